This is an optimization exercise on Yosys and OpenROAD, whose aim is small area, a short achievable clock period and few clock cycles per item, not a production implementation.
RTL that was checked went through simulation tests only; none was proved equivalent to the original.
Order is by start time. A run may have started before the one above it ended, and the first run may already hold edits.
Some runs may be left out. An edit can pass the tests and still lose a function that they never use.
For runs 7 to 15, only the layout was checked, not whether the RTL still works.

==> design/flow/config.mk <==
export PLATFORM = sky130hd
export DESIGN_NAME = ldsdk_pll
export DESIGN_NICKNAME = ldsdk_pll
export VERILOG_FILES = /design/flow/design.v
export SDC_FILE = /design/flow/constraint.sdc
export NUM_CORES = 4
export LEC_CHECK = 0
export CAP_MARGIN = 20
export CORE_MARGIN = 2
export CORE_UTILIZATION = 40
export SLEW_MARGIN = 20
==> design/flow/constraint.sdc <==
create_clock -name core_clock -period 70.0 [get_ports {clk}]
set_input_delay 14.0000 -clock core_clock [delete_from_list [all_inputs] [get_ports {clk}]]
set_output_delay 14.0000 -clock core_clock [all_outputs]
set_load 0.01 [all_outputs]
==> design/flow/design.v <==
module ldsdk_divc #(
    parameter integer N = 8,
    parameter integer D = 3
) (
    input  wire         neg,
    input  wire [N-1:0] x,
    output wire [N-1:0] q,
    output wire [D-1:0] r
);
    wire [D-1:0] st [0:N];
    assign st[N] = neg ? ({{(D-1){1'b0}}, 1'b1} << (D - 1)) : {{(D-1){1'b0}}, 1'b1};
    genvar i, j, k;
    generate
        for (i = N - 1; i >= 0; i = i - 1) begin : g_bit
            wire [D-1:0] cur = st[i+1];
            wire [D-1:0] nxt;
            wire [D-1:0] qterm;
            for (j = 0; j < D; j = j + 1) begin : g_st
                localparam integer R0 = ((j % 2) == 0) ? (j / 2) : ((j + D) / 2);
                localparam integer R1 = ((j % 2) == 1) ? ((j - 1) / 2) : ((j + D - 1) / 2);
                assign nxt[j] = x[i] ? cur[R1] : cur[R0];
                assign qterm[j] = (2 * j >= D) ? cur[j] :
                                  (2 * j + 1 >= D) ? (cur[j] & x[i]) : 1'b0;
            end
            assign q[i] = |qterm;
            assign st[i] = nxt;
        end
    endgenerate
    assign r = st[0];
endmodule
module ldsdk_pll #(
    parameter integer P_TICKS   = 240000,
    parameter integer REF_POINT = 1000,
    parameter integer TC        = 10,
    parameter integer K_CLIP    = 2,
    parameter integer G_LEAD    = 3,
    parameter integer G_CLIP    = 1,
    parameter integer G_INT     = 24,
    parameter integer SCALE     = 5,
    parameter integer TRIM_BITS = 10
) (
    input  wire                 clk,
    input  wire                 rst,
    input  wire                 in_valid,
    output wire                 in_ready,
    input  wire [15:0]          in_fn,
    input  wire [31:0]          in_t,
    input  wire                 in_wait_sync,
    input  wire                 in_sf_valid,
    input  wire [15:0]          in_sf_frame,
    output reg                  done,
    output reg                  start,
    output reg  [TRIM_BITS-1:0] trim_out,
    output reg                  sat,
    output wire [31:0]          phase,
    output wire [31:0]          err,
    output reg  [15:0]          last_fn,
    output wire [31:0]          last_fts,
    output reg                  fault
);
    assign in_ready = 1'b1;
    reg        v1;
    reg [31:0] t1;
    reg [15:0] fn1;
    reg        g1;
    always @(posedge clk) begin
        v1  <= !rst && in_valid;
        t1  <= in_t;
        fn1 <= in_fn;
        g1  <= in_wait_sync && (!in_sf_valid || (in_sf_frame == in_fn));
    end
    wire [24:0] th  = t1[31:7];
    wire [6:0]  tl  = t1[6:0];
    wire [6:0]  tlp = tl - 7'd104;
    wire        bw  = (tl < 7'd104);
    wire signed [15:0] rs =
          $signed({5'd0, th[10:0]})
        + (th[11] ? 16'sd173 : 16'sd0)
        + (th[12] ? 16'sd346 : 16'sd0)
        + (th[13] ? 16'sd692 : 16'sd0)
        - (th[14] ? 16'sd491 : 16'sd0)
        + (th[15] ? 16'sd893 : 16'sd0)
        - (th[16] ? 16'sd89  : 16'sd0)
        - (th[17] ? 16'sd178 : 16'sd0)
        - (th[18] ? 16'sd356 : 16'sd0)
        - (th[19] ? 16'sd712 : 16'sd0)
        + (th[20] ? 16'sd451 : 16'sd0)
        + (th[21] ? 16'sd902 : 16'sd0)
        - (th[22] ? 16'sd71  : 16'sd0)
        - (th[23] ? 16'sd142 : 16'sd0)
        - (th[24] ? 16'sd284 : 16'sd0)
        - 16'sd7 - $signed({15'd0, bw});
    wire signed [16:0] z = $signed({rs, tlp[6]});
    wire signed [15:0] ph_hi =
          (z >= 17'sd9375)  ? rs - 16'sd5625 :
          (z >= 17'sd5625)  ? rs - 16'sd3750 :
          (z >= 17'sd1875)  ? rs - 16'sd1875 :
          (z < -17'sd1875)  ? rs + 16'sd1875 : rs;
    reg        v2;
    reg [17:0] ph2;      
    reg [24:0] th2;
    reg [15:0] fn2;
    reg        g2;
    always @(posedge clk) begin
        v2  <= !rst && v1;
        ph2 <= {ph_hi[10:0], tlp};
        th2 <= th;
        fn2 <= fn1;
        g2  <= g1;
    end
    reg signed [21:0] lp_q;      
    reg signed [25:0] u_q;       
    reg        [2:0]  v_q;
    reg        [4:0]  r_q;
    reg               flt;       
    wire signed [21:0] ph2s = {{4{ph2[17]}}, ph2};
    wire signed [21:0] lp   = lp_q + ph2s;
    wire [19:0] q10b;
    wire [4:0]  r10;
    ldsdk_divc #(.N(20), .D(5)) u_d10 (.neg(lp[21]), .x(lp[20:1]), .q(q10b), .r(r10));
    wire signed [21:0] q10  = {{2{lp[21]}}, q10b};
    wire               nz10 = !r10[0] || lp[0];           
    wire               inc  = lp[21] && nz10;             
    wire signed [21:0] lp_n = lp + ~q10 + {21'd0, !inc};
    wire [13:0] y3q;
    wire [2:0]  y3r;
    ldsdk_divc #(.N(14), .D(3)) u_y3 (.neg(ph2[17]), .x(ph2[16:3]), .q(y3q), .r(y3r));
    wire [13:0] y5q;
    wire [4:0]  y5r;
    ldsdk_divc #(.N(14), .D(5)) u_y5 (.neg(ph2[17]), .x(y3q), .q(y5q), .r(y5r));
    wire signed [25:0] pa = {{12{ph2[17]}}, y5q};
    wire [2:0] pb = y5r[4] ? 3'd4 : y5r[3] ? 3'd3 : y5r[2] ? 3'd2 : y5r[1] ? 3'd1 : 3'd0;
    wire [1:0] r3 = y3r[2] ? 2'd2 : y3r[1] ? 2'd1 : 2'd0;
    wire [4:0] pc = {r3, ph2[2:0]};
    wire [5:0] rr  = r_q + pc;
    wire       cr  = (rr >= 6'd24);
    wire [4:0] rn  = cr ? rr - 6'd24 : rr;
    wire [3:0] vv  = v_q + pb + cr;
    wire       cv  = (vv >= 4'd5);
    wire [2:0] vn  = cv ? vv - 4'd5 : vv;
    wire signed [25:0] un = u_q + pa + $signed({25'd0, cv});
    localparam signed [25:0] U_MAX = 26'sd17895697;
    localparam signed [25:0] U_MIN = -26'sd17895698;
    wire ovf_p = (un > U_MAX) || ((un == U_MAX) && ((vn != 3'd0) || (rn > 5'd7)));
    wire ovf_n = (un < U_MIN) || ((un == U_MIN) && ((vn < 3'd4) || ((vn == 3'd4) && (rn < 5'd16))));
    wire it_ovf = ovf_p || ovf_n;
    wire [24:0] fts_n = th2 - {{14{ph2[17]}}, ph2[17:7]} - {24'd0, (ph2[6:0] >= 7'd24)};
    always @(posedge clk) begin
        if (rst) begin
            lp_q <= 22'sd0;
            u_q  <= 26'sd0;
            v_q  <= 3'd0;
            r_q  <= 5'd0;
            flt  <= 1'b0;
        end else if (v2 && !flt) begin
            lp_q <= lp_n;
            if (it_ovf) begin
                flt <= 1'b1;
            end else begin
                u_q <= un;
                v_q <= vn;
                r_q <= rn;
            end
        end
    end
    reg        v3;
    reg        pw3;      
    reg        ok3;      
    reg [17:0] ph3;
    reg [17:0] q3;       
    reg        nz3;      
    reg [24:0] fts3;
    reg [15:0] fn3;
    reg        g3;
    always @(posedge clk) begin
        v3   <= !rst && v2;
        pw3  <= !flt;
        ok3  <= !flt && !it_ovf;
        ph3  <= ph2;
        q3   <= q10[17:0];
        nz3  <= nz10;
        fts3 <= fts_n;
        fn3  <= fn2;
        g3   <= g2;
    end
    wire [16:0] a3q;
    wire [2:0]  a3r;
    ldsdk_divc #(.N(17), .D(3)) u_a3 (.neg(q3[17]), .x(q3[16:0]), .q(a3q), .r(a3r));
    wire [16:0] a5q;
    wire [4:0]  a5r;
    ldsdk_divc #(.N(17), .D(5)) u_a5 (.neg(q3[17]), .x(a3q), .q(a5q), .r(a5r));
    wire signed [25:0] al = {{9{q3[17]}}, a5q};
    wire [2:0] r5 = a5r[4] ? 3'd4 : a5r[3] ? 3'd3 : a5r[2] ? 3'd2 : a5r[1] ? 3'd1 : 3'd0;
    wire n1 = u_q[25] && (r_q != 5'd0);
    wire n2 = q3[17] && (!a3r[0] || nz3);
    wire signed [4:0] clip = ph3[17] ? -5'sd2 : (ph3 != 18'd0) ? 5'sd2 : 5'sd0;
    wire signed [5:0] sg = $signed({3'd0, r5}) + $signed({5'd0, n2}) + clip
                         + $signed({3'd0, v_q}) + $signed({5'd0, n1});
    wire signed [2:0] fq = (sg < 0) ? -3'sd1 : (sg >= 10) ? 3'sd2 : (sg >= 5) ? 3'sd1 : 3'sd0;
    wire [2:0] wr = (sg < 0) ? sg + 6'sd5 : (sg >= 10) ? sg - 6'sd10 : (sg >= 5) ? sg - 6'sd5 : sg;
    wire signed [25:0] xs = u_q + al + {{23{fq[2]}}, fq};
    wire signed [25:0] e  = xs + {25'd0, (xs[25] && (wr != 3'd0))};
    wire e_hi = !e[25] && (e > 26'sd512);      
    wire e_lo = e[25] && (e < -26'sd511);      
    wire [9:0] e_neg = ~e[9:0] + 10'd1;
    reg [17:0] phase_q;
    reg [25:0] err_q;
    reg [24:0] fts_q;
    reg        fts_w;
    assign phase    = {{14{phase_q[17]}}, phase_q};
    assign err      = {{6{err_q[25]}}, err_q};
    assign last_fts = {fts_q, fts_w, fts_w, 1'b0, fts_w, 3'b000};
    always @(posedge clk) begin
        if (rst) begin
            done     <= 1'b0;
            start    <= 1'b0;
            trim_out <= {TRIM_BITS{1'b0}};
            sat      <= 1'b0;
            phase_q  <= 18'd0;
            err_q    <= 26'd0;
            last_fn  <= 16'd0;
            fts_q    <= 25'd0;
            fts_w    <= 1'b0;
            fault    <= 1'b0;
        end else begin
            done  <= v3;
            start <= v3 && ok3 && g3;
            if (v3) begin
                fault <= !ok3;
                if (pw3) phase_q <= ph3;
                if (ok3) begin
                    err_q    <= e;
                    sat      <= e_hi || e_lo;
                    trim_out <= e_lo ? 10'h1FF : e_hi ? 10'h200 : e_neg;
                    last_fn  <= fn3;
                    fts_q    <= fts3;
                    fts_w    <= 1'b1;
                end
            end
        end
    end
endmodule
==> design/flow/run.sh <==
#!/bin/bash
# synth_recipe.tcl (not shown) runs the flow's synth.tcl, then flattens the netlist and writes it again
# the make line also repeats each setting of config.mk as NAME=value (left out here)
make -C /OpenROAD-flow-scripts/flow DESIGN_CONFIG=/design/flow/config.mk WORK_HOME=/design/flow/orfs CLKGATE_MAP_FILE= SYNTH_SCRIPT=/design/flow/synth_recipe.tcl finish
==> impl_results.md, run 1 <==
- Worst hold path depth: 0
- Final setup violation count: 0
- DR vias/cell: approximately 5.4
- First-pass GRT wire length: 120600 um
- Worst path slowest cell: a221oi_1
- Syn_area_per_cell: 7.970 um^2
- Yosys warnings: 6
- CP peak stage delay: ~840 ps
- XOR/XNOR Fraction of Synth Area: 5.858%
- Max-slew violation count: 0
- Worst R2R Start: q3[17]$_DFF_P_
- Crit path max-delay family: compound AO/OA/AOI/OAI gates
- Layout cell share with drive strength beyond 1: 5.290%
- Die Area: 0.07425 mm^2
- CP startpoint kind: flop
- Worst-Margin Slew: 1049 ps
- Levels on crit path: 70
- Root buf cell: clkbuf_16
- Routed Antenna Nets: 0
- Clock-pin slew on the worst setup and hold paths: around 60 ps
- Largest net degree at the start of global routing: between 90 and 100
- Asr flop ratio synth: 0%
- Iter 0 DRT Violations: 1816
- TritonCTS Buffers: 40
- Crit path kind: flop to flop
- Total number of vias: 25250
- Critical-path maximum fanout: 20
- Cell repeated most along the worst path: ha_1
- I/O pin count: a little under 200
- Max-Cap Viols: 0
- GR Overflow Total: 0
- DRC: 0
- Hold Buf Count CTS: 0
- Initial antenna violation count: 2
- Max Buffers Root-to-Sink: 3
- Layout area overhead: 13.55%
- WL/cell: 15.93 um
- Fin. Hold Viols: 0
- Fin Setup TNS: 0 ps
- CORE AREA: 0.07149 mm^2
- Distinct cells, synth: roughly 110
- Worst hold start: g2$_DFF_P_
- CP Capture Type: flop
- Worst Hold End: g3$_DFF_P_
- CTS tree: done
- Num rows: 98
- Seq/Total Area, Yosys: around 24%
- Synth Register Bits: 350
- RR Endpoint: trim_out[5]$_SDFFE_PP0P_
- Critical path arrival: 19220 ps
- Critical path required time: 70390 ps
- Simple-gate portion of the synthesized area: 16.75%
- Slew margin rel.: 28.27%
- Min Tclk post-route: 18830 ps
- CP bufs+invs: 6
- Status: complete, no violations
- TritonRoute pass-1 iters: 6
- PortBufs: 190
- H-tree lvl count: 2
- Mux share of post-synthesis cell area: 5.988%
- Starting density of the core: 40.34%
- Register-to-Register Path Depth: 70
- Post-synthesis compound-gate area fraction: 22.11%
- Die span in y: 272.5 um
- Hold Path Class: flop to flop
- Synthesized-area fraction occupied by adder cells: 16.94%
- Post-synth top flop: dfxtp_1
- Mapped Cells: 3618
- R2r setup slk: between 50000 and 60000 ps
- EDFF count, synth: 0
- Post-CTS sizing: 0
- GP Congestion: 0.8748
- Vias in the first global route: 23320
- Fin nets: 4121
- Synthesized area: 0.02883 mm^2
- DP Wirelength: 57730 um
- Overall routing resource usage: roughly 20%
- WL final: between 70000 and 80000 um
- Chip width: between 200 and 300 um
- Main combinational cell family by area after synthesis: compound AO/OA/AOI/OAI gates
- Maximum clock rate: ~0.053 GHz
- Clk_skew: around 36 ps
- Clock latency at the later pin of the worst-skew pair: 570 ps
- Post-CTS Setup Inserts: 0
- RSZ-0062 raised after global routing: no
- Final worst path period share: a little over a quarter
- Sink count of the clock tree: 350
-- through the flow --
step           std cells  setup WS (ps)  area (um^2)  utilization (%)  hold WS (ps)
2_1_floorplan       3623          52370        28850                -         309.6
3_3_place_gp        4622          51620        31380            43.90         309.7
3_5_place_dp        4623          51380        31390            43.91         312.1
4_1_cts             4693          51260        32740            45.80         321.0
5_1_grt             4693          49400        32740            45.80         329.8
6_report            4694          51170        32740            45.80         318.3
-- synthesized netlist by cell type, types with 85 or more instances --
cell / n / area (um^2)
clkbuf_1: 115 / 431.7
a21oi_1: 296 / 1481
fa_1: 89 / 1782
nor2_1: 269 / 1010
inv_1: 405 / 1520
o21ai_0: 170 / 850.8
nand2_1: 368 / 1381
nor3_1: 85 / 425.4
xnor2_1: 128 / 1121
mux2i_1: 137 / 1371
dfxtp_1: 350 / 7007
ha_1: 248 / 3103
-- layer usage --
| metal | GRT usage [%] | share of wire [%] | vias up | routed length, um |
|---|---|---|---|---|
| met4 | 4.396 | 1.8 | 0 | 1336 |
| met1 | 26.81 | 48 | 11870 | 35700 |
| li1 | - | - | 12820 | - |
| met5 | 0 | 0 | - | 0 |
| met2 | 32.58 | 46 | 471 | 34580 |
| met3 | 2.592 | 4.2 | 84 | 3163 |
-- worst max path at each step --
stage                         startpoint                        to
after global routing      q3[17]$_DFF_P_  trim_out[3]$_SDFFE_PP0P_
after CTS                 q3[17]$_DFF_P_  trim_out[3]$_SDFFE_PP0P_
final                     q3[17]$_DFF_P_  trim_out[5]$_SDFFE_PP0P_
after floorplan           q3[17]$_DFF_P_  trim_out[9]$_SDFFE_PP0P_
after global placement    q3[17]$_DFF_P_  trim_out[6]$_SDFFE_PP0P_
after detailed placement  q3[17]$_DFF_P_  trim_out[7]$_SDFFE_PP0P_
-- layout by cell type, fill, tap and decap left out, types with 16 or more instances in the layout --
master | netlist | final
clkbuf_16 | 0 | 40
nand4_1 | 17 | 17
a21oi_1 | 296 | 296
xor2_1 | 63 | 63
or3_1 | 16 | 16
dfxtp_1 | 350 | 349
nor3_1 | 85 | 85
and2_1 | 20 | 19
o22ai_1 | 27 | 27
xnor2_1 | 128 | 127
a21o_1 | 33 | 33
fa_1 | 89 | 89
ha_1 | 248 | 248
mux2_2 | 25 | 25
nand3_1 | 71 | 71
a21boi_0 | 18 | 18
a211oi_1 | 68 | 68
o21a_1 | 22 | 22
a221oi_1 | 16 | 16
mux2i_1 | 137 | 137
clkdlybuf4s50_1 | 0 | 189
buf_4 | 29 | 23
nor2_1 | 269 | 269
and3_1 | 27 | 27
nand2_1 | 368 | 367
a31oi_1 | 20 | 20
nand2b_1 | 31 | 31
inv_1 | 405 | 405
nor2b_1 | 42 | 41
nor4_1 | 23 | 23
o211ai_1 | 31 | 31
o21bai_1 | 24 | 24
o21ai_1 | 20 | 20
o21ai_0 | 170 | 170
-- sequential cells by signal, indices dropped and copies added, names as in the netlist, 3 cells and up --
register  cells
lp_q         22
fts_q        25
trim_out     10
phase_q      18
q3           18
ph2          18
u_q          26
fn2          16
t1           32
r_q           5
err_q        26
fn1          16
ph3          18
th2          25
v_q           3
last_fn      16
fn3          16
fts3         25
-- cells by family (layout without fill, tap and decap cells) --
family                   Yosys count  after routing
XOR/XNOR                         192            192
multiplexers                     166            166
buffers and inverters            580            700
other                              2              8
AO/OA/AOI/OAI                    953            953
flip-flops                       350            350
adder cells (fa/ha/maj)          337            337
AND/OR/NAND/NOR                 1038           1038
-- final cells by class --
type / instances / area [um^2]
fill: 7073 / 38750
multi-input combinational: 2693 / 19550
antenna: 1 / 2.502
tap: 950 / 1189
sequential: 350 / 7008
clock buffer: 54 / 1114
timing repair buffer: 214 / 2081
inverter: 416 / 1562
clock inverter: 16 / 236.5
Testbench counts, summed over its fixed seeds: cycles 3,224, items 3,200.
Power of run 1 is not shown: default switching activity piles up to over one toggle a cycle in this logic, so the estimate is an artifact.
==> run 2: changes to the inputs <==
==> design/flow/design.v (replaced) <==
module ldsdk_divc #(
    parameter integer N = 8,
    parameter integer D = 3
) (
    input  wire         neg,
    input  wire [N-1:0] x,
    output wire [N-1:0] q,
    output wire [D-1:0] r
);
    wire [D-1:0] st [0:N];
    assign st[N] = neg ? ({{(D-1){1'b0}}, 1'b1} << (D - 1)) : {{(D-1){1'b0}}, 1'b1};
    genvar i, j;
    generate
        for (i = N - 1; i >= 0; i = i - 1) begin : g_bit
            wire [D-1:0] cur = st[i+1];
            wire [D-1:0] nxt;
            wire [D-1:0] qterm;
            for (j = 0; j < D; j = j + 1) begin : g_st
                localparam integer R0 = ((j % 2) == 0) ? (j / 2) : ((j + D) / 2);
                localparam integer R1 = ((j % 2) == 1) ? ((j - 1) / 2) : ((j + D - 1) / 2);
                assign nxt[j] = x[i] ? cur[R1] : cur[R0];
                assign qterm[j] = (2 * j >= D) ? cur[j] :
                                  (2 * j + 1 >= D) ? (cur[j] & x[i]) : 1'b0;
            end
            assign q[i] = |qterm;
            assign st[i] = nxt;
        end
    endgenerate
    assign r = st[0];
endmodule
module ldsdk_pll #(
    parameter integer P_TICKS   = 240000,
    parameter integer REF_POINT = 1000,
    parameter integer TC        = 10,
    parameter integer K_CLIP    = 2,
    parameter integer G_LEAD    = 3,
    parameter integer G_CLIP    = 1,
    parameter integer G_INT     = 24,
    parameter integer SCALE     = 5,
    parameter integer TRIM_BITS = 10
) (
    input  wire                 clk,
    input  wire                 rst,
    input  wire                 in_valid,
    output wire                 in_ready,
    input  wire [15:0]          in_fn,
    input  wire [31:0]          in_t,
    input  wire                 in_wait_sync,
    input  wire                 in_sf_valid,
    input  wire [15:0]          in_sf_frame,
    output reg                  done,
    output reg                  start,
    output reg  [TRIM_BITS-1:0] trim_out,
    output reg                  sat,
    output wire [31:0]          phase,
    output wire [31:0]          err,
    output reg  [15:0]          last_fn,
    output wire [31:0]          last_fts,
    output reg                  fault
);
    function [32:0] add_rc;
        input [31:0] a;
        input [31:0] b;
        input        cin;
        integer i;
        reg c;
        begin
            c = cin;
            for (i = 0; i < 32; i = i + 1) begin
                add_rc[i] = a[i] ^ b[i] ^ c;
                c = (a[i] & b[i]) | (a[i] & c) | (b[i] & c);
            end
            add_rc[32] = c;
        end
    endfunction
    function [32:0] add_pf;
        input [31:0] a;
        input [31:0] b;
        input        cin;
        integer i, l, s;
        reg [31:0] g, p, gg, pp, g2, p2;
        begin
            g = a & b;
            p = a ^ b;
            gg = g;
            pp = p;
            gg[0] = g[0] | (p[0] & cin);
            for (l = 0; l < 5; l = l + 1) begin
                g2 = gg;
                p2 = pp;
                for (i = 0; i < 32; i = i + 1) begin
                    if (((i >> l) & 1) == 1) begin
                        s = ((i >> l) << l) - 1;
                        g2[i] = gg[i] | (pp[i] & gg[s]);
                        p2[i] = pp[i] & pp[s];
                    end
                end
                gg = g2;
                pp = p2;
            end
            add_pf[0] = p[0] ^ cin;
            for (i = 1; i < 32; i = i + 1)
                add_pf[i] = p[i] ^ gg[i-1];
            add_pf[32] = gg[31];
        end
    endfunction
    function ge_u;
        input [39:0] a;
        input [39:0] b;
        integer i;
        reg r;
        begin
            r = 1'b1;
            for (i = 0; i < 40; i = i + 1)
                r = (a[i] & ~b[i]) | (~(a[i] ^ b[i]) & r);
            ge_u = r;
        end
    endfunction
    assign in_ready = 1'b1;
    reg        v1;
    reg [31:0] t1;
    reg [15:0] fn1;
    reg        g1;
    always @(posedge clk) begin
        v1  <= !rst && in_valid;
        t1  <= in_t;
        fn1 <= in_fn;
        g1  <= in_wait_sync && (!in_sf_valid || (in_sf_frame == in_fn));
    end
    wire [24:0] th = t1[31:7];
    wire [6:0]  tl = t1[6:0];
    wire [7:0]  tlp_c = add_rc({25'd0, tl}, 32'd24, 1'b0);
    wire [6:0]  tlp = tlp_c[6:0];
    wire        bw  = !tlp_c[7];
    wire [12:0] rs_a, rs_b;
wire cs_1 = th[0] ^ th[11] ^ !th[14];
wire cs_2 = (th[0] & th[11]) | (th[0] & !th[14]) | (th[11] & !th[14]);
wire cs_3 = th[1] ^ th[12] ^ !th[14];
wire cs_4 = (th[1] & th[12]) | (th[1] & !th[14]) | (th[12] & !th[14]);
wire cs_5 = !th[17] ^ th[20];
wire cs_6 = !th[17] & th[20];
wire cs_7 = th[2] ^ th[11] ^ th[13];
wire cs_8 = (th[2] & th[11]) | (th[2] & th[13]) | (th[11] & th[13]);
wire cs_9 = th[15] ^ !th[18] ^ th[21];
wire cs_10 = (th[15] & !th[18]) | (th[15] & th[21]) | (!th[18] & th[21]);
wire cs_11 = !th[22] ^ !th[23];
wire cs_12 = !th[22] & !th[23];
wire cs_13 = th[3] ^ th[11] ^ th[12];
wire cs_14 = (th[3] & th[11]) | (th[3] & th[12]) | (th[11] & th[12]);
wire cs_15 = !th[14] ^ th[15] ^ !th[16];
wire cs_16 = (!th[14] & th[15]) | (!th[14] & !th[16]) | (th[15] & !th[16]);
wire cs_17 = !th[19] ^ !th[23] ^ !th[24];
wire cs_18 = (!th[19] & !th[23]) | (!th[19] & !th[24]) | (!th[23] & !th[24]);
wire cs_19 = th[4] ^ th[12] ^ th[13];
wire cs_20 = (th[4] & th[12]) | (th[4] & th[13]) | (th[12] & th[13]);
wire cs_21 = th[15] ^ !th[16] ^ !th[17];
wire cs_22 = (th[15] & !th[16]) | (th[15] & !th[17]) | (!th[16] & !th[17]);
wire cs_23 = th[5] ^ th[11] ^ th[13];
wire cs_24 = (th[5] & th[11]) | (th[5] & th[13]) | (th[11] & th[13]);
wire cs_25 = !th[14] ^ th[15];
wire cs_26 = !th[14] & th[15];
wire cs_27 = th[6] ^ th[12] ^ !th[14];
wire cs_28 = (th[6] & th[12]) | (th[6] & !th[14]) | (th[12] & !th[14]);
wire cs_29 = th[15] ^ !th[16] ^ !th[18];
wire cs_30 = (th[15] & !th[16]) | (th[15] & !th[18]) | (!th[16] & !th[18]);
wire cs_31 = !th[19] ^ th[20];
wire cs_32 = !th[19] & th[20];
wire cs_33 = th[7] ^ th[11] ^ th[13];
wire cs_34 = (th[7] & th[11]) | (th[7] & th[13]) | (th[11] & th[13]);
wire cs_35 = !th[14] ^ !th[17] ^ !th[19];
wire cs_36 = (!th[14] & !th[17]) | (!th[14] & !th[19]) | (!th[17] & !th[19]);
wire cs_37 = th[20] ^ th[21] ^ !th[23];
wire cs_38 = (th[20] & th[21]) | (th[20] & !th[23]) | (th[21] & !th[23]);
wire cs_39 = th[8] ^ th[12] ^ !th[14];
wire cs_40 = (th[8] & th[12]) | (th[8] & !th[14]) | (th[12] & !th[14]);
wire cs_41 = th[15] ^ !th[18] ^ th[20];
wire cs_42 = (th[15] & !th[18]) | (th[15] & th[20]) | (!th[18] & th[20]);
wire cs_43 = th[21] ^ !th[24];
wire cs_44 = th[21] & !th[24];
wire cs_45 = th[9] ^ th[13] ^ th[15];
wire cs_46 = (th[9] & th[13]) | (th[9] & th[15]) | (th[13] & th[15]);
wire cs_47 = cs_1 ^ th[15] ^ !th[16];
wire cs_48 = (cs_1 & th[15]) | (cs_1 & !th[16]) | (th[15] & !th[16]);
wire cs_49 = cs_3 ^ cs_5 ^ th[21];
wire cs_50 = (cs_3 & cs_5) | (cs_3 & th[21]) | (cs_5 & th[21]);
wire cs_51 = !th[22] ^ !th[23];
wire cs_52 = !th[22] & !th[23];
wire cs_53 = cs_7 ^ cs_9 ^ cs_11;
wire cs_54 = (cs_7 & cs_9) | (cs_7 & cs_11) | (cs_9 & cs_11);
wire cs_55 = !th[24] ^ cs_4 ^ cs_6;
wire cs_56 = (!th[24] & cs_4) | (!th[24] & cs_6) | (cs_4 & cs_6);
wire cs_57 = cs_13 ^ cs_15 ^ cs_17;
wire cs_58 = (cs_13 & cs_15) | (cs_13 & cs_17) | (cs_15 & cs_17);
wire cs_59 = cs_8 ^ cs_10 ^ cs_12;
wire cs_60 = (cs_8 & cs_10) | (cs_8 & cs_12) | (cs_10 & cs_12);
wire cs_61 = cs_19 ^ cs_21 ^ !th[24];
wire cs_62 = (cs_19 & cs_21) | (cs_19 & !th[24]) | (cs_21 & !th[24]);
wire cs_63 = cs_14 ^ cs_16 ^ cs_18;
wire cs_64 = (cs_14 & cs_16) | (cs_14 & cs_18) | (cs_16 & cs_18);
wire cs_65 = cs_23 ^ cs_25 ^ !th[17];
wire cs_66 = (cs_23 & cs_25) | (cs_23 & !th[17]) | (cs_25 & !th[17]);
wire cs_67 = !th[18] ^ cs_20 ^ cs_22;
wire cs_68 = (!th[18] & cs_20) | (!th[18] & cs_22) | (cs_20 & cs_22);
wire cs_69 = cs_27 ^ cs_29 ^ cs_31;
wire cs_70 = (cs_27 & cs_29) | (cs_27 & cs_31) | (cs_29 & cs_31);
wire cs_71 = !th[22] ^ cs_24 ^ cs_26;
wire cs_72 = (!th[22] & cs_24) | (!th[22] & cs_26) | (cs_24 & cs_26);
wire cs_73 = cs_33 ^ cs_35 ^ cs_37;
wire cs_74 = (cs_33 & cs_35) | (cs_33 & cs_37) | (cs_35 & cs_37);
wire cs_75 = cs_28 ^ cs_30 ^ cs_32;
wire cs_76 = (cs_28 & cs_30) | (cs_28 & cs_32) | (cs_30 & cs_32);
wire cs_77 = cs_39 ^ cs_41 ^ cs_43;
wire cs_78 = (cs_39 & cs_41) | (cs_39 & cs_43) | (cs_41 & cs_43);
wire cs_79 = cs_34 ^ cs_36 ^ cs_38;
wire cs_80 = (cs_34 & cs_36) | (cs_34 & cs_38) | (cs_36 & cs_38);
wire cs_81 = cs_45 ^ !th[19] ^ th[21];
wire cs_82 = (cs_45 & !th[19]) | (cs_45 & th[21]) | (!th[19] & th[21]);
wire cs_83 = cs_40 ^ cs_42 ^ cs_44;
wire cs_84 = (cs_40 & cs_42) | (cs_40 & cs_44) | (cs_42 & cs_44);
wire cs_85 = cs_47 ^ th[20];
wire cs_86 = cs_47 & th[20];
wire cs_87 = cs_49 ^ cs_51 ^ cs_2;
wire cs_88 = (cs_49 & cs_51) | (cs_49 & cs_2) | (cs_51 & cs_2);
wire cs_89 = cs_53 ^ cs_55 ^ cs_50;
wire cs_90 = (cs_53 & cs_55) | (cs_53 & cs_50) | (cs_55 & cs_50);
wire cs_91 = cs_57 ^ cs_59 ^ cs_54;
wire cs_92 = (cs_57 & cs_59) | (cs_57 & cs_54) | (cs_59 & cs_54);
wire cs_93 = cs_61 ^ cs_63 ^ cs_58;
wire cs_94 = (cs_61 & cs_63) | (cs_61 & cs_58) | (cs_63 & cs_58);
wire cs_95 = cs_65 ^ cs_67 ^ cs_62;
wire cs_96 = (cs_65 & cs_67) | (cs_65 & cs_62) | (cs_67 & cs_62);
wire cs_97 = cs_69 ^ cs_71 ^ cs_66;
wire cs_98 = (cs_69 & cs_71) | (cs_69 & cs_66) | (cs_71 & cs_66);
wire cs_99 = cs_73 ^ cs_75 ^ cs_70;
wire cs_100 = (cs_73 & cs_75) | (cs_73 & cs_70) | (cs_75 & cs_70);
wire cs_101 = cs_77 ^ cs_79 ^ cs_74;
wire cs_102 = (cs_77 & cs_79) | (cs_77 & cs_74) | (cs_79 & cs_74);
wire cs_103 = cs_81 ^ cs_83 ^ cs_78;
wire cs_104 = (cs_81 & cs_83) | (cs_81 & cs_78) | (cs_83 & cs_78);
wire cs_105 = th[10] ^ cs_46 ^ cs_82;
wire cs_106 = (th[10] & cs_46) | (th[10] & cs_82) | (cs_46 & cs_82);
wire cs_107 = cs_85 ^ !th[22];
wire cs_108 = cs_85 & !th[22];
wire cs_109 = cs_87 ^ cs_48 ^ cs_86;
wire cs_110 = (cs_87 & cs_48) | (cs_87 & cs_86) | (cs_48 & cs_86);
wire cs_111 = cs_89 ^ cs_52 ^ cs_88;
wire cs_112 = (cs_89 & cs_52) | (cs_89 & cs_88) | (cs_52 & cs_88);
wire cs_113 = cs_91 ^ cs_56 ^ cs_90;
wire cs_114 = (cs_91 & cs_56) | (cs_91 & cs_90) | (cs_56 & cs_90);
wire cs_115 = cs_93 ^ cs_60 ^ cs_92;
wire cs_116 = (cs_93 & cs_60) | (cs_93 & cs_92) | (cs_60 & cs_92);
wire cs_117 = cs_95 ^ cs_64 ^ cs_94;
wire cs_118 = (cs_95 & cs_64) | (cs_95 & cs_94) | (cs_64 & cs_94);
wire cs_119 = cs_97 ^ cs_68 ^ cs_96;
wire cs_120 = (cs_97 & cs_68) | (cs_97 & cs_96) | (cs_68 & cs_96);
wire cs_121 = cs_99 ^ cs_72 ^ cs_98;
wire cs_122 = (cs_99 & cs_72) | (cs_99 & cs_98) | (cs_72 & cs_98);
wire cs_123 = cs_101 ^ cs_76 ^ cs_100;
wire cs_124 = (cs_101 & cs_76) | (cs_101 & cs_100) | (cs_76 & cs_100);
wire cs_125 = cs_103 ^ cs_80 ^ cs_102;
wire cs_126 = (cs_103 & cs_80) | (cs_103 & cs_102) | (cs_80 & cs_102);
wire cs_127 = cs_105 ^ cs_84 ^ cs_104;
wire cs_128 = (cs_105 & cs_84) | (cs_105 & cs_104) | (cs_84 & cs_104);
assign rs_a = {1'b0, cs_106, cs_127, cs_125, cs_123, cs_121, cs_119, cs_117, cs_115, cs_113, cs_111, cs_109, cs_107};
assign rs_b = {1'b0, cs_128, cs_126, cs_124, cs_122, cs_120, cs_118, cs_116, cs_114, cs_112, cs_110, cs_108, !bw};
    wire [12:0] rs = add_pf({19'd0, rs_a}, {19'd0, rs_b}, 1'b0);
    wire k1 = ge_u({27'd0, rs}, 3269) || (tlp[6] && (rs == 13'd3268));
    wire k2 = ge_u({27'd0, rs}, 5144) || (tlp[6] && (rs == 13'd5143));
    wire k3 = ge_u({27'd0, rs}, 7019) || (tlp[6] && (rs == 13'd7018));
    wire km = !(ge_u({27'd0, rs}, 1394) || (tlp[6] && (rs == 13'd1393)));
    wire [10:0] kc = km ? 11'd1592 : k3 ? 11'd236 : k2 ? 11'd63 : k1 ? 11'd1938 : 11'd1765;
    wire [10:0] ph_hi = add_rc({21'd0, rs[10:0]}, {21'd0, kc}, 1'b0);
    reg        v2;
    reg [17:0] ph2;      
    reg [24:0] th2;
    reg [15:0] fn2;
    reg        g2;
    always @(posedge clk) begin
        v2  <= !rst && v1;
        ph2 <= {ph_hi, tlp};
        th2 <= th;
        fn2 <= fn1;
        g2  <= g1;
    end
    reg [21:0] lpr;      
    reg [17:0] qr;       
    reg        ir;       
    reg        nzr;      
    reg [25:0] u_q;      
    reg [2:0]  v_q;
    reg [4:0]  r_q;
    reg        flt;      
    wire [21:0] ph2x = {{4{ph2[17]}}, ph2};
    wire [21:0] qnx  = ~{{4{qr[17]}}, qr};
    wire [21:0] l_s  = lpr ^ qnx ^ ph2x;
    wire [21:0] l_c  = (lpr & qnx) | (lpr & ph2x) | (qnx & ph2x);
    wire [21:0] lp   = add_pf({10'd0, l_s}, {10'd0, l_c[20:0], !ir}, 1'b0);
    wire [19:0] q10b;
    wire [4:0]  r10;
    ldsdk_divc #(.N(20), .D(5)) u_d10 (.neg(lp[21]), .x(lp[20:1]), .q(q10b), .r(r10));
    wire nz10 = !r10[0] || lp[0];
    wire [13:0] y3q;
    wire [2:0]  y3r;
    ldsdk_divc #(.N(14), .D(3)) u_y3 (.neg(ph2[17]), .x(ph2[16:3]), .q(y3q), .r(y3r));
    wire [13:0] y5q;
    wire [4:0]  y5r;
    ldsdk_divc #(.N(14), .D(5)) u_y5 (.neg(ph2[17]), .x(y3q), .q(y5q), .r(y5r));
    wire [2:0] pb = {y5r[4], y5r[3] | y5r[2], y5r[3] | y5r[1]};
    wire [1:0] r3 = {y3r[2], y3r[1]};
    wire [4:0] pc = {r3, ph2[2:0]};
    wire [5:0] rr = add_rc({27'd0, r_q}, {27'd0, pc}, 1'b0);
    wire       cr = rr[5] || (rr[4] && rr[3]);                  
    wire [4:0] rn = cr ? add_rc({27'd0, rr[4:0]}, 32'd8, 1'b0) : rr[4:0];    
    wire [3:0] vv = add_rc({29'd0, v_q}, {29'd0, pb}, cr);
    wire       cv = vv[3] || (vv[2] && (vv[1] || vv[0]));       
    wire [2:0] vn = cv ? add_rc({29'd0, vv[2:0]}, 32'd3, 1'b0) : vv[2:0];    
    wire [25:0] un = add_pf({6'd0, u_q}, {6'd0, {12{ph2[17]}}, y5q}, cv);
    wire [33:0] uvr = {un ^ 26'h2000000, vn, rn};
    wire ovf_p = ge_u(uvr, {26'sd17895697 ^ 26'h2000000, 3'd0, 5'd8});
    wire ovf_n = !ge_u(uvr, {-26'sd17895698 ^ 26'h2000000, 3'd4, 5'd16});
    wire it_ovf = ovf_p || ovf_n;
    wire        bw2 = ph2[6] || ph2[5] || (ph2[4] && ph2[3]);
    wire [24:0] fts_n = add_rc({7'd0, th2}, {7'd0, ~{{14{ph2[17]}}, ph2[17:7]}}, !bw2);
    always @(posedge clk) begin
        if (rst) begin
            lpr <= 22'd0;
            qr  <= 18'd0;
            ir  <= 1'b0;
            nzr <= 1'b0;
            u_q <= 26'd0;
            v_q <= 3'd0;
            r_q <= 5'd0;
            flt <= 1'b0;
        end else if (v2 && !flt) begin
            lpr <= lp;
            qr  <= {lp[21], q10b[16:0]};
            ir  <= lp[21] && nz10;
            nzr <= nz10;
            if (it_ovf) begin
                flt <= 1'b1;
            end else begin
                u_q <= un;
                v_q <= vn;
                r_q <= rn;
            end
        end
    end
    reg        v3;
    reg        pw3;      
    reg        ok3;      
    reg [17:0] ph3;
    reg [24:0] fts3;
    reg [15:0] fn3;
    reg        g3;
    always @(posedge clk) begin
        v3   <= !rst && v2;
        pw3  <= !flt;
        ok3  <= !flt && !it_ovf;
        ph3  <= ph2;
        fts3 <= fts_n;
        fn3  <= fn2;
        g3   <= g2;
    end
    wire [16:0] a3q;
    wire [2:0]  a3r;
    ldsdk_divc #(.N(17), .D(3)) u_a3 (.neg(qr[17]), .x(qr[16:0]), .q(a3q), .r(a3r));
    wire [16:0] a5q;
    wire [4:0]  a5r;
    ldsdk_divc #(.N(17), .D(5)) u_a5 (.neg(qr[17]), .x(a3q), .q(a5q), .r(a5r));
    wire [25:0] pu = add_pf({6'd0, u_q}, {6'd0, {9{qr[17]}}, a5q}, 1'b0);
    wire n1 = u_q[25] && (r_q != 5'd0);
    wire n2 = qr[17] && (!a3r[0] || nzr);
    wire [2:0] r5  = {a5r[4], a5r[3] | a5r[2], a5r[3] | a5r[1]};
    wire [2:0] cl2 = ph3[17] ? 3'd0 : (ph3 != 18'd0) ? 3'd4 : 3'd2;
    wire [3:0] sg_a = add_rc({29'd0, r5}, {29'd0, v_q}, n1);
    wire [3:0] sg2  = add_rc({28'd0, sg_a}, {29'd0, cl2}, n2);
    reg signed [2:0] fq;
    reg        [2:0] wr;
    always @* begin
        case (sg2)
            4'd0:  begin fq = -3'sd1; wr = 3'd3; end
            4'd1:  begin fq = -3'sd1; wr = 3'd4; end
            4'd2:  begin fq = 3'sd0;  wr = 3'd0; end
            4'd3:  begin fq = 3'sd0;  wr = 3'd1; end
            4'd4:  begin fq = 3'sd0;  wr = 3'd2; end
            4'd5:  begin fq = 3'sd0;  wr = 3'd3; end
            4'd6:  begin fq = 3'sd0;  wr = 3'd4; end
            4'd7:  begin fq = 3'sd1;  wr = 3'd0; end
            4'd8:  begin fq = 3'sd1;  wr = 3'd1; end
            4'd9:  begin fq = 3'sd1;  wr = 3'd2; end
            4'd10: begin fq = 3'sd1;  wr = 3'd3; end
            4'd11: begin fq = 3'sd1;  wr = 3'd4; end
            4'd12: begin fq = 3'sd2;  wr = 3'd0; end
            4'd13: begin fq = 3'sd2;  wr = 3'd1; end
            default: begin fq = 3'sd2; wr = 3'd2; end
        endcase
    end
    wire p_neg  = pu[25];
    wire p_m1   = (pu == 26'h3FFFFFF);
    wire p_m2   = (pu == 26'h3FFFFFE);
    wire p_zero = (pu == 26'd0);
    wire x_neg  = (fq == -3'sd1) ? (p_neg || p_zero) :
                  (fq == 3'sd0)  ? p_neg :
                  (fq == 3'sd1)  ? (p_neg && !p_m1) :
                                   (p_neg && !p_m1 && !p_m2);
    wire [2:0]  dd = add_rc({29'd0, fq}, 32'd0, x_neg && (wr != 3'd0));
    wire [25:0] e  = add_pf({6'd0, pu}, {6'd0, {23{dd[2]}}, dd}, 1'b0);
    wire e_hi = !e[25] && ge_u({14'd0, e}, 513);       
    wire e_lo = e[25] && !ge_u({14'd0, e}, 26'h3FFFE01);  
    wire [9:0] e_neg = add_rc({22'd0, ~e[9:0]}, 32'd0, 1'b1);
    reg [17:0] phase_q;
    reg [25:0] err_q;
    reg [24:0] fts_q;
    reg        fts_w;
    assign phase    = {{14{phase_q[17]}}, phase_q};
    assign err      = {{6{err_q[25]}}, err_q};
    assign last_fts = {fts_q, fts_w, fts_w, 1'b0, fts_w, 3'b000};
    always @(posedge clk) begin
        if (rst) begin
            done     <= 1'b0;
            start    <= 1'b0;
            trim_out <= {TRIM_BITS{1'b0}};
            sat      <= 1'b0;
            phase_q  <= 18'd0;
            err_q    <= 26'd0;
            last_fn  <= 16'd0;
            fts_q    <= 25'd0;
            fts_w    <= 1'b0;
            fault    <= 1'b0;
        end else begin
            done  <= v3;
            start <= v3 && ok3 && g3;
            if (v3) begin
                fault <= !ok3;
                if (pw3) phase_q <= ph3;
                if (ok3) begin
                    err_q    <= e;
                    sat      <= e_hi || e_lo;
                    trim_out <= e_lo ? 10'h1FF : e_hi ? 10'h200 : e_neg;
                    last_fn  <= fn3;
                    fts_q    <= fts3;
                    fts_w    <= 1'b1;
                end
            end
        end
    end
endmodule
==> impl_results.md, run 2 <==
- Clock-pin slew on the worst setup and hold paths: 60 ps (about the same)
- Top cell type by total area after synthesis: dfxtp_1
- Most frequent cells in the layout: nand2_1, dfxtp_1, inv_1
- EDFF count, synth: 0 (unchanged)
- Vias in the first global route: 20560 (-12%)
- Yosys warnings: 6 (unchanged)
- CP peak stage delay: 730 ps (-110 ps)
- Layout area overhead: 14.01%
- Critical-path maximum fanout: 31 (+55%)
- Met2 Routed Length: 32630 um (-5.7%)
- Mapped Cells: 3116 (-14%)
- R2r setup slk: 51220 ps (+50 ps)
- Critical path required time: 70490 ps (+100 ps)
- Slew margin rel.: 30.94% (+2.7 points)
- Met3 WL: 3003 um (-5.1%)
- Die Area: 0.06745 mm^2 (-9.2%)
- Post-synth top cells: nand2_1, dfxtp_1, inv_1, nor2_1, a21oi_1
- Fin Setup TNS: 0 ps (unchanged)
- Distinct cells, synth: 111 (-1.8%)
- Final core occ: 46.17% (+0.38 points)
- Worst Hold End: ph2[1]$_DFF_P_
- Synth Register Bits: 350 (unchanged)
- WL/cell: 16.53 um (+3.8%)
- Clock latency at the later pin of the worst-skew pair: 570 ps (about the same)
- Register-to-Register Path Depth: 78 (+11%)
- Most frequent cell after synthesis: nand2_1
- Routed Antenna Nets: 0 (unchanged)
- GP Congestion: 0.8824 (+0.87%)
- GR Overflow Total: 0 (unchanged)
- Starting density of the core: 40.50% (+0.16 points)
- Total number of vias: 21800 (-14%)
- Num rows: 93 (-5.1%)
- CORE AREA: 0.06458 mm^2 (-9.7%)
- Largest registers: t1 (32), err_q (26), u_q (26)
- Worst path slowest cell: a221oi_1
- Synthesized-area fraction occupied by adder cells: 17.90% (+0.96 points)
- WL met1: 30560 um (-14%)
- CP Capture Type: flop
- Worst-Margin Slew: 1030 ps (-19.14 ps)
- Seq/Total Area, Yosys: 26.79% (+2.5 points)
- Post-CTS Setup Inserts: 0 (unchanged)
- Main combinational cell family by area after synthesis: compound AO/OA/AOI/OAI gates
- Largest register FFs: 32 (unchanged)
- Max-slew violation count: 0 (unchanged)
- Max-Cap Viols: 0 (unchanged)
- Mux share of post-synthesis cell area: 7.951% (+2.0 points)
- Maximum clock rate: 0.05325 GHz (+0.27%)
- WL final: 67770 um (-9.4%)
- Fillers: 6302 (-11%)
- Hold Path Class: flop to flop
- Hold Buf Count CTS: 0 (unchanged)
- I/O pin count: 196 (unchanged)
- Post-synth top flop: dfxtp_1
- Sink count of the clock tree: 350 (unchanged)
- RSZ-0062 raised after global routing: no
- Chip width: 259.7 um (-4.7%)
- Largest reg by FF count: t1
- Cell repeated most along the worst path: mux2i_1
- Worst hold start: t1[1]$_DFF_P_
- H-tree lvl count: 2 (unchanged)
- Max Buffers Root-to-Sink: 3 (unchanged)
- Final worst path period share: 26.83% (-0.072 points)
- First-pass GRT wire length: 108800 um (-9.8%)
- Crit path kind: flop to flop
- Uppermost layer routed: met4
- Inserted Diodes: 0 (-1)
- Worst R2R Start: qr[17]$_SDFFE_PP0P_
- Min Tclk post-route: 18780 ps (-50.50 ps)
- RR Endpoint: trim_out[7]$_SDFFE_PP0P_
- Most common cell after layout, fill and taps aside: nand2_1
- Largest net degree at the start of global routing: 98 (+2.1%)
- Fin. Hold Viols: 0 (unchanged)
- Synthesized area: 0.02616 mm^2 (-9.3%)
- TritonCTS Buffers: 41 (+2.5%)
- DR vias/cell: 5.319 (-1.1%)
- DRC: 0 (unchanged)
- Fin nets: 3567 (-13%)
- Area contributors post-synth: dfxtp_1, fa_1, mux2i_1
- Status: complete, no violations
- CP startpoint kind: flop
- Clk_skew: 15.22 ps (-20.34 ps)
- Iter 0 DRT Violations: 1357 (-25%)
- Initial antenna violation count: 1 (-1)
- PortBufs: 190 (unchanged)
- DP Wirelength: 52030 um (-9.9%)
- Critical path arrival: 19260 ps (+40 ps)
- Post-synthesis compound-gate area fraction: 18.30% (-3.8 points)
- TritonRoute pass-1 iters: 5 (-1)
- Final setup violation count: 0 (unchanged)
- Overall routing resource usage: 19.82% (+0.27 points)
- CTS tree: done
- Asr flop ratio synth: 0% (unchanged)
- Post-CTS sizing: 0 (unchanged)
- Layout cell share with drive strength beyond 1: 5.641% (+0.35 points)
- Worst hold path depth: 0 (unchanged)
- XOR/XNOR Fraction of Synth Area: 4.052% (-1.8 points)
- Simple-gate portion of the synthesized area: 16.72% (-0.030 points)
- Top cell type's share of synthesized area: 26.79% (+2.5 points)
- Root buf cell: clkbuf_16
- Die span in y: 259.7 um (-4.7%)
- Syn_area_per_cell: 8.394 um^2 (+5.3%)
==> run 2: worst max-delay path by stage <==
stage	start	end	cells after the start
finish	qr[17]$_SDFFE_PP0P_	trim_out[7]$_SDFFE_PP0P_	78
CTS	qr[17]$_SDFFE_PP0P_	trim_out[7]$_SDFFE_PP0P_	78
global route	qr[17]$_SDFFE_PP0P_	trim_out[4]$_SDFFE_PP0P_	77
floorplan	qr[17]$_SDFFE_PP0P_	trim_out[8]$_SDFFE_PP0P_	77
detailed placement	qr[17]$_SDFFE_PP0P_	trim_out[7]$_SDFFE_PP0P_	78
global placement	qr[17]$_SDFFE_PP0P_	trim_out[1]$_SDFFE_PP0P_	78
==> run 2: metrics by stage <==
step / cells / setup slack [ps] / hold WS [ps] / cell area [um^2]
2_1_floorplan: 3119 / 53930 / 309.6 / 26170
3_3_place_gp: 4024 / 52000 / 309.5 / 28350
3_5_place_dp: 4024 / 51390 / 312.1 / 28350
4_1_cts: 4099 / 51360 / 314.3 / 29810
5_1_grt: 4099 / 49070 / 329.8 / 29820
6_report: 4099 / 51220 / 317.0 / 29820
==> run 2: kinds of logic (layout without fill, tap and decap cells) <==
kind of cell,count (synthesis),count (layout)
other,2,5
flip-flops,350,350
AO/OA/AOI/OAI,722,722
multiplexers,203,203
buffers and inverters,477,602
AND/OR/NAND/NOR,955,955
XOR/XNOR,121,121
adder cells (fa/ha/maj),286,286
==> run 2: worst max-delay path, delay by kind of cell (launching register included) <==
family          cells  cell delay [ps]
buf+inv             3             1080
compound gates     33             7250
fa+ha+maj           8             2550
flops               1              300
xor+xnor            3              670
mux                12             2600
simple gates       19             4210
==> run 2: final cells by class <==
cell class	count	area [um^2]	area share, %
multi-input cells	2292	17030	57.10
clock inverters	25	365.4	1.225
well taps	855	1070	3.587
clock buffers	50	1100	3.688
inverters	315	1182	3.965
repair buffers	212	2068	6.936
flip-flops and latches	350	7008	23.50
==> run 2: per-layer routing <==
layer / GRT usage, % / up-vias
met5: 0 / -
met2: 33.64 / 486
met1: 26.58 / 10250
met4: 5.380 / 0
met3: 2.359 / 85
li1: - / 10980
Testbench counts for the RTL of run 2, summed over its fixed seeds: cycles 3,224, items 3,200.
Power of run 2 is left out for the same reason.
==> run 3: changes to the inputs <==
--- a/design/flow/config.mk
+++ b/design/flow/config.mk
@@ -5,6 +5,7 @@
 export SDC_FILE = /design/flow/constraint.sdc
 export NUM_CORES = 4
 export LEC_CHECK = 0
+export ABC_AREA = 1
 export CAP_MARGIN = 20
 export CORE_MARGIN = 2
 export CORE_UTILIZATION = 40
==> impl_results.md, run 3 <==
- Hold Path Class: flop to flop
- Starting density of the core: 40.27% (-0.23 points)
- Levels on crit path: 1 (-99%)
- Chip width: 247.3 um (-4.8%)
- Layout area overhead: 17.11%
- RSZ-0062 raised after global routing: no
- Top cell type's share of synthesized area: 29.59% (+2.8 points)
- Sink count of the clock tree: 350 (unchanged)
- Num rows: 89 (-4.3%)
- Asr flop ratio synth: 0% (unchanged)
- Critical path required time: 56000 ps (-14490 ps)
- R2r setup slk: 55170 ps (+3950 ps)
- DRC: 0 (unchanged)
- WL/cell: 13.99 um (-15%)
- Distinct cells, synth: 66 (-41%)
- TritonRoute pass-1 iters: 6 (+1)
- Register-to-Register Path Depth: 96 (+23%)
- CTS tree: done
- Max Buffers Root-to-Sink: 3 (unchanged)
- Top cell type by total area after synthesis: dfxtp_1
- Post-synth top flop: dfxtp_1
- Critical-path maximum fanout: 16 (-48%)
- CP peak stage delay: 640 ps (-90 ps)
- Largest register FFs: 32 (unchanged)
- Overall routing resource usage: 19.11% (-0.71 points)
- CORE AREA: 0.05880 mm^2 (-9.0%)
- Root buf cell: clkbuf_16
- Most frequent cells in the layout: nand2_1, inv_1, dfxtp_1
- Die Area: 0.06115 mm^2 (-9.3%)
- GR Overflow Total: 0 (unchanged)
- Crit path kind: flop to output port
- Yosys warnings: 6 (unchanged)
- Worst path slowest cell: dfxtp_1
- Post-CTS Setup Inserts: 0 (unchanged)
- CP Capture Type: output port
- Seq/Total Area, Yosys: 29.59% (+2.8 points)
- Worst-path cell chain: clkdlybuf4s50_1
- CP Launch Point: phase_q[17]$_SDFFE_PP0P_
- Crit path max-delay family: flip-flops
- CP startpoint kind: flop
- Syn_area_per_cell: 7.392 um^2 (-12%)
- Status: complete, no violations
- PortBufs: 190 (unchanged)
- Post-CTS sizing: 0 (unchanged)
- Fin Setup TNS: 0 ps (unchanged)
- Largest registers: t1 (32), err_q (26), u_q (26)
- Post-synth top cells: nand2_1, inv_1, dfxtp_1, nand3_1, o21ai_0
- Synth Register Bits: 350 (unchanged)
- Critical Path Sink: phase[20]
- Iter 0 DRT Violations: 965 (-29%)
- Maximum clock rate: 0.06312 GHz (+19%)
- Critical path arrival: 1840 ps (-17420 ps)
- WL final: 58240 um (-14%)
- Vias in the first global route: 19040 (-7.4%)
- Max-slew violation count: 0 (unchanged)
- RR Endpoint: trim_out[6]$_SDFFE_PP0P_
- Synthesized area: 0.02368 mm^2 (-9.5%)
- Fin. Hold Viols: 0 (unchanged)
- Routed Antenna Nets: 0 (unchanged)
- DP Wirelength: 45970 um (-12%)
- I/O pin count: 196 (unchanged)
- Fin nets: 3713 (+4.1%)
- Final setup violation count: 0 (unchanged)
- Most common cell after layout, fill and taps aside: nand2_1
- Inserted Diodes: 0 (unchanged)
- Final worst path period share: 22.63% (-4.2 points)
- TritonCTS Buffers: 40 (-2.4%)
- Largest net degree at the start of global routing: 79 (-19%)
- Most frequent cell after synthesis: nand2_1
- Clock-pin slew on the worst setup and hold paths: 70 ps (about the same)
- Clk_skew: 19.65 ps (+4.432 ps)
- Initial antenna violation count: 1 (unchanged)
- H-tree lvl count: 2 (unchanged)
- Max-Cap Viols: 0 (unchanged)
- Largest reg by FF count: t1
- First-pass GRT wire length: 94930 um (-13%)
- Worst-Margin Slew: 849.7 ps (-179.9 ps)
- Clock latency at the later pin of the worst-skew pair: 560 ps (about the same)
- Mapped Cells: 3203 (+2.8%)
- Die span in y: 247.3 um (-4.8%)
- GP Congestion: 0.8542 (-3.2%)
- Hold Buf Count CTS: 0 (unchanged)
- CP bufs+invs: 1 (-2)
- Total number of vias: 20180 (-7.5%)
- Layout cell share with drive strength beyond 1: 4.956% (-0.69 points)
- EDFF count, synth: 0 (unchanged)
- Worst R2R Start: qr[16]$_SDFFE_PP0P_
- DR vias/cell: 4.846 (-8.9%)
- Min Tclk post-route: 15840 ps (-2937 ps)
- Slew margin rel.: 43.35% (+12 points)
- Area contributors post-synth: dfxtp_1, fa_1, nand2_1
[run 3: through the flow]
stage / hold slack (ps) / utilization, % / setup slack [ps] / instances / instance area [um^2]
2_1_floorplan: 309.6 / - / 54940 / 3206 / 23690
3_3_place_gp: 310.4 / 44.54 / 53740 / 4089 / 26190
3_5_place_dp: 312.1 / 44.54 / 53680 / 4089 / 26190
4_1_cts: 326.7 / 47.16 / 54090 / 4163 / 27730
5_1_grt: 327.4 / 47.16 / 53260 / 4163 / 27730
6_report: 325.5 / 47.16 / 54160 / 4163 / 27730
[run 3: routing by layer]
| metal | vias up | part of all wire (%) | global-route usage, % |
|---|---|---|---|
| met2 | 338 | 48 | 33.38 |
| met5 | - | 0 | 0 |
| met1 | 9180 | 46 | 25.19 |
| met4 | 0 | 1.9 | 4.403 |
| li1 | 10590 | - | - |
| met3 | 70 | 4.0 | 2.192 |
[run 3: worst min path at each step]
stage / from / to / slack [ps] / cells after the start
floorplan: fn1[0]$_DFF_P_ / fn2[0]$_DFF_P_ / 310 / 0
global placement: fn2[5]$_DFF_P_ / fn3[5]$_DFF_P_ / 310 / 0
detailed placement: fn2[0]$_DFF_P_ / fn3[0]$_DFF_P_ / 310 / 0
CTS: fn2[12]$_DFF_P_ / fn3[12]$_DFF_P_ / 330 / 0
global route: fn2[0]$_DFF_P_ / fn3[0]$_DFF_P_ / 330 / 0
finish: t1[2]$_DFF_P_ / ph2[2]$_DFF_P_ / 330 / 0
[run 3: logic make-up after synthesis]
| kind of cell | count (synthesis) | share of synthesized area [%] |
|---|---|---|
| AND/OR/NAND/NOR | 1294 | 23.59 |
| buffers and inverters | 629 | 10.52 |
| adder cells (fa/ha/maj) | 286 | 19.77 |
| AO/OA/AOI/OAI | 543 | 12.55 |
| other | 2 | 0.03172 |
| flip-flops | 350 | 29.59 |
| XOR/XNOR | 87 | 3.440 |
| multiplexers | 12 | 0.5073 |
[run 3: final cells by class]
| cell class | instances | area (um^2) |
|---|---|---|
| tap | 773 | 967.2 |
| timing repair buffer | 201 | 1979 |
| clock buffer | 52 | 1126 |
| sequential | 350 | 7008 |
| inverter | 538 | 2022 |
| clock inverter | 22 | 412.9 |
| multi-input combinational | 2227 | 14210 |
| fill | 5890 | 31070 |
Power of run 3 is left out for the same reason.
==> run 4: changes to the inputs <==
--- a/design/flow/config.mk
+++ b/design/flow/config.mk
@@ -9,4 +9,5 @@
 export CAP_MARGIN = 20
 export CORE_MARGIN = 2
 export CORE_UTILIZATION = 40
+export CTS_BUF_LIST = sky130_fd_sc_hd__clkbuf_8
 export SLEW_MARGIN = 20
==> impl_results.md, run 4 <==
- Overall routing resource usage: 19.07% (-0.035 points)
- Area contributors post-synth: dfxtp_1, fa_1, nand2_1
- Critical path required time: 56000 ps (about the same)
- GP Congestion: 0.8542 (unchanged)
- Post-synth top cells: nand2_1, inv_1, dfxtp_1, nand3_1, o21ai_0
- Worst Hold End: fn3[10]$_DFF_P_
- Fin Setup TNS: 0 ps (unchanged)
- Crit path kind: flop to output port
- Distinct cells, synth: 66 (unchanged)
- Starting density of the core: 40.27% (unchanged)
- CP peak stage delay: 640 ps (about the same)
- DP Wirelength: 45970 um (unchanged)
- Final worst path period share: 22.77% (+0.14 points)
- Clock latency at the later pin of the worst-skew pair: 680 ps (+120 ps)
- Worst path slowest cell: dfxtp_1
- Root buf cell: clkbuf_8
- Placed cell count: 4089 (unchanged)
- PortBufs: 190 (unchanged)
- Post-CTS sizing: 0 (unchanged)
- Max-slew violation count: 0 (unchanged)
- Largest registers: t1 (32), err_q (26), u_q (26)
- Worst hold start: fn2[10]$_DFF_P_
- H-tree lvl count: 2 (unchanged)
- Largest reg by FF count: t1
- Area of the multi-input gates: 0.01421 mm^2 (unchanged)
- Hold Path Class: flop to flop
- Inserted Diodes: 0 (unchanged)
- Chip width: 247.3 um (unchanged)
- Clock-pin slew on the worst setup and hold paths: 60 ps (about the same)
- Sink count of the clock tree: 350 (unchanged)
- Total number of vias: 20190 (+0.064%)
- Largest net degree at the start of global routing: 79 (unchanged)
- Slew margin rel.: 43.57% (+0.21 points)
- Register area: 0.007008 mm^2 (unchanged)
- Status: complete, no violations
- CORE AREA: 0.05880 mm^2 (unchanged)
- I/O pin count: 196 (unchanged)
- Yosys warnings: 6 (unchanged)
- CP startpoint kind: flop
- RR Endpoint: trim_out[6]$_SDFFE_PP0P_
- Asr flop ratio synth: 0% (unchanged)
- Post-CTS Setup Inserts: 0 (unchanged)
- Final setup violation count: 0 (unchanged)
- RSZ-0062 raised after global routing: no
- Max Buffers Root-to-Sink: 3 (unchanged)
- Routed Antenna Nets: 0 (unchanged)
- Hold Buf Count CTS: 0 (unchanged)
- TritonCTS Buffers: 59 (+48%)
- R2r setup slk: 55200 ps (+30 ps)
- Layout cell share with drive strength beyond 1: 5.435% (+0.48 points)
- Largest register FFs: 32 (unchanged)
- DRC: 0 (unchanged)
- TritonRoute pass-1 iters: 6 (unchanged)
- Vias in the first global route: 19140 (+0.53%)
- DR vias/cell: 4.812 (-0.70%)
- Finished Layout Cells: 4195 (+0.77%)
- Max-Cap Viols: 0 (unchanged)
- Fillers: 5937 (+0.80%)
- Top cell type by total area after synthesis: dfxtp_1
- Synthesized area: 0.02368 mm^2 (unchanged)
- Worst hold path depth: 0 (unchanged)
- Min Tclk post-route: 15940 ps (+99.70 ps)
- Critical path arrival: 1940 ps (+100 ps)
- Most common cell after layout, fill and taps aside: nand2_1
- Most frequent cells in the layout: nand2_1, inv_1, dfxtp_1
- Num rows: 89 (unchanged)
- Initial antenna violation count: 1 (unchanged)
- EDFF count, synth: 0 (unchanged)
- Layout area overhead: 15.84%
- WL final: 57980 um (-0.44%)
- Fin. Hold Viols: 0 (unchanged)
- Critical-path maximum fanout: 16 (unchanged)
- CP Capture Type: output port
- Clk_skew: 30.56 ps (+10.90 ps)
- Fin nets: 3732 (+0.51%)
- Die span in y: 247.3 um (unchanged)
- Die Area: 0.06115 mm^2 (unchanged)
- Register-to-Register Path Depth: 96 (unchanged)
- First-pass GRT wire length: 94710 um (-0.23%)
- Syn_area_per_cell: 7.392 um^2 (unchanged)
- Crit path max-delay family: flip-flops
- Post-synth top flop: dfxtp_1
- WL/cell: 13.82 um (-1.2%)
- Most frequent cell after synthesis: nand2_1
- CP bufs+invs: 1 (unchanged)
- Seq/Total Area, Yosys: 29.59% (unchanged)
- Worst-path cell chain: clkdlybuf4s50_1
- CTS tree: done
- Worst-Margin Slew: 846.5 ps (-3.216 ps)
- Top cell type's share of synthesized area: 29.59% (unchanged)
- Maximum clock rate: 0.06273 GHz (-0.63%)
- Synth Register Bits: 350 (unchanged)
- GR Overflow Total: 0 (unchanged)
- Mapped Cells: 3203 (unchanged)
- Worst R2R Start: qr[16]$_SDFFE_PP0P_
- Iter 0 DRT Violations: 966 (+0.10%)
-- run 4: cell counts after synthesis --
No cell type changed its count.
-- run 4: final cells by class --
type / count / share of cell area [%]
tap: 773 / 3.526
inverter: 538 / 7.372
clock inverter: 31 / 0.7573
clock buffer: 75 / 3.764
timing repair buffer: 201 / 7.217
sequential: 350 / 25.55
multi-input combinational: 2227 / 51.81
-- run 4: worst max path at each step --
stage / to / slack (ps) / startpoint / depth (start not counted)
finish: phase[20] / 54060 / phase_q[17]$_SDFFE_PP0P_ / 1
global route: trim_out[6]$_SDFFE_PP0P_ / 53230 / qr[16]$_SDFFE_PP0P_ / 96
CTS: phase[20] / 53970 / phase_q[17]$_SDFFE_PP0P_ / 1
detailed placement: qr[16]$_SDFFE_PP0P_ / 53680 / rst / 6
global placement: qr[16]$_SDFFE_PP0P_ / 53740 / rst / 6
floorplan: err_q[12]$_SDFFE_PP0P_ / 54940 / rst / 5
-- run 4: cell families (layout without fill, tap and decap cells) --
family / Yosys count / after routing / synth area share [%]
multiplexers: 12 / 12 / 0.5073
adder cells (fa/ha/maj): 286 / 286 / 19.77
flip-flops: 350 / 350 / 29.59
other: 2 / 5 / 0.03172
AND/OR/NAND/NOR: 1294 / 1294 / 23.59
buffers and inverters: 629 / 845 / 10.52
AO/OA/AOI/OAI: 543 / 543 / 12.55
XOR/XNOR: 87 / 87 / 3.440
-- run 4: metrics by stage --
step	utilization [%]	setup slack (ps)	hold slack, ps	area, um^2
after floorplan	-	54940	309.6	23690
after global placement	44.54	53740	310.4	26190
after detailed placement	44.54	53680	312.1	26190
after CTS	46.65	53970	325.7	27430
after global routing	46.65	53230	327.9	27430
final	46.65	54060	324.4	27430
-- run 4: routing by layer --
layer  wire length, um  share of wire, %  GRT usage [%]  up-vias
met5                 0                 0              0        -
met3              2126               3.7          2.323       79
met1             26760                46          25.00     9138
met2             27980                48          33.23      337
li1                  -                 -              -    10630
met4              1118               1.9          4.755        0
Power of run 4 is left out for the same reason.
==> run 5: changes to the inputs <==
--- a/design/flow/config.mk
+++ b/design/flow/config.mk
@@ -9,5 +9,5 @@
 export CAP_MARGIN = 20
 export CORE_MARGIN = 2
 export CORE_UTILIZATION = 40
-export CTS_BUF_LIST = sky130_fd_sc_hd__clkbuf_8
+export CTS_BUF_LIST = sky130_fd_sc_hd__clkbuf_4
 export SLEW_MARGIN = 20
==> impl_results.md, run 5 <==
- Most frequent cells in the layout: nand2_1, inv_1, dfxtp_1
- DRC: 0 (unchanged)
- Synthesized area: 0.02368 mm^2 (unchanged)
- Overall routing resource usage: 19.33% (+0.26 points)
- TritonCTS Buffers: 94 (+59%)
- Critical path arrival: 2060 ps (+120 ps)
- First-pass GRT wire length: 95520 um (+0.86%)
- Worst Hold End: ph2[1]$_DFF_P_
- Status: complete, no violations
- Maximum clock rate: 0.06225 GHz (-0.76%)
- Iter 0 DRT Violations: 1038 (+7.5%)
- CTS tree: done
- Seq/Total Area, Yosys: 29.59% (unchanged)
- Worst hold path depth: 0 (unchanged)
- Asr flop ratio synth: 0% (unchanged)
- Top cell type's share of synthesized area: 29.59% (unchanged)
- Root buf cell: clkbuf_4
- CP startpoint kind: flop
- Layout cell share with drive strength beyond 1: 6.895% (+1.5 points)
- EDFF count, synth: 0 (unchanged)
- Clock latency at the later pin of the worst-skew pair: 830 ps (+150 ps)
- Vias in the first global route: 19440 (+1.6%)
- I/O pin count: 196 (unchanged)
- Hold Path Class: flop to flop
- Largest reg by FF count: t1
- Final setup violation count: 0 (unchanged)
- Syn_area_per_cell: 7.392 um^2 (unchanged)
- DR vias/cell: 4.800 (-0.26%)
- Max-slew violation count: 0 (unchanged)
- Worst path slowest cell: dfxtp_1
- Post-CTS Setup Inserts: 0 (unchanged)
- Fin. Hold Viols: 0 (unchanged)
- Clock-pin slew on the worst setup and hold paths: 80 ps (+20 ps)
- Num rows: 89 (unchanged)
- Post-CTS sizing: 0 (unchanged)
- CP Capture Type: output port
- Distinct cells, synth: 66 (unchanged)
- Chip width: 247.3 um (unchanged)
- Worst R2R Start: qr[16]$_SDFFE_PP0P_
- Max-Cap Viols: 0 (unchanged)
- Fin Setup TNS: 0 ps (unchanged)
- Largest net degree at the start of global routing: 79 (unchanged)
- GP Congestion: 0.8542 (unchanged)
- Max Buffers Root-to-Sink: 3 (unchanged)
- TritonRoute pass-1 iters: 7 (+1)
- Top cell type by total area after synthesis: dfxtp_1
- Post-synth top flop: dfxtp_1
- CORE AREA: 0.05880 mm^2 (unchanged)
- Routed Antenna Nets: 0 (unchanged)
- Critical-path maximum fanout: 16 (unchanged)
- PortBufs: 190 (unchanged)
- Critical path required time: 56000 ps (about the same)
- Initial antenna violation count: 2 (+1)
- Hold Buf Count CTS: 0 (unchanged)
- R2r setup slk: 55250 ps (+50 ps)
- RR Endpoint: trim_out[4]$_SDFFE_PP0P_
- Die Area: 0.06115 mm^2 (unchanged)
- Min Tclk post-route: 16060 ps (+122.3 ps)
- Mapped Cells: 3203 (unchanged)
- Die span in y: 247.3 um (unchanged)
- Most common cell after layout, fill and taps aside: nand2_1
- Crit path kind: flop to output port
- Worst-Margin Slew: 849.7 ps (+3.233 ps)
- Slew margin rel.: 43.35% (-0.22 points)
- Largest register FFs: 32 (unchanged)
- WL/cell: 13.73 um (-0.63%)
- Starting density of the core: 40.27% (unchanged)
- Final worst path period share: 22.95% (+0.17 points)
- Layout area overhead: 15.53%
- Levels on crit path: 1 (unchanged)
- Fin nets: 3767 (+0.94%)
- Crit path max-delay family: flip-flops
- Register-to-Register Path Depth: 96 (unchanged)
- H-tree lvl count: 3 (+1)
- CP bufs+invs: 1 (unchanged)
- Clk_skew: 69.47 ps (+38.91 ps)
- GR Overflow Total: 0 (unchanged)
- Synth Register Bits: 350 (unchanged)
- WL final: 58450 um (+0.81%)
- Sink count of the clock tree: 350 (unchanged)
- DP Wirelength: 45970 um (unchanged)
- Total number of vias: 20430 (+1.2%)
- CP peak stage delay: 640 ps (about the same)
- Worst-path cell chain: clkdlybuf4s50_1
- Yosys warnings: 6 (unchanged)
- Post-synth top cells: nand2_1, inv_1, dfxtp_1, nand3_1, o21ai_0
- Largest registers: t1 (32), err_q (26), u_q (26)
- Most frequent cell after synthesis: nand2_1
- Worst hold start: t1[1]$_DFF_P_
- Area contributors post-synth: dfxtp_1, fa_1, nand2_1
- Fillers: 6011 (+1.2%)
- RSZ-0062 raised after global routing: no
[run 5: cell counts after synthesis]
No cell type changed its count.
[run 5: worst max-delay path by stage]
stage / start / slack [ps] / end
5_1_grt: qr[16]$_SDFFE_PP0P_ / 53280 / trim_out[6]$_SDFFE_PP0P_
2_1_floorplan: rst / 54940 / err_q[12]$_SDFFE_PP0P_
3_5_place_dp: rst / 53680 / qr[16]$_SDFFE_PP0P_
3_3_place_gp: rst / 53740 / qr[16]$_SDFFE_PP0P_
6_report: phase_q[17]$_SDFFE_PP0P_ / 53940 / phase[20]
4_1_cts: phase_q[17]$_SDFFE_PP0P_ / 53810 / phase[20]
[run 5: kinds of logic after synthesis]
logic type | share of synthesized area, %
multiplexers | 0.5073
AND/OR/NAND/NOR | 23.59
buffers and inverters | 10.52
XOR/XNOR | 3.440
AO/OA/AOI/OAI | 12.55
other | 0.03172
flip-flops | 29.59
adder cells (fa/ha/maj) | 19.77
[run 5: cell type report]
class	count	area, um^2	share of cell area, %
sequential	350	7008	25.62
inverter	538	2022	7.392
tap	773	967.2	3.536
clock buffer	132	991.0	3.623
timing repair buffer	201	1979	7.237
multi-input combinational	2227	14210	51.96
antenna	2	5.005	0.01830
clock inverter	33	168.9	0.6175
[run 5: routing by layer]
layer / wire length (um) / vias to the layer above / GRT usage [%]
li1: - / 10750 / -
met1: 26830 / 9237 / 25.09
met2: 28250 / 358 / 33.30
met3: 2212 / 84 / 2.843
met5: 0 / - / 0
met4: 1158 / 0 / 5.477
[run 5: stage by stage]
stage	cells	cell area (um^2)	setup slack (ps)	util [%]	hold slack, ps
3_3_place_gp	4089	26190	53740	44.54	310.4
2_1_floorplan	3206	23690	54940	-	309.6
6_report	4256	27350	53940	46.52	317.1
4_1_cts	4254	27350	53810	46.51	317.3
5_1_grt	4256	27350	53280	46.52	325.8
3_5_place_dp	4089	26190	53680	44.54	312.1
Power of run 5 is left out for the same reason.
==> run 6: changes to the inputs <==
==> design/flow/flow/run.sh (new file) <==
#!/bin/bash
bash standard.sh "BUFFER_PORTS_ARGS=-buffer_cell sky130_fd_sc_hd__buf_1" finish > standard_flow.log 2>&1
==> design/flow/standard.sh (new file) <==
#!/bin/bash
# synth_recipe.tcl (not shown) runs the flow's synth.tcl, then flattens the netlist and writes it again
# the make line also repeats each setting of config.mk as NAME=value (left out here)
make -C /OpenROAD-flow-scripts/flow DESIGN_CONFIG=/design/flow/config.mk WORK_HOME=/design/flow/orfs CLKGATE_MAP_FILE= SYNTH_SCRIPT=/design/flow/synth_recipe.tcl "${@:-finish}"
--- a/design/flow/config.mk
+++ b/design/flow/config.mk
@@ -9,5 +9,4 @@
 export CAP_MARGIN = 20
 export CORE_MARGIN = 2
 export CORE_UTILIZATION = 40
-export CTS_BUF_LIST = sky130_fd_sc_hd__clkbuf_4
 export SLEW_MARGIN = 20
removed: design/flow/run.sh
==> impl_results.md, run 6 <==
- PortBufs: 190 (unchanged)
- Seq/Total Area, Yosys: 29.59% (unchanged)
- Post-synth top flop: dfxtp_1
- GP Congestion: 0.8453 (-1.0%)
- Largest registers: t1 (32), err_q (26), u_q (26)
- WL final: 57750 um (-1.2%)
- Yosys warnings: 6 (unchanged)
- Fin. Hold Viols: 0 (unchanged)
- Syn_area_per_cell: 7.392 um^2 (unchanged)
- Finished Layout Cells: 4161 (-2.2%)
- Top cell type by total area after synthesis: dfxtp_1
- Die Area: 0.06115 mm^2 (unchanged)
- Worst Hold End: ph2[2]$_DFF_P_
- Synth Register Bits: 350 (unchanged)
- Starting density of the core: 40.27% (unchanged)
- Worst hold path depth: 0 (unchanged)
- Clock latency at the later pin of the worst-skew pair: 570 ps (-260 ps)
- Total number of vias: 20040 (-1.9%)
- Register-to-Register Path Depth: 97 (+1.0%)
- Most frequent cells in the layout: nand2_1, inv_1, dfxtp_1
- CTS tree: done
- Root buf cell: clkbuf_16
- Largest reg by FF count: t1
- Layout area overhead: 11.80%
- Clock-pin slew on the worst setup and hold paths: 60 ps (-20 ps)
- CP peak stage delay: 720 ps (+80 ps)
- RSZ-0062 raised after global routing: no
- Crit path kind: input port to flop
- Fin nets: 3712 (-1.5%)
- Min Tclk post-route: 15740 ps (-320.6 ps)
- GR Overflow Total: 0 (unchanged)
- Distinct cells, synth: 66 (unchanged)
- Mapped Cells: 3203 (unchanged)
- Worst R2R Start: qr[17]$_SDFFE_PP0P_
- Num rows: 89 (unchanged)
- Iter 0 DRT Violations: 1359 (+31%)
- Worst hold start: t1[2]$_DFF_P_
- R2r setup slk: 54970 ps (-280 ps)
- Post-synth top cells: nand2_1, inv_1, dfxtp_1, nand3_1, o21ai_0
- Max-slew violation count: 0 (unchanged)
- First-pass GRT wire length: 93410 um (-2.2%)
- Post-CTS Setup Inserts: 0 (unchanged)
- DP Wirelength: 45490 um (-1.0%)
- I/O pin count: 196 (unchanged)
- CP Capture Type: flop
- Chip width: 247.3 um (unchanged)
- Post-CTS sizing: 0 (unchanged)
- Worst-path cell chain: clkbuf_2 -> buf_4 -> inv_4 -> buf_4 -> o21ai_0 -> a41oi_1
- DR vias/cell: 4.817 (+0.35%)
- CP startpoint kind: input port
- Hold Path Class: flop to flop
- TritonRoute pass-1 iters: 6 (-1)
- H-tree lvl count: 2 (-1)
- Max-Cap Viols: 0 (unchanged)
- Initial antenna violation count: 0 (-2)
- Synthesized area: 0.02368 mm^2 (unchanged)
- Die span in y: 247.3 um (unchanged)
- Placed cell count: 4089 (unchanged)
- DRC: 0 (unchanged)
- Cell repeated most along the worst path: buf_4
- Inserted Diodes: 0 (-2)
- WL/cell: 13.88 um (+1.0%)
- Fin Setup TNS: 0 ps (unchanged)
- Asr flop ratio synth: 0% (unchanged)
- Layout cell share with drive strength beyond 1: 4.929% (-2.0 points)
- Most frequent cell after synthesis: nand2_1
- Critical path required time: 70460 ps (+14460 ps)
- Largest net degree at the start of global routing: 79 (unchanged)
- Vias in the first global route: 18780 (-3.4%)
- Most common cell after layout, fill and taps aside: nand2_1
- Top cell type's share of synthesized area: 29.59% (unchanged)
- CORE AREA: 0.05880 mm^2 (unchanged)
- Max Buffers Root-to-Sink: 3 (unchanged)
- Sink count of the clock tree: 350 (unchanged)
- CP bufs+invs: 4 (+3)
- Hold Buf Count CTS: 0 (unchanged)
- Slew margin rel.: 44.28% (+0.93 points)
- Worst path slowest cell: buf_4
- Crit path max-delay family: buffers and inverters
- Final setup violation count: 0 (unchanged)
- TritonCTS Buffers: 39 (-59%)
- Routed Antenna Nets: 0 (unchanged)
- EDFF count, synth: 0 (unchanged)
- Critical-path maximum fanout: 77 (+61)
- Clk_skew: 28.40 ps (-41.07 ps)
- Fillers: 5902 (-1.8%)
- Overall routing resource usage: 18.86% (-0.47 points)
- Area contributors post-synth: dfxtp_1, fa_1, nand2_1
- Worst-Margin Slew: 835.9 ps (-13.89 ps)
- Final worst path period share: 22.49% (-0.46 points)
- Critical path arrival: 16200 ps (+14140 ps)
- Largest register FFs: 32 (unchanged)
- Status: complete, no violations
- RR Endpoint: trim_out[6]$_SDFFE_PP0P_
- Maximum clock rate: 0.06352 GHz (+2.0%)
==> run 6: cell types whose count changed in the layout (fill, tap and decap cells not counted), moves of 3 or more <==
cell	delta
clkbuf_16	+39
bufinv_16	+7
clkinv_2	+4
clkbuf_1	+3
clkdlybuf4s50_1	-189
clkinv_1	-23
clkbuf_4	-132
clkbuf_8	+10
buf_1	+189
==> run 6: how the worst max path moves through the flow <==
stage / start / endpoint / slack, ps / cells past startpoint
floorplan: rst / err_q[12]$_SDFFE_PP0P_ / 54940 / 5
finish: rst / qr[0]$_SDFFE_PP0P_ / 54260 / 6
detailed placement: rst / qr[7]$_SDFFE_PP0P_ / 53710 / 6
global placement: rst / qr[7]$_SDFFE_PP0P_ / 53690 / 6
CTS: rst / qr[0]$_SDFFE_PP0P_ / 54270 / 6
global route: qr[17]$_SDFFE_PP0P_ / trim_out[5]$_SDFFE_PP0P_ / 52920 / 97
==> run 6: final cells by class <==
cell class	instances	area, um^2	area share (%)
clock buffer	52	1125	4.249
sequential	350	7008	26.47
multi-input combinational	2227	14210	53.69
timing repair buffer	201	797.0	3.011
inverter	538	2022	7.638
tap	773	967.2	3.654
clock inverter	20	340.3	1.286
==> run 6: kinds of logic after synthesis <==
kind of cell	Yosys count	synth area share [%]
compound gates	543	12.55
xor+xnor	87	3.440
fa+ha+maj	286	19.77
buf+inv	629	10.52
flops	350	29.59
mux	12	0.5073
other cells	2	0.03172
simple gates	1294	23.59
==> run 6: layer usage <==
metal / vias to the layer above / track usage, % / part of all wire, %
met2: 313 / 32.72 / 48
met1: 9082 / 24.61 / 46
met5: - / 0 / 0
met4: 0 / 3.963 / 1.4
met3: 54 / 3.115 / 4.2
li1: 10590 / - / -
==> run 6: per-stage QoR <==
step,utilization [%],setup WS (ps),area [um^2],hold slack [ps]
after global routing,45.02,52920,26470,323.4
final,45.02,54260,26470,314.0
after floorplan,-,54940,23690,309.6
after global placement,42.53,53690,25010,310.5
after detailed placement,42.53,53710,25010,312.1
after CTS,45.02,54270,26470,309.0
Power of run 6 is left out for the same reason.
==> run 7: changes to the inputs <==
--- a/design/flow/design.v
+++ b/design/flow/design.v
@@ -314,11 +314,34 @@
     wire [3:0] vv = add_rc({29'd0, v_q}, {29'd0, pb}, cr);
     wire       cv = vv[3] || (vv[2] && (vv[1] || vv[0]));       
     wire [2:0] vn = cv ? add_rc({29'd0, vv[2:0]}, 32'd3, 1'b0) : vv[2:0];    
-    wire [25:0] un = add_pf({6'd0, u_q}, {6'd0, {12{ph2[17]}}, y5q}, cv);
-    wire [33:0] uvr = {un ^ 26'h2000000, vn, rn};
-    wire ovf_p = ge_u(uvr, {26'sd17895697 ^ 26'h2000000, 3'd0, 5'd8});
-    wire ovf_n = !ge_u(uvr, {-26'sd17895698 ^ 26'h2000000, 3'd4, 5'd16});
-    wire it_ovf = ovf_p || ovf_n;
+    wire [11:0] u_hi  = u_q[25:14];
+    wire [11:0] u_hp1 = add_rc({20'd0, u_hi}, 32'd1, 1'b0);
+    wire [11:0] u_hp2 = add_rc({20'd0, u_hi}, 32'd2, 1'b0);
+    wire [11:0] u_hm1 = add_rc({20'd0, u_hi}, 32'hFFFFFFFF, 1'b0);
+    wire [11:0] u_hm2 = add_rc({20'd0, u_hi}, 32'hFFFFFFFE, 1'b0);
+    wire [14:0] un_lo = add_pf({18'd0, u_q[13:0]}, {18'd0, y5q[13:0]}, cv);
+    wire        un_up = un_lo[14] && !ph2[17];       
+    wire        un_dn = !un_lo[14] && ph2[17];       
+    wire [11:0] un_hi = un_up ? u_hp1 : un_dn ? u_hm1 : u_hi;
+    wire [25:0] un = {un_hi, un_lo[13:0]};
+    wire [11:0] hmax = 12'd1092;
+    wire [11:0] hmin = 12'hBBB;         
+    wire [21:0] lo_n = {un_lo[13:0], vn, rn};
+    wire lo_gt = ge_u({18'd0, lo_n}, {14'd4369, 3'd0, 5'd8});
+    wire lo_lt = !ge_u({18'd0, lo_n}, {14'd12014, 3'd4, 5'd16});
+    wire gt_p = ge_u({28'd0, u_hp1 ^ 12'h800}, (hmax + 12'd1) ^ 12'h800);
+    wire gt_0 = ge_u({28'd0, u_hi  ^ 12'h800}, (hmax + 12'd1) ^ 12'h800);
+    wire gt_m = ge_u({28'd0, u_hm1 ^ 12'h800}, (hmax + 12'd1) ^ 12'h800);
+    wire lt_p = !ge_u({28'd0, u_hp1 ^ 12'h800}, hmin ^ 12'h800);
+    wire lt_0 = !ge_u({28'd0, u_hi  ^ 12'h800}, hmin ^ 12'h800);
+    wire lt_m = !ge_u({28'd0, u_hm1 ^ 12'h800}, hmin ^ 12'h800);
+    wire eqx_p = (u_hp1 == hmax), eqx_0 = (u_hi == hmax), eqx_m = (u_hm1 == hmax);
+    wire eqn_p = (u_hp1 == hmin), eqn_0 = (u_hi == hmin), eqn_m = (u_hm1 == hmin);
+    wire h_gt  = un_up ? gt_p  : un_dn ? gt_m  : gt_0;
+    wire h_lt  = un_up ? lt_p  : un_dn ? lt_m  : lt_0;
+    wire h_eqx = un_up ? eqx_p : un_dn ? eqx_m : eqx_0;
+    wire h_eqn = un_up ? eqn_p : un_dn ? eqn_m : eqn_0;
+    wire it_ovf = h_gt || (h_eqx && lo_gt) || h_lt || (h_eqn && lo_lt);
     wire        bw2 = ph2[6] || ph2[5] || (ph2[4] && ph2[3]);
     wire [24:0] fts_n = add_rc({7'd0, th2}, {7'd0, ~{{14{ph2[17]}}, ph2[17:7]}}, !bw2);
     always @(posedge clk) begin
@@ -367,46 +390,58 @@
     wire [16:0] a5q;
     wire [4:0]  a5r;
     ldsdk_divc #(.N(17), .D(5)) u_a5 (.neg(qr[17]), .x(a3q), .q(a5q), .r(a5r));
-    wire [25:0] pu = add_pf({6'd0, u_q}, {6'd0, {9{qr[17]}}, a5q}, 1'b0);
+    wire [13:0] al3 = a5q[13:0];
+    wire [2:0]  r53 = {a5r[4], a5r[3] | a5r[2], a5r[3] | a5r[1]};
+    wire n23 = qr[17] && (!a3r[0] || nzr);
     wire n1 = u_q[25] && (r_q != 5'd0);
-    wire n2 = qr[17] && (!a3r[0] || nzr);
-    wire [2:0] r5  = {a5r[4], a5r[3] | a5r[2], a5r[3] | a5r[1]};
-    wire [2:0] cl2 = ph3[17] ? 3'd0 : (ph3 != 18'd0) ? 3'd4 : 3'd2;
-    wire [3:0] sg_a = add_rc({29'd0, r5}, {29'd0, v_q}, n1);
-    wire [3:0] sg2  = add_rc({28'd0, sg_a}, {29'd0, cl2}, n2);
-    reg signed [2:0] fq;
-    reg        [2:0] wr;
+    wire [2:0] cl2  = ph3[17] ? 3'd0 : (ph3 != 18'd0) ? 3'd4 : 3'd2;
+    wire [3:0] sg_a = add_rc({29'd0, r53}, {29'd0, v_q}, n1);
+    wire [3:0] sg2  = add_rc({28'd0, sg_a}, {29'd0, cl2}, n23);
+    wire [14:0] p_lo = add_rc({18'd0, u_q[13:0]}, {18'd0, al3}, 1'b0);
+    wire        p_up = p_lo[14] && !al3[13];
+    wire        p_dn = !p_lo[14] && al3[13];
+    wire [11:0] p_hi = p_up ? u_hp1 : p_dn ? u_hm1 : u_hi;
+    wire p_hneg  = p_hi[11];
+    wire p_hz    = (p_hi == 12'd0);
+    wire p_hm1   = (p_hi == 12'hFFF);
+    wire p_lones = (p_lo[13:2] == 12'hFFF);
+    wire p_lzero = (p_lo[13:2] == 12'd0);
+    wire p_z     = p_hz && p_lzero && (p_lo[1:0] == 2'd0);
+    wire p_m1    = p_hm1 && p_lones && (p_lo[1:0] == 2'd3);
+    wire p_m2    = p_hm1 && p_lones && (p_lo[1:0] == 2'd2);
+    wire sg_lt0  = !ge_u({36'd0, sg2}, 2);
+    wire sg_lt5  = !ge_u({36'd0, sg2}, 7);
+    wire sg_lt10 = !ge_u({36'd0, sg2}, 12);
+    wire s_neg   = p_z ? sg_lt0 : p_m1 ? sg_lt5 : p_m2 ? sg_lt10 : p_hneg;
+    reg [2:0] dd;
     always @* begin
-        case (sg2)
-            4'd0:  begin fq = -3'sd1; wr = 3'd3; end
-            4'd1:  begin fq = -3'sd1; wr = 3'd4; end
-            4'd2:  begin fq = 3'sd0;  wr = 3'd0; end
-            4'd3:  begin fq = 3'sd0;  wr = 3'd1; end
-            4'd4:  begin fq = 3'sd0;  wr = 3'd2; end
-            4'd5:  begin fq = 3'sd0;  wr = 3'd3; end
-            4'd6:  begin fq = 3'sd0;  wr = 3'd4; end
-            4'd7:  begin fq = 3'sd1;  wr = 3'd0; end
-            4'd8:  begin fq = 3'sd1;  wr = 3'd1; end
-            4'd9:  begin fq = 3'sd1;  wr = 3'd2; end
-            4'd10: begin fq = 3'sd1;  wr = 3'd3; end
-            4'd11: begin fq = 3'sd1;  wr = 3'd4; end
-            4'd12: begin fq = 3'sd2;  wr = 3'd0; end
-            4'd13: begin fq = 3'sd2;  wr = 3'd1; end
-            default: begin fq = 3'sd2; wr = 3'd2; end
+        case ({s_neg, sg2})
+            5'h00, 5'h01:                      dd = 3'b111;
+            5'h02, 5'h03, 5'h04, 5'h05, 5'h06: dd = 3'd0;
+            5'h07, 5'h08, 5'h09, 5'h0A, 5'h0B: dd = 3'd1;
+            5'h0C, 5'h0D, 5'h0E, 5'h0F:        dd = 3'd2;
+            5'h10, 5'h11, 5'h12:               dd = 3'd0;
+            5'h13, 5'h14, 5'h15, 5'h16, 5'h17: dd = 3'd1;
+            5'h18, 5'h19, 5'h1A, 5'h1B, 5'h1C: dd = 3'd2;
+            default:                           dd = 3'd3;
         endcase
     end
-    wire p_neg  = pu[25];
-    wire p_m1   = (pu == 26'h3FFFFFF);
-    wire p_m2   = (pu == 26'h3FFFFFE);
-    wire p_zero = (pu == 26'd0);
-    wire x_neg  = (fq == -3'sd1) ? (p_neg || p_zero) :
-                  (fq == 3'sd0)  ? p_neg :
-                  (fq == 3'sd1)  ? (p_neg && !p_m1) :
-                                   (p_neg && !p_m1 && !p_m2);
-    wire [2:0]  dd = add_rc({29'd0, fq}, 32'd0, x_neg && (wr != 3'd0));
-    wire [25:0] e  = add_pf({6'd0, pu}, {6'd0, {23{dd[2]}}, dd}, 1'b0);
-    wire e_hi = !e[25] && ge_u({14'd0, e}, 513);       
-    wire e_lo = e[25] && !ge_u({14'd0, e}, 26'h3FFFE01);  
+    wire [2:0]  e_l2  = add_rc({30'd0, p_lo[1:0]}, {30'd0, dd[1:0]}, 1'b0);
+    wire        e_c2  = e_l2[2] && !dd[2];               
+    wire        e_b2  = !e_l2[2] && dd[2];               
+    wire [12:0] e_mi  = add_rc({20'd0, p_lo[13:2]}, 32'd1, 1'b0);
+    wire [12:0] e_md  = add_rc({20'd0, p_lo[13:2]}, 32'h00000FFF, 1'b0);
+    wire [11:0] e_mid = e_c2 ? e_mi[11:0] : e_b2 ? e_md[11:0] : p_lo[13:2];
+    wire        e_ci  = e_c2 && p_lones;                 
+    wire        e_bi  = e_b2 && p_lzero;                 
+    wire        k_p2  = p_up && e_ci;
+    wire        k_p1  = (p_up && !e_ci && !e_bi) || (!p_up && !p_dn && e_ci);
+    wire        k_m1  = (p_dn && !e_ci && !e_bi) || (!p_up && !p_dn && e_bi);
+    wire        k_m2  = p_dn && e_bi;
+    wire [11:0] e_hi  = k_p2 ? u_hp2 : k_p1 ? u_hp1 : k_m1 ? u_hm1 : k_m2 ? u_hm2 : u_hi;
+    wire [25:0] e     = {e_hi, e_mid, e_l2[1:0]};
+    wire e_hi_s = !e[25] && ge_u({14'd0, e}, 513);           
+    wire e_lo_s = e[25] && !ge_u({14'd0, e}, 26'h3FFFE01);   
     wire [9:0] e_neg = add_rc({22'd0, ~e[9:0]}, 32'd0, 1'b1);
     reg [17:0] phase_q;
     reg [25:0] err_q;
@@ -435,8 +470,8 @@
                 if (pw3) phase_q <= ph3;
                 if (ok3) begin
                     err_q    <= e;
-                    sat      <= e_hi || e_lo;
-                    trim_out <= e_lo ? 10'h1FF : e_hi ? 10'h200 : e_neg;
+                    sat      <= e_hi_s || e_lo_s;
+                    trim_out <= e_lo_s ? 10'h1FF : e_hi_s ? 10'h200 : e_neg;
                     last_fn  <= fn3;
                     fts_q    <= fts3;
                     fts_w    <= 1'b1;
==> impl_results.md, run 7 <==
- Worst-Margin Slew: 1055 ps (+218.8 ps)
- WL/cell: 14.88 um (+7.2%)
- Post-synth top flop: dfxtp_1
- I/O pin count: 196 (unchanged)
- Clock-pin slew on the worst setup and hold paths: 60 ps (about the same)
- Vias in the first global route: 18920 (+0.75%)
- Clk_skew: 21.10 ps (-7.297 ps)
- Critical-path maximum fanout: 13 (-83%)
- Critical path required time: 70400 ps (-60 ps)
- PnR worst setup slack: 54270 ps (+8.600 ps)
- Placement-stage worst setup slack: 54130 ps (+428.3 ps)
- Largest registers: t1 (32), err_q (26), u_q (26)
- Most frequent cells in the layout: nand2_1, inv_1, dfxtp_1
- PortBufs: 190 (unchanged)
- Register-to-Register Path Depth: 77 (-21%)
- Most frequent cell after synthesis: nand2_1
- Inserted Diodes: 0 (unchanged)
- Largest net degree at the start of global routing: 110 (+39%)
- Layout area overhead: 10.98%
- EDFF count, synth: 0 (unchanged)
- R2r setup slk: 54270 ps (-700 ps)
- Fin. Hold Viols: 0 (unchanged)
- WL final: 61290 um (+6.1%)
- Mapped Cells: 3174 (-0.91%)
- CTS tree: done
- Top cell type's share of synthesized area: 29.52% (-0.076 points)
- Yosys warnings: 6 (unchanged)
- Largest reg by FF count: t1
- Crit path kind: flop to flop
- Most common cell after layout, fill and taps aside: nand2_1
- CP Capture Type: flop
- Root buf cell: clkbuf_16
- Asr flop ratio synth: 0% (unchanged)
- Worst hold start: fn2[11]$_DFF_P_
- Synthesized area: 0.02374 mm^2 (+0.26%)
- Maximum clock rate: 0.06355 GHz (about the same)
- Worst R2R Start: qr[17]$_SDFFE_PP0P_
- Uppermost layer routed: met4
- Die span in y: 247.6 um (+0.13%)
- Hold Path Class: flop to flop
- Worst path slowest cell: dfxtp_1
- Largest register FFs: 32 (unchanged)
- Fin Setup TNS: 0 ps (unchanged)
- Met2 Routed Length: 28760 um (+3.7%)
- Num rows: 89 (unchanged)
- TritonRoute pass-1 iters: 7 (+1)
- GP Congestion: 0.9145 (+8.2%)
- Hold Buf Count CTS: 0 (unchanged)
- Final core occ: 44.81% (-0.21 points)
- Hold slack: 323.6 ps (+9.583 ps)
- Sink count of the clock tree: 350 (unchanged)
- Chip width: 247.6 um (+0.13%)
- CP startpoint kind: flop
- Syn_area_per_cell: 7.479 um^2 (+1.2%)
- Worst Hold End: fn3[11]$_DFF_P_
- RSZ-0062 raised after global routing: no
- Die Area: 0.06131 mm^2 (+0.25%)
- Seq/Total Area, Yosys: 29.52% (-0.076 points)
- GR Overflow Total: 0 (unchanged)
- Worst hold path depth: 0 (unchanged)
- H-tree lvl count: 2 (unchanged)
- Status: complete, no violations
- CP peak stage delay: 630 ps (-90 ps)
- Max-Cap Viols: 0 (unchanged)
- Area contributors post-synth: dfxtp_1, fa_1, nand2_1
- DR vias/cell: 4.947 (+2.7%)
- Post-synth top cells: nand2_1, inv_1, dfxtp_1, o21ai_0, nor2_1
- Met3 WL: 2412 um (-1.4%)
- Overall routing resource usage: 19.91% (+1.1 points)
- Iter 0 DRT Violations: 1170 (-14%)
- Critical path arrival: 16140 ps (-60 ps)
- Top cell type by total area after synthesis: dfxtp_1
- Clock latency at the later pin of the worst-skew pair: 570 ps (about the same)
- Starting density of the core: 40.37% (+0.10 points)
- DP Wirelength: 48130 um (+5.8%)
- Final worst path period share: 22.48% (about the same)
- TritonCTS Buffers: 38 (-2.6%)
- Initial antenna violation count: 0 (unchanged)
- Post-CTS sizing: 0 (unchanged)
- Layout cell share with drive strength beyond 1: 5.258% (+0.33 points)
- Slew margin rel.: 29.69% (-15 points)
- CORE AREA: 0.05880 mm^2 (unchanged)
- Total number of vias: 20380 (+1.7%)
- WL met1: 28430 um (+6.3%)
- Max-slew violation count: 0 (unchanged)
- Min Tclk post-route: 15730 ps (-8.600 ps)
- Max Buffers Root-to-Sink: 3 (unchanged)
- Final setup violation count: 0 (unchanged)
- DRC: 0 (unchanged)
- First-pass GRT wire length: 97670 um (+4.6%)
- Routed Antenna Nets: 0 (unchanged)
- Post-CTS Setup Inserts: 0 (unchanged)
- Synth Register Bits: 350 (unchanged)
- Fillers: 5971 (+1.2%)
- RR Endpoint: trim_out[3]$_SDFFE_PP0P_
- Distinct cells, synth: 66 (unchanged)
- Fin nets: 3682 (-0.81%)
## run 7: how the worst max path moves through the flow
stage	startpoint	to	slack [ps]	cells past startpoint
after floorplan	in_fn[0]	g1$_DFF_P_	55010	5
after global placement	rst	qr[7]$_SDFFE_PP0P_	54150	5
after detailed placement	rst	qr[4]$_SDFFE_PP0P_	54130	5
after CTS	qr[17]$_SDFFE_PP0P_	trim_out[3]$_SDFFE_PP0P_	54400	76
after global routing	qr[17]$_SDFFE_PP0P_	trim_out[5]$_SDFFE_PP0P_	52740	73
final	qr[17]$_SDFFE_PP0P_	trim_out[3]$_SDFFE_PP0P_	54270	77
## run 7: worst max-delay path, delay by kind of cell, from the launching register on
family,cells,cell delay [ps]
buffers and inverters,11,1330
DFF,1,630
muxes,1,290
and+or+nand+nor,23,2830
AOI/OAI and AO/OA,24,3870
adders and majority gates,18,6640
## run 7: stage by stage
stage               instances  cell area [um^2]
detailed placement       4051             25020
global route             4120             26350
finish                   4120             26350
global placement         4051             25020
floorplan                3177             23750
CTS                      4120             26350
## run 7: layout make-up
cell class / instances / area, um^2 / area share, %
Sequential cell: 350 / 7007 / 26.60
Tap cell: 773 / 967.2 / 3.671
Inverter: 521 / 1957 / 7.428
Clock inverter: 19 / 239.0 / 0.9071
Clock buffer: 50 / 1086 / 4.122
Multi-Input combinational cell: 2208 / 14310 / 54.31
Timing Repair Buffer: 199 / 782.0 / 2.968
## run 7: kinds of logic (layout without fill, tap and decap cells)
kind of cell | count (synthesis) | in the layout | share of synthesized area (%)
simple gates | 1203 | 1203 | 22.20
compound gates | 642 | 642 | 15.09
buf+inv | 619 | 789 | 10.28
flops | 350 | 350 | 29.52
fa+ha+maj | 295 | 295 | 20.29
xor+xnor | 57 | 57 | 2.340
mux | 6 | 6 | 0.2530
other cells | 2 | 5 | 0.03164
## run 7: per-layer routing
layer / up-vias / track usage [%]
li1: 10560 / -
met1: 9315 / 26.85
met2: 420 / 33.25
met3: 86 / 2.401
met4: 0 / 6.270
met5: - / 0
Power of run 7 is left out for the same reason.
==> run 8: changes to the inputs <==
--- a/design/flow/design.v
+++ b/design/flow/design.v
@@ -290,11 +290,19 @@
     reg [2:0]  v_q;
     reg [4:0]  r_q;
     reg        flt;      
+    reg        sz;
+    wire [21:0] lpr_z = sz ? 22'd0 : lpr;
+    wire [17:0] qr_z  = sz ? 18'd0 : qr;
+    wire        ir_z  = !sz && ir;
+    wire [25:0] u_z   = sz ? 26'd0 : u_q;
+    wire [2:0]  v_z   = sz ? 3'd0 : v_q;
+    wire [4:0]  r_z   = sz ? 5'd0 : r_q;
+    wire        flt_z = !sz && flt;
     wire [21:0] ph2x = {{4{ph2[17]}}, ph2};
-    wire [21:0] qnx  = ~{{4{qr[17]}}, qr};
-    wire [21:0] l_s  = lpr ^ qnx ^ ph2x;
-    wire [21:0] l_c  = (lpr & qnx) | (lpr & ph2x) | (qnx & ph2x);
-    wire [21:0] lp   = add_pf({10'd0, l_s}, {10'd0, l_c[20:0], !ir}, 1'b0);
+    wire [21:0] qnx  = ~{{4{qr_z[17]}}, qr_z};
+    wire [21:0] l_s  = lpr_z ^ qnx ^ ph2x;
+    wire [21:0] l_c  = (lpr_z & qnx) | (lpr_z & ph2x) | (qnx & ph2x);
+    wire [21:0] lp   = add_pf({10'd0, l_s}, {10'd0, l_c[20:0], !ir_z}, 1'b0);
     wire [19:0] q10b;
     wire [4:0]  r10;
     ldsdk_divc #(.N(20), .D(5)) u_d10 (.neg(lp[21]), .x(lp[20:1]), .q(q10b), .r(r10));
@@ -308,18 +316,18 @@
     wire [2:0] pb = {y5r[4], y5r[3] | y5r[2], y5r[3] | y5r[1]};
     wire [1:0] r3 = {y3r[2], y3r[1]};
     wire [4:0] pc = {r3, ph2[2:0]};
-    wire [5:0] rr = add_rc({27'd0, r_q}, {27'd0, pc}, 1'b0);
+    wire [5:0] rr = add_rc({27'd0, r_z}, {27'd0, pc}, 1'b0);
     wire       cr = rr[5] || (rr[4] && rr[3]);                  
     wire [4:0] rn = cr ? add_rc({27'd0, rr[4:0]}, 32'd8, 1'b0) : rr[4:0];    
-    wire [3:0] vv = add_rc({29'd0, v_q}, {29'd0, pb}, cr);
+    wire [3:0] vv = add_rc({29'd0, v_z}, {29'd0, pb}, cr);
     wire       cv = vv[3] || (vv[2] && (vv[1] || vv[0]));       
     wire [2:0] vn = cv ? add_rc({29'd0, vv[2:0]}, 32'd3, 1'b0) : vv[2:0];    
-    wire [11:0] u_hi  = u_q[25:14];
+    wire [11:0] u_hi  = u_z[25:14];
     wire [11:0] u_hp1 = add_rc({20'd0, u_hi}, 32'd1, 1'b0);
     wire [11:0] u_hp2 = add_rc({20'd0, u_hi}, 32'd2, 1'b0);
     wire [11:0] u_hm1 = add_rc({20'd0, u_hi}, 32'hFFFFFFFF, 1'b0);
     wire [11:0] u_hm2 = add_rc({20'd0, u_hi}, 32'hFFFFFFFE, 1'b0);
-    wire [14:0] un_lo = add_pf({18'd0, u_q[13:0]}, {18'd0, y5q[13:0]}, cv);
+    wire [14:0] un_lo = add_pf({18'd0, u_z[13:0]}, {18'd0, y5q[13:0]}, cv);
     wire        un_up = un_lo[14] && !ph2[17];       
     wire        un_dn = !un_lo[14] && ph2[17];       
     wire [11:0] un_hi = un_up ? u_hp1 : un_dn ? u_hm1 : u_hi;
@@ -345,23 +353,19 @@
     wire        bw2 = ph2[6] || ph2[5] || (ph2[4] && ph2[3]);
     wire [24:0] fts_n = add_rc({7'd0, th2}, {7'd0, ~{{14{ph2[17]}}, ph2[17:7]}}, !bw2);
     always @(posedge clk) begin
-        if (rst) begin
-            lpr <= 22'd0;
-            qr  <= 18'd0;
-            ir  <= 1'b0;
-            nzr <= 1'b0;
-            u_q <= 26'd0;
-            v_q <= 3'd0;
-            r_q <= 5'd0;
-            flt <= 1'b0;
-        end else if (v2 && !flt) begin
+        if (rst)
+            sz <= 1'b1;
+        else if (v2)
+            sz <= 1'b0;
+    end
+    always @(posedge clk) begin
+        if (v2 && !flt_z) begin
             lpr <= lp;
             qr  <= {lp[21], q10b[16:0]};
             ir  <= lp[21] && nz10;
             nzr <= nz10;
-            if (it_ovf) begin
-                flt <= 1'b1;
-            end else begin
+            flt <= it_ovf;
+            if (!it_ovf) begin
                 u_q <= un;
                 v_q <= vn;
                 r_q <= rn;
@@ -377,8 +381,8 @@
     reg        g3;
     always @(posedge clk) begin
         v3   <= !rst && v2;
-        pw3  <= !flt;
-        ok3  <= !flt && !it_ovf;
+        pw3  <= !flt_z;
+        ok3  <= !flt_z && !it_ovf;
         ph3  <= ph2;
         fts3 <= fts_n;
         fn3  <= fn2;
==> impl_results.md, run 8 <==
- Status: complete, no violations
- Post-synth top flop: dfxtp_1
- Starting density of the core: 40.61% (+0.24 points)
- Max-slew violation count: 0 (unchanged)
- I/O pin count: 196 (unchanged)
- DR vias/cell: 4.924 (-0.47%)
- Area contributors post-synth: dfxtp_1, fa_1, edfxtp_1
- Die Area: 0.06064 mm^2 (-1.1%)
- TritonCTS Buffers: 40 (+5.3%)
- Layout cell share with drive strength beyond 1: 4.817% (-0.44 points)
- Final setup violation count: 0 (unchanged)
- Post-CTS Setup Inserts: 0 (unchanged)
- Routed Antenna Nets: 0 (unchanged)
- CORE AREA: 0.05781 mm^2 (-1.7%)
- Gr busiest metal: met2
- Critical path required time: 70490 ps (+90 ps)
- DRC: 0 (unchanged)
- Register-to-Register Path Depth: 74 (-3.9%)
- TritonRoute pass-1 iters: 7 (unchanged)
- EDFF count, synth: 76 (+76)
- PortBufs: 190 (unchanged)
- Yosys warnings: 6 (unchanged)
- Worst hold path depth: 0 (unchanged)
- WL/cell: 15.19 um (+2.1%)
- Asr flop ratio synth: 0% (unchanged)
- Chip width: 246.3 um (-0.55%)
- Synthesized area: 0.02348 mm^2 (-1.1%)
- WL final: 60180 um (-1.8%)
- Synth Register Bits: 351 (+0.29%)
- Hold Path Class: flop to flop
- Min Tclk post-route: 15410 ps (-329.5 ps)
- Fin Setup TNS: 0 ps (unchanged)
- Largest register FFs: 32 (unchanged)
- Clk_skew: 41.19 ps (+20.09 ps)
- RSZ-0062 raised after global routing: no
- Die span in y: 246.3 um (-0.55%)
- Distinct cells, synth: 68 (+3.0%)
- Overall routing resource usage: 19.85% (-0.060 points)
- Worst-Margin Slew: 917.8 ps (-136.9 ps)
- Post-CTS sizing: 0 (unchanged)
- Most common cell after layout, fill and taps aside: nand2_1
- Top cell type's share of synthesized area: 23.45% (-6.1 points)
- Final worst path period share: 22.01% (-0.47 points)
- Top cell type by total area after synthesis: dfxtp_1
- Met3 Resource Use GR: 3.181% (+0.78 points)
- H-tree lvl count: 2 (unchanged)
- Max Buffers Root-to-Sink: 3 (unchanged)
- Root buf cell: clkbuf_16
- Largest reg by FF count: t1
- Critical-path maximum fanout: 21 (+8)
- Layout area overhead: 11.40%
- Inserted Diodes: 0 (unchanged)
- First-pass GRT wire length: 96470 um (-1.2%)
- Clock-pin slew on the worst setup and hold paths: 60 ps (about the same)
- Seq/Total Area, Yosys: 33.17% (+3.7 points)
- Post-synth top cells: nand2_1, inv_1, nor2_1, dfxtp_1, nand3_1
- Cell repeated most along the worst path: nand2_1
- Hold Buf Count CTS: 0 (unchanged)
- Vias in the first global route: 18450 (-2.5%)
- Most frequent cells in the layout: nand2_1, inv_1, nor2_1
- Crit path kind: flop to flop
- Initial antenna violation count: 0 (unchanged)
- DP Wirelength: 48100 um (about the same)
- CP Capture Type: flop
- GR Overflow Total: 0 (unchanged)
- Most frequent cell after synthesis: nand2_1
- Max-Cap Viols: 0 (unchanged)
- Clock latency at the later pin of the worst-skew pair: 590 ps (+20 ps)
- Fin. Hold Viols: 0 (unchanged)
- GP Congestion: 0.9394 (+2.7%)
- Num rows: 88 (-1.1%)
- CP startpoint kind: flop
- Largest net degree at the start of global routing: 90 (-18%)
- Maximum clock rate: 0.06491 GHz (+2.1%)
- Fillers: 5830 (-2.4%)
- Slew margin rel.: 38.81% (+9.1 points)
- Fin nets: 3531 (-4.1%)
- Worst path slowest cell: a21oi_2
- Total number of vias: 19510 (-4.3%)
- M2 GR Usage: 34.38% (+1.1 points)
- CP peak stage delay: 620 ps (about the same)
- Iter 0 DRT Violations: 1252 (+7.0%)
- GR Util met1: 25.54% (-1.3 points)
- Sink count of the clock tree: 351 (+0.29%)
- Critical path arrival: 15900 ps (-240 ps)
- Syn_area_per_cell: 7.822 um^2 (+4.6%)
- Mapped Cells: 3001 (-5.5%)
- Largest registers: t1 (32), err_q (26), u_q (26)
- CTS tree: done
## run 8: cell count changes after synthesis, sizes merged, moves of 24 or more
| cell | before | now |
|---|---|---|
| nor2 | 242 | 282 |
| clkbuf | 59 | 35 |
| dfxtp | 350 | 275 |
| o21ai | 383 | 300 |
| nand2 | 616 | 572 |
| a21oi | 138 | 82 |
| edfxtp | 0 | 76 |
## run 8: cells by family (layout without fill, tap and decap cells)
group,count (synthesis),count (layout),synth area share [%]
compound gates,489,489,11.81
other cells,2,5,0.03199
xor+xnor,53,53,2.105
buf+inv,609,802,10.36
flops,351,351,33.17
mux,10,10,0.4317
fa+ha+maj,293,293,20.41
simple gates,1194,1194,21.67
## run 8: routing by layer
metal,vias to the layer above,share of wire (%)
met5,-,0
met4,0,2.1
met2,418,49
li1,10010,-
met1,8982,44
met3,95,4.8
## run 8: worst paths after layout
path              slack [ps]        startpoint                        to
hold / removal           320     t1[1]$_DFF_P_            ph2[1]$_DFF_P_
setup reg to reg       54590  qr[17]$_DFFE_PP_  trim_out[4]$_SDFFE_PP0P_
setup / recovery       54590  qr[17]$_DFFE_PP_  trim_out[4]$_SDFFE_PP0P_
hold reg to reg          320     t1[1]$_DFF_P_            ph2[1]$_DFF_P_
## run 8: through the flow
| step | worst slack [ps] | hold slack, ps | util (%) | area (um^2) | std cells |
|---|---|---|---|---|---|
| floorplan | 54960 | 309.6 | - | 23490 | 3004 |
| global placement | 54570 | 309.8 | 42.93 | 24820 | 3892 |
| detailed placement | 54590 | 312.1 | 42.93 | 24820 | 3892 |
| CTS | 54570 | 322.8 | 45.24 | 26150 | 3962 |
| global route | 53210 | 324.3 | 45.24 | 26150 | 3962 |
| finish | 54590 | 323.8 | 45.24 | 26150 | 3962 |
## run 8: area by class of cell
| class | count | area [um^2] | area share (%) |
|---|---|---|---|
| flip-flops and latches | 351 | 7789 | 29.78 |
| clock buffers | 48 | 1104 | 4.220 |
| inverters | 532 | 1999 | 7.646 |
| multi-input cells | 2044 | 13280 | 50.79 |
| well taps | 765 | 957.2 | 3.660 |
| repair buffers | 200 | 788.3 | 3.014 |
| clock inverters | 22 | 231.5 | 0.8852 |
## run 8: worst max-delay path: cells and delay by family (launching register included)
kind                     cells  cell delay [ps]
buffers and inverters        8              880
AO/OA/AOI/OAI               21             4220
AND/OR/NAND/NOR             28             3160
adder cells (fa/ha/maj)     17             6590
flip-flops                   1              470
Power of run 8 is left out for the same reason.
==> run 9: changes to the inputs <==
--- a/design/flow/design.v
+++ b/design/flow/design.v
@@ -270,7 +270,17 @@
     wire km = !(ge_u({27'd0, rs}, 1394) || (tlp[6] && (rs == 13'd1393)));
     wire [10:0] kc = km ? 11'd1592 : k3 ? 11'd236 : k2 ? 11'd63 : k1 ? 11'd1938 : 11'd1765;
     wire [10:0] ph_hi = add_rc({21'd0, rs[10:0]}, {21'd0, kc}, 1'b0);
+    wire [4:0] hs_a = add_rc({28'd0, t1[6:3]},   {28'd0, t1[10:7]},  1'b0);
+    wire [4:0] hs_b = add_rc({28'd0, t1[14:11]}, {28'd0, t1[18:15]}, t1[31]);
+    wire [4:0] hs_c = add_rc({28'd0, t1[22:19]}, {28'd0, t1[26:23]}, 1'b0);
+    wire [4:0] hs_d = add_rc({28'd0, t1[30:27]}, 32'd10, 1'b0);
+    wire [5:0] hs_e = add_rc({27'd0, hs_a}, {27'd0, hs_b}, 1'b0);
+    wire [5:0] hs_f = add_rc({27'd0, hs_c}, {27'd0, hs_d}, 1'b0);
+    wire [6:0] hs   = add_rc({26'd0, hs_e}, {26'd0, hs_f}, 1'b0);    
+    wire [4:0] hf   = add_rc({29'd0, hs[6:4]}, {28'd0, hs[3:0]}, 1'b0);  
+    wire [3:0] rho  = ge_u({35'd0, hf}, 15) ? add_rc({27'd0, hf}, 32'd17, 1'b0) : hf[3:0];
     reg        v2;
+    reg [3:0]  rho2;
     reg [17:0] ph2;      
     reg [24:0] th2;
     reg [15:0] fn2;
@@ -278,6 +288,7 @@
     always @(posedge clk) begin
         v2  <= !rst && v1;
         ph2 <= {ph_hi, tlp};
+        rho2 <= rho;
         th2 <= th;
         fn2 <= fn1;
         g2  <= g1;
@@ -307,15 +318,32 @@
     wire [4:0]  r10;
     ldsdk_divc #(.N(20), .D(5)) u_d10 (.neg(lp[21]), .x(lp[20:1]), .q(q10b), .r(r10));
     wire nz10 = !r10[0] || lp[0];
-    wire [13:0] y3q;
-    wire [2:0]  y3r;
-    ldsdk_divc #(.N(14), .D(3)) u_y3 (.neg(ph2[17]), .x(ph2[16:3]), .q(y3q), .r(y3r));
-    wire [13:0] y5q;
-    wire [4:0]  y5r;
-    ldsdk_divc #(.N(14), .D(5)) u_y5 (.neg(ph2[17]), .x(y3q), .q(y5q), .r(y5r));
-    wire [2:0] pb = {y5r[4], y5r[3] | y5r[2], y5r[3] | y5r[1]};
-    wire [1:0] r3 = {y3r[2], y3r[1]};
+    reg [2:0] pb;
+    reg [1:0] r3;
+    always @* begin
+        case (rho2)
+            4'd0:  begin pb = 3'd0; r3 = 2'd0; end
+            4'd1:  begin pb = 3'd0; r3 = 2'd1; end
+            4'd2:  begin pb = 3'd0; r3 = 2'd2; end
+            4'd3:  begin pb = 3'd1; r3 = 2'd0; end
+            4'd4:  begin pb = 3'd1; r3 = 2'd1; end
+            4'd5:  begin pb = 3'd1; r3 = 2'd2; end
+            4'd6:  begin pb = 3'd2; r3 = 2'd0; end
+            4'd7:  begin pb = 3'd2; r3 = 2'd1; end
+            4'd8:  begin pb = 3'd2; r3 = 2'd2; end
+            4'd9:  begin pb = 3'd3; r3 = 2'd0; end
+            4'd10: begin pb = 3'd3; r3 = 2'd1; end
+            4'd11: begin pb = 3'd3; r3 = 2'd2; end
+            4'd12: begin pb = 3'd4; r3 = 2'd0; end
+            4'd13: begin pb = 3'd4; r3 = 2'd1; end
+            default: begin pb = 3'd4; r3 = 2'd2; end
+        endcase
+    end
     wire [4:0] pc = {r3, ph2[2:0]};
+    wire [6:0] n_a = add_rc({25'd0, ph2[13:7]}, {28'd0, ph2[6:3]}, 1'b1);
+    wire [6:0] n7  = add_rc({25'd0, n_a}, {25'd0, 3'b111, ~rho2}, 1'b0);    
+    wire [6:0] n17 = {add_rc({29'd0, n7[6:4]}, {29'd0, n7[2:0]}, 1'b0), n7[3:0]};
+    wire [6:0] mq  = add_rc({25'd0, ~n17}, 32'd0, 1'b1);              
     wire [5:0] rr = add_rc({27'd0, r_z}, {27'd0, pc}, 1'b0);
     wire       cr = rr[5] || (rr[4] && rr[3]);                  
     wire [4:0] rn = cr ? add_rc({27'd0, rr[4:0]}, 32'd8, 1'b0) : rr[4:0];    
@@ -327,9 +355,16 @@
     wire [11:0] u_hp2 = add_rc({20'd0, u_hi}, 32'd2, 1'b0);
     wire [11:0] u_hm1 = add_rc({20'd0, u_hi}, 32'hFFFFFFFF, 1'b0);
     wire [11:0] u_hm2 = add_rc({20'd0, u_hi}, 32'hFFFFFFFE, 1'b0);
-    wire [14:0] un_lo = add_pf({18'd0, u_z[13:0]}, {18'd0, y5q[13:0]}, cv);
-    wire        un_up = un_lo[14] && !ph2[17];       
-    wire        un_dn = !un_lo[14] && ph2[17];       
+    wire [13:0] ua  = u_z[13:0];
+    wire [13:0] ub  = {{3{ph2[17]}}, ph2[17:7]};
+    wire [13:0] uc  = {{7{mq[6]}}, mq};
+    wire [13:0] u_s = ua ^ ub ^ uc;
+    wire [13:0] u_c = (ua & ub) | (ua & uc) | (ub & uc);
+    wire [14:0] un_lo = add_pf({18'd0, u_s}, {18'd0, u_c[12:0], cv}, 1'b0);
+    wire [1:0]  un_k  = {1'b0, u_c[13]} + {1'b0, un_lo[14]};
+    wire [1:0]  un_n  = {1'b0, ph2[17]} + {1'b0, mq[6]};
+    wire        un_up = (un_k == un_n + 2'd1);
+    wire        un_dn = (un_k + 2'd1 == un_n);
     wire [11:0] un_hi = un_up ? u_hp1 : un_dn ? u_hm1 : u_hi;
     wire [25:0] un = {un_hi, un_lo[13:0]};
     wire [11:0] hmax = 12'd1092;
==> impl_results.md, run 9 <==
- R2r setup slk: 53930 ps (-660 ps)
- Fin. Hold Viols: 0 (unchanged)
- GP Congestion: 0.9460 (+0.70%)
- Cell repeated most along the worst path: nand2_1
- Post-CTS sizing: 0 (unchanged)
- Worst hold start: fn1[8]$_DFF_P_
- Critical path required time: 70440 ps (-50 ps)
- Root buf cell: clkbuf_16
- Final worst path period share: 22.96% (+0.95 points)
- Clock-pin slew on the worst setup and hold paths: 60 ps (about the same)
- Max-Cap Viols: 0 (unchanged)
- CORE AREA: 0.05924 mm^2 (+2.5%)
- Hold slack: 323.3 ps (-0.5060 ps)
- RSZ-0062 raised after global routing: no
- Critical-path maximum fanout: 13 (-38%)
- Fillers: 5835 (+0.086%)
- Most common cell after layout, fill and taps aside: inv_1
- Mapped Cells: 2824 (-5.9%)
- CP startpoint kind: flop
- Max-slew violation count: 0 (unchanged)
- TritonRoute pass-1 iters: 5 (-2)
- Hold Buf Count CTS: 0 (unchanged)
- RR Endpoint: trim_out[0]$_SDFFE_PP0P_
- WL/cell: 16.53 um (+8.8%)
- Layout area overhead: 10.77%
- Routed Antenna Nets: 0 (unchanged)
- Worst Hold End: fn2[8]$_DFF_P_
- Post-synth top cells: inv_1, nand2_1, dfxtp_1, nand3_1, fa_1
- Fin Setup TNS: 0 ps (unchanged)
- Largest net degree at the start of global routing: 53 (-41%)
- First-pass GRT wire length: 101100 um (+4.7%)
- CP peak stage delay: 550 ps (-70 ps)
- Clk_skew: 24.54 ps (-16.65 ps)
- Maximum clock rate: 0.06223 GHz (-4.1%)
- Area contributors post-synth: dfxtp_1, fa_1, edfxtp_1
- EDFF count, synth: 76 (unchanged)
- Final setup violation count: 0 (unchanged)
- Critical path arrival: 16510 ps (+610 ps)
- Post-CTS Setup Inserts: 0 (unchanged)
- Hold Path Class: flop to flop
- Starting density of the core: 40.61% (about the same)
- Final core occ: 44.98% (-0.26 points)
- Synthesized area: 0.02406 mm^2 (+2.5%)
- Largest reg by FF count: t1
- DP Wirelength: 51020 um (+6.1%)
- Max Buffers Root-to-Sink: 3 (unchanged)
- Die span in y: 249.2 um (+1.2%)
- Sink count of the clock tree: 360 (+2.6%)
- Status: complete, no violations
- CTS tree: done
- Vias in the first global route: 19020 (+3.1%)
- Seq/Total Area, Yosys: 33.12% (-0.052 points)
- Worst hold path depth: 0 (unchanged)
- DRC: 0 (unchanged)
- Largest register FFs: 32 (unchanged)
- Crit path max-delay family: adder cells
- CP Capture Type: flop
- Layout cell share with drive strength beyond 1: 5.075% (+0.26 points)
- Total number of vias: 19000 (-2.6%)
- Yosys warnings: 4 (-2)
- Initial antenna violation count: 1 (+1)
- GR Overflow Total: 0 (unchanged)
- Crit path kind: flop to flop
- DR vias/cell: 5.015 (+1.8%)
- Register-to-Register Path Depth: 74 (unchanged)
- Worst path slowest cell: or4_1
- Worst-Margin Slew: 1004 ps (+86.20 ps)
- Largest registers: t1 (32), err_q (26), u_q (26)
- Most frequent cell after synthesis: inv_1
- Slew margin rel.: 32.99% (-5.8 points)
- I/O pin count: 196 (unchanged)
- Post-synth top flop: dfxtp_1
- Syn_area_per_cell: 8.518 um^2 (+8.9%)
- Overall routing resource usage: 20.25% (+0.40 points)
- Clock latency at the later pin of the worst-skew pair: 570 ps (-20 ps)
- Most frequent cells in the layout: inv_1, nand2_1, dfxtp_1
- Min Tclk post-route: 16070 ps (+663.7 ps)
- Die Area: 0.06212 mm^2 (+2.4%)
- PortBufs: 190 (unchanged)
- Top cell type's share of synthesized area: 23.63% (+0.18 points)
- Inserted Diodes: 0 (unchanged)
- CP bufs+invs: 9 (+1)
- Asr flop ratio synth: 0% (unchanged)
- Iter 0 DRT Violations: 1095 (-13%)
- H-tree lvl count: 2 (unchanged)
- Chip width: 249.2 um (+1.2%)
- Synth Register Bits: 360 (+2.6%)
- Fin nets: 3431 (-2.8%)
- TritonCTS Buffers: 39 (-2.5%)
- Num rows: 89 (+1.1%)
- Worst R2R Start: qr[17]$_DFFE_PP_
- Distinct cells, synth: 68 (unchanged)
- Top cell type by total area after synthesis: dfxtp_1
- WL final: 62620 um (+4.0%)
-- run 9: cell types whose count changed after synthesis, sizes merged, moves of 9 or more --
cell,change
dfxtp,+9
a22o,+30
fa,+46
o221ai,-9
nor2,-118
o21ai,-89
a21oi,-10
inv,+15
nand2,-68
ha,+30
-- run 9: metal layers --
metal  global-route usage (%)  wire [um]  up-vias
met5                        0         10        -
met4                    6.007       1660        2
met3                    3.657       2982       97
met2                    34.52      30030      402
met1                    26.19      27930     9077
li1                         -          -     9418
-- run 9: worst max path at each step --
| stage | startpoint | end | slack (ps) | depth (start not counted) |
|---|---|---|---|---|
| finish | qr[17]$_DFFE_PP_ | trim_out[0]$_SDFFE_PP0P_ | 53930 | 74 |
| global route | qr[17]$_DFFE_PP_ | trim_out[4]$_SDFFE_PP0P_ | 52660 | 74 |
| CTS | qr[17]$_DFFE_PP_ | trim_out[8]$_SDFFE_PP0P_ | 54140 | 74 |
| detailed placement | rst | err_q[11]$_SDFFE_PP0P_ | 53630 | 5 |
| global placement | rst | err_q[11]$_SDFFE_PP0P_ | 53710 | 5 |
| floorplan | rst | err_q[11]$_SDFFE_PP0P_ | 54920 | 6 |
-- run 9: kinds of logic after synthesis --
logic type	share of synthesized area, %
AOI/OAI and AO/OA	10.43
and+or+nand+nor	18.14
muxes	0.2497
DFF	33.12
xor gates and xnor gates	2.445
adders and majority gates	25.31
buffers and inverters	10.27
other	0.03122
-- run 9: area by class of cell --
| type | count | area (um^2) | share of cell area (%) |
|---|---|---|---|
| Clock buffer | 53 | 1132 | 4.250 |
| Inverter | 545 | 2053 | 7.706 |
| Tap cell | 773 | 967.2 | 3.630 |
| Sequential cell | 360 | 7968 | 29.90 |
| Timing Repair Buffer | 198 | 773.2 | 2.902 |
| Clock inverter | 10 | 103.9 | 0.3897 |
| Multi-Input combinational cell | 1849 | 13650 | 51.22 |
-- run 9: worst reg2reg max path, delay by kind of cell (launching register included) --
kind,cells,cell delay [ps]
buf+inv,9,1040
compound gates,17,3220
simple gates,30,4260
flops,1,430
fa+ha+maj,17,6740
mux,1,250
-- run 9: through the flow --
step	instance area, um^2	std cells	worst slack [ps]
global route	26650	3788	52660
global placement	25410	3725	53710
floorplan	24070	2827	54920
CTS	26650	3788	54140
finish	26650	3788	53930
detailed placement	25410	3725	53630
Power of run 9 is left out for the same reason.
==> run 10: changes to the inputs <==
==> design/flow/design.v: back to that of run 8 <==
--- a/design/flow/config.mk
+++ b/design/flow/config.mk
@@ -9,4 +9,6 @@
 export CAP_MARGIN = 20
 export CORE_MARGIN = 2
 export CORE_UTILIZATION = 40
+export CTS_CLUSTER_DIAMETER = 80
+export CTS_CLUSTER_SIZE = 18
 export SLEW_MARGIN = 20
==> impl_results.md, run 10 <==
- Starting density of the core: 40.61% (about the same)
- XOR/XNOR Fraction of Synth Area: 2.105% (-0.34 points)
- Top cell type by total area after synthesis: dfxtp_1
- Worst-Margin Slew: 914.2 ps (-89.80 ps)
- First-pass GRT wire length: 96030 um (-5.0%)
- RSZ-0062 raised after global routing: no
- Post-CTS Setup Inserts: 0 (unchanged)
- GP Congestion: 0.9394 (-0.70%)
- CORE AREA: 0.05781 mm^2 (-2.4%)
- Area after DPL: 0.02482 mm^2 (-2.3%)
- Critical-path maximum fanout: 16 (+3)
- Crit path kind: flop to output port
- Final worst path period share: 22.03% (-0.92 points)
- Die span in y: 246.3 um (-1.2%)
- RR Endpoint: trim_out[4]$_SDFFE_PP0P_
- DRC: 0 (unchanged)
- Fin Setup TNS: 0 ps (unchanged)
- PortBufs: 190 (unchanged)
- Most frequent cells in the layout: nand2_1, inv_1, nor2_1
- I/O pin count: 196 (unchanged)
- Total number of vias: 19360 (+1.9%)
- DP Wirelength: 48100 um (-5.7%)
- Fin nets: 3518 (+2.5%)
- Worst hold path depth: 0 (unchanged)
- Layout area overhead: 9.269%
- Seq/Total Area, Yosys: 33.17% (+0.052 points)
- Top cell type's share of synthesized area: 23.45% (-0.18 points)
- Worst-path cell chain: buf_1
- CP startpoint kind: flop
- Mux share of post-synthesis cell area: 0.4317% (+0.18 points)
- EDFF count, synth: 76 (unchanged)
- Max-slew violation count: 0 (unchanged)
- Hold slack: 319.4 ps (-3.878 ps)
- Hold Buf Count CTS: 0 (unchanged)
- Critical path required time: 56000 ps (-14440 ps)
- Hold Path Class: flop to flop
- Post-synthesis compound-gate area fraction: 11.81% (+1.4 points)
- Asr flop ratio synth: 0% (unchanged)
- Layout cell share with drive strength beyond 1: 3.943% (-1.1 points)
- Status: complete, no violations
- Max-Cap Viols: 0 (unchanged)
- Crit path max-delay family: flip-flops
- Worst Hold End: ph2[1]$_DFF_P_
- Register-to-Register Path Depth: 72 (-2.7%)
- Post-layout instance area: 0.02565 mm^2 (-3.7%)
- CP bufs+invs: 1 (-8)
- Die Area: 0.06064 mm^2 (-2.4%)
- Chip width: 246.3 um (-1.2%)
- CP Capture Type: output port
- Area contributors post-synth: dfxtp_1, fa_1, edfxtp_1
- Final setup violation count: 0 (unchanged)
- Inserted Diodes: 0 (unchanged)
- Main combinational cell family by area after synthesis: simple AND/OR/NAND/NOR gates
- CTS tree: done
- Worst R2R Start: qr[17]$_DFFE_PP_
- Overall routing resource usage: 19.67% (-0.59 points)
- Yosys warnings: 6 (+2)
- Largest reg by FF count: t1
- Simple-gate portion of the synthesized area: 21.67% (+3.5 points)
- Clock-pin slew on the worst setup and hold paths: 80 ps (+20 ps)
- Root buf cell: clkbuf_16
- Slew margin rel.: 39.05% (+6.1 points)
- Post-CTS sizing: 0 (unchanged)
- Most common cell after layout, fill and taps aside: nand2_1
- Clock latency at the later pin of the worst-skew pair: 600 ps (+30 ps)
- Iter 0 DRT Violations: 1328 (+21%)
- TritonCTS Buffers: 27 (-31%)
- Worst hold start: t1[1]$_DFF_P_
- Fillers: 5863 (+0.48%)
- Largest registers: t1 (32), err_q (26), u_q (26)
- Max Buffers Root-to-Sink: 3 (unchanged)
- R2r setup slk: 54590 ps (+660 ps)
- Min Tclk post-route: 15420 ps (-646.0 ps)
- CP Launch Point: phase_q[17]$_SDFFE_PP0P_
- Distinct cells, synth: 68 (unchanged)
- Post-synth top cells: nand2_1, inv_1, nor2_1, dfxtp_1, nand3_1
- Syn_area_per_cell: 7.822 um^2 (-8.2%)
- DR vias/cell: 4.920 (-1.9%)
- Sink count of the clock tree: 351 (-2.5%)
- TritonRoute pass-1 iters: 6 (+1)
- Routed Antenna Nets: 0 (unchanged)
- Vias in the first global route: 18240 (-4.1%)
- CP peak stage delay: 630 ps (+80 ps)
- Mapped Cells: 3001 (+6.3%)
- Largest net degree at the start of global routing: 90 (+70%)
- Most frequent cell after synthesis: nand2_1
- WL/cell: 15.21 um (-8.0%)
- Initial antenna violation count: 0 (-1)
- H-tree lvl count: 1 (-1)
- GR Overflow Total: 0 (unchanged)
- Worst path slowest cell: dfxtp_1
- Fin. Hold Viols: 0 (unchanged)
- Synthesized-area fraction occupied by adder cells: 20.41% (-4.9 points)
- Largest register FFs: 32 (unchanged)
- Synthesized area: 0.02348 mm^2 (-2.4%)
- Critical path arrival: 1420 ps (-15090 ps)
- WL final: 59830 um (-4.4%)
- Post-synth top flop: dfxtp_1
- Num rows: 88 (-1.1%)
- Synth Register Bits: 351 (-2.5%)
- Maximum clock rate: 0.06484 GHz (+4.2%)
- Clk_skew: 22.20 ps (-2.337 ps)
## run 10: cell types whose count changed in the layout (fill, tap and decap cells not counted), moves of 24 or more
cell     previous run  this run
inv_1             518       494
o21ai_0           131       198
o21ai_1            66        98
nor2_1            157       276
a22o_1             31         1
nand2_1           486       561
fa_1              196       150
ha_1              173       143
## run 10: worst max-delay path by stage
stage / end / slack [ps] / depth (start not counted)
after global placement: phase_q[12]$_SDFFE_PP0P_ / 54570 / 6
after CTS: phase[18] / 54540 / 1
after floorplan: sz$_SDFFE_PP1P_ / 54960 / 5
after detailed placement: fts_q[19]$_SDFFE_PP0P_ / 54590 / 6
final: phase[17] / 54580 / 1
after global routing: trim_out[5]$_SDFFE_PP0P_ / 53160 / 77
## run 10: cell type report
class / count / area [um^2] / area share (%)
Clock inverter: 10 / 127.6 / 0.4975
Tap cell: 765 / 957.2 / 3.732
Timing Repair Buffer: 200 / 788.3 / 3.073
Inverter: 532 / 1999 / 7.795
Sequential cell: 351 / 7789 / 30.36
Clock buffer: 33 / 708.2 / 2.761
Multi-Input combinational cell: 2044 / 13280 / 51.78
## run 10: logic make-up after synthesis
group	count (synthesis)
other cells	2
flops	351
mux	10
simple gates	1194
compound gates	489
xor+xnor	53
buf+inv	609
fa+ha+maj	293
## run 10: through the flow
stage	cells	util [%]	setup slack (ps)
2_1_floorplan	3004	-	54960
3_3_place_gp	3892	42.93	54570
3_5_place_dp	3892	42.93	54590
4_1_cts	3935	44.37	54540
5_1_grt	3935	44.37	53160
6_report	3935	44.37	54580
## run 10: per-layer routing
layer | vias to the layer above | GRT usage [%] | share of wire (%)
li1 | 9979 | - | -
met1 | 8925 | 25.80 | 45
met2 | 379 | 34.46 | 49
met3 | 77 | 2.614 | 4.5
met4 | 0 | 4.199 | 1.8
met5 | - | 0 | 0
Power of run 10 is left out for the same reason.
==> run 11: changes to the inputs <==
--- a/design/flow/design.v
+++ b/design/flow/design.v
@@ -401,7 +401,7 @@
     wire [2:0] cl2  = ph3[17] ? 3'd0 : (ph3 != 18'd0) ? 3'd4 : 3'd2;
     wire [3:0] sg_a = add_rc({29'd0, r53}, {29'd0, v_q}, n1);
     wire [3:0] sg2  = add_rc({28'd0, sg_a}, {29'd0, cl2}, n23);
-    wire [14:0] p_lo = add_rc({18'd0, u_q[13:0]}, {18'd0, al3}, 1'b0);
+    wire [14:0] p_lo = add_pf({18'd0, u_q[13:0]}, {18'd0, al3}, 1'b0);
     wire        p_up = p_lo[14] && !al3[13];
     wire        p_dn = !p_lo[14] && al3[13];
     wire [11:0] p_hi = p_up ? u_hp1 : p_dn ? u_hm1 : u_hi;
--- a/design/flow/config.mk
+++ b/design/flow/config.mk
@@ -9,6 +9,4 @@
 export CAP_MARGIN = 20
 export CORE_MARGIN = 2
 export CORE_UTILIZATION = 40
-export CTS_CLUSTER_DIAMETER = 80
-export CTS_CLUSTER_SIZE = 18
 export SLEW_MARGIN = 20
==> impl_results.md, run 11 <==
- Final setup violation count: 0 (unchanged)
- First-pass GRT wire length: 97590 um (+1.6%)
- Clk_skew: 73.04 ps (+50.84 ps)
- CP startpoint kind: flop
- Largest reg by FF count: t1
- Hold Buf Count CTS: 0 (unchanged)
- DRC: 0 (unchanged)
- Root buf cell: clkbuf_16
- Seq/Total Area, Yosys: 32.47% (-0.71 points)
- Most frequent cells in the layout: nand2_1, inv_1, dfxtp_1
- Post-layout instance area: 0.02687 mm^2 (+4.7%)
- Clock-pin slew on the worst setup and hold paths: 60 ps (-20 ps)
- Status: complete, no violations
- Chip width: 248.9 um (+1.1%)
- Fillers: 5914 (+0.87%)
- Synthesized area: 0.02399 mm^2 (+2.2%)
- GR Overflow Total: 0 (unchanged)
- CP Capture Type: output port
- Largest registers: t1 (32), err_q (26), u_q (26)
- Worst R2R Start: qr[17]$_DFFE_PP_
- Register-to-Register Path Depth: 77 (+6.9%)
- Critical path required time: 56000 ps (about the same)
- Die Area: 0.06194 mm^2 (+2.1%)
- Fin nets: 3606 (+2.5%)
- Max-Cap Viols: 0 (unchanged)
- Syn_area_per_cell: 7.803 um^2 (-0.25%)
- Post-CTS Setup Inserts: 0 (unchanged)
- Most common cell after layout, fill and taps aside: nand2_1
- GP Congestion: 0.9268 (-1.3%)
- Vias in the first global route: 18830 (+3.3%)
- Final worst path period share: 21.97% (-0.066 points)
- DR vias/cell: 4.894 (-0.53%)
- Crit path kind: flop to output port
- Worst hold start: fn2[11]$_DFF_P_
- Largest register FFs: 32 (unchanged)
- WL/cell: 14.78 um (-2.8%)
- Iter 0 DRT Violations: 1206 (-9.2%)
- CP peak stage delay: 590 ps (-40 ps)
- Crit path max-delay family: flip-flops
- Area contributors post-synth: dfxtp_1, fa_1, nand2_1
- Clock latency at the later pin of the worst-skew pair: 600 ps (about the same)
- Distinct cells, synth: 71 (+4.4%)
- Post-CTS sizing: 0 (unchanged)
- Mapped Cells: 3074 (+2.4%)
- Sink count of the clock tree: 351 (unchanged)
- Min Tclk post-route: 15380 ps (-46.00 ps)
- TritonCTS Buffers: 42 (+56%)
- Area after DPL: 0.02532 mm^2 (+2.0%)
- PortBufs: 190 (unchanged)
- WL final: 59860 um (about the same)
- Yosys warnings: 6 (unchanged)
- Worst-path cell chain: buf_1
- Initial antenna violation count: 1 (+1)
- CTS tree: done
- Total number of vias: 19820 (+2.4%)
- TritonRoute pass-1 iters: 6 (unchanged)
- Worst hold path depth: 0 (unchanged)
- Die span in y: 248.9 um (+1.1%)
- Largest net degree at the start of global routing: 45 (-50%)
- Maximum clock rate: 0.06503 GHz (+0.30%)
- Routed Antenna Nets: 0 (unchanged)
- Slew margin rel.: 40.94% (+1.9 points)
- RSZ-0062 raised after global routing: no
- CORE AREA: 0.05913 mm^2 (+2.3%)
- Starting density of the core: 40.57% (-0.045 points)
- Max-slew violation count: 0 (unchanged)
- Post-synth top cells: nand2_1, inv_1, dfxtp_1, nand3_1, o21ai_0
- DP Wirelength: 48250 um (+0.31%)
- EDFF count, synth: 76 (unchanged)
- Synth Register Bits: 351 (unchanged)
- CP Launch Point: phase_q[17]$_SDFFE_PP0P_
- CP bufs+invs: 1 (unchanged)
- Asr flop ratio synth: 0% (unchanged)
- Max Buffers Root-to-Sink: 3 (unchanged)
- Layout cell share with drive strength beyond 1: 4.824% (+0.88 points)
- Placed cell count: 3970 (+2.0%)
- Most frequent cell after synthesis: nand2_1
- Fin Setup TNS: 0 ps (unchanged)
- Num rows: 89 (+1.1%)
- Fin. Hold Viols: 0 (unchanged)
- Post-synth top flop: dfxtp_1
- I/O pin count: 196 (unchanged)
- Finished Layout Cells: 4049 (+2.9%)
- Layout area overhead: 12.01%
- Top cell type's share of synthesized area: 22.95% (-0.50 points)
- Levels on crit path: 1 (unchanged)
- H-tree lvl count: 2 (+1)
- Critical path arrival: 1380 ps (-40 ps)
- Overall routing resource usage: 19.34% (-0.33 points)
- Hold Path Class: flop to flop
- Worst path slowest cell: dfxtp_1
- Critical-path maximum fanout: 16 (unchanged)
- Top cell type by total area after synthesis: dfxtp_1
- Worst-Margin Slew: 883.8 ps (-30.36 ps)
-- run 11: final cells by class --
class                      count  area, um^2  area share [%]
antenna                        1       2.502        0.009314
timing repair buffer         198       773.2           2.878
multi-input combinational   2114       13780           51.30
tap                          773       967.2           3.600
clock buffer                  50        1174           4.368
inverter                     534        2007           7.470
clock inverter                28       372.9           1.388
sequential                   351        7787           28.99
-- run 11: kinds of logic (layout without fill, tap and decap cells) --
family / count (synthesis) / in the layout / synth area share, %
AOI/OAI and AO/OA: 475 / 475 / 11.77
xor gates and xnor gates: 65 / 65 / 2.405
and+or+nand+nor: 1262 / 1262 / 22.76
adders and majority gates: 296 / 296 / 19.85
other: 2 / 6 / 0.03131
buffers and inverters: 612 / 810 / 10.20
muxes: 11 / 11 / 0.5112
DFF: 351 / 351 / 32.47
-- run 11: through the flow --
step | util [%] | hold slack (ps) | worst slack [ps]
final | 45.44 | 322.0 | 54620
after global routing | 45.44 | 329.2 | 54470
after CTS | 45.43 | 323.8 | 54580
after detailed placement | 42.82 | 312.1 | 54080
after global placement | 42.82 | 309.9 | 54120
after floorplan | - | 309.6 | 54550
-- run 11: final timing paths --
check                             end  slack (ps)
max                         phase[24]       54620
min                   fn3[11]$_DFF_P_         320
max reg2reg  trim_out[9]$_SDFFE_PP0P_       56670
min reg2reg           fn3[11]$_DFF_P_         320
-- run 11: metal layers --
layer  wire [um]  track usage, %  vias up
met2       28650           33.81      416
li1            -               -    10280
met4        1481           5.489        0
met5           0               0        -
met1       27410           25.15     9038
met3        2324           2.257       87
Power of run 11 is left out for the same reason.
==> run 12: changes to the inputs <==
--- a/design/flow/design.v
+++ b/design/flow/design.v
@@ -277,7 +277,7 @@
     reg        g2;
     always @(posedge clk) begin
         v2  <= !rst && v1;
-        ph2 <= {ph_hi, tlp};
+        ph2 <= v1 ? {ph_hi, tlp} : 18'd0;
         th2 <= th;
         fn2 <= fn1;
         g2  <= g1;
@@ -359,17 +359,15 @@
             sz <= 1'b0;
     end
     always @(posedge clk) begin
-        if (v2 && !flt_z) begin
+        u_q <= un;
+        v_q <= vn;
+        r_q <= rn;
+        if (v2) begin
             lpr <= lp;
             qr  <= {lp[21], q10b[16:0]};
             ir  <= lp[21] && nz10;
             nzr <= nz10;
-            flt <= it_ovf;
-            if (!it_ovf) begin
-                u_q <= un;
-                v_q <= vn;
-                r_q <= rn;
-            end
+            flt <= flt_z || it_ovf;
         end
     end
     reg        v3;
--- a/design/flow/config.mk
+++ b/design/flow/config.mk
@@ -8,5 +8,8 @@
 export ABC_AREA = 1
 export CAP_MARGIN = 20
 export CORE_MARGIN = 2
-export CORE_UTILIZATION = 40
+export CORE_UTILIZATION = 70
+export CTS_CLUSTER_DIAMETER = 80
+export CTS_CLUSTER_SIZE = 18
+export PLACE_DENSITY = 0.85
 export SLEW_MARGIN = 20
==> impl_results.md, run 12 <==
- Most common cell after layout, fill and taps aside: nand2_1
- Fin nets: 3625 (+0.53%)
- Post-CTS Setup Inserts: 0 (unchanged)
- Worst-path cell chain: buf_1
- Sink count of the clock tree: 351 (unchanged)
- Asr flop ratio synth: 0% (unchanged)
- DP Wirelength: 51360 um (+6.4%)
- Yosys warnings: 6 (unchanged)
- Maximum clock rate: 0.06450 GHz (-0.81%)
- CTS tree: done
- RR Endpoint: trim_out[9]$_SDFFE_PP0P_
- Routed Antenna Nets: 0 (unchanged)
- Largest reg by FF count: t1
- Post-synth top flop: dfxtp_1
- Crit path max-delay family: flip-flops
- I/O pin count: 196 (unchanged)
- R2r setup slk: 56440 ps (-230 ps)
- TritonRoute pass-1 iters: 6 (unchanged)
- Syn_area_per_cell: 7.638 um^2 (-2.1%)
- Final setup violation count: 0 (unchanged)
- Min Tclk post-route: 15500 ps (+126.2 ps)
- Die Area: 0.03545 mm^2 (-43%)
- Levels on crit path: 1 (unchanged)
- Worst R2R Start: qr[17]$_DFFE_PP_
- GR Overflow Total: 0 (unchanged)
- H-tree lvl count: 1 (-1)
- CP startpoint kind: flop
- Crit path kind: flop to output port
- Most frequent cells in the layout: nand2_1, inv_1, dfxtp_1
- Critical Path Sink: phase[23]
- Status: complete, no violations
- TritonCTS Buffers: 27 (-36%)
- Distinct cells, synth: 70 (-1.4%)
- Top cell type's share of synthesized area: 26.02% (+3.1 points)
- Overall routing resource usage: 35.90% (+17 points)
- DRC: 0 (unchanged)
- Total number of vias: 21490 (+8.5%)
- CORE AREA: 0.03345 mm^2 (-43%)
- Synth Register Bits: 351 (unchanged)
- CP Capture Type: output port
- Post-synth top cells: nand2_1, inv_1, dfxtp_1, nand3_1, o21ai_0
- Layout cell share with drive strength beyond 1: 3.304% (-1.5 points)
- PortBufs: 190 (unchanged)
- Initial antenna violation count: 0 (-1)
- DR vias/cell: 5.782 (+18%)
- CP bufs+invs: 1 (unchanged)
- Inserted Diodes: 0 (-1)
- Hold Path Class: flop to flop
- Hold Buf Count CTS: 0 (unchanged)
- Largest net degree at the start of global routing: 73 (+62%)
- Register-to-Register Path Depth: 77 (unchanged)
- CP Launch Point: phase_q[17]$_SDFFE_PP0P_
- Critical-path maximum fanout: 16 (unchanged)
- Top cell type by total area after synthesis: dfxtp_1
- Clk_skew: 29.86 ps (-43.18 ps)
- Seq/Total Area, Yosys: 31.33% (-1.1 points)
- Max Buffers Root-to-Sink: 3 (unchanged)
- Max-slew violation count: 0 (unchanged)
- Area contributors post-synth: dfxtp_1, fa_1, nand2_1
- Vias in the first global route: 20540 (+9.1%)
- Die span in y: 188.3 um (-24%)
- Synthesized area: 0.02377 mm^2 (-0.90%)
- Most frequent cell after synthesis: nand2_1
- Max-Cap Viols: 0 (unchanged)
- WL final: 64550 um (+7.8%)
- Iter 0 DRT Violations: 1676 (+39%)
- Post-CTS sizing: 0 (unchanged)
- Worst hold path depth: 0 (unchanged)
- RSZ-0062 raised after global routing: no
- Worst path slowest cell: dfxtp_1
- Largest register FFs: 32 (unchanged)
- Final worst path period share: 22.15% (+0.18 points)
- Mapped Cells: 3112 (+1.2%)
- Clock-pin slew on the worst setup and hold paths: 80 ps (+20 ps)
- Chip width: 188.3 um (-24%)
- Largest registers: t1 (32), err_q (26), u_q (26)
- Starting density of the core: 71.07% (+30 points)
- GP Congestion: 0.9547 (+3.0%)
- Clock latency at the later pin of the worst-skew pair: 570 ps (-30 ps)
- Num rows: 67 (-25%)
- Slew margin rel.: 41.67% (+0.73 points)
- Fin Setup TNS: 0 ps (unchanged)
- CP peak stage delay: 690 ps (+100 ps)
- Worst-Margin Slew: 872.9 ps (-10.96 ps)
- Critical path arrival: 1500 ps (+120 ps)
- Fin. Hold Viols: 0 (unchanged)
- Layout area overhead: 7.280%
- First-pass GRT wire length: 102800 um (+5.3%)
- WL/cell: 17.37 um (+17%)
- Root buf cell: clkbuf_16
- Critical path required time: 56000 ps (about the same)
- EDFF count, synth: 42 (-45%)
run 12: changes by cell type in the layout (fill, tap and decap cells not counted), sizes merged, moves of 9 or more:
cell	before	now
a22o	38	1
a32o	0	35
dfxtp	275	309
edfxtp	76	42
clkbuf	50	29
nand2	698	715
nor2	185	200
inv	537	549
clkinv	18	8
or2	29	20
run 12: per-layer routing:
layer	wire length [um]	GRT usage, %	share of wire (%)
met2	31490	63.21	49
met1	25950	45.23	40
met4	2800	13.57	4.3
met5	0	0	0
met3	4309	4.414	6.7
run 12: worst min-delay path by stage:
| stage | from | end | slack (ps) |
|---|---|---|---|
| 6_report | fn2[0]$_DFF_P_ | fn3[0]$_DFF_P_ | 330 |
| 3_3_place_gp | fn2[3]$_DFF_P_ | fn3[3]$_DFF_P_ | 310 |
| 4_1_cts | fn2[0]$_DFF_P_ | fn3[0]$_DFF_P_ | 330 |
| 3_5_place_dp | fn2[0]$_DFF_P_ | fn3[0]$_DFF_P_ | 310 |
| 5_1_grt | fn2[0]$_DFF_P_ | fn3[0]$_DFF_P_ | 330 |
| 2_1_floorplan | fn1[0]$_DFF_P_ | fn2[0]$_DFF_P_ | 310 |
run 12: final cells by class:
| class | instances | area, um^2 |
|---|---|---|
| inverter | 550 | 2066 |
| sequential | 351 | 7451 |
| clock buffer | 29 | 683.2 |
| fill | 2439 | 7948 |
| tap | 448 | 560.5 |
| multi-input combinational | 2135 | 13850 |
| timing repair buffer | 195 | 750.7 |
| clock inverter | 9 | 143.9 |
run 12: cell families (layout without fill, tap and decap cells):
kind of cell               Yosys count  after routing  synth area share (%)
AOI/OAI and AO/OA                  475            475                 12.03
xor gates and xnor gates            62             62                 2.363
buffers and inverters              629            783                 10.51
other                                2              5               0.03159
DFF                                351            351                 31.33
adders and majority gates          296            296                 20.03
and+or+nand+nor                   1285           1285                 23.20
muxes                               12             12                0.5053
run 12: stage by stage:
stage               setup WS (ps)  hold slack, ps  instance area [um^2]  instances  util (%)
floorplan                   54750           309.6                 23780       3115         -
global placement            54440           310.3                 24670       3679     73.76
detailed placement          54390           312.1                 24670       3679     73.76
CTS                         54490           326.3                 25500       3717     76.23
global route                54420           331.7                 25500       3717     76.24
finish                      54500           327.3                 25500       3717     76.24
Power of run 12 is left out for the same reason.
==> run 13: changes to the inputs <==
--- a/design/flow/config.mk
+++ b/design/flow/config.mk
@@ -8,8 +8,7 @@
 export ABC_AREA = 1
 export CAP_MARGIN = 20
 export CORE_MARGIN = 2
-export CORE_UTILIZATION = 70
+export CORE_UTILIZATION = 40
 export CTS_CLUSTER_DIAMETER = 80
 export CTS_CLUSTER_SIZE = 18
-export PLACE_DENSITY = 0.85
 export SLEW_MARGIN = 20
==> impl_results.md, run 13 <==
- DRC: 0 (unchanged)
- Critical path required time: 70520 ps (+14520 ps)
- Clk_skew: 17.47 ps (-12.39 ps)
- Hold slack: 326.8 ps (-0.5170 ps)
- Die span in y: 247.8 um (+32%)
- CORE AREA: 0.05891 mm^2 (+76%)
- Clock-pin slew on the worst setup and hold paths: 70 ps (about the same)
- Final worst path period share: 22.22% (+0.069 points)
- Area after DPL: 0.02511 mm^2 (+1.8%)
- Post-CTS sizing: 0 (unchanged)
- Post-synth top flop: dfxtp_1
- Uppermost layer routed: met4
- Critical path arrival: 16070 ps (+14570 ps)
- GP Congestion: 0.9087 (-4.8%)
- Hold Path Class: flop to flop
- Total number of vias: 19900 (-7.4%)
- Max Buffers Root-to-Sink: 3 (unchanged)
- Fin Setup TNS: 0 ps (unchanged)
- Die Area: 0.06139 mm^2 (+73%)
- Met2 Routed Length: 27980 um (-11%)
- Crit path kind: input port to flop
- PortBufs: 190 (unchanged)
- Vias in the first global route: 18420 (-10%)
- DR vias/cell: 4.912 (-15%)
- Syn_area_per_cell: 7.638 um^2 (unchanged)
- Worst-path cell chain: buf_1 -> buf_4 -> nor2_2 -> buf_4 -> nand2_1 -> a21oi_4 -> nand2_1 -> nand2_1
- WL met1: 29010 um (+12%)
- TritonRoute pass-1 iters: 5 (-1)
- Fin nets: 3631 (+0.17%)
- H-tree lvl count: 1 (unchanged)
- Final core occ: 44.14% (-32 points)
- Critical-path maximum fanout: 37 (+21)
- Worst-Margin Slew: 905.6 ps (+32.69 ps)
- Yosys warnings: 6 (unchanged)
- Asr flop ratio synth: 0% (unchanged)
- Maximum clock rate: 0.06430 GHz (-0.31%)
- Largest net degree at the start of global routing: 60 (-18%)
- Min Tclk post-route: 15550 ps (+48.60 ps)
- Slew margin rel.: 39.48% (-2.2 points)
- Crit path max-delay family: simple AND/OR/NAND/NOR gates
- CTS tree: done
- Overall routing resource usage: 19.65% (-16 points)
- CP bufs+invs: 3 (+2)
- Synthesized area: 0.02377 mm^2 (unchanged)
- Cell repeated most along the worst path: nand2_1
- Largest register FFs: 32 (unchanged)
- Distinct cells, synth: 70 (unchanged)
- CP Capture Type: flop
- Most common cell after layout, fill and taps aside: nand2_1
- TritonCTS Buffers: 29 (+7.4%)
- Worst path slowest cell: nand2_1
- Top cell type by total area after synthesis: dfxtp_1
- Status: complete, no violations
- Root buf cell: clkbuf_16
- Top cell type's share of synthesized area: 26.02% (unchanged)
- Fin. Hold Viols: 0 (unchanged)
- RSZ-0062 raised after global routing: no
- Initial antenna violation count: 0 (unchanged)
- Max-Cap Viols: 0 (unchanged)
- Mapped Cells: 3112 (unchanged)
- Seq/Total Area, Yosys: 31.33% (unchanged)
- Most frequent cell after synthesis: nand2_1
- WL final: 60540 um (-6.2%)
- Post-layout instance area: 0.02600 mm^2 (+2.0%)
- Met3 WL: 2337 um (-46%)
- Layout cell share with drive strength beyond 1: 3.600% (+0.30 points)
- I/O pin count: 196 (unchanged)
- Most frequent cells in the layout: nand2_1, inv_1, dfxtp_1
- EDFF count, synth: 42 (unchanged)
- Hold Buf Count CTS: 0 (unchanged)
- Layout area overhead: 9.385%
- CP startpoint kind: input port
- Post-synth top cells: nand2_1, inv_1, dfxtp_1, nand3_1, o21ai_0
- Sink count of the clock tree: 351 (unchanged)
- GR Overflow Total: 0 (unchanged)
- Largest reg by FF count: t1
- Area contributors post-synth: dfxtp_1, fa_1, nand2_1
- Max-slew violation count: 0 (unchanged)
- CP peak stage delay: 650 ps (-40 ps)
- Routed Antenna Nets: 0 (unchanged)
- Post-CTS Setup Inserts: 0 (unchanged)
- DP Wirelength: 49390 um (-3.8%)
- First-pass GRT wire length: 96920 um (-5.7%)
- Starting density of the core: 40.35% (-31 points)
- Iter 0 DRT Violations: 1346 (-20%)
- WL/cell: 14.94 um (-14%)
- Num rows: 89 (+33%)
- Chip width: 247.8 um (+32%)
- Clock latency at the later pin of the worst-skew pair: 570 ps (about the same)
- Final setup violation count: 0 (unchanged)
- Synth Register Bits: 351 (unchanged)
- Largest registers: t1 (32), err_q (26), u_q (26)
- Inserted Diodes: 0 (unchanged)
[run 13: worst reg2reg max path: cells and delay by family (launching register included)]
| family | cells | cell delay, ps |
|---|---|---|
| adder cells (fa/ha/maj) | 13 | 3280 |
| AO/OA/AOI/OAI | 22 | 4290 |
| flip-flops | 1 | 460 |
| AND/OR/NAND/NOR | 32 | 3490 |
| multiplexers | 1 | 210 |
| buffers and inverters | 8 | 1040 |
| XOR/XNOR | 1 | 250 |
[run 13: layout make-up]
class	instances	area (um^2)
Clock inverter	12	138.9
Fill cell	6014	32910
Sequential cell	351	7448
Inverter	550	2066
Timing Repair Buffer	199	780.7
Clock buffer	31	754.5
Tap cell	773	967.2
Multi-Input combinational cell	2135	13850
[run 13: routing by layer]
metal	vias to the layer above	track usage, %
met3	76	1.979
met5	-	0
met1	9127	27.92
met2	380	32.39
met4	0	4.068
li1	10320	-
[run 13: logic make-up after synthesis]
family / after synthesis / synth area share [%]
multiplexers: 12 / 0.5053
XOR/XNOR: 62 / 2.363
buffers and inverters: 629 / 10.51
AND/OR/NAND/NOR: 1285 / 23.20
adder cells (fa/ha/maj): 296 / 20.03
flip-flops: 351 / 31.33
AO/OA/AOI/OAI: 475 / 12.03
other: 2 / 0.03159
[run 13: per-stage QoR]
| stage | setup slack, ps | std cells |
|---|---|---|
| after floorplan | 54750 | 3115 |
| after global placement | 53870 | 4008 |
| after detailed placement | 53830 | 4008 |
| after CTS | 54440 | 4051 |
| after global routing | 54240 | 4051 |
| final | 54450 | 4051 |
[run 13: final timing paths]
kind	startpoint	endpoint	slack, ps	cells after the start
worst max-delay path	rst	trim_out[6]$_SDFFE_PP0P_	54450	8
worst min-delay path	fn2[14]$_DFF_P_	fn3[14]$_DFF_P_	330	0
worst max register to register	qr[17]$_DFFE_PP_	trim_out[8]$_SDFFE_PP0P_	56850	77
worst min register to register	fn2[14]$_DFF_P_	fn3[14]$_DFF_P_	330	0
Power of run 13 is left out for the same reason.
==> run 14: changes to the inputs <==
==> design/flow/flow/run.sh (replaced) <==
#!/bin/bash
# The standard layout (standard.sh) with two changes:
#  - synthesis maps the combinational logic with flow/abc_nf.script, an
#    area-oriented ABC script (&nf with relaxed delay), in place of ORFS's
#    abc_area.script; everything else in synthesis is synth_recipe.tcl as is
#    (synth -nofsm -noshare, flatten, renames; registers untouched by ABC)
#  - the port buffers are sky130_fd_sc_hd__buf_1
# Each tool's full output stays in orfs/logs/; make's output goes to
# standard_flow.log.
set -e
here=$(pwd)
{
  echo "proc abc {args} {"
  echo "  set i [lsearch -exact \$args -script]"
  echo "  if {\$i >= 0} { lset args [expr {\$i + 1}] $here/flow/abc_nf.script }"
  echo "  yosys abc {*}\$args"
  echo "}"
  cat synth_recipe.tcl
} > synth_abc_nf.tcl
bash standard.sh "SYNTH_SCRIPT=$here/synth_abc_nf.tcl" \
  "BUFFER_PORTS_ARGS=-buffer_cell sky130_fd_sc_hd__buf_1" finish > standard_flow.log 2>&1
==> design/flow/flow/abc_nf.script (new file) <==
strash
&get -n
&fraig -x
&put
dc2
strash
&get -n
&dch -f
&nf -R 1000 -p
&put
buffer -c
topo
stime -c
upsize -c
dnsize -c
==> impl_results.md, run 14 <==
- Status: complete, no violations
- Slew margin rel.: 35.97% (-3.5 points)
- First-pass GRT wire length: 90540 um (-6.6%)
- Root buf cell: clkbuf_16
- Crit path kind: flop to flop
- Fillers: 5506 (-8.4%)
- Post-CTS Setup Inserts: 0 (unchanged)
- Inserted Diodes: 0 (unchanged)
- RSZ-0062 raised after global routing: no
- Worst-Margin Slew: 958.5 ps (+52.98 ps)
- DP Wirelength: 45410 um (-8.1%)
- Maximum clock rate: 0.06270 GHz (-2.5%)
- Worst hold start: fn2[11]$_DFF_P_
- Top cell type by total area after synthesis: dfxtp_1
- GP Congestion: 0.9155 (+0.75%)
- PortBufs: 190 (unchanged)
- Max-Cap Viols: 0 (unchanged)
- Post-CTS sizing: 0 (unchanged)
- Post-synth top flop: dfxtp_1
- DRC: 0 (unchanged)
- GR Overflow Total: 0 (unchanged)
- Largest net degree at the start of global routing: 53 (-12%)
- Layout area overhead: 8.819%
- Min Tclk post-route: 15950 ps (+397.4 ps)
- Most common cell after layout, fill and taps aside: dfxtp_1
- Sink count of the clock tree: 351 (unchanged)
- Seq/Total Area, Yosys: 32.83% (+1.5 points)
- Most frequent cells in the layout: dfxtp_1, inv_1, nand2_1
- Area contributors post-synth: dfxtp_1, fa_1, ha_1
- Largest registers: t1 (32), err_q (26), u_q (26)
- Chip width: 242.2 um (-2.3%)
- Layout cell share with drive strength beyond 1: 4.128% (+0.53 points)
- H-tree lvl count: 1 (unchanged)
- Num rows: 87 (-2.2%)
- Fin. Hold Viols: 0 (unchanged)
- TritonCTS Buffers: 27 (-6.9%)
- Initial antenna violation count: 0 (unchanged)
- Clock latency at the later pin of the worst-skew pair: 570 ps (about the same)
- Asr flop ratio synth: 0% (unchanged)
- Post-synth top cells: dfxtp_1, inv_1, nand2_1, nor2_1, a21oi_1
- WL final: 56160 um (-7.2%)
- Final core occ: 43.87% (-0.27 points)
- CP Capture Type: flop
- CP Launch Point: qr[17]$_DFFE_PP_
- Mapped Cells: 2592 (-17%)
- Clock-pin slew on the worst setup and hold paths: 80 ps (about the same)
- Clk_skew: 18.29 ps (+0.8186 ps)
- Hold Path Class: flop to flop
- Vias in the first global route: 17270 (-6.2%)
- Max Buffers Root-to-Sink: 3 (unchanged)
- Fin Setup TNS: 0 ps (unchanged)
- Synth Register Bits: 351 (unchanged)
- Max-slew violation count: 0 (unchanged)
- Critical-path maximum fanout: 19 (-49%)
- Final setup violation count: 0 (unchanged)
- Critical path required time: 70510 ps (about the same)
- Cell repeated most along the worst path: a21oi_1
- Synthesized area: 0.02269 mm^2 (-4.6%)
- Starting density of the core: 40.31% (about the same)
- Total number of vias: 17700 (-11%)
- CORE AREA: 0.05628 mm^2 (-4.5%)
- CTS tree: done
- Routed Antenna Nets: 0 (unchanged)
- Final worst path period share: 22.78% (+0.57 points)
- Worst path slowest cell: nor2b_1
- Most frequent cell after synthesis: dfxtp_1
- Overall routing resource usage: 18.87% (-0.78 points)
- Hold Buf Count CTS: 0 (unchanged)
- Yosys warnings: 6 (unchanged)
- Largest reg by FF count: t1
- Fin nets: 3067 (-16%)
- Iter 0 DRT Violations: 1178 (-12%)
- CP peak stage delay: 770 ps (+120 ps)
- Die Area: 0.05864 mm^2 (-4.5%)
- Die span in y: 242.2 um (-2.3%)
- Largest register FFs: 32 (unchanged)
- DR vias/cell: 5.102 (+3.9%)
- CP startpoint kind: flop
- Worst R2R Start: qr[17]$_DFFE_PP_
- I/O pin count: 196 (unchanged)
- EDFF count, synth: 42 (unchanged)
- Top cell type's share of synthesized area: 27.27% (+1.2 points)
- WL/cell: 16.19 um (+8.3%)
- Distinct cells, synth: 70 (unchanged)
- Syn_area_per_cell: 8.753 um^2 (+15%)
- TritonRoute pass-1 iters: 7 (+2)
- Critical path arrival: 16460 ps (+390 ps)
[run 14: cell types whose count changed after synthesis, sizes merged, moves of 77 or more]
| cell | previous run | this run |
|---|---|---|
| a21oi | 76 | 215 |
| nor2b | 0 | 77 |
| o21ai | 282 | 154 |
| nand3 | 280 | 42 |
| inv | 545 | 297 |
| nand2 | 715 | 265 |
[run 14: through the flow]
step                      area [um^2]  instances  hold WS, ps  setup slack [ps]
after floorplan                 22700       2595        309.6             55050
after global placement          23870       3428        311.0             54280
after detailed placement        23890       3429        312.1             54110
after CTS                       24680       3469        328.0             54070
after global routing            24690       3469        333.2             52270
final                           24690       3469        325.3             54050
[run 14: critical path, delay by kind of cell (launching register included)]
| kind | cells | cell delay [ps] |
|---|---|---|
| xor gates and xnor gates | 1 | 220 |
| adders and majority gates | 5 | 1730 |
| AOI/OAI and AO/OA | 29 | 5770 |
| buffers and inverters | 5 | 610 |
| muxes | 4 | 1380 |
| and+or+nand+nor | 25 | 5670 |
| DFF | 1 | 490 |
[run 14: area by class of cell]
| cell class | instances | area [um^2] | area share [%] |
|---|---|---|---|
| multi-input combinational | 1825 | 13580 | 55.02 |
| clock inverter | 9 | 100.1 | 0.4055 |
| inverter | 297 | 1115 | 4.516 |
| sequential | 351 | 7452 | 30.19 |
| timing repair buffer | 200 | 802.0 | 3.249 |
| tap | 756 | 945.9 | 3.832 |
| clock buffer | 31 | 690.7 | 2.798 |
[run 14: worst paths after layout]
kind,to,slack (ps),depth (start not counted)
setup / recovery,trim_out[9]$_SDFFE_PP0P_,54050,69
hold / removal,fn3[11]$_DFF_P_,330,0
setup reg to reg,trim_out[9]$_SDFFE_PP0P_,54050,69
hold reg to reg,fn3[11]$_DFF_P_,330,0
[run 14: cells by family (layout without fill, tap and decap cells)]
group / after synthesis / count (layout) / share of synthesized area (%)
fa+ha+maj: 296 / 296 / 20.99
xor+xnor: 66 / 66 / 2.548
buf+inv: 419 / 537 / 7.440
compound gates: 559 / 559 / 15.34
flops: 351 / 351 / 32.83
other cells: 2 / 5 / 0.03310
simple gates: 813 / 813 / 16.88
mux: 86 / 86 / 3.949
[run 14: per-layer routing]
layer / routed length (um) / vias up / track usage [%]
met5: 0 / - / 0
met4: 1298 / 0 / 4.666
met3: 1978 / 77 / 1.784
met2: 26900 / 364 / 32.53
met1: 25980 / 8382 / 25.46
li1: - / 8875 / -
Power of run 14 is left out for the same reason.
==> run 15: changes to the inputs <==
--- a/design/flow/design.v
+++ b/design/flow/design.v
@@ -277,7 +277,7 @@
     reg        g2;
     always @(posedge clk) begin
         v2  <= !rst && v1;
-        ph2 <= v1 ? {ph_hi, tlp} : 18'd0;
+        ph2 <= {ph_hi, tlp};
         th2 <= th;
         fn2 <= fn1;
         g2  <= g1;
@@ -285,28 +285,26 @@
     reg [21:0] lpr;      
     reg [17:0] qr;       
     reg        ir;       
-    reg        nzr;      
     reg [25:0] u_q;      
     reg [2:0]  v_q;
     reg [4:0]  r_q;
     reg        flt;      
-    reg        sz;
-    wire [21:0] lpr_z = sz ? 22'd0 : lpr;
-    wire [17:0] qr_z  = sz ? 18'd0 : qr;
-    wire        ir_z  = !sz && ir;
-    wire [25:0] u_z   = sz ? 26'd0 : u_q;
-    wire [2:0]  v_z   = sz ? 3'd0 : v_q;
-    wire [4:0]  r_z   = sz ? 5'd0 : r_q;
-    wire        flt_z = !sz && flt;
     wire [21:0] ph2x = {{4{ph2[17]}}, ph2};
-    wire [21:0] qnx  = ~{{4{qr_z[17]}}, qr_z};
-    wire [21:0] l_s  = lpr_z ^ qnx ^ ph2x;
-    wire [21:0] l_c  = (lpr_z & qnx) | (lpr_z & ph2x) | (qnx & ph2x);
-    wire [21:0] lp   = add_pf({10'd0, l_s}, {10'd0, l_c[20:0], !ir_z}, 1'b0);
+    wire [21:0] qnx  = ~{{4{qr[17]}}, qr};
+    wire [21:0] l_s  = lpr ^ qnx ^ ph2x;
+    wire [21:0] l_c  = (lpr & qnx) | (lpr & ph2x) | (qnx & ph2x);
+    wire [21:0] lp   = add_pf({10'd0, l_s}, {10'd0, l_c[20:0], !ir}, 1'b0);
     wire [19:0] q10b;
     wire [4:0]  r10;
     ldsdk_divc #(.N(20), .D(5)) u_d10 (.neg(lp[21]), .x(lp[20:1]), .q(q10b), .r(r10));
     wire nz10 = !r10[0] || lp[0];
+    wire [16:0] a3q;
+    wire [2:0]  a3r;
+    ldsdk_divc #(.N(17), .D(3)) u_a3 (.neg(lp[21]), .x(q10b[16:0]), .q(a3q), .r(a3r));
+    wire [16:0] a5q;
+    wire [4:0]  a5r;
+    ldsdk_divc #(.N(17), .D(5)) u_a5 (.neg(lp[21]), .x(a3q), .q(a5q), .r(a5r));
+    wire n2 = lp[21] && (!a3r[0] || nz10);
     wire [13:0] y3q;
     wire [2:0]  y3r;
     ldsdk_divc #(.N(14), .D(3)) u_y3 (.neg(ph2[17]), .x(ph2[16:3]), .q(y3q), .r(y3r));
@@ -316,18 +314,18 @@
     wire [2:0] pb = {y5r[4], y5r[3] | y5r[2], y5r[3] | y5r[1]};
     wire [1:0] r3 = {y3r[2], y3r[1]};
     wire [4:0] pc = {r3, ph2[2:0]};
-    wire [5:0] rr = add_rc({27'd0, r_z}, {27'd0, pc}, 1'b0);
+    wire [5:0] rr = add_rc({27'd0, r_q}, {27'd0, pc}, 1'b0);
     wire       cr = rr[5] || (rr[4] && rr[3]);                  
     wire [4:0] rn = cr ? add_rc({27'd0, rr[4:0]}, 32'd8, 1'b0) : rr[4:0];    
-    wire [3:0] vv = add_rc({29'd0, v_z}, {29'd0, pb}, cr);
+    wire [3:0] vv = add_rc({29'd0, v_q}, {29'd0, pb}, cr);
     wire       cv = vv[3] || (vv[2] && (vv[1] || vv[0]));       
     wire [2:0] vn = cv ? add_rc({29'd0, vv[2:0]}, 32'd3, 1'b0) : vv[2:0];    
-    wire [11:0] u_hi  = u_z[25:14];
+    wire [11:0] u_hi  = u_q[25:14];
     wire [11:0] u_hp1 = add_rc({20'd0, u_hi}, 32'd1, 1'b0);
     wire [11:0] u_hp2 = add_rc({20'd0, u_hi}, 32'd2, 1'b0);
     wire [11:0] u_hm1 = add_rc({20'd0, u_hi}, 32'hFFFFFFFF, 1'b0);
     wire [11:0] u_hm2 = add_rc({20'd0, u_hi}, 32'hFFFFFFFE, 1'b0);
-    wire [14:0] un_lo = add_pf({18'd0, u_z[13:0]}, {18'd0, y5q[13:0]}, cv);
+    wire [14:0] un_lo = add_pf({18'd0, u_q[13:0]}, {18'd0, y5q[13:0]}, cv);
     wire        un_up = un_lo[14] && !ph2[17];       
     wire        un_dn = !un_lo[14] && ph2[17];       
     wire [11:0] un_hi = un_up ? u_hp1 : un_dn ? u_hm1 : u_hi;
@@ -353,21 +351,25 @@
     wire        bw2 = ph2[6] || ph2[5] || (ph2[4] && ph2[3]);
     wire [24:0] fts_n = add_rc({7'd0, th2}, {7'd0, ~{{14{ph2[17]}}, ph2[17:7]}}, !bw2);
     always @(posedge clk) begin
-        if (rst)
-            sz <= 1'b1;
-        else if (v2)
-            sz <= 1'b0;
-    end
-    always @(posedge clk) begin
-        u_q <= un;
-        v_q <= vn;
-        r_q <= rn;
-        if (v2) begin
+        if (rst) begin
+            lpr <= 22'd0;
+            qr  <= 18'd0;
+            ir  <= 1'b0;
+            u_q <= 26'd0;
+            v_q <= 3'd0;
+            r_q <= 5'd0;
+            flt <= 1'b0;
+        end else if (v2 && !flt) begin
             lpr <= lp;
             qr  <= {lp[21], q10b[16:0]};
             ir  <= lp[21] && nz10;
-            nzr <= nz10;
-            flt <= flt_z || it_ovf;
+            if (it_ovf) begin
+                flt <= 1'b1;
+            end else begin
+                u_q <= un;
+                v_q <= vn;
+                r_q <= rn;
+            end
         end
     end
     reg        v3;
@@ -377,29 +379,26 @@
     reg [24:0] fts3;
     reg [15:0] fn3;
     reg        g3;
+    reg [13:0] al3;      
+    reg [2:0]  r53;      
+    reg        n23;
     always @(posedge clk) begin
         v3   <= !rst && v2;
-        pw3  <= !flt_z;
-        ok3  <= !flt_z && !it_ovf;
+        pw3  <= !flt;
+        ok3  <= !flt && !it_ovf;
         ph3  <= ph2;
         fts3 <= fts_n;
         fn3  <= fn2;
         g3   <= g2;
+        al3  <= a5q[13:0];
+        r53  <= {a5r[4], a5r[3] | a5r[2], a5r[3] | a5r[1]};
+        n23  <= n2;
     end
-    wire [16:0] a3q;
-    wire [2:0]  a3r;
-    ldsdk_divc #(.N(17), .D(3)) u_a3 (.neg(qr[17]), .x(qr[16:0]), .q(a3q), .r(a3r));
-    wire [16:0] a5q;
-    wire [4:0]  a5r;
-    ldsdk_divc #(.N(17), .D(5)) u_a5 (.neg(qr[17]), .x(a3q), .q(a5q), .r(a5r));
-    wire [13:0] al3 = a5q[13:0];
-    wire [2:0]  r53 = {a5r[4], a5r[3] | a5r[2], a5r[3] | a5r[1]};
-    wire n23 = qr[17] && (!a3r[0] || nzr);
     wire n1 = u_q[25] && (r_q != 5'd0);
     wire [2:0] cl2  = ph3[17] ? 3'd0 : (ph3 != 18'd0) ? 3'd4 : 3'd2;
     wire [3:0] sg_a = add_rc({29'd0, r53}, {29'd0, v_q}, n1);
     wire [3:0] sg2  = add_rc({28'd0, sg_a}, {29'd0, cl2}, n23);
-    wire [14:0] p_lo = add_pf({18'd0, u_q[13:0]}, {18'd0, al3}, 1'b0);
+    wire [14:0] p_lo = add_rc({18'd0, u_q[13:0]}, {18'd0, al3}, 1'b0);
     wire        p_up = p_lo[14] && !al3[13];
     wire        p_dn = !p_lo[14] && al3[13];
     wire [11:0] p_hi = p_up ? u_hp1 : p_dn ? u_hm1 : u_hi;
==> impl_results.md, run 15 <==
- Status: complete, no violations
- Largest reg by FF count: t1
- DP Wirelength: 43690 um (-3.8%)
- Critical-path maximum fanout: 16 (-3)
- Max-slew violation count: 0 (unchanged)
- Yosys warnings: 6 (unchanged)
- Fillers: 5512 (+0.11%)
- Maximum clock rate: 0.06480 GHz (+3.3%)
- Vias in the first global route: 16940 (-2.0%)
- Mapped Cells: 2522 (-2.7%)
- PortBufs: 190 (unchanged)
- Max-Cap Viols: 0 (unchanged)
- Overall routing resource usage: 18.69% (-0.17 points)
- I/O pin count: 196 (unchanged)
- GR Overflow Total: 0 (unchanged)
- Seq/Total Area, Yosys: 32.54% (-0.29 points)
- Routed Antenna Nets: 0 (unchanged)
- CTS tree: done
- Final setup violation count: 0 (unchanged)
- CP startpoint kind: flop
- Register-to-Register Path Depth: 68 (-1.4%)
- Fin. Hold Viols: 0 (unchanged)
- EDFF count, synth: 0 (-100%)
- Hold Path Class: flop to flop
- RSZ-0062 raised after global routing: no
- Synth Register Bits: 367 (+4.6%)
- Most frequent cell after synthesis: dfxtp_1
- Worst-path cell chain: buf_1
- Die Area: 0.05837 mm^2 (-0.46%)
- Post-CTS sizing: 0 (unchanged)
- CORE AREA: 0.05606 mm^2 (-0.39%)
- Final worst path period share: 22.05% (-0.74 points)
- Gr busiest metal: met2
- Total number of vias: 17080 (-3.5%)
- Syn_area_per_cell: 8.953 um^2 (+2.3%)
- CP peak stage delay: 640 ps (-130 ps)
- Worst-Margin Slew: 978.8 ps (+20.21 ps)
- Critical path required time: 56000 ps (-14510 ps)
- Num rows: 87 (unchanged)
- First-pass GRT wire length: 89380 um (-1.3%)
- WL final: 54840 um (-2.4%)
- Starting density of the core: 40.28% (about the same)
- Iter 0 DRT Violations: 879 (-25%)
- Area contributors post-synth: dfxtp_1, fa_1, ha_1
- Layout area overhead: 8.810% (about the same)
- Clk_skew: 14.32 ps (-3.973 ps)
- Worst path slowest cell: dfxtp_1
- Crit path max-delay family: flip-flops
- Top cell type by total area after synthesis: dfxtp_1
- Inserted Diodes: 0 (unchanged)
- GR Util met1: 25.04% (-0.42 points)
- TritonRoute pass-1 iters: 5 (-2)
- Synthesized area: 0.02258 mm^2 (-0.47%)
- Initial antenna violation count: 1 (+1)
- Final core occ: 43.83% (about the same)
- CP Capture Type: output port
- Clock latency at the later pin of the worst-skew pair: 590 ps (+20 ps)
- Slew margin rel.: 34.68% (-1.3 points)
- H-tree lvl count: 1 (unchanged)
- Worst hold path depth: 0 (unchanged)
- Largest registers: t1 (32), err_q (26), u_q (26)
- Sink count of the clock tree: 367 (+4.6%)
- Max Buffers Root-to-Sink: 3 (unchanged)
- Post-synth top flop: dfxtp_1
- Clock-pin slew on the worst setup and hold paths: 80 ps (about the same)
- GP Congestion: 0.9081 (-0.81%)
- Fin nets: 2995 (-2.3%)
- TritonCTS Buffers: 27 (unchanged)
- Top cell type's share of synthesized area: 32.54% (+5.3 points)
- M2 GR Usage: 32.13% (-0.40 points)
- Post-synth top cells: dfxtp_1, inv_1, nor2_1, nand2_1, a21oi_1
- Levels on crit path: 1 (-99%)
- Critical path arrival: 1430 ps (-15030 ps)
- Crit path kind: flop to output port
- Post-CTS Setup Inserts: 0 (unchanged)
- Distinct cells, synth: 81 (+16%)
- Die span in y: 241.6 um (-0.23%)
- Most common cell after layout, fill and taps aside: dfxtp_1
- Layout cell share with drive strength beyond 1: 5.524% (+1.4 points)
- Largest net degree at the start of global routing: 79 (+49%)
- Largest register FFs: 32 (unchanged)
- DRC: 0 (unchanged)
- Hold Buf Count CTS: 0 (unchanged)
- Chip width: 241.6 um (-0.23%)
- Hold slack: 328.2 ps (+2.913 ps)
- CP bufs+invs: 1 (-4)
- Fin Setup TNS: 0 ps (unchanged)
- Met3 Resource Use GR: 2.098% (+0.31 points)
- DR vias/cell: 5.025 (-1.5%)
- Most frequent cells in the layout: dfxtp_1, inv_1, nor2_1
- Min Tclk post-route: 15430 ps (-516.5 ps)
- Asr flop ratio synth: 0% (unchanged)
- WL/cell: 16.13 um (-0.34%)
- Root buf cell: clkbuf_16
run 15: changes by cell type after synthesis, sizes merged, moves of 12 or more:
| cell | change |
|---|---|
| nand2 | -78 |
| mux2i | +61 |
| dfxtp | +58 |
| a211oi | +45 |
| nor2b | -45 |
| nand2b | -43 |
| edfxtp | -42 |
| inv | +42 |
| o21ai | -42 |
| a21oi | -28 |
| nor3 | +17 |
| or2 | +13 |
| ha | -12 |
run 15: metrics by stage:
step                cells  setup slack (ps)  cell area, um^2
floorplan            2525             54990            22590
finish               3399             54570            24570
global route         3399             53390            24570
CTS                  3399             54510            24570
detailed placement   3360             54300            23770
global placement     3360             54290            23770
run 15: per-layer routing:
layer | vias to the layer above | wire length, um
li1 | 8597 | -
met1 | 8155 | 25360
met2 | 265 | 26500
met3 | 62 | 1769
met4 | 2 | 1194
met5 | - | 12
run 15: cell type report:
cell class,instances,area [um^2],share of cell area (%)
Sequential cell,367,7347,29.90
Tap cell,756,945.9,3.850
Timing Repair Buffer,201,799.5,3.254
Inverter,342,1285,5.230
Clock buffer,30,696.9,2.836
Clock inverter,9,100.1,0.4074
Multi-Input combinational cell,1694,13400,54.52
run 15: worst paths after layout:
kind / start / endpoint / slack [ps]
max: phase_q[17]$_SDFFE_PP0P_ / phase[18] / 54570
min: fn2[14]$_DFF_P_ / fn3[14]$_DFF_P_ / 330
min reg2reg: fn2[14]$_DFF_P_ / fn3[14]$_DFF_P_ / 330
max reg2reg: ph2[17]$_DFF_P_ / u_q[25]$_SDFFE_PP0P_ / 54670
run 15: cell families (layout without fill, tap and decap cells):
kind of cell | Yosys count | count (layout) | synth area share (%)
AOI/OAI and AO/OA | 526 | 526 | 15.33
xor gates and xnor gates | 65 | 65 | 2.554
adders and majority gates | 293 | 293 | 21.22
buffers and inverters | 464 | 582 | 8.317
DFF | 367 | 367 | 32.54
muxes | 136 | 136 | 6.284
other | 2 | 5 | 0.03326
and+or+nand+nor | 669 | 669 | 13.73
Power of run 15 is left out for the same reason.
==> run 16: changes to the inputs <==
--- a/design/flow/design.v
+++ b/design/flow/design.v
@@ -277,7 +277,7 @@
     reg        g2;
     always @(posedge clk) begin
         v2  <= !rst && v1;
-        ph2 <= {ph_hi, tlp};
+        ph2 <= v1 ? {ph_hi, tlp} : 18'd0;
         th2 <= th;
         fn2 <= fn1;
         g2  <= g1;
@@ -289,11 +289,19 @@
     reg [2:0]  v_q;
     reg [4:0]  r_q;
     reg        flt;      
+    reg        sz;
+    wire [21:0] lpr_z = sz ? 22'd0 : lpr;
+    wire [17:0] qr_z  = sz ? 18'd0 : qr;
+    wire        ir_z  = !sz && ir;
+    wire [25:0] u_z   = sz ? 26'd0 : u_q;
+    wire [2:0]  v_z   = sz ? 3'd0 : v_q;
+    wire [4:0]  r_z   = sz ? 5'd0 : r_q;
+    wire        flt_z = !sz && flt;
     wire [21:0] ph2x = {{4{ph2[17]}}, ph2};
-    wire [21:0] qnx  = ~{{4{qr[17]}}, qr};
-    wire [21:0] l_s  = lpr ^ qnx ^ ph2x;
-    wire [21:0] l_c  = (lpr & qnx) | (lpr & ph2x) | (qnx & ph2x);
-    wire [21:0] lp   = add_pf({10'd0, l_s}, {10'd0, l_c[20:0], !ir}, 1'b0);
+    wire [21:0] qnx  = ~{{4{qr_z[17]}}, qr_z};
+    wire [21:0] l_s  = lpr_z ^ qnx ^ ph2x;
+    wire [21:0] l_c  = (lpr_z & qnx) | (lpr_z & ph2x) | (qnx & ph2x);
+    wire [21:0] lp   = add_pf({10'd0, l_s}, {10'd0, l_c[20:0], !ir_z}, 1'b0);
     wire [19:0] q10b;
     wire [4:0]  r10;
     ldsdk_divc #(.N(20), .D(5)) u_d10 (.neg(lp[21]), .x(lp[20:1]), .q(q10b), .r(r10));
@@ -314,18 +322,18 @@
     wire [2:0] pb = {y5r[4], y5r[3] | y5r[2], y5r[3] | y5r[1]};
     wire [1:0] r3 = {y3r[2], y3r[1]};
     wire [4:0] pc = {r3, ph2[2:0]};
-    wire [5:0] rr = add_rc({27'd0, r_q}, {27'd0, pc}, 1'b0);
+    wire [5:0] rr = add_rc({27'd0, r_z}, {27'd0, pc}, 1'b0);
     wire       cr = rr[5] || (rr[4] && rr[3]);                  
     wire [4:0] rn = cr ? add_rc({27'd0, rr[4:0]}, 32'd8, 1'b0) : rr[4:0];    
-    wire [3:0] vv = add_rc({29'd0, v_q}, {29'd0, pb}, cr);
+    wire [3:0] vv = add_rc({29'd0, v_z}, {29'd0, pb}, cr);
     wire       cv = vv[3] || (vv[2] && (vv[1] || vv[0]));       
     wire [2:0] vn = cv ? add_rc({29'd0, vv[2:0]}, 32'd3, 1'b0) : vv[2:0];    
-    wire [11:0] u_hi  = u_q[25:14];
+    wire [11:0] u_hi  = u_z[25:14];
     wire [11:0] u_hp1 = add_rc({20'd0, u_hi}, 32'd1, 1'b0);
     wire [11:0] u_hp2 = add_rc({20'd0, u_hi}, 32'd2, 1'b0);
     wire [11:0] u_hm1 = add_rc({20'd0, u_hi}, 32'hFFFFFFFF, 1'b0);
     wire [11:0] u_hm2 = add_rc({20'd0, u_hi}, 32'hFFFFFFFE, 1'b0);
-    wire [14:0] un_lo = add_pf({18'd0, u_q[13:0]}, {18'd0, y5q[13:0]}, cv);
+    wire [14:0] un_lo = add_pf({18'd0, u_z[13:0]}, {18'd0, y5q[13:0]}, cv);
     wire        un_up = un_lo[14] && !ph2[17];       
     wire        un_dn = !un_lo[14] && ph2[17];       
     wire [11:0] un_hi = un_up ? u_hp1 : un_dn ? u_hm1 : u_hi;
@@ -351,25 +359,20 @@
     wire        bw2 = ph2[6] || ph2[5] || (ph2[4] && ph2[3]);
     wire [24:0] fts_n = add_rc({7'd0, th2}, {7'd0, ~{{14{ph2[17]}}, ph2[17:7]}}, !bw2);
     always @(posedge clk) begin
-        if (rst) begin
-            lpr <= 22'd0;
-            qr  <= 18'd0;
-            ir  <= 1'b0;
-            u_q <= 26'd0;
-            v_q <= 3'd0;
-            r_q <= 5'd0;
-            flt <= 1'b0;
-        end else if (v2 && !flt) begin
+        if (rst)
+            sz <= 1'b1;
+        else if (v2)
+            sz <= 1'b0;
+    end
+    always @(posedge clk) begin
+        u_q <= un;
+        v_q <= vn;
+        r_q <= rn;
+        if (v2) begin
             lpr <= lp;
             qr  <= {lp[21], q10b[16:0]};
             ir  <= lp[21] && nz10;
-            if (it_ovf) begin
-                flt <= 1'b1;
-            end else begin
-                u_q <= un;
-                v_q <= vn;
-                r_q <= rn;
-            end
+            flt <= flt_z || it_ovf;
         end
     end
     reg        v3;
@@ -381,11 +384,11 @@
     reg        g3;
     reg [13:0] al3;      
     reg [2:0]  r53;      
-    reg        n23;
+    reg        n23;      
     always @(posedge clk) begin
         v3   <= !rst && v2;
-        pw3  <= !flt;
-        ok3  <= !flt && !it_ovf;
+        pw3  <= !flt_z;
+        ok3  <= !flt_z && !it_ovf;
         ph3  <= ph2;
         fts3 <= fts_n;
         fn3  <= fn2;
--- a/design/flow/config.mk
+++ b/design/flow/config.mk
@@ -8,7 +8,8 @@
 export ABC_AREA = 1
 export CAP_MARGIN = 20
 export CORE_MARGIN = 2
-export CORE_UTILIZATION = 40
+export CORE_UTILIZATION = 70
 export CTS_CLUSTER_DIAMETER = 80
 export CTS_CLUSTER_SIZE = 18
+export PLACE_DENSITY = 0.85
 export SLEW_MARGIN = 20
==> impl_results.md, run 16 <==
- Worst R2R Start: ph2[17]$_SDFF_PN0_
- Distinct cells, synth: 83 (+2.5%)
- Post-CTS sizing: 0 (unchanged)
- Worst hold start: g2$_DFF_P_
- DR vias/cell: 5.857 (+17%)
- Max Buffers Root-to-Sink: 3 (unchanged)
- Hold Buf Count CTS: 0 (unchanged)
- WL final: 54160 um (-1.2%)
- Maximum clock rate: 0.06480 GHz (about the same)
- Vias in the first global route: 17230 (+1.8%)
- Final setup violation count: 0 (unchanged)
- Clock-pin slew on the worst setup and hold paths: 70 ps (about the same)
- Final worst path period share: 22.05% (about the same)
- Worst-Margin Slew: 935.7 ps (-43.07 ps)
- Post-synth top cells: dfxtp_1, inv_1, nand2_1, nor2_1, fa_1
- Most common cell after layout, fill and taps aside: dfxtp_1
- Placement-stage worst setup slack: 54330 ps (+26.90 ps)
- Largest registers: t1 (32), err_q (26), u_q (26)
- Fin Setup TNS: 0 ps (unchanged)
- TritonCTS Buffers: 25 (-7.4%)
- Crit path max-delay family: flip-flops
- Crit path kind: flop to output port
- Worst path slowest cell: dfxtp_1
- Register-to-Register Path Depth: 61 (-10%)
- GP Congestion: 0.9424 (+3.8%)
- Top cell type's share of synthesized area: 29.29% (-3.3 points)
- Slew margin rel.: 37.62% (+2.9 points)
- Clk_skew: 15.89 ps (+1.574 ps)
- Max-slew violation count: 0 (unchanged)
- PortBufs: 190 (unchanged)
- Die span in y: 182.7 um (-24%)
- CP peak stage delay: 660 ps (+20 ps)
- TritonRoute pass-1 iters: 5 (unchanged)
- First-pass GRT wire length: 86770 um (-2.9%)
- Largest reg by FF count: t1
- Area contributors post-synth: dfxtp_1, fa_1, ha_1
- Critical path arrival: 1430 ps (about the same)
- CP Launch Point: phase_q[17]$_SDFFE_PP0P_
- WL/cell: 18.48 um (+15%)
- Sink count of the clock tree: 368 (+0.27%)
- Num rows: 65 (-25%)
- Max-Cap Viols: 0 (unchanged)
- Root buf cell: clkbuf_16
- Iter 0 DRT Violations: 1187 (+35%)
- Syn_area_per_cell: 9.341 um^2 (+4.3%)
- Register area: 0.007780 mm^2 (+5.9%)
- Critical-path maximum fanout: 16 (unchanged)
- Total number of vias: 17170 (+0.51%)
- Min Tclk post-route: 15430 ps (-1.100 ps)
- Hold slack: 328.8 ps (+0.5850 ps)
- CP bufs+invs: 1 (unchanged)
- CP Capture Type: output port
- Initial antenna violation count: 1 (unchanged)
- Layout area overhead: 6.863%
- H-tree lvl count: 1 (unchanged)
- Worst-path cell chain: buf_1
- Die Area: 0.03338 mm^2 (-43%)
- Post-CTS Setup Inserts: 0 (unchanged)
- DP Wirelength: 42020 um (-3.8%)
- Fillers: 2131 (-61%)
- Largest net degree at the start of global routing: 53 (-33%)
- Critical path required time: 56000 ps (about the same)
- I/O pin count: 196 (unchanged)
- CTS tree: done
- Levels on crit path: 1 (unchanged)
- Largest register FFs: 32 (unchanged)
- Chip width: 182.7 um (-24%)
- Synth Register Bits: 368 (+0.27%)
- Most frequent cell after synthesis: dfxtp_1
- Post-synth top flop: dfxtp_1
- Worst hold path depth: 0 (unchanged)
- Area of the multi-input gates: 0.01283 mm^2 (-4.2%)
- Most frequent cells in the layout: dfxtp_1, inv_1, nand2_1
- Clock latency at the later pin of the worst-skew pair: 560 ps (-30 ps)
- Hold Path Class: flop to flop
- Yosys warnings: 6 (unchanged)
- Status: complete, no violations
- Inserted Diodes: 0 (unchanged)
- GR Overflow Total: 0 (unchanged)
- CP startpoint kind: flop
- Top cell type by total area after synthesis: dfxtp_1
- Mapped Cells: 2393 (-5.1%)
- RSZ-0062 raised after global routing: no
- EDFF count, synth: 41 (+41)
- DRC: 0 (unchanged)
- PnR worst setup slack: 54570 ps (+1.100 ps)
- CORE AREA: 0.03147 mm^2 (-44%)
- Fin. Hold Viols: 0 (unchanged)
- Fin nets: 2882 (-3.8%)
- Synthesized area: 0.02235 mm^2 (-1.0%)
- Starting density of the core: 71.02% (+31 points)
- Asr flop ratio synth: 0% (unchanged)
- Routed Antenna Nets: 0 (unchanged)
- Overall routing resource usage: 32.46% (+14 points)
- Seq/Total Area, Yosys: 34.79% (+2.3 points)
- Layout cell share with drive strength beyond 1: 4.864% (-0.66 points)
==> run 16: cell count changes in the layout (fill, tap and decap cells not counted), sizes merged, moves of 31 or more <==
cell,before,now
nor2,239,168
a211oi,61,10
a21oi,187,141
nand2b,31,74
edfxtp,0,41
dfxtp,367,327
nor2b,32,63
==> run 16: through the flow <==
stage | std cells | instance area, um^2 | utilization, %
after global placement | 2895 | 23130 | 73.48
after CTS | 2929 | 23840 | 75.74
after floorplan | 2396 | 22360 | -
final | 2931 | 23890 | 75.89
after global routing | 2931 | 23890 | 75.89
after detailed placement | 2895 | 23130 | 73.48
==> run 16: routing by layer <==
| layer | share of wire (%) | GRT usage, % | up-vias | wire length [um] |
|---|---|---|---|---|
| met4 | 4.1 | 13.06 | 2 | 2222 |
| met2 | 47 | 54.66 | 631 | 25660 |
| met5 | 0.024 | 0 | - | 13 |
| li1 | - | - | 8190 | - |
| met3 | 6.7 | 4.650 | 135 | 3624 |
| met1 | 42 | 42.39 | 8210 | 22640 |
==> run 16: cells by family after synthesis <==
| logic type | share of synthesized area, % |
|---|---|
| AO/OA/AOI/OAI | 12.87 |
| XOR/XNOR | 2.463 |
| adder cells (fa/ha/maj) | 21.33 |
| buffers and inverters | 7.909 |
| flip-flops | 34.79 |
| multiplexers | 6.090 |
| other | 0.03360 |
| AND/OR/NAND/NOR | 14.51 |
==> run 16: final timing paths <==
check / end / slack (ps)
worst max-delay path: phase[18] / 54570
worst min-delay path: g3$_DFF_P_ / 330
worst max register to register: flt$_DFFE_PP_ / 57220
worst min register to register: g3$_DFF_P_ / 330
==> run 16: cell type report <==
cell class | count | area share [%]
inverter | 329 | 5.170
clock inverter | 5 | 0.2148
multi-input combinational | 1598 | 53.73
clock buffer | 29 | 2.771
tap | 402 | 2.106
timing repair buffer | 200 | 3.441
sequential | 368 | 32.57
==> run 16: worst register-to-register path, delay by kind of cell, from the launching register on <==
kind                     cells  cell delay (ps)
buffers and inverters        7             1020
multiplexers                 1              300
flip-flops                   1              320
AO/OA/AOI/OAI               23             4340
AND/OR/NAND/NOR             20             3300
adder cells (fa/ha/maj)     10             3230
Testbench counts for the RTL of run 16, summed over its fixed seeds: cycles 3,224, items 3,200.
Power of run 16 is left out for the same reason.
==> run 17: changes to the inputs <==
==> design/flow/flow/run.sh (replaced) <==
#!/bin/bash
# The standard layout (standard.sh) with three changes:
#  - synthesis maps the combinational logic with flow/abc_nf.script, an
#    area-oriented ABC script (&nf with relaxed delay), in place of ORFS's
#    abc_area.script; everything else in synthesis is synth_recipe.tcl as is
#    (synth -nofsm -noshare, flatten, renames; registers untouched by ABC)
#  - the port buffers are sky130_fd_sc_hd__buf_1
#  - after placement, flow/upsize.tcl gives the flip-flops that drive
#    several output ports a stronger drive (dfxtp_4)
# Each ORFS step's full log stays in orfs/logs/; make's output goes to
# standard_place.log and standard_finish.log, the resizing step's to upsize.log.
set -e
here=$(pwd)
{
  echo "proc abc {args} {"
  echo "  set i [lsearch -exact \$args -script]"
  echo "  if {\$i >= 0} { lset args [expr {\$i + 1}] $here/flow/abc_nf.script }"
  echo "  yosys abc {*}\$args"
  echo "}"
  cat synth_recipe.tcl
} > synth_abc_nf.tcl
args=("SYNTH_SCRIPT=$here/synth_abc_nf.tcl" "BUFFER_PORTS_ARGS=-buffer_cell sky130_fd_sc_hd__buf_1")
bash standard.sh "${args[@]}" place > standard_place.log 2>&1
UPSIZE_RESULTS=$here/orfs/results/sky130hd/ldsdk_pll/base openroad -no_init -exit flow/upsize.tcl > upsize.log 2>&1
bash standard.sh "${args[@]}" finish > standard_finish.log 2>&1
==> design/flow/flow/upsize.tcl (new file) <==
# Between placement and CTS: a flip-flop whose output drives several output
# ports (the sign bits of phase and err are repeated over their upper bits)
# gets a stronger drive, sky130_fd_sc_hd__dfxtp_4 in place of dfxtp_1.
set R $::env(UPSIZE_RESULTS)
read_db $R/3_place.odb
read_liberty $::env(FLOW_HOME)/platforms/sky130hd/lib/sky130_fd_sc_hd__tt_025C_1v80.lib
set block [ord::get_db_block]
set n 0
foreach inst [$block getInsts] {
  if {[[$inst getMaster] getName] ne "sky130_fd_sc_hd__dfxtp_1"} { continue }
  set net [[$inst findITerm Q] getNet]
  if {$net eq "NULL"} { continue }
  set nout 0
  foreach it [$net getITerms] {
    if {[string match "output*" [[$it getInst] getName]]} { incr nout }
  }
  if {$nout > 2} {
    replace_cell [$inst getName] sky130_fd_sc_hd__dfxtp_4
    puts "upsized [$inst getName]: drives $nout output buffers"
    incr n
  }
}
puts "upsized $n flip-flops"
detailed_placement
check_placement
write_db $R/3_place.odb
==> impl_results.md, run 17 <==
- Status: complete, no violations
- Overall routing resource usage: 32.65% (+0.19 points)
- CP bufs+invs: 1 (unchanged)
- Post-synth top flop: dfxtp_1
- Worst-path cell chain: buf_1
- Most common cell after layout, fill and taps aside: dfxtp_1
- Min Tclk post-route: 15200 ps (-228.9 ps)
- Post-synth top cells: dfxtp_1, inv_1, nand2_1, nor2_1, fa_1
- Hold Path Class: flop to flop
- CORE AREA: 0.03147 mm^2 (unchanged)
- Die Area: 0.03338 mm^2 (unchanged)
- Critical path required time: 56000 ps (about the same)
- Fin. Hold Viols: 0 (unchanged)
- TritonCTS Buffers: 25 (unchanged)
- Layout cell share with drive strength beyond 1: 4.980% (+0.12 points)
- Fin Setup TNS: 0 ps (unchanged)
- Crit path kind: flop to output port
- Root buf cell: clkbuf_16
- Post-CTS Setup Inserts: 0 (unchanged)
- Critical path arrival: 1200 ps (-230 ps)
- Clk_skew: 13.99 ps (-1.897 ps)
- CTS tree: done
- Maximum clock rate: 0.06578 GHz (+1.5%)
- Largest net degree at the start of global routing: 53 (unchanged)
- CP peak stage delay: 450 ps (-210 ps)
- Crit path max-delay family: flip-flops
- DP Wirelength: 42020 um (unchanged)
- Clock latency at the later pin of the worst-skew pair: 570 ps (about the same)
- GP Congestion: 0.9424 (unchanged)
- Top cell type by total area after synthesis: dfxtp_1
- TritonRoute pass-1 iters: 8 (+3)
- Top cell type's share of synthesized area: 29.29% (unchanged)
- Critical-path maximum fanout: 16 (unchanged)
- Total number of vias: 17180 (+0.041%)
- Vias in the first global route: 17280 (+0.26%)
- I/O pin count: 196 (unchanged)
- Routed Antenna Nets: 0 (unchanged)
- Asr flop ratio synth: 0% (unchanged)
- Most frequent cells in the layout: dfxtp_1, inv_1, nand2_1
- Clock-pin slew on the worst setup and hold paths: 80 ps (about the same)
- Max Buffers Root-to-Sink: 3 (unchanged)
- Hold slack: 328.4 ps (-0.4020 ps)
- Iter 0 DRT Violations: 1161 (-2.2%)
- H-tree lvl count: 1 (unchanged)
- CP Capture Type: output port
- Post-CTS sizing: 0 (unchanged)
- Largest registers: t1 (32), err_q (26), u_q (26)
- WL/cell: 18.58 um (+0.53%)
- Area contributors post-synth: dfxtp_1, fa_1, ha_1
- Fin nets: 2882 (unchanged)
- Distinct cells, synth: 83 (unchanged)
- Syn_area_per_cell: 9.341 um^2 (unchanged)
- WL final: 54480 um (+0.60%)
- Synth Register Bits: 368 (unchanged)
- CP startpoint kind: flop
- Initial antenna violation count: 3 (+2)
- RSZ-0062 raised after global routing: no
- Max-slew violation count: 0 (unchanged)
- First-pass GRT wire length: 87160 um (+0.44%)
- Sink count of the clock tree: 368 (unchanged)
- Chip width: 182.7 um (unchanged)
- Final worst path period share: 21.72% (-0.33 points)
- Layout area overhead: 6.946% (about the same)
- Mapped Cells: 2393 (unchanged)
- DRC: 0 (unchanged)
- Most frequent cell after synthesis: dfxtp_1
- Worst-Margin Slew: 936.9 ps (+1.263 ps)
- Max-Cap Viols: 0 (unchanged)
- Die span in y: 182.7 um (unchanged)
- Synthesized area: 0.02235 mm^2 (unchanged)
- EDFF count, synth: 41 (unchanged)
- PortBufs: 190 (unchanged)
- Fillers: 2147 (+0.75%)
- Largest reg by FF count: t1
- Slew margin rel.: 35.92% (-1.7 points)
- Num rows: 65 (unchanged)
- DR vias/cell: 5.856 (about the same)
- Final setup violation count: 0 (unchanged)
- Hold Buf Count CTS: 0 (unchanged)
- Starting density of the core: 71.02% (unchanged)
- Worst path slowest cell: dfxtp_4
- Yosys warnings: 6 (unchanged)
- Seq/Total Area, Yosys: 34.79% (unchanged)
- GR Overflow Total: 0 (unchanged)
- Largest register FFs: 32 (unchanged)
==> run 17: worst paths after layout <==
check	start	endpoint	slack (ps)	depth (start not counted)
worst max-delay path	phase_q[17]$_SDFFE_PP0P_	phase[18]	54800	1
worst min-delay path	fn2[5]$_DFF_P_	fn3[5]$_DFF_P_	330	0
worst max register to register	ph2[17]$_SDFF_PN0_	flt$_DFFE_PP_	57160	61
worst min register to register	fn2[5]$_DFF_P_	fn3[5]$_DFF_P_	330	0
==> run 17: logic make-up after synthesis <==
group                    share of synthesized area [%]
flip-flops                                       34.79
other                                          0.03360
adder cells (fa/ha/maj)                          21.33
buffers and inverters                            7.909
XOR/XNOR                                         2.463
AO/OA/AOI/OAI                                    12.87
multiplexers                                     6.090
AND/OR/NAND/NOR                                  14.51
==> run 17: layout make-up <==
type,instances,area (um^2),share of cell area [%]
diodes,1,2.502,0.01047
clock buffers,29,640.6,2.680
clock inverters,6,85.08,0.3559
inverters,329,1235,5.166
multi-input cells,1598,12830,53.68
flip-flops and latches,368,7791,32.59
well taps,402,503.0,2.104
repair buffers,200,814.5,3.407
==> run 17: metrics by stage <==
stage | setup slack (ps) | std cells | cell area (um^2) | util [%]
after floorplan | 55030 | 2396 | 22360 | -
after global placement | 54420 | 2895 | 23130 | 73.48
after detailed placement | 54330 | 2895 | 23130 | 73.48
after CTS | 54790 | 2930 | 23860 | 75.82
after global routing | 54750 | 2933 | 23910 | 75.95
final | 54800 | 2933 | 23910 | 75.95
==> run 17: layer usage <==
metal / share of wire [%] / vias to the layer above / global-route usage [%]
li1: - / 8176 / -
met3: 7.3 / 126 / 5.588
met2: 48 / 657 / 55.50
met5: 0.051 / - / 0
met4: 3.4 / 4 / 11.81
met1: 41 / 8212 / 42.14
Power of run 17 is left out for the same reason.
==> run 18: changes to the inputs <==
--- a/design/flow/config.mk
+++ b/design/flow/config.mk
@@ -9,7 +9,7 @@
 export CAP_MARGIN = 20
 export CORE_MARGIN = 2
 export CORE_UTILIZATION = 70
-export CTS_CLUSTER_DIAMETER = 80
-export CTS_CLUSTER_SIZE = 18
+export CTS_CLUSTER_DIAMETER = 60
+export CTS_CLUSTER_SIZE = 24
 export PLACE_DENSITY = 0.85
 export SLEW_MARGIN = 20
==> impl_results.md, run 18 <==
- Status: complete, no violations
- Fillers: 2104 (-2.0%)
- DR vias/cell: 5.905 (+0.85%)
- Largest net degree at the start of global routing: 53 (unchanged)
- Register area: 0.007794 mm^2 (about the same)
- Distinct cells, synth: 83 (unchanged)
- Clock-pin slew on the worst setup and hold paths: 90 ps (about the same)
- CP startpoint kind: flop
- First-pass GRT wire length: 88440 um (+1.5%)
- Sink count of the clock tree: 368 (unchanged)
- WL final: 55110 um (+1.1%)
- Seq/Total Area, Yosys: 34.79% (unchanged)
- DRC: 0 (unchanged)
- WL/cell: 18.74 um (+0.87%)
- Post-synth top flop: dfxtp_1
- Worst path slowest cell: dfxtp_4
- Final core occ: 76.59% (+0.64 points)
- Crit path max-delay family: flip-flops
- I/O pin count: 196 (unchanged)
- Critical-path maximum fanout: 16 (unchanged)
- Max-slew violation count: 0 (unchanged)
- Layout area overhead: 7.848%
- Area contributors post-synth: dfxtp_1, fa_1, ha_1
- Max Buffers Root-to-Sink: 3 (unchanged)
- Root buf cell: clkbuf_16
- Most frequent cells in the layout: dfxtp_1, inv_1, nand2_1
- Critical path required time: 56000 ps (about the same)
- Fin. Hold Viols: 0 (unchanged)
- Synth Register Bits: 368 (unchanged)
- Total number of vias: 17370 (+1.1%)
- Clk_skew: 27.18 ps (+13.18 ps)
- Initial antenna violation count: 1 (-2)
- Routed Antenna Nets: 0 (unchanged)
- Post-synth top cells: dfxtp_1, inv_1, nand2_1, nor2_1, fa_1
- Vias in the first global route: 17500 (+1.3%)
- Inserted Diodes: 0 (-1)
- Worst-Margin Slew: 957.6 ps (+20.63 ps)
- Top cell type's share of synthesized area: 29.29% (unchanged)
- Slew margin rel.: 35.70% (-0.22 points)
- Largest reg by FF count: t1
- H-tree lvl count: 1 (unchanged)
- Hold Path Class: flop to flop
- Fin Setup TNS: 0 ps (unchanged)
- CTS tree: done
- CP bufs+invs: 1 (unchanged)
- Final worst path period share: 21.74% (about the same)
- Hold slack: 332.2 ps (+3.781 ps)
- Final setup violation count: 0 (unchanged)
- DP Wirelength: 42020 um (unchanged)
- Overall routing resource usage: 33.22% (+0.57 points)
- TritonCTS Buffers: 27 (+8.0%)
- Hold Buf Count CTS: 0 (unchanged)
- RSZ-0062 raised after global routing: no
- R2r setup slk: 57090 ps (-70 ps)
- CP peak stage delay: 450 ps (about the same)
- Yosys warnings: 6 (unchanged)
- Top cell type by total area after synthesis: dfxtp_1
- Post-CTS Setup Inserts: 0 (unchanged)
- Layout cell share with drive strength beyond 1: 5.435% (+0.45 points)
- GP Congestion: 0.9424 (unchanged)
- Crit path kind: flop to output port
- Die span in y: 182.7 um (unchanged)
- Asr flop ratio synth: 0% (unchanged)
- Area of the multi-input gates: 0.01283 mm^2 (unchanged)
- Num rows: 65 (unchanged)
- Most frequent cell after synthesis: dfxtp_1
- Min Tclk post-route: 15220 ps (+13.40 ps)
- Largest registers: t1 (32), err_q (26), u_q (26)
- Clock latency at the later pin of the worst-skew pair: 580 ps (about the same)
- EDFF count, synth: 41 (unchanged)
- PnR worst setup slack: 54780 ps (-13.40 ps)
- Synthesized area: 0.02235 mm^2 (unchanged)
- Max-Cap Viols: 0 (unchanged)
- Maximum clock rate: 0.06572 GHz (about the same)
- GR Overflow Total: 0 (unchanged)
- Placement-stage worst setup slack: 54330 ps (unchanged)
- Post-CTS sizing: 0 (unchanged)
- Syn_area_per_cell: 9.341 um^2 (unchanged)
- TritonRoute pass-1 iters: 5 (-3)
- PortBufs: 190 (unchanged)
- Largest register FFs: 32 (unchanged)
- Die Area: 0.03338 mm^2 (unchanged)
- Worst-path cell chain: buf_1
- CP Capture Type: output port
- CORE AREA: 0.03147 mm^2 (unchanged)
- Critical path arrival: 1220 ps (+20 ps)
- Fin nets: 2883 (+0.035%)
- Mapped Cells: 2393 (unchanged)
- Most common cell after layout, fill and taps aside: dfxtp_1
- Chip width: 182.7 um (unchanged)
- Starting density of the core: 71.02% (unchanged)
- Iter 0 DRT Violations: 1169 (+0.69%)
## run 18: cell types whose count changed in the layout (fill, tap and decap cells not counted), sizes merged
cell / change
clkinv: +2
buf: -1
clkinvlp: +1
diode: -1
inv: +9
bufinv: -1
clkbuf: -1
## run 18: kinds of logic after synthesis
logic type	synth area share [%]
compound gates	12.87
buf+inv	7.909
other cells	0.03360
fa+ha+maj	21.33
xor+xnor	2.463
simple gates	14.51
flops	34.79
mux	6.090
## run 18: layout make-up
class	instances	area share, %
clock buffers	28	2.818
clock inverters	17	1.111
inverters	329	5.123
multi-input cells	1598	53.24
flip-flops and latches	368	32.33
well taps	402	2.086
repair buffers	199	3.296
## run 18: final timing paths
| path | from | cells past startpoint | end |
|---|---|---|---|
| min reg2reg | fn1[8]$_DFF_P_ | 0 | fn2[8]$_DFF_P_ |
| max | phase_q[17]$_SDFFE_PP0P_ | 1 | phase[18] |
| max reg2reg | ph2[17]$_SDFF_PN0_ | 61 | flt$_DFFE_PP_ |
| min | fn1[8]$_DFF_P_ | 0 | fn2[8]$_DFF_P_ |
## run 18: layer usage
layer | GRT usage (%) | vias to the layer above | share of wire [%]
li1 | - | 8194 | -
met1 | 43.15 | 8335 | 41
met2 | 56.37 | 679 | 48
met3 | 4.630 | 158 | 7.0
met4 | 13.26 | 2 | 4.2
met5 | 0 | - | 0.025
## run 18: through the flow
stage | cells | instance area (um^2)
2_1_floorplan | 2396 | 22360
3_3_place_gp | 2895 | 23130
3_5_place_dp | 2895 | 23130
4_1_cts | 2940 | 24080
5_1_grt | 2941 | 24110
6_report | 2941 | 24110
Power of run 18 is left out for the same reason.
==> run 19: changes to the inputs <==
--- a/design/flow/config.mk
+++ b/design/flow/config.mk
@@ -9,7 +9,8 @@
 export CAP_MARGIN = 20
 export CORE_MARGIN = 2
 export CORE_UTILIZATION = 70
+export CTS_BUF_LIST = sky130_fd_sc_hd__clkbuf_8
 export CTS_CLUSTER_DIAMETER = 60
-export CTS_CLUSTER_SIZE = 24
+export CTS_CLUSTER_SIZE = 14
 export PLACE_DENSITY = 0.85
 export SLEW_MARGIN = 20
==> impl_results.md, run 19 <==
- Worst-Margin Slew: 901.5 ps (-56.07 ps)
- Min Tclk post-route: 15220 ps (+5.700 ps)
- Largest registers: t1 (32), err_q (26), u_q (26)
- Vias in the first global route: 17230 (-1.5%)
- PortBufs: 190 (unchanged)
- DRC: 0 (unchanged)
- Most common cell after layout, fill and taps aside: inv_1
- Area of the multi-input gates: 0.01283 mm^2 (unchanged)
- Asr flop ratio synth: 0% (unchanged)
- Area contributors post-synth: dfxtp_1, fa_1, ha_1
- Area after DPL: 0.02313 mm^2 (unchanged)
- Post-synth top cells: dfxtp_1, inv_1, nand2_1, nor2_1, fa_1
- Worst path slowest cell: dfxtp_4
- Synthesized area: 0.02235 mm^2 (unchanged)
- Worst hold path depth: 0 (unchanged)
- Die span in y: 182.7 um (unchanged)
- Fin nets: 2891 (+0.28%)
- Worst Hold End: g3$_DFF_P_
- Largest reg by FF count: t1
- Crit path kind: flop to output port
- Chip width: 182.7 um (unchanged)
- Fin. Hold Viols: 0 (unchanged)
- Worst hold start: g2$_DFF_P_
- Post-synth top flop: dfxtp_1
- Post-CTS Setup Inserts: 0 (unchanged)
- R2r setup slk: 57200 ps (+110 ps)
- Seq/Total Area, Yosys: 34.79% (unchanged)
- Post-layout instance area: 0.02380 mm^2 (-1.3%)
- Most frequent cells in the layout: inv_1, dfxtp_1, nand2_1
- Starting density of the core: 71.02% (unchanged)
- Distinct cells, synth: 83 (unchanged)
- CP Capture Type: output port
- Clk_skew: 25.66 ps (-1.516 ps)
- EDFF count, synth: 41 (unchanged)
- GR Overflow Total: 0 (unchanged)
- Iter 0 DRT Violations: 1215 (+3.9%)
- CP startpoint kind: flop
- Crit path max-delay family: flip-flops
- TritonRoute pass-1 iters: 6 (+1)
- WL final: 54090 um (-1.9%)
- Final worst path period share: 21.75% (about the same)
- Fillers: 2195 (+4.3%)
- Die Area: 0.03338 mm^2 (unchanged)
- Total number of vias: 17240 (-0.72%)
- Critical path arrival: 1220 ps (about the same)
- Slew margin rel.: 38.35% (+2.6 points)
- Top cell type by total area after synthesis: dfxtp_1
- Overall routing resource usage: 32.49% (-0.73 points)
- Maximum clock rate: 0.06569 GHz (about the same)
- WL/cell: 18.35 um (-2.1%)
- Syn_area_per_cell: 9.341 um^2 (unchanged)
- Mapped Cells: 2393 (unchanged)
- Register area: 0.007794 mm^2 (unchanged)
- DR vias/cell: 5.849 (-0.96%)
- Largest register FFs: 32 (unchanged)
- Critical path required time: 56000 ps (about the same)
- TritonCTS Buffers: 35 (+30%)
- CORE AREA: 0.03147 mm^2 (unchanged)
- Register-to-Register Path Depth: 61 (unchanged)
- Worst R2R Start: ph2[17]$_SDFF_PN0_
- Status: complete, no violations
- CP bufs+invs: 1 (unchanged)
- Layout cell share with drive strength beyond 1: 5.538% (+0.10 points)
- Max-slew violation count: 0 (unchanged)
- First-pass GRT wire length: 86470 um (-2.2%)
- Top cell type's share of synthesized area: 29.29% (unchanged)
- Routed Antenna Nets: 0 (unchanged)
- I/O pin count: 196 (unchanged)
- Worst-path cell chain: buf_1
- Final setup violation count: 0 (unchanged)
- Max Buffers Root-to-Sink: 3 (unchanged)
- Hold Path Class: flop to flop
- H-tree lvl count: 2 (+1)
- Num rows: 65 (unchanged)
- Hold Buf Count CTS: 0 (unchanged)
- Max-Cap Viols: 0 (unchanged)
- Inserted Diodes: 0 (unchanged)
- DP Wirelength: 42020 um (unchanged)
- Initial antenna violation count: 1 (unchanged)
- CP peak stage delay: 460 ps (about the same)
- Sink count of the clock tree: 368 (unchanged)
- Root buf cell: clkbuf_8
- Most frequent cell after synthesis: dfxtp_1
- CTS tree: done
- Post-CTS sizing: 0 (unchanged)
- Largest net degree at the start of global routing: 53 (unchanged)
- GP Congestion: 0.9424 (unchanged)
- RR Endpoint: flt$_DFFE_PP_
- Fin Setup TNS: 0 ps (unchanged)
- RSZ-0062 raised after global routing: no
- Clock-pin slew on the worst setup and hold paths: 100 ps (about the same)
- Clock latency at the later pin of the worst-skew pair: 590 ps (about the same)
- Critical-path maximum fanout: 16 (unchanged)
- Layout area overhead: 6.454%
- Yosys warnings: 6 (unchanged)
- Synth Register Bits: 368 (unchanged)
- Hold slack: 330.1 ps (-2.128 ps)
run 19: through the flow:
step,instances,utilization [%],worst slack [ps]
after floorplan,2396,-,55030
after global placement,2895,73.48,54420
after detailed placement,2895,73.48,54330
after CTS,2947,75.53,54760
after global routing,2948,75.60,54720
final,2948,75.60,54780
run 19: worst max path at each step:
stage / end / depth (start not counted) / start
6_report: phase[18] / 1 / phase_q[17]$_SDFFE_PP0P_
5_1_grt: phase[18] / 1 / phase_q[17]$_SDFFE_PP0P_
4_1_cts: phase[18] / 1 / phase_q[17]$_SDFFE_PP0P_
3_5_place_dp: fts_q[13]$_SDFFE_PP0P_ / 4 / rst
3_3_place_gp: fts_q[9]$_SDFFE_PP0P_ / 5 / rst
2_1_floorplan: err_q[12]$_SDFFE_PP0P_ / 4 / rst
run 19: layer usage:
layer | part of all wire, % | GRT usage, % | routed length, um | vias up
li1 | - | - | - | 8189
met1 | 41 | 42.52 | 22440 | 8224
met2 | 47 | 54.56 | 25650 | 688
met3 | 7.2 | 5.189 | 3868 | 140
met4 | 3.9 | 12.32 | 2110 | 2
met5 | 0.024 | 0 | 13 | -
run 19: area by class of cell:
class | count | share of cell area (%)
Clock inverter | 16 | 0.5889
Clock buffer | 36 | 2.082
Timing Repair Buffer | 199 | 3.339
Inverter | 329 | 5.190
Sequential cell | 368 | 32.75
Multi-Input combinational cell | 1598 | 53.93
Tap cell | 402 | 2.114
run 19: logic make-up after synthesis:
group / Yosys count / synth area share [%]
and+or+nand+nor: 666 / 14.51
AOI/OAI and AO/OA: 445 / 12.87
buffers and inverters: 430 / 7.909
DFF: 368 / 34.79
adders and majority gates: 291 / 21.33
muxes: 129 / 6.090
xor gates and xnor gates: 62 / 2.463
other: 2 / 0.03360
Power of run 19 is left out for the same reason.
==> run 20: changes to the inputs <==
--- a/design/flow/flow/run.sh
+++ b/design/flow/flow/run.sh
@@ -3,7 +3,9 @@
 #  - synthesis maps the combinational logic with flow/abc_nf.script, an
 #    area-oriented ABC script (&nf with relaxed delay), in place of ORFS's
 #    abc_area.script; everything else in synthesis is synth_recipe.tcl as is
-#    (synth -nofsm -noshare, flatten, renames; registers untouched by ABC)
+#    (synth -nofsm -noshare, flatten, renames; registers untouched by ABC);
+#    ADDER_MAP_FILE is left empty, so the adders are not extracted into
+#    fa/ha cells first but mapped by ABC with the rest of the logic
 #  - the port buffers are sky130_fd_sc_hd__buf_1
 #  - after placement, flow/upsize.tcl gives the flip-flops that drive
 #    several output ports a stronger drive (dfxtp_4)
@@ -19,7 +21,7 @@
   echo "}"
   cat synth_recipe.tcl
 } > synth_abc_nf.tcl
-args=("SYNTH_SCRIPT=$here/synth_abc_nf.tcl" "BUFFER_PORTS_ARGS=-buffer_cell sky130_fd_sc_hd__buf_1")
+args=("SYNTH_SCRIPT=$here/synth_abc_nf.tcl" "ADDER_MAP_FILE=" "BUFFER_PORTS_ARGS=-buffer_cell sky130_fd_sc_hd__buf_1")
 bash standard.sh "${args[@]}" place > standard_place.log 2>&1
 UPSIZE_RESULTS=$here/orfs/results/sky130hd/ldsdk_pll/base openroad -no_init -exit flow/upsize.tcl > upsize.log 2>&1
 bash standard.sh "${args[@]}" finish > standard_finish.log 2>&1
--- a/design/flow/config.mk
+++ b/design/flow/config.mk
@@ -9,8 +9,7 @@
 export CAP_MARGIN = 20
 export CORE_MARGIN = 2
 export CORE_UTILIZATION = 70
-export CTS_BUF_LIST = sky130_fd_sc_hd__clkbuf_8
-export CTS_CLUSTER_DIAMETER = 60
-export CTS_CLUSTER_SIZE = 14
+export CTS_CLUSTER_DIAMETER = 80
+export CTS_CLUSTER_SIZE = 18
 export PLACE_DENSITY = 0.85
 export SLEW_MARGIN = 20
==> impl_results.md, run 20 <==
- Clock latency at the later pin of the worst-skew pair: 560 ps (-30 ps)
- Final setup violation count: 0 (unchanged)
- Clock-pin slew on the worst setup and hold paths: 80 ps (-20 ps)
- First-pass GRT wire length: 84450 um (-2.3%)
- Final worst path period share: 22.50% (+0.76 points)
- I/O pin count: 196 (unchanged)
- Area of the multi-input gates: 0.01277 mm^2 (-0.48%)
- Sink count of the clock tree: 368 (unchanged)
- Routed Antenna Nets: 0 (unchanged)
- Mux share of post-synthesis cell area: 8.194% (+2.1 points)
- Worst-Margin Slew: 1058 ps (+156.8 ps)
- Largest net degree at the start of global routing: 47 (-11%)
- Most frequent cells in the layout: dfxtp_1, nand2_1, nor2_1
- Largest register FFs: 32 (unchanged)
- Distinct cells, synth: 73 (-12%)
- Overall routing resource usage: 32.51% (about the same)
- R2r setup slk: 54250 ps (-2950 ps)
- Register area: 0.007792 mm^2 (about the same)
- Die span in y: 178.7 um (-2.2%)
- Post-synth top cells: dfxtp_1, nand2_1, nor2_1, xnor2_1, o21ai_0
- Cell repeated most along the worst path: maj3_2
- Post-CTS sizing: 0 (unchanged)
- Chip width: 178.7 um (-2.2%)
- CTS tree: done
- Iter 0 DRT Violations: 1407 (+16%)
- Register-to-Register Path Depth: 55 (-9.8%)
- Main combinational cell family by area after synthesis: simple AND/OR/NAND/NOR gates
- Area contributors post-synth: dfxtp_1, xnor2_1, mux2i_1
- Hold Path Class: flop to flop
- DP Wirelength: 39440 um (-6.1%)
- Critical path required time: 70500 ps (+14500 ps)
- Simple-gate portion of the synthesized area: 19.75% (+5.2 points)
- Critical path arrival: 16250 ps (+15030 ps)
- Layout cell share with drive strength beyond 1: 4.626% (-0.91 points)
- Starting density of the core: 71.50% (+0.48 points)
- GP Congestion: 0.9191 (-2.5%)
- Largest reg by FF count: t1
- Total number of vias: 18330 (+6.3%)
- Fin Setup TNS: 0 ps (unchanged)
- DRC: 0 (unchanged)
- Worst R2R Start: sz$_SDFFE_PP1P_
- Max-Cap Viols: 0 (unchanged)
- Vias in the first global route: 17400 (+0.95%)
- DR vias/cell: 6.012 (+2.8%)
- H-tree lvl count: 1 (-1)
- Synth Register Bits: 368 (unchanged)
- Initial antenna violation count: 1 (unchanged)
- Most common cell after layout, fill and taps aside: dfxtp_1
- PnR worst setup slack: 54250 ps (-528.9 ps)
- Mapped Cells: 2534 (+5.9%)
- Top cell type by total area after synthesis: dfxtp_1
- Worst path slowest cell: dfxtp_2
- TritonRoute pass-1 iters: 7 (+1)
- GR Overflow Total: 0 (unchanged)
- Post-synthesis compound-gate area fraction: 15.87% (+3.0 points)
- Placed cell count: 3008 (+3.9%)
- Yosys warnings: 6 (unchanged)
- TritonCTS Buffers: 25 (-29%)
- Max-slew violation count: 0 (unchanged)
- RR Endpoint: r53[0]$_DFF_P_
- CP peak stage delay: 790 ps (+330 ps)
- CP startpoint kind: flop
- XOR/XNOR Fraction of Synth Area: 12.47% (+10 points)
- Fillers: 2148 (-2.1%)
- Placement-stage worst setup slack: 54050 ps (-281.2 ps)
- RSZ-0062 raised after global routing: no
- Post-CTS Setup Inserts: 0 (unchanged)
- Slew margin rel.: 29.45% (-8.9 points)
- Post-synth top flop: dfxtp_1
- Seq/Total Area, Yosys: 36.41% (+1.6 points)
- Most frequent cell after synthesis: dfxtp_1
- Root buf cell: clkbuf_16
- Asr flop ratio synth: 0% (unchanged)
- Synthesized-area fraction occupied by adder cells: 3.344% (-18 points)
- WL final: 52690 um (-2.6%)
- Critical Path Sink: r53[0]$_DFF_P_
- Finished Layout Cells: 3049 (+3.4%)
- Largest registers: t1 (32), err_q (26), u_q (26)
- CORE AREA: 0.02987 mm^2 (-5.1%)
- Hold Buf Count CTS: 0 (unchanged)
- Status: complete, no violations
- Num rows: 63 (-3.1%)
- Die Area: 0.03193 mm^2 (-4.3%)
- Syn_area_per_cell: 8.430 um^2 (-9.8%)
- Clk_skew: 12.89 ps (-12.77 ps)
- Fin nets: 2716 (-6.1%)
- Maximum clock rate: 0.06349 GHz (-3.4%)
- Crit path kind: flop to flop
- EDFF count, synth: 41 (unchanged)
- Critical-path maximum fanout: 36 (+20)
- WL/cell: 17.28 um (-5.8%)
- Min Tclk post-route: 15750 ps (+528.9 ps)
- CP Capture Type: flop
- Fin. Hold Viols: 0 (unchanged)
- Max Buffers Root-to-Sink: 3 (unchanged)
- Inserted Diodes: 0 (unchanged)
- Layout area overhead: 7.263%
- CP Launch Point: sz$_SDFFE_PP1P_
- Synthesized area: 0.02136 mm^2 (-4.4%)
- PortBufs: 190 (unchanged)
- Top cell type's share of synthesized area: 30.64% (+1.4 points)
-- run 20: metal layers --
metal	vias to the layer above	GRT usage [%]	routed length [um]
met5	-	0	0
met3	112	3.902	3533
met1	8569	40.66	21860
met2	668	58.41	25630
met4	0	10.13	1666
li1	8982	-	-
-- run 20: how the worst min path moves through the flow --
stage          slack, ps              end             from  cells past startpoint
4_1_cts              320   fn2[7]$_DFF_P_   fn1[7]$_DFF_P_                      0
5_1_grt              330  fn2[12]$_DFF_P_  fn1[12]$_DFF_P_                      0
3_3_place_gp         310   fn3[4]$_DFF_P_   fn2[4]$_DFF_P_                      0
2_1_floorplan        310   fn2[0]$_DFF_P_   fn1[0]$_DFF_P_                      0
6_report             320   fn2[7]$_DFF_P_   fn1[7]$_DFF_P_                      0
3_5_place_dp         310  fn2[12]$_DFF_P_  fn1[12]$_DFF_P_                      0
-- run 20: area by class of cell --
cell class | count | share of cell area, %
multi-input cells | 1976 | 55.74
flip-flops and latches | 368 | 34.01
repair buffers | 200 | 3.588
clock buffers | 35 | 3.031
well taps | 390 | 2.130
inverters | 76 | 1.245
clock inverters | 4 | 0.2566
-- run 20: per-stage QoR --
step	util (%)	hold WS (ps)	cell area, um^2
floorplan	-	309.6	21370
global placement	73.98	309.9	22100
detailed placement	73.98	312.1	22100
CTS	76.54	324.3	22870
global route	76.70	332.9	22910
finish	76.70	321.8	22910
-- run 20: critical path: cells and delay by family, from the launching register on --
kind            cells  cell delay (ps)
compound gates     13             3140
xor+xnor            2              840
fa+ha+maj          19             6550
buf+inv             2              610
flops               1              790
mux                10             2510
simple gates        9             1220
-- run 20: kinds of logic after synthesis --
logic type,Yosys count
buffers and inverters,193
AO/OA/AOI/OAI,550
adder cells (fa/ha/maj),69
flip-flops,368
other,2
AND/OR/NAND/NOR,882
multiplexers,170
XOR/XNOR,300
Power of run 20 is left out for the same reason.
==> run 21: changes to the inputs <==
--- a/design/flow/config.mk
+++ b/design/flow/config.mk
@@ -9,7 +9,8 @@
 export CAP_MARGIN = 20
 export CORE_MARGIN = 2
 export CORE_UTILIZATION = 70
-export CTS_CLUSTER_DIAMETER = 80
-export CTS_CLUSTER_SIZE = 18
+export CTS_BUF_LIST = sky130_fd_sc_hd__clkbuf_8
+export CTS_CLUSTER_DIAMETER = 60
+export CTS_CLUSTER_SIZE = 14
 export PLACE_DENSITY = 0.85
 export SLEW_MARGIN = 20
==> impl_results.md, run 21 <==
- Max-slew violation count: 0 (unchanged)
- Overall routing resource usage: 32.10% (-0.42 points)
- Post-CTS sizing: 0 (unchanged)
- WL/cell: 16.89 um (-2.2%)
- Fin Setup TNS: 0 ps (unchanged)
- Synthesized area: 0.02136 mm^2 (unchanged)
- CP startpoint kind: flop
- Min Tclk post-route: 15830 ps (+82.90 ps)
- Top cell type's share of synthesized area: 30.64% (unchanged)
- Status: complete, no violations
- Critical Path Sink: r53[1]$_DFF_P_
- Register-to-Register Path Depth: 54 (-1.8%)
- Largest register FFs: 32 (unchanged)
- Slew margin rel.: 28.51% (-0.93 points)
- WL final: 51850 um (-1.6%)
- First-pass GRT wire length: 83310 um (-1.3%)
- Max Buffers Root-to-Sink: 3 (unchanged)
- Area contributors post-synth: dfxtp_1, xnor2_1, mux2i_1
- Chip width: 178.7 um (unchanged)
- Die Area: 0.03193 mm^2 (unchanged)
- Hold Path Class: flop to flop
- Worst hold path depth: 0 (unchanged)
- Fin. Hold Viols: 0 (unchanged)
- Critical path arrival: 16280 ps (+30 ps)
- R2r setup slk: 54170 ps (-80 ps)
- Layout cell share with drive strength beyond 1: 5.300% (+0.67 points)
- Die span in y: 178.7 um (unchanged)
- Fillers: 2139 (-0.42%)
- Clock latency at the later pin of the worst-skew pair: 580 ps (+20 ps)
- Max-Cap Viols: 0 (unchanged)
- Critical path required time: 70440 ps (-60 ps)
- Clk_skew: 35.49 ps (+22.61 ps)
- CP Capture Type: flop
- Sink count of the clock tree: 368 (unchanged)
- Maximum clock rate: 0.06316 GHz (-0.52%)
- Largest reg by FF count: t1
- Initial antenna violation count: 1 (unchanged)
- GR Overflow Total: 0 (unchanged)
- DP Wirelength: 39440 um (unchanged)
- Most frequent cells in the layout: dfxtp_1, nand2_1, nor2_1
- H-tree lvl count: 2 (+1)
- Post-synth top cells: dfxtp_1, nand2_1, nor2_1, xnor2_1, o21ai_0
- Cell repeated most along the worst path: maj3_2
- Crit path kind: flop to flop
- Seq/Total Area, Yosys: 36.41% (unchanged)
- I/O pin count: 196 (unchanged)
- TritonCTS Buffers: 36 (+44%)
- Mapped Cells: 2534 (unchanged)
- Vias in the first global route: 17390 (-0.052%)
- Post-synth top flop: dfxtp_1
- Synth Register Bits: 368 (unchanged)
- TritonRoute pass-1 iters: 7 (unchanged)
- Starting density of the core: 71.50% (unchanged)
- RR Endpoint: r53[1]$_DFF_P_
- Worst R2R Start: sz$_SDFFE_PP1P_
- Total number of vias: 18240 (-0.50%)
- EDFF count, synth: 41 (unchanged)
- Num rows: 63 (unchanged)
- Root buf cell: clkbuf_8
- Hold Buf Count CTS: 0 (unchanged)
- Most common cell after layout, fill and taps aside: dfxtp_1
- Most frequent cell after synthesis: dfxtp_1
- Layout area overhead: 7.134%
- Final worst path period share: 22.62% (+0.12 points)
- Iter 0 DRT Violations: 1357 (-3.6%)
- Syn_area_per_cell: 8.430 um^2 (unchanged)
- Clock-pin slew on the worst setup and hold paths: 90 ps (about the same)
- GP Congestion: 0.9191 (unchanged)
- Top cell type by total area after synthesis: dfxtp_1
- Asr flop ratio synth: 0% (unchanged)
- Critical-path maximum fanout: 36 (unchanged)
- Distinct cells, synth: 73 (unchanged)
- Final setup violation count: 0 (unchanged)
- Inserted Diodes: 0 (unchanged)
- Post-CTS Setup Inserts: 0 (unchanged)
- DRC: 0 (unchanged)
- Largest registers: t1 (32), err_q (26), u_q (26)
- Worst-Margin Slew: 1072 ps (+14.00 ps)
- RSZ-0062 raised after global routing: no
- Yosys warnings: 6 (unchanged)
- CORE AREA: 0.02987 mm^2 (unchanged)
- Largest net degree at the start of global routing: 47 (unchanged)
- Worst path slowest cell: dfxtp_2
- CTS tree: done
- Routed Antenna Nets: 0 (unchanged)
- DR vias/cell: 5.943 (-1.2%)
- Fin nets: 2727 (+0.41%)
- PortBufs: 190 (unchanged)
- CP Launch Point: sz$_SDFFE_PP1P_
- CP peak stage delay: 800 ps (about the same)
run 21: cell counts after synthesis:
Identical to the previous run, type by type.
run 21: area by class of cell:
cell class / count / area (um^2) / share of cell area (%)
clock buffer: 37 / 509.2 / 2.225
clock inverter: 22 / 216.5 / 0.9458
inverter: 76 / 285.3 / 1.247
multi-input combinational: 1976 / 12770 / 55.81
sequential: 368 / 7792 / 34.05
tap: 390 / 488.0 / 2.132
timing repair buffer: 200 / 822.0 / 3.592
run 21: through the flow:
stage | instance area, um^2 | std cells | hold slack, ps | worst slack [ps] | utilization (%)
2_1_floorplan | 21370 | 2537 | 309.6 | 54820 | -
5_1_grt | 22890 | 3069 | 328.1 | 53170 | 76.61
3_3_place_gp | 22100 | 3008 | 309.9 | 54090 | 73.98
3_5_place_dp | 22100 | 3008 | 312.1 | 54050 | 73.98
6_report | 22890 | 3069 | 317.9 | 54170 | 76.61
4_1_cts | 22840 | 3067 | 322.1 | 54300 | 76.45
run 21: cells by family (layout without fill, tap and decap cells):
kind of cell,Yosys count,in the layout,share of synthesized area [%]
AOI/OAI and AO/OA,550,550,15.87
xor gates and xnor gates,300,300,12.47
adders and majority gates,69,69,3.344
buffers and inverters,193,335,3.924
DFF,368,368,36.41
muxes,170,170,8.194
other,2,5,0.03516
and+or+nand+nor,882,882,19.75
run 21: worst min path at each step:
stage,startpoint,endpoint,slack [ps]
after global placement,fn2[4]$_DFF_P_,fn3[4]$_DFF_P_,310
after floorplan,fn1[0]$_DFF_P_,fn2[0]$_DFF_P_,310
final,fn2[10]$_DFF_P_,fn3[10]$_DFF_P_,320
after global routing,fn2[10]$_DFF_P_,fn3[10]$_DFF_P_,330
after detailed placement,fn1[12]$_DFF_P_,fn2[12]$_DFF_P_,310
after CTS,fn2[10]$_DFF_P_,fn3[10]$_DFF_P_,320
run 21: critical path, delay by kind of cell (launching register included):
family / cells / cell delay [ps]
AOI/OAI and AO/OA: 13 / 3160
xor gates and xnor gates: 2 / 830
adders and majority gates: 19 / 6550
buffers and inverters: 2 / 590
DFF: 1 / 800
muxes: 11 / 2710
and+or+nand+nor: 7 / 1010
run 21: per-layer routing:
layer  global-route usage (%)  up-vias  wire length, um
met5                        0        -                0
met4                    11.35        0             1659
met3                    4.453      123             3640
met2                    56.52      630            25040
met1                    40.18     8472            21510
li1                         -     9014                -
Power of run 21 is left out for the same reason.
==> run 22: changes to the inputs <==
--- a/design/flow/flow/run.sh
+++ b/design/flow/flow/run.sh
@@ -1,7 +1,7 @@
 #!/bin/bash
 # The standard layout (standard.sh) with three changes:
 #  - synthesis maps the combinational logic with flow/abc_nf.script, an
-#    area-oriented ABC script (&nf with relaxed delay), in place of ORFS's
+#    area-oriented ABC script (&nf, delay relaxed by 20%), in place of ORFS's
 #    abc_area.script; everything else in synthesis is synth_recipe.tcl as is
 #    (synth -nofsm -noshare, flatten, renames; registers untouched by ABC);
 #    ADDER_MAP_FILE is left empty, so the adders are not extracted into
==> design/flow/flow/abc_nf.script (replaced) <==
strash
&get -n
&fraig -x
&put
dc2
strash
&get -n
&dch -f
&nf -R 20 -p
&put
buffer -c
topo
stime -c
upsize -c
dnsize -c
--- a/design/flow/config.mk
+++ b/design/flow/config.mk
@@ -9,8 +9,7 @@
 export CAP_MARGIN = 20
 export CORE_MARGIN = 2
 export CORE_UTILIZATION = 70
-export CTS_BUF_LIST = sky130_fd_sc_hd__clkbuf_8
-export CTS_CLUSTER_DIAMETER = 60
-export CTS_CLUSTER_SIZE = 14
+export CTS_CLUSTER_DIAMETER = 80
+export CTS_CLUSTER_SIZE = 18
 export PLACE_DENSITY = 0.85
 export SLEW_MARGIN = 20
==> impl_results.md, run 22 <==
- Status: complete, no violations
- GR Overflow Total: 0 (unchanged)
- Fin. Hold Viols: 0 (unchanged)
- Synth Register Bits: 368 (unchanged)
- Min Tclk post-route: 15460 ps (-370.7 ps)
- TritonCTS Buffers: 25 (-31%)
- Worst-Margin Slew: 946.8 ps (-125.5 ps)
- Max-Cap Viols: 0 (unchanged)
- Clock-pin slew on the worst setup and hold paths: 70 ps (-20 ps)
- Starting density of the core: 70.76% (-0.75 points)
- Most frequent cell after synthesis: dfxtp_1
- Top cell type by total area after synthesis: dfxtp_1
- Layout cell share with drive strength beyond 1: 5.869% (+0.57 points)
- Post-layout instance area: 0.02306 mm^2 (+0.74%)
- DR vias/cell: 6.090 (+2.5%)
- Worst-path cell chain: clkbuf_2 -> nor2_4 -> buf_4 -> a22o_1
- Max Buffers Root-to-Sink: 3 (unchanged)
- Top cell type's share of synthesized area: 30.40% (-0.24 points)
- DRC: 0 (unchanged)
- Clk_skew: 17.95 ps (-17.54 ps)
- Critical path required time: 70500 ps (+60 ps)
- Critical-path maximum fanout: 38 (+5.6%)
- Sink count of the clock tree: 368 (unchanged)
- Layout area overhead: 7.084% (about the same)
- Clock latency at the later pin of the worst-skew pair: 570 ps (about the same)
- Iter 0 DRT Violations: 1317 (-2.9%)
- Final setup violation count: 0 (unchanged)
- Seq/Total Area, Yosys: 36.12% (-0.29 points)
- Final worst path period share: 22.09% (-0.53 points)
- Largest net degree at the start of global routing: 54 (+15%)
- Fin nets: 2717 (-0.37%)
- Area after DPL: 0.02232 mm^2 (+0.98%)
- Overall routing resource usage: 32.93% (+0.84 points)
- PnR worst setup slack: 54540 ps (+370.7 ps)
- Most common cell after layout, fill and taps aside: dfxtp_1
- TritonRoute pass-1 iters: 9 (+2)
- CP peak stage delay: 720 ps (-80 ps)
- Num rows: 64 (+1.6%)
- CP startpoint kind: input port
- CTS tree: done
- Slew margin rel.: 36.43% (+7.9 points)
- Synthesized area: 0.02153 mm^2 (+0.79%)
- Crit path kind: input port to flop
- RSZ-0062 raised after global routing: no
- Placement-stage worst setup slack: 53980 ps (-66.40 ps)
- Post-synth top flop: dfxtp_1
- Post-CTS sizing: 0 (unchanged)
- Largest registers: t1 (32), err_q (26), u_q (26)
- Post-synth top cells: dfxtp_1, nand2_1, xnor2_1, nor2_1, o21ai_0
- Most frequent cells in the layout: dfxtp_1, nand2_1, xnor2_1
- Vias in the first global route: 17510 (+0.72%)
- DP Wirelength: 41140 um (+4.3%)
- Worst path slowest cell: nor2_4
- Area contributors post-synth: dfxtp_1, xnor2_1, mux2i_1
- Root buf cell: clkbuf_16
- WL final: 54720 um (+5.5%)
- CORE AREA: 0.03043 mm^2 (+1.9%)
- CP Capture Type: flop
- WL/cell: 17.92 um (+6.1%)
- Largest reg by FF count: t1
- Routed Antenna Nets: 0 (unchanged)
- H-tree lvl count: 1 (-1)
- Maximum clock rate: 0.06467 GHz (+2.4%)
- Chip width: 179.4 um (+0.39%)
- Max-slew violation count: 0 (unchanged)
- Post-CTS Setup Inserts: 0 (unchanged)
- Total number of vias: 18600 (+2.0%)
- First-pass GRT wire length: 85660 um (+2.8%)
- Yosys warnings: 6 (unchanged)
- EDFF count, synth: 41 (unchanged)
- Hold Buf Count CTS: 0 (unchanged)
- Distinct cells, synth: 80 (+9.6%)
- Syn_area_per_cell: 8.514 um^2 (+0.99%)
- Die Area: 0.03218 mm^2 (+0.77%)
- Largest register FFs: 32 (unchanged)
- GP Congestion: 0.9091 (-1.1%)
- Initial antenna violation count: 0 (-1)
- Asr flop ratio synth: 0% (unchanged)
- Inserted Diodes: 0 (unchanged)
- Critical path arrival: 15960 ps (-320 ps)
- Die span in y: 179.4 um (+0.39%)
- PortBufs: 190 (unchanged)
- Mapped Cells: 2529 (-0.20%)
- Hold slack: 327.3 ps (+9.416 ps)
- I/O pin count: 196 (unchanged)
- Fillers: 2184 (+2.1%)
- Hold Path Class: flop to flop
- Fin Setup TNS: 0 ps (unchanged)
[run 22: metrics by stage]
| step | cells | util [%] |
|---|---|---|
| 2_1_floorplan | 2532 | - |
| 5_1_grt | 3054 | 75.77 |
| 4_1_cts | 3053 | 75.70 |
| 3_5_place_dp | 3016 | 73.34 |
| 3_3_place_gp | 3016 | 73.34 |
| 6_report | 3054 | 75.77 |
[run 22: metal layers]
metal	GRT usage [%]	vias to the layer above	part of all wire [%]
met2	58.54	674	50
met1	40.97	8772	41
li1	-	9027	-
met4	11.39	0	3.1
met3	4.494	126	6.5
met5	0	-	0
[run 22: final cells by class]
cell class	count	area, um^2	share of cell area, %
Timing Repair Buffer	203	824.5	3.576
Inverter	79	296.5	1.286
Tap cell	396	495.5	2.149
Clock buffer	32	651.9	2.827
Sequential cell	368	7792	33.80
Multi-Input combinational cell	1971	12940	56.12
Clock inverter	5	55.05	0.2388
[run 22: path summary, 6_finish.rpt]
path,from,endpoint,slack [ps],cells past startpoint
worst max-delay path,rst,last_fn[15]$_SDFFE_PP0P_,54540,4
worst min-delay path,fn2[6]$_DFF_P_,fn3[6]$_DFF_P_,330,0
worst max register to register,sz$_SDFFE_PP1P_,r53[0]$_DFF_P_,55680,51
worst min register to register,fn2[6]$_DFF_P_,fn3[6]$_DFF_P_,330,0
[run 22: cell families (layout without fill, tap and decap cells)]
kind of cell,after synthesis,after routing,share of synthesized area (%)
AOI/OAI and AO/OA,561,561,16.18
xor gates and xnor gates,296,296,12.21
adders and majority gates,67,67,3.214
buffers and inverters,193,319,3.899
DFF,368,368,36.12
muxes,195,195,9.606
other,2,5,0.03488
and+or+nand+nor,847,847,18.74
[run 22: worst max-delay path: cells and delay by family]
| kind | cells | cell delay [ps] |
|---|---|---|
| buffers and inverters | 2 | 980 |
| and+or+nand+nor | 1 | 720 |
| AOI/OAI and AO/OA | 1 | 230 |
Power of run 22 is left out for the same reason.
==> run 23: changes to the inputs <==
--- a/design/flow/flow/run.sh
+++ b/design/flow/flow/run.sh
@@ -8,7 +8,8 @@
 #    fa/ha cells first but mapped by ABC with the rest of the logic
 #  - the port buffers are sky130_fd_sc_hd__buf_1
 #  - after placement, flow/upsize.tcl gives the flip-flops that drive
-#    several output ports a stronger drive (dfxtp_4)
+#    several output ports a stronger drive (dfxtp_4), and the gates and
+#    buffers that drive 16 or more pins the size-8 (else 4) cell
 # Each ORFS step's full log stays in orfs/logs/; make's output goes to
 # standard_place.log and standard_finish.log, the resizing step's to upsize.log.
 set -e
==> design/flow/flow/upsize.tcl (replaced) <==
# Between placement and CTS, two drive-strength changes (cell functions and
# connectivity stay as the standard flow made them):
#  - a flip-flop whose output drives several output ports (the sign bits of
#    phase and err are repeated over their upper bits) becomes dfxtp_4;
#  - a gate or buffer driving 16 or more pins (the reset and enable trees)
#    gets the size-8 (else size-4) cell of the same function.
set R $::env(UPSIZE_RESULTS)
read_db $R/3_place.odb
read_liberty $::env(FLOW_HOME)/platforms/sky130hd/lib/sky130_fd_sc_hd__tt_025C_1v80.lib
set block [ord::get_db_block]
set db [ord::get_db]
proc master_exists {name} {
  return [expr {[[ord::get_db] findMaster $name] ne "NULL"}]
}
set n 0
foreach inst [$block getInsts] {
  set m [[$inst getMaster] getName]
  if {$m ne "sky130_fd_sc_hd__dfxtp_1"} { continue }
  set net [[$inst findITerm Q] getNet]
  if {$net eq "NULL"} { continue }
  set nout 0
  foreach it [$net getITerms] {
    if {[string match "output*" [[$it getInst] getName]]} { incr nout }
  }
  if {$nout > 2} {
    replace_cell [$inst getName] sky130_fd_sc_hd__dfxtp_4
    puts "upsized [$inst getName]: drives $nout output buffers"
    incr n
  }
}
set g 0
foreach net [$block getNets] {
  if {[$net getSigType] ne "SIGNAL"} { continue }
  set loads 0
  set drv ""
  set clk 0
  foreach it [$net getITerms] {
    if {[$it isOutputSignal]} { set drv [$it getInst] } else { incr loads }
    if {[[$it getMTerm] getName] eq "CLK"} { set clk 1 }
  }
  if {$clk || $drv eq "" || $loads < 16} { continue }
  set m [[$drv getMaster] getName]
  if {![regexp {^(sky130_fd_sc_hd__[a-z0-9]+)_([0-9]+)$} $m -> base size]} { continue }
  if {[string match "*df*" $base]} { continue }
  foreach s {8 4} {
    if {$s > $size && [master_exists ${base}_$s]} {
      replace_cell [$drv getName] ${base}_$s
      puts "upsized [$drv getName] $m -> ${base}_$s ($loads loads)"
      incr g
      break
    }
  }
}
puts "upsized $n flip-flops and $g high-fanout drivers"
detailed_placement
check_placement
write_db $R/3_place.odb
==> impl_results.md, run 23 <==
- I/O pin count: 196 (unchanged)
- Asr flop ratio synth: 0% (unchanged)
- Worst-Margin Slew: 939.9 ps (-6.853 ps)
- Critical-path maximum fanout: 16 (-58%)
- Max-slew violation count: 0 (unchanged)
- Inserted Diodes: 0 (unchanged)
- Min Tclk post-route: 15180 ps (-278.9 ps)
- Top cell type's share of synthesized area: 30.40% (unchanged)
- Synthesized area: 0.02153 mm^2 (unchanged)
- Num rows: 64 (unchanged)
- Largest reg by FF count: t1
- CORE AREA: 0.03043 mm^2 (unchanged)
- CTS tree: done
- Max Buffers Root-to-Sink: 3 (unchanged)
- CP bufs+invs: 1 (-1)
- Routed Antenna Nets: 0 (unchanged)
- Largest registers: t1 (32), err_q (26), u_q (26)
- Largest register FFs: 32 (unchanged)
- TritonRoute pass-1 iters: 5 (-4)
- Most frequent cell after synthesis: dfxtp_1
- Layout area overhead: 7.502%
- Worst hold path depth: 0 (unchanged)
- Hold Buf Count CTS: 0 (unchanged)
- RSZ-0062 raised after global routing: no
- Worst hold start: fn1[4]$_DFF_P_
- Clock latency at the later pin of the worst-skew pair: 570 ps (about the same)
- Clk_skew: 19.45 ps (+1.504 ps)
- WL/cell: 18.05 um (+0.76%)
- Overall routing resource usage: 33.25% (+0.31 points)
- Distinct cells, synth: 80 (unchanged)
- Die Area: 0.03218 mm^2 (unchanged)
- CP peak stage delay: 430 ps (-290 ps)
- WL final: 55100 um (+0.69%)
- Worst-path cell chain: buf_1
- DRC: 0 (unchanged)
- Fillers: 2157 (-1.2%)
- Clock-pin slew on the worst setup and hold paths: 80 ps (about the same)
- Fin nets: 2716 (-0.037%)
- CP Capture Type: output port
- Post-CTS sizing: 0 (unchanged)
- Max-Cap Viols: 0 (unchanged)
- Hold Path Class: flop to flop
- Layout cell share with drive strength beyond 1: 5.949% (+0.080 points)
- Fin Setup TNS: 0 ps (unchanged)
- DR vias/cell: 6.083 (-0.12%)
- Die span in y: 179.4 um (unchanged)
- Register-to-Register Path Depth: 50 (-2.0%)
- Synth Register Bits: 368 (unchanged)
- Crit path kind: flop to output port
- CP startpoint kind: flop
- Syn_area_per_cell: 8.514 um^2 (unchanged)
- H-tree lvl count: 1 (unchanged)
- Fin. Hold Viols: 0 (unchanged)
- EDFF count, synth: 41 (unchanged)
- Post-CTS Setup Inserts: 0 (unchanged)
- Status: complete, no violations
- Critical path arrival: 1180 ps (-14780 ps)
- Final worst path period share: 21.69% (-0.40 points)
- Yosys warnings: 6 (unchanged)
- Area contributors post-synth: dfxtp_1, xnor2_1, mux2i_1
- GR Overflow Total: 0 (unchanged)
- Largest net degree at the start of global routing: 54 (unchanged)
- Initial antenna violation count: 0 (unchanged)
- Critical path required time: 56000 ps (-14500 ps)
- Most frequent cells in the layout: dfxtp_1, nand2_1, xnor2_1
- Most common cell after layout, fill and taps aside: dfxtp_1
- TritonCTS Buffers: 25 (unchanged)
- DP Wirelength: 41140 um (unchanged)
- Starting density of the core: 70.76% (unchanged)
- GP Congestion: 0.9091 (unchanged)
- Mapped Cells: 2529 (unchanged)
- Vias in the first global route: 17610 (+0.55%)
- Area of the multi-input gates: 0.01299 mm^2 (+0.41%)
- PortBufs: 190 (unchanged)
- Total number of vias: 18570 (-0.18%)
- Seq/Total Area, Yosys: 36.12% (unchanged)
- R2r setup slk: 55720 ps (+40 ps)
- RR Endpoint: r53[0]$_DFF_P_
- Iter 0 DRT Violations: 1324 (+0.53%)
- Final setup violation count: 0 (unchanged)
- Crit path max-delay family: flip-flops
- Root buf cell: clkbuf_16
- Chip width: 179.4 um (unchanged)
- Worst path slowest cell: dfxtp_4
- Post-synth top cells: dfxtp_1, nand2_1, xnor2_1, nor2_1, o21ai_0
- Worst R2R Start: sz$_SDFFE_PP1P_
- First-pass GRT wire length: 86340 um (+0.79%)
- Register area: 0.007792 mm^2 (unchanged)
- Top cell type by total area after synthesis: dfxtp_1
- Worst Hold End: fn2[4]$_DFF_P_
- Slew margin rel.: 36.89% (+0.46 points)
- Sink count of the clock tree: 368 (unchanged)
- Post-synth top flop: dfxtp_1
- Maximum clock rate: 0.06586 GHz (+1.8%)
[run 23: cell counts after synthesis]
Identical to the previous run, type by type.
[run 23: routing by layer]
layer | global-route usage (%) | routed length (um)
met4 | 12.00 | 1916
met1 | 41.53 | 22330
met3 | 4.283 | 3534
met5 | 0 | 0
met2 | 58.84 | 27320
[run 23: kinds of logic (layout without fill, tap and decap cells)]
logic type                 after synthesis  after routing  synth area share [%]
DFF                                    368            368                 36.12
muxes                                  195            195                 9.606
xor gates and xnor gates               296            296                 12.21
buffers and inverters                  193            317                 3.899
AOI/OAI and AO/OA                      561            561                 16.18
other                                    2              5               0.03488
and+or+nand+nor                        847            847                 18.74
adders and majority gates               67             67                 3.214
[run 23: worst max path at each step]
stage / from / to / slack [ps] / depth (start not counted)
4_1_cts: phase_q[17]$_SDFFE_PP0P_ / phase[20] / 54820 / 1
3_3_place_gp: rst / fts_q[0]$_SDFFE_PP0P_ / 54020 / 4
6_report: phase_q[17]$_SDFFE_PP0P_ / phase[20] / 54820 / 1
2_1_floorplan: rst / fault$_SDFFE_PP0P_ / 54820 / 5
3_5_place_dp: rst / fts_q[9]$_SDFFE_PP0P_ / 53980 / 4
5_1_grt: phase_q[17]$_SDFFE_PP0P_ / phase[24] / 54780 / 1
[run 23: layout make-up]
cell class | instances | area share [%]
Clock inverter | 5 | 0.2379
Clock buffer | 31 | 2.800
Tap cell | 396 | 2.141
Multi-Input combinational cell | 1971 | 56.13
Inverter | 79 | 1.281
Sequential cell | 368 | 33.67
Timing Repair Buffer | 202 | 3.741
[run 23: stage by stage]
stage | cells | worst slack [ps] | hold slack (ps) | instance area (um^2) | util (%)
floorplan | 2532 | 54820 | 309.6 | 21540 | -
global route | 3052 | 54780 | 333.5 | 23150 | 76.07
finish | 3052 | 54820 | 329.1 | 23150 | 76.07
CTS | 3052 | 54820 | 329.3 | 23150 | 76.07
global placement | 3016 | 54020 | 310.5 | 22320 | 73.34
detailed placement | 3016 | 53980 | 312.1 | 22320 | 73.34
Power of run 23 is left out for the same reason.
==> run 24: changes to the inputs <==
--- a/design/flow/config.mk
+++ b/design/flow/config.mk
@@ -9,7 +9,7 @@
 export CAP_MARGIN = 20
 export CORE_MARGIN = 2
 export CORE_UTILIZATION = 70
-export CTS_CLUSTER_DIAMETER = 80
-export CTS_CLUSTER_SIZE = 18
+export CTS_CLUSTER_DIAMETER = 60
+export CTS_CLUSTER_SIZE = 40
 export PLACE_DENSITY = 0.85
 export SLEW_MARGIN = 20
==> impl_results.md, run 24 <==
- Root buf cell: clkbuf_16
- Clock latency at the later pin of the worst-skew pair: 580 ps (about the same)
- Fillers: 2114 (-2.0%)
- Min Tclk post-route: 15190 ps (+10.50 ps)
- Levels on crit path: 1 (unchanged)
- Largest register FFs: 32 (unchanged)
- Final setup violation count: 0 (unchanged)
- Fin nets: 2718 (+0.074%)
- Largest registers: t1 (32), err_q (26), u_q (26)
- Final worst path period share: 21.71% (about the same)
- CP startpoint kind: flop
- Distinct cells, synth: 80 (unchanged)
- Hold Buf Count CTS: 0 (unchanged)
- CP Capture Type: output port
- Fin. Hold Viols: 0 (unchanged)
- Layout cell share with drive strength beyond 1: 6.629% (+0.68 points)
- Die Area: 0.03218 mm^2 (unchanged)
- Clk_skew: 20.06 ps (+0.6092 ps)
- Register-to-Register Path Depth: 50 (unchanged)
- Initial antenna violation count: 1 (+1)
- Seq/Total Area, Yosys: 36.12% (unchanged)
- Post-CTS Setup Inserts: 0 (unchanged)
- First-pass GRT wire length: 87180 um (+0.98%)
- Placement-stage worst setup slack: 53980 ps (unchanged)
- Total number of vias: 18700 (+0.74%)
- Most frequent cell after synthesis: dfxtp_1
- Iter 0 DRT Violations: 1194 (-9.8%)
- PortBufs: 190 (unchanged)
- GP Congestion: 0.9091 (unchanged)
- Top cell type by total area after synthesis: dfxtp_1
- TritonCTS Buffers: 27 (+8.0%)
- Starting density of the core: 70.76% (unchanged)
- Vias in the first global route: 17730 (+0.65%)
- Critical path arrival: 1190 ps (about the same)
- Die span in y: 179.4 um (unchanged)
- Slew margin rel.: 34.86% (-2.0 points)
- Max-Cap Viols: 0 (unchanged)
- Largest reg by FF count: t1
- Worst path slowest cell: dfxtp_1
- Synth Register Bits: 368 (unchanged)
- RSZ-0062 raised after global routing: no
- Top cell type's share of synthesized area: 30.40% (unchanged)
- CORE AREA: 0.03043 mm^2 (unchanged)
- Yosys warnings: 6 (unchanged)
- Worst-Margin Slew: 970.2 ps (+30.27 ps)
- PnR worst setup slack: 54810 ps (-10.50 ps)
- Layout area overhead: 8.943%
- Worst hold path depth: 0 (unchanged)
- Mapped Cells: 2529 (unchanged)
- Fin Setup TNS: 0 ps (unchanged)
- EDFF count, synth: 41 (unchanged)
- DP Wirelength: 41140 um (unchanged)
- H-tree lvl count: 1 (unchanged)
- Worst-path cell chain: buf_1
- Critical-path maximum fanout: 2 (-14)
- Clock-pin slew on the worst setup and hold paths: 100 ps (+20 ps)
- Post-synth top cells: dfxtp_1, nand2_1, xnor2_1, nor2_1, o21ai_0
- WL/cell: 18.06 um (about the same)
- Hold Path Class: flop to flop
- Syn_area_per_cell: 8.514 um^2 (unchanged)
- Most frequent cells in the layout: dfxtp_1, nand2_1, xnor2_1
- Routed Antenna Nets: 0 (unchanged)
- DRC: 0 (unchanged)
- WL final: 55380 um (+0.50%)
- Status: complete, no violations
- Post-synth top flop: dfxtp_1
- Critical path required time: 56000 ps (about the same)
- Asr flop ratio synth: 0% (unchanged)
- CP bufs+invs: 1 (unchanged)
- Overall routing resource usage: 33.45% (+0.20 points)
- CP peak stage delay: 350 ps (-80 ps)
- I/O pin count: 196 (unchanged)
- GR Overflow Total: 0 (unchanged)
- Crit path kind: flop to output port
- CTS tree: done
- Maximum clock rate: 0.06581 GHz (about the same)
- DR vias/cell: 6.098 (+0.25%)
- Most common cell after layout, fill and taps aside: dfxtp_1
- Sink count of the clock tree: 368 (unchanged)
- Max Buffers Root-to-Sink: 3 (unchanged)
- Chip width: 179.4 um (unchanged)
- TritonRoute pass-1 iters: 6 (+1)
- Post-CTS sizing: 0 (unchanged)
- Num rows: 64 (unchanged)
- Crit path max-delay family: flip-flops
- Max-slew violation count: 0 (unchanged)
- Largest net degree at the start of global routing: 54 (unchanged)
- Area contributors post-synth: dfxtp_1, xnor2_1, mux2i_1
- Synthesized area: 0.02153 mm^2 (unchanged)
- Final core occ: 77.08% (+1.0 points)
==> run 24: cell counts after synthesis <==
Identical to the previous run, type by type.
==> run 24: cells by family after synthesis <==
group | count (synthesis) | synth area share (%)
AO/OA/AOI/OAI | 561 | 16.18
buffers and inverters | 193 | 3.899
other | 2 | 0.03488
multiplexers | 195 | 9.606
AND/OR/NAND/NOR | 847 | 18.74
XOR/XNOR | 296 | 12.21
flip-flops | 368 | 36.12
adder cells (fa/ha/maj) | 67 | 3.214
==> run 24: cell type report <==
type	count	area, um^2	area share [%]
Sequential cell	368	7792	33.22
Antenna cell	1	2.502	0.01067
Inverter	79	296.5	1.264
Tap cell	396	495.5	2.112
Clock buffer	30	706.9	3.014
Clock inverter	20	304.0	1.296
Timing Repair Buffer	202	865.8	3.691
Multi-Input combinational cell	1971	12990	55.39
==> run 24: metrics by stage <==
step                hold slack (ps)  instances  area [um^2]
global placement              310.5       3016        22320
detailed placement            312.1       3016        22320
finish                        334.7       3067        23460
global route                  340.0       3067        23460
floorplan                     309.6       2532        21540
CTS                           335.8       3066        23450
==> run 24: layer usage <==
layer  vias to the layer above  track usage [%]  wire length (um)
met3                       126            4.473              3733
met2                       691            59.59             27430
met4                         0            12.13              2032
met1                      8842            41.31             22180
met5                         -                0                 0
li1                       9043                -                 -
==> run 24: final timing paths <==
kind	start	end	slack, ps
worst max register to register	sz$_SDFFE_PP1P_	r53[0]$_DFF_P_	55740
worst min-delay path	fn2[3]$_DFF_P_	fn3[3]$_DFF_P_	330
worst max-delay path	phase_q[5]$_SDFFE_PP0P_	phase[5]	54810
worst min register to register	fn2[3]$_DFF_P_	fn3[3]$_DFF_P_	330
Power of run 24 is left out for the same reason.
==> run 25: changes to the inputs <==
--- a/design/flow/config.mk
+++ b/design/flow/config.mk
@@ -8,8 +8,8 @@
 export ABC_AREA = 1
 export CAP_MARGIN = 20
 export CORE_MARGIN = 2
-export CORE_UTILIZATION = 70
-export CTS_CLUSTER_DIAMETER = 60
-export CTS_CLUSTER_SIZE = 40
-export PLACE_DENSITY = 0.85
+export CORE_UTILIZATION = 80
+export CTS_CLUSTER_DIAMETER = 80
+export CTS_CLUSTER_SIZE = 18
+export PLACE_DENSITY = 0.92
 export SLEW_MARGIN = 20
==> impl_results.md, run 25 <==
- Status: complete, no violations
- Routed Antenna Nets: 0 (unchanged)
- WL final: 64140 um (+16%)
- TritonRoute pass-1 iters: 8 (+2)
- Layout cell share with drive strength beyond 1: 5.922% (-0.71 points)
- Overall routing resource usage: 43.61% (+10 points)
- Max Buffers Root-to-Sink: 3 (unchanged)
- Critical-path maximum fanout: 2 (unchanged)
- Initial antenna violation count: 0 (-1)
- Most frequent cells in the layout: dfxtp_1, nand2_1, xnor2_1
- GR Overflow Total: 0 (unchanged)
- Top cell type by total area after synthesis: dfxtp_1
- Most frequent cell after synthesis: dfxtp_1
- Placement-stage worst setup slack: 54400 ps (+415.7 ps)
- Fin. Hold Viols: 0 (unchanged)
- Fin Setup TNS: 0 ps (unchanged)
- Largest net degree at the start of global routing: 65 (+20%)
- Crit path kind: flop to output port
- DR vias/cell: 6.784 (+11%)
- Post-synth top cells: dfxtp_1, nand2_1, xnor2_1, nor2_1, o21ai_0
- Mapped Cells: 2529 (unchanged)
- Chip width: 168.1 um (-6.3%)
- Worst-Margin Slew: 1012 ps (+42.21 ps)
- Fin nets: 2713 (-0.18%)
- Hold Buf Count CTS: 0 (unchanged)
- Largest reg by FF count: t1
- PnR worst setup slack: 54750 ps (-55.70 ps)
- Largest register FFs: 32 (unchanged)
- Area contributors post-synth: dfxtp_1, xnor2_1, mux2i_1
- CP startpoint kind: flop
- Most common cell after layout, fill and taps aside: dfxtp_1
- First-pass GRT wire length: 99970 um (+15%)
- Synth Register Bits: 368 (unchanged)
- Seq/Total Area, Yosys: 36.12% (unchanged)
- Layout area overhead: 7.090%
- Syn_area_per_cell: 8.514 um^2 (unchanged)
- DP Wirelength: 42950 um (+4.4%)
- Hold Path Class: flop to flop
- CORE AREA: 0.02665 mm^2 (-12%)
- Largest registers: t1 (32), err_q (26), u_q (26)
- Final worst path period share: 21.79% (+0.080 points)
- Clk_skew: 21.89 ps (+1.833 ps)
- DRC: 0 (unchanged)
- Min Tclk post-route: 15250 ps (+55.70 ps)
- Worst-path cell chain: buf_1
- Post-CTS sizing: 0 (unchanged)
- Post-synth top flop: dfxtp_1
- CP peak stage delay: 360 ps (about the same)
- Post-CTS Setup Inserts: 0 (unchanged)
- Fillers: 1341 (-37%)
- Clock latency at the later pin of the worst-skew pair: 570 ps (about the same)
- CP Capture Type: output port
- Root buf cell: clkbuf_16
- Inserted Diodes: 0 (-1)
- Max-slew violation count: 0 (unchanged)
- Total number of vias: 20300 (+8.5%)
- Yosys warnings: 6 (unchanged)
- RSZ-0062 raised after global routing: no
- Iter 0 DRT Violations: 2354 (+97%)
- Max-Cap Viols: 0 (unchanged)
- Die span in y: 168.1 um (-6.3%)
- Critical path arrival: 1250 ps (+60 ps)
- I/O pin count: 196 (unchanged)
- GP Congestion: 0.9650 (+6.1%)
- CTS tree: done
- TritonCTS Buffers: 24 (-11%)
- H-tree lvl count: 1 (unchanged)
- CP bufs+invs: 1 (unchanged)
- Num rows: 60 (-6.3%)
- Clock-pin slew on the worst setup and hold paths: 100 ps (about the same)
- EDFF count, synth: 41 (unchanged)
- WL/cell: 21.44 um (+19%)
- Slew margin rel.: 31.99% (-2.9 points)
- Crit path max-delay family: flip-flops
- Synthesized area: 0.02153 mm^2 (unchanged)
- Die Area: 0.02824 mm^2 (-12%)
- PortBufs: 190 (unchanged)
- Final setup violation count: 0 (unchanged)
- Distinct cells, synth: 80 (unchanged)
- Critical path required time: 56000 ps (about the same)
- Worst path slowest cell: dfxtp_1
- Starting density of the core: 80.79% (+10 points)
- Maximum clock rate: 0.06557 GHz (-0.37%)
- Vias in the first global route: 19940 (+12%)
- Asr flop ratio synth: 0% (unchanged)
- Sink count of the clock tree: 368 (unchanged)
- Top cell type's share of synthesized area: 30.40% (unchanged)
[run 25: per-stage QoR]
step	hold WS, ps	util (%)	area [um^2]	instances
floorplan	309.6	-	21540	2532
CTS	332.5	86.48	23050	2992
detailed placement	312.8	83.43	22230	2959
finish	332.5	86.52	23060	2992
global route	335.3	86.52	23060	2992
global placement	309.9	83.43	22230	2959
[run 25: routing by layer]
| metal | up-vias | global-route usage [%] | wire (um) |
|---|---|---|---|
| li1 | 9019 | - | - |
| met1 | 9382 | 48.32 | 22420 |
| met2 | 1448 | 76.34 | 30720 |
| met3 | 450 | 9.097 | 6353 |
| met4 | 0 | 28.15 | 4640 |
| met5 | - | 0 | 0 |
[run 25: final cells by class]
class	instances	area (um^2)	share of cell area, %
clock buffers	29	629.4	2.730
clock inverters	4	68.82	0.2985
inverters	79	304.0	1.319
multi-input cells	1971	12990	56.34
flip-flops and latches	368	7795	33.81
well taps	341	426.7	1.850
repair buffers	200	842.1	3.652
[run 25: logic make-up after synthesis]
logic type               Yosys count  share of synthesized area, %
multiplexers                     195                         9.606
flip-flops                       368                         36.12
buffers and inverters            193                         3.899
AND/OR/NAND/NOR                  847                         18.74
adder cells (fa/ha/maj)           67                         3.214
XOR/XNOR                         296                         12.21
other                              2                       0.03488
AO/OA/AOI/OAI                    561                         16.18
[run 25: worst paths after layout]
kind	slack, ps	from	endpoint	cells after the start
worst max-delay path	54750	fts_q[2]$_SDFFE_PP0P_	last_fts[9]	1
worst min-delay path	330	fn2[15]$_DFF_P_	fn3[15]$_DFF_P_	0
worst max register to register	55260	sz$_SDFFE_PP1P_	r53[1]$_DFF_P_	50
worst min register to register	330	fn2[15]$_DFF_P_	fn3[15]$_DFF_P_	0
Power of run 25 is left out for the same reason.
==> run 26: changes to the inputs <==
--- a/design/flow/design.v
+++ b/design/flow/design.v
@@ -263,7 +263,7 @@
 wire cs_128 = (cs_105 & cs_84) | (cs_105 & cs_104) | (cs_84 & cs_104);
 assign rs_a = {1'b0, cs_106, cs_127, cs_125, cs_123, cs_121, cs_119, cs_117, cs_115, cs_113, cs_111, cs_109, cs_107};
 assign rs_b = {1'b0, cs_128, cs_126, cs_124, cs_122, cs_120, cs_118, cs_116, cs_114, cs_112, cs_110, cs_108, !bw};
-    wire [12:0] rs = add_pf({19'd0, rs_a}, {19'd0, rs_b}, 1'b0);
+    wire [12:0] rs = add_rc({19'd0, rs_a}, {19'd0, rs_b}, 1'b0);
     wire k1 = ge_u({27'd0, rs}, 3269) || (tlp[6] && (rs == 13'd3268));
     wire k2 = ge_u({27'd0, rs}, 5144) || (tlp[6] && (rs == 13'd5143));
     wire k3 = ge_u({27'd0, rs}, 7019) || (tlp[6] && (rs == 13'd7018));
@@ -368,12 +368,10 @@
         u_q <= un;
         v_q <= vn;
         r_q <= rn;
-        if (v2) begin
-            lpr <= lp;
-            qr  <= {lp[21], q10b[16:0]};
-            ir  <= lp[21] && nz10;
-            flt <= flt_z || it_ovf;
-        end
+        lpr <= lp;
+        qr  <= v2 ? {lp[21], q10b[16:0]} : 18'd0;
+        ir  <= v2 && lp[21] && nz10;
+        flt <= flt_z || it_ovf;
     end
     reg        v3;
     reg        pw3;      
--- a/design/flow/config.mk
+++ b/design/flow/config.mk
@@ -8,8 +8,8 @@
 export ABC_AREA = 1
 export CAP_MARGIN = 20
 export CORE_MARGIN = 2
-export CORE_UTILIZATION = 80
+export CORE_UTILIZATION = 70
 export CTS_CLUSTER_DIAMETER = 80
 export CTS_CLUSTER_SIZE = 18
-export PLACE_DENSITY = 0.92
+export PLACE_DENSITY = 0.85
 export SLEW_MARGIN = 20
==> impl_results.md, run 26 <==
- Status: complete, no violations
- Largest register FFs: 32 (unchanged)
- Sink count of the clock tree: 369 (+0.27%)
- Clock latency at the later pin of the worst-skew pair: 570 ps (about the same)
- Largest reg by FF count: t1
- First-pass GRT wire length: 83950 um (-16%)
- DR vias/cell: 6.019 (-11%)
- Post-synth top cells: dfxtp_1, nand2_1, nor2_1, xnor2_1, a21oi_1
- Asr flop ratio synth: 0% (unchanged)
- Max-Cap Viols: 0 (unchanged)
- Post-synth top flop: dfxtp_1
- H-tree lvl count: 1 (unchanged)
- CP bufs+invs: 1 (unchanged)
- Critical path required time: 56000 ps (about the same)
- Post-CTS sizing: 0 (unchanged)
- Largest net degree at the start of global routing: 53 (-18%)
- DRC: 0 (unchanged)
- WL/cell: 17.38 um (-19%)
- Synthesized-area fraction occupied by adder cells: 3.080% (-0.13 points)
- Most frequent cell after synthesis: dfxtp_1
- CP startpoint kind: flop
- GP Congestion: 0.9405 (-2.5%)
- GR Overflow Total: 0 (unchanged)
- PortBufs: 190 (unchanged)
- Synth Register Bits: 369 (+0.27%)
- Vias in the first global route: 17450 (-12%)
- Most frequent cells in the layout: dfxtp_1, nand2_1, nor2_1
- Overall routing resource usage: 32.57% (-11 points)
- Min Tclk post-route: 15160 ps (-89.70 ps)
- Simple-gate portion of the synthesized area: 20.97% (+2.2 points)
- Clk_skew: 23.81 ps (+1.915 ps)
- Synthesized area: 0.02117 mm^2 (-1.7%)
- Starting density of the core: 71.22% (-9.6 points)
- Num rows: 63 (+5.0%)
- Hold Path Class: flop to flop
- Crit path max-delay family: flip-flops
- CP Capture Type: output port
- Fillers: 2089 (+56%)
- Most common cell after layout, fill and taps aside: dfxtp_1
- CP peak stage delay: 420 ps (+60 ps)
- Main combinational cell family by area after synthesis: simple AND/OR/NAND/NOR gates
- Layout area overhead: 7.319%
- Top cell type by total area after synthesis: dfxtp_1
- Maximum clock rate: 0.06596 GHz (+0.59%)
- Root buf cell: clkbuf_16
- Hold Buf Count CTS: 0 (unchanged)
- Routed Antenna Nets: 0 (unchanged)
- Area contributors post-synth: dfxtp_1, xnor2_1, mux2i_1
- Initial antenna violation count: 0 (unchanged)
- Yosys warnings: 6 (unchanged)
- Chip width: 177.9 um (+5.9%)
- I/O pin count: 196 (unchanged)
- EDFF count, synth: 0 (-100%)
- Post-synthesis compound-gate area fraction: 15.64% (-0.54 points)
- Clock-pin slew on the worst setup and hold paths: 70 ps (-30 ps)
- Worst-path cell chain: buf_1
- CTS tree: done
- Post-layout instance area: 0.02271 mm^2 (-1.5%)
- WL final: 53040 um (-17%)
- TritonRoute pass-1 iters: 5 (-3)
- Post-CTS Setup Inserts: 0 (unchanged)
- CORE AREA: 0.02972 mm^2 (+12%)
- Syn_area_per_cell: 8.323 um^2 (-2.2%)
- XOR/XNOR Fraction of Synth Area: 12.17% (-0.038 points)
- Max-slew violation count: 0 (unchanged)
- Critical path arrival: 1160 ps (-90 ps)
- Iter 0 DRT Violations: 1143 (-51%)
- Mapped Cells: 2543 (+0.55%)
- RSZ-0062 raised after global routing: no
- Distinct cells, synth: 78 (-2.5%)
- Max Buffers Root-to-Sink: 3 (unchanged)
- Largest registers: t1 (32), err_q (26), u_q (26)
- Fin Setup TNS: 0 ps (unchanged)
- Mux share of post-synthesis cell area: 9.547% (-0.059 points)
- DP Wirelength: 39640 um (-7.7%)
- Crit path kind: flop to output port
- Final worst path period share: 21.66% (-0.13 points)
- Seq/Total Area, Yosys: 34.90% (-1.2 points)
- TritonCTS Buffers: 24 (unchanged)
- Worst path slowest cell: dfxtp_4
- Slew margin rel.: 32.56% (+0.57 points)
- Area after DPL: 0.02194 mm^2 (-1.3%)
- Fin. Hold Viols: 0 (unchanged)
- Layout cell share with drive strength beyond 1: 5.299% (-0.62 points)
- Die Area: 0.03164 mm^2 (+12%)
- Top cell type's share of synthesized area: 34.90% (+4.5 points)
- Die span in y: 177.9 um (+5.9%)
- Worst-Margin Slew: 1002 ps (-10.02 ps)
- Total number of vias: 18370 (-9.5%)
- Critical-path maximum fanout: 16 (+14)
- Fin nets: 2726 (+0.48%)
- Final setup violation count: 0 (unchanged)
run 26: stage by stage:
step                      instances  hold slack [ps]  util [%]  setup WS [ps]
after global placement         3021            310.1     73.82          54090
after global routing           3051            332.3     76.43          54800
final                          3052            325.0     76.43          54840
after detailed placement       3021            312.1     73.82          54050
after CTS                      3051            326.1     76.43          54830
after floorplan                2546            309.6         -          55030
run 26: layout make-up:
cell class | count | area (um^2) | area share [%]
multi-input cells | 2000 | 13080 | 57.58
flip-flops and latches | 369 | 7400 | 32.58
diodes | 1 | 2.502 | 0.01102
inverters | 63 | 244.0 | 1.074
clock inverters | 2 | 38.79 | 0.1708
clock buffers | 28 | 625.6 | 2.754
well taps | 390 | 488.0 | 2.148
repair buffers | 199 | 835.8 | 3.680
run 26: logic make-up (layout without fill, tap and decap cells):
kind of cell,Yosys count,after routing
adder cells (fa/ha/maj),63,63
flip-flops,369,369
other,2,6
AND/OR/NAND/NOR,908,908
XOR/XNOR,290,290
multiplexers,192,192
buffers and inverters,177,292
AO/OA/AOI/OAI,542,542
run 26: worst paths after layout:
kind,startpoint,end,slack (ps),depth (start not counted)
max,phase_q[17]$_SDFFE_PP0P_,phase[21],54840,1
min,fn2[12]$_DFF_P_,fn3[12]$_DFF_P_,320,0
max reg2reg,sz$_SDFFE_PP1P_,r53[0]$_DFF_P_,55850,49
min reg2reg,fn2[12]$_DFF_P_,fn3[12]$_DFF_P_,320,0
run 26: routing by layer:
metal,GRT usage (%),up-vias,part of all wire (%)
li1,-,8985,-
met1,39.50,8671,41
met2,58.46,579,50
met3,3.985,134,5.7
met4,12.77,0,3.9
met5,0,-,0
Testbench counts for the RTL of run 26, summed over its fixed seeds: cycles 3,224, items 3,200.
Power of run 26 is left out for the same reason.
==> run 27: changes to the inputs <==
--- a/design/flow/config.mk
+++ b/design/flow/config.mk
@@ -9,7 +9,8 @@
 export CAP_MARGIN = 20
 export CORE_MARGIN = 2
 export CORE_UTILIZATION = 70
-export CTS_CLUSTER_DIAMETER = 80
-export CTS_CLUSTER_SIZE = 18
+export CTS_BUF_LIST = sky130_fd_sc_hd__clkbuf_8
+export CTS_CLUSTER_DIAMETER = 60
+export CTS_CLUSTER_SIZE = 14
 export PLACE_DENSITY = 0.85
 export SLEW_MARGIN = 20
==> impl_results.md, run 27 <==
- TritonRoute pass-1 iters: 6 (+1)
- I/O pin count: 196 (unchanged)
- CP bufs+invs: 1 (unchanged)
- PortBufs: 190 (unchanged)
- Post-CTS sizing: 0 (unchanged)
- Clock latency at the later pin of the worst-skew pair: 590 ps (+20 ps)
- Root buf cell: clkbuf_8
- Die span in y: 177.9 um (unchanged)
- Initial antenna violation count: 0 (unchanged)
- Max-slew violation count: 0 (unchanged)
- Crit path max-delay family: flip-flops
- Min Tclk post-route: 15160 ps (+3.500 ps)
- Post-CTS Setup Inserts: 0 (unchanged)
- Clock-pin slew on the worst setup and hold paths: 90 ps (+20 ps)
- R2r setup slk: 55900 ps (+50 ps)
- Largest net degree at the start of global routing: 53 (unchanged)
- Worst-path cell chain: buf_1
- Worst-Margin Slew: 1080 ps (+77.33 ps)
- Fillers: 2110 (+1.0%)
- Most frequent cells in the layout: dfxtp_1, nand2_1, nor2_1
- Post-synth top cells: dfxtp_1, nand2_1, nor2_1, xnor2_1, a21oi_1
- Area contributors post-synth: dfxtp_1, xnor2_1, mux2i_1
- Die Area: 0.03164 mm^2 (unchanged)
- Layout cell share with drive strength beyond 1: 6.071% (+0.77 points)
- Critical-path maximum fanout: 2 (-14)
- Mapped Cells: 2543 (unchanged)
- Placement-stage worst setup slack: 54050 ps (unchanged)
- Starting density of the core: 71.22% (unchanged)
- Asr flop ratio synth: 0% (unchanged)
- Clk_skew: 52.42 ps (+28.61 ps)
- Maximum clock rate: 0.06595 GHz (about the same)
- Worst path slowest cell: dfxtp_1
- Top cell type's share of synthesized area: 34.90% (unchanged)
- Fin nets: 2738 (+0.44%)
- Total number of vias: 18470 (+0.57%)
- Hold Path Class: flop to flop
- CP peak stage delay: 350 ps (-70 ps)
- Crit path kind: flop to output port
- WL/cell: 17.11 um (-1.5%)
- Register-to-Register Path Depth: 49 (unchanged)
- Overall routing resource usage: 32.54% (about the same)
- Levels on crit path: 1 (unchanged)
- Largest register FFs: 32 (unchanged)
- Critical path required time: 56000 ps (about the same)
- CTS tree: done
- Chip width: 177.9 um (unchanged)
- Max Buffers Root-to-Sink: 3 (unchanged)
- Syn_area_per_cell: 8.323 um^2 (unchanged)
- Most common cell after layout, fill and taps aside: dfxtp_1
- Max-Cap Viols: 0 (unchanged)
- WL final: 52630 um (-0.77%)
- Post-synth top flop: dfxtp_1
- H-tree lvl count: 2 (+1)
- Yosys warnings: 6 (unchanged)
- TritonCTS Buffers: 36 (+50%)
- Num rows: 63 (unchanged)
- Hold Buf Count CTS: 0 (unchanged)
- Sink count of the clock tree: 369 (unchanged)
- Inserted Diodes: 0 (-1)
- Synthesized area: 0.02117 mm^2 (unchanged)
- Layout area overhead: 7.265% (about the same)
- Distinct cells, synth: 78 (unchanged)
- CORE AREA: 0.02972 mm^2 (unchanged)
- Final setup violation count: 0 (unchanged)
- PnR worst setup slack: 54840 ps (-3.500 ps)
- Synth Register Bits: 369 (unchanged)
- RSZ-0062 raised after global routing: no
- Most frequent cell after synthesis: dfxtp_1
- CP Capture Type: output port
- Fin Setup TNS: 0 ps (unchanged)
- Top cell type by total area after synthesis: dfxtp_1
- Routed Antenna Nets: 0 (unchanged)
- EDFF count, synth: 0 (unchanged)
- DRC: 0 (unchanged)
- Iter 0 DRT Violations: 1312 (+15%)
- Seq/Total Area, Yosys: 34.90% (unchanged)
- Largest registers: t1 (32), err_q (26), u_q (26)
- Status: complete, no violations
- CP startpoint kind: flop
- GP Congestion: 0.9405 (unchanged)
- Worst hold path depth: 0 (unchanged)
- Largest reg by FF count: t1
- GR Overflow Total: 0 (unchanged)
- DP Wirelength: 39640 um (unchanged)
- DR vias/cell: 6.008 (-0.18%)
- First-pass GRT wire length: 83570 um (-0.46%)
- Hold slack: 325.0 ps (-0.008000 ps)
- Critical path arrival: 1160 ps (about the same)
- Fin. Hold Viols: 0 (unchanged)
- Final worst path period share: 21.66% (about the same)
- Vias in the first global route: 17330 (-0.68%)
- Slew margin rel.: 27.36% (-5.2 points)
[run 27: cell count changes in the layout (fill, tap and decap cells not counted), sizes merged]
cell / change
clkbuf: +8
inv: +8
clkinv: +5
clkinvlp: +2
bufinv: +1
diode: -1
[run 27: final timing paths]
kind	start	endpoint
setup / recovery	fts_q[0]$_SDFFE_PP0P_	last_fts[7]
hold / removal	fn2[0]$_DFF_P_	fn3[0]$_DFF_P_
setup reg to reg	sz$_SDFFE_PP1P_	r53[0]$_DFF_P_
hold reg to reg	fn2[0]$_DFF_P_	fn3[0]$_DFF_P_
[run 27: cell type report]
type | count | area, um^2 | share of cell area (%)
inverters | 63 | 244.0 | 1.075
well taps | 390 | 488.0 | 2.149
flip-flops and latches | 369 | 7400 | 32.59
clock inverters | 18 | 160.2 | 0.7054
clock buffers | 36 | 495.5 | 2.182
multi-input cells | 2000 | 13080 | 57.61
repair buffers | 199 | 835.8 | 3.681
[run 27: metal layers]
layer / global-route usage (%) / share of wire, % / vias to the layer above
met2: 57.49 / 50 / 620
met1: 39.92 / 41 / 8691
met3: 4.670 / 6.2 / 137
li1: - / - / 9026
met5: 0 / 0 / -
met4: 12.47 / 3.8 / 0
[run 27: kinds of logic after synthesis]
logic type,after synthesis,synth area share (%)
flops,369,34.90
xor+xnor,290,12.17
other cells,2,0.03548
compound gates,542,15.64
mux,192,9.547
fa+ha+maj,63,3.080
simple gates,908,20.97
buf+inv,177,3.653
[run 27: metrics by stage]
stage	instances	area (um^2)	util [%]
final	3075	22700	76.40
after global routing	3075	22700	76.40
after CTS	3075	22700	76.40
after floorplan	2546	21180	-
after detailed placement	3021	21940	73.82
after global placement	3021	21940	73.82
Power of run 27 is left out for the same reason.
==> run 28: changes to the inputs <==
==> design/flow/flow/abc_nf.script (replaced) <==
strash
&get -n
&fraig -x
&put
dc2
strash
&get -n
&dch -f
&nf -R 1000 -p
&put
strash
&get -n
&dch -f
&nf -R 1000 -p
&put
strash
&get -n
&dch -f
&nf -R 1000 -p
&put
strash
&get -n
&dch -f
&nf -R 1000 -p
&put
buffer -c
topo
stime -c
upsize -c
dnsize -c
--- a/design/flow/config.mk
+++ b/design/flow/config.mk
@@ -9,8 +9,7 @@
 export CAP_MARGIN = 20
 export CORE_MARGIN = 2
 export CORE_UTILIZATION = 70
-export CTS_BUF_LIST = sky130_fd_sc_hd__clkbuf_8
-export CTS_CLUSTER_DIAMETER = 60
-export CTS_CLUSTER_SIZE = 14
+export CTS_CLUSTER_DIAMETER = 80
+export CTS_CLUSTER_SIZE = 18
 export PLACE_DENSITY = 0.85
 export SLEW_MARGIN = 20
==> impl_results.md, run 28 <==
- Syn_area_per_cell: 8.178 um^2 (-1.7%)
- Area after DPL: 0.02171 mm^2 (-1.0%)
- Iter 0 DRT Violations: 1194 (-9.0%)
- Critical path arrival: 1180 ps (+20 ps)
- Max-slew violation count: 0 (unchanged)
- Worst-Margin Slew: 1191 ps (+111.2 ps)
- Worst R2R Start: sz$_SDFFE_PP1P_
- Total number of vias: 18640 (+0.92%)
- WL final: 54020 um (+2.6%)
- Worst path slowest cell: dfxtp_1
- Overall routing resource usage: 32.95% (+0.41 points)
- Final setup violation count: 0 (unchanged)
- Placed cell count: 3041 (+0.66%)
- Largest net degree at the start of global routing: 62 (+17%)
- Yosys warnings: 6 (unchanged)
- Layout area overhead: 7.515%
- Worst-path cell chain: buf_1
- CP Launch Point: fts_q[6]$_SDFFE_PP0P_
- GP Congestion: 0.9079 (-3.5%)
- Mapped Cells: 2563 (+0.79%)
- I/O pin count: 196 (unchanged)
- EDFF count, synth: 0 (unchanged)
- Hold Path Class: flop to flop
- Fin Setup TNS: 0 ps (unchanged)
- Met2 Routed Length: 26710 um (+2.5%)
- Clock latency at the later pin of the worst-skew pair: 560 ps (-30 ps)
- Most common cell after layout, fill and taps aside: dfxtp_1
- Starting density of the core: 70.91% (-0.31 points)
- TritonRoute pass-1 iters: 5 (-1)
- CP Capture Type: output port
- Largest register FFs: 32 (unchanged)
- GR Overflow Total: 0 (unchanged)
- WL met1: 21650 um (+1.5%)
- Fin. Hold Viols: 0 (unchanged)
- Top cell type by total area after synthesis: dfxtp_1
- Max-Cap Viols: 0 (unchanged)
- CTS tree: done
- DP Wirelength: 39960 um (+0.81%)
- PortBufs: 190 (unchanged)
- Post-CTS Setup Inserts: 0 (unchanged)
- Clk_skew: 13.21 ps (-39.21 ps)
- Critical path required time: 56000 ps (about the same)
- Uppermost layer routed: met4
- Area of the multi-input gates: 0.01282 mm^2 (-2.0%)
- Die span in y: 177.0 um (-0.47%)
- Maximum clock rate: 0.06589 GHz (about the same)
- Status: complete, no violations
- Crit path kind: flop to output port
- Register area: 0.007400 mm^2 (unchanged)
- Slew margin rel.: 19.57% (-7.8 points)
- Post-CTS sizing: 0 (unchanged)
- Asr flop ratio synth: 0% (unchanged)
- Distinct cells, synth: 80 (+2.6%)
- CP peak stage delay: 340 ps (about the same)
- Finished Layout Cells: 3074 (-0.033%)
- Area contributors post-synth: dfxtp_1, xnor2_1, mux2i_1
- Initial antenna violation count: 1 (+1)
- CP startpoint kind: flop
- Vias in the first global route: 17640 (+1.8%)
- Num rows: 63 (unchanged)
- Post-layout instance area: 0.02254 mm^2 (-0.73%)
- DR vias/cell: 6.065 (+0.95%)
- CP bufs+invs: 1 (unchanged)
- RSZ-0062 raised after global routing: no
- CORE AREA: 0.02956 mm^2 (-0.53%)
- First-pass GRT wire length: 84280 um (+0.85%)
- Post-synth top flop: dfxtp_1
- Sink count of the clock tree: 369 (unchanged)
- Final worst path period share: 21.68% (about the same)
- Most frequent cell after synthesis: dfxtp_1
- Largest registers: t1 (32), err_q (26), u_q (26)
- Routed Antenna Nets: 0 (unchanged)
- Max Buffers Root-to-Sink: 3 (unchanged)
- PnR worst setup slack: 54820 ps (-12.20 ps)
- Most frequent cells in the layout: dfxtp_1, nand2_1, nor2_1
- Placement-stage worst setup slack: 54020 ps (-25.10 ps)
- Hold Buf Count CTS: 0 (unchanged)
- Synthesized area: 0.02096 mm^2 (-0.96%)
- Die Area: 0.03134 mm^2 (-0.94%)
- Min Tclk post-route: 15180 ps (+12.20 ps)
- WL/cell: 17.57 um (+2.7%)
- DRC: 0 (unchanged)
- Synth Register Bits: 369 (unchanged)
- Worst hold start: fn2[2]$_DFF_P_
- Top cell type's share of synthesized area: 35.24% (+0.34 points)
- Met3 WL: 3141 um (-3.0%)
- Clock-pin slew on the worst setup and hold paths: 80 ps (about the same)
- Layout cell share with drive strength beyond 1: 4.881% (-1.2 points)
- TritonCTS Buffers: 25 (-31%)
- Largest reg by FF count: t1
- Chip width: 177.0 um (-0.47%)
- Post-synth top cells: dfxtp_1, nand2_1, nor2_1, xnor2_1, a21oi_1
- Critical-path maximum fanout: 2 (unchanged)
- Root buf cell: clkbuf_16
- Fin nets: 2748 (+0.37%)
- H-tree lvl count: 1 (-1)
- Inserted Diodes: 0 (unchanged)
- Crit path max-delay family: flip-flops
- Seq/Total Area, Yosys: 35.24% (+0.34 points)
- Fillers: 2179 (+3.3%)
-- run 28: logic make-up (layout without fill, tap and decap cells) --
kind of cell             Yosys count  after routing  synth area share, %
XOR/XNOR                         279            279                11.69
AO/OA/AOI/OAI                    569            569                16.85
AND/OR/NAND/NOR                  933            933                21.13
flip-flops                       369            369                35.24
buffers and inverters            181            299                3.826
adder cells (fa/ha/maj)           57             57                2.752
multiplexers                     173            173                8.470
other                              2              5              0.03583
-- run 28: worst paths after layout --
| check | cells past startpoint | slack (ps) | to |
|---|---|---|---|
| min | 0 | 330 | fn3[2]$_DFF_P_ |
| min reg2reg | 0 | 330 | fn3[2]$_DFF_P_ |
| max reg2reg | 68 | 56920 | r53[0]$_DFF_P_ |
| max | 1 | 54820 | last_fts[13] |
-- run 28: layer usage --
| metal | up-vias | GRT usage (%) |
|---|---|---|
| met1 | 8768 | 39.72 |
| met2 | 617 | 58.61 |
| li1 | 9085 | - |
| met3 | 174 | 3.909 |
| met4 | 0 | 14.88 |
| met5 | - | 0 |
-- run 28: through the flow --
| stage | util (%) | hold WS, ps |
|---|---|---|
| floorplan | - | 309.6 |
| global placement | 73.44 | 310.2 |
| detailed placement | 73.44 | 312.1 |
| CTS | 76.15 | 328.3 |
| global route | 76.24 | 333.3 |
| finish | 76.24 | 328.4 |
-- run 28: cell type report --
type                            count  share of cell area, %
Multi-Input combinational cell   2016                  56.88
Sequential cell                   369                  32.83
Timing Repair Buffer              200                  3.831
Clock buffer                       27                  2.809
Tap cell                          390                  2.165
Inverter                           67                  1.171
Clock inverter                      5                 0.3054
Power of run 28 is left out for the same reason.
==> run 29: changes to the inputs <==
==> design/flow/flow/abc_nf.script (replaced) <==
strash
&get -n
&fraig -x
&put
dc2
strash
&get -n
&dch -f
&nf -R 1000 -p
&put
strash
&get -n
&dch -f
&nf -R 1000 -p
&put
buffer -c
topo
stime -c
upsize -c
dnsize -c
==> impl_results.md, run 29 <==
- Status: complete, no violations
- Vias in the first global route: 17530 (-0.64%)
- Post-synth top flop: dfxtp_1
- Area contributors post-synth: dfxtp_1, xnor2_1, mux2i_1
- Synth Register Bits: 369 (unchanged)
- Total number of vias: 18640 (-0.038%)
- Max-Cap Viols: 0 (unchanged)
- Overall routing resource usage: 32.53% (-0.42 points)
- Root buf cell: clkbuf_16
- DRC: 0 (unchanged)
- DR vias/cell: 6.024 (-0.68%)
- WL final: 53120 um (-1.7%)
- Clock-pin slew on the worst setup and hold paths: 80 ps (about the same)
- TritonCTS Buffers: 24 (-4.0%)
- Critical path required time: 56000 ps (about the same)
- Largest reg by FF count: t1
- Clock latency at the later pin of the worst-skew pair: 540 ps (-20 ps)
- Most common cell after layout, fill and taps aside: dfxtp_1
- Worst path slowest cell: dfxtp_4
- Crit path max-delay family: flip-flops
- CP Capture Type: output port
- Largest net degree at the start of global routing: 55 (-11%)
- Worst-Margin Slew: 746.2 ps (-444.7 ps)
- Die span in y: 178.0 um (+0.55%)
- CP startpoint kind: flop
- Yosys warnings: 6 (unchanged)
- Clk_skew: 12.97 ps (-0.2479 ps)
- Register-to-Register Path Depth: 56 (-18%)
- Largest registers: t1 (32), err_q (26), u_q (26)
- Fin. Hold Viols: 0 (unchanged)
- Post-CTS sizing: 0 (unchanged)
- Initial antenna violation count: 1 (unchanged)
- Fin nets: 2766 (+0.66%)
- Final setup violation count: 0 (unchanged)
- Synthesized area: 0.02120 mm^2 (+1.1%)
- Placement-stage worst setup slack: 53990 ps (-31.80 ps)
- TritonRoute pass-1 iters: 5 (unchanged)
- Critical path arrival: 1230 ps (+50 ps)
- Most frequent cell after synthesis: dfxtp_1
- Post-CTS Setup Inserts: 0 (unchanged)
- Fin Setup TNS: 0 ps (unchanged)
- Crit path kind: flop to output port
- Chip width: 178.0 um (+0.55%)
- CP bufs+invs: 1 (unchanged)
- Num rows: 63 (unchanged)
- Distinct cells, synth: 86 (+7.5%)
- Sink count of the clock tree: 369 (unchanged)
- I/O pin count: 196 (unchanged)
- First-pass GRT wire length: 84370 um (+0.12%)
- Post-synth top cells: dfxtp_1, nand2_1, nor2_1, xnor2_1, o21ai_0
- Top cell type's share of synthesized area: 34.85% (-0.39 points)
- Top cell type by total area after synthesis: dfxtp_1
- Hold Path Class: flop to flop
- Maximum clock rate: 0.06565 GHz (-0.36%)
- EDFF count, synth: 0 (unchanged)
- DP Wirelength: 40630 um (+1.7%)
- Largest register FFs: 32 (unchanged)
- Asr flop ratio synth: 0% (unchanged)
- Max-slew violation count: 0 (unchanged)
- GP Congestion: 0.9220 (+1.6%)
- WL/cell: 17.17 um (-2.3%)
- Worst hold path depth: 0 (unchanged)
- GR Overflow Total: 0 (unchanged)
- CP peak stage delay: 500 ps (+160 ps)
- Most frequent cells in the layout: dfxtp_1, nand2_1, nor2_1
- Final worst path period share: 21.76% (+0.078 points)
- H-tree lvl count: 1 (unchanged)
- Levels on crit path: 1 (unchanged)
- Worst-path cell chain: buf_1
- CORE AREA: 0.02972 mm^2 (+0.53%)
- Max Buffers Root-to-Sink: 3 (unchanged)
- PnR worst setup slack: 54770 ps (-54.90 ps)
- Mapped Cells: 2591 (+1.1%)
- Iter 0 DRT Violations: 1198 (+0.34%)
- Hold slack: 328.3 ps (-0.1310 ps)
- Layout area overhead: 6.445%
- Hold Buf Count CTS: 0 (unchanged)
- Routed Antenna Nets: 0 (unchanged)
- Critical-path maximum fanout: 16 (+14)
- Syn_area_per_cell: 8.181 um^2 (about the same)
- PortBufs: 190 (unchanged)
- RSZ-0062 raised after global routing: no
- Slew margin rel.: 49.90% (+30 points)
- Die Area: 0.03169 mm^2 (+1.1%)
- Seq/Total Area, Yosys: 34.85% (-0.39 points)
- Layout cell share with drive strength beyond 1: 5.549% (+0.67 points)
- CTS tree: done
- Starting density of the core: 71.33% (+0.42 points)
- Min Tclk post-route: 15230 ps (+54.90 ps)
-- run 29: changes by cell type after synthesis, moves of 11 or more --
cell,delta
nand2_1,+59
nor2_1,-45
o21ai_0,+27
o21ai_1,-19
o21a_1,-14
or2_2,+14
xnor2_1,-14
buf_6,+12
nand2b_1,+11
nand3_1,+11
nor2b_1,-11
-- run 29: worst paths after layout --
check / start / slack, ps / end
worst max-delay path: phase_q[17]$_SDFFE_PP0P_ / 54770 / phase[18]
worst min-delay path: fn2[3]$_DFF_P_ / 330 / fn3[3]$_DFF_P_
worst max register to register: sz$_SDFFE_PP1P_ / 56860 / r53[0]$_DFF_P_
worst min register to register: fn2[3]$_DFF_P_ / 330 / fn3[3]$_DFF_P_
-- run 29: logic make-up after synthesis --
logic type | count (synthesis) | synth area share (%)
DFF | 369 | 34.85
and+or+nand+nor | 973 | 22.07
buffers and inverters | 192 | 4.616
xor gates and xnor gates | 274 | 11.42
adders and majority gates | 55 | 2.662
AOI/OAI and AO/OA | 548 | 15.72
muxes | 178 | 8.623
other | 2 | 0.03543
-- run 29: worst register-to-register path: cells and delay by family (launching register included) --
family	cells	cell delay, ps
XOR/XNOR	2	600
flip-flops	1	380
buffers and inverters	2	140
AO/OA/AOI/OAI	20	3350
AND/OR/NAND/NOR	6	830
multiplexers	17	4680
adder cells (fa/ha/maj)	9	3080
-- run 29: metal layers --
metal | wire length, um | global-route usage [%] | vias to the layer above
met3 | 2852 | 3.666 | 158
met2 | 26560 | 58.85 | 621
met5 | 13 | 0 | -
li1 | - | - | 9085
met4 | 2226 | 13.70 | 2
met1 | 21480 | 38.98 | 8771
-- run 29: layout make-up --
type                            count  area, um^2
Multi-Input combinational cell   2033       12890
Clock inverter                      2       10.01
Sequential cell                   369        7400
Inverter                           69       274.0
Tap cell                          390       488.0
Clock buffer                       30       654.4
Antenna cell                        1       2.502
Fill cell                        2112        7153
Timing Repair Buffer              200       843.3
-- run 29: per-stage QoR --
stage          utilization, %  instance area, um^2  cells
2_1_floorplan               -                21210   2594
3_3_place_gp            73.31                21790   3061
3_5_place_dp            73.31                21790   3061
4_1_cts                 75.90                22560   3093
5_1_grt                 75.92                22560   3093
6_report                75.93                22560   3094
Power of run 29 is left out for the same reason.
==> run 30: changes to the inputs <==
--- a/design/flow/flow/run.sh
+++ b/design/flow/flow/run.sh
@@ -1,7 +1,8 @@
 #!/bin/bash
 # The standard layout (standard.sh) with three changes:
 #  - synthesis maps the combinational logic with flow/abc_nf.script, an
-#    area-oriented ABC script (&nf, delay relaxed by 20%), in place of ORFS's
+#    area-oriented ABC script (four rounds of &dch and &nf with relaxed
+#    delay), in place of ORFS's
 #    abc_area.script; everything else in synthesis is synth_recipe.tcl as is
 #    (synth -nofsm -noshare, flatten, renames; registers untouched by ABC);
 #    ADDER_MAP_FILE is left empty, so the adders are not extracted into
--- a/design/flow/flow/abc_nf.script
+++ b/design/flow/flow/abc_nf.script
@@ -13,6 +13,16 @@
 &dch -f
 &nf -R 1000 -p
 &put
+strash
+&get -n
+&dch -f
+&nf -R 1000 -p
+&put
+strash
+&get -n
+&dch -f
+&nf -R 1000 -p
+&put
 buffer -c
 topo
 stime -c
==> impl_results.md, run 30 <==
- Post-CTS sizing: 0 (unchanged)
- H-tree lvl count: 1 (unchanged)
- EDFF count, synth: 0 (unchanged)
- Clock-pin slew on the worst setup and hold paths: 80 ps (about the same)
- CP peak stage delay: 340 ps (-160 ps)
- Fin Setup TNS: 0 ps (unchanged)
- Worst-Margin Slew: 1191 ps (+444.7 ps)
- GP Congestion: 0.9079 (-1.5%)
- Max-slew violation count: 0 (unchanged)
- Mapped Cells: 2563 (-1.1%)
- Critical-path maximum fanout: 2 (-14)
- Critical path required time: 56000 ps (about the same)
- Top cell type by total area after synthesis: dfxtp_1
- First-pass GRT wire length: 84280 um (-0.11%)
- Most frequent cells in the layout: dfxtp_1, nand2_1, nor2_1
- PnR worst setup slack: 54820 ps (+54.90 ps)
- Fillers: 2179 (+3.2%)
- Seq/Total Area, Yosys: 35.24% (+0.39 points)
- Synth Register Bits: 369 (unchanged)
- Layout cell share with drive strength beyond 1: 4.881% (-0.67 points)
- Maximum clock rate: 0.06589 GHz (+0.36%)
- GR Overflow Total: 0 (unchanged)
- Fin. Hold Viols: 0 (unchanged)
- Min Tclk post-route: 15180 ps (-54.90 ps)
- Largest net degree at the start of global routing: 62 (+13%)
- Routed Antenna Nets: 0 (unchanged)
- Distinct cells, synth: 80 (-7.0%)
- Post-CTS Setup Inserts: 0 (unchanged)
- Placement-stage worst setup slack: 54020 ps (+31.80 ps)
- Syn_area_per_cell: 8.178 um^2 (about the same)
- Register area: 0.007400 mm^2 (unchanged)
- RSZ-0062 raised after global routing: no
- Worst path slowest cell: dfxtp_1
- Clk_skew: 13.21 ps (+0.2479 ps)
- Root buf cell: clkbuf_16
- Crit path max-delay family: flip-flops
- Slew margin rel.: 19.57% (-30 points)
- Clock latency at the later pin of the worst-skew pair: 560 ps (+20 ps)
- Largest reg by FF count: t1
- Vias in the first global route: 17640 (+0.64%)
- Starting density of the core: 70.91% (-0.42 points)
- DRC: 0 (unchanged)
- CP bufs+invs: 1 (unchanged)
- Most common cell after layout, fill and taps aside: dfxtp_1
- WL final: 54020 um (+1.7%)
- Asr flop ratio synth: 0% (unchanged)
- Worst-path cell chain: buf_1
- DR vias/cell: 6.065 (+0.69%)
- Post-synth top flop: dfxtp_1
- TritonRoute pass-1 iters: 5 (unchanged)
- PortBufs: 190 (unchanged)
- Synthesized area: 0.02096 mm^2 (-1.1%)
- Top cell type's share of synthesized area: 35.24% (+0.39 points)
- Yosys warnings: 6 (unchanged)
- DP Wirelength: 39960 um (-1.6%)
- CP Capture Type: output port
- Overall routing resource usage: 32.95% (+0.42 points)
- Area contributors post-synth: dfxtp_1, xnor2_1, mux2i_1
- Layout area overhead: 7.515%
- Final worst path period share: 21.68% (-0.078 points)
- Max-Cap Viols: 0 (unchanged)
- Hold Buf Count CTS: 0 (unchanged)
- Post-synth top cells: dfxtp_1, nand2_1, nor2_1, xnor2_1, a21oi_1
- Die Area: 0.03134 mm^2 (-1.1%)
- Final setup violation count: 0 (unchanged)
- Critical path arrival: 1180 ps (-50 ps)
- Total number of vias: 18640 (+0.038%)
- Inserted Diodes: 0 (-1)
- CP startpoint kind: flop
- Chip width: 177.0 um (-0.55%)
- CTS tree: done
- Hold Path Class: flop to flop
- Status: complete, no violations
- Crit path kind: flop to output port
- TritonCTS Buffers: 25 (+4.2%)
- Largest register FFs: 32 (unchanged)
- Max Buffers Root-to-Sink: 3 (unchanged)
- Largest registers: t1 (32), err_q (26), u_q (26)
- Num rows: 63 (unchanged)
- Die span in y: 177.0 um (-0.55%)
- Fin nets: 2748 (-0.65%)
- Sink count of the clock tree: 369 (unchanged)
- Initial antenna violation count: 1 (unchanged)
- CORE AREA: 0.02956 mm^2 (-0.53%)
- Most frequent cell after synthesis: dfxtp_1
- Placed cell count: 3041 (-0.65%)
- Area of the multi-input gates: 0.01282 mm^2 (-0.56%)
- Finished Layout Cells: 3074 (-0.65%)
- WL/cell: 17.57 um (+2.4%)
- I/O pin count: 196 (unchanged)
- Hold slack: 328.4 ps (+0.1310 ps)
- Iter 0 DRT Violations: 1194 (-0.33%)
==> run 30: stage by stage <==
stage	cell area [um^2]	utilization, %
3_5_place_dp	21710	73.44
3_3_place_gp	21710	73.44
6_report	22540	76.24
4_1_cts	22510	76.15
2_1_floorplan	20970	-
5_1_grt	22540	76.24
==> run 30: final cells by class <==
class	count	share of cell area, %
Inverter	67	1.171
Multi-Input combinational cell	2016	56.88
Clock inverter	5	0.3054
Clock buffer	27	2.809
Timing Repair Buffer	200	3.831
Sequential cell	369	32.83
Tap cell	390	2.165
==> run 30: worst paths after layout <==
check / endpoint / slack, ps / startpoint / depth (start not counted)
setup / recovery: last_fts[13] / 54820 / fts_q[6]$_SDFFE_PP0P_ / 1
hold / removal: fn3[2]$_DFF_P_ / 330 / fn2[2]$_DFF_P_ / 0
setup reg to reg: r53[0]$_DFF_P_ / 56920 / sz$_SDFFE_PP1P_ / 68
hold reg to reg: fn3[2]$_DFF_P_ / 330 / fn2[2]$_DFF_P_ / 0
==> run 30: cell families (layout without fill, tap and decap cells) <==
family | after synthesis | count (layout) | share of synthesized area (%)
AO/OA/AOI/OAI | 569 | 569 | 16.85
multiplexers | 173 | 173 | 8.470
adder cells (fa/ha/maj) | 57 | 57 | 2.752
buffers and inverters | 181 | 299 | 3.826
other | 2 | 5 | 0.03583
AND/OR/NAND/NOR | 933 | 933 | 21.13
flip-flops | 369 | 369 | 35.24
XOR/XNOR | 279 | 279 | 11.69
==> run 30: metal layers <==
| metal | share of wire, % | global-route usage, % | vias up |
|---|---|---|---|
| li1 | - | - | 9085 |
| met1 | 40 | 39.72 | 8768 |
| met2 | 49 | 58.61 | 617 |
| met3 | 5.8 | 3.909 | 174 |
| met4 | 4.7 | 14.88 | 0 |
| met5 | 0 | 0 | - |
Power of run 30 is left out for the same reason.
==> run 31: changes to the inputs <==
--- a/design/flow/config.mk
+++ b/design/flow/config.mk
@@ -9,6 +9,7 @@
 export CAP_MARGIN = 20
 export CORE_MARGIN = 2
 export CORE_UTILIZATION = 70
+export CTS_BUF_LIST = sky130_fd_sc_hd__clkbuf_4 sky130_fd_sc_hd__clkbuf_8 sky130_fd_sc_hd__clkbuf_16
 export CTS_CLUSTER_DIAMETER = 80
 export CTS_CLUSTER_SIZE = 18
 export PLACE_DENSITY = 0.85
==> impl_results.md, run 31 <==
- Chip width: 177.0 um (unchanged)
- PortBufs: 190 (unchanged)
- Overall routing resource usage: 32.95% (unchanged)
- Synth Register Bits: 369 (unchanged)
- Max Buffers Root-to-Sink: 3 (unchanged)
- CTS tree: done
- EDFF count, synth: 0 (unchanged)
- Fin. Hold Viols: 0 (unchanged)
- Fin nets: 2748 (unchanged)
- Critical path required time: 56000 ps (about the same)
- First-pass GRT wire length: 84310 um (about the same)
- TritonCTS Buffers: 25 (unchanged)
- CP bufs+invs: 1 (unchanged)
- Layout area overhead: 7.563% (about the same)
- Min Tclk post-route: 15180 ps (+5.600 ps)
- Layout cell share with drive strength beyond 1: 4.955% (+0.075 points)
- Largest registers: t1 (32), err_q (26), u_q (26)
- Critical path arrival: 1180 ps (about the same)
- Area contributors post-synth: dfxtp_1, xnor2_1, mux2i_1
- Routed Antenna Nets: 0 (unchanged)
- Worst-Margin Slew: 1232 ps (+41.04 ps)
- CP Capture Type: output port
- Starting density of the core: 70.91% (unchanged)
- Yosys warnings: 6 (unchanged)
- Clk_skew: 9.540 ps (-3.675 ps)
- Post-synth top flop: dfxtp_1
- Synthesized area: 0.02096 mm^2 (unchanged)
- Distinct cells, synth: 80 (unchanged)
- Worst path slowest cell: dfxtp_1
- Post-CTS sizing: 0 (unchanged)
- Sink count of the clock tree: 369 (unchanged)
- Post-synth top cells: dfxtp_1, nand2_1, nor2_1, xnor2_1, a21oi_1
- Largest net degree at the start of global routing: 62 (unchanged)
- Die span in y: 177.0 um (unchanged)
- WL/cell: 17.56 um (about the same)
- H-tree lvl count: 1 (unchanged)
- Post-CTS Setup Inserts: 0 (unchanged)
- Crit path max-delay family: flip-flops
- RSZ-0062 raised after global routing: no
- Top cell type by total area after synthesis: dfxtp_1
- Status: complete, no violations
- Most common cell after layout, fill and taps aside: dfxtp_1
- CORE AREA: 0.02956 mm^2 (unchanged)
- Maximum clock rate: 0.06587 GHz (about the same)
- Vias in the first global route: 17650 (+0.057%)
- Worst-path cell chain: buf_1
- Crit path kind: flop to output port
- Largest reg by FF count: t1
- Hold Buf Count CTS: 0 (unchanged)
- DP Wirelength: 39960 um (unchanged)
- Clock latency at the later pin of the worst-skew pair: 550 ps (about the same)
- Mapped Cells: 2563 (unchanged)
- Top cell type's share of synthesized area: 35.24% (unchanged)
- Largest register FFs: 32 (unchanged)
- Final worst path period share: 21.69% (about the same)
- CP startpoint kind: flop
- Most frequent cells in the layout: dfxtp_1, nand2_1, nor2_1
- Max-Cap Viols: 0 (unchanged)
- WL final: 54010 um (about the same)
- I/O pin count: 196 (unchanged)
- Most frequent cell after synthesis: dfxtp_1
- Hold Path Class: flop to flop
- GR Overflow Total: 0 (unchanged)
- TritonRoute pass-1 iters: 5 (unchanged)
- CP peak stage delay: 340 ps (about the same)
- Root buf cell: clkbuf_16
- Iter 0 DRT Violations: 1096 (-8.2%)
- DR vias/cell: 6.051 (-0.23%)
- Critical-path maximum fanout: 2 (unchanged)
- Clock-pin slew on the worst setup and hold paths: 80 ps (about the same)
- Initial antenna violation count: 1 (unchanged)
- Max-slew violation count: 0 (unchanged)
- Die Area: 0.03134 mm^2 (unchanged)
- DRC: 0 (unchanged)
- Fin Setup TNS: 0 ps (unchanged)
- Slew margin rel.: 16.80% (-2.8 points)
- Seq/Total Area, Yosys: 35.24% (unchanged)
- Total number of vias: 18610 (-0.20%)
- Num rows: 63 (unchanged)
- Syn_area_per_cell: 8.178 um^2 (unchanged)
- GP Congestion: 0.9079 (unchanged)
- Hold slack: 328.4 ps (-0.03300 ps)
- Asr flop ratio synth: 0% (unchanged)
- Final setup violation count: 0 (unchanged)
run 31: worst paths after layout:
check	startpoint	to	slack, ps	cells past startpoint
min reg2reg	fn2[2]$_DFF_P_	fn3[2]$_DFF_P_	330	0
max	fts_q[6]$_SDFFE_PP0P_	last_fts[13]	54820	1
min	fn2[2]$_DFF_P_	fn3[2]$_DFF_P_	330	0
max reg2reg	sz$_SDFFE_PP1P_	r53[0]$_DFF_P_	56910	68
run 31: cell families (layout without fill, tap and decap cells):
kind of cell | count (synthesis) | count (layout) | share of synthesized area [%]
flip-flops | 369 | 369 | 35.24
adder cells (fa/ha/maj) | 57 | 57 | 2.752
AND/OR/NAND/NOR | 933 | 933 | 21.13
AO/OA/AOI/OAI | 569 | 569 | 16.85
multiplexers | 173 | 173 | 8.470
XOR/XNOR | 279 | 279 | 11.69
buffers and inverters | 181 | 299 | 3.826
other | 2 | 6 | 0.03583
run 31: layout make-up:
| cell class | instances | area [um^2] |
|---|---|---|
| flip-flops and latches | 369 | 7400 |
| multi-input cells | 2016 | 12820 |
| diodes | 1 | 2.502 |
| fillers | 2175 | 7013 |
| clock inverters | 5 | 68.82 |
| repair buffers | 200 | 863.3 |
| clock buffers | 27 | 640.6 |
| well taps | 390 | 488.0 |
| inverters | 67 | 264.0 |
run 31: metal layers:
layer | GRT usage (%) | up-vias | wire, um
met1 | 39.64 | 8752 | 21660
li1 | - | 9087 | -
met5 | 0 | - | 0
met4 | 15.01 | 0 | 2437
met3 | 4.059 | 165 | 3137
met2 | 58.53 | 603 | 26770
run 31: through the flow:
stage | setup WS (ps) | utilization [%] | area [um^2] | cells
after floorplan | 54790 | - | 20970 | 2566
after global placement | 54130 | 73.44 | 21710 | 3041
after global routing | 54800 | 76.27 | 22540 | 3074
after detailed placement | 54020 | 73.44 | 21710 | 3041
after CTS | 54820 | 76.17 | 22520 | 3073
final | 54820 | 76.28 | 22550 | 3075
Power of run 31 is left out for the same reason.
==> run 32: changes to the inputs <==
--- a/design/flow/config.mk
+++ b/design/flow/config.mk
@@ -9,8 +9,7 @@
 export CAP_MARGIN = 20
 export CORE_MARGIN = 2
 export CORE_UTILIZATION = 70
-export CTS_BUF_LIST = sky130_fd_sc_hd__clkbuf_4 sky130_fd_sc_hd__clkbuf_8 sky130_fd_sc_hd__clkbuf_16
-export CTS_CLUSTER_DIAMETER = 80
-export CTS_CLUSTER_SIZE = 18
+export CTS_CLUSTER_DIAMETER = 100
+export CTS_CLUSTER_SIZE = 30
 export PLACE_DENSITY = 0.85
 export SLEW_MARGIN = 20
==> impl_results.md, run 32 <==
- Chip width: 177.0 um (unchanged)
- TritonRoute pass-1 iters: 5 (unchanged)
- Yosys warnings: 6 (unchanged)
- Fin. Hold Viols: 0 (unchanged)
- R2r setup slk: 57290 ps (+380 ps)
- Starting density of the core: 70.91% (unchanged)
- WL/cell: 17.14 um (-2.4%)
- Placed cell count: 3041 (unchanged)
- Top cell type's share of synthesized area: 35.24% (unchanged)
- Overall routing resource usage: 32.43% (-0.51 points)
- Worst-path cell chain: buf_1
- Finished Layout Cells: 3065 (-0.33%)
- Seq/Total Area, Yosys: 35.24% (unchanged)
- Min Tclk post-route: 15180 ps (-1.900 ps)
- Fin Setup TNS: 0 ps (unchanged)
- Largest reg by FF count: t1
- EDFF count, synth: 0 (unchanged)
- Most frequent cell after synthesis: dfxtp_1
- CTS tree: done
- Largest registers: t1 (32), err_q (26), u_q (26)
- TritonCTS Buffers: 16 (-36%)
- Post-synth top flop: dfxtp_1
- Layout cell share with drive strength beyond 1: 4.636% (-0.32 points)
- Largest register FFs: 32 (unchanged)
- Initial antenna violation count: 1 (unchanged)
- Max-Cap Viols: 0 (unchanged)
- Top cell type by total area after synthesis: dfxtp_1
- H-tree lvl count: 1 (unchanged)
- PnR worst setup slack: 54820 ps (+1.900 ps)
- CORE AREA: 0.02956 mm^2 (unchanged)
- Fillers: 2203 (+1.3%)
- Critical path required time: 56000 ps (about the same)
- CP startpoint kind: flop
- First-pass GRT wire length: 83240 um (-1.3%)
- Most frequent cells in the layout: dfxtp_1, nand2_1, nor2_1
- Hold slack: 336.3 ps (+7.901 ps)
- DRC: 0 (unchanged)
- GP Congestion: 0.9079 (unchanged)
- Clock-pin slew on the worst setup and hold paths: 120 ps (+40 ps)
- DP Wirelength: 39960 um (unchanged)
- Routed Antenna Nets: 0 (unchanged)
- Crit path kind: flop to output port
- WL final: 52540 um (-2.7%)
- Iter 0 DRT Violations: 1081 (-1.4%)
- Syn_area_per_cell: 8.178 um^2 (unchanged)
- Final worst path period share: 21.69% (about the same)
- Hold Path Class: flop to flop
- Largest net degree at the start of global routing: 62 (unchanged)
- Sink count of the clock tree: 369 (unchanged)
- Crit path max-delay family: flip-flops
- I/O pin count: 196 (unchanged)
- Max-slew violation count: 0 (unchanged)
- Inserted Diodes: 0 (-1)
- Maximum clock rate: 0.06588 GHz (about the same)
- CP Capture Type: output port
- Placement-stage worst setup slack: 54020 ps (unchanged)
- RSZ-0062 raised after global routing: no
- Hold Buf Count CTS: 0 (unchanged)
- DR vias/cell: 6.013 (-0.63%)
- Post-synth top cells: dfxtp_1, nand2_1, nor2_1, xnor2_1, a21oi_1
- Area contributors post-synth: dfxtp_1, xnor2_1, mux2i_1
- Asr flop ratio synth: 0% (unchanged)
- Fin nets: 2739 (-0.33%)
- PortBufs: 190 (unchanged)
- Die Area: 0.03134 mm^2 (unchanged)
- Critical path arrival: 1180 ps (about the same)
- Synth Register Bits: 369 (unchanged)
- Final setup violation count: 0 (unchanged)
- Worst path slowest cell: dfxtp_4
- Die span in y: 177.0 um (unchanged)
- Slew margin rel.: 42.38% (+26 points)
- Vias in the first global route: 17300 (-2.0%)
- GR Overflow Total: 0 (unchanged)
- Critical-path maximum fanout: 16 (+14)
- Layout area overhead: 6.536%
- Max Buffers Root-to-Sink: 3 (unchanged)
- Root buf cell: clkbuf_16
- Worst-Margin Slew: 864.3 ps (-367.6 ps)
- Synthesized area: 0.02096 mm^2 (unchanged)
- Post-CTS Setup Inserts: 0 (unchanged)
- Mapped Cells: 2563 (unchanged)
- CP bufs+invs: 1 (unchanged)
- Num rows: 63 (unchanged)
- Clk_skew: 17.45 ps (+7.909 ps)
- Clock latency at the later pin of the worst-skew pair: 540 ps (about the same)
- Post-CTS sizing: 0 (unchanged)
- Status: complete, no violations
- Distinct cells, synth: 80 (unchanged)
- Most common cell after layout, fill and taps aside: dfxtp_1
- CP peak stage delay: 440 ps (+100 ps)
- Total number of vias: 18430 (-0.95%)
[run 32: worst paths after layout]
path / endpoint / cells after the start / start
setup / recovery: phase[28] / 1 / phase_q[17]$_SDFFE_PP0P_
hold / removal: fn3[1]$_DFF_P_ / 0 / fn2[1]$_DFF_P_
setup reg to reg: r53[0]$_DFF_P_ / 66 / sz$_SDFFE_PP1P_
hold reg to reg: fn3[1]$_DFF_P_ / 0 / fn2[1]$_DFF_P_
[run 32: cell families after synthesis]
kind of cell	Yosys count	share of synthesized area, %
fa+ha+maj	57	2.752
compound gates	569	16.85
xor+xnor	279	11.69
flops	369	35.24
buf+inv	181	3.826
other cells	2	0.03583
mux	173	8.470
simple gates	933	21.13
[run 32: final cells by class]
class	instances	area, um^2	area share (%)
repair buffers	200	863.3	3.866
clock inverters	2	21.27	0.09525
inverters	67	264.0	1.182
well taps	390	488.0	2.185
flip-flops and latches	369	7400	33.14
multi-input cells	2016	12830	57.47
clock buffers	21	460.4	2.062
[run 32: through the flow]
stage / area, um^2 / util (%)
after floorplan: 20970 / -
after global placement: 21710 / 73.44
after detailed placement: 21710 / 73.44
after CTS: 22290 / 75.40
after global routing: 22330 / 75.55
final: 22330 / 75.55
[run 32: per-layer routing]
metal	GRT usage, %	part of all wire [%]	wire length (um)
met4	12.40	3.9	2025
met2	57.72	49	25970
met1	39.88	41	21470
met5	0	0	0
met3	3.995	5.8	3070
Power of run 32 is left out for the same reason.
==> run 33: changes to the inputs <==
--- a/design/flow/design.v
+++ b/design/flow/design.v
@@ -291,17 +291,15 @@
     reg        flt;      
     reg        sz;
     wire [21:0] lpr_z = sz ? 22'd0 : lpr;
-    wire [17:0] qr_z  = sz ? 18'd0 : qr;
-    wire        ir_z  = !sz && ir;
     wire [25:0] u_z   = sz ? 26'd0 : u_q;
     wire [2:0]  v_z   = sz ? 3'd0 : v_q;
     wire [4:0]  r_z   = sz ? 5'd0 : r_q;
     wire        flt_z = !sz && flt;
     wire [21:0] ph2x = {{4{ph2[17]}}, ph2};
-    wire [21:0] qnx  = ~{{4{qr_z[17]}}, qr_z};
+    wire [21:0] qnx  = ~{{4{qr[17]}}, qr};
     wire [21:0] l_s  = lpr_z ^ qnx ^ ph2x;
     wire [21:0] l_c  = (lpr_z & qnx) | (lpr_z & ph2x) | (qnx & ph2x);
-    wire [21:0] lp   = add_pf({10'd0, l_s}, {10'd0, l_c[20:0], !ir_z}, 1'b0);
+    wire [21:0] lp   = add_pf({10'd0, l_s}, {10'd0, l_c[20:0], !ir}, 1'b0);
     wire [19:0] q10b;
     wire [4:0]  r10;
     ldsdk_divc #(.N(20), .D(5)) u_d10 (.neg(lp[21]), .x(lp[20:1]), .q(q10b), .r(r10));
==> impl_results.md, run 33 <==
- RR Endpoint: ok3$_DFF_P_
- Worst path slowest cell: dfxtp_4
- Die Area: 0.03141 mm^2 (+0.20%)
- Most common cell after layout, fill and taps aside: dfxtp_1
- Largest net degree at the start of global routing: 70 (+13%)
- CORE AREA: 0.02956 mm^2 (unchanged)
- Clock latency at the later pin of the worst-skew pair: 540 ps (about the same)
- Fillers: 2192 (-0.50%)
- Synth Register Bits: 369 (unchanged)
- Critical path required time: 56000 ps (about the same)
- Worst-Margin Slew: 1028 ps (+164.2 ps)
- Num rows: 63 (unchanged)
- Top cell type's share of synthesized area: 35.17% (-0.073 points)
- Asr flop ratio synth: 0% (unchanged)
- Maximum clock rate: 0.06601 GHz (+0.21%)
- Chip width: 177.2 um (+0.10%)
- Clk_skew: 32.27 ps (+14.82 ps)
- Overall routing resource usage: 32.09% (-0.35 points)
- Register area: 0.007400 mm^2 (unchanged)
- Final core occ: 75.42% (-0.13 points)
- Status: complete, no violations
- CP Launch Point: phase_q[17]$_SDFFE_PP0P_
- Slew margin rel.: 31.29% (-11 points)
- Largest register FFs: 32 (unchanged)
- Worst hold start: fn2[8]$_DFF_P_
- Sink count of the clock tree: 369 (unchanged)
- WL final: 51740 um (-1.5%)
- Root buf cell: clkbuf_16
- Register-to-Register Path Depth: 65 (-1.5%)
- TritonCTS Buffers: 17 (+1)
- GR Overflow Total: 0 (unchanged)
- Crit path max-delay family: flip-flops
- Post-synth top cells: dfxtp_1, nand2_1, nor2_1, xnor2_1, a21oi_1
- Synthesized area: 0.02101 mm^2 (+0.21%)
- CP bufs+invs: 1 (unchanged)
- Fin nets: 2756 (+0.62%)
- Most frequent cells in the layout: dfxtp_1, nand2_1, nor2_1
- Seq/Total Area, Yosys: 35.17% (-0.073 points)
- EDFF count, synth: 0 (unchanged)
- GP Congestion: 0.9346 (+2.9%)
- CP peak stage delay: 440 ps (about the same)
- PortBufs: 190 (unchanged)
- Worst R2R Start: ph2[17]$_SDFF_PN0_
- Crit path kind: flop to output port
- Max-slew violation count: 0 (unchanged)
- Iter 0 DRT Violations: 1204 (+11%)
- H-tree lvl count: 1 (unchanged)
- Largest reg by FF count: t1
- Starting density of the core: 71.06% (+0.15 points)
- Clock-pin slew on the worst setup and hold paths: 120 ps (about the same)
- Area of the multi-input gates: 0.01278 mm^2 (-0.40%)
- Hold slack: 326.2 ps (-10.08 ps)
- Die span in y: 177.2 um (+0.10%)
- TritonRoute pass-1 iters: 5 (unchanged)
- Yosys warnings: 6 (unchanged)
- Fin. Hold Viols: 0 (unchanged)
- Hold Buf Count CTS: 0 (unchanged)
- Inserted Diodes: 0 (unchanged)
- PnR worst setup slack: 54850 ps (+31.20 ps)
- Min Tclk post-route: 15150 ps (-31.20 ps)
- R2r setup slk: 57090 ps (-200 ps)
- Max-Cap Viols: 0 (unchanged)
- Largest registers: t1 (32), err_q (26), u_q (26)
- Worst hold path depth: 0 (unchanged)
- Max Buffers Root-to-Sink: 3 (unchanged)
- Worst-path cell chain: buf_1
- Critical path arrival: 1150 ps (-30 ps)
- Post-CTS sizing: 0 (unchanged)
- CP Capture Type: output port
- Layout area overhead: 6.135%
- Total number of vias: 18350 (-0.44%)
- Final worst path period share: 21.64% (-0.045 points)
- Layout cell share with drive strength beyond 1: 5.124% (+0.49 points)
- Worst Hold End: fn3[8]$_DFF_P_
- Post-CTS Setup Inserts: 0 (unchanged)
- Vias in the first global route: 17470 (+0.98%)
- Post-synth top flop: dfxtp_1
- I/O pin count: 196 (unchanged)
- Routed Antenna Nets: 0 (unchanged)
- Critical-path maximum fanout: 16 (unchanged)
- Syn_area_per_cell: 8.138 um^2 (-0.49%)
- CP startpoint kind: flop
- Fin Setup TNS: 0 ps (unchanged)
- DRC: 0 (unchanged)
- Final setup violation count: 0 (unchanged)
- Area contributors post-synth: dfxtp_1, xnor2_1, mux2i_1
- Initial antenna violation count: 0 (-1)
- WL/cell: 16.78 um (-2.1%)
- Top cell type by total area after synthesis: dfxtp_1
- Hold Path Class: flop to flop
- First-pass GRT wire length: 82710 um (-0.64%)
- DR vias/cell: 5.951 (-1.0%)
- CTS tree: done
- Placement-stage worst setup slack: 54300 ps (+277.3 ps)
- DP Wirelength: 39850 um (-0.29%)
- RSZ-0062 raised after global routing: no
- Distinct cells, synth: 85 (+6.3%)
- Most frequent cell after synthesis: dfxtp_1
- Mapped Cells: 2581 (+0.70%)
==> run 33: kinds of logic after synthesis <==
group                    Yosys count  synth area share (%)
AO/OA/AOI/OAI                    577                 16.89
XOR/XNOR                         281                 11.75
adder cells (fa/ha/maj)           54                 2.627
buffers and inverters            192                 4.223
flip-flops                       369                 35.17
multiplexers                     160                 7.940
other                              2               0.03575
AND/OR/NAND/NOR                  946                 21.37
==> run 33: worst register-to-register path: cells and delay by family (launching register included) <==
kind                     cells  cell delay (ps)
multiplexers                 3              580
AO/OA/AOI/OAI               24             5010
XOR/XNOR                     1              190
AND/OR/NAND/NOR             30             4590
buffers and inverters        3              550
adder cells (fa/ha/maj)      4             1560
flip-flops                   1              350
==> run 33: area by class of cell <==
class | count | share of cell area (%)
clock buffer | 19 | 1.942
timing repair buffer | 195 | 3.603
clock inverter | 6 | 0.3031
inverter | 81 | 1.431
tap | 390 | 2.189
sequential | 369 | 33.19
multi-input combinational | 2023 | 57.34
==> run 33: layer usage <==
layer / vias to the layer above / global-route usage [%] / routed length [um]
li1: 9053 / - / -
met1: 8647 / 38.81 / 21530
met2: 533 / 58.48 / 25810
met3: 115 / 3.909 / 2764
met4: 0 / 11.05 / 1632
met5: - / 0 / 0
==> run 33: worst max path at each step <==
| stage | cells past startpoint | end |
|---|---|---|
| 2_1_floorplan | 5 | fault$_SDFFE_PP0P_ |
| 3_3_place_gp | 3 | fts_q[5]$_SDFFE_PP0P_ |
| 3_5_place_dp | 4 | fts_q[2]$_SDFFE_PP0P_ |
| 4_1_cts | 1 | phase[24] |
| 5_1_grt | 1 | phase[24] |
| 6_report | 1 | phase[18] |
==> run 33: per-stage QoR <==
step           cell area, um^2  cells
2_1_floorplan            21020   2584
3_3_place_gp             21680   3057
3_5_place_dp             21700   3058
4_1_cts                  22290   3083
5_1_grt                  22290   3083
6_report                 22290   3083
Testbench counts for the RTL of run 33, summed over its fixed seeds: cycles 3,224, items 3,200.
Power of run 33 is left out for the same reason.
==> run 34: changes to the inputs <==
--- a/design/flow/config.mk
+++ b/design/flow/config.mk
@@ -9,7 +9,7 @@
 export CAP_MARGIN = 20
 export CORE_MARGIN = 2
 export CORE_UTILIZATION = 70
-export CTS_CLUSTER_DIAMETER = 100
-export CTS_CLUSTER_SIZE = 30
+export CTS_CLUSTER_DIAMETER = 80
+export CTS_CLUSTER_SIZE = 18
 export PLACE_DENSITY = 0.85
 export SLEW_MARGIN = 20
==> impl_results.md, run 34 <==
- Distinct cells, synth: 85 (unchanged)
- PortBufs: 190 (unchanged)
- Most frequent cell after synthesis: dfxtp_1
- Min Tclk post-route: 15180 ps (+33.20 ps)
- EDFF count, synth: 0 (unchanged)
- Worst path slowest cell: dfxtp_1
- Max-slew violation count: 0 (unchanged)
- Maximum clock rate: 0.06587 GHz (-0.22%)
- Worst-path cell chain: buf_1
- CORE AREA: 0.02956 mm^2 (unchanged)
- Synthesized area: 0.02101 mm^2 (unchanged)
- Largest net degree at the start of global routing: 70 (unchanged)
- Num rows: 63 (unchanged)
- Area contributors post-synth: dfxtp_1, xnor2_1, mux2i_1
- CP startpoint kind: flop
- WL/cell: 17.08 um (+1.8%)
- Crit path kind: flop to output port
- Worst R2R Start: ph2[17]$_SDFF_PN0_
- Status: complete, no violations
- Max Buffers Root-to-Sink: 3 (unchanged)
- Worst Hold End: fn3[2]$_DFF_P_
- Crit path max-delay family: flip-flops
- Most frequent cells in the layout: dfxtp_1, nand2_1, nor2_1
- R2r setup slk: 57140 ps (+50 ps)
- Chip width: 177.2 um (unchanged)
- Clk_skew: 26.95 ps (-5.316 ps)
- Post-synth top cells: dfxtp_1, nand2_1, nor2_1, xnor2_1, a21oi_1
- Critical path required time: 56000 ps (about the same)
- Critical-path maximum fanout: 2 (-14)
- Critical path arrival: 1180 ps (+30 ps)
- Asr flop ratio synth: 0% (unchanged)
- TritonCTS Buffers: 25 (+8)
- First-pass GRT wire length: 84990 um (+2.8%)
- Worst-Margin Slew: 1020 ps (-8.316 ps)
- Largest register FFs: 32 (unchanged)
- Routed Antenna Nets: 0 (unchanged)
- Fin nets: 2764 (+0.29%)
- Root buf cell: clkbuf_16
- Final setup violation count: 0 (unchanged)
- DP Wirelength: 39850 um (unchanged)
- CP Capture Type: output port
- Worst hold start: fn2[2]$_DFF_P_
- Largest reg by FF count: t1
- Total number of vias: 18470 (+0.68%)
- Die span in y: 177.2 um (unchanged)
- Register-to-Register Path Depth: 65 (unchanged)
- Top cell type by total area after synthesis: dfxtp_1
- Top cell type's share of synthesized area: 35.17% (unchanged)
- Layout cell share with drive strength beyond 1: 5.403% (+0.28 points)
- Max-Cap Viols: 0 (unchanged)
- Vias in the first global route: 17780 (+1.8%)
- Post-CTS Setup Inserts: 0 (unchanged)
- Most common cell after layout, fill and taps aside: dfxtp_1
- Layout area overhead: 7.267%
- RR Endpoint: ok3$_DFF_P_
- Post-CTS sizing: 0 (unchanged)
- Syn_area_per_cell: 8.138 um^2 (unchanged)
- Hold Buf Count CTS: 0 (unchanged)
- I/O pin count: 196 (unchanged)
- Mapped Cells: 2581 (unchanged)
- Worst hold path depth: 0 (unchanged)
- Iter 0 DRT Violations: 1187 (-1.4%)
- Slew margin rel.: 31.84% (+0.56 points)
- Seq/Total Area, Yosys: 35.17% (unchanged)
- Sink count of the clock tree: 369 (unchanged)
- Yosys warnings: 6 (unchanged)
- CTS tree: done
- Synth Register Bits: 369 (unchanged)
- Die Area: 0.03141 mm^2 (unchanged)
- TritonRoute pass-1 iters: 5 (unchanged)
- Final worst path period share: 21.69% (+0.047 points)
- WL final: 52820 um (+2.1%)
- GP Congestion: 0.9346 (unchanged)
- GR Overflow Total: 0 (unchanged)
- Largest registers: t1 (32), err_q (26), u_q (26)
- CP peak stage delay: 420 ps (-20 ps)
- DR vias/cell: 5.973 (+0.36%)
- Fin Setup TNS: 0 ps (unchanged)
- CP bufs+invs: 1 (unchanged)
- Post-synth top flop: dfxtp_1
- DRC: 0 (unchanged)
- Clock latency at the later pin of the worst-skew pair: 570 ps (+30 ps)
- Overall routing resource usage: 33.09% (+1.0 points)
- Hold Path Class: flop to flop
- H-tree lvl count: 1 (unchanged)
- Clock-pin slew on the worst setup and hold paths: 70 ps (-50 ps)
- Starting density of the core: 71.06% (unchanged)
- Initial antenna violation count: 0 (unchanged)
- Fin. Hold Viols: 0 (unchanged)
- RSZ-0062 raised after global routing: no
-- run 34: how the worst max path moves through the flow --
stage / from / to / slack, ps / cells after the start
floorplan: rst / fault$_SDFFE_PP0P_ / 54780 / 5
global placement: rst / fts_q[5]$_SDFFE_PP0P_ / 54070 / 3
detailed placement: rst / fts_q[2]$_SDFFE_PP0P_ / 54300 / 4
CTS: fts_q[2]$_SDFFE_PP0P_ / last_fts[9] / 54810 / 1
global route: phase_q[17]$_SDFFE_PP0P_ / phase[24] / 54760 / 1
finish: fts_q[2]$_SDFFE_PP0P_ / last_fts[9] / 54820 / 1
-- run 34: per-stage QoR --
stage               utilization, %  cell area, um^2  std cells  hold WS (ps)  setup WS [ps]
finish                       76.22            22530       3093         329.9          54820
global route                 76.22            22530       3092         334.2          54760
CTS                          76.19            22520       3092         326.9          54810
detailed placement           73.43            21700       3058         312.1          54300
global placement             73.36            21680       3057         310.7          54070
floorplan                        -            21020       2584         309.6          54780
-- run 34: routing by layer --
layer | vias to the layer above | GRT usage, % | part of all wire, % | wire (um)
li1 | 9073 | - | - | -
met1 | 8714 | 39.61 | 41 | 21690
met2 | 546 | 59.95 | 50 | 26390
met3 | 140 | 4.059 | 5.3 | 2775
met4 | 0 | 13.19 | 3.7 | 1965
met5 | - | 0 | 0 | 0
-- run 34: final cells by class --
cell class | instances | area (um^2)
inverter | 81 | 319.1
tap | 390 | 488.0
clock inverter | 4 | 71.32
timing repair buffer | 195 | 803.3
sequential | 369 | 7400
antenna | 1 | 2.502
fill | 2129 | 7028
multi-input combinational | 2023 | 12780
clock buffer | 30 | 664.4
-- run 34: kinds of logic (layout without fill, tap and decap cells) --
group                      count (synthesis)  after routing  synth area share [%]
AOI/OAI and AO/OA                        577            577                 16.89
buffers and inverters                    192            310                 4.223
other                                      2              6               0.03575
adders and majority gates                 54             54                 2.627
xor gates and xnor gates                 281            281                 11.75
DFF                                      369            369                 35.17
muxes                                    160            160                 7.940
and+or+nand+nor                          946            946                 21.37
Power of run 34 is left out for the same reason.
==> run 35: changes to the inputs <==
--- a/design/flow/config.mk
+++ b/design/flow/config.mk
@@ -9,7 +9,7 @@
 export CAP_MARGIN = 20
 export CORE_MARGIN = 2
 export CORE_UTILIZATION = 70
-export CTS_CLUSTER_DIAMETER = 80
-export CTS_CLUSTER_SIZE = 18
+export CTS_CLUSTER_DIAMETER = 85
+export CTS_CLUSTER_SIZE = 30
 export PLACE_DENSITY = 0.85
 export SLEW_MARGIN = 20
==> impl_results.md, run 35 <==
- Post-synth top cells: dfxtp_1, nand2_1, nor2_1, xnor2_1, a21oi_1
- Largest registers: t1 (32), err_q (26), u_q (26)
- Asr flop ratio synth: 0% (unchanged)
- First-pass GRT wire length: 84270 um (-0.84%)
- Layout area overhead: 6.630%
- Starting density of the core: 71.06% (unchanged)
- Final core occ: 75.77% (-0.45 points)
- Seq/Total Area, Yosys: 35.17% (unchanged)
- Num rows: 63 (unchanged)
- Register-to-Register Path Depth: 65 (unchanged)
- Yosys warnings: 6 (unchanged)
- DR vias/cell: 5.978 (about the same)
- DRC: 0 (unchanged)
- Clock-pin slew on the worst setup and hold paths: 110 ps (+40 ps)
- Min Tclk post-route: 15170 ps (-12.10 ps)
- CP Launch Point: phase_q[17]$_SDFFE_PP0P_
- Fillers: 2144 (+0.70%)
- Distinct cells, synth: 85 (unchanged)
- Worst R2R Start: ph2[17]$_SDFF_PN0_
- Max Buffers Root-to-Sink: 3 (unchanged)
- Inserted Diodes: 0 (-1)
- Fin Setup TNS: 0 ps (unchanged)
- PnR worst setup slack: 54830 ps (+12.10 ps)
- CP Capture Type: output port
- Placement-stage worst setup slack: 54300 ps (unchanged)
- Synthesized area: 0.02101 mm^2 (unchanged)
- CP startpoint kind: flop
- Sink count of the clock tree: 369 (unchanged)
- R2r setup slk: 57070 ps (-70 ps)
- Final setup violation count: 0 (unchanged)
- Mapped Cells: 2581 (unchanged)
- Maximum clock rate: 0.06592 GHz (about the same)
- TritonCTS Buffers: 18 (-28%)
- GP Congestion: 0.9346 (unchanged)
- Post-synth top flop: dfxtp_1
- WL/cell: 17.08 um (about the same)
- Worst hold path depth: 0 (unchanged)
- Total number of vias: 18450 (-0.14%)
- Root buf cell: clkbuf_16
- Clock latency at the later pin of the worst-skew pair: 560 ps (about the same)
- Top cell type by total area after synthesis: dfxtp_1
- Critical-path maximum fanout: 16 (+14)
- Most frequent cells in the layout: dfxtp_1, nand2_1, nor2_1
- Max-slew violation count: 0 (unchanged)
- Worst hold start: fn1[2]$_DFF_P_
- Worst path slowest cell: dfxtp_4
- Worst-Margin Slew: 1039 ps (+18.88 ps)
- Clk_skew: 35.36 ps (+8.403 ps)
- Largest net degree at the start of global routing: 70 (unchanged)
- Worst Hold End: fn2[2]$_DFF_P_
- I/O pin count: 196 (unchanged)
- Final worst path period share: 21.67% (about the same)
- Fin nets: 2757 (-0.25%)
- CP bufs+invs: 1 (unchanged)
- Top cell type's share of synthesized area: 35.17% (unchanged)
- Iter 0 DRT Violations: 1196 (+0.76%)
- RSZ-0062 raised after global routing: no
- Initial antenna violation count: 0 (unchanged)
- Largest reg by FF count: t1
- RR Endpoint: ok3$_DFF_P_
- DP Wirelength: 39850 um (unchanged)
- Vias in the first global route: 17690 (-0.53%)
- Largest register FFs: 32 (unchanged)
- Syn_area_per_cell: 8.138 um^2 (unchanged)
- Worst-path cell chain: buf_1
- H-tree lvl count: 1 (unchanged)
- Synth Register Bits: 369 (unchanged)
- CP peak stage delay: 440 ps (+20 ps)
- Most common cell after layout, fill and taps aside: dfxtp_1
- Status: complete, no violations
- Post-CTS sizing: 0 (unchanged)
- Post-CTS Setup Inserts: 0 (unchanged)
- Die span in y: 177.2 um (unchanged)
- GR Overflow Total: 0 (unchanged)
- Critical path required time: 56000 ps (about the same)
- Crit path kind: flop to output port
- Overall routing resource usage: 32.74% (-0.36 points)
- CORE AREA: 0.02956 mm^2 (unchanged)
- Crit path max-delay family: flip-flops
- EDFF count, synth: 0 (unchanged)
- PortBufs: 190 (unchanged)
- Area contributors post-synth: dfxtp_1, xnor2_1, mux2i_1
- Most frequent cell after synthesis: dfxtp_1
- Critical path arrival: 1170 ps (about the same)
- Max-Cap Viols: 0 (unchanged)
- Chip width: 177.2 um (unchanged)
- Hold Buf Count CTS: 0 (unchanged)
- Routed Antenna Nets: 0 (unchanged)
- Fin. Hold Viols: 0 (unchanged)
- Die Area: 0.03141 mm^2 (unchanged)
- WL final: 52720 um (-0.19%)
- Hold Path Class: flop to flop
- Slew margin rel.: 30.58% (-1.3 points)
- CTS tree: done
- TritonRoute pass-1 iters: 6 (+1)
- Layout cell share with drive strength beyond 1: 5.267% (-0.14 points)
run 35: changes by cell type in the layout (fill, tap and decap cells not counted), sizes merged:
cell,change
clkbuf,-9
clkinv,+2
bufinv,-1
clkinvlp,+1
diode,-1
inv,+1
run 35: worst max path at each step:
stage,end,cells past startpoint
after global placement,fts_q[5]$_SDFFE_PP0P_,3
final,phase[24],1
after floorplan,fault$_SDFFE_PP0P_,5
after detailed placement,fts_q[2]$_SDFFE_PP0P_,4
after CTS,phase[24],1
after global routing,phase[18],1
run 35: cells by family after synthesis:
kind of cell	synth area share, %
and+or+nand+nor	21.37
AOI/OAI and AO/OA	16.89
DFF	35.17
xor gates and xnor gates	11.75
buffers and inverters	4.223
muxes	7.940
adders and majority gates	2.627
other	0.03575
run 35: layout make-up:
class	count	area, um^2	area share [%]
Clock buffer	21	493.0	2.201
Sequential cell	369	7400	33.04
Multi-Input combinational cell	2023	12780	57.08
Inverter	81	319.1	1.425
Tap cell	390	488.0	2.179
Clock inverter	7	111.4	0.4972
Timing Repair Buffer	195	803.3	3.586
run 35: metal layers:
layer	global-route usage, %	share of wire [%]
met5	0	0
met4	12.95	3.7
met3	4.532	5.5
met2	58.97	49
met1	39.18	41
run 35: metrics by stage:
stage	instance area, um^2	hold slack, ps	instances
3_5_place_dp	21700	312.1	3058
3_3_place_gp	21680	310.7	3057
2_1_floorplan	21020	309.6	2584
4_1_cts	22390	336.0	3086
6_report	22400	334.4	3086
5_1_grt	22400	342.2	3086
Power of run 35 is left out for the same reason.
==> run 36: changes to the inputs <==
--- a/design/flow/config.mk
+++ b/design/flow/config.mk
@@ -9,7 +9,7 @@
 export CAP_MARGIN = 20
 export CORE_MARGIN = 2
 export CORE_UTILIZATION = 70
-export CTS_CLUSTER_DIAMETER = 85
-export CTS_CLUSTER_SIZE = 30
+export CTS_CLUSTER_DIAMETER = 90
+export CTS_CLUSTER_SIZE = 26
 export PLACE_DENSITY = 0.85
 export SLEW_MARGIN = 20
==> impl_results.md, run 36 <==
- Largest reg by FF count: t1
- Register-to-Register Path Depth: 65 (unchanged)
- RR Endpoint: ok3$_DFF_P_
- CP Capture Type: output port
- Die Area: 0.03141 mm^2 (unchanged)
- Status: complete, no violations
- Largest registers: t1 (32), err_q (26), u_q (26)
- GP Congestion: 0.9346 (unchanged)
- Critical path required time: 56000 ps (about the same)
- Largest net degree at the start of global routing: 70 (unchanged)
- Final worst path period share: 21.65% (about the same)
- Critical path arrival: 1160 ps (about the same)
- Distinct cells, synth: 85 (unchanged)
- Simple-gate portion of the synthesized area: 21.37% (unchanged)
- WL final: 52600 um (-0.22%)
- Overall routing resource usage: 32.63% (-0.11 points)
- Worst Hold End: fn3[9]$_DFF_P_
- Worst path slowest cell: dfxtp_1
- TritonCTS Buffers: 19 (+1)
- Synth Register Bits: 369 (unchanged)
- DP Wirelength: 39850 um (unchanged)
- Inserted Diodes: 0 (unchanged)
- Largest register FFs: 32 (unchanged)
- Routed Antenna Nets: 0 (unchanged)
- Seq/Total Area, Yosys: 35.17% (unchanged)
- Worst-Margin Slew: 1026 ps (-12.73 ps)
- Critical-path maximum fanout: 2 (-14)
- DRC: 0 (unchanged)
- Worst hold path depth: 0 (unchanged)
- Layout area overhead: 6.552% (about the same)
- Mapped Cells: 2581 (unchanged)
- CP bufs+invs: 1 (unchanged)
- Clk_skew: 22.70 ps (-12.66 ps)
- Mux share of post-synthesis cell area: 7.940% (unchanged)
- Worst-path cell chain: buf_1
- I/O pin count: 196 (unchanged)
- Most frequent cell after synthesis: dfxtp_1
- Vias in the first global route: 17660 (-0.14%)
- TritonRoute pass-1 iters: 5 (-1)
- Starting density of the core: 71.06% (unchanged)
- Most common cell after layout, fill and taps aside: dfxtp_1
- Syn_area_per_cell: 8.138 um^2 (unchanged)
- Fin nets: 2758 (+0.036%)
- CORE AREA: 0.02956 mm^2 (unchanged)
- Post-synth top flop: dfxtp_1
- Hold slack: 331.2 ps (-3.275 ps)
- Post-synth top cells: dfxtp_1, nand2_1, nor2_1, xnor2_1, a21oi_1
- Max-Cap Viols: 0 (unchanged)
- Worst hold start: fn2[9]$_DFF_P_
- Yosys warnings: 6 (unchanged)
- Hold Path Class: flop to flop
- Most frequent cells in the layout: dfxtp_1, nand2_1, nor2_1
- H-tree lvl count: 1 (unchanged)
- Slew margin rel.: 31.43% (+0.85 points)
- Die span in y: 177.2 um (unchanged)
- Total number of vias: 18470 (+0.10%)
- Crit path max-delay family: flip-flops
- Initial antenna violation count: 0 (unchanged)
- Min Tclk post-route: 15160 ps (-12.00 ps)
- R2r setup slk: 56980 ps (-90 ps)
- Area contributors post-synth: dfxtp_1, xnor2_1, mux2i_1
- Synthesized-area fraction occupied by adder cells: 2.627% (unchanged)
- CP startpoint kind: flop
- First-pass GRT wire length: 83980 um (-0.34%)
- Post-CTS Setup Inserts: 0 (unchanged)
- Max-slew violation count: 0 (unchanged)
- GR Overflow Total: 0 (unchanged)
- WL/cell: 17.05 um (-0.22%)
- CP peak stage delay: 420 ps (-20 ps)
- XOR/XNOR Fraction of Synth Area: 11.75% (unchanged)
- Asr flop ratio synth: 0% (unchanged)
- Root buf cell: clkbuf_16
- Main combinational cell family by area after synthesis: simple AND/OR/NAND/NOR gates
- Maximum clock rate: 0.06597 GHz (about the same)
- CTS tree: done
- Iter 0 DRT Violations: 1187 (-0.75%)
- Post-synthesis compound-gate area fraction: 16.89% (unchanged)
- DR vias/cell: 5.984 (+0.10%)
- RSZ-0062 raised after global routing: no
- Sink count of the clock tree: 369 (unchanged)
- Crit path kind: flop to output port
- Fin Setup TNS: 0 ps (unchanged)
- Chip width: 177.2 um (unchanged)
- Clock-pin slew on the worst setup and hold paths: 110 ps (about the same)
- Layout cell share with drive strength beyond 1: 5.193% (-0.074 points)
- Clock latency at the later pin of the worst-skew pair: 550 ps (about the same)
- Post-CTS sizing: 0 (unchanged)
- PortBufs: 190 (unchanged)
- Num rows: 63 (unchanged)
- Fin. Hold Viols: 0 (unchanged)
- Worst R2R Start: ph2[17]$_SDFF_PN0_
- Synthesized area: 0.02101 mm^2 (unchanged)
- Final setup violation count: 0 (unchanged)
- Top cell type's share of synthesized area: 35.17% (unchanged)
- Max Buffers Root-to-Sink: 3 (unchanged)
- Hold Buf Count CTS: 0 (unchanged)
- EDFF count, synth: 0 (unchanged)
- Top cell type by total area after synthesis: dfxtp_1
-- run 36: layout make-up --
class	instances	area, um^2
inverter	81	319.1
clock inverter	5	87.58
clock buffer	23	500.5
fill	2169	7178
tap	390	488.0
timing repair buffer	195	803.3
sequential	369	7400
multi-input combinational	2023	12780
-- run 36: how the worst max path moves through the flow --
stage	start	endpoint	slack [ps]	cells after the start
2_1_floorplan	rst	fault$_SDFFE_PP0P_	54780	5
3_3_place_gp	rst	fts_q[5]$_SDFFE_PP0P_	54070	3
3_5_place_dp	rst	fts_q[2]$_SDFFE_PP0P_	54300	4
4_1_cts	phase_q[17]$_SDFFE_PP0P_	phase[24]	54830	1
5_1_grt	phase_q[17]$_SDFFE_PP0P_	phase[24]	54780	1
6_report	fts_q[2]$_SDFFE_PP0P_	last_fts[9]	54840	1
-- run 36: cells by family (layout without fill, tap and decap cells) --
kind of cell | Yosys count | after routing
simple gates | 946 | 946
compound gates | 577 | 577
buf+inv | 192 | 304
fa+ha+maj | 54 | 54
flops | 369 | 369
mux | 160 | 160
other cells | 2 | 5
xor+xnor | 281 | 281
-- run 36: routing by layer --
layer	part of all wire [%]	vias up	global-route usage (%)
met5	0	-	0
met4	4.0	0	13.22
met3	5.0	126	4.210
met2	50	540	59.37
met1	41	8749	38.60
li1	-	9051	-
-- run 36: per-stage QoR --
step,area [um^2],setup slack (ps),util [%],std cells
4_1_cts,22370,54830,75.69,3086
2_1_floorplan,21020,54780,-,2584
3_5_place_dp,21700,54300,73.43,3058
3_3_place_gp,21680,54070,73.36,3057
6_report,22380,54840,75.72,3086
5_1_grt,22380,54780,75.72,3086
Power of run 36 is left out for the same reason.

re-timing with driven ports:
In the flow no input, the clock included, has a driving cell. The finished layouts below were timed again as built, in two steps.
Step 1 (the two cells are an assumption about what drives the block):
set clk [get_ports {clk}]
set_driving_cell -lib_cell sky130_fd_sc_hd__clkbuf_16 $clk
set_driving_cell -lib_cell sky130_fd_sc_hd__buf_2 [delete_from_list [all_inputs] $clk]
Step 2 also shifts input and output timing later by t, the mid clock arrival at the registers, as if the neighbouring blocks saw the same clock.
Slacks: ideal / step 1 / step 2; pairs: ideal / step 1.
| run | t, ns | setup WS [ns] | worst register clock-pin slew, ns | worst slew at a driven data input, ns |
|---|---|---|---|---|
| run 1 | 0.621 | 51.170 / 51.170 / 51.170 | 0.06 / 0.06 | 0.05 |
| run 2 | 0.622 | 51.221 / 51.221 / 51.221 | 0.06 / 0.06 | 0.07 |
| run 3 | 0.617 | 54.158 / 54.099 / 53.720 | 0.07 / 0.07 | 0.07 |
| run 4 | 0.722 | 54.058 / 54.005 / 53.733 | 0.07 / 0.07 | 0.07 |
| run 5 | 0.852 | 53.936 / 53.881 / 53.704 | 0.08 / 0.08 | 0.06 |
| run 6 | 0.618 | 54.257 / 54.294 / 53.676 | 0.07 / 0.07 | 0.06 |
| run 7 | 0.617 | 54.265 / 54.265 / 54.064 | 0.07 / 0.07 | 0.05 |
| run 8 | 0.629 | 54.595 / 54.553 / 54.508 | 0.07 / 0.07 | 0.05 |
| run 9 | 0.609 | 53.931 / 53.931 / 53.573 | 0.06 / 0.06 | 0.06 |
| run 10 | 0.646 | 54.577 / 54.519 / 54.542 | 0.08 / 0.08 | 0.05 |
| run 11 | 0.619 | 54.623 / 54.569 / 54.042 | 0.07 / 0.07 | 0.08 |
| run 12 | 0.609 | 54.497 / 54.446 / 54.322 | 0.08 / 0.08 | 0.06 |
| run 13 | 0.627 | 54.448 / 54.490 / 53.863 | 0.08 / 0.08 | 0.05 |
| run 14 | 0.620 | 54.051 / 54.051 / 54.051 | 0.08 / 0.08 | 0.05 |
| run 15 | 0.648 | 54.567 / 54.501 / 54.288 | 0.08 / 0.08 | 0.05 |
| run 16 | 0.611 | 54.568 / 54.512 / 54.271 | 0.09 / 0.09 | 0.12 |
| run 17 | 0.606 | 54.797 / 54.749 / 54.302 | 0.08 / 0.08 | 0.12 |
| run 18 | 0.623 | 54.784 / 54.731 / 54.297 | 0.09 / 0.09 | 0.12 |
| run 19 | 0.619 | 54.778 / 54.732 / 54.272 | 0.10 / 0.10 | 0.11 |
| run 20 | 0.603 | 54.249 / 54.249 / 53.997 | 0.08 / 0.08 | 0.06 |
| run 21 | 0.609 | 54.166 / 54.166 / 53.990 | 0.10 / 0.10 | 0.06 |
| run 22 | 0.611 | 54.537 / 54.568 / 53.957 | 0.09 / 0.09 | 0.06 |
| run 23 | 0.614 | 54.816 / 54.765 / 54.648 | 0.09 / 0.09 | 0.07 |
| run 24 | 0.621 | 54.805 / 54.753 / 54.690 | 0.10 / 0.10 | 0.09 |
| run 25 | 0.613 | 54.750 / 54.693 / 54.336 | 0.10 / 0.10 | 0.09 |
| run 26 | 0.611 | 54.839 / 54.787 / 54.744 | 0.09 / 0.09 | 0.05 |
| run 27 | 0.609 | 54.836 / 54.787 / 54.757 | 0.10 / 0.10 | 0.04 |
| run 28 | 0.605 | 54.824 / 54.768 / 54.603 | 0.08 / 0.08 | 0.04 |
| run 29 | 0.582 | 54.769 / 54.719 / 54.705 | 0.08 / 0.08 | 0.05 |
| run 30 | 0.605 | 54.824 / 54.768 / 54.603 | 0.08 / 0.08 | 0.04 |
| run 31 | 0.603 | 54.818 / 54.763 / 54.592 | 0.08 / 0.08 | 0.04 |
| run 32 | 0.583 | 54.820 / 54.766 / 54.667 | 0.12 / 0.12 | 0.04 |
| run 33 | 0.576 | 54.851 / 54.797 / 54.697 | 0.12 / 0.12 | 0.06 |
| run 34 | 0.611 | 54.818 / 54.765 / 54.699 | 0.09 / 0.09 | 0.06 |
| run 35 | 0.592 | 54.830 / 54.777 / 54.717 | 0.12 / 0.12 | 0.07 |
| run 36 | 0.589 | 54.842 / 54.789 / 54.707 | 0.11 / 0.11 | 0.06 |
After both steps every run listed still meets setup and hold. For run 13, which loses most, drivers alone change the setup slack by +0.042 ns; drivers and shift together by -0.585 ns.
